This is an optimization exercise on Yosys and OpenROAD, whose aim is a short achievable clock period and few clock cycles, not a production implementation.
Where RTL was checked, it was by simulation tests only, not by an equivalence proof against the original.
The runs stand in the order in which they began. Some may have run side by side, so a run need not build on the results above it, and the first need not be the original design.
The series may have gaps, and a smaller design here may also do less where the tests do not look.
The RTL of runs 2 to 4, 6, 9 to 13, 21 and 27 to 32 was laid out without a check of its function.
No activity file was given, so power comes from the tool's default toggle rates.

$ cat run.sh
#!/bin/bash
# synth_recipe.tcl (not shown) runs the flow's synth.tcl, then flattens the netlist and writes it again
# the make line also repeats each setting of config.mk as NAME=value (left out here)
make -C /OpenROAD-flow-scripts/flow DESIGN_CONFIG=/design/flow/config.mk WORK_HOME=/design/flow/orfs CLKGATE_MAP_FILE= SYNTH_SCRIPT=/design/flow/synth_recipe.tcl finish
$ cat config.mk
export PLATFORM = sky130hd
export DESIGN_NAME = idxfp
export DESIGN_NICKNAME = idxfp
export VERILOG_FILES = /design/flow/design.v
export SDC_FILE = /design/flow/constraint.sdc
export NUM_CORES = 4
export LEC_CHECK = 0
export CAP_MARGIN = 20
export CORE_MARGIN = 2
export CORE_UTILIZATION = 40
export SLEW_MARGIN = 20
$ cat constraint.sdc
create_clock -name core_clock -period 5.0 [get_ports {clk}]
set_input_delay 1.0000 -clock core_clock [delete_from_list [all_inputs] [get_ports {clk}]]
set_output_delay 1.0000 -clock core_clock [all_outputs]
set_load 0.01 [all_outputs]
$ cat design.v
module idxfp (
    input             clk,
    input             rst,             
    input             reset_capable,   
    input             poll,
    input      [31:0] now,
    output            busy,
    input             rx_avail,
    input       [7:0] rx_data,
    output            rx_pop,
    output            rdr_rst_n,
    output            ev_read,
    output            ev_remove,
    output     [39:0] ev_tag,
    input             cfg_req,
    input             cfg_we,
    input       [1:0] cfg_addr,
    input      [31:0] cfg_wdata,
    output     [31:0] cfg_rdata
);
    localparam [31:0] WAIT_RESET = 32'd1000;
    localparam [4:0]  DRAIN_MAX  = 5'd16;
    localparam [7:0] B_STX = 8'h02;
    localparam [7:0] B_ETX = 8'h03;
    localparam [7:0] B_LF  = 8'h0A;
    localparam [7:0] B_CR  = 8'h0D;
    localparam [1:0] P_IDLE    = 2'd0;
    localparam [1:0] P_SETTLED = 2'd1;
    localparam [1:0] P_AWAIT   = 2'd2;
    localparam [1:0] S_IDLE  = 2'd0;
    localparam [1:0] S_DRAIN = 2'd1;
    localparam [1:0] S_PSM   = 2'd2;
    localparam [1:0] S_END   = 2'd3;
    localparam E_CHK = 0;
    localparam E_FRM = 1;
    localparam E_HEX = 2;
    localparam E_OVF = 3;
    reg  [1:0]  state;
    reg  [4:0]  n;           
    reg         seen;        
    reg  [39:0] cur;         
    reg  [31:0] now_q;       
    reg  [7:0]  fb [0:5];
    reg  [3:0]  hold;
    reg  [3:0]  ncnt;
    reg         fd_err;
    reg         in_frame;
    reg  [1:0]  pstate;
    reg  [32:0] deadline;
    reg  [39:0] last_tag;
    reg  [31:0] wait_r;
    reg  [1:0]  ev_en;
    reg  [3:0]  errstat;
    reg         rdr_rst_n_q;
    reg         ev_read_q;
    reg         ev_remove_q;
    reg  [39:0] ev_tag_q;
    reg  [31:0] cfg_rdata_q;
    wire       is_stx  = (rx_data == B_STX);
    wire       is_etx  = (rx_data == B_ETX);
    wire       is_pad  = (rx_data == B_CR) || (rx_data == B_LF);
    wire       is_hexd = (rx_data >= 8'h30) && (rx_data <= 8'h39);
    wire       is_hexl = (rx_data >= 8'h41) && (rx_data <= 8'h46);
    wire       is_hex  = is_hexd || is_hexl;
    wire       is_inv  = !(is_stx || is_etx || is_pad || is_hex);
    wire [3:0] nib     = is_hexd ? rx_data[3:0] : (rx_data[3:0] + 4'd9);
    wire [7:0] fb_xor  = fb[0] ^ fb[1] ^ fb[2] ^ fb[3] ^ fb[4];
    wire       chk_ok  = (fb_xor == fb[5]);
    assign busy      = (state != S_IDLE);
    assign rx_pop    = (state == S_DRAIN) && rx_avail && (n < DRAIN_MAX);
    assign rdr_rst_n = rdr_rst_n_q;
    assign ev_read   = ev_read_q;
    assign ev_remove = ev_remove_q;
    assign ev_tag    = ev_tag_q;
    assign cfg_rdata = cfg_rdata_q;
    integer i;
    always @(posedge clk) begin
        if (rst) begin
            state       <= S_IDLE;
            n           <= 5'd0;
            seen        <= 1'b0;
            cur         <= 40'd0;
            now_q       <= 32'd0;
            for (i = 0; i < 6; i = i + 1)
                fb[i] <= 8'd0;
            hold        <= 4'd0;
            ncnt        <= 4'd0;
            fd_err      <= 1'b1;
            in_frame    <= 1'b0;
            pstate      <= P_IDLE;
            deadline    <= 33'd0;
            last_tag    <= 40'd0;
            wait_r      <= WAIT_RESET;
            ev_en       <= 2'd0;
            errstat     <= 4'd0;
            rdr_rst_n_q <= 1'b1;
            ev_read_q   <= 1'b0;
            ev_remove_q <= 1'b0;
            ev_tag_q    <= 40'd0;
            cfg_rdata_q <= 32'd0;
        end else begin
            ev_read_q   <= 1'b0;
            ev_remove_q <= 1'b0;
            rdr_rst_n_q <= 1'b1;
            case (state)
            S_IDLE: begin
                if (poll) begin
                    now_q <= now;
                    n     <= 5'd0;
                    seen  <= 1'b0;
                    state <= S_DRAIN;
                end else if (cfg_req) begin
                    if (cfg_we) begin
                        case (cfg_addr)
                        2'd0: wait_r  <= cfg_wdata;
                        2'd1: ev_en   <= cfg_wdata[1:0];
                        2'd2: errstat <= errstat & ~cfg_wdata[3:0];
                        default: ;
                        endcase
                    end else begin
                        case (cfg_addr)
                        2'd0:    cfg_rdata_q <= wait_r;
                        2'd1:    cfg_rdata_q <= {30'd0, ev_en};
                        2'd2:    cfg_rdata_q <= {28'd0, errstat};
                        default: cfg_rdata_q <= 32'd0;
                        endcase
                    end
                end
            end
            S_DRAIN: begin
                if (rx_pop) begin
                    n <= n + 5'd1;
                    if (is_stx) begin
                        if (in_frame)
                            errstat[E_FRM] <= 1'b1;
                        ncnt     <= 4'd0;
                        fd_err   <= 1'b0;
                        in_frame <= 1'b1;
                    end else if (is_etx) begin
                        if (!fd_err) begin
                            if (chk_ok) begin
                                seen <= 1'b1;
                                cur  <= {fb[0], fb[1], fb[2], fb[3], fb[4]};
                            end else if (in_frame) begin
                                errstat[E_CHK] <= 1'b1;
                            end
                        end
                        in_frame <= 1'b0;
                    end else if (is_hex) begin
                        if (!fd_err) begin
                            if (ncnt == 4'd12) begin
                                fd_err <= 1'b1;
                                if (in_frame)
                                    errstat[E_OVF] <= 1'b1;
                            end else if (!ncnt[0]) begin
                                hold <= nib;
                                ncnt <= ncnt + 4'd1;
                            end else begin
                                fb[ncnt[3:1]] <= {hold, nib};
                                ncnt <= ncnt + 4'd1;
                            end
                        end
                    end else if (is_inv) begin
                        if (!fd_err) begin
                            fd_err <= 1'b1;
                            if (in_frame)
                                errstat[E_HEX] <= 1'b1;
                        end
                    end
                end else begin
                    state <= S_PSM;
                end
            end
            S_PSM: begin
                if (seen) begin
                    last_tag <= cur;
                    if (!reset_capable) begin
                        ev_read_q <= ev_en[0];
                        ev_tag_q  <= cur;
                        pstate    <= P_SETTLED;
                    end else begin
                        if (pstate != P_AWAIT) begin
                            ev_read_q <= ev_en[0];
                            ev_tag_q  <= cur;
                        end
                        rdr_rst_n_q <= 1'b0;
                        pstate      <= P_AWAIT;
                        deadline    <= {1'b0, now_q} + {1'b0, wait_r};
                    end
                end else begin
                    if (reset_capable && (pstate == P_AWAIT) &&
                        ({1'b0, now_q} >= deadline)) begin
                        ev_remove_q <= ev_en[1];
                        ev_tag_q    <= last_tag;
                        pstate      <= P_IDLE;
                    end
                end
                state <= S_END;
            end
            S_END: begin
                state <= S_IDLE;
            end
            endcase
        end
    end
endmodule
==> impl_metrics.py, run 1 <==
metrics = {
    "synthesis": {
        "synthCells": 1858,
        "ys_seq_elements": 326,
        "synth_cell_types": 75,
        "synthTopCellsByArea": "dfxtp_1, edfxtp_1, mux2i_1",
        "ys_seq_area_share_pct": 42.5,
        "syn_avg_cell_area_um2": 8.86,
        "ys.flop_type": "dfxtp_1",
        "syn_area_mm2": 0.0165,
        "yosysWarningCount": 1,
        "yosysTopAreaCell": "dfxtp_1",
        "async_reset_ff_share_pct": 0,
        "yosys.area.top_type_share_pct": 33.8,
        "synth_edf_count": 48,
    },
    "final_layout": {
        "multi_input_area_mm2": 0.00875,
        "seq_area_mm2": 0.00701,
        "fillCellCount": 3916,
        "layout-drive-gt1-share_pct": 7.11,
        "fin_nets": 2115,
        "antenna_cells": 0,
        "syn_to_final_growth_pct": 18.8,
    },
    "worst_setup_path": {
        "worstPathCellList": "clkdlybuf4s50_1 -> inv_1 -> ha_1 -> o21bai_1 -> a2111oi_4 -> o21ai_2 -> nor4_4 -> and2b_1 -> a21o_1 -> inv_1 -> a21o_1",
        "r2r_cells": 10,
        "crit_slowest_cell": "a2111oi_4",
        "cpLargestDelayFamily": "compound AO/OA/AOI/OAI gates",
        "cp-start-kind": "input port",
        "crit_type": "input port to register",
        "cp-end-kind": "register",
        "endpoint": "fb[4][4]",
        "worst_r2r_endpoint": "ev_tag_q[26]",
        "cp_data_required_time_ps": 5260,
        "path_buf_inv": 3,
        "cp_num_cells": 11,
        "crit_start": "rx_data[0]",
        "crit_arrival_ps": 4150,
        "cp_max_fo": 11,
        "regToRegSetupSlack_ps": 1630,
        "max_stage_delay_ps": 590,
        "r2r_start": "now_q[10]",
    },
    "clock_tree": {
        "root_buffer": "clkbuf_16",
        "post_cts_buffers": 0,
        "clk_pin_slew_worst_paths_ps": 60,
        "post_cts_resized": 0,
        "htreeDepth": 2,
        "cts_hold_buf": 0,
        "numClockSinks": 326,
        "clock_latency_ps": 540,
        "tritoncts": "built",
        "cts_buffers": 37,
        "clockBufferDepth": 3,
    },
    "floorplanning": {
        "coreArea_mm2": 0.0407,
        "io_pins": 158,
        "dieHeight_um": 207,
        "die_x_um": 207,
        "die-area_mm2": 0.0428,
        "start_util_pct": 40.4,
        "rows": 74,
    },
    "grt": {
        "gr-total-overflow": 0,
        "grt_pass1_wl_mm": 68.3,
        "grt_start_max_net_pins": 101,
        "track_usage_pct": 20.0,
        "grt_pass1_vias": 12700,
        "antenna_found_initial": 0,
    },
    "sta": {
        "post-route-period-util_pct": 77.7,
        "setup_violations": 0,
        "hold_viol": 0,
        "fmax_mhz": 257,
        "worst_pin_slew_ps": 971,
        "holdWs_ps": 449,
        "setup_tns_ps": 0,
        "rsz0062_at_grt": "no",
        "drv_slew": 0,
        "slew-limit-headroom_pct": 35.1,
        "fin_crit_ps": 3890,
        "skew_ps": 16.7,
    },
    "power_and_ir_drop": {
        "irDropWorstVdd_v": 0.000193,
        "power_mw": 6.65,
        "p_leak_nw": 7.49,
        "powerDensity_mw_per_mm2": 340,
    },
    "placement": {
        "io_buffers": 157,
        "dpl.hpwl_mm": 29.8,
        "routabilityCongestion": 0.833,
    },
    "routing": {
        "ant_nets": 0,
        "drt-pass1-iter-count": 5,
        "viasPerCell": 5.28,
        "routedWlPerCell_um": 16.9,
        "drt_first_iter_violations": 860,
        "drc": 0,
        "vias": 13300,
        "drt_wl_total_mm": 42.4,
    },
    "outcome": {
        "status": "timing/DRC/antenna clean",
    },
    "run": {
        "cap_violations": 0,
    },
    "hold_path": {
        "hp-class": "register to register",
    },
}
-- where the power goes --
group          switching, mW  total (mW)  internal (mW)
clock network           1.09        2.58           1.49
registers             0.0913        2.84           2.75
logic                  0.746        1.24          0.490
-- metal layers --
metal  wire length [um]  GRT usage, %
met2              18100          29.4
met5                  0             0
met1              21600          30.1
met4                761          5.62
met3               1920          3.00
-- placed cells by master (no fill, tap or decap), types with 14 or more instances in the layout --
cell type        count
a21o_1              28
inv_1               65
xor2_1              19
a211oi_1            14
nand2b_1            18
buf_4               18
a21oi_1            188
mux2i_1            131
o21ai_0             28
nand2_1            339
dfxtp_1            277
nand3_1             42
nor3_1              24
ha_1                77
xnor2_1             49
nand4_1             14
a221oi_2            39
a22o_1              39
edfxtp_1            48
nor2_1             157
clkbuf_16           39
clkdlybuf4s50_1    156
-- cell usage after synthesis, types with 39 or more instances --
| cell type | count |
|---|---|
| a21oi_1 | 188 |
| a221oi_2 | 39 |
| a22o_1 | 39 |
| clkbuf_1 | 99 |
| dfxtp_1 | 278 |
| edfxtp_1 | 48 |
| ha_1 | 77 |
| inv_1 | 65 |
| mux2i_1 | 131 |
| nand2_1 | 339 |
| nand3_1 | 43 |
| nor2_1 | 159 |
| xnor2_1 | 49 |
-- worst min-delay path, delay by kind of cell (launching register included) --
kind	cells	cell delay [ps]
flip-flops	1	310
AND/OR/NAND/NOR	1	50
AO/OA/AOI/OAI	1	50
-- area by class of cell --
| class | instances | share of cell area (%) |
|---|---|---|
| sequential | 326 | 35.8 |
| timing repair buffer | 177 | 8.93 |
| clock inverter | 13 | 0.397 |
| tap | 532 | 3.40 |
| inverter | 65 | 1.25 |
| clock buffer | 52 | 5.44 |
| multi-input combinational | 1349 | 44.7 |
-- cells by family after synthesis --
group | share of synthesized area, %
AOI/OAI and AO/OA | 17.4
xor gates and xnor gates | 3.62
adders and majority gates | 5.97
buffers and inverters | 4.47
DFF | 42.5
muxes | 8.03
and+or+nand+nor | 18.0
-- sequential cells by signal, summed over array words and instances (netlist names), 2 cells and up --
name	flops
fb	48
cur	40
ev_tag_q	40
last_tag	40
deadline	33
cfg_rdata_q	32
now_q	32
wait_r	32
n	5
errstat	4
hold	4
ncnt	4
ev_en	2
pstate	2
state	2
-- per-stage QoR --
step,instances,setup WS [ps],utilization (%),area (um^2)
final,2514,1110,48.0,19600
after global routing,2514,861,48.0,19600
after CTS,2514,1120,48.0,19600
after detailed placement,2449,562,45.2,18400
after global placement,2448,699,45.2,18400
after floorplan,1858,1680,-,16500
-- worst min-delay path by stage --
stage	startpoint	end	slack [ps]	depth (start not counted)
after floorplan	deadline[19]	deadline[19]	430	2
after global placement	deadline[6]	deadline[6]	440	2
after detailed placement	cfg_rdata_q[21]	cfg_rdata_q[21]	440	2
after CTS	deadline[22]	deadline[22]	450	2
after global routing	deadline[22]	deadline[22]	460	2
final	deadline[6]	deadline[6]	450	2
Testbench counts, summed over its fixed seeds: cycles 65,117.
==> run 2: changes to the inputs <==
==> design.v (replaced) <==
module idxfp (
    input             clk,
    input             rst,             
    input             reset_capable,   
    input             poll,
    input      [31:0] now,
    output            busy,
    input             rx_avail,
    input       [7:0] rx_data,
    output            rx_pop,
    output            rdr_rst_n,
    output            ev_read,
    output            ev_remove,
    output     [39:0] ev_tag,
    input             cfg_req,
    input             cfg_we,
    input       [1:0] cfg_addr,
    input      [31:0] cfg_wdata,
    output     [31:0] cfg_rdata
);
    localparam [31:0] WAIT_RESET = 32'd1000;
    localparam [1:0] P_IDLE    = 2'd0;
    localparam [1:0] P_SETTLED = 2'd1;
    localparam [1:0] P_AWAIT   = 2'd2;
    localparam E_CHK = 0;
    localparam E_FRM = 1;
    localparam E_HEX = 2;
    localparam E_OVF = 3;
    reg         rc;          
    reg         act;         
    reg         pe;          
    reg  [3:0]  cnt;         
    reg         seen;        
    reg         f_rt;        
    reg         f_exp;       
    reg         nr, nm, np;  
    reg  [31:0] now_q;       
    reg  [32:0] dl_c;        
    reg  [7:0]  fb [0:5];
    reg  [3:0]  hold;
    reg  [3:0]  ncnt;
    reg         fd_err;
    reg         in_frame;
    reg  [1:0]  pstate;
    reg  [32:0] deadline;
    reg  [39:0] last_tag;
    reg  [31:0] wait_r;
    reg  [1:0]  ev_en;
    reg  [3:0]  errstat;
    reg  [31:0] cfg_rdata_q;
    wire       is_stx  = (rx_data == 8'h02);
    wire       is_etx  = (rx_data == 8'h03);
    wire       is_pad  = (rx_data == 8'h0D) || (rx_data == 8'h0A);
    wire       is_hexd = (rx_data[7:4] == 4'h3) && (rx_data[3:0] <= 4'h9);
    wire       is_hexl = (rx_data[7:3] == 5'b01000) && (rx_data[2:0] != 3'd0) && (rx_data[2:0] != 3'd7);
    wire       is_hex  = is_hexd || is_hexl;
    wire       is_inv  = !(is_stx || is_etx || is_pad || is_hex);
    wire [3:0] nib     = is_hexd ? rx_data[3:0] : (rx_data[3:0] + 4'd9);
    wire [7:0] fb_xor  = fb[0] ^ fb[1] ^ fb[2] ^ fb[3] ^ fb[4];
    wire       tag_ok  = !fd_err && (fb_xor == fb[5]);
    wire       take    = pe && rx_avail;         
    wire       endc    = act && !take;           
    wire       dec     = take && is_etx && tag_ok;
    wire       seen_n  = seen || dec;
    assign rx_pop    = take;
    assign busy      = act;
    assign ev_read   = nr && !take;
    assign ev_remove = nm && !take;
    assign rdr_rst_n = !(np && !take);
    assign ev_tag    = last_tag;
    assign cfg_rdata = cfg_rdata_q;
    wire need_n  = (seen_n && (f_rt || rc)) || (!seen_n && f_exp && ev_en[1]);
    wire last16  = take && (cnt == 4'd15) && !need_n;
    wire exp_new = rc && (pstate == P_AWAIT) && ({1'b0, now} >= deadline);
    integer i;
    always @(posedge clk) begin
        dl_c <= {1'b0, now_q} + {1'b0, wait_r};
        if (rst) begin
            rc          <= reset_capable;
            act         <= 1'b0;
            pe          <= 1'b0;
            cnt         <= 4'd0;
            seen        <= 1'b0;
            f_rt        <= 1'b0;
            f_exp       <= 1'b0;
            nr          <= 1'b0;
            nm          <= 1'b0;
            np          <= 1'b0;
            now_q       <= 32'd0;
            for (i = 0; i < 6; i = i + 1)
                fb[i] <= 8'd0;
            hold        <= 4'd0;
            ncnt        <= 4'd0;
            fd_err      <= 1'b1;
            in_frame    <= 1'b0;
            pstate      <= P_IDLE;
            deadline    <= 33'd0;
            last_tag    <= 40'd0;
            wait_r      <= WAIT_RESET;
            ev_en       <= 2'd0;
            errstat     <= 4'd0;
            cfg_rdata_q <= 32'd0;
        end else begin
            if (poll && !rx_avail) begin
                if (exp_new)
                    pstate <= P_IDLE;
            end
            if (endc || last16) begin
                if (seen_n) begin
                    pstate <= rc ? P_AWAIT : P_SETTLED;
                    if (rc) deadline <= dl_c;
                end else if (f_exp) begin
                    pstate <= P_IDLE;
                end
            end
            if (poll) begin
                act   <= rx_avail || (exp_new && ev_en[1]);
                pe    <= rx_avail;
                cnt   <= 4'd0;
                seen  <= 1'b0;
                now_q <= now;
                f_rt  <= ev_en[0] && (!rc || pstate != P_AWAIT);
                f_exp <= exp_new;
                nr    <= 1'b0;
                np    <= 1'b0;
                nm    <= exp_new && ev_en[1];
            end else if (take) begin
                cnt  <= cnt + 4'd1;
                pe   <= (cnt != 4'd15);
                if (cnt == 4'd15)
                    act <= need_n;
                seen <= seen_n;
                nr   <= seen_n && f_rt;
                np   <= seen_n && rc;
                nm   <= !seen_n && f_exp && ev_en[1];
            end else if (endc) begin
                act <= 1'b0;
                pe  <= 1'b0;
                nr  <= 1'b0;
                nm  <= 1'b0;
                np  <= 1'b0;
            end
            if (cfg_req) begin
                if (cfg_we) begin
                    case (cfg_addr)
                    2'd0: wait_r  <= cfg_wdata;
                    2'd1: ev_en   <= cfg_wdata[1:0];
                    2'd2: errstat <= errstat & ~cfg_wdata[3:0];
                    default: ;
                    endcase
                end else begin
                    case (cfg_addr)
                    2'd0:    cfg_rdata_q <= wait_r;
                    2'd1:    cfg_rdata_q <= {30'd0, ev_en};
                    2'd2:    cfg_rdata_q <= {28'd0, errstat};
                    default: cfg_rdata_q <= 32'd0;
                    endcase
                end
            end
            if (take) begin
                if (is_stx) begin
                    if (in_frame)
                        errstat[E_FRM] <= 1'b1;
                    ncnt     <= 4'd0;
                    fd_err   <= 1'b0;
                    in_frame <= 1'b1;
                end else if (is_etx) begin
                    if (!fd_err) begin
                        if (tag_ok)
                            last_tag <= {fb[0], fb[1], fb[2], fb[3], fb[4]};
                        else if (in_frame)
                            errstat[E_CHK] <= 1'b1;
                    end
                    in_frame <= 1'b0;
                end else if (is_hex) begin
                    if (!fd_err) begin
                        if (ncnt == 4'd12) begin
                            fd_err <= 1'b1;
                            if (in_frame)
                                errstat[E_OVF] <= 1'b1;
                        end else if (!ncnt[0]) begin
                            hold <= nib;
                            ncnt <= ncnt + 4'd1;
                        end else begin
                            fb[ncnt[3:1]] <= {hold, nib};
                            ncnt <= ncnt + 4'd1;
                        end
                    end
                end else if (is_inv) begin
                    if (!fd_err) begin
                        fd_err <= 1'b1;
                        if (in_frame)
                            errstat[E_HEX] <= 1'b1;
                    end
                end
            end
        end
    end
endmodule
==> impl_metrics.py, run 2 <==
metrics = {
    "synthesis": {
        "yosys.area_share.simple_pct": 16.1,
        "synth_comb_area_leader": "simple AND/OR/NAND/NOR gates",
        "syn_avg_cell_area_um2": 9.40,
        "synthCells": 1355,
        "synthTopCellsByArea": "dfxtp_1, edfxtp_1, ha_1",
        "synth_mux_area_share_pct": 6.61,
        "async_reset_ff_share_pct": 0,
        "ys_seq_area_share_pct": 48.0,
        "synth-xor-area-share_pct": 5.33,
        "ys_seq_elements": 281,
        "yosysMostFrequentCell": "dfxtp_1",
        "syn_area_mm2": 0.0127,
        "yosysWarningCount": 1,
        "synth_cell_types": 64,
        "ys.flop_type": "dfxtp_1",
        "synthAdderAreaFrac_pct": 7.32,
        "synth_edf_count": 49,
        "yosys-top-cells-count": "dfxtp_1, nor2_1, nand2_1",
        "yosysTopAreaCell": "dfxtp_1",
        "synth_compound_area_share_pct": 12.8,
        "yosys.area.top_type_share_pct": 36.4,
    },
    "clock_tree": {
        "root_buffer": "clkbuf_16",
        "clock_latency_ps": 560,
        "post_cts_resized": 0,
        "cts_hold_buf": 0,
        "clockBufferDepth": 3,
        "htreeDepth": 1,
        "numClockSinks": 281,
        "tritoncts": "built",
        "clk_pin_slew_worst_paths_ps": 60,
        "post_cts_buffers": 0,
        "cts_buffers": 30,
    },
    "floorplanning": {
        "coreArea_mm2": 0.0315,
        "rows": 65,
        "dieHeight_um": 182,
        "io_pins": 158,
        "die_x_um": 182,
        "start_util_pct": 40.5,
        "die-area_mm2": 0.0333,
    },
    "routing": {
        "drt_first_iter_violations": 507,
        "routedWlPerCell_um": 16.7,
        "ant_nets": 0,
        "drt_wl_total_mm": 32.1,
        "drt-pass1-iter-count": 5,
        "viasPerCell": 5.10,
        "drc": 0,
        "vias": 9791,
    },
    "sta": {
        "drv_slew": 0,
        "fin_crit_ps": 4150,
        "skew_ps": 13.3,
        "setup_violations": 0,
        "setup_tns_ps": 0,
        "post-route-period-util_pct": 82.9,
        "worst_pin_slew_ps": 998,
        "hold_viol": 0,
        "rsz0062_at_grt": "no",
        "slew-limit-headroom_pct": 33.5,
        "fmax_mhz": 241,
    },
    "worst_setup_path": {
        "regToRegSetupSlack_ps": 1750,
        "crit_slowest_cell": "or4_1",
        "crit_arrival_ps": 4370,
        "worstPathCellList": "clkdlybuf4s50_1 -> ha_1 -> ha_1 -> or4b_4 -> a2111oi_4 -> o21ai_4 -> nor3_2 -> nand2_1 -> or4_1 -> nand2_1",
        "cp_data_required_time_ps": 5220,
        "cpLargestDelayFamily": "simple AND/OR/NAND/NOR gates",
        "cp_max_fo": 9,
        "cp-end-kind": "register",
        "cp-start-kind": "input port",
        "max_stage_delay_ps": 600,
        "r2r_start": "wait_r[1]",
        "crit_start": "rx_data[0]",
        "crit_type": "input port to register",
        "path_buf_inv": 1,
    },
    "run": {
        "cap_violations": 0,
    },
    "grt": {
        "grt_pass1_vias": 9489,
        "gr-total-overflow": 0,
        "grt_pass1_wl_mm": 51.2,
        "antenna_found_initial": 5,
        "grt_start_max_net_pins": 102,
        "track_usage_pct": 19.1,
    },
    "final_layout": {
        "layout-drive-gt1-share_pct": 4.69,
        "largest_reg_flops": 48,
        "design_area_mm2": 0.0156,
        "layout_commonest_cell": "dfxtp_1",
        "syn_to_final_growth_pct": 22.4,
        "final_cell_mix": "dfxtp_1, nor2_1, nand2_1",
        "fin_nets": 1645,
        "fin_util_pct": 49.5,
        "top_register": "fb",
        "top_regs": "fb (48), last_tag (40)",
    },
    "power_and_ir_drop": {
        "power_mw": 4.84,
        "irDropWorstVdd_v": 0.000248,
        "p_leak_nw": 6.01,
        "powerDensity_mw_per_mm2": 311,
    },
    "placement": {
        "io_buffers": 157,
        "dpl.hpwl_mm": 23.2,
        "dpl-instance-area_mm2": 0.0147,
        "routabilityCongestion": 0.835,
    },
    "outcome": {
        "status": "timing/DRC/antenna clean",
    },
    "hold_path": {
        "hold_path.startpoint": "dl_c[32]",
        "hp-class": "register to register",
    },
}
-- run 2: cell type report --
type,instances,area (um^2)
multi-input cells,946,6160
well taps,402,503
clock buffers,41,833
clock inverters,15,73.8
flip-flops and latches,281,6120
diodes,3,7.51
repair buffers,169,1670
inverters,62,233
fillers,2988,15900
-- run 2: layer usage --
metal,up-vias,track usage [%],share of wire (%),wire length [um]
met5,-,0,0.078,25
met4,4,5.13,2.1,673
met3,47,4.19,5.3,1710
met2,216,32.0,46,14700
met1,4566,24.9,47,14900
li1,4958,-,-,-
-- run 2: final timing paths --
path | endpoint | cells after the start
worst min register to register | deadline[32] | 2
worst max register to register | dl_c[31] | 9
worst max-delay path | fb[1][4] | 10
worst min-delay path | deadline[32] | 2
-- run 2: per-stage QoR --
step	hold WS (ps)	cells	worst slack, ps
global placement	419	1860	374
global route	441	1917	700
detailed placement	425	1860	282
CTS	430	1916	869
finish	425	1919	855
floorplan	417	1355	1140
-- run 2: cells by family (layout without fill, tap and decap cells) --
kind of cell	after synthesis	in the layout
adders and majority gates	74	74
buffers and inverters	128	287
AOI/OAI and AO/OA	248	248
and+or+nand+nor	475	475
DFF	281	281
other	0	3
xor gates and xnor gates	65	65
muxes	84	84
-- run 2: worst reg2reg max path, cell delays in order (launching register included) --
cell      delay (ps)
dfxtp_1          400
ha_1             250
a21oi_1          210
o211ai_1         160
o41ai_1          640
o22ai_1          300
nor3_1           460
o31ai_1          220
a311oi_1         370
xnor2_1          160
-- run 2: where the power goes --
| part | total [mW] | switching, mW | leakage [nW] | internal (mW) |
|---|---|---|---|---|
| registers | 2.41 | 0.0391 | 2.39 | 2.37 |
| clock network | 2.04 | 0.884 | 0.443 | 1.16 |
| logic | 0.391 | 0.206 | 3.18 | 0.186 |
| total | 4.84 | 1.13 | 6.01 | 3.71 |
==> run 3: changes to the inputs <==
--- a/config.mk
+++ b/config.mk
@@ -7,2 +7,3 @@
 export LEC_CHECK = 0
+export ABC_CLOCK_PERIOD_IN_PS = 2000
 export CAP_MARGIN = 20
@@ -10,2 +11,3 @@
 export CORE_UTILIZATION = 40
+export SETUP_SLACK_MARGIN = 2.7
 export SLEW_MARGIN = 20
==> impl_metrics.py, run 3 <==
metrics = {
    "outcome": {
        "status": "timing/DRC/antenna clean",
    },
    "sta": {
        "worst_pin_slew_ps": 939,
        "post-route-period-util_pct": 62.0,
        "slew-limit-headroom_pct": 37.3,
        "setup_tns_ps": 0,
        "fmax_mhz": 323,
        "fin_crit_ps": 3100,
        "holdWs_ps": 429,
        "drv_slew": 0,
        "rsz0062_at_grt": "yes",
        "hold_viol": 0,
        "layout_setup_ws_ps": 1900,
        "setup_violations": 0,
        "skew_ps": 13.9,
    },
    "final_layout": {
        "top_regs": "fb (48), last_tag (40)",
        "fin_nets": 1732,
        "multi_input_area_mm2": 0.00748,
        "top_register": "fb",
        "layout-drive-gt1-share_pct": 23.4,
        "seq_area_mm2": 0.00614,
        "fillCellCount": 2701,
        "largest_reg_flops": 48,
        "final_cell_mix": "dfxtp_1, nor2_1, nand2_1",
        "layout_commonest_cell": "dfxtp_1",
        "syn_to_final_growth_pct": 39.3,
        "fin_util_pct": 56.4,
    },
    "synthesis": {
        "ys_seq_area_share_pct": 48.0,
        "synthTopCellsByArea": "dfxtp_1, edfxtp_1, ha_1",
        "async_reset_ff_share_pct": 0,
        "yosysTopAreaCell": "dfxtp_1",
        "yosys-top-cells-count": "dfxtp_1, nor2_1, nand2_1",
        "syn_avg_cell_area_um2": 9.40,
        "syn_area_mm2": 0.0127,
        "yosysWarningCount": 1,
        "yosys.area.top_type_share_pct": 36.4,
        "ys.flop_type": "dfxtp_1",
        "ys_seq_elements": 281,
        "synthCells": 1355,
        "yosysMostFrequentCell": "dfxtp_1",
        "synth_edf_count": 49,
        "synth_cell_types": 64,
    },
    "clock_tree": {
        "clk_pin_slew_worst_paths_ps": 60,
        "root_buffer": "clkbuf_16",
        "clockBufferDepth": 3,
        "cts_hold_buf": 0,
        "cts_buffers": 31,
        "clock_latency_ps": 560,
        "tritoncts": "built",
        "htreeDepth": 1,
        "numClockSinks": 281,
    },
    "routing": {
        "ant_nets": 0,
        "vias": 10400,
        "drt-pass1-iter-count": 5,
        "drc": 0,
        "drt_first_iter_violations": 455,
        "drt_wl_total_mm": 35.4,
        "routedWlPerCell_um": 17.7,
        "viasPerCell": 5.19,
    },
    "power_and_ir_drop": {
        "internal-power_mw": 3.97,
        "power_mw": 5.18,
        "irDropWorstVdd_v": 0.000244,
        "seqPwrFrac_pct": 46.6,
        "power_switching_mw": 1.22,
        "p_leak_nw": 7.11,
        "powerDensity_mw_per_mm2": 292,
        "p_comb_share_pct": 9.6,
        "pwr-share-clk_pct": 43.8,
        "swShare_pct": 23.5,
    },
    "worst_setup_path": {
        "cp_max_fo": 8,
        "crit_type": "input port to register",
        "crit_arrival_ps": 3360,
        "cp-end-kind": "register",
        "cp-start-kind": "input port",
        "cp_data_required_time_ps": 5260,
    },
    "grt": {
        "grt_pass1_wl_mm": 55.0,
        "grt_start_max_net_pins": 80,
        "grt_pass1_vias": 10100,
        "gr-total-overflow": 0,
        "track_usage_pct": 20.6,
        "antenna_found_initial": 4,
    },
    "placement": {
        "routabilityCongestion": 0.812,
        "io_buffers": 157,
        "preCtsSetupSlack_ps": 651,
        "dpl.hpwl_mm": 23.4,
    },
    "floorplanning": {
        "start_util_pct": 40.5,
        "dieHeight_um": 182,
        "io_pins": 158,
        "coreArea_mm2": 0.0315,
        "die_x_um": 182,
        "die-area_mm2": 0.0333,
        "rows": 65,
    },
    "run": {
        "cap_violations": 0,
    },
    "hold_path": {
        "hp-class": "register to register",
    },
}
==> run 3: cell counts after synthesis <==
No cell type changed its count.
==> run 3: worst paths after layout <==
| path | from | end | slack [ps] | cells past startpoint |
|---|---|---|---|---|
| setup / recovery | rx_data[1] | fb[3][7] | 1900 | 10 |
| hold / removal | dl_c[8] | deadline[8] | 430 | 2 |
| setup reg to reg | wait_r[0] | dl_c[22] | 2340 | 14 |
| hold reg to reg | dl_c[8] | deadline[8] | 430 | 2 |
==> run 3: layout make-up <==
class	instances	area share (%)
Antenna cell	1	0.0141
Clock buffer	45	5.12
Clock inverter	11	0.585
Inverter	62	1.37
Multi-Input combinational cell	946	42.1
Sequential cell	281	34.6
Tap cell	402	2.83
Timing Repair Buffer	255	13.3
==> run 3: metrics by stage <==
step           instance area (um^2)  cells
2_1_floorplan                 13000   1355
3_3_place_gp                  14900   1857
3_5_place_dp                  14900   1857
4_1_cts                       17200   1991
5_1_grt                       17800   2002
6_report                      17800   2003
==> run 3: critical path, stage by stage <==
cell       delay, ps
buf_8            100
ha_4             160
ha_4             140
or4b_4           490
a2111oi_4        300
o21ai_4          130
nor3_4           170
nand2_2          110
or4_4            610
nand2_8          130
==> run 3: repair_timing <==
item | 4_1_cts | 5_1_grt
pin swaps | 105 | 79
setup buffers | 78 | 11
cloned | 0 | 0
endpoints found under the setup margin | 311 | 181
gates resized for setup | 393 | 123
==> run 3: power by group through the flow <==
| stage | Sequential, mW | Clock (mW) | Combinational (mW) |
|---|---|---|---|
| after floorplan | 2.44 | 0 | 0.257 |
| after global placement | 2.46 | 0 | 0.401 |
| after detailed placement | 2.46 | 0 | 0.406 |
| after CTS | 2.41 | 2.31 | 0.467 |
| after global routing | 2.42 | 2.40 | 0.541 |
| final | 2.41 | 2.27 | 0.498 |
==> run 3: logic make-up after synthesis <==
family,synth area share (%)
simple gates,16.1
flops,48.0
compound gates,12.8
buf+inv,3.91
mux,6.61
fa+ha+maj,7.32
xor+xnor,5.33
==> run 3: layer usage <==
metal	part of all wire (%)	GRT usage (%)
met5	0.12	0
met4	2.7	4.94
met3	4.8	4.19
met2	50	37.4
met1	42	25.0
==> run 4: changes to the inputs <==
--- a/config.mk
+++ b/config.mk
@@ -7,3 +7,3 @@
 export LEC_CHECK = 0
-export ABC_CLOCK_PERIOD_IN_PS = 2000
+export ABC_CLOCK_PERIOD_IN_PS = 200
 export CAP_MARGIN = 20
==> impl_metrics.py, run 4 <==
metrics = {
    "sta": {
        "setup_violations": 0,
        "worst_pin_slew_ps": 939,
        "slew-limit-headroom_pct": 37.3,
        "rsz0062_at_grt": "yes",
        "hold_viol": 0,
        "drv_slew": 0,
        "fmax_mhz": 323,
        "fin_crit_ps": 3100,
        "skew_ps": 13.9,
        "layout_setup_ws_ps": 1900,
        "post-route-period-util_pct": 62.0,
        "setup_tns_ps": 0,
    },
    "synthesis": {
        "syn_area_mm2": 0.0127,
        "ys_seq_area_share_pct": 48.0,
        "synthAdderAreaFrac_pct": 7.32,
        "synth_comb_area_leader": "simple AND/OR/NAND/NOR gates",
        "yosysMostFrequentCell": "dfxtp_1",
        "synth_edf_count": 49,
        "async_reset_ff_share_pct": 0,
        "ys_seq_elements": 281,
        "syn_avg_cell_area_um2": 9.40,
        "synthCells": 1355,
        "yosys.area_share.simple_pct": 16.1,
        "synth-xor-area-share_pct": 5.33,
        "ys.flop_type": "dfxtp_1",
        "synth_mux_area_share_pct": 6.61,
        "synth_compound_area_share_pct": 12.8,
        "yosysTopAreaCell": "dfxtp_1",
        "yosysWarningCount": 1,
        "yosys-top-cells-count": "dfxtp_1, nor2_1, nand2_1",
        "synth_cell_types": 64,
        "synthTopCellsByArea": "dfxtp_1, edfxtp_1, ha_1",
        "yosys.area.top_type_share_pct": 36.4,
    },
    "worst_setup_path": {
        "crit_path_frequent_cell": "ha_4",
        "cp-end-kind": "register",
        "cp_data_required_time_ps": 5260,
        "cp_max_fo": 8,
        "crit_arrival_ps": 3360,
        "max_stage_delay_ps": 610,
        "crit_slowest_cell": "or4_4",
        "worstPathCellList": "buf_8 -> ha_4 -> ha_4 -> or4b_4 -> a2111oi_4 -> o21ai_4 -> nor3_4 -> nand2_2 -> or4_4 -> nand2_8",
        "crit_type": "input port to register",
        "cp-start-kind": "input port",
    },
    "floorplanning": {
        "die-area_mm2": 0.0333,
        "coreArea_mm2": 0.0315,
        "dieHeight_um": 182,
        "rows": 65,
        "io_pins": 158,
        "start_util_pct": 40.5,
        "die_x_um": 182,
    },
    "grt": {
        "track_usage_pct": 20.6,
        "grt_pass1_wl_mm": 55.0,
        "grt_start_max_net_pins": 80,
        "grt_pass1_vias": 10100,
        "gr-total-overflow": 0,
        "antenna_found_initial": 4,
    },
    "final_layout": {
        "top_regs": "fb (48), last_tag (40)",
        "seq_area_mm2": 0.00614,
        "multi_input_area_mm2": 0.00748,
        "syn_to_final_growth_pct": 39.3,
        "fin_nets": 1732,
        "layout_commonest_cell": "dfxtp_1",
        "top_register": "fb",
        "final_cell_mix": "dfxtp_1, nor2_1, nand2_1",
        "fillCellCount": 2701,
        "layout-drive-gt1-share_pct": 23.4,
        "largest_reg_flops": 48,
    },
    "clock_tree": {
        "clock_latency_ps": 560,
        "tritoncts": "built",
        "numClockSinks": 281,
        "cts_buffers": 31,
        "clockBufferDepth": 3,
        "root_buffer": "clkbuf_16",
        "clk_pin_slew_worst_paths_ps": 60,
        "htreeDepth": 1,
        "cts_hold_buf": 0,
    },
    "power_and_ir_drop": {
        "p_comb_share_pct": 9.6,
        "power_switching_mw": 1.22,
        "swShare_pct": 23.5,
        "internal-power_mw": 3.97,
        "seqPwrFrac_pct": 46.6,
        "pwr-share-clk_pct": 43.8,
        "powerDensity_mw_per_mm2": 292,
        "irDropWorstVdd_v": 0.000244,
        "p_leak_nw": 7.11,
    },
    "placement": {
        "preCtsSetupSlack_ps": 651,
        "routabilityCongestion": 0.812,
        "io_buffers": 157,
        "dpl.hpwl_mm": 23.4,
    },
    "hold_path": {
        "hp-class": "register to register",
    },
    "outcome": {
        "status": "timing/DRC/antenna clean",
    },
    "routing": {
        "drt_first_iter_violations": 455,
        "routedWlPerCell_um": 17.7,
        "ant_nets": 0,
        "drc": 0,
        "viasPerCell": 5.19,
        "vias": 10400,
        "drt-pass1-iter-count": 5,
        "drt_wl_total_mm": 35.4,
    },
    "run": {
        "cap_violations": 0,
    },
}
run 4: path summary, 6_finish.rpt:
check,start,endpoint,slack [ps],depth (start not counted)
worst max-delay path,rx_data[1],fb[3][7],1900,10
worst min-delay path,dl_c[8],deadline[8],430,2
worst max register to register,wait_r[0],dl_c[22],2340,14
worst min register to register,dl_c[8],deadline[8],430,2
run 4: through the flow:
stage	total power, mW	utilization [%]	std cells	area [um^2]	hold WS, ps
after global routing	5.36	56.4	2002	17800	437
after CTS	5.19	54.8	1991	17200	430
after floorplan	2.70	-	1355	13000	417
final	5.18	56.4	2003	17800	429
after detailed placement	2.86	47.3	1857	14900	424
after global placement	2.86	47.3	1857	14900	419
run 4: repair_timing:
action | CTS | global route
endpoints found under the hold margin | 0 | 0
setup buffers | 78 | 11
endpoints found under the setup margin | 311 | 181
gates resized for setup | 393 | 123
pin swaps | 105 | 79
run 4: routing by layer:
layer	share of wire, %	GRT usage, %	vias to the layer above
met5	0.12	0	-
met4	2.7	4.94	6
met1	42	25.0	4939
met3	4.8	4.19	71
li1	-	-	5135
met2	50	37.4	235
run 4: cell families after synthesis:
| group | count (synthesis) |
|---|---|
| simple gates | 475 |
| flops | 281 |
| compound gates | 248 |
| buf+inv | 128 |
| mux | 84 |
| fa+ha+maj | 74 |
| xor+xnor | 65 |
run 4: layout make-up:
type / count / share of cell area (%)
multi-input cells: 946 / 42.1
flip-flops and latches: 281 / 34.6
repair buffers: 255 / 13.3
clock buffers: 45 / 5.12
well taps: 402 / 2.83
inverters: 62 / 1.37
clock inverters: 11 / 0.585
diodes: 1 / 0.0141
run 4: worst max-delay path: cells and delay by family:
kind,cells,cell delay [ps]
buffers and inverters,1,100
adder cells (fa/ha/maj),2,300
AO/OA/AOI/OAI,2,430
AND/OR/NAND/NOR,5,1510
run 4: power by group through the flow:
stage | Sequential (mW) | Clock [mW] | Combinational (mW)
floorplan | 2.44 | 0 | 0.257
global placement | 2.46 | 0 | 0.401
detailed placement | 2.46 | 0 | 0.406
CTS | 2.41 | 2.31 | 0.467
global route | 2.42 | 2.40 | 0.541
finish | 2.41 | 2.27 | 0.498
==> run 5: changes to the inputs <==
--- a/design.v
+++ b/design.v
@@ -24,6 +24,2 @@
     localparam [1:0] P_AWAIT   = 2'd2;
-    localparam E_CHK = 0;
-    localparam E_FRM = 1;
-    localparam E_HEX = 2;
-    localparam E_OVF = 3;
     reg         rc;          
@@ -36,4 +32,5 @@
     reg         nr, nm, np;  
-    reg  [31:0] now_q;       
-    reg  [32:0] dl_c;        
+    reg  [16:0] dl_lo;       
+    reg  [15:0] now_hi;      
+    reg  [16:0] dl_hi;       
     reg  [7:0]  fb [0:5];
@@ -50,16 +47,23 @@
     reg  [31:0] cfg_rdata_q;
-    wire       is_stx  = (rx_data == 8'h02);
-    wire       is_etx  = (rx_data == 8'h03);
-    wire       is_pad  = (rx_data == 8'h0D) || (rx_data == 8'h0A);
-    wire       is_hexd = (rx_data[7:4] == 4'h3) && (rx_data[3:0] <= 4'h9);
-    wire       is_hexl = (rx_data[7:3] == 5'b01000) && (rx_data[2:0] != 3'd0) && (rx_data[2:0] != 3'd7);
-    wire       is_hex  = is_hexd || is_hexl;
-    wire       is_inv  = !(is_stx || is_etx || is_pad || is_hex);
-    wire [3:0] nib     = is_hexd ? rx_data[3:0] : (rx_data[3:0] + 4'd9);
-    wire [7:0] fb_xor  = fb[0] ^ fb[1] ^ fb[2] ^ fb[3] ^ fb[4];
-    wire       tag_ok  = !fd_err && (fb_xor == fb[5]);
-    wire       take    = pe && rx_avail;         
-    wire       endc    = act && !take;           
-    wire       dec     = take && is_etx && tag_ok;
-    wire       seen_n  = seen || dec;
+    wire [7:0] d = rx_data;
+    wire c_stx  = (d == 8'h02);
+    wire c_etx  = (d == 8'h03);
+    wire c_pad  = (d == 8'h0D) || (d == 8'h0A);
+    wire c_hexd = (d[7:4] == 4'h3) && (!d[3] || (d[2:1] == 2'b00));
+    wire c_hexl = (d[7:3] == 5'b01000) && (d[2:0] != 3'd0) && (d[2:0] != 3'd7);
+    wire c_hex  = c_hexd || c_hexl;
+    wire c_inv  = !(c_stx || c_etx || c_pad || c_hex);
+    wire [3:0] nib = c_hexd ? d[3:0] :
+                     {1'b1, (d[2:0] >= 3'd3), (d[2:0] == 3'd1 || d[2:0] == 3'd2 || d[2:0] == 3'd5 || d[2:0] == 3'd6), !d[0]};
+    wire       ok     = !fd_err;
+    wire       n12    = (ncnt == 4'd12);
+    wire       inc    = ok && !n12;           
+    wire       ovf    = ok && n12;            
+    wire       hsel   = inc && !ncnt[0];      
+    wire [7:0] fb_xor = fb[0] ^ fb[1] ^ fb[2] ^ fb[3] ^ fb[4];
+    wire       tag_ok = ok && (fb_xor == fb[5]);
+    wire       take   = pe && rx_avail;       
+    wire       endc   = act && !take;         
+    wire       dec    = take && c_etx && tag_ok;
+    wire       seen_n = seen || dec;
     assign rx_pop    = take;
@@ -76,3 +80,3 @@
     always @(posedge clk) begin
-        dl_c <= {1'b0, now_q} + {1'b0, wait_r};
+        dl_hi <= {1'b0, now_hi} + {1'b0, wait_r[31:16]} + {16'd0, dl_lo[16]};
         if (rst) begin
@@ -88,3 +92,4 @@
             np          <= 1'b0;
-            now_q       <= 32'd0;
+            dl_lo       <= 17'd0;
+            now_hi      <= 16'd0;
             for (i = 0; i < 6; i = i + 1)
@@ -110,3 +115,3 @@
                     pstate <= rc ? P_AWAIT : P_SETTLED;
-                    if (rc) deadline <= dl_c;
+                    if (rc) deadline <= {dl_hi, dl_lo[15:0]};
                 end else if (f_exp) begin
@@ -116,12 +121,13 @@
             if (poll) begin
-                act   <= rx_avail || (exp_new && ev_en[1]);
-                pe    <= rx_avail;
-                cnt   <= 4'd0;
-                seen  <= 1'b0;
-                now_q <= now;
-                f_rt  <= ev_en[0] && (!rc || pstate != P_AWAIT);
-                f_exp <= exp_new;
-                nr    <= 1'b0;
-                np    <= 1'b0;
-                nm    <= exp_new && ev_en[1];
+                act    <= rx_avail || (exp_new && ev_en[1]);
+                pe     <= rx_avail;
+                cnt    <= 4'd0;
+                seen   <= 1'b0;
+                dl_lo  <= {1'b0, now[15:0]} + {1'b0, wait_r[15:0]};
+                now_hi <= now[31:16];
+                f_rt   <= ev_en[0] && (!rc || pstate != P_AWAIT);
+                f_exp  <= exp_new;
+                nr     <= 1'b0;
+                np     <= 1'b0;
+                nm     <= exp_new && ev_en[1];
             end else if (take) begin
@@ -160,5 +166,3 @@
             if (take) begin
-                if (is_stx) begin
-                    if (in_frame)
-                        errstat[E_FRM] <= 1'b1;
+                if (c_stx) begin
                     ncnt     <= 4'd0;
@@ -166,30 +170,21 @@
                     in_frame <= 1'b1;
-                end else if (is_etx) begin
-                    if (!fd_err) begin
-                        if (tag_ok)
-                            last_tag <= {fb[0], fb[1], fb[2], fb[3], fb[4]};
-                        else if (in_frame)
-                            errstat[E_CHK] <= 1'b1;
-                    end
+                end
+                if (c_etx)
                     in_frame <= 1'b0;
-                end else if (is_hex) begin
-                    if (!fd_err) begin
-                        if (ncnt == 4'd12) begin
-                            fd_err <= 1'b1;
-                            if (in_frame)
-                                errstat[E_OVF] <= 1'b1;
-                        end else if (!ncnt[0]) begin
-                            hold <= nib;
-                            ncnt <= ncnt + 4'd1;
-                        end else begin
-                            fb[ncnt[3:1]] <= {hold, nib};
-                            ncnt <= ncnt + 4'd1;
-                        end
-                    end
-                end else if (is_inv) begin
-                    if (!fd_err) begin
-                        fd_err <= 1'b1;
-                        if (in_frame)
-                            errstat[E_HEX] <= 1'b1;
-                    end
+                if (c_hex && inc)
+                    ncnt <= ncnt + 4'd1;
+                if ((c_hex && ovf) || (c_inv && ok))
+                    fd_err <= 1'b1;
+                if (c_hex && hsel)
+                    hold <= nib;
+                for (i = 0; i < 6; i = i + 1)
+                    if (c_hex && inc && ncnt == 2 * i + 1)
+                        fb[i] <= {hold, nib};
+                if (dec)
+                    last_tag <= {fb[0], fb[1], fb[2], fb[3], fb[4]};
+                if (in_frame) begin
+                    if (c_etx && ok && !tag_ok) errstat[0] <= 1'b1;
+                    if (c_stx)                  errstat[1] <= 1'b1;
+                    if (c_inv && ok)            errstat[2] <= 1'b1;
+                    if (c_hex && ovf)           errstat[3] <= 1'b1;
                 end
==> impl_metrics.py, run 5 <==
metrics = {
    "floorplanning": {
        "io_pins": 158,
        "rows": 63,
        "die-area_mm2": 0.0318,
        "dieHeight_um": 178,
        "coreArea_mm2": 0.0298,
        "die_x_um": 178,
        "start_util_pct": 40.8,
    },
    "sta": {
        "setup_violations": 0,
        "drv_slew": 0,
        "skew_ps": 10.1,
        "post-route-period-util_pct": 52.8,
        "fin_crit_ps": 2640,
        "rsz0062_at_grt": "yes",
        "fmax_mhz": 379,
        "hold_viol": 0,
        "setup_tns_ps": 0,
        "slew-limit-headroom_pct": 36.0,
        "worst_pin_slew_ps": 954,
        "layout_setup_ws_ps": 2360,
    },
    "final_layout": {
        "top_register": "fb",
        "final_cell_mix": "dfxtp_1, nor2_1, nand2_1",
        "layout.cells.non_filler": 1950,
        "seq_area_mm2": 0.00535,
        "fin_util_pct": 55.5,
        "top_regs": "fb (48), last_tag (40), deadline (33)",
        "multi_input_area_mm2": 0.00727,
        "layout_commonest_cell": "dfxtp_1",
        "layout-drive-gt1-share_pct": 19.9,
        "fillCellCount": 2693,
        "syn_to_final_growth_pct": 35.8,
        "largest_reg_flops": 48,
        "fin_nets": 1690,
    },
    "power_and_ir_drop": {
        "p_leak_nw": 7.32,
        "irDropWorstVdd_v": 0.000294,
        "powerDensity_mw_per_mm2": 291,
    },
    "routing": {
        "routedWlPerCell_um": 16.8,
        "drc": 0,
        "drt-pass1-iter-count": 4,
        "viasPerCell": 5.08,
        "vias": 9905,
        "drt_first_iter_violations": 349,
        "ant_nets": 0,
        "drt_wl_total_mm": 32.8,
    },
    "clock_tree": {
        "clk_pin_slew_worst_paths_ps": 60,
        "cts_buffers": 29,
        "htreeDepth": 1,
        "numClockSinks": 266,
        "cts_hold_buf": 0,
        "clock_latency_ps": 550,
        "clockBufferDepth": 3,
        "tritoncts": "built",
        "root_buffer": "clkbuf_16",
    },
    "grt": {
        "gr-total-overflow": 0,
        "grt_pass1_vias": 9526,
        "grt_pass1_wl_mm": 50.5,
        "track_usage_pct": 19.8,
        "antenna_found_initial": 3,
        "grt_start_max_net_pins": 114,
    },
    "worst_setup_path": {
        "crit_type": "input port to register",
        "crit_arrival_ps": 3040,
        "cp_data_required_time_ps": 5400,
        "cp-end-kind": "register",
        "cp-start-kind": "input port",
        "cp_max_fo": 3,
    },
    "synthesis": {
        "synthCells": 1337,
        "yosysWarningCount": 2,
        "ys_seq_elements": 266,
        "yosys.area.top_type_share_pct": 43.6,
        "synthTopCellsByArea": "dfxtp_1, mux2i_1, ha_1",
        "synth_cell_types": 67,
        "ys_seq_area_share_pct": 43.9,
        "syn_area_mm2": 0.0122,
        "yosysMostFrequentCell": "dfxtp_1",
        "syn_avg_cell_area_um2": 9.10,
        "yosysTopAreaCell": "dfxtp_1",
        "async_reset_ff_share_pct": 0,
        "synth_edf_count": 1,
        "yosys-top-cells-count": "dfxtp_1, nor2_1, nand2_1",
        "ys.flop_type": "dfxtp_1",
    },
    "outcome": {
        "status": "timing/DRC/antenna clean",
    },
    "hold_path": {
        "hp-class": "register to register",
    },
    "run": {
        "cap_violations": 0,
    },
    "placement": {
        "io_buffers": 157,
        "dp_cells": 1832,
        "preCtsSetupSlack_ps": 993,
        "routabilityCongestion": 0.838,
        "dpl.hpwl_mm": 21.1,
    },
}
## run 5: path summary, 6_finish.rpt
kind	cells after the start	from	slack, ps	end
max	9	rx_data[7]	2360	pstate[0]
min	2	dl_hi[11]	430	deadline[27]
max reg2reg	9	fb[5][2]	2430	pstate[0]
min reg2reg	2	dl_hi[11]	430	deadline[27]
## run 5: cell families after synthesis
| group | after synthesis | share of synthesized area, % |
|---|---|---|
| flip-flops | 266 | 43.9 |
| XOR/XNOR | 60 | 5.24 |
| multiplexers | 125 | 10.3 |
| buffers and inverters | 120 | 3.83 |
| AND/OR/NAND/NOR | 461 | 17.3 |
| AO/OA/AOI/OAI | 231 | 11.7 |
| adder cells (fa/ha/maj) | 74 | 7.80 |
## run 5: per-stage QoR
step / total power [mW] / hold WS [ps] / cell area (um^2)
final: 4.80 / 431 / 16500
after global routing: 4.97 / 447 / 16500
after CTS: 4.82 / 431 / 16100
after detailed placement: 2.59 / 425 / 14400
after global placement: 2.59 / 421 / 14400
after floorplan: 2.44 / 417 / 12600
## run 5: what timing repair did
item,in CTS,in global routing
setup buffers,44,11
pin swaps,72,59
gates cloned,2,5
setup endpoints to repair,234,154
resized for setup,326,77
## run 5: area by class of cell
type	count	area share [%]
sequential	266	32.4
clock inverter	14	1.08
antenna	3	0.0454
clock buffer	39	4.80
timing repair buffer	230	13.4
inverter	57	1.37
multi-input combinational	951	44.0
tap	390	2.95
## run 5: routing by layer
metal,vias up,GRT usage (%),share of wire [%]
li1,4980,-,-
met1,4700,26.6,47
met2,184,33.0,46
met3,41,3.71,4.9
met4,0,4.23,1.9
met5,-,0,0
## run 5: worst max-delay path: stages
cell     delay (ps)
buf_8            90
or4_4           550
nor3_4          150
and3_4          230
nand4_1         230
buf_12          220
a221o_1         350
a32oi_1         150
nor2_1           60
## run 5: power breakdown
part / internal (mW) / leakage (nW) / total [mW] / switching [mW]
combinational: 0.193 / 4.68 / 0.411 / 0.217
sequential: 2.16 / 2.16 / 2.19 / 0.0256
clock: 1.32 / 0.480 / 2.20 / 0.888
Testbench counts for the RTL of run 5, summed over its fixed seeds: cycles 54,285.
==> run 6: changes to the inputs <==
--- a/design.v
+++ b/design.v
@@ -32,5 +32,5 @@
     reg         nr, nm, np;  
-    reg  [16:0] dl_lo;       
-    reg  [15:0] now_hi;      
-    reg  [16:0] dl_hi;       
+    reg  [11:0] dl_lo;       
+    reg  [20:0] now_hi;      
+    reg  [11:0] dl_mid;      
     reg  [7:0]  fb [0:5];
@@ -75,4 +75,3 @@
     assign cfg_rdata = cfg_rdata_q;
-    wire need_n  = (seen_n && (f_rt || rc)) || (!seen_n && f_exp && ev_en[1]);
-    wire last16  = take && (cnt == 4'd15) && !need_n;
+    wire [10:0] dl_top = now_hi[20:11] + wait_r[31:22] + {9'd0, dl_mid[11]};
     wire exp_new = rc && (pstate == P_AWAIT) && ({1'b0, now} >= deadline);
@@ -80,3 +79,3 @@
     always @(posedge clk) begin
-        dl_hi <= {1'b0, now_hi} + {1'b0, wait_r[31:16]} + {16'd0, dl_lo[16]};
+        dl_mid <= {1'b0, now_hi[10:0]} + {1'b0, wait_r[21:11]} + {11'd0, dl_lo[11]};
         if (rst) begin
@@ -92,4 +91,4 @@
             np          <= 1'b0;
-            dl_lo       <= 17'd0;
-            now_hi      <= 16'd0;
+            dl_lo       <= 12'd0;
+            now_hi      <= 21'd0;
             for (i = 0; i < 6; i = i + 1)
@@ -112,6 +111,6 @@
             end
-            if (endc || last16) begin
-                if (seen_n) begin
+            if (endc) begin
+                if (seen) begin
                     pstate <= rc ? P_AWAIT : P_SETTLED;
-                    if (rc) deadline <= {dl_hi, dl_lo[15:0]};
+                    if (rc) deadline <= {dl_top, dl_mid[10:0], dl_lo[10:0]};
                 end else if (f_exp) begin
@@ -125,4 +124,4 @@
                 seen   <= 1'b0;
-                dl_lo  <= {1'b0, now[15:0]} + {1'b0, wait_r[15:0]};
-                now_hi <= now[31:16];
+                dl_lo  <= {1'b0, now[10:0]} + {1'b0, wait_r[10:0]};
+                now_hi <= now[31:11];
                 f_rt   <= ev_en[0] && (!rc || pstate != P_AWAIT);
@@ -135,4 +134,2 @@
                 pe   <= (cnt != 4'd15);
-                if (cnt == 4'd15)
-                    act <= need_n;
                 seen <= seen_n;
==> impl_metrics.py, run 6 <==
metrics = {
    "outcome": {
        "status": "timing/DRC/antenna clean",
    },
    "synthesis": {
        "async_reset_ff_share_pct": 0,
        "syn_avg_cell_area_um2": 8.82,
        "ys_seq_elements": 261,
        "yosys-top-cells-count": "dfxtp_1, nand2_1, nor2_1",
        "syn_area_mm2": 0.0119,
        "yosysTopAreaCell": "dfxtp_1",
        "yosysWarningCount": 2,
        "synthCells": 1345,
        "synthTopCellsByArea": "dfxtp_1, mux2i_1, ha_1",
        "synth_cell_types": 64,
        "ys.flop_type": "dfxtp_1",
        "ys_seq_area_share_pct": 44.1,
        "yosysMostFrequentCell": "dfxtp_1",
        "yosys.area.top_type_share_pct": 43.9,
        "synth_edf_count": 1,
    },
    "sta": {
        "hold_viol": 0,
        "setup_tns_ps": 0,
        "layout_setup_ws_ps": 2270,
        "rsz0062_at_grt": "yes",
        "fmax_mhz": 366,
        "setup_violations": 0,
        "worst_pin_slew_ps": 1040,
        "skew_ps": 8.99,
        "slew-limit-headroom_pct": 30.9,
        "post-route-period-util_pct": 54.6,
        "drv_slew": 0,
        "holdWs_ps": 432,
        "fin_crit_ps": 2730,
    },
    "clock_tree": {
        "cts_buffers": 28,
        "clockBufferDepth": 3,
        "htreeDepth": 1,
        "clock_latency_ps": 530,
        "root_buffer": "clkbuf_16",
        "tritoncts": "built",
        "clk_pin_slew_worst_paths_ps": 60,
        "numClockSinks": 261,
    },
    "run": {
        "cap_violations": 0,
    },
    "floorplanning": {
        "io_pins": 158,
        "dieHeight_um": 176,
        "die-area_mm2": 0.0310,
        "coreArea_mm2": 0.0294,
        "rows": 63,
        "start_util_pct": 40.3,
        "die_x_um": 176,
    },
    "routing": {
        "drt_wl_total_mm": 32.1,
        "drt_first_iter_violations": 586,
        "drt-pass1-iter-count": 5,
        "vias": 9806,
        "ant_nets": 0,
        "drc": 0,
        "viasPerCell": 5.09,
        "routedWlPerCell_um": 16.6,
    },
    "final_layout": {
        "fin_nets": 1663,
        "layout_commonest_cell": "dfxtp_1",
        "layout-drive-gt1-share_pct": 16.2,
        "layout.cells.non_filler": 1926,
        "top_register": "fb",
        "fillCellCount": 2706,
        "final_cell_mix": "dfxtp_1, nand2_1, nor2_1",
        "syn_to_final_growth_pct": 32.3,
        "top_regs": "fb (48), last_tag (40), deadline (33)",
        "largest_reg_flops": 48,
    },
    "placement": {
        "routabilityCongestion": 0.802,
        "io_buffers": 157,
        "dpl.hpwl_mm": 20.8,
        "dp_cells": 1834,
        "preCtsSetupSlack_ps": 1210,
    },
    "worst_setup_path": {
        "cp_data_required_time_ps": 5460,
        "path_buf_inv": 1,
        "cp_max_fo": 8,
        "crit_slowest_cell": "or4_4",
        "cp-end-kind": "register",
        "crit_type": "input port to register",
        "cpLargestDelayFamily": "simple AND/OR/NAND/NOR gates",
        "max_stage_delay_ps": 550,
        "crit_arrival_ps": 3190,
        "worstPathCellList": "buf_8 -> or4_4 -> or3_4 -> a211oi_4 -> and2b_2 -> and3b_2 -> nand2_2 -> a21oi_2",
        "cp-start-kind": "input port",
    },
    "power_and_ir_drop": {
        "irDropWorstVdd_v": 0.000243,
        "p_leak_nw": 6.77,
        "powerDensity_mw_per_mm2": 302,
    },
    "grt": {
        "grt_start_max_net_pins": 142,
        "track_usage_pct": 19.8,
        "gr-total-overflow": 0,
        "grt_pass1_wl_mm": 50.0,
        "antenna_found_initial": 6,
        "grt_pass1_vias": 9611,
    },
    "hold_path": {
        "hp-class": "register to register",
    },
}
-- run 6: worst reg2reg max path, cell delays in order, from the launching register on --
cell	delay [ps]
dfxtp_2	320
inv_2	50
fa_2	220
inv_2	40
fa_2	370
a21o_1	180
a21oi_2	170
o21bai_2	120
a2111oi_4	310
nor3_2	110
or4b_4	480
o311ai_1	100
-- run 6: path summary, 6_finish.rpt --
path	from	end	slack (ps)	cells past startpoint
max reg2reg	now_hi[11]	deadline[30]	2430	11
min	dl_mid[10]	deadline[21]	430	2
min reg2reg	dl_mid[10]	deadline[21]	430	2
max	rx_data[3]	fb[0][1]	2270	8
-- run 6: cell families after synthesis --
| logic type | count (synthesis) | synth area share, % |
|---|---|---|
| simple gates | 487 | 17.7 |
| flops | 261 | 44.1 |
| compound gates | 236 | 12.2 |
| buf+inv | 130 | 4.33 |
| mux | 104 | 8.78 |
| fa+ha+maj | 71 | 7.81 |
| xor+xnor | 56 | 4.95 |
-- run 6: repair_timing --
item | CTS | global route
pin swaps | 76 | 43
gates resized for setup | 279 | 67
hold buffers | 0 | 0
cloned | 0 | 2
setup buffers | 20 | 15
setup endpoints to repair | 258 | 177
-- run 6: routing by layer --
metal  global-route usage, %  wire [um]  part of all wire, %  up-vias
li1                        -          -                    -     4928
met1                    25.7      14400                   45     4599
met2                    33.8      15200                   47      224
met3                    3.96       1860                  5.8       51
met4                    4.65        618                  1.9        4
met5                       0         21                0.066        -
-- run 6: report_power, final --
group	internal [mW]	leakage, nW	switching [mW]	total [mW]
clock network	1.39	0.506	0.831	2.22
registers	2.12	2.12	0.0235	2.14
logic	0.167	4.15	0.209	0.376
-- run 6: layout make-up --
cell class                 count  area (um^2)  area share (%)
sequential                   261         5240            33.4
clock buffer                  45          906            5.77
timing repair buffer         204         1860            11.9
inverter                      60          238            1.52
multi-input combinational    956         6830            43.6
tap                          390          488            3.11
antenna                        3         7.51          0.0479
clock inverter                 7          110           0.702
-- run 6: per-stage QoR --
stage          util, %  total power [mW]  instance area [um^2]
2_1_floorplan        -              2.37                 12100
3_3_place_gp      47.3              2.51                 13900
3_5_place_dp      47.3              2.51                 13900
4_1_cts           52.2              4.76                 15400
5_1_grt           53.3              4.91                 15700
6_report          53.4              4.73                 15700
==> run 7: changes to the inputs <==
==> design.v (replaced) <==
module idxfp (
    input             clk,
    input             rst,             
    input             reset_capable,   
    input             poll,
    input      [31:0] now,
    output            busy,
    input             rx_avail,
    input       [7:0] rx_data,
    output            rx_pop,
    output            rdr_rst_n,
    output            ev_read,
    output            ev_remove,
    output     [39:0] ev_tag,
    input             cfg_req,
    input             cfg_we,
    input       [1:0] cfg_addr,
    input      [31:0] cfg_wdata,
    output     [31:0] cfg_rdata
);
    reg         rc;          
    reg         act;         
    reg         pe;          
    reg  [3:0]  cnt;         
    reg         seen;        
    reg         f_rt;        
    reg         f_exp;       
    reg         nr, nm, np;  
    reg  [11:0] dl_lo;       
    reg  [20:0] now_hi;      
    reg  [11:0] dl_mid;      
    reg  [47:0] fb;          
    reg  [3:0]  hold;
    reg  [3:0]  ncnt;
    reg         fd_err;
    reg         in_frame;
    reg  [1:0]  pstate;
    reg  [32:0] deadline;
    reg  [39:0] last_tag;
    reg  [31:0] wait_r;
    reg  [1:0]  ev_en;
    reg  [3:0]  errstat;
    reg  [31:0] cfg_rdata_q;
    wire        take = pe && rx_avail;    
    assign rx_pop    = take;
    assign busy      = act;
    assign ev_read   = nr && !take;
    assign ev_remove = nm && !take;
    assign rdr_rst_n = !(np && !take);
    assign ev_tag    = last_tag;
    assign cfg_rdata = cfg_rdata_q;
    wire        exp_ge;
    wire [11:0] dl_lo_n;
    wire [11:0] dl_mid_n;
    wire [10:0] dl_top;
    wire        rc_n, act_n, pe_n, seen_n, f_rt_n, f_exp_n, nr_n, nm_n, np_n;
    wire [3:0]  cnt_n;
    wire [11:0] dl_lo_q_n;
    wire [20:0] now_hi_n;
    wire [47:0] fb_n;
    wire [3:0]  hold_n, ncnt_n;
    wire        fd_err_n, in_frame_n;
    wire [1:0]  pstate_n;
    wire [32:0] deadline_n;
    wire [39:0] last_tag_n;
    wire [31:0] wait_n;
    wire [1:0]  ev_en_n;
    wire [3:0]  errstat_n;
    wire [31:0] cfg_rdata_n;
    idxfp_cmp u_cmp (
        .now(now), .deadline(deadline), .ge(exp_ge)
    );
    idxfp_add u_add (
        .now_lo(now[10:0]), .now_hi(now_hi), .wait_r(wait_r),
        .dl_lo(dl_lo), .dl_mid(dl_mid),
        .dl_lo_n(dl_lo_n), .dl_mid_n(dl_mid_n), .dl_top(dl_top)
    );
    idxfp_next u_next (
        .rst(rst), .reset_capable(reset_capable), .poll(poll), .now(now),
        .rx_avail(rx_avail), .d(rx_data),
        .cfg_req(cfg_req), .cfg_we(cfg_we), .cfg_addr(cfg_addr), .cfg_wdata(cfg_wdata),
        .exp_ge(exp_ge), .dl_lo_sum(dl_lo_n), .dl_top(dl_top),
        .rc(rc), .act(act), .pe(pe), .cnt(cnt), .seen(seen), .f_rt(f_rt), .f_exp(f_exp),
        .nr(nr), .nm(nm), .np(np), .dl_lo(dl_lo), .now_hi(now_hi), .dl_mid(dl_mid),
        .fb(fb), .hold(hold), .ncnt(ncnt), .fd_err(fd_err), .in_frame(in_frame),
        .pstate(pstate), .deadline(deadline), .last_tag(last_tag),
        .wait_r(wait_r), .ev_en(ev_en), .errstat(errstat), .cfg_rdata_q(cfg_rdata_q),
        .rc_n(rc_n), .act_n(act_n), .pe_n(pe_n), .cnt_n(cnt_n), .seen_n(seen_n),
        .f_rt_n(f_rt_n), .f_exp_n(f_exp_n), .nr_n(nr_n), .nm_n(nm_n), .np_n(np_n),
        .dl_lo_q_n(dl_lo_q_n), .now_hi_n(now_hi_n),
        .fb_n(fb_n), .hold_n(hold_n), .ncnt_n(ncnt_n), .fd_err_n(fd_err_n),
        .in_frame_n(in_frame_n), .pstate_n(pstate_n), .deadline_n(deadline_n),
        .last_tag_n(last_tag_n), .wait_n(wait_n), .ev_en_n(ev_en_n),
        .errstat_n(errstat_n), .cfg_rdata_n(cfg_rdata_n)
    );
    always @(posedge clk) begin
        rc          <= rc_n;
        act         <= act_n;
        pe          <= pe_n;
        cnt         <= cnt_n;
        seen        <= seen_n;
        f_rt        <= f_rt_n;
        f_exp       <= f_exp_n;
        nr          <= nr_n;
        nm          <= nm_n;
        np          <= np_n;
        dl_lo       <= dl_lo_q_n;
        now_hi      <= now_hi_n;
        dl_mid      <= dl_mid_n;
        fb          <= fb_n;
        hold        <= hold_n;
        ncnt        <= ncnt_n;
        fd_err      <= fd_err_n;
        in_frame    <= in_frame_n;
        pstate      <= pstate_n;
        deadline    <= deadline_n;
        last_tag    <= last_tag_n;
        wait_r      <= wait_n;
        ev_en       <= ev_en_n;
        errstat     <= errstat_n;
        cfg_rdata_q <= cfg_rdata_n;
    end
endmodule
module idxfp_cmp (
    input  [31:0] now,
    input  [32:0] deadline,
    output        ge
);
    assign ge = ({1'b0, now} >= deadline);
endmodule
module idxfp_add (
    input  [10:0] now_lo,
    input  [20:0] now_hi,
    input  [31:0] wait_r,
    input  [11:0] dl_lo,
    input  [11:0] dl_mid,
    output [11:0] dl_lo_n,
    output [11:0] dl_mid_n,
    output [10:0] dl_top
);
    assign dl_lo_n  = {1'b0, now_lo} + {1'b0, wait_r[10:0]};
    assign dl_mid_n = {1'b0, now_hi[10:0]} + {1'b0, wait_r[21:11]} + {11'd0, dl_lo[11]};
    assign dl_top   = now_hi[20:11] + wait_r[31:22] + {9'd0, dl_mid[11]};
endmodule
module idxfp_next (
    input             rst,
    input             reset_capable,
    input             poll,
    input      [31:0] now,
    input             rx_avail,
    input       [7:0] d,
    input             cfg_req,
    input             cfg_we,
    input       [1:0] cfg_addr,
    input      [31:0] cfg_wdata,
    input             exp_ge,
    input      [11:0] dl_lo_sum,
    input      [10:0] dl_top,
    input             rc, act, pe,
    input       [3:0] cnt,
    input             seen, f_rt, f_exp, nr, nm, np,
    input      [11:0] dl_lo,
    input      [20:0] now_hi,
    input      [11:0] dl_mid,
    input      [47:0] fb,
    input       [3:0] hold, ncnt,
    input             fd_err, in_frame,
    input       [1:0] pstate,
    input      [32:0] deadline,
    input      [39:0] last_tag,
    input      [31:0] wait_r,
    input       [1:0] ev_en,
    input       [3:0] errstat,
    input      [31:0] cfg_rdata_q,
    output reg        rc_n, act_n, pe_n,
    output reg  [3:0] cnt_n,
    output reg        seen_n, f_rt_n, f_exp_n, nr_n, nm_n, np_n,
    output reg [11:0] dl_lo_q_n,
    output reg [20:0] now_hi_n,
    output reg [47:0] fb_n,
    output reg  [3:0] hold_n, ncnt_n,
    output reg        fd_err_n, in_frame_n,
    output reg  [1:0] pstate_n,
    output reg [32:0] deadline_n,
    output reg [39:0] last_tag_n,
    output reg [31:0] wait_n,
    output reg  [1:0] ev_en_n,
    output reg  [3:0] errstat_n,
    output reg [31:0] cfg_rdata_n
);
    localparam [31:0] WAIT_RESET = 32'd1000;
    localparam [1:0] P_IDLE    = 2'd0;
    localparam [1:0] P_SETTLED = 2'd1;
    localparam [1:0] P_AWAIT   = 2'd2;
    wire c_stx  = (d == 8'h02);
    wire c_etx  = (d == 8'h03);
    wire c_pad  = (d == 8'h0D) || (d == 8'h0A);
    wire c_hexd = (d[7:4] == 4'h3) && (!d[3] || (d[2:1] == 2'b00));
    wire c_hexl = (d[7:3] == 5'b01000) && (d[2:0] != 3'd0) && (d[2:0] != 3'd7);
    wire c_hex  = c_hexd || c_hexl;
    wire c_inv  = !(c_stx || c_etx || c_pad || c_hex);
    wire [3:0] nib = c_hexd ? d[3:0] :
                     {1'b1, (d[2:0] >= 3'd3), (d[2:0] == 3'd1 || d[2:0] == 3'd2 || d[2:0] == 3'd5 || d[2:0] == 3'd6), !d[0]};
    wire       ok     = !fd_err;
    wire       n12    = (ncnt == 4'd12);
    wire       inc    = ok && !n12;           
    wire       ovf    = ok && n12;            
    wire       hsel   = inc && !ncnt[0];      
    wire [7:0] fb_xor = fb[47:40] ^ fb[39:32] ^ fb[31:24] ^ fb[23:16] ^ fb[15:8];
    wire       tag_ok = ok && (fb_xor == fb[7:0]);
    wire       take   = pe && rx_avail;       
    wire       endc   = act && !take;         
    wire       dec    = take && c_etx && tag_ok;
    wire       seen_b = seen || dec;
    wire exp_new = rc && (pstate == P_AWAIT) && exp_ge;
    integer i;
    always @* begin
        rc_n        = rc;
        act_n       = act;
        pe_n        = pe;
        cnt_n       = cnt;
        seen_n      = seen;
        f_rt_n      = f_rt;
        f_exp_n     = f_exp;
        nr_n        = nr;
        nm_n        = nm;
        np_n        = np;
        dl_lo_q_n   = dl_lo;
        now_hi_n    = now_hi;
        fb_n        = fb;
        hold_n      = hold;
        ncnt_n      = ncnt;
        fd_err_n    = fd_err;
        in_frame_n  = in_frame;
        pstate_n    = pstate;
        deadline_n  = deadline;
        last_tag_n  = last_tag;
        wait_n      = wait_r;
        ev_en_n     = ev_en;
        errstat_n   = errstat;
        cfg_rdata_n = cfg_rdata_q;
        if (rst) begin
            rc_n        = reset_capable;
            act_n       = 1'b0;
            pe_n        = 1'b0;
            cnt_n       = 4'd0;
            seen_n      = 1'b0;
            f_rt_n      = 1'b0;
            f_exp_n     = 1'b0;
            nr_n        = 1'b0;
            nm_n        = 1'b0;
            np_n        = 1'b0;
            dl_lo_q_n   = 12'd0;
            now_hi_n    = 21'd0;
            fb_n        = 48'd0;
            hold_n      = 4'd0;
            ncnt_n      = 4'd0;
            fd_err_n    = 1'b1;
            in_frame_n  = 1'b0;
            pstate_n    = P_IDLE;
            deadline_n  = 33'd0;
            last_tag_n  = 40'd0;
            wait_n      = WAIT_RESET;
            ev_en_n     = 2'd0;
            errstat_n   = 4'd0;
            cfg_rdata_n = 32'd0;
        end else begin
            if (poll && !rx_avail) begin
                if (exp_new)
                    pstate_n = P_IDLE;
            end
            if (endc) begin
                if (seen) begin
                    pstate_n = rc ? P_AWAIT : P_SETTLED;
                    if (rc) deadline_n = {dl_top, dl_mid[10:0], dl_lo[10:0]};
                end else if (f_exp) begin
                    pstate_n = P_IDLE;
                end
            end
            if (poll) begin
                act_n     = rx_avail || (exp_new && ev_en[1]);
                pe_n      = rx_avail;
                cnt_n     = 4'd0;
                seen_n    = 1'b0;
                dl_lo_q_n = dl_lo_sum;
                now_hi_n  = now[31:11];
                f_rt_n    = ev_en[0] && (!rc || pstate != P_AWAIT);
                f_exp_n   = exp_new;
                nr_n      = 1'b0;
                np_n      = 1'b0;
                nm_n      = exp_new && ev_en[1];
            end else if (take) begin
                cnt_n  = cnt + 4'd1;
                pe_n   = (cnt != 4'd15);
                seen_n = seen_b;
                nr_n   = seen_b && f_rt;
                np_n   = seen_b && rc;
                nm_n   = !seen_b && f_exp && ev_en[1];
            end else if (endc) begin
                act_n = 1'b0;
                pe_n  = 1'b0;
                nr_n  = 1'b0;
                nm_n  = 1'b0;
                np_n  = 1'b0;
            end
            if (cfg_req) begin
                if (cfg_we) begin
                    case (cfg_addr)
                    2'd0: wait_n    = cfg_wdata;
                    2'd1: ev_en_n   = cfg_wdata[1:0];
                    2'd2: errstat_n = errstat & ~cfg_wdata[3:0];
                    default: ;
                    endcase
                end else begin
                    case (cfg_addr)
                    2'd0:    cfg_rdata_n = wait_r;
                    2'd1:    cfg_rdata_n = {30'd0, ev_en};
                    2'd2:    cfg_rdata_n = {28'd0, errstat};
                    default: cfg_rdata_n = 32'd0;
                    endcase
                end
            end
            if (take) begin
                if (c_stx) begin
                    ncnt_n     = 4'd0;
                    fd_err_n   = 1'b0;
                    in_frame_n = 1'b1;
                end
                if (c_etx)
                    in_frame_n = 1'b0;
                if (c_hex && inc)
                    ncnt_n = ncnt + 4'd1;
                if ((c_hex && ovf) || (c_inv && ok))
                    fd_err_n = 1'b1;
                if (c_hex && hsel)
                    hold_n = nib;
                for (i = 0; i < 6; i = i + 1)
                    if (c_hex && inc && ncnt == 2 * i + 1)
                        fb_n[47 - 8 * i -: 8] = {hold, nib};
                if (dec)
                    last_tag_n = fb[47:8];
                if (in_frame) begin
                    if (c_etx && ok && !tag_ok) errstat_n[0] = 1'b1;
                    if (c_stx)                  errstat_n[1] = 1'b1;
                    if (c_inv && ok)            errstat_n[2] = 1'b1;
                    if (c_hex && ovf)           errstat_n[3] = 1'b1;
                end
            end
        end
    end
endmodule
--- a/config.mk
+++ b/config.mk
@@ -7,3 +7,2 @@
 export LEC_CHECK = 0
-export ABC_CLOCK_PERIOD_IN_PS = 200
 export CAP_MARGIN = 20
==> impl_metrics.py, run 7 <==
metrics = {
    "synthesis": {
        "syn_area_mm2": 0.0120,
        "yosysMostFrequentCell": "dfxtp_1",
        "synth_cell_types": 69,
        "synthCells": 1323,
        "yosysTopAreaCell": "dfxtp_1",
        "ys_seq_area_share_pct": 43.5,
        "ys_seq_elements": 261,
        "syn_avg_cell_area_um2": 9.09,
        "yosys-top-cells-count": "dfxtp_1, nor2_1, nand2_1",
        "synthTopCellsByArea": "dfxtp_1, mux2i_1, ha_1",
        "ys.flop_type": "dfxtp_1",
        "async_reset_ff_share_pct": 0,
        "yosys.area.top_type_share_pct": 43.3,
        "yosysWarningCount": 2,
        "synth_edf_count": 1,
    },
    "floorplanning": {
        "die-area_mm2": 0.0315,
        "dieHeight_um": 177,
        "die_x_um": 177,
        "rows": 63,
        "io_pins": 158,
        "coreArea_mm2": 0.0296,
        "start_util_pct": 40.6,
    },
    "power_and_ir_drop": {
        "seqPwrFrac_pct": 45.3,
        "swShare_pct": 23.7,
        "irDropWorstVdd_v": 0.000249,
        "pwr-share-clk_pct": 47.0,
        "internal-power_mw": 3.61,
        "powerDensity_mw_per_mm2": 296,
        "power_mw": 4.73,
        "p_comb_share_pct": 7.6,
        "power_switching_mw": 1.12,
        "p_leak_nw": 6.83,
    },
    "clock_tree": {
        "numClockSinks": 261,
        "clk_pin_slew_worst_paths_ps": 60,
        "cts_buffers": 30,
        "htreeDepth": 1,
        "clockBufferDepth": 3,
        "clock_latency_ps": 560,
        "cts_hold_buf": 0,
        "tritoncts": "built",
        "root_buffer": "clkbuf_16",
    },
    "grt": {
        "grt_pass1_vias": 9376,
        "track_usage_pct": 20.3,
        "gr-total-overflow": 0,
        "grt_start_max_net_pins": 83,
        "antenna_found_initial": 2,
        "grt_pass1_wl_mm": 51.0,
    },
    "sta": {
        "drv_slew": 0,
        "setup_violations": 0,
        "slew-limit-headroom_pct": 46.9,
        "rsz0062_at_grt": "yes",
        "worst_pin_slew_ps": 797,
        "post-route-period-util_pct": 53.4,
        "hold_viol": 0,
        "skew_ps": 17.2,
        "fin_crit_ps": 2670,
        "setup_tns_ps": 0,
        "fmax_mhz": 374,
    },
    "routing": {
        "viasPerCell": 5.15,
        "drt_first_iter_violations": 501,
        "drc": 0,
        "ant_nets": 0,
        "drt-pass1-iter-count": 7,
        "routedWlPerCell_um": 17.2,
        "vias": 9900,
        "drt_wl_total_mm": 33.1,
    },
    "placement": {
        "routabilityCongestion": 0.814,
        "io_buffers": 157,
        "dpl.hpwl_mm": 22.5,
    },
    "final_layout": {
        "layout_commonest_cell": "dfxtp_1",
        "seq_area_mm2": 0.00524,
        "largest_reg_flops": 48,
        "final_cell_mix": "dfxtp_1, nor2_1, nand2_1",
        "fin_nets": 1662,
        "layout-drive-gt1-share_pct": 15.5,
        "fillCellCount": 2744,
        "multi_input_area_mm2": 0.00680,
        "syn_to_final_growth_pct": 33.0,
        "top_register": "fb",
        "top_regs": "fb (48), last_tag (40), deadline (33)",
    },
    "worst_setup_path": {
        "crit_slowest_cell": "or4_4",
        "worstPathCellList": "buf_6 -> or4_4 -> nor4b_4 -> nand3_2 -> nor4_4 -> buf_6 -> buf_12 -> buf_12 -> buf_16 -> mux2i_1 -> nor2_1",
        "cpLargestDelayFamily": "simple AND/OR/NAND/NOR gates",
        "crit_type": "input port to register",
        "cp_max_fo": 5,
        "crit_arrival_ps": 3090,
        "cp-end-kind": "register",
        "path_buf_inv": 5,
        "max_stage_delay_ps": 550,
        "cp-start-kind": "input port",
        "cp_data_required_time_ps": 5420,
    },
    "outcome": {
        "status": "timing/DRC/antenna clean",
    },
    "run": {
        "cap_violations": 0,
    },
    "hold_path": {
        "hp-class": "register to register",
    },
}
-- run 7: changes by cell type in the layout (fill, tap and decap cells not counted), moves of 6 or more --
cell,before,now
buf_6,15,21
mux2i_1,104,116
o21a_1,3,13
dlygate4sd2_1,83,89
nand2_2,8,2
mux2i_2,0,6
buf_12,2,9
nor2_1,177,190
nand3_1,18,24
a21oi_1,106,85
nor3_1,16,23
nand2_1,184,145
clkbuf_8,12,5
a21oi_2,12,4
-- run 7: metal layers --
layer	vias up	routed length (um)	global-route usage, %
met4	2	631	4.78
li1	4948	-	-
met3	42	1420	3.32
met1	4714	14600	25.6
met2	194	16400	36.0
met5	-	11	0
-- run 7: kinds of logic (layout without fill, tap and decap cells) --
logic type                 after synthesis  in the layout  synth area share [%]
and+or+nand+nor                        464            464                  17.1
DFF                                    261            261                  43.5
AOI/OAI and AO/OA                      221            221                  12.1
buffers and inverters                  133            343                  4.81
muxes                                  123            123                  10.2
adders and majority gates               71             71                  7.70
xor gates and xnor gates                50             50                  4.56
other                                    0              1                     0
-- run 7: worst reg2reg max path, stage by stage, from the launching register on --
cell	delay (ps)
dfxtp_1	340
xnor2_1	300
xnor3_1	280
nand4_1	250
nor4_4	340
buf_6	170
buf_12	120
buf_12	110
buf_16	120
mux2i_1	220
nor2_1	60
-- run 7: cell type report --
class                      instances  area share, %
timing repair buffer             225           13.8
clock inverter                    14           1.04
multi-input combinational        929           42.5
inverter                          63           1.58
clock buffer                      41           5.26
sequential                       261           32.7
antenna                            1         0.0156
tap                              390           3.05
-- run 7: through the flow --
stage | utilization (%) | setup slack (ps) | hold slack, ps | instance area, um^2 | cells
6_report | 54.0 | 2330 | 432 | 16000 | 1924
5_1_grt | 54.0 | 2260 | 450 | 16000 | 1924
4_1_cts | 52.6 | 2350 | 435 | 15600 | 1901
3_5_place_dp | 47.6 | 1010 | 427 | 14100 | 1811
3_3_place_gp | 47.6 | 1100 | 420 | 14100 | 1811
2_1_floorplan | - | 2230 | 417 | 12300 | 1323
-- run 7: power by group through the flow --
stage / clock, mW / combinational (mW) / sequential (mW)
detailed placement: 0 / 0.339 / 2.19
global route: 2.35 / 0.398 / 2.15
finish: 2.22 / 0.361 / 2.14
floorplan: 0 / 0.195 / 2.18
global placement: 0 / 0.334 / 2.19
CTS: 2.27 / 0.347 / 2.14
-- run 7: final timing paths --
kind,from,end,slack (ps),cells past startpoint
max,rx_data[6],last_tag[18],2330,11
min,dl_mid[9],deadline[20],430,2
max reg2reg,fb[10],last_tag[18],2540,10
min reg2reg,dl_mid[9],deadline[20],430,2
-- run 7: what timing repair did --
action,in CTS,in global routing
setup buffers,30,21
pin swaps,40,39
cloned,5,1
setup endpoints to repair,280,186
gates resized for setup,230,72
Testbench counts for the RTL of run 7, summed over its fixed seeds: cycles 54,354.
==> run 8: changes to the inputs <==
--- a/config.mk
+++ b/config.mk
@@ -12 +12,2 @@
 export SLEW_MARGIN = 20
+export SYNTH_HIERARCHICAL = 1
==> impl_metrics.py, run 8 <==
metrics = {
    "run": {
        "cap_violations": 0,
    },
    "sta": {
        "drv_slew": 0,
        "fin_crit_ps": 2470,
        "worst_pin_slew_ps": 1000,
        "setup_violations": 0,
        "layout_setup_ws_ps": 2530,
        "post-route-period-util_pct": 49.5,
        "slew-limit-headroom_pct": 32.8,
        "setup_tns_ps": 0,
        "hold_viol": 0,
        "rsz0062_at_grt": "yes",
        "fmax_mhz": 404,
        "skew_ps": 12.7,
    },
    "hold_path": {
        "holdPathEnd": "deadline[16]",
        "worstHoldPathCells": 2,
        "hold_path.startpoint": "dl_mid[5]",
        "hp-class": "register to register",
    },
    "worst_setup_path": {
        "crit_arrival_ps": 2900,
        "regToRegSetupSlack_ps": 2620,
        "cp-start-kind": "input port",
        "cp_data_required_time_ps": 5430,
        "r2r_start": "fb[29]",
        "worst_r2r_endpoint": "last_tag[12]",
        "cp_max_fo": 2,
        "crit_type": "input port to register",
        "r2r_cells": 8,
        "cp-end-kind": "register",
    },
    "final_layout": {
        "final_cell_mix": "dfxtp_1, nand2_1, nor2_1",
        "largest_reg_flops": 48,
        "top_regs": "fb (48), last_tag (40), deadline (33)",
        "layout_commonest_cell": "dfxtp_1",
        "fin_nets": 1705,
        "top_register": "fb",
        "fillCellCount": 2817,
        "syn_to_final_growth_pct": 33.1,
        "design_area_mm2": 0.0164,
        "layout-drive-gt1-share_pct": 19.2,
    },
    "synthesis": {
        "synth_edf_count": 0,
        "ys_seq_elements": 261,
        "syn_area_mm2": 0.0123,
        "ys_seq_area_share_pct": 42.4,
        "ys.flop_type": "dfxtp_1",
        "synth_cell_types": 74,
        "synthCells": 1387,
        "yosys.area.top_type_share_pct": 42.4,
        "synthTopCellsByArea": "dfxtp_1, mux2i_1, ha_1",
        "async_reset_ff_share_pct": 0,
        "yosysTopAreaCell": "dfxtp_1",
        "yosysWarningCount": 8,
        "yosysMostFrequentCell": "dfxtp_1",
        "syn_avg_cell_area_um2": 8.88,
        "yosys-top-cells-count": "dfxtp_1, nor2_1, nand2_1",
    },
    "floorplanning": {
        "coreArea_mm2": 0.0304,
        "rows": 64,
        "start_util_pct": 40.5,
        "die-area_mm2": 0.0322,
        "die_x_um": 180,
        "dieHeight_um": 180,
        "io_pins": 158,
    },
    "clock_tree": {
        "root_buffer": "clkbuf_16",
        "clk_pin_slew_worst_paths_ps": 60,
        "cts_buffers": 30,
        "htreeDepth": 1,
        "clockBufferDepth": 3,
        "numClockSinks": 261,
        "tritoncts": "built",
        "clock_latency_ps": 560,
    },
    "routing": {
        "drc": 0,
        "ant_nets": 0,
        "drt_first_iter_violations": 631,
        "vias": 10500,
        "drt_wl_total_mm": 35.0,
        "routedWlPerCell_um": 17.7,
        "viasPerCell": 5.34,
        "drt-pass1-iter-count": 5,
    },
    "grt": {
        "grt_pass1_vias": 10200,
        "grt_start_max_net_pins": 104,
        "grt_use_met3_pct": 4.21,
        "met2_usage_pct": 35.2,
        "grt_pass1_wl_mm": 54.6,
        "gr-max-usage-layer": "met2",
        "track_usage_pct": 20.5,
        "antenna_found_initial": 4,
        "gr-total-overflow": 0,
        "met1_usage_pct": 26.2,
    },
    "placement": {
        "preCtsSetupSlack_ps": 1220,
        "io_buffers": 157,
        "routabilityCongestion": 0.791,
        "dpl.hpwl_mm": 22.5,
        "dpl-instance-area_mm2": 0.0143,
    },
    "power_and_ir_drop": {
        "pwr-share-clk_pct": 48.5,
        "internal-power_mw": 3.77,
        "swShare_pct": 22.8,
        "irDropWorstVdd_v": 0.000260,
        "p_comb_share_pct": 7.7,
        "p_leak_nw": 6.61,
        "seqPwrFrac_pct": 43.8,
        "power_switching_mw": 1.12,
        "powerDensity_mw_per_mm2": 298,
    },
    "outcome": {
        "status": "timing/DRC/antenna clean",
    },
}
## run 8: cell count changes after synthesis, moves of 8 or more
cell     before  now
a21oi_1      89  143
o21ai_1       1   45
nand4_1      12   52
mux2i_1     122   87
nor2_1      191  163
a21o_1        7   18
xnor2_1      25   36
nor3_1       26   16
o21a_1       13    3
nand2_1     150  159
inv_1        61   53
## run 8: power groups by stage
stage / clock network [mW] / registers (mW) / logic, mW
3_5_place_dp: 0 / 2.19 / 0.356
2_1_floorplan: 0 / 2.18 / 0.216
4_1_cts: 2.41 / 2.14 / 0.360
5_1_grt: 2.51 / 2.14 / 0.415
6_report: 2.37 / 2.14 / 0.378
3_3_place_gp: 0 / 2.19 / 0.353
## run 8: how the worst max path moves through the flow
stage | end | slack, ps | startpoint | depth (start not counted)
floorplan | nm | 2310 | now[22] | 9
global placement | fb[33] | 1300 | rx_data[1] | 7
detailed placement | act | 1220 | now[0] | 11
CTS | act | 2380 | now[22] | 10
global route | pstate[1] | 2430 | now[24] | 12
finish | pstate[1] | 2530 | now[11] | 11
## run 8: layout make-up
class	count	area, um^2	area share [%]
Clock inverter	12	201	1.23
Multi-Input combinational cell	995	7320	44.6
Inverter	53	211	1.29
Antenna cell	2	5.00	0.0305
Sequential cell	261	5240	32.0
Tap cell	396	495	3.02
Timing Repair Buffer	212	2040	12.4
Clock buffer	42	886	5.40
## run 8: logic make-up (layout without fill, tap and decap cells)
logic type	after synthesis	count (layout)	synth area share (%)
AOI/OAI and AO/OA	313	313	15.8
xor gates and xnor gates	57	57	5.07
adders and majority gates	71	71	7.51
buffers and inverters	139	319	5.13
DFF	261	261	42.4
muxes	87	87	7.07
other	0	2	0
and+or+nand+nor	459	467	17.0
## run 8: timing repair
action,in CTS,in global routing
hold buffers,0,0
gates cloned,10,4
resized for setup,249,116
pin swaps,66,87
setup buffers,21,14
endpoints found under the setup margin,224,105
hold endpoints to repair,0,0
## run 8: Yosys stat by module (local to each module, per instance)
module      flops+latches  cell area, um^2  cells
idxfp                 261             5260    265
idxfp_next              0             4850    834
idxfp_add               0             1390    178
idxfp_cmp               0              828    110
## run 8: layer usage
layer  vias to the layer above  part of all wire (%)
li1                       5203                     -
met1                      5039                    44
met2                       241                    48
met3                        54                   5.1
met4                         4                   2.7
met5                         -                 0.077
## run 8: stage by stage
| step | total power, mW | instances | hold WS (ps) | util (%) |
|---|---|---|---|---|
| 4_1_cts | 4.92 | 1953 | 440 | 52.1 |
| 2_1_floorplan | 2.40 | 1387 | 417 | - |
| 6_report | 4.89 | 1973 | 437 | 53.9 |
| 3_3_place_gp | 2.54 | 1868 | 420 | 47.1 |
| 3_5_place_dp | 2.54 | 1868 | 432 | 47.1 |
| 5_1_grt | 5.07 | 1972 | 458 | 53.9 |
## run 8: worst max-delay path, cell delays in order
cell	delay (ps)
clkdlybuf4s50_1	440
ha_1	310
nand3_1	80
a211o_1	270
o21ai_2	80
a2111oi_4	80
a211oi_2	210
buf_4	150
nand4_1	70
nand3_1	140
a21oi_2	50
==> run 9: changes to the inputs <==
--- a/design.v
+++ b/design.v
@@ -214,3 +214,4 @@
     wire       seen_b = seen || dec;
-    wire exp_new = rc && (pstate == P_AWAIT) && exp_ge;
+    wire may_exp = rc && (pstate == P_AWAIT);
+    wire exp_new = may_exp && exp_ge;
     integer i;
@@ -267,6 +268,2 @@
         end else begin
-            if (poll && !rx_avail) begin
-                if (exp_new)
-                    pstate_n = P_IDLE;
-            end
             if (endc) begin
@@ -280,3 +277,3 @@
             if (poll) begin
-                act_n     = rx_avail || (exp_new && ev_en[1]);
+                act_n     = rx_avail || may_exp;
                 pe_n      = rx_avail;
==> impl_metrics.py, run 9 <==
metrics = {
    "outcome": {
        "status": "timing/DRC/antenna clean",
    },
    "floorplanning": {
        "dieHeight_um": 179,
        "start_util_pct": 40.4,
        "die-area_mm2": 0.0320,
        "io_pins": 158,
        "coreArea_mm2": 0.0303,
        "rows": 64,
        "die_x_um": 179,
    },
    "final_layout": {
        "final_cell_mix": "dfxtp_1, nand2_1, a21oi_1",
        "top_register": "fb",
        "fin_nets": 1751,
        "layout-drive-gt1-share_pct": 18.3,
        "layout_commonest_cell": "dfxtp_1",
        "largest_reg_flops": 48,
        "syn_to_final_growth_pct": 33.6,
        "top_regs": "fb (48), last_tag (40), deadline (33)",
        "fin_util_pct": 53.9,
        "fillCellCount": 2757,
        "multi_input_area_mm2": 0.00725,
        "layout.cells.non_filler": 2017,
        "design_area_mm2": 0.0164,
        "seq_area_mm2": 0.00525,
    },
    "power_and_ir_drop": {
        "irDropWorstVdd_v": 0.000230,
        "power_mw": 4.71,
        "p_leak_nw": 6.59,
        "powerDensity_mw_per_mm2": 288,
    },
    "clock_tree": {
        "clockBufferDepth": 3,
        "tritoncts": "built",
        "cts_buffers": 29,
        "root_buffer": "clkbuf_16",
        "clock_latency_ps": 540,
        "htreeDepth": 1,
        "clk_pin_slew_worst_paths_ps": 60,
        "numClockSinks": 261,
        "cts_hold_buf": 0,
    },
    "placement": {
        "dp_cells": 1897,
        "dpl.hpwl_mm": 22.7,
        "routabilityCongestion": 0.790,
        "io_buffers": 157,
        "dpl-instance-area_mm2": 0.0143,
        "preCtsSetupSlack_ps": 1310,
    },
    "synthesis": {
        "yosysTopAreaCell": "dfxtp_1",
        "ys_seq_elements": 261,
        "synthCells": 1421,
        "synth_cell_types": 68,
        "ys.flop_type": "dfxtp_1",
        "yosys.area.top_type_share_pct": 42.7,
        "syn_avg_cell_area_um2": 8.62,
        "yosysWarningCount": 8,
        "syn_area_mm2": 0.0122,
        "synth_edf_count": 0,
        "ys_seq_area_share_pct": 42.7,
        "async_reset_ff_share_pct": 0,
        "yosysMostFrequentCell": "dfxtp_1",
        "yosys-top-cells-count": "dfxtp_1, nand2_1, a21oi_1",
        "synthTopCellsByArea": "dfxtp_1, a21oi_1, ha_1",
    },
    "grt": {
        "gr-total-overflow": 0,
        "grt_pass1_wl_mm": 56.6,
        "grt_use_met3_pct": 4.75,
        "gr-max-usage-layer": "met2",
        "track_usage_pct": 22.3,
        "grt_start_max_net_pins": 118,
        "antenna_found_initial": 5,
        "grt_pass1_vias": 10600,
        "met2_usage_pct": 38.3,
        "met1_usage_pct": 27.7,
    },
    "routing": {
        "drt_first_iter_violations": 691,
        "viasPerCell": 5.46,
        "drt-pass1-iter-count": 5,
        "ant_nets": 0,
        "routedWlPerCell_um": 18.1,
        "vias": 11000,
        "drc": 0,
        "drt_wl_total_mm": 36.5,
    },
    "sta": {
        "setup_violations": 0,
        "layout_setup_ws_ps": 2370,
        "post-route-period-util_pct": 52.7,
        "setup_tns_ps": 0,
        "drv_slew": 0,
        "worst_pin_slew_ps": 916,
        "holdWs_ps": 435,
        "fin_crit_ps": 2630,
        "slew-limit-headroom_pct": 39.0,
        "rsz0062_at_grt": "yes",
        "hold_viol": 0,
        "skew_ps": 15.0,
        "fmax_mhz": 380,
    },
    "worst_setup_path": {
        "max_stage_delay_ps": 420,
        "regToRegSetupSlack_ps": 2510,
        "worstPathCellList": "buf_2 -> ha_4 -> nand2_4 -> or3_4 -> a211o_1 -> o21ai_2 -> a2111oi_4 -> a211oi_2 -> nand3_1 -> buf_4 -> a211o_1 -> nand2_1",
        "crit_slowest_cell": "or3_4",
        "cp-end-kind": "register",
        "crit_arrival_ps": 3110,
        "cp-start-kind": "input port",
        "crit_path_frequent_cell": "a211o_1",
        "crit_type": "input port to register",
        "cp_data_required_time_ps": 5480,
        "cp_max_fo": 3,
    },
    "hold_path": {
        "hp-class": "register to register",
    },
    "run": {
        "cap_violations": 0,
    },
}
[run 9: cell types whose count changed after synthesis, sizes merged, moves of 4 or more]
cell	change
a211oi	-4
a21oi	+23
a311oi	-4
buf	-6
clkbuf	+13
mux2i	-19
nand2	+49
nor2	-24
[run 9: cell families (layout without fill, tap and decap cells)]
kind of cell / after synthesis / in the layout / synth area share (%)
AND/OR/NAND/NOR: 490 / 500 / 18.1
AO/OA/AOI/OAI: 333 / 333 / 16.5
flip-flops: 261 / 261 / 42.7
buffers and inverters: 142 / 331 / 4.69
adder cells (fa/ha/maj): 71 / 71 / 7.56
multiplexers: 68 / 68 / 5.56
XOR/XNOR: 56 / 56 / 4.97
other: 0 / 1 / 0
[run 9: timing repair]
| action | CTS | global route |
|---|---|---|
| setup buffers | 36 | 13 |
| pin swaps | 73 | 82 |
| setup endpoints to repair | 260 | 102 |
| gates cloned | 17 | 1 |
| resized for setup | 279 | 66 |
[run 9: final cells by class]
| cell class | instances | area share [%] |
|---|---|---|
| Antenna cell | 1 | 0.0153 |
| Timing Repair Buffer | 228 | 13.3 |
| Sequential cell | 261 | 32.1 |
| Multi-Input combinational cell | 1028 | 44.3 |
| Tap cell | 396 | 3.03 |
| Clock buffer | 38 | 4.76 |
| Clock inverter | 14 | 1.23 |
| Inverter | 51 | 1.22 |
[run 9: worst paths after layout]
path | from | end | depth (start not counted)
setup / recovery | now[18] | nm | 12
hold / removal | dl_mid[8] | deadline[19] | 2
setup reg to reg | deadline[22] | nm | 12
hold reg to reg | dl_mid[8] | deadline[19] | 2
[run 9: modules after synthesis (local to each module, per instance)]
module | flops+latches | cells inside | times used
idxfp | 261 | 265 | 1
idxfp_add | 0 | 178 | 1
idxfp_cmp | 0 | 110 | 1
idxfp_next | 0 | 868 | 1
[run 9: power breakdown]
group | total (mW) | internal (mW) | switching, mW
logic | 0.361 | 0.162 | 0.199
registers | 2.14 | 2.12 | 0.0246
clock network | 2.21 | 1.35 | 0.860
[run 9: routing by layer]
metal	up-vias	share of wire [%]
li1	5340	-
met1	5217	42
met2	348	48
met3	96	7.0
met4	8	3.1
met5	-	0.13
[run 9: critical path: cells and delay by family]
family / cells / cell delay, ps
and+or+nand+nor: 4 / 680
buffers and inverters: 2 / 290
AOI/OAI and AO/OA: 5 / 860
adders and majority gates: 1 / 280
==> run 10: changes to the inputs <==
--- a/design.v
+++ b/design.v
@@ -32,2 +32,3 @@
     reg  [47:0] fb;          
+    reg  [7:0]  syn;         
     reg  [3:0]  hold;
@@ -60,2 +61,3 @@
     wire [47:0] fb_n;
+    wire [7:0]  syn_n;
     wire [3:0]  hold_n, ncnt_n;
@@ -84,3 +86,3 @@
         .nr(nr), .nm(nm), .np(np), .dl_lo(dl_lo), .now_hi(now_hi), .dl_mid(dl_mid),
-        .fb(fb), .hold(hold), .ncnt(ncnt), .fd_err(fd_err), .in_frame(in_frame),
+        .fb(fb), .syn(syn), .hold(hold), .ncnt(ncnt), .fd_err(fd_err), .in_frame(in_frame),
         .pstate(pstate), .deadline(deadline), .last_tag(last_tag),
@@ -90,3 +92,3 @@
         .dl_lo_q_n(dl_lo_q_n), .now_hi_n(now_hi_n),
-        .fb_n(fb_n), .hold_n(hold_n), .ncnt_n(ncnt_n), .fd_err_n(fd_err_n),
+        .fb_n(fb_n), .syn_n(syn_n), .hold_n(hold_n), .ncnt_n(ncnt_n), .fd_err_n(fd_err_n),
         .in_frame_n(in_frame_n), .pstate_n(pstate_n), .deadline_n(deadline_n),
@@ -110,2 +112,3 @@
         fb          <= fb_n;
+        syn         <= syn_n;
         hold        <= hold_n;
@@ -128,3 +131,30 @@
 );
-    assign ge = ({1'b0, now} >= deadline);
+    wire [31:0] g0 = now & ~deadline[31:0];
+    wire [31:0] e0 = ~(now ^ deadline[31:0]);
+    wire [15:0] g1, e1;
+    wire [7:0]  g2, e2;
+    wire [3:0]  g3, e3;
+    wire [1:0]  g4, e4;
+    genvar k;
+    generate
+        for (k = 0; k < 16; k = k + 1) begin : l1
+            assign g1[k] = g0[2*k+1] | (e0[2*k+1] & g0[2*k]);
+            assign e1[k] = e0[2*k+1] & e0[2*k];
+        end
+        for (k = 0; k < 8; k = k + 1) begin : l2
+            assign g2[k] = g1[2*k+1] | (e1[2*k+1] & g1[2*k]);
+            assign e2[k] = e1[2*k+1] & e1[2*k];
+        end
+        for (k = 0; k < 4; k = k + 1) begin : l3
+            assign g3[k] = g2[2*k+1] | (e2[2*k+1] & g2[2*k]);
+            assign e3[k] = e2[2*k+1] & e2[2*k];
+        end
+        for (k = 0; k < 2; k = k + 1) begin : l4
+            assign g4[k] = g3[2*k+1] | (e3[2*k+1] & g3[2*k]);
+            assign e4[k] = e3[2*k+1] & e3[2*k];
+        end
+    endgenerate
+    wire gt = g4[1] | (e4[1] & g4[0]);
+    wire eq = e4[1] & e4[0];
+    assign ge = !deadline[32] && (gt || eq);
 endmodule
@@ -165,2 +195,3 @@
     input      [47:0] fb,
+    input       [7:0] syn,
     input       [3:0] hold, ncnt,
@@ -180,2 +211,3 @@
     output reg [47:0] fb_n,
+    output reg  [7:0] syn_n,
     output reg  [3:0] hold_n, ncnt_n,
@@ -208,4 +240,15 @@
     wire       hsel   = inc && !ncnt[0];      
-    wire [7:0] fb_xor = fb[47:40] ^ fb[39:32] ^ fb[31:24] ^ fb[23:16] ^ fb[15:8];
-    wire       tag_ok = ok && (fb_xor == fb[7:0]);
+    wire       tag_ok = ok && (syn == 8'd0);
+    wire       wr     = c_hex && inc && ncnt[0];   
+    reg  [7:0] fb_old;                        
+    always @* begin
+        case (ncnt[3:1])
+        3'd0:    fb_old = fb[47:40];
+        3'd1:    fb_old = fb[39:32];
+        3'd2:    fb_old = fb[31:24];
+        3'd3:    fb_old = fb[23:16];
+        3'd4:    fb_old = fb[15:8];
+        default: fb_old = fb[7:0];
+        endcase
+    end
     wire       take   = pe && rx_avail;       
@@ -231,2 +274,3 @@
         fb_n        = fb;
+        syn_n       = syn;
         hold_n      = hold;
@@ -256,2 +300,3 @@
             fb_n        = 48'd0;
+            syn_n       = 8'd0;
             hold_n      = 4'd0;
@@ -336,2 +381,4 @@
                         fb_n[47 - 8 * i -: 8] = {hold, nib};
+                if (wr)
+                    syn_n = syn ^ fb_old ^ {hold, nib};
                 if (dec)
==> impl_metrics.py, run 10 <==
metrics = {
    "outcome": {
        "status": "timing/DRC/antenna clean",
    },
    "clock_tree": {
        "root_buffer": "clkbuf_16",
        "numClockSinks": 269,
        "clockBufferDepth": 3,
        "clk_pin_slew_worst_paths_ps": 60,
        "clock_latency_ps": 540,
        "htreeDepth": 1,
        "tritoncts": "built",
        "cts_buffers": 29,
    },
    "grt": {
        "antenna_found_initial": 2,
        "grt_start_max_net_pins": 104,
        "gr-total-overflow": 0,
        "grt_pass1_wl_mm": 53.6,
        "track_usage_pct": 20.0,
        "grt_pass1_vias": 10200,
    },
    "routing": {
        "viasPerCell": 5.24,
        "ant_nets": 0,
        "drt_wl_total_mm": 33.3,
        "vias": 10400,
        "routedWlPerCell_um": 16.8,
        "drt_first_iter_violations": 650,
        "drc": 0,
        "drt-pass1-iter-count": 7,
    },
    "floorplanning": {
        "rows": 64,
        "io_pins": 158,
        "die-area_mm2": 0.0328,
        "start_util_pct": 40.8,
        "die_x_um": 181,
        "dieHeight_um": 181,
        "coreArea_mm2": 0.0307,
    },
    "worst_setup_path": {
        "worstPathCellList": "buf_12 -> a21bo_1 -> buf_2",
        "crit_arrival_ps": 1400,
        "regToRegSetupSlack_ps": 2880,
        "crit_slowest_cell": "a21bo_1",
        "max_stage_delay_ps": 150,
        "path_buf_inv": 2,
        "cpLargestDelayFamily": "buffers and inverters",
        "cp-start-kind": "input port",
        "crit_type": "input port to output pin",
        "cp_data_required_time_ps": 4000,
        "cp_max_fo": 8,
        "cp-end-kind": "output pin",
    },
    "final_layout": {
        "top_register": "fb",
        "top_regs": "fb (48), last_tag (40), deadline (33)",
        "layout.cells.non_filler": 1984,
        "layout_commonest_cell": "dfxtp_1",
        "final_cell_mix": "dfxtp_1, nand2_1, nor2_1",
        "layout-drive-gt1-share_pct": 12.1,
        "fillCellCount": 2969,
        "largest_reg_flops": 48,
        "fin_util_pct": 51.5,
        "design_area_mm2": 0.0158,
        "syn_to_final_growth_pct": 26.2,
        "fin_nets": 1718,
    },
    "sta": {
        "setup_violations": 0,
        "slew-limit-headroom_pct": 45.7,
        "layout_setup_ws_ps": 2600,
        "fmax_mhz": 416,
        "post-route-period-util_pct": 48.1,
        "fin_crit_ps": 2400,
        "skew_ps": 8.99,
        "drv_slew": 0,
        "setup_tns_ps": 0,
        "hold_viol": 0,
        "holdWs_ps": 431,
        "rsz0062_at_grt": "yes",
        "worst_pin_slew_ps": 815,
    },
    "placement": {
        "preCtsSetupSlack_ps": 1550,
        "routabilityCongestion": 0.844,
        "dpl.hpwl_mm": 22.8,
        "dpl-instance-area_mm2": 0.0145,
        "dp_cells": 1912,
        "io_buffers": 157,
    },
    "synthesis": {
        "yosys.area.top_type_share_pct": 42.9,
        "yosysTopAreaCell": "dfxtp_1",
        "synthTopCellsByArea": "dfxtp_1, mux2i_1, nand2_1",
        "ys.flop_type": "dfxtp_1",
        "ys_seq_elements": 269,
        "synth_edf_count": 0,
        "async_reset_ff_share_pct": 0,
        "syn_avg_cell_area_um2": 8.74,
        "syn_area_mm2": 0.0125,
        "yosys-top-cells-count": "dfxtp_1, nand2_1, nor2_1",
        "ys_seq_area_share_pct": 42.9,
        "yosysWarningCount": 8,
        "synth_cell_types": 80,
        "synthCells": 1436,
        "yosysMostFrequentCell": "dfxtp_1",
    },
    "hold_path": {
        "hp-class": "register to register",
    },
    "power_and_ir_drop": {
        "power_mw": 4.81,
        "irDropWorstVdd_v": 0.000283,
        "powerDensity_mw_per_mm2": 304,
        "p_leak_nw": 6.63,
    },
    "run": {
        "cap_violations": 0,
    },
}
## run 10: changes by cell type in the layout (fill, tap and decap cells not counted), sizes merged, moves of 27 or more
cell and change:
o21ai -42, nand2 +36, nor2 +27, mux2i +32, nand4 -34, buf -49
## run 10: what timing repair did
item	in CTS	in global routing
gates resized for setup	185	42
setup buffers	11	7
cloned	1	0
pin swaps	33	14
endpoints found under the setup margin	248	109
hold buffers	0	0
## run 10: where the power goes
part | leakage [nW] | total, mW | switching [mW] | internal (mW)
sequential | 2.18 | 2.21 | 0.0295 | 2.18
clock | 0.487 | 2.22 | 0.864 | 1.35
combinational | 3.97 | 0.382 | 0.207 | 0.175
## run 10: kinds of logic after synthesis
logic type | synth area share [%]
AO/OA/AOI/OAI | 14.5
XOR/XNOR | 2.99
adder cells (fa/ha/maj) | 7.38
buffers and inverters | 4.56
flip-flops | 42.9
multiplexers | 8.87
AND/OR/NAND/NOR | 18.8
## run 10: path summary, 6_finish.rpt
kind                                start            to  depth (start not counted)
worst max-delay path             rx_avail     rdr_rst_n                          3
worst min-delay path            dl_mid[4]  deadline[15]                          2
worst max register to register    ncnt[2]        syn[0]                          6
worst min register to register  dl_mid[4]  deadline[15]                          2
## run 10: modules after synthesis (local to each module, per instance)
module	cell area (um^2)	flops+latches
idxfp	5420	269
idxfp_next	4950	0
idxfp_add	1390	0
idxfp_cmp	800	0
## run 10: per-layer routing
metal  vias to the layer above  global-route usage [%]  wire length [um]
li1                       5191                       -                 -
met1                      4922                    26.6             15600
met2                       215                    33.3             15400
met3                        63                    2.68              1300
met4                         0                    6.76               971
met5                         -                       0                 0
## run 10: final cells by class
cell class              count  area [um^2]  share of cell area (%)
inverters                  49          184                    1.16
well taps                 396          495                    3.13
multi-input cells        1029         7090                    44.8
clock inverters            11          158                   0.995
repair buffers            188         1680                    10.6
flip-flops and latches    269         5400                    34.1
clock buffers              40          827                    5.22
diodes                      2         5.00                  0.0316
## run 10: worst min-delay path, delay by kind of cell, from the launching register on
kind            cells  cell delay (ps)
compound gates      1               50
flops               1              290
simple gates        1               40
==> run 11: changes to the inputs <==
==> flow/run.sh (new file) <==
#!/bin/bash
# The standard layout flow (standard.sh), with the platform's don't-use
# list extended by slow high-fan-in OR/NOR cells, 3-input XOR/XNOR cells and
# the adder cells, so that ABC and the resizer map the logic onto faster
# gates. Everything else, synthesis script included, is the standard flow.
set -euo pipefail
here=$(pwd)
du=$(make -s -C "$FLOW_HOME" DESIGN_CONFIG="$here/config.mk" WORK_HOME="$here/orfs" \
       print-DONT_USE_CELLS 2> "$here/print_dont_use.log" | sed -n 's/^DONT_USE_CELLS: //p')
extra=$(tr '\n' ' ' < "$here/flow/dont_use_extra.txt")
bash standard.sh "DONT_USE_CELLS=$du $extra" finish > "$here/standard_flow.log" 2>&1
==> flow/dont_use_extra.txt (new file) <==
sky130_fd_sc_hd__or3_*
sky130_fd_sc_hd__or3b_*
sky130_fd_sc_hd__or4_*
sky130_fd_sc_hd__or4b_*
sky130_fd_sc_hd__or4bb_*
sky130_fd_sc_hd__nor4_*
sky130_fd_sc_hd__nor4b_*
sky130_fd_sc_hd__nor4bb_*
sky130_fd_sc_hd__xor3_*
sky130_fd_sc_hd__xnor3_*
sky130_fd_sc_hd__a2111o_*
sky130_fd_sc_hd__a2111oi_*
sky130_fd_sc_hd__fa_*
sky130_fd_sc_hd__ha_*
==> standard.sh (new file) <==
#!/bin/bash
# synth_recipe.tcl (not shown) runs the flow's synth.tcl, then flattens the netlist and writes it again
# the make line also repeats each setting of config.mk as NAME=value (left out here)
make -C /OpenROAD-flow-scripts/flow DESIGN_CONFIG=/design/flow/config.mk WORK_HOME=/design/flow/orfs CLKGATE_MAP_FILE= SYNTH_SCRIPT=/design/flow/synth_recipe.tcl "${@:-finish}"
removed: run.sh
==> impl_metrics.py, run 11 <==
metrics = {
    "outcome": {
        "status": "timing/DRC/antenna clean",
    },
    "synthesis": {
        "synth_edf_count": 0,
        "ys_seq_elements": 269,
        "yosys.area.top_type_share_pct": 43.0,
        "synth_mux_area_share_pct": 9.38,
        "synthCells": 1463,
        "async_reset_ff_share_pct": 0,
        "synth-xor-area-share_pct": 6.30,
        "yosysTopAreaCell": "dfxtp_1",
        "synth_compound_area_share_pct": 14.6,
        "synthAdderAreaFrac_pct": 1.59,
        "yosysMostFrequentCell": "dfxtp_1",
        "yosys.area_share.simple_pct": 21.0,
        "yosys-top-cells-count": "dfxtp_1, nand2_1, nor2_1",
        "synth_comb_area_leader": "simple AND/OR/NAND/NOR gates",
        "syn_avg_cell_area_um2": 8.56,
        "ys.flop_type": "dfxtp_1",
        "ys_seq_area_share_pct": 43.0,
        "yosysWarningCount": 8,
        "synthTopCellsByArea": "dfxtp_1, nand2_1, mux2i_1",
        "syn_area_mm2": 0.0125,
        "synth_cell_types": 79,
    },
    "hold_path": {
        "hold_path.startpoint": "dl_mid[6]",
        "hp-class": "register to register",
        "holdPathEnd": "deadline[17]",
        "worstHoldPathCells": 2,
    },
    "run": {
        "cap_violations": 0,
    },
    "routing": {
        "routedWlPerCell_um": 16.5,
        "drt_first_iter_violations": 542,
        "wl_met2_mm": 15.8,
        "drt_wl_total_mm": 33.4,
        "met3_length_mm": 1.42,
        "drc": 0,
        "vias": 10600,
        "viasPerCell": 5.23,
        "top_layer": "met4",
        "drt-pass1-iter-count": 4,
        "ant_nets": 0,
        "m1WireLength_mm": 15.4,
    },
    "placement": {
        "routabilityCongestion": 0.798,
        "dpl.hpwl_mm": 22.3,
        "io_buffers": 157,
        "dp_cells": 1940,
    },
    "sta": {
        "drv_slew": 0,
        "setup_tns_ps": 0,
        "hold_viol": 0,
        "worst_pin_slew_ps": 850,
        "slew-limit-headroom_pct": 43.3,
        "skew_ps": 14.1,
        "fmax_mhz": 419,
        "rsz0062_at_grt": "yes",
        "fin_crit_ps": 2390,
        "post-route-period-util_pct": 47.8,
        "setup_violations": 0,
    },
    "worst_setup_path": {
        "crit_slowest_cell": "a21bo_1",
        "crit_type": "input port to output pin",
        "worstPathCellList": "buf_12 -> a21bo_1 -> buf_2",
        "worst_r2r_endpoint": "deadline[32]",
        "cpLargestDelayFamily": "buffers and inverters",
        "cp-start-kind": "input port",
        "cp-end-kind": "output pin",
        "cp_data_required_time_ps": 4000,
        "max_stage_delay_ps": 150,
        "regToRegSetupSlack_ps": 2790,
        "r2r_start": "wait_r[22]",
        "path_buf_inv": 2,
        "cp_max_fo": 5,
        "crit_arrival_ps": 1390,
        "r2r_cells": 8,
    },
    "floorplanning": {
        "rows": 64,
        "start_util_pct": 40.8,
        "die_x_um": 181,
        "die-area_mm2": 0.0327,
        "coreArea_mm2": 0.0307,
        "io_pins": 158,
        "dieHeight_um": 181,
    },
    "power_and_ir_drop": {
        "seqPwrFrac_pct": 45.7,
        "swShare_pct": 23.3,
        "p_comb_share_pct": 7.4,
        "internal-power_mw": 3.72,
        "pwr-share-clk_pct": 46.9,
        "irDropWorstVdd_v": 0.000267,
        "p_leak_nw": 6.13,
        "powerDensity_mw_per_mm2": 308,
        "power_switching_mw": 1.13,
    },
    "clock_tree": {
        "root_buffer": "clkbuf_16",
        "htreeDepth": 1,
        "clockBufferDepth": 3,
        "numClockSinks": 269,
        "tritoncts": "built",
        "cts_buffers": 31,
        "clock_latency_ps": 550,
        "clk_pin_slew_worst_paths_ps": 60,
        "cts_hold_buf": 0,
    },
    "final_layout": {
        "layout_commonest_cell": "dfxtp_1",
        "final_cell_mix": "dfxtp_1, nand2_1, nor2_1",
        "top_regs": "fb (48), last_tag (40), deadline (33)",
        "syn_to_final_growth_pct": 26.1,
        "largest_reg_flops": 48,
        "top_register": "fb",
        "layout-drive-gt1-share_pct": 13.5,
        "fin_nets": 1685,
        "layout.cells.non_filler": 2027,
    },
    "grt": {
        "track_usage_pct": 19.8,
        "grt_start_max_net_pins": 111,
        "gr-total-overflow": 0,
        "grt_pass1_vias": 10100,
        "antenna_found_initial": 2,
        "grt_pass1_wl_mm": 53.6,
    },
}
[run 11: cell families (layout without fill, tap and decap cells)]
kind of cell    after synthesis  in the layout
other cells                   0              4
compound gates              282            282
buf+inv                     116            280
xor+xnor                     90             90
mux                         108            108
fa+ha+maj                    19             19
simple gates                579            579
flops                       269            269
[run 11: power by group through the flow]
stage	Clock (mW)	Combinational [mW]	Sequential (mW)
2_1_floorplan	0	0.218	2.25
3_3_place_gp	0	0.343	2.26
3_5_place_dp	0	0.347	2.26
4_1_cts	2.32	0.351	2.22
5_1_grt	2.42	0.392	2.22
6_report	2.28	0.360	2.22
[run 11: cell type report]
| cell class | count | area [um^2] |
|---|---|---|
| multi-input combinational | 1078 | 6870 |
| tap | 396 | 495 |
| antenna | 4 | 10.0 |
| inverter | 27 | 104 |
| clock inverter | 15 | 161 |
| fill | 2935 | 14900 |
| sequential | 269 | 5390 |
| timing repair buffer | 197 | 1880 |
| clock buffer | 41 | 873 |
[run 11: per-layer routing]
layer	vias to the layer above	track usage, %
met5	-	0
met4	0	5.39
met3	43	3.16
met2	194	32.9
met1	5072	26.6
li1	5301	-
[run 11: metrics by stage]
| step | instance area [um^2] | hold slack [ps] | total power [mW] | worst slack [ps] | utilization [%] |
|---|---|---|---|---|---|
| detailed placement | 14400 | 425 | 2.61 | 1360 | 46.9 |
| global placement | 14400 | 419 | 2.61 | 1420 | 46.8 |
| global route | 15800 | 444 | 5.04 | 2550 | 51.4 |
| finish | 15800 | 435 | 4.85 | 2610 | 51.5 |
| CTS | 15600 | 435 | 4.89 | 2500 | 50.9 |
| floorplan | 12600 | 417 | 2.47 | 2480 | - |
[run 11: how the worst max path moves through the flow]
stage	start	endpoint	slack [ps]	depth (start not counted)
5_1_grt	now[7]	nm	2550	9
3_5_place_dp	rx_avail	last_tag[19]	1360	7
6_report	rx_avail	rdr_rst_n	2610	3
4_1_cts	rx_avail	rx_pop	2500	3
3_3_place_gp	now[3]	nm	1420	10
2_1_floorplan	now[4]	dl_lo[11]	2480	8
[run 11: tightest hold or removal path, delay by kind of cell (launching register included)]
kind / cells / cell delay (ps)
AO/OA/AOI/OAI: 1 / 50
flip-flops: 1 / 290
AND/OR/NAND/NOR: 1 / 40
[run 11: timing repair]
action,4_1_cts,5_1_grt
setup endpoints to repair,262,160
resized for setup,177,45
pin swaps,25,28
setup buffers,19,6
cloned,1,1
[run 11: per-module statistics from Yosys, one instance, submodules excluded]
module	cells	copies in the design	cell area, um^2	flip-flops and latches
idxfp_cmp	108	1	729	0
idxfp_next	889	1	5000	0
idxfp	273	1	5420	269
idxfp_add	193	1	1380	0
==> run 12: changes to the inputs <==
--- a/design.v
+++ b/design.v
@@ -27,3 +27,4 @@
     reg         f_exp;       
-    reg         nr, nm, np;  
+    reg         nr, nm;      
+    reg         np;          
     reg  [11:0] dl_lo;       
@@ -49,3 +50,3 @@
     assign ev_remove = nm && !take;
-    assign rdr_rst_n = !(np && !take);
+    assign rdr_rst_n = !np;
     assign ev_tag    = last_tag;
@@ -322,3 +323,3 @@
             if (poll) begin
-                act_n     = rx_avail || may_exp;
+                act_n     = rx_avail || exp_new;
                 pe_n      = rx_avail;
==> run.sh (new file) <==
#!/bin/bash
# synth_recipe.tcl (not shown) runs the flow's synth.tcl, then flattens the netlist and writes it again
# the make line also repeats each setting of config.mk as NAME=value (left out here)
make -C /OpenROAD-flow-scripts/flow DESIGN_CONFIG=/design/flow/config.mk WORK_HOME=/design/flow/orfs CLKGATE_MAP_FILE= SYNTH_SCRIPT=/design/flow/synth_recipe.tcl finish
removed: flow/run.sh
removed: flow/dont_use_extra.txt
removed: standard.sh
==> impl_metrics.py, run 12 <==
metrics = {
    "outcome": {
        "status": "timing/DRC/antenna clean",
    },
    "power_and_ir_drop": {
        "p_leak_nw": 6.41,
        "irDropWorstVdd_v": 0.000250,
        "power_switching_mw": 1.14,
        "pwr-share-clk_pct": 46.6,
        "powerDensity_mw_per_mm2": 294,
        "swShare_pct": 23.3,
        "internal-power_mw": 3.75,
        "seqPwrFrac_pct": 45.2,
        "p_comb_share_pct": 8.2,
    },
    "sta": {
        "fmax_mhz": 421,
        "skew_ps": 13.8,
        "worst_pin_slew_ps": 876,
        "setup_violations": 0,
        "fin_crit_ps": 2380,
        "drv_slew": 0,
        "slew-limit-headroom_pct": 41.6,
        "hold_viol": 0,
        "rsz0062_at_grt": "yes",
        "post-route-period-util_pct": 47.5,
        "setup_tns_ps": 0,
    },
    "clock_tree": {
        "htreeDepth": 1,
        "root_buffer": "clkbuf_16",
        "numClockSinks": 269,
        "clk_pin_slew_worst_paths_ps": 60,
        "cts_buffers": 31,
        "tritoncts": "built",
        "clock_latency_ps": 550,
        "clockBufferDepth": 3,
    },
    "synthesis": {
        "synth_cell_types": 82,
        "yosys.area.top_type_share_pct": 42.8,
        "yosysMostFrequentCell": "dfxtp_1",
        "ys_seq_area_share_pct": 42.8,
        "synth_edf_count": 0,
        "yosys-top-cells-count": "dfxtp_1, nand2_1, nor2_1",
        "ys_seq_elements": 269,
        "ys.flop_type": "dfxtp_1",
        "yosysWarningCount": 8,
        "yosysTopAreaCell": "dfxtp_1",
        "syn_area_mm2": 0.0126,
        "syn_avg_cell_area_um2": 8.62,
        "async_reset_ff_share_pct": 0,
        "synthCells": 1461,
        "synthTopCellsByArea": "dfxtp_1, nand2_1, ha_1",
    },
    "floorplanning": {
        "die-area_mm2": 0.0329,
        "coreArea_mm2": 0.0308,
        "rows": 64,
        "start_util_pct": 40.9,
        "io_pins": 158,
        "die_x_um": 181,
        "dieHeight_um": 181,
    },
    "routing": {
        "vias": 10800,
        "drc": 0,
        "drt-pass1-iter-count": 5,
        "routedWlPerCell_um": 17.0,
        "ant_nets": 0,
        "drt_first_iter_violations": 498,
        "drt_wl_total_mm": 34.5,
        "viasPerCell": 5.30,
    },
    "worst_setup_path": {
        "regToRegSetupSlack_ps": 2730,
        "cp_data_required_time_ps": 5440,
        "cp-end-kind": "register",
        "max_stage_delay_ps": 390,
        "crit_type": "input port to register",
        "cpLargestDelayFamily": "compound AO/OA/AOI/OAI gates",
        "cp_max_fo": 2,
        "crit_slowest_cell": "a221o_1",
        "crit_arrival_ps": 2810,
        "cp-start-kind": "input port",
        "worstPathCellList": "buf_6 -> ha_4 -> a21oi_4 -> o21ai_4 -> a221o_1 -> a2bb2oi_4 -> o21ai_1 -> nand4_1 -> nor2_1 -> a22o_1 -> a41o_1",
        "path_buf_inv": 1,
    },
    "grt": {
        "grt_pass1_wl_mm": 55.8,
        "antenna_found_initial": 1,
        "gr-total-overflow": 0,
        "grt_start_max_net_pins": 114,
        "track_usage_pct": 20.7,
        "grt_pass1_vias": 10600,
    },
    "final_layout": {
        "syn_to_final_growth_pct": 32.1,
        "seq_area_mm2": 0.00539,
        "largest_reg_flops": 48,
        "final_cell_mix": "dfxtp_1, nand2_1, nor2_1",
        "fin_nets": 1768,
        "multi_input_area_mm2": 0.00752,
        "layout.cells.non_filler": 2036,
        "top_regs": "fb (48), last_tag (40), deadline (33)",
        "fillCellCount": 2824,
        "top_register": "fb",
        "layout-drive-gt1-share_pct": 18.6,
        "layout_commonest_cell": "dfxtp_1",
    },
    "placement": {
        "dpl.hpwl_mm": 23.5,
        "dp_cells": 1936,
        "io_buffers": 157,
        "routabilityCongestion": 0.802,
    },
    "hold_path": {
        "hp-class": "register to register",
    },
    "run": {
        "cap_violations": 0,
    },
}
==> run 12: cell count changes after synthesis, sizes merged, moves of 12 or more <==
cell,delta
ha,+66
xnor2,-46
inv,+28
a211oi,+27
mux2i,-20
maj3,-19
xor2,-17
a21oi,+15
nand2,-14
nor3,-14
nand2b,-13
a21o,+12
==> run 12: timing repair <==
action	in CTS	in global routing
hold buffers	0	0
setup buffers	33	9
pin swaps	62	18
resized for setup	313	55
gates cloned	1	0
endpoints found under the setup margin	292	129
==> run 12: cell families (layout without fill, tap and decap cells) <==
logic type                 Yosys count  after routing  synth area share (%)
AOI/OAI and AO/OA                  331            331                  17.5
other                                0              2                     0
adders and majority gates           71             71                  7.35
muxes                               89             89                  7.77
buffers and inverters              146            323                  4.60
and+or+nand+nor                    528            528                  18.1
DFF                                269            269                  42.8
xor gates and xnor gates            27             27                  1.88
==> run 12: per-module statistics from Yosys (local to each module, per instance) <==
module	flip-flops and latches	area, um^2	cells
idxfp	269	5410	273
idxfp_add	0	1390	178
idxfp_next	0	5000	901
idxfp_cmp	0	800	109
==> run 12: final timing paths <==
| kind | to | cells after the start | start |
|---|---|---|---|
| min | deadline[12] | 2 | dl_mid[1] |
| max | nm | 11 | now[17] |
| min reg2reg | deadline[12] | 2 | dl_mid[1] |
| max reg2reg | nm | 11 | deadline[17] |
==> run 12: through the flow <==
step / setup WS (ps) / utilization [%] / hold slack [ps] / instance area [um^2] / total power [mW]
after floorplan: 2360 / - / 417 / 13100 / 2.47
after global placement: 1380 / 47.9 / 421 / 14800 / 2.61
after detailed placement: 1310 / 47.9 / 430 / 14800 / 2.62
after CTS: 2520 / 53.4 / 435 / 16500 / 4.92
after global routing: 2540 / 54.0 / 447 / 16600 / 5.06
final: 2620 / 54.0 / 435 / 16600 / 4.88
==> run 12: routing by layer <==
| layer | wire length [um] | track usage [%] |
|---|---|---|
| met5 | 0 | 0 |
| met4 | 759 | 5.17 |
| met2 | 16600 | 36.0 |
| met1 | 15900 | 27.0 |
| met3 | 1290 | 2.81 |
==> run 12: cell type report <==
type                    instances  area share [%]
multi-input cells            1046            45.2
flip-flops and latches        269            32.4
repair buffers                213            11.9
clock buffers                  41            5.31
well taps                     396            2.98
inverters                      55            1.26
clock inverters                14           0.910
diodes                          2          0.0301
==> run 12: worst register-to-register path, cell delays in order, from the launching register on <==
cell and delay, ps:
dfxtp_1 340, inv_1 70, ha_4 250, a21oi_4 170
o21ai_4 90, a221o_1 390, a2bb2oi_4 160, o21ai_1 80
nand4_1 110, nor2_1 60, a22o_1 230, a41o_1 200
==> run 12: power by group through the flow <==
stage | logic (mW) | clock network, mW | registers [mW]
floorplan | 0.224 | 0 | 2.25
global placement | 0.362 | 0 | 2.25
detailed placement | 0.365 | 0 | 2.25
CTS | 0.391 | 2.33 | 2.21
global route | 0.441 | 2.41 | 2.21
finish | 0.400 | 2.28 | 2.21
==> run 13: changes to the inputs <==
--- a/config.mk
+++ b/config.mk
@@ -10,3 +10,3 @@
 export CORE_UTILIZATION = 40
-export SETUP_SLACK_MARGIN = 2.7
+export SETUP_SLACK_MARGIN = 3.0
 export SLEW_MARGIN = 20
==> impl_metrics.py, run 13 <==
metrics = {
    "outcome": {
        "status": "timing/DRC/antenna clean",
    },
    "placement": {
        "dpl-instance-area_mm2": 0.0149,
        "preCtsSetupSlack_ps": 1280,
        "io_buffers": 157,
        "routabilityCongestion": 0.835,
        "dpl.hpwl_mm": 23.6,
        "dp_cells": 1936,
    },
    "sta": {
        "hold_viol": 0,
        "worst_pin_slew_ps": 811,
        "fin_crit_ps": 2440,
        "slew-limit-headroom_pct": 45.9,
        "setup_violations": 0,
        "layout_setup_ws_ps": 2560,
        "skew_ps": 11.8,
        "setup_tns_ps": 0,
        "rsz0062_at_grt": "yes",
        "fmax_mhz": 410,
        "holdWs_ps": 434,
        "post-route-period-util_pct": 48.8,
        "drv_slew": 0,
    },
    "worst_setup_path": {
        "cp_max_fo": 5,
        "worstPathCellList": "buf_12 -> a21boi_4 -> buf_2",
        "cpLargestDelayFamily": "buffers and inverters",
        "r2r_cells": 11,
        "cp-end-kind": "output pin",
        "worst_r2r_endpoint": "nm",
        "regToRegSetupSlack_ps": 2750,
        "endpoint": "ev_read",
        "cp-start-kind": "input port",
        "r2r_start": "deadline[11]",
        "cp_num_cells": 3,
        "path_buf_inv": 2,
        "max_stage_delay_ps": 170,
        "cp_data_required_time_ps": 4000,
        "crit_slowest_cell": "a21boi_4",
        "crit_type": "input port to output pin",
        "crit_arrival_ps": 1440,
        "crit_start": "rx_avail",
    },
    "routing": {
        "drc": 0,
        "met3_length_mm": 1.80,
        "vias": 11400,
        "drt_first_iter_violations": 737,
        "wl_met2_mm": 18.6,
        "top_layer": "met5",
        "m1WireLength_mm": 17.4,
        "routedWlPerCell_um": 18.2,
        "drt_wl_total_mm": 38.7,
        "ant_nets": 0,
        "viasPerCell": 5.35,
        "drt-pass1-iter-count": 5,
    },
    "grt": {
        "grt_start_max_net_pins": 146,
        "antenna_found_initial": 1,
        "track_usage_pct": 21.8,
        "gr-total-overflow": 0,
        "grt_pass1_wl_mm": 58.7,
        "grt_pass1_vias": 11000,
    },
    "final_layout": {
        "fin_util_pct": 60.7,
        "top_regs": "fb (48), last_tag (40), deadline (33)",
        "final_cell_mix": "nand2_1, dfxtp_1, nor2_1",
        "antenna_cells": 0,
        "top_register": "fb",
        "layout.cells.non_filler": 2124,
        "fillCellCount": 2581,
        "design_area_mm2": 0.0187,
        "fin_nets": 1858,
        "layout_commonest_cell": "nand2_1",
        "layout-drive-gt1-share_pct": 37.5,
        "syn_to_final_growth_pct": 48.7,
        "largest_reg_flops": 48,
    },
    "synthesis": {
        "ys.flop_type": "dfxtp_1",
        "ys_seq_elements": 269,
        "ys_seq_area_share_pct": 42.8,
        "yosysMostFrequentCell": "dfxtp_1",
        "syn_area_mm2": 0.0126,
        "yosys.area.top_type_share_pct": 42.8,
        "synthCells": 1461,
        "synthTopCellsByArea": "dfxtp_1, nand2_1, ha_1",
        "synth_edf_count": 0,
        "yosys-top-cells-count": "dfxtp_1, nand2_1, nor2_1",
        "syn_avg_cell_area_um2": 8.62,
        "yosysWarningCount": 8,
        "yosysTopAreaCell": "dfxtp_1",
        "async_reset_ff_share_pct": 0,
        "synth_cell_types": 82,
    },
    "floorplanning": {
        "start_util_pct": 40.9,
        "coreArea_mm2": 0.0308,
        "dieHeight_um": 181,
        "io_pins": 158,
        "rows": 64,
        "die_x_um": 181,
        "die-area_mm2": 0.0329,
    },
    "power_and_ir_drop": {
        "irDropWorstVdd_v": 0.000254,
        "p_leak_nw": 7.04,
        "power_mw": 4.88,
        "powerDensity_mw_per_mm2": 260,
    },
    "clock_tree": {
        "tritoncts": "built",
        "clk_pin_slew_worst_paths_ps": 60,
        "clockBufferDepth": 3,
        "numClockSinks": 269,
        "htreeDepth": 1,
        "cts_buffers": 30,
        "clock_latency_ps": 550,
        "cts_hold_buf": 0,
        "root_buffer": "clkbuf_16",
    },
    "run": {
        "cap_violations": 0,
    },
    "hold_path": {
        "hp-class": "register to register",
    },
}
-- run 13: power by group --
| group | leakage, nW | total [mW] | switching (mW) | internal, mW |
|---|---|---|---|---|
| Clock | 0.501 | 2.24 | 0.895 | 1.35 |
| Combinational | 4.32 | 0.437 | 0.231 | 0.206 |
| Sequential | 2.22 | 2.20 | 0.0256 | 2.18 |
-- run 13: layout make-up --
type                    count  area, um^2  area share (%)
clock inverters            10         103           0.548
inverters                  55         210            1.12
multi-input cells        1046        8150            43.5
repair buffers            304        3340            17.8
well taps                 396         495            2.65
flip-flops and latches    269        5530            29.5
clock buffers              44         905            4.83
-- run 13: timing repair --
action,4_1_cts,5_1_grt
gates cloned,9,8
pin swaps,104,71
setup buffers,71,46
hold endpoints to repair,0,0
gates resized for setup,827,133
endpoints found under the setup margin,316,244
-- run 13: cell families after synthesis --
group | synth area share [%]
buf+inv | 4.60
flops | 42.8
simple gates | 18.1
xor+xnor | 1.88
compound gates | 17.5
fa+ha+maj | 7.35
mux | 7.77
-- run 13: layer usage --
metal / vias up / track usage (%)
met5: - / 0
met4: 2 / 6.05
met3: 69 / 3.43
met2: 276 / 36.8
met1: 5464 / 28.9
li1: 5550 / -
-- run 13: worst register-to-register path, delay by kind of cell (launching register included) --
| kind | cells | cell delay, ps |
|---|---|---|
| compound gates | 6 | 1150 |
| fa+ha+maj | 1 | 240 |
| buf+inv | 1 | 70 |
| flops | 1 | 330 |
| simple gates | 3 | 340 |
-- run 13: how the worst min path moves through the flow --
stage | slack, ps | start | cells after the start | to
final | 430 | dl_mid[2] | 2 | deadline[13]
after global routing | 450 | dl_mid[10] | 2 | deadline[21]
after CTS | 440 | dl_mid[2] | 2 | deadline[13]
after detailed placement | 430 | dl_mid[8] | 2 | deadline[19]
after global placement | 420 | dl_mid[8] | 2 | deadline[19]
after floorplan | 420 | dl_mid[0] | 2 | deadline[11]
-- run 13: Yosys stat by module, one instance, submodules excluded --
module,cells inside,cell area [um^2],copies in the design
idxfp,273,5410,1
idxfp_add,178,1390,1
idxfp_cmp,109,800,1
idxfp_next,901,5000,1
==> run 14: changes to the inputs <==
--- a/design.v
+++ b/design.v
@@ -58,2 +58,3 @@
     wire        rc_n, act_n, pe_n, seen_n, f_rt_n, f_exp_n, nr_n, nm_n, np_n;
+    wire        act_a, act_b, f_exp_a, f_exp_b, nm_a, nm_b;
     wire [3:0]  cnt_n;
@@ -84,3 +85,3 @@
         .cfg_req(cfg_req), .cfg_we(cfg_we), .cfg_addr(cfg_addr), .cfg_wdata(cfg_wdata),
-        .exp_ge(exp_ge), .dl_lo_sum(dl_lo_n), .dl_top(dl_top),
+        .dl_lo_sum(dl_lo_n), .dl_top(dl_top),
         .rc(rc), .act(act), .pe(pe), .cnt(cnt), .seen(seen), .f_rt(f_rt), .f_exp(f_exp),
@@ -90,4 +91,5 @@
         .wait_r(wait_r), .ev_en(ev_en), .errstat(errstat), .cfg_rdata_q(cfg_rdata_q),
-        .rc_n(rc_n), .act_n(act_n), .pe_n(pe_n), .cnt_n(cnt_n), .seen_n(seen_n),
-        .f_rt_n(f_rt_n), .f_exp_n(f_exp_n), .nr_n(nr_n), .nm_n(nm_n), .np_n(np_n),
+        .rc_n(rc_n), .act_n(act_b), .pe_n(pe_n), .cnt_n(cnt_n), .seen_n(seen_n),
+        .f_rt_n(f_rt_n), .f_exp_n(f_exp_b), .nr_n(nr_n), .nm_n(nm_b), .np_n(np_n),
+        .act_a(act_a), .f_exp_a(f_exp_a), .nm_a(nm_a),
         .dl_lo_q_n(dl_lo_q_n), .now_hi_n(now_hi_n),
@@ -98,2 +100,6 @@
     );
+    idxfp_late u_late (
+        .ge(exp_ge), .a({act_a, f_exp_a, nm_a}), .b({act_b, f_exp_b, nm_b}),
+        .y({act_n, f_exp_n, nm_n})
+    );
     always @(posedge clk) begin
@@ -161,2 +167,10 @@
 endmodule
+module idxfp_late (
+    input        ge,
+    input  [2:0] a,
+    input  [2:0] b,
+    output [2:0] y
+);
+    assign y = b | (a & {3{ge}});
+endmodule
 module idxfp_add (
@@ -186,3 +200,2 @@
     input      [31:0] cfg_wdata,
-    input             exp_ge,
     input      [11:0] dl_lo_sum,
@@ -221,3 +234,4 @@
     output reg  [3:0] errstat_n,
-    output reg [31:0] cfg_rdata_n
+    output reg [31:0] cfg_rdata_n,
+    output            act_a, f_exp_a, nm_a
 );
@@ -259,3 +273,6 @@
     wire may_exp = rc && (pstate == P_AWAIT);
-    wire exp_new = may_exp && exp_ge;
+    wire exp_new = 1'b0;                      
+    assign act_a   = !rst && poll && may_exp;
+    assign f_exp_a = !rst && poll && may_exp;
+    assign nm_a    = !rst && poll && may_exp && ev_en[1];
     integer i;
--- a/config.mk
+++ b/config.mk
@@ -10,3 +10,3 @@
 export CORE_UTILIZATION = 40
-export SETUP_SLACK_MARGIN = 3.0
+export SETUP_SLACK_MARGIN = 2.7
 export SLEW_MARGIN = 20
==> impl_metrics.py, run 14 <==
metrics = {
    "worst_setup_path": {
        "path_buf_inv": 2,
        "crit_arrival_ps": 1370,
        "max_stage_delay_ps": 130,
        "cp-start-kind": "input port",
        "worstPathCellList": "buf_8 -> and2_1 -> buf_2",
        "cp-end-kind": "output pin",
        "cp_data_required_time_ps": 4000,
        "cp_max_fo": 4,
        "regToRegSetupSlack_ps": 2820,
        "crit_slowest_cell": "and2_1",
        "crit_type": "input port to output pin",
        "cpLargestDelayFamily": "buffers and inverters",
    },
    "synthesis": {
        "synthCells": 1428,
        "ys_seq_area_share_pct": 43.6,
        "async_reset_ff_share_pct": 0,
        "ys_seq_elements": 269,
        "yosysMostFrequentCell": "dfxtp_1",
        "yosys-top-cells-count": "dfxtp_1, nand2_1, a21oi_1",
        "synth_edf_count": 0,
        "yosysWarningCount": 8,
        "ys.flop_type": "dfxtp_1",
        "synth_cell_types": 72,
        "synthTopCellsByArea": "dfxtp_1, mux2i_1, nand2_1",
        "yosysTopAreaCell": "dfxtp_1",
        "syn_avg_cell_area_um2": 8.66,
        "yosys.area.top_type_share_pct": 43.6,
        "syn_area_mm2": 0.0124,
    },
    "placement": {
        "preCtsSetupSlack_ps": 1300,
        "io_buffers": 157,
        "routabilityCongestion": 0.791,
        "dpl.hpwl_mm": 21.8,
    },
    "power_and_ir_drop": {
        "p_leak_nw": 6.51,
        "seqPwrFrac_pct": 47.6,
        "irDropWorstVdd_v": 0.000235,
        "swShare_pct": 23.8,
        "powerDensity_mw_per_mm2": 296,
        "pwr-share-clk_pct": 44.6,
        "p_comb_share_pct": 7.8,
        "power_switching_mw": 1.10,
        "internal-power_mw": 3.53,
    },
    "clock_tree": {
        "htreeDepth": 1,
        "cts_buffers": 29,
        "cts_hold_buf": 0,
        "clock_latency_ps": 540,
        "root_buffer": "clkbuf_16",
        "tritoncts": "built",
        "clockBufferDepth": 3,
        "numClockSinks": 269,
        "clk_pin_slew_worst_paths_ps": 60,
    },
    "sta": {
        "fin_crit_ps": 2370,
        "slew-limit-headroom_pct": 42.2,
        "worst_pin_slew_ps": 867,
        "post-route-period-util_pct": 47.3,
        "drv_slew": 0,
        "skew_ps": 7.22,
        "setup_violations": 0,
        "rsz0062_at_grt": "yes",
        "fmax_mhz": 423,
        "hold_viol": 0,
        "setup_tns_ps": 0,
        "layout_setup_ws_ps": 2630,
    },
    "floorplanning": {
        "coreArea_mm2": 0.0305,
        "dieHeight_um": 180,
        "rows": 64,
        "start_util_pct": 40.5,
        "die-area_mm2": 0.0323,
        "io_pins": 158,
        "die_x_um": 180,
    },
    "routing": {
        "drt_first_iter_violations": 688,
        "viasPerCell": 5.18,
        "drt-pass1-iter-count": 6,
        "ant_nets": 0,
        "vias": 10200,
        "drc": 0,
        "routedWlPerCell_um": 16.1,
        "drt_wl_total_mm": 31.9,
    },
    "grt": {
        "grt_pass1_wl_mm": 52.5,
        "antenna_found_initial": 2,
        "grt_start_max_net_pins": 142,
        "gr-total-overflow": 0,
        "track_usage_pct": 19.3,
        "grt_pass1_vias": 9997,
    },
    "final_layout": {
        "top_regs": "fb (48), last_tag (40), deadline (33)",
        "final_cell_mix": "dfxtp_1, nand2_1, nor2_1",
        "syn_to_final_growth_pct": 26.7,
        "layout-drive-gt1-share_pct": 12.6,
        "top_register": "fb",
        "fin_nets": 1709,
        "largest_reg_flops": 48,
        "layout_commonest_cell": "dfxtp_1",
    },
    "hold_path": {
        "hp-class": "register to register",
    },
    "outcome": {
        "status": "timing/DRC/antenna clean",
    },
    "run": {
        "cap_violations": 0,
    },
}
-- run 14: cell count changes after synthesis, moves of 5 or more --
cell      delta
a211oi_1    -31
a21oi_1     +19
mux2_2       -5
mux2i_1     +19
nand3b_1     +9
nor2_1      -11
nor2b_1      -8
o21a_1      -11
o21ai_0      +7
or3_1        +6
xnor2_1      +8
-- run 14: cell type report --
cell class | instances | area (um^2)
Antenna cell | 1 | 2.50
Tap cell | 396 | 495
Fill cell | 2885 | 14900
Clock buffer | 38 | 810
Sequential cell | 269 | 5390
Inverter | 51 | 191
Clock inverter | 15 | 111
Multi-Input combinational cell | 1025 | 7030
Timing Repair Buffer | 181 | 1620
-- run 14: stage by stage --
step	total power [mW]	instances	area (um^2)	hold WS, ps	utilization (%)
after floorplan	2.46	1428	12600	417	-
after global placement	2.60	1908	14400	421	47.2
after detailed placement	2.60	1908	14400	427	47.2
after CTS	4.68	1969	15500	436	50.8
after global routing	4.82	1976	15700	454	51.3
final	4.63	1976	15700	435	51.3
-- run 14: cell families after synthesis --
family	share of synthesized area [%]
multiplexers	9.15
AO/OA/AOI/OAI	14.1
adder cells (fa/ha/maj)	7.49
AND/OR/NAND/NOR	18.8
XOR/XNOR	2.61
buffers and inverters	4.29
flip-flops	43.6
-- run 14: per-module statistics from Yosys, one instance, submodules excluded --
| module | flip-flops and latches | cells inside |
|---|---|---|
| idxfp_next | 0 | 865 |
| idxfp_late | 0 | 3 |
| idxfp | 269 | 273 |
| idxfp_cmp | 0 | 109 |
| idxfp_add | 0 | 178 |
-- run 14: routing by layer --
metal	share of wire [%]	routed length [um]	vias up	global-route usage (%)
met5	0.041	13	-	0
met4	2.3	728	2	4.75
met3	4.1	1310	46	2.86
met2	47	14800	207	32.3
met1	47	15000	4815	26.2
li1	-	-	5161	-
-- run 14: final timing paths --
kind              from           end  cells after the start
max reg2reg     syn[4]   last_tag[6]                      6
min          dl_mid[5]  deadline[16]                      2
min reg2reg  dl_mid[5]  deadline[16]                      2
max           rx_avail        rx_pop                      3
-- run 14: repair_timing --
item / CTS / global route
gates resized for setup: 200 / 33
pin swaps: 28 / 17
setup endpoints to repair: 255 / 123
gates cloned: 1 / 0
setup buffers: 7 / 6
endpoints found under the hold margin: 0 / 0
-- run 14: worst register-to-register path: cells and delay by family, from the launching register on --
kind / cells / cell delay (ps)
buffers and inverters: 1 / 270
AND/OR/NAND/NOR: 4 / 1320
flip-flops: 1 / 320
AO/OA/AOI/OAI: 1 / 180
-- run 14: power groups by stage --
stage	sequential [mW]	clock [mW]	combinational, mW
after floorplan	2.24	0	0.214
after detailed placement	2.25	0	0.349
after global routing	2.21	2.21	0.401
after global placement	2.25	0	0.345
final	2.20	2.07	0.362
after CTS	2.20	2.12	0.357
Testbench counts for the RTL of run 14, summed over its fixed seeds: cycles 54,354.
==> run 15: changes to the inputs <==
--- a/config.mk
+++ b/config.mk
@@ -10,3 +10,3 @@
 export CORE_UTILIZATION = 40
-export SETUP_SLACK_MARGIN = 2.7
+export SETUP_SLACK_MARGIN = 2.85
 export SLEW_MARGIN = 20
==> impl_metrics.py, run 15 <==
metrics = {
    "outcome": {
        "status": "timing/DRC/antenna clean",
    },
    "routing": {
        "drt_first_iter_violations": 533,
        "drt_wl_total_mm": 33.6,
        "routedWlPerCell_um": 16.9,
        "viasPerCell": 5.18,
        "vias": 10300,
        "ant_nets": 0,
        "drt-pass1-iter-count": 5,
        "drc": 0,
    },
    "synthesis": {
        "synthTopCellsByArea": "dfxtp_1, mux2i_1, nand2_1",
        "ys.flop_type": "dfxtp_1",
        "ys_seq_elements": 269,
        "async_reset_ff_share_pct": 0,
        "yosysTopAreaCell": "dfxtp_1",
        "synth_edf_count": 0,
        "yosysMostFrequentCell": "dfxtp_1",
        "yosysWarningCount": 8,
        "syn_area_mm2": 0.0124,
        "yosys-top-cells-count": "dfxtp_1, nand2_1, a21oi_1",
        "ys_seq_area_share_pct": 43.6,
        "synth_cell_types": 72,
        "synthCells": 1428,
        "syn_avg_cell_area_um2": 8.66,
        "yosys.area.top_type_share_pct": 43.6,
    },
    "grt": {
        "grt_pass1_vias": 10100,
        "track_usage_pct": 19.8,
        "gr-total-overflow": 0,
        "antenna_found_initial": 2,
        "grt_start_max_net_pins": 127,
        "grt_pass1_wl_mm": 53.3,
    },
    "sta": {
        "fmax_mhz": 423,
        "post-route-period-util_pct": 47.3,
        "slew-limit-headroom_pct": 27.3,
        "worst_pin_slew_ps": 1090,
        "hold_viol": 0,
        "fin_crit_ps": 2360,
        "setup_violations": 0,
        "holdWs_ps": 435,
        "drv_slew": 0,
        "rsz0062_at_grt": "yes",
        "setup_tns_ps": 0,
        "skew_ps": 7.76,
    },
    "floorplanning": {
        "rows": 64,
        "die_x_um": 180,
        "die-area_mm2": 0.0323,
        "dieHeight_um": 180,
        "coreArea_mm2": 0.0305,
        "io_pins": 158,
        "start_util_pct": 40.5,
    },
    "worst_setup_path": {
        "cp_max_fo": 7,
        "cp-start-kind": "input port",
        "crit_arrival_ps": 1360,
        "cp-end-kind": "output pin",
        "crit_type": "input port to output pin",
        "cp_data_required_time_ps": 4000,
    },
    "clock_tree": {
        "root_buffer": "clkbuf_16",
        "cts_buffers": 30,
        "clock_latency_ps": 550,
        "clockBufferDepth": 3,
        "tritoncts": "built",
        "numClockSinks": 269,
        "htreeDepth": 1,
        "clk_pin_slew_worst_paths_ps": 60,
    },
    "final_layout": {
        "multi_input_area_mm2": 0.00734,
        "seq_area_mm2": 0.00542,
        "top_register": "fb",
        "final_cell_mix": "dfxtp_1, nand2_1, nor2_1",
        "top_regs": "fb (48), last_tag (40), deadline (33)",
        "fin_nets": 1727,
        "layout_commonest_cell": "dfxtp_1",
        "syn_to_final_growth_pct": 30.8,
        "fillCellCount": 2890,
        "layout-drive-gt1-share_pct": 22.2,
        "largest_reg_flops": 48,
    },
    "placement": {
        "dpl.hpwl_mm": 22.5,
        "routabilityCongestion": 0.795,
        "io_buffers": 157,
    },
    "hold_path": {
        "hp-class": "register to register",
    },
    "power_and_ir_drop": {
        "irDropWorstVdd_v": 0.000254,
        "powerDensity_mw_per_mm2": 305,
        "p_leak_nw": 6.44,
    },
    "run": {
        "cap_violations": 0,
    },
}
run 15: cell counts after synthesis:
No cell type changed its count.
run 15: cell families after synthesis:
| group | after synthesis | synth area share (%) |
|---|---|---|
| and+or+nand+nor | 528 | 18.8 |
| AOI/OAI and AO/OA | 286 | 14.1 |
| DFF | 269 | 43.6 |
| buffers and inverters | 135 | 4.29 |
| muxes | 103 | 9.15 |
| adders and majority gates | 71 | 7.49 |
| xor gates and xnor gates | 36 | 2.61 |
run 15: final timing paths:
| path | from | depth (start not counted) | to | slack (ps) |
|---|---|---|---|---|
| max | rx_avail | 3 | ev_read | 2640 |
| max reg2reg | pe | 8 | hold[0] | 2830 |
| min | dl_mid[4] | 2 | deadline[15] | 430 |
| min reg2reg | dl_mid[4] | 2 | deadline[15] | 430 |
run 15: per-layer routing:
metal,routed length (um),part of all wire (%),GRT usage (%)
met4,771,2.3,4.78
met1,15700,47,26.6
met2,15700,47,32.9
met3,1450,4.3,3.87
met5,13,0.039,0
run 15: critical path, cell delays in order:
cell      delay, ps
buf_8           110
a21boi_2        110
buf_2           140
run 15: per-stage QoR:
stage | utilization, % | setup WS, ps | cells | area, um^2 | power, mW
floorplan | - | 2390 | 1428 | 12700 | 2.46
global placement | 47.3 | 1400 | 1910 | 14400 | 2.60
finish | 53.0 | 2640 | 1996 | 16200 | 4.93
global route | 53.0 | 2600 | 1995 | 16200 | 5.10
CTS | 52.5 | 2620 | 1990 | 16000 | 4.96
detailed placement | 47.4 | 1340 | 1911 | 14500 | 2.61
run 15: cell type report:
cell class                 count  share of cell area, %
multi-input combinational   1025                   45.4
tap                          396                   3.06
inverter                      51                   1.18
clock inverter                14                   1.08
clock buffer                  42                   5.49
antenna                        1                 0.0155
sequential                   269                   33.5
timing repair buffer         198                   10.3
run 15: Yosys stat by module, one instance, submodules excluded:
module	times used	flip-flops and latches	cell area, um^2
idxfp	1	269	5410
idxfp_late	1	0	22.5
idxfp_add	1	0	1390
idxfp_next	1	0	4740
idxfp_cmp	1	0	800
run 15: repair_timing:
action / in CTS / in global routing
setup buffers: 22 / 5
hold buffers: 0 / 0
gates cloned: 1 / 0
gates resized for setup: 390 / 137
pin swaps: 37 / 39
endpoints found under the setup margin: 283 / 234
run 15: power by group:
| group | internal, mW | leakage (nW) | switching [mW] | total (mW) |
|---|---|---|---|---|
| Combinational | 0.183 | 3.72 | 0.215 | 0.398 |
| Clock | 1.44 | 0.533 | 0.889 | 2.33 |
| Sequential | 2.18 | 2.19 | 0.0238 | 2.20 |
==> run 16: changes to the inputs <==
--- a/design.v
+++ b/design.v
@@ -34,2 +34,3 @@
     reg  [7:0]  syn;         
+    reg  [4:0]  eqb;         
     reg  [3:0]  hold;
@@ -46,6 +47,8 @@
     wire        take = pe && rx_avail;    
+    wire        settled = fd_err || (syn != 8'd0) || (seen && (&eqb));
+    wire        last_ok = (cnt == 4'd15) && settled;
     assign rx_pop    = take;
     assign busy      = act;
-    assign ev_read   = nr && !take;
-    assign ev_remove = nm && !take;
+    assign ev_read   = nr && !(take && !last_ok);
+    assign ev_remove = nm && !(take && !last_ok);
     assign rdr_rst_n = !np;
@@ -64,2 +67,3 @@
     wire [7:0]  syn_n;
+    wire [4:0]  eqb_n;
     wire [3:0]  hold_n, ncnt_n;
@@ -88,3 +92,3 @@
         .nr(nr), .nm(nm), .np(np), .dl_lo(dl_lo), .now_hi(now_hi), .dl_mid(dl_mid),
-        .fb(fb), .syn(syn), .hold(hold), .ncnt(ncnt), .fd_err(fd_err), .in_frame(in_frame),
+        .fb(fb), .syn(syn), .eqb(eqb), .hold(hold), .ncnt(ncnt), .fd_err(fd_err), .in_frame(in_frame),
         .pstate(pstate), .deadline(deadline), .last_tag(last_tag),
@@ -95,3 +99,3 @@
         .dl_lo_q_n(dl_lo_q_n), .now_hi_n(now_hi_n),
-        .fb_n(fb_n), .syn_n(syn_n), .hold_n(hold_n), .ncnt_n(ncnt_n), .fd_err_n(fd_err_n),
+        .fb_n(fb_n), .syn_n(syn_n), .eqb_n(eqb_n), .hold_n(hold_n), .ncnt_n(ncnt_n), .fd_err_n(fd_err_n),
         .in_frame_n(in_frame_n), .pstate_n(pstate_n), .deadline_n(deadline_n),
@@ -120,2 +124,3 @@
         syn         <= syn_n;
+        eqb         <= eqb_n;
         hold        <= hold_n;
@@ -210,2 +215,3 @@
     input       [7:0] syn,
+    input       [4:0] eqb,
     input       [3:0] hold, ncnt,
@@ -226,2 +232,3 @@
     output reg  [7:0] syn_n,
+    output reg  [4:0] eqb_n,
     output reg  [3:0] hold_n, ncnt_n,
@@ -271,2 +278,3 @@
     wire       dec    = take && c_etx && tag_ok;
+    wire       fin16  = take && (cnt == 4'd15) && (!tag_ok || (seen && (&eqb)));
     wire       seen_b = seen || dec;
@@ -293,2 +301,3 @@
         syn_n       = syn;
+        eqb_n       = eqb;
         hold_n      = hold;
@@ -319,2 +328,3 @@
             syn_n       = 8'd0;
+            eqb_n       = 5'h1f;
             hold_n      = 4'd0;
@@ -331,3 +341,3 @@
         end else begin
-            if (endc) begin
+            if (endc || fin16) begin
                 if (seen) begin
@@ -358,2 +368,8 @@
                 nm_n   = !seen_b && f_exp && ev_en[1];
+                if (fin16) begin
+                    act_n = 1'b0;
+                    nr_n  = 1'b0;
+                    nm_n  = 1'b0;
+                    np_n  = 1'b0;
+                end
             end else if (endc) begin
@@ -401,2 +417,7 @@
                     syn_n = syn ^ fb_old ^ {hold, nib};
+                for (i = 0; i < 5; i = i + 1)
+                    if (c_hex && inc && ncnt == 2 * i + 1)
+                        eqb_n[i] = ({hold, nib} == last_tag[39 - 8 * i -: 8]);
+                if (dec)
+                    eqb_n = 5'h1f;
                 if (dec)
--- a/config.mk
+++ b/config.mk
@@ -10,3 +10,3 @@
 export CORE_UTILIZATION = 40
-export SETUP_SLACK_MARGIN = 2.85
+export SETUP_SLACK_MARGIN = 2.7
 export SLEW_MARGIN = 20
==> impl_metrics.py, run 16 <==
metrics = {
    "clock_tree": {
        "clk_pin_slew_worst_paths_ps": 60,
        "numClockSinks": 274,
        "clock_latency_ps": 540,
        "cts_hold_buf": 0,
        "root_buffer": "clkbuf_16",
        "tritoncts": "built",
        "clockBufferDepth": 3,
        "htreeDepth": 1,
        "cts_buffers": 31,
    },
    "synthesis": {
        "ys.flop_type": "dfxtp_1",
        "ys_seq_area_share_pct": 41.6,
        "yosys.area.top_type_share_pct": 41.6,
        "synth_edf_count": 0,
        "yosys-top-cells-count": "nand2_1, dfxtp_1, a21oi_1",
        "synth_cell_types": 69,
        "yosysMostFrequentCell": "nand2_1",
        "syn_area_mm2": 0.0132,
        "async_reset_ff_share_pct": 0,
        "ys_seq_elements": 274,
        "yosysTopAreaCell": "dfxtp_1",
        "synthTopCellsByArea": "dfxtp_1, nand2_1, a21oi_1",
        "syn_avg_cell_area_um2": 8.45,
        "yosysWarningCount": 8,
        "synthCells": 1559,
    },
    "routing": {
        "viasPerCell": 5.25,
        "drc": 0,
        "routedWlPerCell_um": 17.3,
        "drt_wl_total_mm": 37.6,
        "top_layer": "met4",
        "vias": 11400,
        "drt_first_iter_violations": 735,
        "m1WireLength_mm": 17.5,
        "drt-pass1-iter-count": 5,
        "ant_nets": 0,
        "wl_met2_mm": 17.3,
        "met3_length_mm": 1.97,
    },
    "final_layout": {
        "design_area_mm2": 0.0170,
        "fin_nets": 1862,
        "top_regs": "fb (48), last_tag (40), deadline (33)",
        "syn_to_final_growth_pct": 28.8,
        "multi_input_area_mm2": 0.00769,
        "layout_commonest_cell": "nand2_1",
        "largest_reg_flops": 48,
        "final_cell_mix": "nand2_1, dfxtp_1, a21oi_1",
        "antenna_cells": 0,
        "layout-drive-gt1-share_pct": 14.8,
        "fillCellCount": 3065,
        "fin_util_pct": 52.3,
        "top_register": "fb",
        "layout.cells.non_filler": 2175,
        "seq_area_mm2": 0.00550,
    },
    "floorplanning": {
        "coreArea_mm2": 0.0325,
        "dieHeight_um": 185,
        "io_pins": 158,
        "rows": 66,
        "die-area_mm2": 0.0344,
        "start_util_pct": 40.6,
        "die_x_um": 185,
    },
    "grt": {
        "grt_start_max_net_pins": 203,
        "grt_pass1_wl_mm": 58.7,
        "antenna_found_initial": 0,
        "grt_pass1_vias": 10900,
        "gr-total-overflow": 0,
        "track_usage_pct": 21.3,
    },
    "placement": {
        "dp_cells": 2074,
        "dpl.hpwl_mm": 25.0,
        "preCtsSetupSlack_ps": 1150,
        "dpl-instance-area_mm2": 0.0153,
        "routabilityCongestion": 0.858,
        "io_buffers": 157,
    },
    "power_and_ir_drop": {
        "power_mw": 5.01,
        "p_comb_share_pct": 8.5,
        "seqPwrFrac_pct": 44.8,
        "irDropWorstVdd_v": 0.000272,
        "power_switching_mw": 1.16,
        "p_leak_nw": 6.85,
        "internal-power_mw": 3.85,
        "powerDensity_mw_per_mm2": 295,
        "swShare_pct": 23.1,
        "pwr-share-clk_pct": 46.7,
    },
    "sta": {
        "skew_ps": 8.11,
        "post-route-period-util_pct": 53.9,
        "fmax_mhz": 371,
        "layout_setup_ws_ps": 2300,
        "setup_tns_ps": 0,
        "worst_pin_slew_ps": 1030,
        "rsz0062_at_grt": "yes",
        "setup_violations": 0,
        "slew-limit-headroom_pct": 31.6,
        "fin_crit_ps": 2700,
        "hold_viol": 0,
        "drv_slew": 0,
        "holdWs_ps": 434,
    },
    "worst_setup_path": {
        "cp_max_fo": 2,
        "crit_arrival_ps": 1700,
        "cp-end-kind": "output pin",
        "cp-start-kind": "input port",
        "crit_slowest_cell": "and4bb_2",
        "cp_data_required_time_ps": 4000,
        "max_stage_delay_ps": 200,
        "crit_type": "input port to output pin",
        "worstPathCellList": "buf_8 -> and4bb_2 -> o211a_1 -> a21oi_2 -> buf_2",
    },
    "hold_path": {
        "hp-class": "register to register",
    },
    "run": {
        "cap_violations": 0,
    },
    "outcome": {
        "status": "timing/DRC/antenna clean",
    },
}
## run 16: cell types whose count changed after synthesis, moves of 12 or more
| cell | previous run | this run |
|---|---|---|
| a21oi_1 | 168 | 188 |
| xor2_1 | 6 | 41 |
| and3_1 | 3 | 15 |
| nor2_1 | 164 | 141 |
| nand3_1 | 22 | 37 |
| nand2_1 | 248 | 289 |
| a211oi_1 | 2 | 24 |
| mux2i_1 | 95 | 59 |
## run 16: timing repair
action / 4_1_cts / 5_1_grt
cloned: 2 / 0
gates resized for setup: 207 / 65
endpoints found under the setup margin: 297 / 145
pin swaps: 40 / 28
setup buffers: 31 / 12
## run 16: layer usage
layer  vias up  global-route usage (%)
met5         -                       0
met3        63                    3.35
met4         0                    5.21
met1      5412                    29.4
li1       5657                       -
met2       281                    34.9
## run 16: cell families after synthesis
logic type / synth area share, %
multiplexers: 5.85
buffers and inverters: 5.03
AO/OA/AOI/OAI: 16.4
AND/OR/NAND/NOR: 18.9
adder cells (fa/ha/maj): 7.03
flip-flops: 41.6
XOR/XNOR: 5.11
## run 16: layout make-up
class                   instances  share of cell area [%]
clock buffers                  43                    5.25
inverters                      60                    1.33
repair buffers                213                    11.4
clock inverters                13                   0.974
well taps                     442                    3.26
multi-input cells            1130                    45.4
flip-flops and latches        274                    32.4
## run 16: critical path: cells and delay by family
kind | cells | cell delay [ps]
AOI/OAI and AO/OA | 2 | 270
buffers and inverters | 2 | 220
and+or+nand+nor | 1 | 200
## run 16: modules after synthesis (local to each module, per instance)
| module | area [um^2] | flops+latches | times used | cells inside |
|---|---|---|---|---|
| idxfp | 5580 | 274 | 1 | 288 |
| idxfp_late | 22.5 | 0 | 1 | 3 |
| idxfp_next | 5280 | 0 | 1 | 972 |
| idxfp_add | 1490 | 0 | 1 | 187 |
| idxfp_cmp | 800 | 0 | 1 | 109 |
## run 16: power groups by stage
| stage | Clock, mW | Sequential (mW) | Combinational, mW |
|---|---|---|---|
| 3_5_place_dp | 0 | 2.29 | 0.382 |
| 3_3_place_gp | 0 | 2.29 | 0.378 |
| 6_report | 2.34 | 2.24 | 0.424 |
| 4_1_cts | 2.38 | 2.24 | 0.407 |
| 5_1_grt | 2.48 | 2.25 | 0.463 |
| 2_1_floorplan | 0 | 2.29 | 0.242 |
## run 16: worst paths after layout
path | startpoint | endpoint | slack (ps) | depth (start not counted)
worst max-delay path | rx_avail | ev_remove | 2300 | 5
worst min register to register | dl_mid[1] | deadline[12] | 430 | 2
worst min-delay path | dl_mid[1] | deadline[12] | 430 | 2
worst max register to register | ncnt[2] | syn[7] | 2790 | 6
Testbench counts for the RTL of run 16, summed over its fixed seeds: cycles 53,321.
==> run 17: changes to the inputs <==
--- a/design.v
+++ b/design.v
@@ -23,2 +23,3 @@
     reg         pe;          
+    reg         pq;          
     reg  [3:0]  cnt;         
@@ -47,8 +48,6 @@
     wire        take = pe && rx_avail;    
-    wire        settled = fd_err || (syn != 8'd0) || (seen && (&eqb));
-    wire        last_ok = (cnt == 4'd15) && settled;
     assign rx_pop    = take;
     assign busy      = act;
-    assign ev_read   = nr && !(take && !last_ok);
-    assign ev_remove = nm && !(take && !last_ok);
+    assign ev_read   = nr && !(pq && rx_avail);
+    assign ev_remove = nm && !(pq && rx_avail);
     assign rdr_rst_n = !np;
@@ -60,3 +59,3 @@
     wire [10:0] dl_top;
-    wire        rc_n, act_n, pe_n, seen_n, f_rt_n, f_exp_n, nr_n, nm_n, np_n;
+    wire        rc_n, act_n, pe_n, pq_n, seen_n, f_rt_n, f_exp_n, nr_n, nm_n, np_n;
     wire        act_a, act_b, f_exp_a, f_exp_b, nm_a, nm_b;
@@ -90,3 +89,3 @@
         .dl_lo_sum(dl_lo_n), .dl_top(dl_top),
-        .rc(rc), .act(act), .pe(pe), .cnt(cnt), .seen(seen), .f_rt(f_rt), .f_exp(f_exp),
+        .rc(rc), .act(act), .pe(pe), .pq(pq), .cnt(cnt), .seen(seen), .f_rt(f_rt), .f_exp(f_exp),
         .nr(nr), .nm(nm), .np(np), .dl_lo(dl_lo), .now_hi(now_hi), .dl_mid(dl_mid),
@@ -95,3 +94,3 @@
         .wait_r(wait_r), .ev_en(ev_en), .errstat(errstat), .cfg_rdata_q(cfg_rdata_q),
-        .rc_n(rc_n), .act_n(act_b), .pe_n(pe_n), .cnt_n(cnt_n), .seen_n(seen_n),
+        .rc_n(rc_n), .act_n(act_b), .pe_n(pe_n), .pq_n(pq_n), .cnt_n(cnt_n), .seen_n(seen_n),
         .f_rt_n(f_rt_n), .f_exp_n(f_exp_b), .nr_n(nr_n), .nm_n(nm_b), .np_n(np_n),
@@ -112,2 +111,3 @@
         pe          <= pe_n;
+        pq          <= pq_n;
         cnt         <= cnt_n;
@@ -207,3 +207,3 @@
     input      [10:0] dl_top,
-    input             rc, act, pe,
+    input             rc, act, pe, pq,
     input       [3:0] cnt,
@@ -225,3 +225,3 @@
     input      [31:0] cfg_rdata_q,
-    output reg        rc_n, act_n, pe_n,
+    output reg        rc_n, act_n, pe_n, pq_n,
     output reg  [3:0] cnt_n,
@@ -278,3 +278,3 @@
     wire       dec    = take && c_etx && tag_ok;
-    wire       fin16  = take && (cnt == 4'd15) && (!tag_ok || (seen && (&eqb)));
+    wire       fin16  = take && !pq;
     wire       seen_b = seen || dec;
@@ -290,2 +290,3 @@
         pe_n        = pe;
+        pq_n        = pq;
         cnt_n       = cnt;
@@ -317,2 +318,3 @@
             pe_n        = 1'b0;
+            pq_n        = 1'b0;
             cnt_n       = 4'd0;
@@ -352,2 +354,3 @@
                 pe_n      = rx_avail;
+                pq_n      = rx_avail;
                 cnt_n     = 4'd0;
@@ -368,2 +371,3 @@
                 nm_n   = !seen_b && f_exp && ev_en[1];
+                pq_n   = (cnt != 4'd15);
                 if (fin16) begin
@@ -377,2 +381,3 @@
                 pe_n  = 1'b0;
+                pq_n  = 1'b0;
                 nr_n  = 1'b0;
@@ -422,2 +427,4 @@
                     eqb_n = 5'h1f;
+                if (cnt == 4'd14 && (fd_err_n || (seen_b && (&eqb_n))))
+                    pq_n = 1'b0;
                 if (dec)
==> impl_metrics.py, run 17 <==
metrics = {
    "outcome": {
        "status": "timing/DRC/antenna clean",
    },
    "power_and_ir_drop": {
        "powerDensity_mw_per_mm2": 290,
        "pwr-share-clk_pct": 48.8,
        "p_comb_share_pct": 8.4,
        "power_switching_mw": 1.20,
        "seqPwrFrac_pct": 42.9,
        "internal-power_mw": 4.06,
        "irDropWorstVdd_v": 0.000286,
        "p_leak_nw": 7.44,
        "swShare_pct": 22.8,
    },
    "worst_setup_path": {
        "crit_path_frequent_cell": "buf_12",
        "cpLargestDelayFamily": "simple AND/OR/NAND/NOR gates",
        "crit_slowest_cell": "and4bb_4",
        "cp-end-kind": "register",
        "path_buf_inv": 5,
        "cp-start-kind": "input port",
        "max_stage_delay_ps": 390,
        "crit_start": "rx_data[7]",
        "crit_arrival_ps": 2760,
        "cp_max_fo": 10,
        "worstPathCellList": "buf_12 -> and4bb_4 -> buf_12 -> nand2_8 -> a21oi_4 -> buf_6 -> buf_4 -> nand3_4 -> nor2_4 -> buf_12 -> mux2i_1 -> nor2_1",
        "crit_type": "input port to register",
        "r2r_start": "ncnt[1]",
        "cp_data_required_time_ps": 5390,
    },
    "synthesis": {
        "synth_compound_area_share_pct": 15.7,
        "synth_comb_area_leader": "simple AND/OR/NAND/NOR gates",
        "yosysTopAreaCell": "dfxtp_1",
        "yosysWarningCount": 8,
        "synth_mux_area_share_pct": 9.00,
        "yosys.area.top_type_share_pct": 40.2,
        "synthTopCellsByArea": "dfxtp_1, mux2i_1, ha_1",
        "synthCells": 1579,
        "ys_seq_area_share_pct": 40.2,
        "async_reset_ff_share_pct": 0,
        "synth_edf_count": 0,
        "synth-xor-area-share_pct": 4.63,
        "yosysMostFrequentCell": "dfxtp_1",
        "yosys-top-cells-count": "dfxtp_1, nor2_1, nand2_1",
        "yosys.area_share.simple_pct": 19.1,
        "synth_cell_types": 91,
        "syn_avg_cell_area_um2": 8.68,
        "ys_seq_elements": 275,
        "synthAdderAreaFrac_pct": 6.85,
        "ys.flop_type": "dfxtp_1",
        "syn_area_mm2": 0.0137,
    },
    "sta": {
        "setup_tns_ps": 0,
        "fin_crit_ps": 2360,
        "hold_viol": 0,
        "setup_violations": 0,
        "skew_ps": 9.68,
        "post-route-period-util_pct": 47.3,
        "slew-limit-headroom_pct": 26.3,
        "worst_pin_slew_ps": 1110,
        "layout_setup_ws_ps": 2640,
        "drv_slew": 0,
        "holdWs_ps": 433,
        "fmax_mhz": 423,
        "rsz0062_at_grt": "yes",
    },
    "routing": {
        "drt_wl_total_mm": 40.5,
        "routedWlPerCell_um": 18.2,
        "drc": 0,
        "vias": 12000,
        "drt_first_iter_violations": 824,
        "ant_nets": 0,
        "drt-pass1-iter-count": 5,
        "viasPerCell": 5.36,
    },
    "clock_tree": {
        "cts_buffers": 31,
        "clk_pin_slew_worst_paths_ps": 60,
        "clock_latency_ps": 550,
        "cts_hold_buf": 0,
        "htreeDepth": 1,
        "tritoncts": "built",
        "clockBufferDepth": 3,
        "numClockSinks": 275,
        "root_buffer": "clkbuf_16",
    },
    "final_layout": {
        "fin_nets": 1912,
        "top_register": "fb",
        "syn_to_final_growth_pct": 32.5,
        "final_cell_mix": "dfxtp_1, nor2_1, nand2_1",
        "layout_commonest_cell": "dfxtp_1",
        "layout-drive-gt1-share_pct": 17.6,
        "top_regs": "fb (48), last_tag (40), deadline (33)",
        "largest_reg_flops": 48,
        "design_area_mm2": 0.0181,
    },
    "floorplanning": {
        "io_pins": 158,
        "start_util_pct": 40.8,
        "coreArea_mm2": 0.0336,
        "die-area_mm2": 0.0357,
        "dieHeight_um": 189,
        "rows": 67,
        "die_x_um": 189,
    },
    "grt": {
        "grt_pass1_vias": 11500,
        "antenna_found_initial": 2,
        "grt_pass1_wl_mm": 62.7,
        "gr-total-overflow": 0,
        "grt_start_max_net_pins": 161,
        "track_usage_pct": 21.6,
    },
    "placement": {
        "preCtsSetupSlack_ps": 859,
        "dpl-instance-area_mm2": 0.0159,
        "io_buffers": 157,
        "dpl.hpwl_mm": 26.5,
        "routabilityCongestion": 0.843,
    },
    "hold_path": {
        "hp-class": "register to register",
        "hold_path.startpoint": "dl_mid[7]",
    },
    "run": {
        "cap_violations": 0,
    },
}
-- run 17: power by group through the flow --
stage	logic [mW]	registers (mW)	clock network, mW
finish	0.440	2.26	2.57
global route	0.480	2.26	2.73
CTS	0.430	2.26	2.62
detailed placement	0.405	2.31	0
global placement	0.399	2.30	0
floorplan	0.259	2.30	0
-- run 17: final cells by class --
cell class                      count  area (um^2)
Clock inverter                     15          283
Fill cell                        3055        15500
Antenna cell                        2         5.00
Timing Repair Buffer              239         2350
Inverter                           59          221
Clock buffer                       41          873
Multi-Input combinational cell   1153         8310
Sequential cell                   275         5540
Tap cell                          448          561
-- run 17: kinds of logic after synthesis --
logic type,after synthesis
AO/OA/AOI/OAI,331
flip-flops,275
multiplexers,122
XOR/XNOR,64
adder cells (fa/ha/maj),72
buffers and inverters,153
AND/OR/NAND/NOR,562
-- run 17: path summary, 6_finish.rpt --
path | endpoint | slack, ps | cells after the start
hold / removal | deadline[18] | 430 | 2
setup / recovery | fb[22] | 2640 | 12
setup reg to reg | syn[0] | 2770 | 11
hold reg to reg | deadline[18] | 430 | 2
-- run 17: per-layer routing --
layer | track usage, % | vias up | routed length [um]
met5 | 0 | - | 0
met4 | 4.45 | 0 | 733
met3 | 3.26 | 54 | 2420
met2 | 34.8 | 317 | 18000
met1 | 30.7 | 5731 | 19400
li1 | - | 5867 | -
-- run 17: Yosys stat by module, one instance, submodules excluded --
module	times used	flops+latches	cells inside	cell area, um^2
idxfp_next	1	0	1013	5970
idxfp_cmp	1	0	109	800
idxfp	1	275	279	5530
idxfp_add	1	0	175	1380
idxfp_late	1	0	3	22.5
-- run 17: per-stage QoR --
stage	util [%]	cells	power (mW)
global placement	47.3	2110	2.70
global route	54.0	2231	5.46
finish	54.0	2232	5.26
floorplan	-	1579	2.56
CTS	52.7	2206	5.30
detailed placement	47.3	2110	2.71
-- run 17: timing repair --
item / CTS / global route
cloned: 4 / 7
setup buffers: 36 / 17
pin swaps: 48 / 45
resized for setup: 265 / 60
setup endpoints to repair: 290 / 140
-- run 17: worst reg2reg max path, cell delays in order (launching register included) --
cell and delay (ps):
dfxtp_4 360, buf_4 180, buf_4 180, inv_1 140
ha_1 230, nand3_1 190, nand4_1 170, buf_4 190
buf_6 130, a21oi_4 130, xnor2_2 120, nor2_1 50
Testbench counts for the RTL of run 17, summed over its fixed seeds: cycles 53,383.
==> run 18: changes to the inputs <==
--- a/config.mk
+++ b/config.mk
@@ -9,3 +9,3 @@
 export CORE_MARGIN = 2
-export CORE_UTILIZATION = 40
+export CORE_UTILIZATION = 60
 export SETUP_SLACK_MARGIN = 2.7
==> impl_metrics.py, run 18 <==
metrics = {
    "worst_setup_path": {
        "crit_type": "input port to register",
        "worstPathCellList": "buf_2 -> and4bb_4 -> and2_4 -> nor4b_1 -> nor4_2 -> nor4_1 -> a211o_1 -> a31oi_1",
        "max_stage_delay_ps": 600,
        "cp_data_required_time_ps": 5420,
        "cp-end-kind": "register",
        "worst_r2r_endpoint": "pq",
        "crit_arrival_ps": 2850,
        "cp_max_fo": 7,
        "cp-start-kind": "input port",
        "crit_slowest_cell": "nor4b_1",
        "regToRegSetupSlack_ps": 2580,
        "r2r_cells": 7,
        "r2r_start": "hold[1]",
    },
    "synthesis": {
        "yosys-top-cells-count": "dfxtp_1, nor2_1, nand2_1",
        "ys_seq_elements": 275,
        "synth_compound_area_share_pct": 15.7,
        "yosysTopAreaCell": "dfxtp_1",
        "synth_edf_count": 0,
        "synth_cell_types": 91,
        "synth_mux_area_share_pct": 9.00,
        "yosysMostFrequentCell": "dfxtp_1",
        "async_reset_ff_share_pct": 0,
        "ys.flop_type": "dfxtp_1",
        "synthTopCellsByArea": "dfxtp_1, mux2i_1, ha_1",
        "ys_seq_area_share_pct": 40.2,
        "yosys.area_share.simple_pct": 19.1,
        "synthAdderAreaFrac_pct": 6.85,
        "yosys.area.top_type_share_pct": 40.2,
        "yosysWarningCount": 8,
        "synth_comb_area_leader": "simple AND/OR/NAND/NOR gates",
        "synthCells": 1579,
        "synth-xor-area-share_pct": 4.63,
        "syn_avg_cell_area_um2": 8.68,
        "syn_area_mm2": 0.0137,
    },
    "sta": {
        "slew-limit-headroom_pct": 43.8,
        "setup_tns_ps": 0,
        "worst_pin_slew_ps": 842,
        "fmax_mhz": 411,
        "fin_crit_ps": 2430,
        "holdWs_ps": 436,
        "skew_ps": 9.14,
        "hold_viol": 0,
        "drv_slew": 0,
        "setup_violations": 0,
        "rsz0062_at_grt": "yes",
        "post-route-period-util_pct": 48.7,
        "layout_setup_ws_ps": 2570,
    },
    "power_and_ir_drop": {
        "powerDensity_mw_per_mm2": 277,
        "p_leak_nw": 7.40,
        "irDropWorstVdd_v": 0.000298,
    },
    "final_layout": {
        "layout-drive-gt1-share_pct": 17.9,
        "fin_util_pct": 79.7,
        "fin_nets": 1908,
        "top_register": "fb",
        "syn_to_final_growth_pct": 31.0,
        "largest_reg_flops": 48,
        "top_regs": "fb (48), last_tag (40), deadline (33)",
        "final_cell_mix": "dfxtp_1, nor2_1, nand2_1",
        "layout_commonest_cell": "dfxtp_1",
    },
    "clock_tree": {
        "root_buffer": "clkbuf_16",
        "htreeDepth": 1,
        "tritoncts": "built",
        "clock_latency_ps": 550,
        "clockBufferDepth": 3,
        "numClockSinks": 275,
        "cts_hold_buf": 0,
        "cts_buffers": 29,
        "clk_pin_slew_worst_paths_ps": 60,
    },
    "grt": {
        "grt_pass1_wl_mm": 61.3,
        "gr-total-overflow": 0,
        "antenna_found_initial": 1,
        "grt_start_max_net_pins": 108,
        "track_usage_pct": 31.4,
        "grt_pass1_vias": 11500,
    },
    "routing": {
        "drt_first_iter_violations": 845,
        "drc": 0,
        "viasPerCell": 6.03,
        "drt_wl_total_mm": 40.4,
        "vias": 12400,
        "routedWlPerCell_um": 19.6,
        "ant_nets": 0,
        "drt-pass1-iter-count": 5,
    },
    "hold_path": {
        "holdPathEnd": "deadline[13]",
        "hp-class": "register to register",
        "hold_path.startpoint": "dl_mid[2]",
        "worstHoldPathCells": 2,
    },
    "placement": {
        "preCtsSetupSlack_ps": 995,
        "dpl.hpwl_mm": 25.7,
        "routabilityCongestion": 0.870,
        "io_buffers": 157,
    },
    "floorplanning": {
        "dieHeight_um": 155,
        "die_x_um": 155,
        "die-area_mm2": 0.0241,
        "rows": 55,
        "start_util_pct": 60.9,
        "coreArea_mm2": 0.0225,
        "io_pins": 158,
    },
    "run": {
        "cap_violations": 0,
    },
    "outcome": {
        "status": "timing/DRC/antenna clean",
    },
}
## run 18: report_power, final
group          switching [mW]  internal, mW  total [mW]  leakage, nW
Combinational           0.243         0.212       0.455         4.67
Clock                   0.886          1.37        2.26        0.493
Sequential             0.0285          2.23        2.26         2.24
Total                    1.16          3.81        4.97         7.40
## run 18: cell type report
| cell class | count | area (um^2) |
|---|---|---|
| multi-input cells | 1151 | 8410 |
| flip-flops and latches | 275 | 5540 |
| fillers | 1561 | 4560 |
| repair buffers | 239 | 2420 |
| clock buffers | 43 | 848 |
| well taps | 285 | 357 |
| inverters | 59 | 221 |
| clock inverters | 9 | 149 |
| diodes | 1 | 2.50 |
## run 18: kinds of logic after synthesis
kind of cell             after synthesis
AND/OR/NAND/NOR                      562
AO/OA/AOI/OAI                        331
flip-flops                           275
buffers and inverters                153
multiplexers                         122
adder cells (fa/ha/maj)               72
XOR/XNOR                              64
## run 18: worst max path at each step
| stage | depth (start not counted) | slack, ps | from | endpoint |
|---|---|---|---|---|
| 6_report | 8 | 2570 | rx_data[4] | pq |
| 5_1_grt | 10 | 2510 | rx_data[7] | eqb[0] |
| 4_1_cts | 3 | 2640 | rx_avail | ev_remove |
| 3_5_place_dp | 7 | 990 | rx_data[7] | syn[3] |
| 3_3_place_gp | 7 | 1090 | rx_data[7] | syn[4] |
| 2_1_floorplan | 9 | 2330 | rx_data[6] | syn[1] |
## run 18: modules after synthesis, one instance, submodules excluded
module	area, um^2	flops+latches
idxfp_cmp	800	0
idxfp_next	5970	0
idxfp_add	1380	0
idxfp	5530	275
idxfp_late	22.5	0
## run 18: layer usage
layer / wire length [um] / vias up / track usage, %
met3: 2750 / 153 / 3.73
li1: - / 5850 / -
met1: 16200 / 5890 / 39.9
met2: 19300 / 536 / 54.3
met5: 0 / - / 0
met4: 2130 / 0 / 13.1
## run 18: per-stage QoR
stage                     power [mW]  std cells  area, um^2
after detailed placement        2.70       1945       15700
after global placement          2.70       1945       15700
after floorplan                 2.56       1579       14100
after CTS                       4.96       2038       17400
after global routing            5.12       2062       17900
final                           4.97       2062       17900
## run 18: worst max-delay path: cells and delay by family
kind,cells,cell delay (ps)
AO/OA/AOI/OAI,2,260
buffers and inverters,1,140
AND/OR/NAND/NOR,5,1440
## run 18: what timing repair did
action | in CTS | in global routing
endpoints found under the setup margin | 259 | 150
setup buffers | 35 | 22
pin swaps | 39 | 52
cloned | 6 | 1
resized for setup | 247 | 95
==> run 19: changes to the inputs <==
==> flow/run.sh (new file) <==
#!/bin/bash
# The standard layout flow (standard.sh), with the platform's don't-use
# list extended by slow high-fan-in OR/NOR cells, 3-input XOR/XNOR cells and
# the adder cells, so that ABC and the resizer map the logic onto faster
# gates. Everything else, synthesis script included, is the standard flow.
set -euo pipefail
here=$(pwd)
du=$(make -s -C "$FLOW_HOME" DESIGN_CONFIG="$here/config.mk" WORK_HOME="$here/orfs" \
       print-DONT_USE_CELLS 2> "$here/print_dont_use.log" | sed -n 's/^DONT_USE_CELLS: //p')
extra=$(tr '\n' ' ' < "$here/flow/dont_use_extra.txt")
bash standard.sh "DONT_USE_CELLS=$du $extra" finish > "$here/standard_flow.log" 2>&1
==> flow/dont_use_extra.txt (new file) <==
sky130_fd_sc_hd__or3_*
sky130_fd_sc_hd__or3b_*
sky130_fd_sc_hd__or4_*
sky130_fd_sc_hd__or4b_*
sky130_fd_sc_hd__or4bb_*
sky130_fd_sc_hd__nor4_*
sky130_fd_sc_hd__nor4b_*
sky130_fd_sc_hd__nor4bb_*
sky130_fd_sc_hd__xor3_*
sky130_fd_sc_hd__xnor3_*
sky130_fd_sc_hd__a2111o_*
sky130_fd_sc_hd__a2111oi_*
sky130_fd_sc_hd__fa_*
sky130_fd_sc_hd__ha_*
==> standard.sh (new file) <==
#!/bin/bash
# synth_recipe.tcl (not shown) runs the flow's synth.tcl, then flattens the netlist and writes it again
# the make line also repeats each setting of config.mk as NAME=value (left out here)
make -C /OpenROAD-flow-scripts/flow DESIGN_CONFIG=/design/flow/config.mk WORK_HOME=/design/flow/orfs CLKGATE_MAP_FILE= SYNTH_SCRIPT=/design/flow/synth_recipe.tcl "${@:-finish}"
--- a/config.mk
+++ b/config.mk
@@ -9,3 +9,3 @@
 export CORE_MARGIN = 2
-export CORE_UTILIZATION = 60
+export CORE_UTILIZATION = 40
 export SETUP_SLACK_MARGIN = 2.7
removed: run.sh
==> impl_metrics.py, run 19 <==
metrics = {
    "grt": {
        "gr-total-overflow": 0,
        "grt_pass1_wl_mm": 63.1,
        "antenna_found_initial": 2,
        "grt_start_max_net_pins": 132,
        "track_usage_pct": 22.1,
        "grt_pass1_vias": 11500,
    },
    "worst_setup_path": {
        "cp-start-kind": "input port",
        "max_stage_delay_ps": 160,
        "crit_type": "input port to output pin",
        "crit_slowest_cell": "a21boi_4",
        "cp_data_required_time_ps": 4000,
        "crit_arrival_ps": 1430,
        "cp-end-kind": "output pin",
        "cp_max_fo": 5,
        "regToRegSetupSlack_ps": 2750,
        "worstPathCellList": "buf_12 -> a21boi_4 -> buf_2",
    },
    "clock_tree": {
        "clk_pin_slew_worst_paths_ps": 60,
        "cts_buffers": 31,
        "root_buffer": "clkbuf_16",
        "clock_latency_ps": 570,
        "clockBufferDepth": 3,
        "tritoncts": "built",
        "numClockSinks": 275,
        "htreeDepth": 1,
    },
    "synthesis": {
        "yosysWarningCount": 8,
        "yosys.area.top_type_share_pct": 40.7,
        "yosys-top-cells-count": "nand2_1, dfxtp_1, nor2_1",
        "ys_seq_elements": 275,
        "ys.flop_type": "dfxtp_1",
        "synth_cell_types": 96,
        "yosysMostFrequentCell": "nand2_1",
        "synthTopCellsByArea": "dfxtp_1, nand2_1, a21oi_1",
        "ys_seq_area_share_pct": 40.7,
        "synth_edf_count": 0,
        "synthCells": 1618,
        "syn_area_mm2": 0.0135,
        "syn_avg_cell_area_um2": 8.36,
        "async_reset_ff_share_pct": 0,
        "yosysTopAreaCell": "dfxtp_1",
    },
    "placement": {
        "routabilityCongestion": 0.835,
        "dpl.hpwl_mm": 27.4,
        "io_buffers": 157,
    },
    "floorplanning": {
        "start_util_pct": 40.5,
        "die_x_um": 188,
        "coreArea_mm2": 0.0334,
        "io_pins": 158,
        "dieHeight_um": 188,
        "rows": 67,
        "die-area_mm2": 0.0353,
    },
    "routing": {
        "vias": 12100,
        "drt-pass1-iter-count": 7,
        "ant_nets": 0,
        "drc": 0,
        "routedWlPerCell_um": 17.9,
        "drt_wl_total_mm": 40.5,
        "viasPerCell": 5.33,
        "drt_first_iter_violations": 869,
    },
    "power_and_ir_drop": {
        "irDropWorstVdd_v": 0.000294,
        "powerDensity_mw_per_mm2": 284,
        "power_mw": 4.99,
        "p_leak_nw": 6.79,
    },
    "run": {
        "cap_violations": 0,
    },
    "sta": {
        "skew_ps": 30.3,
        "slew-limit-headroom_pct": 35.8,
        "setup_violations": 0,
        "rsz0062_at_grt": "yes",
        "setup_tns_ps": 0,
        "post-route-period-util_pct": 48.6,
        "fmax_mhz": 412,
        "worst_pin_slew_ps": 963,
        "hold_viol": 0,
        "fin_crit_ps": 2430,
        "drv_slew": 0,
    },
    "final_layout": {
        "layout_commonest_cell": "nand2_1",
        "final_cell_mix": "nand2_1, dfxtp_1, nor2_1",
        "fillCellCount": 3069,
        "syn_to_final_growth_pct": 29.8,
        "largest_reg_flops": 48,
        "top_regs": "fb (48), last_tag (40), deadline (33)",
        "fin_nets": 1878,
        "layout-drive-gt1-share_pct": 18.0,
        "fin_util_pct": 52.5,
        "top_register": "fb",
    },
    "hold_path": {
        "hp-class": "register to register",
    },
    "outcome": {
        "status": "timing/DRC/antenna clean",
    },
}
## run 19: cells by family (layout without fill, tap and decap cells)
logic type      count (synthesis)  in the layout  synth area share (%)
compound gates                366            366                  18.4
xor+xnor                      125            125                  8.23
other cells                     0              1                     0
mux                            76             76                  5.70
simple gates                  628            628                  21.3
fa+ha+maj                      20             20                  1.55
flops                         275            275                  40.7
buf+inv                       128            328                  4.20
## run 19: timing repair
| item | 4_1_cts | 5_1_grt |
|---|---|---|
| gates cloned | 1 | 1 |
| setup endpoints to repair | 273 | 150 |
| hold buffers | 0 | 0 |
| setup buffers | 43 | 22 |
| pin swaps | 39 | 57 |
| resized for setup | 225 | 93 |
## run 19: cell type report
cell class	count	area (um^2)	area share (%)
antenna	1	2.50	0.0142
clock buffer	44	875	4.98
clock inverter	10	138	0.783
inverter	30	113	0.641
multi-input combinational	1215	8000	45.5
sequential	275	5550	31.6
tap	448	561	3.19
timing repair buffer	244	2330	13.3
## run 19: Yosys stat by module, one instance, submodules excluded
module | flip-flops and latches | copies in the design | area [um^2]
idxfp | 275 | 1 | 5530
idxfp_late | 0 | 1 | 22.5
idxfp_next | 0 | 1 | 5880
idxfp_add | 0 | 1 | 1370
idxfp_cmp | 0 | 1 | 729
## run 19: where the power goes
part / switching, mW / internal [mW]
registers: 0.0433 / 2.23
logic: 0.239 / 0.206
clock network: 0.910 / 1.36
total: 1.19 / 3.80
## run 19: final timing paths
check | depth (start not counted) | end | from
worst max-delay path | 3 | ev_read | rx_avail
worst min-delay path | 2 | deadline[12] | dl_mid[1]
worst max register to register | 8 | syn[6] | ncnt[2]
worst min register to register | 2 | deadline[12] | dl_mid[1]
## run 19: critical path: cells and delay by family
kind | cells | cell delay [ps]
buf+inv | 2 | 260
compound gates | 1 | 160
## run 19: metrics by stage
stage / cell area (um^2) / setup WS, ps / hold WS [ps] / cells
6_report: 17600 / 2570 / 433 / 2267
3_3_place_gp: 15500 / 1250 / 420 / 2145
3_5_place_dp: 15500 / 1180 / 427 / 2145
4_1_cts: 17000 / 2490 / 436 / 2243
2_1_floorplan: 13700 / 2410 / 417 / 1618
5_1_grt: 17600 / 2550 / 455 / 2267
## run 19: routing by layer
metal / GRT usage, % / wire, um
met5: 0 / 11
met4: 5.69 / 887
met3: 3.09 / 1980
met2: 36.5 / 19200
met1: 30.2 / 18400
==> run 20: changes to the inputs <==
--- a/design.v
+++ b/design.v
@@ -279,2 +279,19 @@
     wire       fin16  = take && !pq;
+    wire       wr04   = wr && (ncnt[3:1] <= 3'd4);
+    reg  [7:0] lt_sel;                        
+    reg  [4:0] sel_oh;
+    always @* begin
+        case (ncnt[3:1])
+        3'd0:    begin lt_sel = last_tag[39:32]; sel_oh = 5'b00001; end
+        3'd1:    begin lt_sel = last_tag[31:24]; sel_oh = 5'b00010; end
+        3'd2:    begin lt_sel = last_tag[23:16]; sel_oh = 5'b00100; end
+        3'd3:    begin lt_sel = last_tag[15:8];  sel_oh = 5'b01000; end
+        default: begin lt_sel = last_tag[7:0];   sel_oh = 5'b10000; end
+        endcase
+    end
+    wire [7:0] lt_ch  = (lt_sel[3:0] < 4'd10) ? (8'h30 + {4'd0, lt_sel[3:0]})
+                                              : (8'h37 + {4'd0, lt_sel[3:0]});
+    wire       eq_new = (hold == lt_sel[7:4]) && (d == lt_ch);
+    wire       eq_rest = &(eqb | sel_oh);
+    wire       eqall_n = dec || (wr04 ? (eq_rest && eq_new) : (&eqb));
     wire       seen_b = seen || dec;
@@ -424,6 +441,6 @@
                     if (c_hex && inc && ncnt == 2 * i + 1)
-                        eqb_n[i] = ({hold, nib} == last_tag[39 - 8 * i -: 8]);
+                        eqb_n[i] = eq_new;
                 if (dec)
                     eqb_n = 5'h1f;
-                if (cnt == 4'd14 && (fd_err_n || (seen_b && (&eqb_n))))
+                if (cnt == 4'd14 && (fd_err_n || (seen_b && eqall_n)))
                     pq_n = 1'b0;
==> run.sh (new file) <==
#!/bin/bash
# synth_recipe.tcl (not shown) runs the flow's synth.tcl, then flattens the netlist and writes it again
# the make line also repeats each setting of config.mk as NAME=value (left out here)
make -C /OpenROAD-flow-scripts/flow DESIGN_CONFIG=/design/flow/config.mk WORK_HOME=/design/flow/orfs CLKGATE_MAP_FILE= SYNTH_SCRIPT=/design/flow/synth_recipe.tcl finish
removed: flow/run.sh
removed: flow/dont_use_extra.txt
removed: standard.sh
==> impl_metrics.py, run 20 <==
metrics = {
    "worst_setup_path": {
        "cp-end-kind": "register",
        "crit_arrival_ps": 3210,
        "cp_data_required_time_ps": 5460,
        "cp_max_fo": 6,
        "crit_type": "input port to register",
        "cp-start-kind": "input port",
    },
    "outcome": {
        "status": "timing/DRC/antenna clean",
    },
    "final_layout": {
        "fillCellCount": 3059,
        "design_area_mm2": 0.0174,
        "multi_input_area_mm2": 0.00795,
        "top_register": "fb",
        "layout.cells.non_filler": 2207,
        "largest_reg_flops": 48,
        "syn_to_final_growth_pct": 30.8,
        "top_regs": "fb (48), last_tag (40), deadline (33)",
        "seq_area_mm2": 0.00553,
        "final_cell_mix": "nand2_1, dfxtp_1, nor2_1",
        "layout-drive-gt1-share_pct": 15.6,
        "fin_util_pct": 53.4,
        "fin_nets": 1897,
        "layout_commonest_cell": "nand2_1",
    },
    "synthesis": {
        "async_reset_ff_share_pct": 0,
        "yosys.area.top_type_share_pct": 41.3,
        "ys.flop_type": "dfxtp_1",
        "synth_edf_count": 0,
        "yosysTopAreaCell": "dfxtp_1",
        "ys_seq_area_share_pct": 41.3,
        "synth_cell_types": 79,
        "synthTopCellsByArea": "dfxtp_1, nand2_1, mux2i_1",
        "yosysMostFrequentCell": "dfxtp_1",
        "synthCells": 1583,
        "yosys-top-cells-count": "dfxtp_1, nand2_1, nor2_1",
        "ys_seq_elements": 275,
        "yosysWarningCount": 8,
        "syn_avg_cell_area_um2": 8.41,
        "syn_area_mm2": 0.0133,
    },
    "routing": {
        "vias": 11800,
        "drt-pass1-iter-count": 5,
        "drt_first_iter_violations": 892,
        "drc": 0,
        "drt_wl_total_mm": 40.3,
        "ant_nets": 0,
        "viasPerCell": 5.36,
        "routedWlPerCell_um": 18.3,
    },
    "sta": {
        "setup_violations": 0,
        "fin_crit_ps": 2750,
        "fmax_mhz": 364,
        "rsz0062_at_grt": "yes",
        "worst_pin_slew_ps": 927,
        "drv_slew": 0,
        "skew_ps": 14.0,
        "post-route-period-util_pct": 55.0,
        "slew-limit-headroom_pct": 38.2,
        "setup_tns_ps": 0,
        "hold_viol": 0,
    },
    "clock_tree": {
        "clk_pin_slew_worst_paths_ps": 60,
        "clockBufferDepth": 3,
        "numClockSinks": 275,
        "root_buffer": "clkbuf_16",
        "htreeDepth": 1,
        "cts_buffers": 30,
        "clock_latency_ps": 560,
        "tritoncts": "built",
        "cts_hold_buf": 0,
    },
    "floorplanning": {
        "die_x_um": 186,
        "start_util_pct": 40.8,
        "dieHeight_um": 186,
        "coreArea_mm2": 0.0326,
        "io_pins": 158,
        "die-area_mm2": 0.0348,
        "rows": 66,
    },
    "grt": {
        "met2_usage_pct": 36.7,
        "grt_pass1_vias": 11400,
        "gr-max-usage-layer": "met2",
        "track_usage_pct": 22.6,
        "grt_start_max_net_pins": 191,
        "grt_use_met3_pct": 3.57,
        "gr-total-overflow": 0,
        "antenna_found_initial": 3,
        "met1_usage_pct": 31.1,
        "grt_pass1_wl_mm": 63.7,
    },
    "placement": {
        "io_buffers": 157,
        "dpl-instance-area_mm2": 0.0154,
        "dp_cells": 2107,
        "dpl.hpwl_mm": 27.0,
        "routabilityCongestion": 0.879,
    },
    "power_and_ir_drop": {
        "swShare_pct": 23.4,
        "p_leak_nw": 6.74,
        "powerDensity_mw_per_mm2": 275,
        "p_comb_share_pct": 8.2,
        "internal-power_mw": 3.67,
        "irDropWorstVdd_v": 0.000252,
        "power_mw": 4.79,
        "pwr-share-clk_pct": 44.7,
        "power_switching_mw": 1.12,
        "seqPwrFrac_pct": 47.1,
    },
    "run": {
        "cap_violations": 0,
    },
    "hold_path": {
        "hp-class": "register to register",
    },
}
-- run 20: cell types whose count changed after synthesis, sizes merged, moves of 12 or more --
| cell | change |
|---|---|
| buf | -15 |
| clkbuf | +14 |
| ha | +67 |
| inv | +29 |
| maj3 | -20 |
| mux2i | +18 |
| nand2 | -12 |
| nor3 | -15 |
| xnor2 | -57 |
| xor2 | -27 |
-- run 20: cells by family after synthesis --
logic type	share of synthesized area [%]
buffers and inverters	4.66
DFF	41.3
and+or+nand+nor	18.8
xor gates and xnor gates	2.70
adders and majority gates	7.05
muxes	8.16
AOI/OAI and AO/OA	17.3
-- run 20: Yosys stat by module (local to each module, per instance) --
module	times used	cell area, um^2	cells	flip-flops and latches
idxfp_cmp	1	800	109	0
idxfp_next	1	5580	1014	0
idxfp	1	5530	279	275
idxfp_late	1	22.5	3	0
idxfp_add	1	1390	178	0
-- run 20: what timing repair did --
item	CTS	global route
gates cloned	3	1
pin swaps	59	26
resized for setup	272	47
setup buffers	33	10
setup endpoints to repair	280	169
-- run 20: through the flow --
| step | worst slack (ps) | hold WS [ps] |
|---|---|---|
| 5_1_grt | 2220 | 465 |
| 3_3_place_gp | 852 | 421 |
| 2_1_floorplan | 1850 | 417 |
| 6_report | 2250 | 432 |
| 4_1_cts | 2350 | 436 |
| 3_5_place_dp | 818 | 428 |
-- run 20: per-layer routing --
metal | wire length, um | share of wire, %
met1 | 18600 | 46
met2 | 18600 | 46
met3 | 2120 | 5.3
met4 | 987 | 2.4
met5 | 0 | 0
-- run 20: final timing paths --
| kind | startpoint | endpoint | slack, ps | cells after the start |
|---|---|---|---|---|
| worst max register to register | ncnt[0] | fb[11] | 2380 | 12 |
| worst min register to register | dl_mid[7] | deadline[18] | 430 | 2 |
| worst min-delay path | dl_mid[7] | deadline[18] | 430 | 2 |
| worst max-delay path | rx_data[5] | fb[11] | 2250 | 11 |
-- run 20: critical path, stage by stage --
cell      delay (ps)
buf_8             90
or3_4            380
or4_4            460
a211oi_4         270
buf_6            190
nand2_8           70
nor3_4           250
buf_6            160
buf_16           110
nor2_2            30
a211oi_1         200
-- run 20: area by class of cell --
class / count / area share (%)
Timing Repair Buffer: 226 / 12.7
Sequential cell: 275 / 31.7
Clock inverter: 5 / 0.287
Antenna cell: 3 / 0.0431
Multi-Input combinational cell: 1151 / 45.6
Clock buffer: 45 / 5.10
Inverter: 60 / 1.29
Tap cell: 442 / 3.18
-- run 20: power groups by stage --
stage / combinational (mW) / clock, mW / sequential, mW
after global placement: 0.361 / 0 / 2.30
after global routing: 0.431 / 2.28 / 2.26
final: 0.391 / 2.14 / 2.25
after CTS: 0.381 / 2.19 / 2.25
after detailed placement: 0.364 / 0 / 2.30
after floorplan: 0.219 / 0 / 2.30
Testbench counts for the RTL of run 20, summed over its fixed seeds: cycles 53,383.
==> run 21: changes to the inputs <==
--- a/design.v
+++ b/design.v
@@ -194,2 +194,23 @@
 endmodule
+module idxfp_cls (
+    input      [7:0] d,
+    input      [7:0] ch,
+    output           c_stx,
+    output           c_etx,
+    output           c_hex,
+    output           c_inv,
+    output     [3:0] nib,
+    output           d_eq
+);
+    wire c_pad  = (d == 8'h0D) || (d == 8'h0A);
+    wire c_hexd = (d[7:4] == 4'h3) && (!d[3] || (d[2:1] == 2'b00));
+    wire c_hexl = (d[7:3] == 5'b01000) && (d[2:0] != 3'd0) && (d[2:0] != 3'd7);
+    assign c_stx = (d == 8'h02);
+    assign c_etx = (d == 8'h03);
+    assign c_hex = c_hexd || c_hexl;
+    assign c_inv = !(c_stx || c_etx || c_pad || c_hex);
+    assign nib   = c_hexd ? d[3:0] :
+                   {1'b1, (d[2:0] >= 3'd3), (d[2:0] == 3'd1 || d[2:0] == 3'd2 || d[2:0] == 3'd5 || d[2:0] == 3'd6), !d[0]};
+    assign d_eq  = (d == ch);
+endmodule
 module idxfp_next (
@@ -248,11 +269,9 @@
     localparam [1:0] P_AWAIT   = 2'd2;
-    wire c_stx  = (d == 8'h02);
-    wire c_etx  = (d == 8'h03);
-    wire c_pad  = (d == 8'h0D) || (d == 8'h0A);
-    wire c_hexd = (d[7:4] == 4'h3) && (!d[3] || (d[2:1] == 2'b00));
-    wire c_hexl = (d[7:3] == 5'b01000) && (d[2:0] != 3'd0) && (d[2:0] != 3'd7);
-    wire c_hex  = c_hexd || c_hexl;
-    wire c_inv  = !(c_stx || c_etx || c_pad || c_hex);
-    wire [3:0] nib = c_hexd ? d[3:0] :
-                     {1'b1, (d[2:0] >= 3'd3), (d[2:0] == 3'd1 || d[2:0] == 3'd2 || d[2:0] == 3'd5 || d[2:0] == 3'd6), !d[0]};
+    wire       c_stx, c_etx, c_hex, c_inv, d_eq;
+    wire [3:0] nib;
+    wire [7:0] lt_ch;
+    idxfp_cls u_cls (
+        .d(d), .ch(lt_ch), .c_stx(c_stx), .c_etx(c_etx), .c_hex(c_hex),
+        .c_inv(c_inv), .nib(nib), .d_eq(d_eq)
+    );
     wire       ok     = !fd_err;
@@ -291,5 +310,5 @@
     end
-    wire [7:0] lt_ch  = (lt_sel[3:0] < 4'd10) ? (8'h30 + {4'd0, lt_sel[3:0]})
+    assign     lt_ch  = (lt_sel[3:0] < 4'd10) ? (8'h30 + {4'd0, lt_sel[3:0]})
                                               : (8'h37 + {4'd0, lt_sel[3:0]});
-    wire       eq_new = (hold == lt_sel[7:4]) && (d == lt_ch);
+    wire       eq_new = (hold == lt_sel[7:4]) && d_eq;
     wire       eq_rest = &(eqb | sel_oh);
==> impl_metrics.py, run 21 <==
metrics = {
    "outcome": {
        "status": "timing/DRC/antenna clean",
    },
    "final_layout": {
        "final_cell_mix": "dfxtp_1, nand2_1, nor2_1",
        "layout_commonest_cell": "dfxtp_1",
        "layout-drive-gt1-share_pct": 19.3,
        "syn_to_final_growth_pct": 32.4,
        "design_area_mm2": 0.0179,
        "largest_reg_flops": 48,
        "fillCellCount": 3165,
        "top_register": "fb",
        "fin_nets": 1898,
        "top_regs": "fb (48), last_tag (40), deadline (33)",
    },
    "sta": {
        "setup_tns_ps": 0,
        "skew_ps": 27.0,
        "setup_violations": 0,
        "fin_crit_ps": 2770,
        "drv_slew": 0,
        "post-route-period-util_pct": 55.5,
        "worst_pin_slew_ps": 901,
        "hold_viol": 0,
        "fmax_mhz": 361,
        "slew-limit-headroom_pct": 39.9,
        "rsz0062_at_grt": "yes",
    },
    "synthesis": {
        "ys.flop_type": "dfxtp_1",
        "ys_seq_area_share_pct": 40.7,
        "yosys.area.top_type_share_pct": 40.7,
        "syn_area_mm2": 0.0135,
        "yosysMostFrequentCell": "dfxtp_1",
        "async_reset_ff_share_pct": 0,
        "ys_seq_elements": 275,
        "yosysWarningCount": 8,
        "synthCells": 1581,
        "yosys-top-cells-count": "dfxtp_1, nand2_1, a21oi_1",
        "syn_avg_cell_area_um2": 8.55,
        "yosysTopAreaCell": "dfxtp_1",
        "synth_edf_count": 0,
        "synth_cell_types": 84,
        "synthTopCellsByArea": "dfxtp_1, nand2_1, mux2i_1",
    },
    "routing": {
        "drc": 0,
        "vias": 11800,
        "drt_first_iter_violations": 698,
        "ant_nets": 0,
        "routedWlPerCell_um": 17.8,
        "drt_wl_total_mm": 39.5,
        "drt-pass1-iter-count": 5,
        "viasPerCell": 5.34,
    },
    "clock_tree": {
        "root_buffer": "clkbuf_16",
        "clk_pin_slew_worst_paths_ps": 60,
        "tritoncts": "built",
        "cts_buffers": 31,
        "cts_hold_buf": 0,
        "numClockSinks": 275,
        "clockBufferDepth": 3,
        "htreeDepth": 1,
        "clock_latency_ps": 580,
    },
    "power_and_ir_drop": {
        "irDropWorstVdd_v": 0.000263,
        "power_switching_mw": 1.19,
        "internal-power_mw": 3.83,
        "swShare_pct": 23.7,
        "pwr-share-clk_pct": 46.9,
        "p_comb_share_pct": 8.1,
        "powerDensity_mw_per_mm2": 280,
        "p_leak_nw": 7.29,
        "seqPwrFrac_pct": 45.0,
    },
    "worst_setup_path": {
        "worst_r2r_endpoint": "pq",
        "cp-start-kind": "register",
        "cp_max_fo": 21,
        "cp-end-kind": "register",
        "r2r_cells": 5,
        "regToRegSetupSlack_ps": 2230,
        "endpoint": "pq",
        "r2r_start": "ncnt[2]",
        "crit_type": "register to register",
        "crit_arrival_ps": 3220,
        "crit_start": "ncnt[2]",
        "cp_data_required_time_ps": 5450,
    },
    "grt": {
        "grt_pass1_vias": 11600,
        "grt_pass1_wl_mm": 62.9,
        "track_usage_pct": 21.9,
        "grt_start_max_net_pins": 113,
        "antenna_found_initial": 3,
        "gr-total-overflow": 0,
    },
    "placement": {
        "dpl.hpwl_mm": 26.5,
        "dpl-instance-area_mm2": 0.0157,
        "routabilityCongestion": 0.851,
        "io_buffers": 157,
    },
    "floorplanning": {
        "rows": 67,
        "io_pins": 158,
        "die-area_mm2": 0.0353,
        "start_util_pct": 40.5,
        "coreArea_mm2": 0.0334,
        "die_x_um": 188,
        "dieHeight_um": 188,
    },
    "run": {
        "cap_violations": 0,
    },
    "hold_path": {
        "hp-class": "register to register",
    },
}
run 21: cell count changes after synthesis, moves of 9 or more:
cell,delta
nor2_1,-28
a21oi_1,+11
mux2i_1,+9
o21ai_0,-9
a211oi_1,-24
mux2_2,+15
o22ai_1,+11
run 21: layer usage:
layer  global-route usage, %  routed length (um)
met2                    36.2               18700
met1                    29.7               18300
met5                       0                   0
met3                    3.11                1640
met4                    6.45                 931
run 21: cells by family after synthesis:
logic type,share of synthesized area (%)
mux,10.3
xor+xnor,2.79
buf+inv,4.87
other cells,0.0278
simple gates,18.8
compound gates,15.1
fa+ha+maj,7.41
flops,40.7
run 21: worst min-delay path by stage:
stage	from	endpoint	slack, ps	cells after the start
after global routing	dl_mid[3]	deadline[14]	460	2
after global placement	dl_mid[2]	deadline[13]	420	2
final	dl_mid[8]	deadline[19]	410	2
after CTS	dl_mid[8]	deadline[19]	410	2
after detailed placement	dl_mid[3]	deadline[14]	430	2
after floorplan	dl_mid[0]	deadline[11]	420	2
run 21: what timing repair did:
| action | CTS | global route |
|---|---|---|
| pin swaps | 45 | 48 |
| gates resized for setup | 291 | 70 |
| setup endpoints to repair | 263 | 188 |
| setup buffers | 28 | 16 |
| gates cloned | 7 | 1 |
run 21: cell type report:
class / instances / area, um^2 / share of cell area [%]
flip-flops and latches: 275 / 5520 / 30.8
diodes: 3 / 7.51 / 0.0420
clock buffers: 45 / 868 / 4.85
repair buffers: 221 / 2100 / 11.7
inverters: 60 / 233 / 1.30
well taps: 448 / 561 / 3.13
multi-input cells: 1151 / 8420 / 47.1
clock inverters: 13 / 184 / 1.03
run 21: per-stage QoR:
stage / instances / hold slack (ps) / util (%) / total power, mW / worst slack [ps]
floorplan: 1581 / 417 / - / 2.53 / 1940
global placement: 2102 / 420 / 47.1 / 2.67 / 1150
detailed placement: 2103 / 428 / 47.1 / 2.68 / 1060
CTS: 2196 / 410 / 52.6 / 5.05 / 2270
global route: 2216 / 456 / 53.6 / 5.20 / 2180
finish: 2216 / 414 / 53.6 / 5.01 / 2230
run 21: critical path: stages, from the launching register on:
cell and delay, ps:
dfxtp_2 510, buf_4 330, nor2b_1 740, a311oi_1 220, or4_1 500, o311a_1 350
run 21: per-module statistics from Yosys (local to each module, per instance):
module / area, um^2 / cells / flip-flops and latches / copies in the design
idxfp: 5530 / 279 / 275 / 1
idxfp_next: 5480 / 974 / 0 / 1
idxfp_add: 1360 / 172 / 0 / 1
idxfp_cmp: 800 / 109 / 0 / 1
idxfp_cls: 314 / 44 / 0 / 1
idxfp_late: 22.5 / 3 / 0 / 1
run 21: power groups by stage:
stage	Combinational (mW)	Sequential [mW]	Clock, mW
global route	0.447	2.26	2.49
floorplan	0.229	2.30	0
finish	0.405	2.26	2.35
global placement	0.369	2.30	0
CTS	0.393	2.26	2.40
detailed placement	0.375	2.30	0
==> run 22: changes to the inputs <==
--- a/design.v
+++ b/design.v
@@ -298,3 +298,2 @@
     wire       fin16  = take && !pq;
-    wire       wr04   = wr && (ncnt[3:1] <= 3'd4);
     reg  [7:0] lt_sel;                        
@@ -313,4 +312,5 @@
     wire       eq_new = (hold == lt_sel[7:4]) && d_eq;
-    wire       eq_rest = &(eqb | sel_oh);
-    wire       eqall_n = dec || (wr04 ? (eq_rest && eq_new) : (&eqb));
+    wire       can_wr  = ok && ncnt[0] && (ncnt[3:1] <= 3'd4);
+    wire       settle  = (fd_err && !c_stx) || dec ||
+                         (seen && (&eqb) && (!can_wr || !c_hex));
     wire       seen_b = seen || dec;
@@ -463,3 +463,3 @@
                     eqb_n = 5'h1f;
-                if (cnt == 4'd14 && (fd_err_n || (seen_b && eqall_n)))
+                if (cnt == 4'd14 && settle)
                     pq_n = 1'b0;
==> impl_metrics.py, run 22 <==
metrics = {
    "worst_setup_path": {
        "crit_start": "ncnt[1]",
        "r2r_start": "ncnt[1]",
        "crit_type": "register to register",
        "crit_slowest_cell": "mux4_2",
        "worstPathCellList": "mux4_2 -> mux2_4 -> inv_4 -> ha_4 -> nand2_2 -> mux2i_2 -> xnor2_1 -> nand4_1 -> nor2_2 -> and4_4 -> a2111o_1",
        "max_stage_delay_ps": 570,
        "worst_r2r_endpoint": "eqb[3]",
        "regToRegSetupSlack_ps": 2330,
        "endpoint": "eqb[3]",
        "cp-start-kind": "register",
        "cp_data_required_time_ps": 5400,
        "crit_arrival_ps": 3070,
        "cp-end-kind": "register",
        "cp_max_fo": 5,
        "r2r_cells": 11,
    },
    "synthesis": {
        "syn_area_mm2": 0.0134,
        "syn_avg_cell_area_um2": 8.82,
        "yosysMostFrequentCell": "dfxtp_1",
        "synth_cell_types": 93,
        "synth_edf_count": 0,
        "ys.flop_type": "dfxtp_1",
        "yosys.area.top_type_share_pct": 41.0,
        "synthCells": 1521,
        "yosysWarningCount": 8,
        "yosys-top-cells-count": "dfxtp_1, nand2_1, nor2_1",
        "ys_seq_elements": 275,
        "yosysTopAreaCell": "dfxtp_1",
        "ys_seq_area_share_pct": 41.0,
        "async_reset_ff_share_pct": 0,
        "synthTopCellsByArea": "dfxtp_1, mux2i_1, nand2_1",
    },
    "sta": {
        "holdWs_ps": 431,
        "fin_crit_ps": 2670,
        "skew_ps": 18.0,
        "post-route-period-util_pct": 53.5,
        "rsz0062_at_grt": "yes",
        "worst_pin_slew_ps": 989,
        "setup_violations": 0,
        "slew-limit-headroom_pct": 34.1,
        "setup_tns_ps": 0,
        "hold_viol": 0,
        "drv_slew": 0,
        "fmax_mhz": 374,
    },
    "routing": {
        "drt_first_iter_violations": 677,
        "drt-pass1-iter-count": 6,
        "viasPerCell": 5.32,
        "routedWlPerCell_um": 18.4,
        "ant_nets": 0,
        "drt_wl_total_mm": 40.2,
        "drc": 0,
        "vias": 11600,
    },
    "floorplanning": {
        "rows": 67,
        "start_util_pct": 40.3,
        "dieHeight_um": 187,
        "io_pins": 158,
        "die_x_um": 187,
        "coreArea_mm2": 0.0333,
        "die-area_mm2": 0.0350,
    },
    "power_and_ir_drop": {
        "seqPwrFrac_pct": 44.2,
        "pwr-share-clk_pct": 47.9,
        "power_switching_mw": 1.18,
        "p_leak_nw": 7.10,
        "swShare_pct": 23.2,
        "internal-power_mw": 3.92,
        "irDropWorstVdd_v": 0.000204,
        "powerDensity_mw_per_mm2": 282,
        "p_comb_share_pct": 7.9,
    },
    "final_layout": {
        "top_regs": "fb (48), last_tag (40), deadline (33)",
        "syn_to_final_growth_pct": 35.0,
        "layout-drive-gt1-share_pct": 21.6,
        "largest_reg_flops": 48,
        "final_cell_mix": "dfxtp_1, nand2_1, nor2_1",
        "fillCellCount": 3029,
        "antenna_cells": 0,
        "design_area_mm2": 0.0181,
        "multi_input_area_mm2": 0.00822,
        "top_register": "fb",
        "layout.cells.non_filler": 2182,
        "layout_commonest_cell": "dfxtp_1",
        "seq_area_mm2": 0.00551,
        "fin_nets": 1872,
    },
    "placement": {
        "dpl.hpwl_mm": 25.6,
        "io_buffers": 157,
        "dp_cells": 2051,
        "dpl-instance-area_mm2": 0.0155,
        "routabilityCongestion": 0.846,
    },
    "grt": {
        "grt_pass1_wl_mm": 62.9,
        "track_usage_pct": 22.1,
        "gr-total-overflow": 0,
        "grt_pass1_vias": 11200,
        "antenna_found_initial": 1,
        "grt_start_max_net_pins": 116,
    },
    "outcome": {
        "status": "timing/DRC/antenna clean",
    },
    "clock_tree": {
        "tritoncts": "built",
        "cts_buffers": 34,
        "htreeDepth": 2,
        "clockBufferDepth": 3,
        "numClockSinks": 275,
        "clock_latency_ps": 510,
        "clk_pin_slew_worst_paths_ps": 60,
        "cts_hold_buf": 0,
        "root_buffer": "clkbuf_16",
    },
    "hold_path": {
        "hp-class": "register to register",
    },
    "run": {
        "cap_violations": 0,
    },
}
run 22: worst min-delay path by stage:
| stage | start | to | slack [ps] | cells past startpoint |
|---|---|---|---|---|
| 2_1_floorplan | dl_mid[0] | deadline[11] | 420 | 2 |
| 3_3_place_gp | dl_mid[7] | deadline[18] | 420 | 2 |
| 3_5_place_dp | dl_mid[8] | deadline[19] | 430 | 2 |
| 4_1_cts | dl_mid[8] | deadline[19] | 430 | 2 |
| 5_1_grt | dl_mid[5] | deadline[16] | 460 | 2 |
| 6_report | dl_mid[8] | deadline[19] | 430 | 2 |
run 22: cells by family after synthesis:
kind of cell               count (synthesis)  share of synthesized area (%)
muxes                                    128                           10.7
buffers and inverters                    150                           4.87
and+or+nand+nor                          530                           17.9
DFF                                      275                           41.0
AOI/OAI and AO/OA                        310                           14.8
other                                      1                         0.0279
adders and majority gates                 77                           7.46
xor gates and xnor gates                  50                           3.26
run 22: power groups by stage:
stage	sequential, mW	clock, mW	combinational (mW)
after floorplan	2.30	0	0.224
final	2.25	2.44	0.404
after global routing	2.26	2.59	0.443
after detailed placement	2.30	0	0.366
after global placement	2.30	0	0.362
after CTS	2.25	2.49	0.386
run 22: layout make-up:
cell class	instances	area share, %
Tap cell	448	3.09
Inverter	60	1.28
Clock buffer	45	5.32
Timing Repair Buffer	244	13.7
Clock inverter	11	0.753
Sequential cell	275	30.4
Multi-Input combinational cell	1099	45.4
run 22: worst max-delay path, delay by kind of cell (launching register included):
| family | cells | cell delay (ps) |
|---|---|---|
| mux | 3 | 1100 |
| flops | 1 | 420 |
| simple gates | 4 | 380 |
| compound gates | 1 | 350 |
| fa+ha+maj | 1 | 130 |
| xor+xnor | 1 | 100 |
| buf+inv | 1 | 80 |
run 22: what timing repair did:
| action | in CTS | in global routing |
|---|---|---|
| endpoints found under the setup margin | 273 | 192 |
| pin swaps | 70 | 55 |
| cloned | 11 | 1 |
| resized for setup | 288 | 107 |
| setup buffers | 40 | 23 |
run 22: metrics by stage:
stage	setup slack [ps]	util (%)	power (mW)
after global routing	2240	54.4	5.29
after CTS	2290	52.8	5.13
final	2330	54.4	5.10
after detailed placement	873	46.6	2.67
after floorplan	2290	-	2.52
after global placement	996	46.6	2.66
run 22: per-layer routing:
metal	up-vias	GRT usage, %	routed length (um)
met5	-	0	13
met4	2	6.35	1020
met3	75	3.45	2370
met2	351	37.1	19000
met1	5550	29.6	17800
li1	5635	-	-
run 22: Yosys stat by module, one instance, submodules excluded:
module      flip-flops and latches  cells inside  cell area (um^2)  copies in the design
idxfp_late                       0             3              22.5                     1
idxfp_next                       0           914              5390                     1
idxfp                          275           279              5530                     1
idxfp_add                        0           172              1360                     1
idxfp_cmp                        0           109               800                     1
idxfp_cls                        0            44               314                     1
Testbench counts for the RTL of run 22, summed over its fixed seeds: cycles 53,695.
==> run 23: changes to the inputs <==
--- a/design.v
+++ b/design.v
@@ -196,3 +196,3 @@
     input      [7:0] d,
-    input      [7:0] ch,
+    input     [39:0] ch,
     output           c_stx,
@@ -202,3 +202,3 @@
     output     [3:0] nib,
-    output           d_eq
+    output     [4:0] d_eq
 );
@@ -213,3 +213,3 @@
                    {1'b1, (d[2:0] >= 3'd3), (d[2:0] == 3'd1 || d[2:0] == 3'd2 || d[2:0] == 3'd5 || d[2:0] == 3'd6), !d[0]};
-    assign d_eq  = (d == ch);
+    assign d_eq  = {d == ch[7:0], d == ch[15:8], d == ch[23:16], d == ch[31:24], d == ch[39:32]};
 endmodule
@@ -269,5 +269,6 @@
     localparam [1:0] P_AWAIT   = 2'd2;
-    wire       c_stx, c_etx, c_hex, c_inv, d_eq;
+    wire       c_stx, c_etx, c_hex, c_inv;
+    wire [4:0] d_eq;
     wire [3:0] nib;
-    wire [7:0] lt_ch;
+    wire [39:0] lt_ch;
     idxfp_cls u_cls (
@@ -298,16 +299,16 @@
     wire       fin16  = take && !pq;
-    reg  [7:0] lt_sel;                        
-    reg  [4:0] sel_oh;
-    always @* begin
-        case (ncnt[3:1])
-        3'd0:    begin lt_sel = last_tag[39:32]; sel_oh = 5'b00001; end
-        3'd1:    begin lt_sel = last_tag[31:24]; sel_oh = 5'b00010; end
-        3'd2:    begin lt_sel = last_tag[23:16]; sel_oh = 5'b00100; end
-        3'd3:    begin lt_sel = last_tag[15:8];  sel_oh = 5'b01000; end
-        default: begin lt_sel = last_tag[7:0];   sel_oh = 5'b10000; end
-        endcase
-    end
-    assign     lt_ch  = (lt_sel[3:0] < 4'd10) ? (8'h30 + {4'd0, lt_sel[3:0]})
-                                              : (8'h37 + {4'd0, lt_sel[3:0]});
-    wire       eq_new = (hold == lt_sel[7:4]) && d_eq;
+    genvar g;
+    generate
+        for (g = 0; g < 5; g = g + 1) begin : ltc
+            wire [3:0] v = last_tag[35 - 8 * g -: 4];
+            assign lt_ch[39 - 8 * g -: 8] = (v < 4'd10) ? (8'h30 + {4'd0, v})
+                                                        : (8'h37 + {4'd0, v});
+        end
+    endgenerate
+    wire [4:0] eq_new;
+    generate
+        for (g = 0; g < 5; g = g + 1) begin : eqn
+            assign eq_new[g] = (hold == last_tag[39 - 8 * g -: 4]) && d_eq[g];
+        end
+    endgenerate
     wire       can_wr  = ok && ncnt[0] && (ncnt[3:1] <= 3'd4);
@@ -460,3 +461,3 @@
                     if (c_hex && inc && ncnt == 2 * i + 1)
-                        eqb_n[i] = eq_new;
+                        eqb_n[i] = eq_new[i];
                 if (dec)
==> impl_metrics.py, run 23 <==
metrics = {
    "outcome": {
        "status": "timing/DRC/antenna clean",
    },
    "power_and_ir_drop": {
        "irDropWorstVdd_v": 0.000254,
        "power_mw": 4.99,
        "powerDensity_mw_per_mm2": 265,
        "p_leak_nw": 7.53,
    },
    "routing": {
        "drt-pass1-iter-count": 5,
        "routedWlPerCell_um": 18.2,
        "drt_first_iter_violations": 856,
        "drc": 0,
        "m1WireLength_mm": 19.2,
        "vias": 12300,
        "top_layer": "met5",
        "drt_wl_total_mm": 42.3,
        "met3_length_mm": 2.17,
        "ant_nets": 0,
        "viasPerCell": 5.27,
        "wl_met2_mm": 20.1,
    },
    "worst_setup_path": {
        "regToRegSetupSlack_ps": 2640,
        "path_buf_inv": 4,
        "cp_num_cells": 11,
        "endpoint": "syn[7]",
        "cpLargestDelayFamily": "simple AND/OR/NAND/NOR gates",
        "crit_arrival_ps": 2920,
        "crit_start": "rx_data[3]",
        "cp-start-kind": "input port",
        "crit_type": "input port to register",
        "r2r_cells": 6,
        "cp-end-kind": "register",
        "crit_slowest_cell": "mux2_4",
        "r2r_start": "ncnt[2]",
        "max_stage_delay_ps": 310,
        "cp_data_required_time_ps": 5440,
        "cp_max_fo": 12,
        "worstPathCellList": "buf_12 -> nor4_4 -> nand3_2 -> nand2_4 -> nand4b_1 -> buf_4 -> nor3_4 -> buf_6 -> buf_16 -> a21boi_4 -> mux2_4",
        "worst_r2r_endpoint": "syn[0]",
    },
    "final_layout": {
        "fin_nets": 2014,
        "layout_commonest_cell": "dfxtp_1",
        "layout.cells.non_filler": 2330,
        "top_register": "fb",
        "syn_to_final_growth_pct": 34.1,
        "fillCellCount": 3121,
        "largest_reg_flops": 48,
        "seq_area_mm2": 0.00554,
        "antenna_cells": 0,
        "multi_input_area_mm2": 0.00889,
        "layout-drive-gt1-share_pct": 19.6,
        "top_regs": "fb (48), last_tag (40), deadline (33)",
        "final_cell_mix": "dfxtp_1, nand2_1, nor2_1",
    },
    "synthesis": {
        "synthAdderAreaFrac_pct": 7.47,
        "yosysWarningCount": 8,
        "synth_comb_area_leader": "simple AND/OR/NAND/NOR gates",
        "async_reset_ff_share_pct": 0,
        "synthTopCellsByArea": "dfxtp_1, nand2_1, mux2i_1",
        "yosysTopAreaCell": "dfxtp_1",
        "synth_mux_area_share_pct": 8.00,
        "ys_seq_elements": 275,
        "yosys-top-cells-count": "dfxtp_1, nand2_1, a21oi_1",
        "syn_area_mm2": 0.0141,
        "synth-xor-area-share_pct": 6.16,
        "synth_cell_types": 76,
        "ys.flop_type": "dfxtp_1",
        "yosys.area.top_type_share_pct": 39.1,
        "synthCells": 1676,
        "synth_compound_area_share_pct": 14.6,
        "synth_edf_count": 0,
        "ys_seq_area_share_pct": 39.1,
        "syn_avg_cell_area_um2": 8.40,
        "yosys.area_share.simple_pct": 19.2,
        "yosysMostFrequentCell": "dfxtp_1",
    },
    "clock_tree": {
        "clockBufferDepth": 3,
        "htreeDepth": 1,
        "tritoncts": "built",
        "clock_latency_ps": 570,
        "cts_buffers": 30,
        "numClockSinks": 275,
        "root_buffer": "clkbuf_16",
        "clk_pin_slew_worst_paths_ps": 60,
    },
    "floorplanning": {
        "die_x_um": 192,
        "dieHeight_um": 192,
        "die-area_mm2": 0.0367,
        "coreArea_mm2": 0.0346,
        "start_util_pct": 40.6,
        "io_pins": 158,
        "rows": 68,
    },
    "sta": {
        "hold_viol": 0,
        "rsz0062_at_grt": "yes",
        "skew_ps": 10.4,
        "post-route-period-util_pct": 49.4,
        "setup_violations": 0,
        "slew-limit-headroom_pct": 26.0,
        "holdWs_ps": 432,
        "fmax_mhz": 405,
        "setup_tns_ps": 0,
        "layout_setup_ws_ps": 2530,
        "fin_crit_ps": 2470,
        "worst_pin_slew_ps": 1110,
        "drv_slew": 0,
    },
    "run": {
        "cap_violations": 0,
    },
    "grt": {
        "gr-total-overflow": 0,
        "grt_start_max_net_pins": 158,
        "grt_pass1_vias": 11400,
        "track_usage_pct": 21.5,
        "grt_pass1_wl_mm": 62.8,
        "antenna_found_initial": 2,
    },
    "placement": {
        "io_buffers": 157,
        "routabilityCongestion": 0.859,
        "dp_cells": 2208,
        "dpl.hpwl_mm": 27.5,
        "preCtsSetupSlack_ps": 804,
    },
    "hold_path": {
        "hp-class": "register to register",
    },
}
-- run 23: power breakdown --
part           total (mW)  internal, mW  switching (mW)
combinational       0.438         0.205           0.234
sequential           2.26          2.23          0.0265
clock                2.30          1.39           0.904
total                4.99          3.83            1.16
-- run 23: cells by family after synthesis --
group / Yosys count
buffers and inverters: 184
AO/OA/AOI/OAI: 327
adder cells (fa/ha/maj): 81
flip-flops: 275
XOR/XNOR: 99
AND/OR/NAND/NOR: 598
multiplexers: 111
other: 1
-- run 23: metrics by stage --
stage	util (%)	instance area [um^2]
2_1_floorplan	-	14500
5_1_grt	54.5	18900
3_5_place_dp	46.8	16200
6_report	54.5	18900
3_3_place_gp	46.8	16200
4_1_cts	51.4	17800
-- run 23: tightest hold or removal path, cell delays in order (launching register included) --
cell,delay [ps]
dfxtp_1,290
nand2_1,50
a21oi_1,50
-- run 23: routing by layer --
| metal | up-vias | track usage, % |
|---|---|---|
| met1 | 5848 | 29.5 |
| met5 | - | 0 |
| li1 | 6074 | - |
| met3 | 64 | 3.05 |
| met2 | 295 | 35.6 |
| met4 | 4 | 5.47 |
-- run 23: area by class of cell --
cell class                      instances  share of cell area, %
Clock buffer                           49                   5.05
Clock inverter                          6                  0.484
Inverter                               81                   1.66
Multi-Input combinational cell       1222                   47.1
Sequential cell                       275                   29.3
Tap cell                              455                   3.02
Timing Repair Buffer                  242                   13.3
-- run 23: modules after synthesis (local to each module, per instance) --
module	cells	times used	cell area, um^2	flops+latches
idxfp_cmp	109	1	800	0
idxfp_cls	94	1	709	0
idxfp_add	172	1	1360	0
idxfp_late	3	1	22.5	0
idxfp	279	1	5530	275
idxfp_next	1019	1	5650	0
-- run 23: repair_timing --
| item | CTS | global route |
|---|---|---|
| pin swaps | 33 | 54 |
| endpoints found under the hold margin | 0 | 0 |
| hold buffers | 0 | 0 |
| gates cloned | 4 | 12 |
| setup buffers | 25 | 26 |
| gates resized for setup | 272 | 176 |
| setup endpoints to repair | 259 | 156 |
-- run 23: how the worst min path moves through the flow --
stage                     startpoint            to  cells after the start
final                      dl_mid[8]  deadline[19]                      2
after global routing       dl_mid[0]  deadline[11]                      2
after CTS                  dl_mid[8]  deadline[19]                      2
after detailed placement   dl_mid[2]  deadline[13]                      2
after global placement     dl_mid[0]  deadline[11]                      2
after floorplan            dl_mid[0]  deadline[11]                      2
Testbench counts for the RTL of run 23, summed over its fixed seeds: cycles 53,695.
==> run 24: changes to the inputs <==
==> flow/run.sh (new file) <==
#!/bin/bash
# The standard layout flow (standard.sh), with the platform's don't-use
# list extended by slow high-fan-in OR/NOR cells, 3-input XOR/XNOR cells and
# the adder cells, so that ABC and the resizer map the logic onto faster
# gates. Everything else, synthesis script included, is the standard flow.
set -euo pipefail
here=$(pwd)
du=$(make -s -C "$FLOW_HOME" DESIGN_CONFIG="$here/config.mk" WORK_HOME="$here/orfs" \
       print-DONT_USE_CELLS 2> "$here/print_dont_use.log" | sed -n 's/^DONT_USE_CELLS: //p')
extra=$(tr '\n' ' ' < "$here/flow/dont_use_extra.txt")
bash standard.sh "DONT_USE_CELLS=$du $extra" finish > "$here/standard_flow.log" 2>&1
==> flow/dont_use_extra.txt (new file) <==
sky130_fd_sc_hd__or3_*
sky130_fd_sc_hd__or3b_*
sky130_fd_sc_hd__or4_*
sky130_fd_sc_hd__or4b_*
sky130_fd_sc_hd__or4bb_*
sky130_fd_sc_hd__nor4_*
sky130_fd_sc_hd__nor4b_*
sky130_fd_sc_hd__nor4bb_*
sky130_fd_sc_hd__xor3_*
sky130_fd_sc_hd__xnor3_*
sky130_fd_sc_hd__a2111o_*
sky130_fd_sc_hd__a2111oi_*
sky130_fd_sc_hd__fa_*
sky130_fd_sc_hd__ha_*
sky130_fd_sc_hd__nor3_*
sky130_fd_sc_hd__nor3b_*
sky130_fd_sc_hd__and4b_*
sky130_fd_sc_hd__and4bb_*
sky130_fd_sc_hd__mux4_*
==> standard.sh (new file) <==
#!/bin/bash
# synth_recipe.tcl (not shown) runs the flow's synth.tcl, then flattens the netlist and writes it again
# the make line also repeats each setting of config.mk as NAME=value (left out here)
make -C /OpenROAD-flow-scripts/flow DESIGN_CONFIG=/design/flow/config.mk WORK_HOME=/design/flow/orfs CLKGATE_MAP_FILE= SYNTH_SCRIPT=/design/flow/synth_recipe.tcl "${@:-finish}"
removed: run.sh
==> impl_metrics.py, run 24 <==
metrics = {
    "outcome": {
        "status": "timing/DRC/antenna clean",
    },
    "final_layout": {
        "layout_commonest_cell": "dfxtp_1",
        "fin_nets": 1900,
        "top_register": "fb",
        "layout-drive-gt1-share_pct": 15.7,
        "final_cell_mix": "dfxtp_1, nand2_1, nor2_1",
        "fin_util_pct": 51.2,
        "top_regs": "fb (48), last_tag (40), deadline (33)",
        "largest_reg_flops": 48,
        "design_area_mm2": 0.0177,
        "syn_to_final_growth_pct": 26.3,
    },
    "floorplanning": {
        "die-area_mm2": 0.0364,
        "die_x_um": 191,
        "start_util_pct": 40.5,
        "coreArea_mm2": 0.0345,
        "rows": 68,
        "dieHeight_um": 191,
        "io_pins": 158,
    },
    "sta": {
        "rsz0062_at_grt": "yes",
        "slew-limit-headroom_pct": 47.3,
        "setup_tns_ps": 0,
        "skew_ps": 7.06,
        "setup_violations": 0,
        "fmax_mhz": 398,
        "drv_slew": 0,
        "worst_pin_slew_ps": 790,
        "fin_crit_ps": 2510,
        "hold_viol": 0,
        "post-route-period-util_pct": 50.3,
    },
    "routing": {
        "ant_nets": 0,
        "routedWlPerCell_um": 17.2,
        "viasPerCell": 5.25,
        "vias": 12100,
        "drt-pass1-iter-count": 5,
        "drc": 0,
        "drt_wl_total_mm": 39.6,
        "drt_first_iter_violations": 651,
    },
    "clock_tree": {
        "cts_hold_buf": 0,
        "cts_buffers": 30,
        "numClockSinks": 275,
        "root_buffer": "clkbuf_16",
        "clk_pin_slew_worst_paths_ps": 60,
        "clock_latency_ps": 560,
        "htreeDepth": 1,
        "tritoncts": "built",
        "clockBufferDepth": 3,
    },
    "grt": {
        "grt_pass1_wl_mm": 62.4,
        "grt_start_max_net_pins": 102,
        "antenna_found_initial": 0,
        "grt_pass1_vias": 11700,
        "gr-total-overflow": 0,
        "track_usage_pct": 21.2,
    },
    "placement": {
        "routabilityCongestion": 0.846,
        "dpl.hpwl_mm": 27.1,
        "io_buffers": 157,
        "dpl-instance-area_mm2": 0.0159,
    },
    "synthesis": {
        "ys.flop_type": "dfxtp_1",
        "yosys.area.top_type_share_pct": 39.4,
        "synthCells": 1662,
        "synthAdderAreaFrac_pct": 1.81,
        "synth_cell_types": 82,
        "syn_area_mm2": 0.0140,
        "async_reset_ff_share_pct": 0,
        "ys_seq_elements": 275,
        "synthTopCellsByArea": "dfxtp_1, mux2i_1, xnor2_1",
        "synth_comb_area_leader": "simple AND/OR/NAND/NOR gates",
        "yosysWarningCount": 8,
        "synth_edf_count": 0,
        "yosys.area_share.simple_pct": 20.2,
        "syn_avg_cell_area_um2": 8.41,
        "synth-xor-area-share_pct": 9.47,
        "yosysTopAreaCell": "dfxtp_1",
        "synth_mux_area_share_pct": 8.80,
        "yosysMostFrequentCell": "dfxtp_1",
        "synth_compound_area_share_pct": 15.5,
        "yosys-top-cells-count": "dfxtp_1, nand2_1, nor2_1",
        "ys_seq_area_share_pct": 39.4,
    },
    "hold_path": {
        "hp-class": "register to register",
        "holdPathEnd": "deadline[18]",
        "worstHoldPathCells": 2,
        "hold_path.startpoint": "dl_mid[7]",
    },
    "worst_setup_path": {
        "crit_arrival_ps": 3010,
        "cp-end-kind": "register",
        "regToRegSetupSlack_ps": 2620,
        "cp-start-kind": "input port",
        "cp_data_required_time_ps": 5500,
        "worst_r2r_endpoint": "syn[2]",
        "r2r_start": "ncnt[2]",
        "r2r_cells": 6,
        "crit_type": "input port to register",
        "cp_max_fo": 3,
    },
    "power_and_ir_drop": {
        "power_mw": 4.91,
        "powerDensity_mw_per_mm2": 278,
        "p_leak_nw": 7.05,
        "irDropWorstVdd_v": 0.000235,
    },
    "run": {
        "cap_violations": 0,
    },
}
[run 24: changes by cell type after synthesis, moves of 18 or more]
cell | before | now
nor3_1 | 18 | 0
nand2_1 | 271 | 253
nor2_1 | 169 | 199
xnor2_1 | 79 | 118
inv_1 | 80 | 45
ha_1 | 76 | 0
a21oi_1 | 173 | 126
nand2b_1 | 8 | 38
[run 24: through the flow]
step | hold slack (ps) | setup WS, ps | std cells
after floorplan | 417 | 2250 | 1666
after global placement | 420 | 878 | 2192
after detailed placement | 426 | 795 | 2192
after CTS | 436 | 2460 | 2274
after global routing | 455 | 2420 | 2296
final | 434 | 2490 | 2297
[run 24: modules after synthesis, one instance, submodules excluded]
module,cells inside,cell area [um^2],times used,flops+latches
idxfp,279,5530,1,275
idxfp_next,995,5640,1,0
idxfp_add,189,1390,1,0
idxfp_cls,88,664,1,0
idxfp_late,3,22.5,1,0
idxfp_cmp,108,722,1,0
[run 24: metal layers]
layer | track usage (%) | share of wire [%] | wire (um) | up-vias
met5 | 0 | 0 | 0 | -
met4 | 5.75 | 2.3 | 903 | 0
met3 | 3.07 | 4.6 | 1820 | 72
met2 | 35.4 | 46 | 18400 | 269
met1 | 28.4 | 47 | 18500 | 5731
li1 | - | - | - | 5987
[run 24: how the worst max path moves through the flow]
stage / to / start / depth (start not counted) / slack (ps)
floorplan: syn[4] / rx_data[7] / 10 / 2250
global placement: eqb[1] / rx_data[0] / 9 / 880
detailed placement: eqb[1] / rx_data[0] / 9 / 800
CTS: nm / now[0] / 9 / 2460
global route: nm / now[0] / 9 / 2420
finish: nm / now[19] / 9 / 2490
[run 24: cells by family (layout without fill, tap and decap cells)]
logic type / Yosys count / count (layout)
AOI/OAI and AO/OA: 314 / 314
xor gates and xnor gates: 151 / 151
adders and majority gates: 24 / 24
buffers and inverters: 152 / 324
DFF: 275 / 275
muxes: 121 / 121
other: 1 / 6
and+or+nand+nor: 624 / 627
[run 24: repair_timing]
item / 4_1_cts / 5_1_grt
resized for setup: 256 / 51
cloned: 2 / 1
pin swaps: 24 / 27
setup buffers: 26 / 21
setup endpoints to repair: 287 / 136
[run 24: report_power, final]
| group | switching [mW] | total [mW] | internal (mW) | leakage [nW] |
|---|---|---|---|---|
| clock network | 0.906 | 2.23 | 1.33 | 0.493 |
| logic | 0.214 | 0.404 | 0.190 | 4.32 |
| registers | 0.0384 | 2.27 | 2.23 | 2.24 |
| total | 1.16 | 4.91 | 3.75 | 7.05 |
[run 24: worst max-delay path: stages]
cell	delay, ps
clkdlybuf4s50_1	470
xor2_1	180
a211oi_2	240
a21oi_2	90
maj3_2	320
a21oi_2	180
a211oi_4	80
o31ai_4	290
a21o_1	160
[run 24: area by class of cell]
cell class                 instances  area, um^2
antenna                            1        2.50
clock buffer                      40         838
clock inverter                    14         165
fill                            3290       16800
inverter                          46         179
multi-input combinational       1242        8310
sequential                       275        5530
tap                              455         569
timing repair buffer             224        2060
==> run 25: changes to the inputs <==
==> design.v: back to that of run 17 <==
==> run.sh (new file) <==
#!/bin/bash
# synth_recipe.tcl (not shown) runs the flow's synth.tcl, then flattens the netlist and writes it again
# the make line also repeats each setting of config.mk as NAME=value (left out here)
make -C /OpenROAD-flow-scripts/flow DESIGN_CONFIG=/design/flow/config.mk WORK_HOME=/design/flow/orfs CLKGATE_MAP_FILE= SYNTH_SCRIPT=/design/flow/synth_recipe.tcl finish
--- a/config.mk
+++ b/config.mk
@@ -10,3 +10,3 @@
 export CORE_UTILIZATION = 40
-export SETUP_SLACK_MARGIN = 2.7
+export SETUP_SLACK_MARGIN = 2.6
 export SLEW_MARGIN = 20
removed: flow/run.sh
removed: flow/dont_use_extra.txt
removed: standard.sh
==> impl_metrics.py, run 25 <==
metrics = {
    "outcome": {
        "status": "timing/DRC/antenna clean",
    },
    "synthesis": {
        "synth_edf_count": 0,
        "ys_seq_area_share_pct": 40.2,
        "yosysWarningCount": 8,
        "async_reset_ff_share_pct": 0,
        "yosysMostFrequentCell": "dfxtp_1",
        "syn_avg_cell_area_um2": 8.68,
        "yosysTopAreaCell": "dfxtp_1",
        "synthTopCellsByArea": "dfxtp_1, mux2i_1, ha_1",
        "synthCells": 1579,
        "ys_seq_elements": 275,
        "yosys.area.top_type_share_pct": 40.2,
        "yosys-top-cells-count": "dfxtp_1, nor2_1, nand2_1",
        "synth_cell_types": 91,
        "ys.flop_type": "dfxtp_1",
        "syn_area_mm2": 0.0137,
    },
    "placement": {
        "dpl.hpwl_mm": 26.4,
        "routabilityCongestion": 0.868,
        "io_buffers": 157,
        "dpl-instance-area_mm2": 0.0157,
        "preCtsSetupSlack_ps": 899,
        "dp_cells": 2107,
    },
    "power_and_ir_drop": {
        "p_comb_share_pct": 8.5,
        "seqPwrFrac_pct": 45.1,
        "irDropWorstVdd_v": 0.000240,
        "pwr-share-clk_pct": 46.4,
        "internal-power_mw": 3.84,
        "power_mw": 5.00,
        "swShare_pct": 23.1,
        "power_switching_mw": 1.16,
        "powerDensity_mw_per_mm2": 287,
        "p_leak_nw": 7.21,
    },
    "clock_tree": {
        "tritoncts": "built",
        "htreeDepth": 1,
        "cts_buffers": 31,
        "clock_latency_ps": 560,
        "clk_pin_slew_worst_paths_ps": 60,
        "root_buffer": "clkbuf_16",
        "numClockSinks": 275,
        "clockBufferDepth": 3,
        "cts_hold_buf": 0,
    },
    "final_layout": {
        "seq_area_mm2": 0.00554,
        "layout-drive-gt1-share_pct": 14.4,
        "multi_input_area_mm2": 0.00811,
        "top_regs": "fb (48), last_tag (40), deadline (33)",
        "antenna_cells": 0,
        "fin_util_pct": 51.9,
        "layout.cells.non_filler": 2197,
        "syn_to_final_growth_pct": 27.2,
        "layout_commonest_cell": "dfxtp_1",
        "largest_reg_flops": 48,
        "top_register": "fb",
        "fillCellCount": 3079,
        "final_cell_mix": "dfxtp_1, nor2_1, nand2_1",
        "design_area_mm2": 0.0174,
        "fin_nets": 1884,
    },
    "worst_setup_path": {
        "crit_arrival_ps": 2820,
        "crit_start": "rx_data[4]",
        "crit_type": "input port to register",
        "crit_slowest_cell": "and4bb_4",
        "cpLargestDelayFamily": "buffers and inverters",
        "r2r_start": "hold[0]",
        "crit_path_frequent_cell": "buf_4",
        "worstPathCellList": "buf_2 -> and4bb_4 -> nand2_4 -> a21oi_4 -> buf_12 -> nand4_1 -> buf_4 -> buf_4 -> a21oi_2 -> xnor2_1 -> nor2_1",
        "cp-start-kind": "input port",
        "path_buf_inv": 4,
        "cp_max_fo": 6,
        "cp_data_required_time_ps": 5400,
        "max_stage_delay_ps": 320,
        "cp-end-kind": "register",
    },
    "grt": {
        "track_usage_pct": 21.1,
        "grt_start_max_net_pins": 160,
        "grt_pass1_vias": 11100,
        "gr-total-overflow": 0,
        "antenna_found_initial": 1,
        "grt_pass1_wl_mm": 61.2,
    },
    "sta": {
        "hold_viol": 0,
        "skew_ps": 8.87,
        "setup_violations": 0,
        "setup_tns_ps": 0,
        "fin_crit_ps": 2420,
        "drv_slew": 0,
        "slew-limit-headroom_pct": 25.7,
        "worst_pin_slew_ps": 1110,
        "holdWs_ps": 424,
        "post-route-period-util_pct": 48.4,
        "rsz0062_at_grt": "yes",
        "fmax_mhz": 413,
        "layout_setup_ws_ps": 2580,
    },
    "hold_path": {
        "hp-class": "register to register",
        "hold_path.startpoint": "dl_mid[5]",
    },
    "floorplanning": {
        "dieHeight_um": 189,
        "start_util_pct": 40.8,
        "die_x_um": 189,
        "coreArea_mm2": 0.0336,
        "die-area_mm2": 0.0357,
        "rows": 67,
        "io_pins": 158,
    },
    "routing": {
        "viasPerCell": 5.34,
        "vias": 11700,
        "drt-pass1-iter-count": 7,
        "drt_first_iter_violations": 768,
        "routedWlPerCell_um": 17.8,
        "drt_wl_total_mm": 39.2,
        "drc": 0,
        "ant_nets": 0,
    },
    "run": {
        "cap_violations": 0,
    },
}
==> run 25: changes by cell type in the layout (fill, tap and decap cells not counted), moves of 12 or more <==
cell	previous run	this run
xnor2_1	118	47
nand2_1	248	183
ha_1	0	58
nand2b_1	36	9
dlygate4sd2_1	69	94
xor2_1	33	11
clkdlybuf4s50_1	57	40
maj3_2	16	0
inv_1	43	58
nor2_1	192	206
buf_6	23	10
nor3_1	0	13
a21o_1	6	18
==> run 25: worst register-to-register path: stages, from the launching register on <==
cell     delay [ps]
dfxtp_1         800
xnor2_1         200
nand3_1         290
nor4_4          430
a31oi_2         170
nor4_1          220
a31oi_1         130
==> run 25: repair_timing <==
action                     CTS  global route
resized for setup          214            72
cloned                       2             2
setup endpoints to repair  297           152
pin swaps                   24            23
setup buffers               26             9
==> run 25: power groups by stage <==
stage	Clock [mW]	Combinational, mW	Sequential (mW)
after CTS	2.36	0.409	2.26
after global placement	0	0.391	2.30
after detailed placement	0	0.392	2.30
after floorplan	0	0.253	2.30
final	2.32	0.425	2.26
after global routing	2.47	0.468	2.26
==> run 25: cell families after synthesis <==
| logic type | synth area share, % |
|---|---|
| AND/OR/NAND/NOR | 19.1 |
| buffers and inverters | 4.63 |
| flip-flops | 40.2 |
| multiplexers | 9.00 |
| AO/OA/AOI/OAI | 15.7 |
| XOR/XNOR | 4.63 |
| adder cells (fa/ha/maj) | 6.85 |
==> run 25: final timing paths <==
path / slack (ps) / depth (start not counted) / endpoint
min reg2reg: 420 / 2 / deadline[16]
max: 2580 / 11 / syn[1]
min: 420 / 2 / deadline[16]
max reg2reg: 2630 / 6 / pq
==> run 25: final cells by class <==
class | count | area share [%]
multi-input combinational | 1153 | 46.5
sequential | 275 | 31.8
timing repair buffer | 211 | 11.3
clock buffer | 43 | 5.05
tap | 448 | 3.22
inverter | 59 | 1.27
clock inverter | 8 | 0.847
==> run 25: per-module statistics from Yosys (local to each module, per instance) <==
module / flip-flops and latches / cells inside / area (um^2) / times used
idxfp_next: 0 / 1013 / 5970 / 1
idxfp: 275 / 279 / 5530 / 1
idxfp_add: 0 / 175 / 1380 / 1
idxfp_cmp: 0 / 109 / 800 / 1
idxfp_late: 0 / 3 / 22.5 / 1
==> run 25: routing by layer <==
metal  wire length [um]  vias up  track usage, %
met5                  0        -               0
met4                592        0            4.09
met3               1770       39            2.39
met2              17700      280            33.7
met1              19100     5604            30.7
li1                   -     5802               -
Testbench counts for the RTL of run 25, summed over its fixed seeds: cycles 53,383.
==> run 26: changes to the inputs <==
--- a/config.mk
+++ b/config.mk
@@ -10,3 +10,3 @@
 export CORE_UTILIZATION = 40
-export SETUP_SLACK_MARGIN = 2.6
+export SETUP_SLACK_MARGIN = 2.8
 export SLEW_MARGIN = 20
==> impl_metrics.py, run 26 <==
metrics = {
    "power_and_ir_drop": {
        "swShare_pct": 23.9,
        "p_leak_nw": 7.51,
        "internal-power_mw": 3.68,
        "p_comb_share_pct": 9.7,
        "irDropWorstVdd_v": 0.000230,
        "seqPwrFrac_pct": 46.6,
        "powerDensity_mw_per_mm2": 257,
        "power_switching_mw": 1.15,
        "pwr-share-clk_pct": 43.7,
        "power_mw": 4.83,
    },
    "sta": {
        "setup_violations": 0,
        "worst_pin_slew_ps": 847,
        "slew-limit-headroom_pct": 43.5,
        "post-route-period-util_pct": 47.8,
        "setup_tns_ps": 0,
        "rsz0062_at_grt": "yes",
        "fmax_mhz": 418,
        "holdWs_ps": 431,
        "hold_viol": 0,
        "drv_slew": 0,
        "skew_ps": 14.5,
        "fin_crit_ps": 2390,
    },
    "routing": {
        "drt-pass1-iter-count": 5,
        "ant_nets": 0,
        "vias": 12200,
        "drt_wl_total_mm": 42.3,
        "viasPerCell": 5.41,
        "drt_first_iter_violations": 769,
        "drc": 0,
        "routedWlPerCell_um": 18.7,
    },
    "grt": {
        "gr-total-overflow": 0,
        "gr-max-usage-layer": "met2",
        "met2_usage_pct": 35.3,
        "grt_pass1_vias": 11600,
        "antenna_found_initial": 1,
        "track_usage_pct": 22.5,
        "grt_start_max_net_pins": 155,
        "grt_pass1_wl_mm": 64.4,
        "met1_usage_pct": 32.6,
        "grt_use_met3_pct": 3.19,
    },
    "final_layout": {
        "fin_util_pct": 55.9,
        "largest_reg_flops": 48,
        "top_regs": "fb (48), last_tag (40), deadline (33)",
        "top_register": "fb",
        "layout-drive-gt1-share_pct": 25.1,
        "final_cell_mix": "dfxtp_1, nor2_1, nand2_1",
        "fin_nets": 1938,
        "layout_commonest_cell": "dfxtp_1",
        "fillCellCount": 2957,
        "syn_to_final_growth_pct": 37.3,
        "layout.cells.non_filler": 2254,
    },
    "worst_setup_path": {
        "crit_arrival_ps": 2800,
        "crit_path_frequent_cell": "buf_6",
        "max_stage_delay_ps": 370,
        "cp-start-kind": "input port",
        "crit_slowest_cell": "and4bb_4",
        "worstPathCellList": "buf_8 -> and4bb_4 -> buf_12 -> nand2_8 -> a21oi_4 -> buf_6 -> buf_6 -> buf_6 -> nand3_4 -> nor2_4 -> clkbuf_16 -> mux2i_1 -> nor2_1",
        "cpLargestDelayFamily": "simple AND/OR/NAND/NOR gates",
        "crit_type": "input port to register",
        "cp_max_fo": 4,
        "cp-end-kind": "register",
        "cp_data_required_time_ps": 5400,
        "path_buf_inv": 6,
    },
    "placement": {
        "routabilityCongestion": 0.810,
        "dpl.hpwl_mm": 26.2,
        "dp_cells": 2105,
        "io_buffers": 157,
    },
    "floorplanning": {
        "rows": 67,
        "dieHeight_um": 189,
        "io_pins": 158,
        "die-area_mm2": 0.0357,
        "start_util_pct": 40.8,
        "die_x_um": 189,
        "coreArea_mm2": 0.0336,
    },
    "synthesis": {
        "yosysWarningCount": 8,
        "async_reset_ff_share_pct": 0,
        "ys.flop_type": "dfxtp_1",
        "synthAdderAreaFrac_pct": 6.85,
        "yosys.area_share.simple_pct": 19.1,
        "yosysTopAreaCell": "dfxtp_1",
        "synth_edf_count": 0,
        "yosys-top-cells-count": "dfxtp_1, nor2_1, nand2_1",
        "ys_seq_elements": 275,
        "synthCells": 1579,
        "synth_cell_types": 91,
        "yosys.area.top_type_share_pct": 40.2,
        "synth_mux_area_share_pct": 9.00,
        "syn_area_mm2": 0.0137,
        "synthTopCellsByArea": "dfxtp_1, mux2i_1, ha_1",
        "synth_compound_area_share_pct": 15.7,
        "synth_comb_area_leader": "simple AND/OR/NAND/NOR gates",
        "synth-xor-area-share_pct": 4.63,
        "ys_seq_area_share_pct": 40.2,
        "yosysMostFrequentCell": "dfxtp_1",
        "syn_avg_cell_area_um2": 8.68,
    },
    "clock_tree": {
        "htreeDepth": 1,
        "root_buffer": "clkbuf_16",
        "tritoncts": "built",
        "cts_buffers": 30,
        "numClockSinks": 275,
        "clock_latency_ps": 560,
        "clk_pin_slew_worst_paths_ps": 60,
        "clockBufferDepth": 3,
    },
    "run": {
        "cap_violations": 0,
    },
    "hold_path": {
        "hp-class": "register to register",
    },
    "outcome": {
        "status": "timing/DRC/antenna clean",
    },
}
==> run 26: cell counts after synthesis <==
Identical to the previous run, type by type.
==> run 26: through the flow <==
step                      worst slack, ps  area (um^2)
after CTS                            2640        18200
after global placement               1030        15900
after floorplan                      2330        14100
after detailed placement              968        15900
after global routing                 2540        18800
final                                2610        18800
==> run 26: cell families after synthesis <==
family                   Yosys count
AO/OA/AOI/OAI                    331
XOR/XNOR                          64
adder cells (fa/ha/maj)           72
buffers and inverters            153
flip-flops                       275
multiplexers                     122
AND/OR/NAND/NOR                  562
==> run 26: worst paths after layout <==
check	from	end	slack [ps]	cells after the start
max	rx_data[6]	fb[25]	2610	13
min	dl_mid[8]	deadline[19]	430	2
max reg2reg	ncnt[0]	pq	2780	7
min reg2reg	dl_mid[8]	deadline[19]	430	2
==> run 26: cell type report <==
cell class	instances	area, um^2	area share [%]
inverter	59	221	1.18
tap	448	561	2.98
sequential	275	5590	29.7
antenna	1	2.50	0.0133
timing repair buffer	264	2780	14.8
clock inverter	5	50.0	0.266
multi-input combinational	1155	8740	46.4
clock buffer	47	876	4.66
==> run 26: worst reg2reg max path, delay by kind of cell, from the launching register on <==
family | cells | cell delay, ps
compound gates | 3 | 580
fa+ha+maj | 1 | 380
flops | 1 | 520
simple gates | 3 | 590
==> run 26: power by group through the flow <==
stage                     Sequential (mW)  Combinational (mW)  Clock (mW)
final                                2.25               0.467        2.11
after global routing                 2.26               0.508        2.24
after CTS                            2.25               0.446        2.16
after detailed placement             2.31               0.403           0
after global placement               2.30               0.399           0
after floorplan                      2.30               0.260           0
==> run 26: layer usage <==
| metal | wire length (um) | up-vias | share of wire [%] |
|---|---|---|---|
| li1 | - | 5937 | - |
| met1 | 20000 | 5847 | 47 |
| met2 | 18900 | 336 | 45 |
| met3 | 2490 | 63 | 5.9 |
| met4 | 854 | 0 | 2.0 |
| met5 | 0 | - | 0 |
==> run 26: per-module statistics from Yosys, one instance, submodules excluded <==
module | times used | flops+latches | cell area [um^2] | cells
idxfp | 1 | 275 | 5530 | 279
idxfp_add | 1 | 0 | 1380 | 175
idxfp_cmp | 1 | 0 | 800 | 109
idxfp_late | 1 | 0 | 22.5 | 3
idxfp_next | 1 | 0 | 5970 | 1013
==> run 26: timing repair <==
item	4_1_cts	5_1_grt
gates cloned	13	3
hold buffers	0	0
setup endpoints to repair	306	233
gates resized for setup	423	169
pin swaps	71	81
setup buffers	62	18
==> run 27: changes to the inputs <==
--- a/design.v
+++ b/design.v
@@ -194,2 +194,23 @@
 endmodule
+module idxfp_cls (
+    input      [7:0] d,
+    input     [39:0] ch,
+    output           c_stx,
+    output           c_etx,
+    output           c_hex,
+    output           c_inv,
+    output     [3:0] nib,
+    output     [4:0] d_eq
+);
+    wire c_pad  = (d == 8'h0D) || (d == 8'h0A);
+    wire c_hexd = (d[7:4] == 4'h3) && (!d[3] || (d[2:1] == 2'b00));
+    wire c_hexl = (d[7:3] == 5'b01000) && (d[2:0] != 3'd0) && (d[2:0] != 3'd7);
+    assign c_stx = (d == 8'h02);
+    assign c_etx = (d == 8'h03);
+    assign c_hex = c_hexd || c_hexl;
+    assign c_inv = !(c_stx || c_etx || c_pad || c_hex);
+    assign nib   = c_hexd ? d[3:0] :
+                   {1'b1, (d[2:0] >= 3'd3), (d[2:0] == 3'd1 || d[2:0] == 3'd2 || d[2:0] == 3'd5 || d[2:0] == 3'd6), !d[0]};
+    assign d_eq  = {d == ch[7:0], d == ch[15:8], d == ch[23:16], d == ch[31:24], d == ch[39:32]};
+endmodule
 module idxfp_next (
@@ -248,11 +269,10 @@
     localparam [1:0] P_AWAIT   = 2'd2;
-    wire c_stx  = (d == 8'h02);
-    wire c_etx  = (d == 8'h03);
-    wire c_pad  = (d == 8'h0D) || (d == 8'h0A);
-    wire c_hexd = (d[7:4] == 4'h3) && (!d[3] || (d[2:1] == 2'b00));
-    wire c_hexl = (d[7:3] == 5'b01000) && (d[2:0] != 3'd0) && (d[2:0] != 3'd7);
-    wire c_hex  = c_hexd || c_hexl;
-    wire c_inv  = !(c_stx || c_etx || c_pad || c_hex);
-    wire [3:0] nib = c_hexd ? d[3:0] :
-                     {1'b1, (d[2:0] >= 3'd3), (d[2:0] == 3'd1 || d[2:0] == 3'd2 || d[2:0] == 3'd5 || d[2:0] == 3'd6), !d[0]};
+    wire       c_stx, c_etx, c_hex, c_inv;
+    wire [4:0] d_eq;
+    wire [3:0] nib;
+    wire [39:0] lt_ch;
+    idxfp_cls u_cls (
+        .d(d), .ch(lt_ch), .c_stx(c_stx), .c_etx(c_etx), .c_hex(c_hex),
+        .c_inv(c_inv), .nib(nib), .d_eq(d_eq)
+    );
     wire       ok     = !fd_err;
@@ -279,2 +299,30 @@
     wire       fin16  = take && !pq;
+    genvar g;
+    generate
+        for (g = 0; g < 5; g = g + 1) begin : ltc
+            wire [3:0] v = last_tag[35 - 8 * g -: 4];
+            assign lt_ch[39 - 8 * g -: 8] = (v < 4'd10) ? (8'h30 + {4'd0, v})
+                                                        : (8'h37 + {4'd0, v});
+        end
+    endgenerate
+    wire [4:0] eq_new;
+    generate
+        for (g = 0; g < 5; g = g + 1) begin : eqn
+            assign eq_new[g] = (hold == last_tag[39 - 8 * g -: 4]) && d_eq[g];
+        end
+    endgenerate
+    reg  [4:0] sel_oh;                        
+    always @* begin
+        case (ncnt[3:1])
+        3'd0:    sel_oh = 5'b00001;
+        3'd1:    sel_oh = 5'b00010;
+        3'd2:    sel_oh = 5'b00100;
+        3'd3:    sel_oh = 5'b01000;
+        3'd4:    sel_oh = 5'b10000;
+        default: sel_oh = 5'b00000;
+        endcase
+    end
+    wire       can_wr  = inc && ncnt[0] && (ncnt[3:1] <= 3'd4);
+    wire       eqall_n = dec || (&eqb && !(can_wr && c_hex)) ||
+                         (can_wr && (&(eqb | sel_oh)) && (|(eq_new & sel_oh)));
     wire       seen_b = seen || dec;
@@ -424,6 +472,6 @@
                     if (c_hex && inc && ncnt == 2 * i + 1)
-                        eqb_n[i] = ({hold, nib} == last_tag[39 - 8 * i -: 8]);
+                        eqb_n[i] = eq_new[i];
                 if (dec)
                     eqb_n = 5'h1f;
-                if (cnt == 4'd14 && (fd_err_n || (seen_b && (&eqb_n))))
+                if (cnt == 4'd14 && (fd_err_n || (seen_b && eqall_n)))
                     pq_n = 1'b0;
--- a/config.mk
+++ b/config.mk
@@ -10,3 +10,3 @@
 export CORE_UTILIZATION = 40
-export SETUP_SLACK_MARGIN = 2.8
+export SETUP_SLACK_MARGIN = 2.7
 export SLEW_MARGIN = 20
==> impl_metrics.py, run 27 <==
metrics = {
    "synthesis": {
        "ys_seq_elements": 275,
        "synthTopCellsByArea": "dfxtp_1, mux2i_1, nand2_1",
        "ys.flop_type": "dfxtp_1",
        "async_reset_ff_share_pct": 0,
        "synth_cell_types": 84,
        "ys_seq_area_share_pct": 38.6,
        "synthCells": 1691,
        "yosysMostFrequentCell": "dfxtp_1",
        "yosysTopAreaCell": "dfxtp_1",
        "syn_area_mm2": 0.0143,
        "yosys.area.top_type_share_pct": 38.6,
        "yosysWarningCount": 8,
        "yosys-top-cells-count": "dfxtp_1, nand2_1, nor2_1",
        "syn_avg_cell_area_um2": 8.44,
        "synth_edf_count": 0,
    },
    "sta": {
        "fmax_mhz": 384,
        "setup_violations": 0,
        "layout_setup_ws_ps": 2400,
        "hold_viol": 0,
        "fin_crit_ps": 2600,
        "skew_ps": 16.4,
        "post-route-period-util_pct": 52.1,
        "slew-limit-headroom_pct": 41.0,
        "worst_pin_slew_ps": 886,
        "setup_tns_ps": 0,
        "drv_slew": 0,
        "rsz0062_at_grt": "yes",
    },
    "grt": {
        "antenna_found_initial": 0,
        "gr-max-usage-layer": "met2",
        "met1_usage_pct": 28.4,
        "gr-total-overflow": 0,
        "grt_pass1_vias": 12300,
        "track_usage_pct": 23.1,
        "grt_pass1_wl_mm": 67.7,
        "grt_use_met3_pct": 3.02,
        "met2_usage_pct": 41.0,
        "grt_start_max_net_pins": 123,
    },
    "clock_tree": {
        "cts_hold_buf": 0,
        "htreeDepth": 1,
        "root_buffer": "clkbuf_16",
        "cts_buffers": 30,
        "clk_pin_slew_worst_paths_ps": 60,
        "tritoncts": "built",
        "clock_latency_ps": 560,
        "numClockSinks": 275,
        "clockBufferDepth": 3,
    },
    "final_layout": {
        "fin_nets": 2035,
        "layout-drive-gt1-share_pct": 20.2,
        "syn_to_final_growth_pct": 34.5,
        "top_regs": "fb (48), last_tag (40), deadline (33)",
        "layout.cells.non_filler": 2359,
        "design_area_mm2": 0.0192,
        "final_cell_mix": "dfxtp_1, nand2_1, nor2_1",
        "top_register": "fb",
        "largest_reg_flops": 48,
        "layout_commonest_cell": "dfxtp_1",
    },
    "routing": {
        "routedWlPerCell_um": 18.6,
        "vias": 12600,
        "drt-pass1-iter-count": 5,
        "drt_wl_total_mm": 43.9,
        "drc": 0,
        "viasPerCell": 5.36,
        "drt_first_iter_violations": 617,
        "ant_nets": 0,
    },
    "power_and_ir_drop": {
        "p_leak_nw": 7.79,
        "powerDensity_mw_per_mm2": 268,
        "irDropWorstVdd_v": 0.000299,
    },
    "placement": {
        "io_buffers": 157,
        "dpl.hpwl_mm": 28.1,
        "preCtsSetupSlack_ps": 906,
        "dpl-instance-area_mm2": 0.0164,
        "dp_cells": 2231,
        "routabilityCongestion": 0.866,
    },
    "worst_setup_path": {
        "cp-end-kind": "register",
        "crit_arrival_ps": 3010,
        "cp-start-kind": "input port",
        "r2r_start": "ncnt[1]",
        "cp_data_required_time_ps": 5410,
        "regToRegSetupSlack_ps": 2460,
        "r2r_cells": 8,
        "crit_type": "input port to register",
        "cp_max_fo": 5,
        "worst_r2r_endpoint": "syn[5]",
    },
    "floorplanning": {
        "dieHeight_um": 193,
        "die-area_mm2": 0.0372,
        "start_util_pct": 40.4,
        "rows": 69,
        "io_pins": 158,
        "coreArea_mm2": 0.0353,
        "die_x_um": 193,
    },
    "hold_path": {
        "holdPathEnd": "deadline[17]",
        "hold_path.startpoint": "dl_mid[6]",
        "worstHoldPathCells": 2,
        "hp-class": "register to register",
    },
    "outcome": {
        "status": "timing/DRC/antenna clean",
    },
    "run": {
        "cap_violations": 0,
    },
}
## run 27: changes by cell type after synthesis, moves of 12 or more
cell,previous run,this run
a211oi_1,21,6
a21oi_1,137,165
inv_1,59,86
mux2i_1,113,101
nand2_1,185,260
nand4_1,12,28
nor2_1,209,178
xnor2_1,47,80
## run 27: Yosys stat by module (local to each module, per instance)
| module | cells inside | area (um^2) |
|---|---|---|
| idxfp_cmp | 109 | 800 |
| idxfp_add | 172 | 1360 |
| idxfp_next | 1034 | 5840 |
| idxfp | 279 | 5530 |
| idxfp_late | 3 | 22.5 |
| idxfp_cls | 94 | 709 |
## run 27: per-stage QoR
stage                     util, %  hold slack, ps  power (mW)
final                        54.4             436        5.15
after global routing         54.3             453        5.32
after CTS                    52.8             439        5.18
after detailed placement     46.4             430        2.71
after global placement       46.4             420        2.70
after floorplan                 -             417        2.55
## run 27: routing by layer
layer,up-vias,share of wire (%)
li1,6189,-
met3,95,4.8
met1,6032,42
met2,318,49
met5,-,0
met4,0,4.2
## run 27: power by group
part	internal, mW	switching (mW)
Clock	1.52	0.936
Sequential	2.23	0.0259
Combinational	0.200	0.235
## run 27: timing repair
item | 4_1_cts | 5_1_grt
setup buffers | 32 | 21
endpoints found under the hold margin | 0 | 0
cloned | 16 | 2
resized for setup | 363 | 101
endpoints found under the setup margin | 279 | 180
pin swaps | 53 | 61
## run 27: final cells by class
type	count	area (um^2)
multi-input combinational	1233	8970
inverter	86	334
clock inverter	17	241
antenna	1	2.50
fill	3196	16100
clock buffer	39	866
timing repair buffer	247	2650
tap	461	577
sequential	275	5550
## run 27: kinds of logic (layout without fill, tap and decap cells)
logic type	count (synthesis)	after routing	share of synthesized area, %
multiplexers	116	116	8.66
XOR/XNOR	99	99	6.08
AND/OR/NAND/NOR	605	607	19.4
other	1	6	0.0263
adder cells (fa/ha/maj)	81	81	7.37
flip-flops	275	275	38.6
AO/OA/AOI/OAI	325	325	14.4
buffers and inverters	189	389	5.49
## run 27: worst max-delay path, cell delays in order
cell      delay (ps)
buf_12           110
nor4_4           300
nor3b_2          230
and2_4           210
nand4b_1         130
buf_6            140
or3_4            450
buf_8            180
buf_12           150
nand2_4           70
a21oi_2           40
## run 27: worst max path at each step
stage                           from      endpoint  slack (ps)  cells past startpoint
after floorplan           rx_data[6]        syn[2]        1930                     10
after global placement    rx_data[0]        fb[27]        1000                     11
after detailed placement  rx_data[0]        fb[27]         910                     11
after CTS                 rx_data[0]        syn[2]        2360                     10
after global routing      rx_data[4]  last_tag[19]        2360                     11
final                     rx_data[4]  last_tag[25]        2400                     11
==> run 28: changes to the inputs <==
--- a/design.v
+++ b/design.v
@@ -84,3 +84,3 @@
     );
-    idxfp_next u_next (
+    idxfp_next #(.PART(0)) u_ctl (
         .rst(rst), .reset_capable(reset_capable), .poll(poll), .now(now),
@@ -98,6 +98,25 @@
         .dl_lo_q_n(dl_lo_q_n), .now_hi_n(now_hi_n),
+        .fb_n(), .syn_n(), .eqb_n(), .hold_n(), .ncnt_n(), .fd_err_n(),
+        .in_frame_n(), .pstate_n(pstate_n), .deadline_n(deadline_n),
+        .last_tag_n(), .wait_n(wait_n), .ev_en_n(ev_en_n),
+        .errstat_n(), .cfg_rdata_n(cfg_rdata_n)
+    );
+    idxfp_next #(.PART(1)) u_feed (
+        .rst(rst), .reset_capable(reset_capable), .poll(poll), .now(now),
+        .rx_avail(rx_avail), .d(rx_data),
+        .cfg_req(cfg_req), .cfg_we(cfg_we), .cfg_addr(cfg_addr), .cfg_wdata(cfg_wdata),
+        .dl_lo_sum(dl_lo_n), .dl_top(dl_top),
+        .rc(rc), .act(act), .pe(pe), .pq(pq), .cnt(cnt), .seen(seen), .f_rt(f_rt), .f_exp(f_exp),
+        .nr(nr), .nm(nm), .np(np), .dl_lo(dl_lo), .now_hi(now_hi), .dl_mid(dl_mid),
+        .fb(fb), .syn(syn), .eqb(eqb), .hold(hold), .ncnt(ncnt), .fd_err(fd_err), .in_frame(in_frame),
+        .pstate(pstate), .deadline(deadline), .last_tag(last_tag),
+        .wait_r(wait_r), .ev_en(ev_en), .errstat(errstat), .cfg_rdata_q(cfg_rdata_q),
+        .rc_n(), .act_n(), .pe_n(), .pq_n(), .cnt_n(), .seen_n(),
+        .f_rt_n(), .f_exp_n(), .nr_n(), .nm_n(), .np_n(),
+        .act_a(), .f_exp_a(), .nm_a(),
+        .dl_lo_q_n(), .now_hi_n(),
         .fb_n(fb_n), .syn_n(syn_n), .eqb_n(eqb_n), .hold_n(hold_n), .ncnt_n(ncnt_n), .fd_err_n(fd_err_n),
-        .in_frame_n(in_frame_n), .pstate_n(pstate_n), .deadline_n(deadline_n),
-        .last_tag_n(last_tag_n), .wait_n(wait_n), .ev_en_n(ev_en_n),
-        .errstat_n(errstat_n), .cfg_rdata_n(cfg_rdata_n)
+        .in_frame_n(in_frame_n), .pstate_n(), .deadline_n(),
+        .last_tag_n(last_tag_n), .wait_n(), .ev_en_n(),
+        .errstat_n(errstat_n), .cfg_rdata_n()
     );
@@ -215,3 +234,5 @@
 endmodule
-module idxfp_next (
+module idxfp_next #(
+    parameter PART = 0
+) (
     input             rst,
@@ -246,21 +267,75 @@
     input      [31:0] cfg_rdata_q,
-    output reg        rc_n, act_n, pe_n, pq_n,
-    output reg  [3:0] cnt_n,
-    output reg        seen_n, f_rt_n, f_exp_n, nr_n, nm_n, np_n,
-    output reg [11:0] dl_lo_q_n,
-    output reg [20:0] now_hi_n,
-    output reg [47:0] fb_n,
-    output reg  [7:0] syn_n,
-    output reg  [4:0] eqb_n,
-    output reg  [3:0] hold_n, ncnt_n,
-    output reg        fd_err_n, in_frame_n,
-    output reg  [1:0] pstate_n,
-    output reg [32:0] deadline_n,
-    output reg [39:0] last_tag_n,
-    output reg [31:0] wait_n,
-    output reg  [1:0] ev_en_n,
-    output reg  [3:0] errstat_n,
-    output reg [31:0] cfg_rdata_n,
+    output            rc_n, act_n, pe_n, pq_n,
+    output      [3:0] cnt_n,
+    output            seen_n, f_rt_n, f_exp_n, nr_n, nm_n, np_n,
+    output     [11:0] dl_lo_q_n,
+    output     [20:0] now_hi_n,
+    output     [47:0] fb_n,
+    output      [7:0] syn_n,
+    output      [4:0] eqb_n,
+    output      [3:0] hold_n, ncnt_n,
+    output            fd_err_n, in_frame_n,
+    output      [1:0] pstate_n,
+    output     [32:0] deadline_n,
+    output     [39:0] last_tag_n,
+    output     [31:0] wait_n,
+    output      [1:0] ev_en_n,
+    output      [3:0] errstat_n,
+    output     [31:0] cfg_rdata_n,
     output            act_a, f_exp_a, nm_a
 );
+    reg          rc_n_i;
+    reg          act_n_i;
+    reg          pe_n_i;
+    reg          pq_n_i;
+    reg  [3:0]   cnt_n_i;
+    reg          seen_n_i;
+    reg          f_rt_n_i;
+    reg          f_exp_n_i;
+    reg          nr_n_i;
+    reg          nm_n_i;
+    reg          np_n_i;
+    reg  [11:0]  dl_lo_q_n_i;
+    reg  [20:0]  now_hi_n_i;
+    reg  [47:0]  fb_n_i;
+    reg  [7:0]   syn_n_i;
+    reg  [4:0]   eqb_n_i;
+    reg  [3:0]   hold_n_i;
+    reg  [3:0]   ncnt_n_i;
+    reg          fd_err_n_i;
+    reg          in_frame_n_i;
+    reg  [1:0]   pstate_n_i;
+    reg  [32:0]  deadline_n_i;
+    reg  [39:0]  last_tag_n_i;
+    reg  [31:0]  wait_n_i;
+    reg  [1:0]   ev_en_n_i;
+    reg  [3:0]   errstat_n_i;
+    reg  [31:0]  cfg_rdata_n_i;
+    assign rc_n = (PART == 0) ? rc_n_i : 0;
+    assign act_n = (PART == 0) ? act_n_i : 0;
+    assign pe_n = (PART == 0) ? pe_n_i : 0;
+    assign pq_n = (PART == 0) ? pq_n_i : 0;
+    assign cnt_n = (PART == 0) ? cnt_n_i : 0;
+    assign seen_n = (PART == 0) ? seen_n_i : 0;
+    assign f_rt_n = (PART == 0) ? f_rt_n_i : 0;
+    assign f_exp_n = (PART == 0) ? f_exp_n_i : 0;
+    assign nr_n = (PART == 0) ? nr_n_i : 0;
+    assign nm_n = (PART == 0) ? nm_n_i : 0;
+    assign np_n = (PART == 0) ? np_n_i : 0;
+    assign dl_lo_q_n = (PART == 0) ? dl_lo_q_n_i : 0;
+    assign now_hi_n = (PART == 0) ? now_hi_n_i : 0;
+    assign fb_n = (PART == 1) ? fb_n_i : 0;
+    assign syn_n = (PART == 1) ? syn_n_i : 0;
+    assign eqb_n = (PART == 1) ? eqb_n_i : 0;
+    assign hold_n = (PART == 1) ? hold_n_i : 0;
+    assign ncnt_n = (PART == 1) ? ncnt_n_i : 0;
+    assign fd_err_n = (PART == 1) ? fd_err_n_i : 0;
+    assign in_frame_n = (PART == 1) ? in_frame_n_i : 0;
+    assign pstate_n = (PART == 0) ? pstate_n_i : 0;
+    assign deadline_n = (PART == 0) ? deadline_n_i : 0;
+    assign last_tag_n = (PART == 1) ? last_tag_n_i : 0;
+    assign wait_n = (PART == 0) ? wait_n_i : 0;
+    assign ev_en_n = (PART == 0) ? ev_en_n_i : 0;
+    assign errstat_n = (PART == 1) ? errstat_n_i : 0;
+    assign cfg_rdata_n = (PART == 0) ? cfg_rdata_n_i : 0;
     localparam [31:0] WAIT_RESET = 32'd1000;
@@ -330,62 +405,62 @@
     wire exp_new = 1'b0;                      
-    assign act_a   = !rst && poll && may_exp;
-    assign f_exp_a = !rst && poll && may_exp;
-    assign nm_a    = !rst && poll && may_exp && ev_en[1];
+    assign act_a   = (PART == 0) && !rst && poll && may_exp;
+    assign f_exp_a = (PART == 0) && !rst && poll && may_exp;
+    assign nm_a    = (PART == 0) && !rst && poll && may_exp && ev_en[1];
     integer i;
     always @* begin
-        rc_n        = rc;
-        act_n       = act;
-        pe_n        = pe;
-        pq_n        = pq;
-        cnt_n       = cnt;
-        seen_n      = seen;
-        f_rt_n      = f_rt;
-        f_exp_n     = f_exp;
-        nr_n        = nr;
-        nm_n        = nm;
-        np_n        = np;
-        dl_lo_q_n   = dl_lo;
-        now_hi_n    = now_hi;
-        fb_n        = fb;
-        syn_n       = syn;
-        eqb_n       = eqb;
-        hold_n      = hold;
-        ncnt_n      = ncnt;
-        fd_err_n    = fd_err;
-        in_frame_n  = in_frame;
-        pstate_n    = pstate;
-        deadline_n  = deadline;
-        last_tag_n  = last_tag;
-        wait_n      = wait_r;
-        ev_en_n     = ev_en;
-        errstat_n   = errstat;
-        cfg_rdata_n = cfg_rdata_q;
+        rc_n_i        = rc;
+        act_n_i       = act;
+        pe_n_i        = pe;
+        pq_n_i        = pq;
+        cnt_n_i       = cnt;
+        seen_n_i      = seen;
+        f_rt_n_i      = f_rt;
+        f_exp_n_i     = f_exp;
+        nr_n_i        = nr;
+        nm_n_i        = nm;
+        np_n_i        = np;
+        dl_lo_q_n_i   = dl_lo;
+        now_hi_n_i    = now_hi;
+        fb_n_i        = fb;
+        syn_n_i       = syn;
+        eqb_n_i       = eqb;
+        hold_n_i      = hold;
+        ncnt_n_i      = ncnt;
+        fd_err_n_i    = fd_err;
+        in_frame_n_i  = in_frame;
+        pstate_n_i    = pstate;
+        deadline_n_i  = deadline;
+        last_tag_n_i  = last_tag;
+        wait_n_i      = wait_r;
+        ev_en_n_i     = ev_en;
+        errstat_n_i   = errstat;
+        cfg_rdata_n_i = cfg_rdata_q;
         if (rst) begin
-            rc_n        = reset_capable;
-            act_n       = 1'b0;
-            pe_n        = 1'b0;
-            pq_n        = 1'b0;
-            cnt_n       = 4'd0;
-            seen_n      = 1'b0;
-            f_rt_n      = 1'b0;
-            f_exp_n     = 1'b0;
-            nr_n        = 1'b0;
-            nm_n        = 1'b0;
-            np_n        = 1'b0;
-            dl_lo_q_n   = 12'd0;
-            now_hi_n    = 21'd0;
-            fb_n        = 48'd0;
-            syn_n       = 8'd0;
-            eqb_n       = 5'h1f;
-            hold_n      = 4'd0;
-            ncnt_n      = 4'd0;
-            fd_err_n    = 1'b1;
-            in_frame_n  = 1'b0;
-            pstate_n    = P_IDLE;
-            deadline_n  = 33'd0;
-            last_tag_n  = 40'd0;
-            wait_n      = WAIT_RESET;
-            ev_en_n     = 2'd0;
-            errstat_n   = 4'd0;
-            cfg_rdata_n = 32'd0;
+            rc_n_i        = reset_capable;
+            act_n_i       = 1'b0;
+            pe_n_i        = 1'b0;
+            pq_n_i        = 1'b0;
+            cnt_n_i       = 4'd0;
+            seen_n_i      = 1'b0;
+            f_rt_n_i      = 1'b0;
+            f_exp_n_i     = 1'b0;
+            nr_n_i        = 1'b0;
+            nm_n_i        = 1'b0;
+            np_n_i        = 1'b0;
+            dl_lo_q_n_i   = 12'd0;
+            now_hi_n_i    = 21'd0;
+            fb_n_i        = 48'd0;
+            syn_n_i       = 8'd0;
+            eqb_n_i       = 5'h1f;
+            hold_n_i      = 4'd0;
+            ncnt_n_i      = 4'd0;
+            fd_err_n_i    = 1'b1;
+            in_frame_n_i  = 1'b0;
+            pstate_n_i    = P_IDLE;
+            deadline_n_i  = 33'd0;
+            last_tag_n_i  = 40'd0;
+            wait_n_i      = WAIT_RESET;
+            ev_en_n_i     = 2'd0;
+            errstat_n_i   = 4'd0;
+            cfg_rdata_n_i = 32'd0;
         end else begin
@@ -393,6 +468,6 @@
                 if (seen) begin
-                    pstate_n = rc ? P_AWAIT : P_SETTLED;
-                    if (rc) deadline_n = {dl_top, dl_mid[10:0], dl_lo[10:0]};
+                    pstate_n_i = rc ? P_AWAIT : P_SETTLED;
+                    if (rc) deadline_n_i = {dl_top, dl_mid[10:0], dl_lo[10:0]};
                 end else if (f_exp) begin
-                    pstate_n = P_IDLE;
+                    pstate_n_i = P_IDLE;
                 end
@@ -400,35 +475,35 @@
             if (poll) begin
-                act_n     = rx_avail || exp_new;
-                pe_n      = rx_avail;
-                pq_n      = rx_avail;
-                cnt_n     = 4'd0;
-                seen_n    = 1'b0;
-                dl_lo_q_n = dl_lo_sum;
-                now_hi_n  = now[31:11];
-                f_rt_n    = ev_en[0] && (!rc || pstate != P_AWAIT);
-                f_exp_n   = exp_new;
-                nr_n      = 1'b0;
-                np_n      = 1'b0;
-                nm_n      = exp_new && ev_en[1];
+                act_n_i     = rx_avail || exp_new;
+                pe_n_i      = rx_avail;
+                pq_n_i      = rx_avail;
+                cnt_n_i     = 4'd0;
+                seen_n_i    = 1'b0;
+                dl_lo_q_n_i = dl_lo_sum;
+                now_hi_n_i  = now[31:11];
+                f_rt_n_i    = ev_en[0] && (!rc || pstate != P_AWAIT);
+                f_exp_n_i   = exp_new;
+                nr_n_i      = 1'b0;
+                np_n_i      = 1'b0;
+                nm_n_i      = exp_new && ev_en[1];
             end else if (take) begin
-                cnt_n  = cnt + 4'd1;
-                pe_n   = (cnt != 4'd15);
-                seen_n = seen_b;
-                nr_n   = seen_b && f_rt;
-                np_n   = seen_b && rc;
-                nm_n   = !seen_b && f_exp && ev_en[1];
-                pq_n   = (cnt != 4'd15);
+                cnt_n_i  = cnt + 4'd1;
+                pe_n_i   = (cnt != 4'd15);
+                seen_n_i = seen_b;
+                nr_n_i   = seen_b && f_rt;
+                np_n_i   = seen_b && rc;
+                nm_n_i   = !seen_b && f_exp && ev_en[1];
+                pq_n_i   = (cnt != 4'd15);
                 if (fin16) begin
-                    act_n = 1'b0;
-                    nr_n  = 1'b0;
-                    nm_n  = 1'b0;
-                    np_n  = 1'b0;
+                    act_n_i = 1'b0;
+                    nr_n_i  = 1'b0;
+                    nm_n_i  = 1'b0;
+                    np_n_i  = 1'b0;
                 end
             end else if (endc) begin
-                act_n = 1'b0;
-                pe_n  = 1'b0;
-                pq_n  = 1'b0;
-                nr_n  = 1'b0;
-                nm_n  = 1'b0;
-                np_n  = 1'b0;
+                act_n_i = 1'b0;
+                pe_n_i  = 1'b0;
+                pq_n_i  = 1'b0;
+                nr_n_i  = 1'b0;
+                nm_n_i  = 1'b0;
+                np_n_i  = 1'b0;
             end
@@ -437,5 +512,5 @@
                     case (cfg_addr)
-                    2'd0: wait_n    = cfg_wdata;
-                    2'd1: ev_en_n   = cfg_wdata[1:0];
-                    2'd2: errstat_n = errstat & ~cfg_wdata[3:0];
+                    2'd0: wait_n_i    = cfg_wdata;
+                    2'd1: ev_en_n_i   = cfg_wdata[1:0];
+                    2'd2: errstat_n_i = errstat & ~cfg_wdata[3:0];
                     default: ;
@@ -444,6 +519,6 @@
                     case (cfg_addr)
-                    2'd0:    cfg_rdata_n = wait_r;
-                    2'd1:    cfg_rdata_n = {30'd0, ev_en};
-                    2'd2:    cfg_rdata_n = {28'd0, errstat};
-                    default: cfg_rdata_n = 32'd0;
+                    2'd0:    cfg_rdata_n_i = wait_r;
+                    2'd1:    cfg_rdata_n_i = {30'd0, ev_en};
+                    2'd2:    cfg_rdata_n_i = {28'd0, errstat};
+                    default: cfg_rdata_n_i = 32'd0;
                     endcase
@@ -453,33 +528,33 @@
                 if (c_stx) begin
-                    ncnt_n     = 4'd0;
-                    fd_err_n   = 1'b0;
-                    in_frame_n = 1'b1;
+                    ncnt_n_i     = 4'd0;
+                    fd_err_n_i   = 1'b0;
+                    in_frame_n_i = 1'b1;
                 end
                 if (c_etx)
-                    in_frame_n = 1'b0;
+                    in_frame_n_i = 1'b0;
                 if (c_hex && inc)
-                    ncnt_n = ncnt + 4'd1;
+                    ncnt_n_i = ncnt + 4'd1;
                 if ((c_hex && ovf) || (c_inv && ok))
-                    fd_err_n = 1'b1;
+                    fd_err_n_i = 1'b1;
                 if (c_hex && hsel)
-                    hold_n = nib;
+                    hold_n_i = nib;
                 for (i = 0; i < 6; i = i + 1)
                     if (c_hex && inc && ncnt == 2 * i + 1)
-                        fb_n[47 - 8 * i -: 8] = {hold, nib};
+                        fb_n_i[47 - 8 * i -: 8] = {hold, nib};
                 if (wr)
-                    syn_n = syn ^ fb_old ^ {hold, nib};
+                    syn_n_i = syn ^ fb_old ^ {hold, nib};
                 for (i = 0; i < 5; i = i + 1)
                     if (c_hex && inc && ncnt == 2 * i + 1)
-                        eqb_n[i] = eq_new[i];
+                        eqb_n_i[i] = eq_new[i];
                 if (dec)
-                    eqb_n = 5'h1f;
-                if (cnt == 4'd14 && (fd_err_n || (seen_b && eqall_n)))
-                    pq_n = 1'b0;
+                    eqb_n_i = 5'h1f;
+                if (cnt == 4'd14 && (fd_err_n_i || (seen_b && eqall_n)))
+                    pq_n_i = 1'b0;
                 if (dec)
-                    last_tag_n = fb[47:8];
+                    last_tag_n_i = fb[47:8];
                 if (in_frame) begin
-                    if (c_etx && ok && !tag_ok) errstat_n[0] = 1'b1;
-                    if (c_stx)                  errstat_n[1] = 1'b1;
-                    if (c_inv && ok)            errstat_n[2] = 1'b1;
-                    if (c_hex && ovf)           errstat_n[3] = 1'b1;
+                    if (c_etx && ok && !tag_ok) errstat_n_i[0] = 1'b1;
+                    if (c_stx)                  errstat_n_i[1] = 1'b1;
+                    if (c_inv && ok)            errstat_n_i[2] = 1'b1;
+                    if (c_hex && ovf)           errstat_n_i[3] = 1'b1;
                 end
==> impl_metrics.py, run 28 <==
metrics = {
    "outcome": {
        "status": "timing/DRC/antenna clean",
    },
    "routing": {
        "drt-pass1-iter-count": 5,
        "drt_first_iter_violations": 892,
        "drt_wl_total_mm": 47.6,
        "drc": 0,
        "viasPerCell": 5.30,
        "vias": 14000,
        "routedWlPerCell_um": 18.0,
        "ant_nets": 0,
    },
    "floorplanning": {
        "io_pins": 158,
        "dieHeight_um": 202,
        "start_util_pct": 40.6,
        "rows": 72,
        "coreArea_mm2": 0.0387,
        "die_x_um": 202,
        "die-area_mm2": 0.0409,
    },
    "final_layout": {
        "top_register": "fb",
        "fin_nets": 2277,
        "final_cell_mix": "nand2_1, dfxtp_1, nor2_1",
        "layout_commonest_cell": "nand2_1",
        "largest_reg_flops": 48,
        "fillCellCount": 3576,
        "fin_util_pct": 53.6,
        "top_regs": "fb (48), last_tag (40), deadline (33)",
        "syn_to_final_growth_pct": 32.1,
        "layout-drive-gt1-share_pct": 19.9,
    },
    "sta": {
        "drv_slew": 0,
        "setup_tns_ps": 0,
        "rsz0062_at_grt": "yes",
        "post-route-period-util_pct": 51.0,
        "holdWs_ps": 426,
        "fmax_mhz": 392,
        "slew-limit-headroom_pct": 27.0,
        "skew_ps": 17.0,
        "worst_pin_slew_ps": 1090,
        "setup_violations": 0,
        "fin_crit_ps": 2550,
        "hold_viol": 0,
    },
    "worst_setup_path": {
        "worst_r2r_endpoint": "dl_lo[10]",
        "crit_type": "input port to register",
        "endpoint": "dl_lo[10]",
        "cp-end-kind": "register",
        "crit_start": "now[0]",
        "cp_max_fo": 2,
        "regToRegSetupSlack_ps": 2500,
        "r2r_cells": 10,
        "crit_arrival_ps": 2990,
        "r2r_start": "wait_r[0]",
        "cp_data_required_time_ps": 5440,
        "cp-start-kind": "input port",
        "worstPathCellList": "buf_8 -> ha_4 -> inv_2 -> fa_2 -> nor2b_4 -> o211ai_2 -> a21boi_2 -> mux2_4 -> or4_1 -> mux2i_1 -> nor2_1",
        "crit_slowest_cell": "or4_1",
        "max_stage_delay_ps": 460,
    },
    "hold_path": {
        "hp-class": "register to register",
        "worstHoldPathCells": 2,
    },
    "clock_tree": {
        "numClockSinks": 275,
        "clk_pin_slew_worst_paths_ps": 60,
        "clockBufferDepth": 3,
        "clock_latency_ps": 590,
        "cts_buffers": 31,
        "htreeDepth": 1,
        "tritoncts": "built",
        "root_buffer": "clkbuf_16",
    },
    "grt": {
        "track_usage_pct": 22.1,
        "gr-total-overflow": 0,
        "grt_start_max_net_pins": 160,
        "antenna_found_initial": 4,
        "grt_pass1_vias": 13400,
        "grt_pass1_wl_mm": 73.1,
    },
    "synthesis": {
        "synthCells": 1914,
        "yosysWarningCount": 9,
        "syn_area_mm2": 0.0157,
        "syn_avg_cell_area_um2": 8.22,
    },
    "run": {
        "cap_violations": 0,
    },
    "power_and_ir_drop": {
        "power_mw": 5.04,
        "irDropWorstVdd_v": 0.000271,
        "p_leak_nw": 8.26,
        "powerDensity_mw_per_mm2": 243,
    },
    "placement": {
        "dpl.hpwl_mm": 31.6,
        "io_buffers": 157,
        "routabilityCongestion": 0.840,
    },
}
## run 28: changes by cell type in the layout (fill, tap and decap cells not counted), moves of 10 or more
cell and change:
xor2_1 +11, a21oi_1 +23, inv_1 +33, a21oi_2 -11, dfxtp_2 -11, o21ai_0 +10, nand2_1 +28, dfxtp_1 -10
dlymetal6s2s_1 +11, xnor2_1 +48, buf_4 +19, dfxtp_4 +21, dlygate4sd2_1 -20
## run 28: cell type report
cell class | instances | area, um^2 | area share (%)
Multi-Input combinational cell | 1416 | 10300 | 49.6
Inverter | 120 | 455 | 2.19
Clock buffer | 44 | 895 | 4.31
Clock inverter | 11 | 129 | 0.620
Timing Repair Buffer | 262 | 2730 | 13.1
Sequential cell | 275 | 5620 | 27.0
Antenna cell | 4 | 10.0 | 0.0482
Tap cell | 518 | 648 | 3.12
## run 28: worst min path at each step
stage,from,endpoint,slack [ps]
after floorplan,dl_mid[0],deadline[11],420
after global placement,dl_mid[3],deadline[14],420
after detailed placement,dl_mid[0],deadline[11],430
after CTS,dl_mid[8],deadline[19],430
after global routing,dl_mid[10],deadline[21],450
final,dl_mid[8],deadline[19],430
## run 28: worst max-delay path, delay by kind of cell
kind / cells / cell delay [ps]
mux: 2 / 480
compound gates: 2 / 270
simple gates: 3 / 640
fa+ha+maj: 2 / 480
buf+inv: 2 / 110
## run 28: routing by layer
metal / GRT usage, % / wire, um / vias up
met2: 35.7 / 22200 / 359
met5: 0 / 0 / -
met3: 2.72 / 2350 / 83
li1: - / - / 6894
met4: 7.51 / 1180 / 0
met1: 30.6 / 21900 / 6710
## run 28: per-stage QoR
stage | worst slack, ps | area, um^2 | instances
5_1_grt | 2380 | 20800 | 2650
3_3_place_gp | 1110 | 17900 | 2513
4_1_cts | 2420 | 20100 | 2625
6_report | 2450 | 20800 | 2650
2_1_floorplan | 2030 | 16100 | 1922
3_5_place_dp | 1010 | 17900 | 2513
## run 28: power by group
group | switching, mW | internal [mW]
clock network | 0.943 | 1.35
logic | 0.269 | 0.242
registers | 0.0263 | 2.22
## run 28: what timing repair did
item,CTS,global route
hold buffers,0,0
pin swaps,96,37
setup endpoints to repair,237,135
resized for setup,381,124
gates cloned,14,1
setup buffers,43,20
==> run 29: changes to the inputs <==
==> flow/run.sh (new file) <==
#!/bin/bash
# The standard layout flow (standard.sh), with the platform's don't-use
# list extended by slow high-fan-in OR/NOR cells, 3-input XOR/XNOR cells and
# the adder cells, so that ABC and the resizer map the logic onto faster
# gates. Everything else, synthesis script included, is the standard flow.
set -euo pipefail
here=$(pwd)
du=$(make -s -C "$FLOW_HOME" DESIGN_CONFIG="$here/config.mk" WORK_HOME="$here/orfs" \
       print-DONT_USE_CELLS 2> "$here/print_dont_use.log" | sed -n 's/^DONT_USE_CELLS: //p')
extra=$(tr '\n' ' ' < "$here/flow/dont_use_extra.txt")
bash standard.sh "DONT_USE_CELLS=$du $extra" finish > "$here/standard_flow.log" 2>&1
==> flow/dont_use_extra.txt (new file) <==
sky130_fd_sc_hd__or3_*
sky130_fd_sc_hd__or3b_*
sky130_fd_sc_hd__or4_*
sky130_fd_sc_hd__or4b_*
sky130_fd_sc_hd__or4bb_*
sky130_fd_sc_hd__nor4_*
sky130_fd_sc_hd__nor4b_*
sky130_fd_sc_hd__nor4bb_*
sky130_fd_sc_hd__xor3_*
sky130_fd_sc_hd__xnor3_*
sky130_fd_sc_hd__a2111o_*
sky130_fd_sc_hd__a2111oi_*
sky130_fd_sc_hd__fa_*
sky130_fd_sc_hd__ha_*
sky130_fd_sc_hd__nor3_*
sky130_fd_sc_hd__nor3b_*
sky130_fd_sc_hd__and4b_*
sky130_fd_sc_hd__and4bb_*
sky130_fd_sc_hd__mux4_*
==> standard.sh (new file) <==
#!/bin/bash
# synth_recipe.tcl (not shown) runs the flow's synth.tcl, then flattens the netlist and writes it again
# the make line also repeats each setting of config.mk as NAME=value (left out here)
make -C /OpenROAD-flow-scripts/flow DESIGN_CONFIG=/design/flow/config.mk WORK_HOME=/design/flow/orfs CLKGATE_MAP_FILE= SYNTH_SCRIPT=/design/flow/synth_recipe.tcl "${@:-finish}"
removed: run.sh
==> impl_metrics.py, run 29 <==
metrics = {
    "outcome": {
        "status": "timing/DRC/antenna clean",
    },
    "floorplanning": {
        "die-area_mm2": 0.0399,
        "start_util_pct": 40.6,
        "dieHeight_um": 200,
        "io_pins": 158,
        "coreArea_mm2": 0.0378,
        "die_x_um": 200,
        "rows": 71,
    },
    "routing": {
        "vias": 13800,
        "routedWlPerCell_um": 18.2,
        "drt-pass1-iter-count": 5,
        "ant_nets": 0,
        "drt_first_iter_violations": 925,
        "viasPerCell": 5.33,
        "drc": 0,
        "drt_wl_total_mm": 47.1,
    },
    "worst_setup_path": {
        "crit_slowest_cell": "mux2_4",
        "crit_arrival_ps": 2840,
        "cpLargestDelayFamily": "simple AND/OR/NAND/NOR gates",
        "crit_path_frequent_cell": "buf_12",
        "worstPathCellList": "buf_8 -> buf_12 -> or2_1 -> mux2_4 -> a21o_1 -> nor2b_4 -> and3_4 -> buf_12 -> nand3_4 -> mux2i_1 -> nor2_1",
        "regToRegSetupSlack_ps": 2660,
        "path_buf_inv": 3,
        "max_stage_delay_ps": 280,
        "cp_max_fo": 8,
        "crit_type": "input port to register",
        "cp_data_required_time_ps": 5420,
        "cp-end-kind": "register",
        "cp-start-kind": "input port",
    },
    "synthesis": {
        "yosysWarningCount": 9,
        "syn_avg_cell_area_um2": 8.17,
        "synthCells": 1878,
        "syn_area_mm2": 0.0153,
    },
    "clock_tree": {
        "htreeDepth": 1,
        "clock_latency_ps": 570,
        "tritoncts": "built",
        "cts_buffers": 31,
        "numClockSinks": 275,
        "clk_pin_slew_worst_paths_ps": 60,
        "clockBufferDepth": 3,
        "cts_hold_buf": 0,
        "root_buffer": "clkbuf_16",
    },
    "final_layout": {
        "top_register": "fb",
        "syn_to_final_growth_pct": 26.9,
        "top_regs": "fb (48), last_tag (40), deadline (33)",
        "largest_reg_flops": 48,
        "final_cell_mix": "nand2_1, dfxtp_1, nor2_1",
        "layout_commonest_cell": "nand2_1",
        "layout-drive-gt1-share_pct": 16.7,
        "fin_nets": 2137,
    },
    "grt": {
        "grt_pass1_wl_mm": 72.7,
        "grt_pass1_vias": 13200,
        "grt_start_max_net_pins": 150,
        "gr-total-overflow": 0,
        "antenna_found_initial": 2,
        "track_usage_pct": 23.0,
    },
    "power_and_ir_drop": {
        "p_leak_nw": 7.73,
        "swShare_pct": 24.0,
        "pwr-share-clk_pct": 45.2,
        "powerDensity_mw_per_mm2": 253,
        "power_mw": 4.93,
        "p_comb_share_pct": 9.1,
        "seqPwrFrac_pct": 45.7,
        "power_switching_mw": 1.18,
        "irDropWorstVdd_v": 0.000305,
        "internal-power_mw": 3.75,
    },
    "sta": {
        "fin_crit_ps": 2420,
        "hold_viol": 0,
        "fmax_mhz": 413,
        "setup_tns_ps": 0,
        "worst_pin_slew_ps": 996,
        "post-route-period-util_pct": 48.4,
        "rsz0062_at_grt": "yes",
        "skew_ps": 11.5,
        "drv_slew": 0,
        "setup_violations": 0,
        "slew-limit-headroom_pct": 33.6,
    },
    "placement": {
        "io_buffers": 157,
        "dpl.hpwl_mm": 31.5,
        "routabilityCongestion": 0.867,
    },
    "hold_path": {
        "hp-class": "register to register",
    },
    "run": {
        "cap_violations": 0,
    },
}
[run 29: cell types whose count changed in the layout (fill, tap and decap cells not counted), moves of 13 or more]
| cell | change |
|---|---|
| nand2_1 | +21 |
| xnor2_1 | +50 |
| ha_4 | -22 |
| nand2b_1 | +33 |
| o21ai_0 | +37 |
| nor3_1 | -14 |
| ha_1 | -62 |
| nand2_4 | -23 |
| nand2_2 | -24 |
| nor2_1 | +20 |
| maj3_2 | +13 |
| a21oi_1 | -28 |
| xor2_1 | +14 |
| inv_1 | -54 |
[run 29: tightest hold or removal path, cell delays in order, from the launching register on]
cell and delay [ps]:
dfxtp_1 290, nand2_1 50, a21oi_1 50
[run 29: worst paths after layout]
check                             startpoint            to  cells past startpoint
worst max-delay path              rx_data[1]        fb[23]                     11
worst min-delay path               dl_mid[9]  deadline[20]                      2
worst max register to register  last_tag[10]            pq                     10
worst min register to register     dl_mid[9]  deadline[20]                      2
[run 29: timing repair]
action                                  in CTS  in global routing
endpoints found under the hold margin        0                  0
gates cloned                                 9                  1
pin swaps                                   30                 21
setup buffers                               38                 16
gates resized for setup                    300                 78
endpoints found under the setup margin     261                139
[run 29: per-layer routing]
layer  up-vias  global-route usage (%)  wire, um
met5         -                       0        17
met4         2                    7.05      1200
met3        76                    3.73      2790
met2       393                    36.3     21400
met1      6577                    32.1     21700
li1       6762                       -         -
[run 29: power groups by stage]
stage	Combinational [mW]	Sequential, mW	Clock [mW]
finish	0.448	2.25	2.23
CTS	0.441	2.25	2.28
floorplan	0.268	2.30	0
detailed placement	0.408	2.31	0
global placement	0.404	2.31	0
global route	0.487	2.26	2.36
[run 29: per-stage QoR]
step | cell area, um^2 | hold WS, ps | setup WS [ps] | utilization, % | std cells
2_1_floorplan | 15500 | 417 | 2350 | - | 1886
3_3_place_gp | 17200 | 421 | 1150 | 45.7 | 2470
3_5_place_dp | 17200 | 427 | 952 | 45.7 | 2470
4_1_cts | 19100 | 436 | 2520 | 50.6 | 2572
5_1_grt | 19500 | 452 | 2520 | 51.6 | 2589
6_report | 19500 | 434 | 2580 | 51.6 | 2591
[run 29: layout make-up]
class / instances / area [um^2]
fill: 3547 / 18300
multi-input combinational: 1437 / 9510
sequential: 275 / 5620
timing repair buffer: 245 / 2450
clock buffer: 49 / 933
tap: 511 / 639
inverter: 66 / 248
clock inverter: 6 / 62.6
antenna: 2 / 5.00
==> run 30: changes to the inputs <==
--- a/flow/dont_use_extra.txt
+++ b/flow/dont_use_extra.txt
@@ -19 +19,4 @@
 sky130_fd_sc_hd__mux4_*
+sky130_fd_sc_hd__mux2_*
+sky130_fd_sc_hd__and4_*
+sky130_fd_sc_hd__o2111a_*
==> impl_metrics.py, run 30 <==
metrics = {
    "synthesis": {
        "syn_avg_cell_area_um2": 8.13,
        "synthCells": 1854,
        "yosysWarningCount": 9,
        "syn_area_mm2": 0.0151,
    },
    "placement": {
        "routabilityCongestion": 0.897,
        "io_buffers": 157,
        "dpl.hpwl_mm": 31.1,
    },
    "routing": {
        "viasPerCell": 5.26,
        "drt_first_iter_violations": 756,
        "wl_met2_mm": 21.7,
        "routedWlPerCell_um": 17.7,
        "ant_nets": 0,
        "drc": 0,
        "m1WireLength_mm": 20.2,
        "met3_length_mm": 2.37,
        "drt_wl_total_mm": 45.7,
        "drt-pass1-iter-count": 6,
        "vias": 13600,
        "top_layer": "met4",
    },
    "clock_tree": {
        "clock_latency_ps": 580,
        "clockBufferDepth": 3,
        "root_buffer": "clkbuf_16",
        "numClockSinks": 275,
        "htreeDepth": 1,
        "tritoncts": "built",
        "cts_buffers": 30,
        "clk_pin_slew_worst_paths_ps": 60,
    },
    "sta": {
        "slew-limit-headroom_pct": 42.8,
        "setup_violations": 0,
        "fin_crit_ps": 2600,
        "drv_slew": 0,
        "post-route-period-util_pct": 52.1,
        "setup_tns_ps": 0,
        "hold_viol": 0,
        "fmax_mhz": 384,
        "worst_pin_slew_ps": 858,
        "skew_ps": 17.2,
        "rsz0062_at_grt": "yes",
    },
    "final_layout": {
        "fillCellCount": 3612,
        "multi_input_area_mm2": 0.00922,
        "layout-drive-gt1-share_pct": 17.9,
        "largest_reg_flops": 48,
        "syn_to_final_growth_pct": 27.8,
        "top_register": "fb",
        "layout_commonest_cell": "nand2_1",
        "seq_area_mm2": 0.00564,
        "final_cell_mix": "nand2_1, dfxtp_1, nor2_1",
        "fin_nets": 2123,
        "top_regs": "fb (48), last_tag (40), deadline (33)",
    },
    "worst_setup_path": {
        "crit_type": "input port to register",
        "crit_path_frequent_cell": "maj3_2",
        "crit_start": "now[1]",
        "cp_max_fo": 2,
        "crit_slowest_cell": "maj3_2",
        "max_stage_delay_ps": 350,
        "cp-end-kind": "register",
        "crit_arrival_ps": 3040,
        "cp_data_required_time_ps": 5440,
        "r2r_start": "dl_mid[11]",
        "cp-start-kind": "input port",
        "worstPathCellList": "buf_8 -> o211ai_1 -> buf_4 -> a31oi_4 -> maj3_2 -> o2bb2ai_4 -> maj3_2 -> maj3_2 -> xor2_1 -> mux2i_1 -> nor2_1",
    },
    "run": {
        "cap_violations": 0,
    },
    "floorplanning": {
        "die-area_mm2": 0.0392,
        "dieHeight_um": 198,
        "coreArea_mm2": 0.0374,
        "io_pins": 158,
        "rows": 71,
        "die_x_um": 198,
        "start_util_pct": 40.3,
    },
    "power_and_ir_drop": {
        "irDropWorstVdd_v": 0.000247,
        "powerDensity_mw_per_mm2": 270,
        "p_leak_nw": 7.37,
        "power_mw": 5.20,
    },
    "grt": {
        "gr-total-overflow": 0,
        "track_usage_pct": 22.5,
        "grt_pass1_vias": 12800,
        "grt_start_max_net_pins": 106,
        "antenna_found_initial": 2,
        "grt_pass1_wl_mm": 70.0,
    },
    "hold_path": {
        "hp-class": "register to register",
        "hold_path.startpoint": "dl_mid[5]",
    },
    "outcome": {
        "status": "timing/DRC/antenna clean",
    },
}
run 30: layout make-up:
cell class / count / share of cell area, %
clock inverter: 14 / 1.40
clock buffer: 42 / 4.49
timing repair buffer: 259 / 12.3
tap: 511 / 3.32
antenna: 3 / 0.0390
sequential: 275 / 29.3
multi-input combinational: 1410 / 47.9
inverter: 66 / 1.29
run 30: path summary, 6_finish.rpt:
check | to | slack [ps] | cells after the start
setup / recovery | dl_lo[8] | 2400 | 11
setup reg to reg | deadline[29] | 2470 | 9
hold / removal | deadline[16] | 430 | 2
hold reg to reg | deadline[16] | 430 | 2
run 30: timing repair:
item                                    4_1_cts  5_1_grt
endpoints found under the hold margin         0        0
setup buffers                                48       27
gates resized for setup                     298      102
pin swaps                                    43       45
hold buffers                                  0        0
endpoints found under the setup margin      248      141
cloned                                        2        1
run 30: stage by stage:
step / util [%] / hold WS, ps / setup WS [ps] / std cells / instance area [um^2]
floorplan: - / 417 / 2110 / 1862 / 15400
global placement: 45.6 / 422 / 1260 / 2443 / 17000
detailed placement: 45.6 / 425 / 1240 / 2443 / 17000
CTS: 50.2 / 432 / 2460 / 2549 / 18800
global route: 51.5 / 450 / 2370 / 2579 / 19300
finish: 51.5 / 434 / 2400 / 2580 / 19300
run 30: worst max-delay path: cells and delay by family:
kind | cells | cell delay [ps]
adders and majority gates | 3 | 1000
muxes | 1 | 180
xor gates and xnor gates | 1 | 150
buffers and inverters | 2 | 240
AOI/OAI and AO/OA | 3 | 390
and+or+nand+nor | 1 | 80
run 30: layer usage:
layer | vias to the layer above | global-route usage (%)
met1 | 6497 | 29.7
met2 | 355 | 37.6
met3 | 84 | 3.17
met5 | - | 0
met4 | 0 | 7.30
li1 | 6645 | -
run 30: power by group:
group          internal [mW]  total (mW)  switching, mW
registers               2.21        2.25         0.0335
logic                  0.211       0.448          0.237
clock network           1.57        2.51          0.940
==> run 31: changes to the inputs <==
--- a/design.v
+++ b/design.v
@@ -388,16 +388,5 @@
     endgenerate
-    reg  [4:0] sel_oh;                        
-    always @* begin
-        case (ncnt[3:1])
-        3'd0:    sel_oh = 5'b00001;
-        3'd1:    sel_oh = 5'b00010;
-        3'd2:    sel_oh = 5'b00100;
-        3'd3:    sel_oh = 5'b01000;
-        3'd4:    sel_oh = 5'b10000;
-        default: sel_oh = 5'b00000;
-        endcase
-    end
-    wire       can_wr  = inc && ncnt[0] && (ncnt[3:1] <= 3'd4);
-    wire       eqall_n = dec || (&eqb && !(can_wr && c_hex)) ||
-                         (can_wr && (&(eqb | sel_oh)) && (|(eq_new & sel_oh)));
+    wire       can_wr  = ok && ncnt[0] && (ncnt[3:1] <= 3'd4);
+    wire       settle  = (fd_err && !c_stx) || dec ||
+                         (seen && (&eqb) && (!can_wr || !c_hex));
     wire       seen_b = seen || dec;
@@ -550,3 +539,3 @@
                     eqb_n_i = 5'h1f;
-                if (cnt == 4'd14 && (fd_err_n_i || (seen_b && eqall_n)))
+                if (cnt == 4'd14 && settle)
                     pq_n_i = 1'b0;
==> run.sh (new file) <==
#!/bin/bash
# synth_recipe.tcl (not shown) runs the flow's synth.tcl, then flattens the netlist and writes it again
# the make line also repeats each setting of config.mk as NAME=value (left out here)
make -C /OpenROAD-flow-scripts/flow DESIGN_CONFIG=/design/flow/config.mk WORK_HOME=/design/flow/orfs CLKGATE_MAP_FILE= SYNTH_SCRIPT=/design/flow/synth_recipe.tcl finish
removed: flow/run.sh
removed: flow/dont_use_extra.txt
removed: standard.sh
==> impl_metrics.py, run 31 <==
metrics = {
    "outcome": {
        "status": "timing/DRC/antenna clean",
    },
    "placement": {
        "io_buffers": 157,
        "dpl-instance-area_mm2": 0.0165,
        "routabilityCongestion": 0.807,
        "dpl.hpwl_mm": 28.0,
    },
    "sta": {
        "setup_violations": 0,
        "fmax_mhz": 390,
        "rsz0062_at_grt": "yes",
        "slew-limit-headroom_pct": 39.6,
        "fin_crit_ps": 2560,
        "post-route-period-util_pct": 51.3,
        "drv_slew": 0,
        "hold_viol": 0,
        "worst_pin_slew_ps": 906,
        "setup_tns_ps": 0,
        "skew_ps": 8.79,
    },
    "final_layout": {
        "fin_nets": 2047,
        "top_register": "fb",
        "top_regs": "fb (48), last_tag (40), deadline (33)",
        "seq_area_mm2": 0.00555,
        "layout-drive-gt1-share_pct": 17.5,
        "largest_reg_flops": 48,
        "fillCellCount": 3357,
        "layout_commonest_cell": "dfxtp_1",
        "final_cell_mix": "dfxtp_1, nand2_1, nor2_1",
        "design_area_mm2": 0.0189,
        "multi_input_area_mm2": 0.00898,
        "syn_to_final_growth_pct": 30.0,
    },
    "routing": {
        "routedWlPerCell_um": 17.9,
        "drc": 0,
        "viasPerCell": 5.32,
        "drt_wl_total_mm": 42.2,
        "vias": 12600,
        "drt_first_iter_violations": 654,
        "drt-pass1-iter-count": 5,
        "ant_nets": 0,
    },
    "clock_tree": {
        "htreeDepth": 1,
        "clk_pin_slew_worst_paths_ps": 60,
        "numClockSinks": 275,
        "clockBufferDepth": 3,
        "cts_buffers": 31,
        "root_buffer": "clkbuf_16",
        "clock_latency_ps": 570,
        "tritoncts": "built",
    },
    "hold_path": {
        "hp-class": "register to register",
        "holdPathEnd": "deadline[15]",
        "hold_path.startpoint": "dl_mid[4]",
        "worstHoldPathCells": 2,
    },
    "floorplanning": {
        "die_x_um": 195,
        "start_util_pct": 40.8,
        "coreArea_mm2": 0.0357,
        "die-area_mm2": 0.0379,
        "rows": 69,
        "io_pins": 158,
        "dieHeight_um": 195,
    },
    "worst_setup_path": {
        "crit_slowest_cell": "or4_1",
        "cp-end-kind": "register",
        "crit_arrival_ps": 2980,
        "cp_data_required_time_ps": 5420,
        "cp-start-kind": "input port",
        "regToRegSetupSlack_ps": 2480,
        "worst_r2r_endpoint": "dl_lo[10]",
        "r2r_start": "wait_r[0]",
        "max_stage_delay_ps": 470,
        "r2r_cells": 10,
        "cp_max_fo": 2,
        "crit_type": "input port to register",
        "worstPathCellList": "buf_8 -> ha_4 -> inv_2 -> fa_2 -> nor2b_4 -> o211ai_2 -> a21boi_2 -> mux2_1 -> or4_1 -> mux2i_1 -> nor2_1",
    },
    "grt": {
        "grt_pass1_wl_mm": 65.2,
        "met2_usage_pct": 35.1,
        "gr-total-overflow": 0,
        "grt_start_max_net_pins": 137,
        "grt_pass1_vias": 12100,
        "met1_usage_pct": 28.9,
        "grt_use_met3_pct": 2.62,
        "gr-max-usage-layer": "met2",
        "track_usage_pct": 21.0,
        "antenna_found_initial": 1,
    },
    "synthesis": {
        "syn_avg_cell_area_um2": 8.44,
        "syn_area_mm2": 0.0145,
        "yosysWarningCount": 9,
        "synthCells": 1722,
    },
    "run": {
        "cap_violations": 0,
    },
    "power_and_ir_drop": {
        "p_leak_nw": 7.37,
        "irDropWorstVdd_v": 0.000270,
        "powerDensity_mw_per_mm2": 271,
    },
}
-- run 31: cell count changes in the layout (fill, tap and decap cells not counted), moves of 22 or more --
cell	change
xor2_1	-25
nand2b_1	-34
ha_1	+55
maj3_2	-22
nand2_1	-44
buf_4	-40
xnor2_1	-99
ha_4	+22
o21ai_0	-49
dfxtp_1	+29
inv_1	+29
-- run 31: final cells by class --
class                   count  share of cell area (%)
well taps                 461                    3.05
multi-input cells        1247                    47.5
flip-flops and latches    275                    29.4
repair buffers            231                    12.3
inverters                  96                    1.97
clock inverters            12                    1.07
diodes                      1                  0.0132
clock buffers              41                    4.67
-- run 31: metrics by stage --
| step | worst slack, ps | utilization, % | total power [mW] | std cells | hold WS (ps) |
|---|---|---|---|---|---|
| finish | 2440 | 53.0 | 5.13 | 2364 | 435 |
| global route | 2310 | 53.0 | 5.32 | 2364 | 451 |
| CTS | 2430 | 50.8 | 5.16 | 2338 | 437 |
| detailed placement | 965 | 46.3 | 2.72 | 2257 | 430 |
| global placement | 1070 | 46.2 | 2.71 | 2256 | 422 |
| floorplan | 2030 | - | 2.58 | 1726 | 417 |
-- run 31: what timing repair did --
item | 4_1_cts | 5_1_grt
cloned | 4 | 9
setup endpoints to repair | 268 | 163
resized for setup | 287 | 127
hold buffers | 0 | 0
pin swaps | 35 | 32
hold endpoints to repair | 0 | 0
setup buffers | 24 | 16
-- run 31: routing by layer --
layer / wire length [um] / up-vias
met1: 19700 / 5998
met4: 870 / 0
met3: 1910 / 57
met2: 19800 / 282
li1: - / 6235
met5: 0 / -
-- run 31: how the worst max path moves through the flow --
stage,cells after the start,endpoint,slack (ps),start
final,11,dl_lo[10],2440,now[0]
after global routing,8,dl_lo[10],2310,now[10]
after CTS,11,dl_lo[10],2430,now[0]
after detailed placement,11,fb[25],960,rx_data[0]
after global placement,11,fb[30],1070,rx_data[0]
after floorplan,10,dl_lo[10],2030,now[0]
-- run 31: power breakdown --
part | switching, mW | internal, mW | leakage, nW
sequential | 0.0271 | 2.23 | 2.24
combinational | 0.250 | 0.220 | 4.59
clock | 0.916 | 1.49 | 0.536
total | 1.19 | 3.94 | 7.37
-- run 31: critical path: cells and delay by family --
| kind | cells | cell delay [ps] |
|---|---|---|
| AOI/OAI and AO/OA | 2 | 250 |
| adders and majority gates | 2 | 480 |
| and+or+nand+nor | 3 | 670 |
| buffers and inverters | 2 | 110 |
| muxes | 2 | 460 |
==> run 32: changes to the inputs <==
==> flow/run.sh (new file) <==
#!/bin/bash
# The standard layout flow (standard.sh), with the platform's don't-use
# list extended by slow high-fan-in OR/NOR cells, 3-input XOR/XNOR cells and
# the adder cells, so that ABC and the resizer map the logic onto faster
# gates. Everything else, synthesis script included, is the standard flow.
set -euo pipefail
here=$(pwd)
du=$(make -s -C "$FLOW_HOME" DESIGN_CONFIG="$here/config.mk" WORK_HOME="$here/orfs" \
       print-DONT_USE_CELLS 2> "$here/print_dont_use.log" | sed -n 's/^DONT_USE_CELLS: //p')
extra=$(tr '\n' ' ' < "$here/flow/dont_use_extra.txt")
bash standard.sh "DONT_USE_CELLS=$du $extra" finish > "$here/standard_flow.log" 2>&1
==> flow/dont_use_extra.txt (new file) <==
sky130_fd_sc_hd__or3_*
sky130_fd_sc_hd__or3b_*
sky130_fd_sc_hd__or4_*
sky130_fd_sc_hd__or4b_*
sky130_fd_sc_hd__or4bb_*
sky130_fd_sc_hd__nor4_*
sky130_fd_sc_hd__nor4b_*
sky130_fd_sc_hd__nor4bb_*
sky130_fd_sc_hd__xor3_*
sky130_fd_sc_hd__xnor3_*
sky130_fd_sc_hd__a2111o_*
sky130_fd_sc_hd__a2111oi_*
sky130_fd_sc_hd__fa_*
sky130_fd_sc_hd__ha_*
sky130_fd_sc_hd__nor3_*
sky130_fd_sc_hd__nor3b_*
sky130_fd_sc_hd__and4b_*
sky130_fd_sc_hd__and4bb_*
sky130_fd_sc_hd__mux4_*
==> standard.sh (new file) <==
#!/bin/bash
# synth_recipe.tcl (not shown) runs the flow's synth.tcl, then flattens the netlist and writes it again
# the make line also repeats each setting of config.mk as NAME=value (left out here)
make -C /OpenROAD-flow-scripts/flow DESIGN_CONFIG=/design/flow/config.mk WORK_HOME=/design/flow/orfs CLKGATE_MAP_FILE= SYNTH_SCRIPT=/design/flow/synth_recipe.tcl "${@:-finish}"
removed: run.sh
==> impl_metrics.py, run 32 <==
metrics = {
    "outcome": {
        "status": "timing/DRC/antenna clean",
    },
    "sta": {
        "holdWs_ps": 436,
        "worst_pin_slew_ps": 857,
        "fmax_mhz": 406,
        "slew-limit-headroom_pct": 42.9,
        "setup_tns_ps": 0,
        "rsz0062_at_grt": "yes",
        "post-route-period-util_pct": 49.3,
        "fin_crit_ps": 2460,
        "drv_slew": 0,
        "setup_violations": 0,
        "skew_ps": 8.91,
        "hold_viol": 0,
    },
    "routing": {
        "drt-pass1-iter-count": 5,
        "drc": 0,
        "routedWlPerCell_um": 17.7,
        "vias": 12400,
        "drt_wl_total_mm": 41.6,
        "ant_nets": 0,
        "viasPerCell": 5.29,
        "drt_first_iter_violations": 761,
    },
    "placement": {
        "dpl.hpwl_mm": 27.9,
        "io_buffers": 157,
        "dp_cells": 2242,
        "routabilityCongestion": 0.839,
        "dpl-instance-area_mm2": 0.0160,
    },
    "grt": {
        "grt_pass1_vias": 11700,
        "gr-total-overflow": 0,
        "grt_pass1_wl_mm": 64.2,
        "antenna_found_initial": 3,
        "grt_start_max_net_pins": 109,
        "track_usage_pct": 21.8,
    },
    "final_layout": {
        "final_cell_mix": "nand2_1, dfxtp_1, nor2_1",
        "largest_reg_flops": 48,
        "layout-drive-gt1-share_pct": 14.8,
        "fillCellCount": 3317,
        "seq_area_mm2": 0.00556,
        "multi_input_area_mm2": 0.00832,
        "syn_to_final_growth_pct": 25.7,
        "layout.cells.non_filler": 2351,
        "fin_nets": 1952,
        "top_regs": "fb (48), last_tag (40), deadline (33)",
        "top_register": "fb",
        "design_area_mm2": 0.0178,
        "layout_commonest_cell": "nand2_1",
    },
    "worst_setup_path": {
        "cp-start-kind": "input port",
        "cp_data_required_time_ps": 5450,
        "cp-end-kind": "register",
        "cpLargestDelayFamily": "compound AO/OA/AOI/OAI gates",
        "crit_arrival_ps": 2910,
        "path_buf_inv": 1,
        "r2r_start": "wait_r[22]",
        "worstPathCellList": "buf_8 -> nand2b_4 -> maj3_2 -> a211oi_2 -> o221ai_2 -> a211o_1 -> a211oi_4 -> o31ai_4 -> a21o_1",
        "regToRegSetupSlack_ps": 2700,
        "max_stage_delay_ps": 380,
        "crit_type": "input port to register",
        "crit_start": "now[0]",
        "cp_max_fo": 3,
        "crit_slowest_cell": "a211oi_4",
    },
    "clock_tree": {
        "root_buffer": "clkbuf_16",
        "clk_pin_slew_worst_paths_ps": 60,
        "cts_buffers": 31,
        "clock_latency_ps": 560,
        "tritoncts": "built",
        "numClockSinks": 275,
        "clockBufferDepth": 3,
        "cts_hold_buf": 0,
        "htreeDepth": 1,
    },
    "run": {
        "cap_violations": 0,
    },
    "floorplanning": {
        "start_util_pct": 40.8,
        "die_x_um": 192,
        "dieHeight_um": 192,
        "die-area_mm2": 0.0369,
        "rows": 68,
        "coreArea_mm2": 0.0347,
        "io_pins": 158,
    },
    "synthesis": {
        "syn_area_mm2": 0.0142,
        "synthCells": 1715,
        "syn_avg_cell_area_um2": 8.26,
        "yosysWarningCount": 9,
    },
    "hold_path": {
        "hold_path.startpoint": "dl_mid[7]",
        "hp-class": "register to register",
    },
    "power_and_ir_drop": {
        "p_leak_nw": 7.09,
        "powerDensity_mw_per_mm2": 284,
        "irDropWorstVdd_v": 0.000236,
    },
}
==> run 32: area by class of cell <==
type / instances / share of cell area (%)
Sequential cell: 275 / 31.2
Clock inverter: 10 / 0.871
Clock buffer: 46 / 5.12
Inverter: 54 / 1.14
Tap cell: 455 / 3.20
Timing Repair Buffer: 226 / 11.7
Multi-Input combinational cell: 1283 / 46.7
Antenna cell: 2 / 0.0281
==> run 32: metrics by stage <==
| step | worst slack, ps | utilization, % | total power, mW |
|---|---|---|---|
| after floorplan | 2160 | - | 2.55 |
| after global placement | 848 | 46.0 | 2.69 |
| after detailed placement | 799 | 46.0 | 2.69 |
| after CTS | 2480 | 50.4 | 5.08 |
| after global routing | 2480 | 51.3 | 5.23 |
| final | 2540 | 51.3 | 5.05 |
==> run 32: path summary, 6_finish.rpt <==
| check | endpoint | depth (start not counted) |
|---|---|---|
| worst max-delay path | act | 9 |
| worst min-delay path | deadline[18] | 2 |
| worst max register to register | deadline[29] | 8 |
| worst min register to register | deadline[18] | 2 |
==> run 32: what timing repair did <==
item	4_1_cts	5_1_grt
cloned	4	0
hold endpoints to repair	0	0
pin swaps	21	45
resized for setup	241	67
endpoints found under the setup margin	288	154
setup buffers	34	13
==> run 32: worst reg2reg max path, delay by kind of cell (launching register included) <==
kind                     cells  cell delay (ps)
adder cells (fa/ha/maj)      3             1010
AO/OA/AOI/OAI                3              620
flip-flops                   1              340
XOR/XNOR                     1              160
AND/OR/NAND/NOR              1               90
==> run 32: layer usage <==
| layer | vias up | GRT usage (%) | routed length, um |
|---|---|---|---|
| met3 | 52 | 3.05 | 2050 |
| met4 | 2 | 5.61 | 756 |
| met1 | 5972 | 30.2 | 19400 |
| met5 | - | 0 | 13 |
| li1 | 6172 | - | - |
| met2 | 245 | 35.4 | 19300 |
==> run 32: power by group <==
part	internal (mW)	leakage (nW)	switching [mW]
sequential	2.23	2.24	0.0387
combinational	0.194	4.32	0.218
clock	1.46	0.520	0.919
==> run 33: changes to the inputs <==
==> design.v (replaced) <==
module idxfp (
    input             clk,
    input             rst,             
    input             reset_capable,   
    input             poll,
    input      [31:0] now,
    output            busy,
    input             rx_avail,
    input       [7:0] rx_data,
    output            rx_pop,
    output            rdr_rst_n,
    output            ev_read,
    output            ev_remove,
    output     [39:0] ev_tag,
    input             cfg_req,
    input             cfg_we,
    input       [1:0] cfg_addr,
    input      [31:0] cfg_wdata,
    output     [31:0] cfg_rdata
);
    reg         rc;          
    reg         act;         
    reg         pe;          
    reg         pq;          
    reg  [3:0]  cnt;         
    reg         seen;        
    reg         f_rt;        
    reg         f_exp;       
    reg         nr, nm;      
    reg         np;          
    reg  [11:0] dl_lo;       
    reg  [20:0] now_hi;      
    reg  [11:0] dl_mid;      
    reg  [47:0] fb;          
    reg  [7:0]  syn;         
    reg  [4:0]  eqb;         
    reg  [3:0]  hold;
    reg  [3:0]  ncnt;
    reg         fd_err;
    reg         in_frame;
    reg  [1:0]  pstate;
    reg  [32:0] deadline;
    reg  [39:0] last_tag;
    reg  [31:0] wait_r;
    reg  [1:0]  ev_en;
    reg  [3:0]  errstat;
    reg  [31:0] cfg_rdata_q;
    wire        take = pe && rx_avail;    
    assign rx_pop    = take;
    assign busy      = act;
    assign ev_read   = nr && !(pq && rx_avail);
    assign ev_remove = nm && !(pq && rx_avail);
    assign rdr_rst_n = !np;
    assign ev_tag    = last_tag;
    assign cfg_rdata = cfg_rdata_q;
    wire        exp_ge;
    wire [11:0] dl_lo_n;
    wire [11:0] dl_mid_n;
    wire [10:0] dl_top;
    wire        rc_n, act_n, pe_n, pq_n, seen_n, f_rt_n, f_exp_n, nr_n, nm_n, np_n;
    wire        act_a, act_b, f_exp_a, f_exp_b, nm_a, nm_b;
    wire [3:0]  cnt_n;
    wire [11:0] dl_lo_q_n;
    wire [20:0] now_hi_n;
    wire [47:0] fb_n;
    wire [7:0]  syn_n;
    wire [4:0]  eqb_n;
    wire [3:0]  hold_n, ncnt_n;
    wire        fd_err_n, in_frame_n;
    wire [1:0]  pstate_n;
    wire [32:0] deadline_n;
    wire [39:0] last_tag_n;
    wire [31:0] wait_n;
    wire [1:0]  ev_en_n;
    wire [3:0]  errstat_n;
    wire [31:0] cfg_rdata_n;
    idxfp_cmp u_cmp (
        .now(now), .deadline(deadline), .ge(exp_ge)
    );
    idxfp_add u_add (
        .now_lo(now[10:0]), .now_hi(now_hi), .wait_r(wait_r),
        .dl_lo(dl_lo), .dl_mid(dl_mid),
        .dl_lo_n(dl_lo_n), .dl_mid_n(dl_mid_n), .dl_top(dl_top)
    );
    idxfp_next u_next (
        .rst(rst), .reset_capable(reset_capable), .poll(poll), .now(now),
        .rx_avail(rx_avail), .d(rx_data),
        .cfg_req(cfg_req), .cfg_we(cfg_we), .cfg_addr(cfg_addr), .cfg_wdata(cfg_wdata),
        .dl_lo_sum(dl_lo_n), .dl_top(dl_top),
        .rc(rc), .act(act), .pe(pe), .pq(pq), .cnt(cnt), .seen(seen), .f_rt(f_rt), .f_exp(f_exp),
        .nr(nr), .nm(nm), .np(np), .dl_lo(dl_lo), .now_hi(now_hi), .dl_mid(dl_mid),
        .fb(fb), .syn(syn), .eqb(eqb), .hold(hold), .ncnt(ncnt), .fd_err(fd_err), .in_frame(in_frame),
        .pstate(pstate), .deadline(deadline), .last_tag(last_tag),
        .wait_r(wait_r), .ev_en(ev_en), .errstat(errstat), .cfg_rdata_q(cfg_rdata_q),
        .rc_n(rc_n), .act_n(act_b), .pe_n(pe_n), .pq_n(pq_n), .cnt_n(cnt_n), .seen_n(seen_n),
        .f_rt_n(f_rt_n), .f_exp_n(f_exp_b), .nr_n(nr_n), .nm_n(nm_b), .np_n(np_n),
        .act_a(act_a), .f_exp_a(f_exp_a), .nm_a(nm_a),
        .dl_lo_q_n(dl_lo_q_n), .now_hi_n(now_hi_n),
        .fb_n(fb_n), .syn_n(syn_n), .eqb_n(eqb_n), .hold_n(hold_n), .ncnt_n(ncnt_n), .fd_err_n(fd_err_n),
        .in_frame_n(in_frame_n), .pstate_n(pstate_n), .deadline_n(deadline_n),
        .last_tag_n(last_tag_n), .wait_n(wait_n), .ev_en_n(ev_en_n),
        .errstat_n(errstat_n), .cfg_rdata_n(cfg_rdata_n)
    );
    idxfp_late u_late (
        .ge(exp_ge), .a({act_a, f_exp_a, nm_a}), .b({act_b, f_exp_b, nm_b}),
        .y({act_n, f_exp_n, nm_n})
    );
    always @(posedge clk) begin
        rc          <= rc_n;
        act         <= act_n;
        pe          <= pe_n;
        pq          <= pq_n;
        cnt         <= cnt_n;
        seen        <= seen_n;
        f_rt        <= f_rt_n;
        f_exp       <= f_exp_n;
        nr          <= nr_n;
        nm          <= nm_n;
        np          <= np_n;
        dl_lo       <= dl_lo_q_n;
        now_hi      <= now_hi_n;
        dl_mid      <= dl_mid_n;
        fb          <= fb_n;
        syn         <= syn_n;
        eqb         <= eqb_n;
        hold        <= hold_n;
        ncnt        <= ncnt_n;
        fd_err      <= fd_err_n;
        in_frame    <= in_frame_n;
        pstate      <= pstate_n;
        deadline    <= deadline_n;
        last_tag    <= last_tag_n;
        wait_r      <= wait_n;
        ev_en       <= ev_en_n;
        errstat     <= errstat_n;
        cfg_rdata_q <= cfg_rdata_n;
    end
endmodule
module idxfp_cmp (
    input  [31:0] now,
    input  [32:0] deadline,
    output        ge
);
    wire [31:0] g0 = now & ~deadline[31:0];
    wire [31:0] e0 = ~(now ^ deadline[31:0]);
    wire [15:0] g1, e1;
    wire [7:0]  g2, e2;
    wire [3:0]  g3, e3;
    wire [1:0]  g4, e4;
    genvar k;
    generate
        for (k = 0; k < 16; k = k + 1) begin : l1
            assign g1[k] = g0[2*k+1] | (e0[2*k+1] & g0[2*k]);
            assign e1[k] = e0[2*k+1] & e0[2*k];
        end
        for (k = 0; k < 8; k = k + 1) begin : l2
            assign g2[k] = g1[2*k+1] | (e1[2*k+1] & g1[2*k]);
            assign e2[k] = e1[2*k+1] & e1[2*k];
        end
        for (k = 0; k < 4; k = k + 1) begin : l3
            assign g3[k] = g2[2*k+1] | (e2[2*k+1] & g2[2*k]);
            assign e3[k] = e2[2*k+1] & e2[2*k];
        end
        for (k = 0; k < 2; k = k + 1) begin : l4
            assign g4[k] = g3[2*k+1] | (e3[2*k+1] & g3[2*k]);
            assign e4[k] = e3[2*k+1] & e3[2*k];
        end
    endgenerate
    wire gt = g4[1] | (e4[1] & g4[0]);
    wire eq = e4[1] & e4[0];
    assign ge = !deadline[32] && (gt || eq);
endmodule
module idxfp_late (
    input        ge,
    input  [2:0] a,
    input  [2:0] b,
    output [2:0] y
);
    assign y = b | (a & {3{ge}});
endmodule
module idxfp_add (
    input  [10:0] now_lo,
    input  [20:0] now_hi,
    input  [31:0] wait_r,
    input  [11:0] dl_lo,
    input  [11:0] dl_mid,
    output [11:0] dl_lo_n,
    output [11:0] dl_mid_n,
    output [10:0] dl_top
);
    assign dl_lo_n  = {1'b0, now_lo} + {1'b0, wait_r[10:0]};
    assign dl_mid_n = {1'b0, now_hi[10:0]} + {1'b0, wait_r[21:11]} + {11'd0, dl_lo[11]};
    assign dl_top   = now_hi[20:11] + wait_r[31:22] + {9'd0, dl_mid[11]};
endmodule
module idxfp_next (
    input             rst,
    input             reset_capable,
    input             poll,
    input      [31:0] now,
    input             rx_avail,
    input       [7:0] d,
    input             cfg_req,
    input             cfg_we,
    input       [1:0] cfg_addr,
    input      [31:0] cfg_wdata,
    input      [11:0] dl_lo_sum,
    input      [10:0] dl_top,
    input             rc, act, pe, pq,
    input       [3:0] cnt,
    input             seen, f_rt, f_exp, nr, nm, np,
    input      [11:0] dl_lo,
    input      [20:0] now_hi,
    input      [11:0] dl_mid,
    input      [47:0] fb,
    input       [7:0] syn,
    input       [4:0] eqb,
    input       [3:0] hold, ncnt,
    input             fd_err, in_frame,
    input       [1:0] pstate,
    input      [32:0] deadline,
    input      [39:0] last_tag,
    input      [31:0] wait_r,
    input       [1:0] ev_en,
    input       [3:0] errstat,
    input      [31:0] cfg_rdata_q,
    output reg        rc_n, act_n, pe_n, pq_n,
    output reg  [3:0] cnt_n,
    output reg        seen_n, f_rt_n, f_exp_n, nr_n, nm_n, np_n,
    output reg [11:0] dl_lo_q_n,
    output reg [20:0] now_hi_n,
    output reg [47:0] fb_n,
    output reg  [7:0] syn_n,
    output reg  [4:0] eqb_n,
    output reg  [3:0] hold_n, ncnt_n,
    output reg        fd_err_n, in_frame_n,
    output reg  [1:0] pstate_n,
    output reg [32:0] deadline_n,
    output reg [39:0] last_tag_n,
    output reg [31:0] wait_n,
    output reg  [1:0] ev_en_n,
    output reg  [3:0] errstat_n,
    output reg [31:0] cfg_rdata_n,
    output            act_a, f_exp_a, nm_a
);
    localparam [31:0] WAIT_RESET = 32'd1000;
    localparam [1:0] P_IDLE    = 2'd0;
    localparam [1:0] P_SETTLED = 2'd1;
    localparam [1:0] P_AWAIT   = 2'd2;
    wire c_stx  = (d == 8'h02);
    wire c_etx  = (d == 8'h03);
    wire c_pad  = (d == 8'h0D) || (d == 8'h0A);
    wire c_hexd = (d[7:4] == 4'h3) && (!d[3] || (d[2:1] == 2'b00));
    wire c_hexl = (d[7:3] == 5'b01000) && (d[2:0] != 3'd0) && (d[2:0] != 3'd7);
    wire c_hex  = c_hexd || c_hexl;
    wire c_inv  = !(c_stx || c_etx || c_pad || c_hex);
    wire [3:0] nib = c_hexd ? d[3:0] :
                     {1'b1, (d[2:0] >= 3'd3), (d[2:0] == 3'd1 || d[2:0] == 3'd2 || d[2:0] == 3'd5 || d[2:0] == 3'd6), !d[0]};
    wire       ok     = !fd_err;
    wire       n12    = (ncnt == 4'd12);
    wire       inc    = ok && !n12;           
    wire       ovf    = ok && n12;            
    wire       hsel   = inc && !ncnt[0];      
    wire       tag_ok = ok && (syn == 8'd0);
    wire       wr     = c_hex && inc && ncnt[0];   
    reg  [7:0] fb_old;                        
    always @* begin
        case (ncnt[3:1])
        3'd0:    fb_old = fb[47:40];
        3'd1:    fb_old = fb[39:32];
        3'd2:    fb_old = fb[31:24];
        3'd3:    fb_old = fb[23:16];
        3'd4:    fb_old = fb[15:8];
        default: fb_old = fb[7:0];
        endcase
    end
    wire       take   = pe && rx_avail;       
    wire       endc   = act && !take;         
    wire       dec    = take && c_etx && tag_ok;
    wire       fin16  = take && !pq;
    wire       seen_b = seen || dec;
    wire may_exp = rc && (pstate == P_AWAIT);
    wire exp_new = 1'b0;                      
    assign act_a   = !rst && poll && may_exp;
    assign f_exp_a = !rst && poll && may_exp;
    assign nm_a    = !rst && poll && may_exp && ev_en[1];
    integer i;
    always @* begin
        rc_n        = rc;
        act_n       = act;
        pe_n        = pe;
        pq_n        = pq;
        cnt_n       = cnt;
        seen_n      = seen;
        f_rt_n      = f_rt;
        f_exp_n     = f_exp;
        nr_n        = nr;
        nm_n        = nm;
        np_n        = np;
        dl_lo_q_n   = dl_lo;
        now_hi_n    = now_hi;
        fb_n        = fb;
        syn_n       = syn;
        eqb_n       = eqb;
        hold_n      = hold;
        ncnt_n      = ncnt;
        fd_err_n    = fd_err;
        in_frame_n  = in_frame;
        pstate_n    = pstate;
        deadline_n  = deadline;
        last_tag_n  = last_tag;
        wait_n      = wait_r;
        ev_en_n     = ev_en;
        errstat_n   = errstat;
        cfg_rdata_n = cfg_rdata_q;
        begin
            if (endc || fin16) begin
                if (seen) begin
                    pstate_n = rc ? P_AWAIT : P_SETTLED;
                    if (rc) deadline_n = {dl_top, dl_mid[10:0], dl_lo[10:0]};
                end else if (f_exp) begin
                    pstate_n = P_IDLE;
                end
            end
            if (poll) begin
                act_n     = rx_avail || exp_new;
                pe_n      = rx_avail;
                pq_n      = rx_avail;
                cnt_n     = 4'd0;
                seen_n    = 1'b0;
                dl_lo_q_n = dl_lo_sum;
                now_hi_n  = now[31:11];
                f_rt_n    = ev_en[0] && (!rc || pstate != P_AWAIT);
                f_exp_n   = exp_new;
                nr_n      = 1'b0;
                np_n      = 1'b0;
                nm_n      = exp_new && ev_en[1];
            end else if (take) begin
                cnt_n  = cnt + 4'd1;
                pe_n   = (cnt != 4'd15);
                seen_n = seen_b;
                nr_n   = seen_b && f_rt;
                np_n   = seen_b && rc;
                nm_n   = !seen_b && f_exp && ev_en[1];
                pq_n   = (cnt != 4'd15);
                if (fin16) begin
                    act_n = 1'b0;
                    nr_n  = 1'b0;
                    nm_n  = 1'b0;
                    np_n  = 1'b0;
                end
            end else if (endc) begin
                act_n = 1'b0;
                pe_n  = 1'b0;
                pq_n  = 1'b0;
                nr_n  = 1'b0;
                nm_n  = 1'b0;
                np_n  = 1'b0;
            end
            if (cfg_req) begin
                if (cfg_we) begin
                    case (cfg_addr)
                    2'd0: wait_n    = cfg_wdata;
                    2'd1: ev_en_n   = cfg_wdata[1:0];
                    2'd2: errstat_n = errstat & ~cfg_wdata[3:0];
                    default: ;
                    endcase
                end else begin
                    case (cfg_addr)
                    2'd0:    cfg_rdata_n = wait_r;
                    2'd1:    cfg_rdata_n = {30'd0, ev_en};
                    2'd2:    cfg_rdata_n = {28'd0, errstat};
                    default: cfg_rdata_n = 32'd0;
                    endcase
                end
            end
            if (take) begin
                if (c_stx) begin
                    ncnt_n     = 4'd0;
                    fd_err_n   = 1'b0;
                    in_frame_n = 1'b1;
                end
                if (c_etx)
                    in_frame_n = 1'b0;
                if (c_hex && inc)
                    ncnt_n = ncnt + 4'd1;
                if ((c_hex && ovf) || (c_inv && ok))
                    fd_err_n = 1'b1;
                if (c_hex && hsel)
                    hold_n = nib;
                for (i = 0; i < 6; i = i + 1)
                    if (c_hex && inc && ncnt == 2 * i + 1)
                        fb_n[47 - 8 * i -: 8] = {hold, nib};
                if (wr)
                    syn_n = syn ^ fb_old ^ {hold, nib};
                for (i = 0; i < 5; i = i + 1)
                    if (c_hex && inc && ncnt == 2 * i + 1)
                        eqb_n[i] = ({hold, nib} == last_tag[39 - 8 * i -: 8]);
                if (dec)
                    eqb_n = 5'h1f;
                if (cnt == 4'd14 && (fd_err_n || (seen_b && (&eqb_n))))
                    pq_n = 1'b0;
                if (dec)
                    last_tag_n = fb[47:8];
                if (in_frame) begin
                    if (c_etx && ok && !tag_ok) errstat_n[0] = 1'b1;
                    if (c_stx)                  errstat_n[1] = 1'b1;
                    if (c_inv && ok)            errstat_n[2] = 1'b1;
                    if (c_hex && ovf)           errstat_n[3] = 1'b1;
                end
            end
        end
        if (rst) begin
            rc_n        = reset_capable;
            act_n       = 1'b0;
            pe_n        = 1'b0;
            nr_n        = 1'b0;
            nm_n        = 1'b0;
            np_n        = 1'b0;
            fb_n        = 48'd0;
            syn_n       = 8'd0;
            eqb_n       = 5'h1f;
            fd_err_n    = 1'b1;
            in_frame_n  = 1'b0;
            pstate_n    = P_IDLE;
            deadline_n  = 33'd0;
            last_tag_n  = 40'd0;
            wait_n      = WAIT_RESET;
            ev_en_n     = 2'd0;
            errstat_n   = 4'd0;
        end
    end
endmodule
==> run.sh (new file) <==
#!/bin/bash
# synth_recipe.tcl (not shown) runs the flow's synth.tcl, then flattens the netlist and writes it again
# the make line also repeats each setting of config.mk as NAME=value (left out here)
make -C /OpenROAD-flow-scripts/flow DESIGN_CONFIG=/design/flow/config.mk WORK_HOME=/design/flow/orfs CLKGATE_MAP_FILE= SYNTH_SCRIPT=/design/flow/synth_recipe.tcl finish
removed: flow/run.sh
removed: flow/dont_use_extra.txt
removed: standard.sh
==> impl_metrics.py, run 33 <==
metrics = {
    "outcome": {
        "status": "timing/DRC/antenna clean",
    },
    "final_layout": {
        "layout_commonest_cell": "nand2_1",
        "largest_reg_flops": 48,
        "top_regs": "fb (48), last_tag (40), deadline (33)",
        "layout-drive-gt1-share_pct": 19.9,
        "fin_nets": 1873,
        "fin_util_pct": 53.7,
        "final_cell_mix": "nand2_1, dfxtp_1, a21oi_1",
        "top_register": "fb",
        "antenna_cells": 0,
        "syn_to_final_growth_pct": 32.2,
    },
    "sta": {
        "setup_violations": 0,
        "setup_tns_ps": 0,
        "worst_pin_slew_ps": 835,
        "drv_slew": 0,
        "post-route-period-util_pct": 49.3,
        "fin_crit_ps": 2460,
        "hold_viol": 0,
        "slew-limit-headroom_pct": 44.3,
        "rsz0062_at_grt": "yes",
        "fmax_mhz": 406,
        "skew_ps": 25.6,
    },
    "routing": {
        "top_layer": "met4",
        "m1WireLength_mm": 17.8,
        "drc": 0,
        "met3_length_mm": 1.66,
        "wl_met2_mm": 17.4,
        "ant_nets": 0,
        "drt_wl_total_mm": 37.7,
        "vias": 11500,
        "routedWlPerCell_um": 17.3,
        "viasPerCell": 5.26,
        "drt-pass1-iter-count": 5,
        "drt_first_iter_violations": 591,
    },
    "grt": {
        "grt_start_max_net_pins": 79,
        "antenna_found_initial": 0,
        "gr-total-overflow": 0,
        "grt_pass1_vias": 11400,
        "grt_pass1_wl_mm": 59.7,
        "track_usage_pct": 21.5,
    },
    "synthesis": {
        "ys_seq_area_share_pct": 41.5,
        "ys.flop_type": "dfxtp_1",
        "syn_area_mm2": 0.0133,
        "async_reset_ff_share_pct": 0,
        "yosys-top-cells-count": "nand2_1, dfxtp_1, a21oi_1",
        "synthTopCellsByArea": "dfxtp_1, nand2_1, ha_1",
        "syn_avg_cell_area_um2": 8.66,
        "yosysTopAreaCell": "dfxtp_1",
        "synth_edf_count": 0,
        "yosys.area.top_type_share_pct": 41.5,
        "synthCells": 1532,
        "ys_seq_elements": 275,
        "synth_cell_types": 79,
        "yosysMostFrequentCell": "nand2_1",
        "yosysWarningCount": 8,
    },
    "floorplanning": {
        "io_pins": 158,
        "dieHeight_um": 186,
        "rows": 66,
        "die-area_mm2": 0.0346,
        "start_util_pct": 40.7,
        "coreArea_mm2": 0.0326,
        "die_x_um": 186,
    },
    "power_and_ir_drop": {
        "powerDensity_mw_per_mm2": 293,
        "p_leak_nw": 6.86,
        "irDropWorstVdd_v": 0.000254,
    },
    "worst_setup_path": {
        "cp_data_required_time_ps": 5420,
        "cp-start-kind": "input port",
        "crit_arrival_ps": 2880,
        "cp-end-kind": "register",
        "cp_max_fo": 6,
        "crit_type": "input port to register",
    },
    "clock_tree": {
        "htreeDepth": 1,
        "clock_latency_ps": 560,
        "clockBufferDepth": 3,
        "cts_buffers": 30,
        "numClockSinks": 275,
        "root_buffer": "clkbuf_16",
        "tritoncts": "built",
        "clk_pin_slew_worst_paths_ps": 60,
        "cts_hold_buf": 0,
    },
    "placement": {
        "routabilityCongestion": 0.879,
        "io_buffers": 157,
        "dpl.hpwl_mm": 25.4,
    },
    "run": {
        "cap_violations": 0,
    },
    "hold_path": {
        "hp-class": "register to register",
    },
}
-- run 33: final timing paths --
check	startpoint	slack, ps	end	cells past startpoint
max	rx_data[6]	2540	fb[6]	10
min	dl_mid[3]	430	deadline[14]	2
max reg2reg	hold[3]	2610	pq	7
min reg2reg	dl_mid[3]	430	deadline[14]	2
-- run 33: cell type report --
cell class,count,area [um^2]
Clock buffer,50,947
Clock inverter,6,80.1
Fill cell,2999,15100
Inverter,66,258
Multi-Input combinational cell,1104,7910
Sequential cell,275,5540
Tap cell,442,553
Timing Repair Buffer,239,2250
-- run 33: what timing repair did --
action / 4_1_cts / 5_1_grt
gates cloned: 3 / 1
pin swaps: 36 / 52
setup endpoints to repair: 239 / 103
resized for setup: 266 / 76
setup buffers: 43 / 16
-- run 33: through the flow --
step | cells | setup slack [ps] | area (um^2) | hold WS, ps | power (mW)
floorplan | 1532 | 2180 | 13700 | 417 | 2.66
global placement | 2062 | 843 | 15500 | 426 | 2.84
detailed placement | 2063 | 724 | 15500 | 433 | 2.85
CTS | 2165 | 2620 | 17200 | 439 | 5.17
global route | 2182 | 2490 | 17500 | 455 | 5.34
finish | 2182 | 2540 | 17500 | 434 | 5.13
-- run 33: cells by family after synthesis --
logic type / share of synthesized area, %
and+or+nand+nor: 17.4
AOI/OAI and AO/OA: 17.1
DFF: 41.5
buffers and inverters: 4.80
muxes: 6.74
adders and majority gates: 7.45
xor gates and xnor gates: 4.93
-- run 33: metal layers --
metal  vias up  track usage (%)
li1       5683                -
met1      5479             29.5
met2       265             35.9
met3        55             2.62
met4         0             5.73
met5         -                0
-- run 33: critical path: stages --
cell	delay, ps
buf_8	100
and4bb_4	370
buf_6	130
nand2_8	60
a21oi_4	210
nand3_4	170
buf_6	190
or4_4	470
nand2_1	110
a21oi_2	50
-- run 33: where the power goes --
part | switching, mW | leakage, nW | internal (mW)
combinational | 0.271 | 4.10 | 0.261
sequential | 0.0528 | 2.25 | 2.27
clock | 0.898 | 0.508 | 1.38
-- run 33: per-module statistics from Yosys (local to each module, per instance) --
module	times used	flip-flops and latches
idxfp_late	1	0
idxfp_add	1	0
idxfp_next	1	0
idxfp_cmp	1	0
idxfp	1	275
Testbench counts for the RTL of run 33, summed over its fixed seeds: cycles 53,383.
==> run 34: changes to the inputs <==
==> flow/run.sh (new file) <==
#!/bin/bash
# The standard layout flow (standard.sh), with the platform's don't-use
# list extended by slow high-fan-in OR/NOR cells, 3-input XOR/XNOR cells and
# the adder cells, so that ABC and the resizer map the logic onto faster
# gates. Everything else, synthesis script included, is the standard flow.
set -euo pipefail
here=$(pwd)
du=$(make -s -C "$FLOW_HOME" DESIGN_CONFIG="$here/config.mk" WORK_HOME="$here/orfs" \
       print-DONT_USE_CELLS 2> "$here/print_dont_use.log" | sed -n 's/^DONT_USE_CELLS: //p')
extra=$(tr '\n' ' ' < "$here/flow/dont_use_extra.txt")
bash standard.sh "DONT_USE_CELLS=$du $extra" finish > "$here/standard_flow.log" 2>&1
==> flow/dont_use_extra.txt (new file) <==
sky130_fd_sc_hd__or3_*
sky130_fd_sc_hd__or3b_*
sky130_fd_sc_hd__or4_*
sky130_fd_sc_hd__or4b_*
sky130_fd_sc_hd__or4bb_*
sky130_fd_sc_hd__nor4_*
sky130_fd_sc_hd__nor4b_*
sky130_fd_sc_hd__nor4bb_*
sky130_fd_sc_hd__xor3_*
sky130_fd_sc_hd__xnor3_*
sky130_fd_sc_hd__a2111o_*
sky130_fd_sc_hd__a2111oi_*
sky130_fd_sc_hd__fa_*
sky130_fd_sc_hd__ha_*
==> standard.sh (new file) <==
#!/bin/bash
# synth_recipe.tcl (not shown) runs the flow's synth.tcl, then flattens the netlist and writes it again
# the make line also repeats each setting of config.mk as NAME=value (left out here)
make -C /OpenROAD-flow-scripts/flow DESIGN_CONFIG=/design/flow/config.mk WORK_HOME=/design/flow/orfs CLKGATE_MAP_FILE= SYNTH_SCRIPT=/design/flow/synth_recipe.tcl "${@:-finish}"
removed: run.sh
==> impl_metrics.py, run 34 <==
metrics = {
    "sta": {
        "worst_pin_slew_ps": 853,
        "setup_violations": 0,
        "post-route-period-util_pct": 48.2,
        "hold_viol": 0,
        "drv_slew": 0,
        "rsz0062_at_grt": "yes",
        "slew-limit-headroom_pct": 43.1,
        "setup_tns_ps": 0,
        "fin_crit_ps": 2410,
        "skew_ps": 15.9,
        "layout_setup_ws_ps": 2590,
        "fmax_mhz": 415,
    },
    "clock_tree": {
        "htreeDepth": 1,
        "cts_buffers": 30,
        "clk_pin_slew_worst_paths_ps": 60,
        "clock_latency_ps": 560,
        "clockBufferDepth": 3,
        "tritoncts": "built",
        "root_buffer": "clkbuf_16",
        "numClockSinks": 275,
        "cts_hold_buf": 0,
    },
    "synthesis": {
        "ys.flop_type": "dfxtp_1",
        "yosys.area_share.simple_pct": 20.4,
        "synth_edf_count": 0,
        "yosysTopAreaCell": "dfxtp_1",
        "ys_seq_elements": 275,
        "yosys-top-cells-count": "nand2_1, dfxtp_1, a21oi_1",
        "ys_seq_area_share_pct": 42.0,
        "synthAdderAreaFrac_pct": 1.52,
        "synthTopCellsByArea": "dfxtp_1, nand2_1, a21oi_1",
        "synth_compound_area_share_pct": 18.0,
        "yosysMostFrequentCell": "nand2_1",
        "syn_area_mm2": 0.0131,
        "synth_cell_types": 85,
        "yosys.area.top_type_share_pct": 42.0,
        "synthCells": 1560,
        "async_reset_ff_share_pct": 0,
        "synth_comb_area_leader": "simple AND/OR/NAND/NOR gates",
        "syn_avg_cell_area_um2": 8.41,
        "synth_mux_area_share_pct": 5.72,
        "synth-xor-area-share_pct": 8.53,
        "yosysWarningCount": 8,
    },
    "run": {
        "cap_violations": 0,
    },
    "power_and_ir_drop": {
        "power_switching_mw": 1.21,
        "internal-power_mw": 3.78,
        "irDropWorstVdd_v": 0.000248,
        "p_leak_nw": 6.36,
        "p_comb_share_pct": 9.3,
        "pwr-share-clk_pct": 44.1,
        "powerDensity_mw_per_mm2": 300,
        "swShare_pct": 24.3,
        "seqPwrFrac_pct": 46.6,
    },
    "worst_setup_path": {
        "cp_data_required_time_ps": 5440,
        "crit_start": "now[0]",
        "cp-start-kind": "input port",
        "crit_arrival_ps": 2850,
        "crit_path_frequent_cell": "a211oi_4",
        "cp_max_fo": 3,
        "path_buf_inv": 1,
        "r2r_cells": 7,
        "worstPathCellList": "buf_8 -> nand2b_4 -> maj3_2 -> a211oi_4 -> o221ai_4 -> a211oi_4 -> o21bai_4 -> a41o_1 -> a21o_1",
        "max_stage_delay_ps": 340,
        "crit_slowest_cell": "maj3_2",
        "cp-end-kind": "register",
        "crit_type": "input port to register",
        "cpLargestDelayFamily": "compound AO/OA/AOI/OAI gates",
        "r2r_start": "hold[1]",
        "cp_num_cells": 9,
    },
    "final_layout": {
        "fin_nets": 1790,
        "layout_commonest_cell": "nand2_1",
        "top_register": "fb",
        "top_regs": "fb (48), last_tag (40), deadline (33)",
        "layout.cells.non_filler": 2176,
        "layout-drive-gt1-share_pct": 17.1,
        "syn_to_final_growth_pct": 27.1,
        "largest_reg_flops": 48,
        "final_cell_mix": "nand2_1, dfxtp_1, a21oi_1",
    },
    "placement": {
        "dp_cells": 2085,
        "routabilityCongestion": 0.841,
        "dpl.hpwl_mm": 26.0,
        "io_buffers": 157,
        "preCtsSetupSlack_ps": 1010,
    },
    "floorplanning": {
        "rows": 66,
        "coreArea_mm2": 0.0325,
        "die_x_um": 185,
        "start_util_pct": 40.4,
        "io_pins": 158,
        "dieHeight_um": 185,
        "die-area_mm2": 0.0343,
    },
    "outcome": {
        "status": "timing/DRC/antenna clean",
    },
    "hold_path": {
        "hold_path.startpoint": "dl_mid[5]",
        "worstHoldPathCells": 2,
        "hp-class": "register to register",
    },
    "routing": {
        "ant_nets": 0,
        "viasPerCell": 5.31,
        "drc": 0,
        "vias": 11600,
        "drt_first_iter_violations": 649,
        "routedWlPerCell_um": 17.3,
        "drt_wl_total_mm": 37.6,
        "drt-pass1-iter-count": 7,
    },
    "grt": {
        "grt_start_max_net_pins": 107,
        "grt_pass1_wl_mm": 59.0,
        "track_usage_pct": 21.5,
        "antenna_found_initial": 4,
        "gr-total-overflow": 0,
        "grt_pass1_vias": 10900,
    },
}
run 34: cell types whose count changed in the layout (fill, tap and decap cells not counted), moves of 15 or more:
cell     before  now
buf_6        22    7
ha_1         48    0
ha_4         22    0
inv_1        62   29
mux2i_1      39   21
nand2_1     267  305
xnor2_1      39   92
run 34: logic make-up (layout without fill, tap and decap cells):
logic type / count (synthesis) / count (layout)
AO/OA/AOI/OAI: 369 / 370
XOR/XNOR: 126 / 126
adder cells (fa/ha/maj): 19 / 19
buffers and inverters: 123 / 293
flip-flops: 275 / 275
multiplexers: 65 / 65
other: 0 / 1
AND/OR/NAND/NOR: 583 / 585
run 34: tightest hold or removal path, cell delays in order, from the launching register on:
cell	delay [ps]
dfxtp_1	300
nand2_1	50
a21oi_1	50
run 34: power groups by stage:
stage          clock [mW]  combinational (mW)  sequential [mW]
2_1_floorplan           0               0.291             2.36
3_3_place_gp            0               0.438             2.37
3_5_place_dp            0               0.444             2.38
4_1_cts              2.25               0.454             2.33
5_1_grt              2.33               0.505             2.34
6_report             2.20               0.465             2.33
run 34: what timing repair did:
item | 4_1_cts | 5_1_grt
gates cloned | 3 | 0
setup endpoints to repair | 287 | 87
gates resized for setup | 195 | 64
setup buffers | 25 | 6
pin swaps | 24 | 26
run 34: path summary, 6_finish.rpt:
path                   to  slack [ps]
min reg2reg  deadline[16]         440
max reg2reg            pq        2770
min          deadline[16]         440
max                   act        2590
run 34: layout make-up:
type	count	area [um^2]
diodes	1	2.50
clock buffers	45	898
clock inverters	11	88.8
fillers	3095	15800
inverters	31	116
multi-input cells	1165	7580
flip-flops and latches	275	5530
well taps	442	553
repair buffers	206	1900
run 34: through the flow:
step	power [mW]	cell area [um^2]	hold WS [ps]	utilization (%)
floorplan	2.65	13400	417	-
global placement	2.81	15200	422	46.9
detailed placement	2.82	15200	428	46.9
CTS	5.03	16500	436	50.7
global route	5.18	16700	448	51.4
finish	5.00	16700	435	51.4
run 34: modules after synthesis, one instance, submodules excluded:
module	area, um^2	cells inside	times used	flip-flops and latches
idxfp_late	22.5	3	1	0
idxfp_next	5460	977	1	0
idxfp	5530	279	1	275
idxfp_add	1380	193	1	0
idxfp_cmp	729	108	1	0
run 34: routing by layer:
layer / track usage, % / part of all wire [%]
met2: 36.3 / 48
met5: 0 / 0.035
met4: 5.21 / 2.0
met1: 28.6 / 45
met3: 3.60 / 5.2
==> run 35: changes to the inputs <==
--- a/flow/dont_use_extra.txt
+++ b/flow/dont_use_extra.txt
@@ -14 +14,8 @@
 sky130_fd_sc_hd__ha_*
+sky130_fd_sc_hd__maj3_*
+sky130_fd_sc_hd__a211oi_*
+sky130_fd_sc_hd__a211o_*
+sky130_fd_sc_hd__a311o_*
+sky130_fd_sc_hd__a311oi_*
+sky130_fd_sc_hd__o311a_*
+sky130_fd_sc_hd__o311ai_*
==> impl_metrics.py, run 35 <==
metrics = {
    "grt": {
        "grt_pass1_vias": 11300,
        "track_usage_pct": 21.5,
        "antenna_found_initial": 3,
        "grt_pass1_wl_mm": 61.7,
        "met1_usage_pct": 28.7,
        "grt_start_max_net_pins": 95,
        "grt_use_met3_pct": 3.44,
        "gr-max-usage-layer": "met2",
        "gr-total-overflow": 0,
        "met2_usage_pct": 35.4,
    },
    "placement": {
        "dp_cells": 2126,
        "dpl.hpwl_mm": 26.4,
        "preCtsSetupSlack_ps": 1180,
        "io_buffers": 157,
        "routabilityCongestion": 0.837,
    },
    "clock_tree": {
        "cts_buffers": 31,
        "root_buffer": "clkbuf_16",
        "clock_latency_ps": 560,
        "cts_hold_buf": 0,
        "clk_pin_slew_worst_paths_ps": 60,
        "tritoncts": "built",
        "numClockSinks": 275,
        "htreeDepth": 1,
        "clockBufferDepth": 3,
    },
    "worst_setup_path": {
        "cp_max_fo": 4,
        "crit_start": "rx_avail",
        "cp-end-kind": "output pin",
        "crit_type": "input port to output pin",
        "r2r_start": "ncnt[3]",
        "cp_data_required_time_ps": 4000,
        "cp-start-kind": "input port",
        "crit_arrival_ps": 1360,
    },
    "routing": {
        "drc": 0,
        "routedWlPerCell_um": 17.6,
        "drt-pass1-iter-count": 7,
        "drt_first_iter_violations": 736,
        "drt_wl_total_mm": 39.0,
        "viasPerCell": 5.31,
        "vias": 11800,
        "ant_nets": 0,
    },
    "synthesis": {
        "yosysWarningCount": 8,
        "yosys.area.top_type_share_pct": 41.2,
        "ys_seq_elements": 275,
        "async_reset_ff_share_pct": 0,
        "synth_cell_types": 85,
        "yosysMostFrequentCell": "nand2_1",
        "ys.flop_type": "dfxtp_1",
        "yosysTopAreaCell": "dfxtp_1",
        "synth_edf_count": 0,
        "syn_area_mm2": 0.0134,
        "synthCells": 1606,
        "synthTopCellsByArea": "dfxtp_1, nand2_1, a21oi_1",
        "ys_seq_area_share_pct": 41.2,
        "yosys-top-cells-count": "nand2_1, dfxtp_1, a21oi_1",
        "syn_avg_cell_area_um2": 8.32,
    },
    "floorplanning": {
        "rows": 66,
        "start_util_pct": 40.8,
        "die_x_um": 187,
        "coreArea_mm2": 0.0327,
        "io_pins": 158,
        "dieHeight_um": 187,
        "die-area_mm2": 0.0349,
    },
    "run": {
        "cap_violations": 0,
    },
    "sta": {
        "setup_violations": 0,
        "fin_crit_ps": 2360,
        "hold_viol": 0,
        "slew-limit-headroom_pct": 32.3,
        "setup_tns_ps": 0,
        "fmax_mhz": 423,
        "drv_slew": 0,
        "skew_ps": 10.8,
        "rsz0062_at_grt": "yes",
        "post-route-period-util_pct": 47.3,
        "layout_setup_ws_ps": 2640,
        "worst_pin_slew_ps": 1020,
    },
    "final_layout": {
        "layout_commonest_cell": "nand2_1",
        "fin_util_pct": 51.5,
        "fillCellCount": 3206,
        "largest_reg_flops": 48,
        "final_cell_mix": "nand2_1, dfxtp_1, a21oi_1",
        "fin_nets": 1830,
        "top_regs": "fb (48), last_tag (40), deadline (33)",
        "syn_to_final_growth_pct": 26.2,
        "top_register": "fb",
        "layout.cells.non_filler": 2218,
        "layout-drive-gt1-share_pct": 16.4,
    },
    "power_and_ir_drop": {
        "power_switching_mw": 1.24,
        "swShare_pct": 23.7,
        "powerDensity_mw_per_mm2": 311,
        "p_leak_nw": 6.50,
        "internal-power_mw": 4.00,
        "pwr-share-clk_pct": 46.9,
        "p_comb_share_pct": 8.7,
        "irDropWorstVdd_v": 0.000299,
        "seqPwrFrac_pct": 44.5,
    },
    "outcome": {
        "status": "timing/DRC/antenna clean",
    },
    "hold_path": {
        "hold_path.startpoint": "dl_mid[0]",
        "hp-class": "register to register",
    },
}
run 35: cell types whose count changed after synthesis, moves of 9 or more:
cell and change:
a21oi_1 +12, clkbuf_1 -9, nor2_1 +26, o21ai_0 +11
a211oi_1 -22, maj3_1 -12, nor3_1 +12, xor2_1 +9
nand3_1 -9, xnor2_1 -9
run 35: critical path, cell delays in order:
cell and delay, ps:
buf_8 110, and2_4 140, buf_6 110
run 35: cells by family (layout without fill, tap and decap cells):
| logic type | after synthesis | count (layout) | share of synthesized area, % |
|---|---|---|---|
| compound gates | 395 | 396 | 19.0 |
| xor+xnor | 126 | 126 | 8.38 |
| buf+inv | 126 | 290 | 4.25 |
| flops | 275 | 275 | 41.2 |
| mux | 75 | 75 | 6.45 |
| other cells | 0 | 2 | 0 |
| simple gates | 609 | 612 | 20.7 |
run 35: final timing paths:
path	depth (start not counted)	slack, ps	to
setup / recovery	3	2640	rx_pop
hold / removal	2	430	deadline[11]
hold reg to reg	2	430	deadline[11]
setup reg to reg	6	2760	pq
run 35: final cells by class:
cell class              instances  area, um^2  share of cell area [%]
diodes                          2        5.00                  0.0297
clock buffers                  44         905                    5.37
clock inverters                14         208                    1.23
inverters                      33         124                   0.735
multi-input cells            1209        7720                    45.8
flip-flops and latches        275        5540                    32.9
well taps                     442         553                    3.28
repair buffers                199        1800                    10.7
run 35: timing repair:
item                       4_1_cts  5_1_grt
pin swaps                       21       22
gates resized for setup        195       64
cloned                           2        2
setup endpoints to repair      285      145
setup buffers                   18       10
run 35: metrics by stage:
| stage | cell area (um^2) | hold WS [ps] | total power [mW] |
|---|---|---|---|
| after floorplan | 13500 | 417 | 2.65 |
| after global placement | 15300 | 421 | 2.81 |
| after detailed placement | 15300 | 426 | 2.82 |
| after CTS | 16600 | 436 | 5.27 |
| after global routing | 16900 | 445 | 5.43 |
| final | 16900 | 433 | 5.24 |
run 35: power by group through the flow:
stage | Combinational, mW | Sequential (mW) | Clock (mW)
floorplan | 0.287 | 2.36 | 0
global placement | 0.436 | 2.38 | 0
detailed placement | 0.441 | 2.38 | 0
CTS | 0.449 | 2.33 | 2.50
global route | 0.500 | 2.34 | 2.59
finish | 0.455 | 2.33 | 2.45
run 35: Yosys stat by module, one instance, submodules excluded:
| module | times used | cells inside |
|---|---|---|
| idxfp_cmp | 1 | 116 |
| idxfp | 1 | 279 |
| idxfp_late | 1 | 3 |
| idxfp_add | 1 | 217 |
| idxfp_next | 1 | 991 |
run 35: routing by layer:
metal,part of all wire (%),vias up
li1,-,5852
met1,45,5561
met2,46,292
met3,5.2,82
met4,3.6,0
met5,0,-
==> run 36: changes to the inputs <==
--- a/flow/dont_use_extra.txt
+++ b/flow/dont_use_extra.txt
@@ -21 +21,6 @@
 sky130_fd_sc_hd__o311ai_*
+sky130_fd_sc_hd__nor3_*
+sky130_fd_sc_hd__nor3b_*
+sky130_fd_sc_hd__and4b_*
+sky130_fd_sc_hd__and4bb_*
+sky130_fd_sc_hd__mux4_*
==> impl_metrics.py, run 36 <==
metrics = {
    "worst_setup_path": {
        "path_buf_inv": 2,
        "crit_arrival_ps": 1400,
        "cp-end-kind": "output pin",
        "cp_max_fo": 5,
        "cp-start-kind": "input port",
        "worstPathCellList": "buf_12 -> a21boi_4 -> buf_2",
        "max_stage_delay_ps": 150,
        "crit_slowest_cell": "buf_2",
        "crit_type": "input port to output pin",
        "cpLargestDelayFamily": "buffers and inverters",
        "cp_data_required_time_ps": 4000,
    },
    "routing": {
        "ant_nets": 0,
        "m1WireLength_mm": 17.1,
        "vias": 11900,
        "wl_met2_mm": 18.3,
        "top_layer": "met4",
        "met3_length_mm": 2.17,
        "drt_first_iter_violations": 760,
        "routedWlPerCell_um": 17.4,
        "viasPerCell": 5.33,
        "drc": 0,
        "drt-pass1-iter-count": 6,
        "drt_wl_total_mm": 38.9,
    },
    "synthesis": {
        "synthTopCellsByArea": "dfxtp_1, nand2_1, a21oi_1",
        "yosysWarningCount": 8,
        "syn_area_mm2": 0.0135,
        "yosysMostFrequentCell": "nand2_1",
        "synth_edf_count": 0,
        "ys.flop_type": "dfxtp_1",
        "async_reset_ff_share_pct": 0,
        "synthCells": 1627,
        "ys_seq_elements": 275,
        "syn_avg_cell_area_um2": 8.27,
        "yosys-top-cells-count": "nand2_1, dfxtp_1, a21oi_1",
        "yosysTopAreaCell": "dfxtp_1",
        "yosys.area.top_type_share_pct": 40.9,
        "ys_seq_area_share_pct": 40.9,
        "synth_cell_types": 83,
    },
    "sta": {
        "rsz0062_at_grt": "yes",
        "setup_violations": 0,
        "fin_crit_ps": 2400,
        "setup_tns_ps": 0,
        "holdWs_ps": 436,
        "post-route-period-util_pct": 47.9,
        "slew-limit-headroom_pct": 34.3,
        "fmax_mhz": 417,
        "skew_ps": 14.1,
        "drv_slew": 0,
        "hold_viol": 0,
        "worst_pin_slew_ps": 985,
    },
    "floorplanning": {
        "rows": 67,
        "io_pins": 158,
        "dieHeight_um": 187,
        "start_util_pct": 40.3,
        "coreArea_mm2": 0.0334,
        "die-area_mm2": 0.0351,
        "die_x_um": 187,
    },
    "clock_tree": {
        "cts_hold_buf": 0,
        "clockBufferDepth": 3,
        "htreeDepth": 1,
        "clock_latency_ps": 560,
        "tritoncts": "built",
        "root_buffer": "clkbuf_16",
        "cts_buffers": 31,
        "clk_pin_slew_worst_paths_ps": 60,
        "numClockSinks": 275,
    },
    "final_layout": {
        "fillCellCount": 3266,
        "layout_commonest_cell": "nand2_1",
        "fin_util_pct": 50.3,
        "fin_nets": 1847,
        "top_register": "fb",
        "final_cell_mix": "nand2_1, dfxtp_1, a21oi_1",
        "syn_to_final_growth_pct": 24.7,
        "layout.cells.non_filler": 2239,
        "largest_reg_flops": 48,
        "layout-drive-gt1-share_pct": 14.9,
        "top_regs": "fb (48), last_tag (40), deadline (33)",
    },
    "run": {
        "cap_violations": 0,
    },
    "grt": {
        "grt_pass1_vias": 11500,
        "antenna_found_initial": 1,
        "grt_start_max_net_pins": 91,
        "grt_pass1_wl_mm": 62.2,
        "gr-total-overflow": 0,
        "track_usage_pct": 21.7,
    },
    "placement": {
        "routabilityCongestion": 0.891,
        "io_buffers": 157,
        "dpl.hpwl_mm": 27.1,
        "dp_cells": 2158,
    },
    "outcome": {
        "status": "timing/DRC/antenna clean",
    },
    "power_and_ir_drop": {
        "p_leak_nw": 6.52,
        "powerDensity_mw_per_mm2": 304,
        "irDropWorstVdd_v": 0.000260,
    },
    "hold_path": {
        "hp-class": "register to register",
    },
}
==> run 36: changes by cell type in the layout (fill, tap and decap cells not counted), moves of 7 or more <==
| cell | change |
|---|---|
| nor3_1 | -30 |
| a21oi_1 | +14 |
| and3_1 | +12 |
| dlygate4sd2_1 | -10 |
| nand2_1 | +9 |
| nor3_2 | -9 |
| mux2i_1 | +7 |
==> run 36: final cells by class <==
cell class              instances  area, um^2  area share [%]
clock buffers                  48         910            5.42
multi-input cells            1223        7680            45.8
flip-flops and latches        275        5540            33.0
inverters                      39         146           0.872
repair buffers                196        1820            10.8
clock inverters                 9         135           0.805
well taps                     448         561            3.34
diodes                          1        2.50          0.0149
==> run 36: worst paths after layout <==
| check | startpoint | end | slack, ps | cells past startpoint |
|---|---|---|---|---|
| hold / removal | dl_mid[7] | deadline[18] | 440 | 2 |
| setup reg to reg | ncnt[1] | pq | 2820 | 8 |
| setup / recovery | rx_avail | ev_read | 2600 | 3 |
| hold reg to reg | dl_mid[7] | deadline[18] | 440 | 2 |
==> run 36: what timing repair did <==
action | CTS | global route
pin swaps | 17 | 14
gates resized for setup | 200 | 62
setup buffers | 21 | 1
endpoints found under the setup margin | 296 | 123
gates cloned | 1 | 0
endpoints found under the hold margin | 0 | 0
==> run 36: routing by layer <==
layer  vias up  track usage (%)
met3        75             3.58
met2       316             37.2
met5         -                0
met1      5655             27.8
li1       5890                -
met4         0             6.94
==> run 36: where the power goes <==
group | leakage, nW | internal [mW] | switching (mW)
registers | 2.25 | 2.26 | 0.0642
logic | 3.77 | 0.216 | 0.231
clock network | 0.505 | 1.40 | 0.931
total | 6.52 | 3.88 | 1.23
==> run 36: stage by stage <==
| stage | worst slack (ps) | instance area, um^2 | total power [mW] |
|---|---|---|---|
| 2_1_floorplan | 2470 | 13600 | 2.64 |
| 3_3_place_gp | 1210 | 15400 | 2.80 |
| 3_5_place_dp | 1150 | 15400 | 2.81 |
| 4_1_cts | 2560 | 16700 | 5.15 |
| 5_1_grt | 2600 | 16800 | 5.30 |
| 6_report | 2600 | 16800 | 5.11 |
==> run 36: tightest hold or removal path: cells and delay by family (launching register included) <==
family	cells	cell delay, ps
AOI/OAI and AO/OA	1	50
DFF	1	300
and+or+nand+nor	1	40
==> run 36: logic make-up after synthesis <==
family	count (synthesis)	share of synthesized area [%]
xor+xnor	123	8.23
compound gates	418	20.3
mux	78	6.22
buf+inv	129	4.11
simple gates	604	20.2
flops	275	40.9
==> run 36: Yosys stat by module (local to each module, per instance) <==
| module | flops+latches | times used |
|---|---|---|
| idxfp_next | 0 | 1 |
| idxfp | 275 | 1 |
| idxfp_add | 0 | 1 |
| idxfp_cmp | 0 | 1 |
| idxfp_late | 0 | 1 |
==> run 37: changes to the inputs <==
==> flow/run.sh (replaced) <==
#!/bin/bash
# The standard layout flow (standard.sh), with the platform's don't-use
# list extended by the slow cells listed in dont_use_extra.txt (high-fan-in
# OR/NOR cells, 3-input XOR/XNOR, adder and majority cells, wide AND-OR
# cells), so that ABC and the resizer map the logic onto faster gates.
# Everything else, synthesis script included, is the standard flow.
set -euo pipefail
here=$(pwd)
du=$(make -s -C "$FLOW_HOME" DESIGN_CONFIG="$here/config.mk" WORK_HOME="$here/orfs" \
       print-DONT_USE_CELLS 2> "$here/print_dont_use.log" | sed -n 's/^DONT_USE_CELLS: //p')
if [[ -z "$du" ]]; then
  echo "could not read the platform's DONT_USE_CELLS" >&2
  exit 1
fi
extra=$(tr '\n' ' ' < "$here/flow/dont_use_extra.txt")
bash standard.sh "DONT_USE_CELLS=$du $extra" finish > "$here/standard_flow.log" 2>&1
--- a/flow/dont_use_extra.txt
+++ b/flow/dont_use_extra.txt
@@ -21,6 +21 @@
 sky130_fd_sc_hd__o311ai_*
-sky130_fd_sc_hd__nor3_*
-sky130_fd_sc_hd__nor3b_*
-sky130_fd_sc_hd__and4b_*
-sky130_fd_sc_hd__and4bb_*
-sky130_fd_sc_hd__mux4_*
==> impl_metrics.py, run 37 <==
metrics = {
    "outcome": {
        "status": "timing/DRC/antenna clean",
    },
    "sta": {
        "worst_pin_slew_ps": 1020,
        "post-route-period-util_pct": 47.3,
        "layout_setup_ws_ps": 2640,
        "fmax_mhz": 423,
        "rsz0062_at_grt": "yes",
        "slew-limit-headroom_pct": 32.3,
        "holdWs_ps": 433,
        "hold_viol": 0,
        "setup_violations": 0,
        "skew_ps": 10.8,
        "drv_slew": 0,
        "fin_crit_ps": 2360,
        "setup_tns_ps": 0,
    },
    "floorplanning": {
        "rows": 66,
        "die_x_um": 187,
        "die-area_mm2": 0.0349,
        "dieHeight_um": 187,
        "coreArea_mm2": 0.0327,
        "start_util_pct": 40.8,
        "io_pins": 158,
    },
    "grt": {
        "antenna_found_initial": 3,
        "gr-total-overflow": 0,
        "grt_start_max_net_pins": 95,
        "grt_pass1_vias": 11300,
        "track_usage_pct": 21.5,
        "grt_pass1_wl_mm": 61.7,
    },
    "routing": {
        "drt_wl_total_mm": 39.0,
        "drt_first_iter_violations": 736,
        "drt-pass1-iter-count": 7,
        "ant_nets": 0,
        "drc": 0,
        "viasPerCell": 5.31,
        "vias": 11800,
        "routedWlPerCell_um": 17.6,
    },
    "placement": {
        "routabilityCongestion": 0.837,
        "preCtsSetupSlack_ps": 1180,
        "dp_cells": 2126,
        "dpl.hpwl_mm": 26.4,
        "io_buffers": 157,
    },
    "clock_tree": {
        "tritoncts": "built",
        "cts_buffers": 31,
        "root_buffer": "clkbuf_16",
        "clock_latency_ps": 560,
        "clockBufferDepth": 3,
        "numClockSinks": 275,
        "clk_pin_slew_worst_paths_ps": 60,
        "htreeDepth": 1,
    },
    "final_layout": {
        "layout-drive-gt1-share_pct": 16.4,
        "fin_nets": 1830,
        "fillCellCount": 3206,
        "layout.cells.non_filler": 2218,
        "syn_to_final_growth_pct": 26.2,
        "fin_util_pct": 51.5,
        "final_cell_mix": "nand2_1, dfxtp_1, a21oi_1",
        "largest_reg_flops": 48,
        "layout_commonest_cell": "nand2_1",
        "top_regs": "fb (48), last_tag (40), deadline (33)",
        "top_register": "fb",
    },
    "synthesis": {
        "synth_mux_area_share_pct": 6.45,
        "synthAdderAreaFrac_pct": 0,
        "synth_compound_area_share_pct": 19.0,
        "ys_seq_area_share_pct": 41.2,
        "synth_edf_count": 0,
        "async_reset_ff_share_pct": 0,
        "yosys-top-cells-count": "nand2_1, dfxtp_1, a21oi_1",
        "ys_seq_elements": 275,
        "synth_comb_area_leader": "simple AND/OR/NAND/NOR gates",
        "ys.flop_type": "dfxtp_1",
        "yosysTopAreaCell": "dfxtp_1",
        "yosysWarningCount": 8,
        "synth_cell_types": 85,
        "synth-xor-area-share_pct": 8.38,
        "yosys.area.top_type_share_pct": 41.2,
        "syn_area_mm2": 0.0134,
        "syn_avg_cell_area_um2": 8.32,
        "synthTopCellsByArea": "dfxtp_1, nand2_1, a21oi_1",
        "synthCells": 1606,
        "yosysMostFrequentCell": "nand2_1",
        "yosys.area_share.simple_pct": 20.7,
    },
    "worst_setup_path": {
        "cp_data_required_time_ps": 4000,
        "cp-end-kind": "output pin",
        "regToRegSetupSlack_ps": 2760,
        "cp_max_fo": 4,
        "crit_arrival_ps": 1360,
        "crit_type": "input port to output pin",
        "cp-start-kind": "input port",
    },
    "run": {
        "cap_violations": 0,
    },
    "power_and_ir_drop": {
        "irDropWorstVdd_v": 0.000299,
        "p_leak_nw": 6.50,
        "powerDensity_mw_per_mm2": 311,
    },
    "hold_path": {
        "hp-class": "register to register",
    },
}
-- run 37: cell count changes after synthesis, sizes merged, moves of 7 or more --
cell    before  now
mux2i       33   26
and3        23    8
o21a         5   12
a21oi      188  177
o211ai      16    9
nand2      319  312
nor3         0   43
nor3b        0    7
-- run 37: cell families (layout without fill, tap and decap cells) --
family / after synthesis / in the layout
simple gates: 609 / 612
other cells: 0 / 2
mux: 75 / 75
buf+inv: 126 / 290
compound gates: 395 / 396
xor+xnor: 126 / 126
flops: 275 / 275
-- run 37: per-layer routing --
metal | global-route usage (%) | vias to the layer above | routed length (um)
li1 | - | 5852 | -
met1 | 28.7 | 5561 | 17400
met2 | 35.4 | 292 | 18100
met3 | 3.44 | 82 | 2040
met4 | 7.23 | 0 | 1390
met5 | 0 | - | 0
-- run 37: metrics by stage --
stage               instance area (um^2)  total power, mW
global placement                   15300             2.81
global route                       16900             5.43
floorplan                          13500             2.65
detailed placement                 15300             2.82
CTS                                16600             5.27
finish                             16900             5.24
-- run 37: report_power, final --
| group | total (mW) | internal, mW | switching, mW |
|---|---|---|---|
| Clock | 2.45 | 1.51 | 0.941 |
| Sequential | 2.33 | 2.26 | 0.0662 |
| Combinational | 0.455 | 0.220 | 0.235 |
| Total | 5.24 | 4.00 | 1.24 |
-- run 37: final timing paths --
kind                                 from  cells after the start            to
worst max-delay path             rx_avail                      3        rx_pop
worst min-delay path            dl_mid[0]                      2  deadline[11]
worst max register to register    ncnt[3]                      6            pq
worst min register to register  dl_mid[0]                      2  deadline[11]
-- run 37: critical path: stages --
cell	delay, ps
buf_8	110
and2_4	140
buf_6	110
-- run 37: area by class of cell --
type | instances | area (um^2) | share of cell area (%)
tap | 442 | 553 | 3.28
antenna | 2 | 5.00 | 0.0297
clock buffer | 44 | 905 | 5.37
timing repair buffer | 199 | 1800 | 10.7
multi-input combinational | 1209 | 7720 | 45.8
inverter | 33 | 124 | 0.735
clock inverter | 14 | 208 | 1.23
sequential | 275 | 5540 | 32.9
-- run 37: Yosys stat by module, one instance, submodules excluded --
module      flip-flops and latches  cells inside  area [um^2]
idxfp_next                       0           991         5600
idxfp_cmp                        0           116          694
idxfp_add                        0           217         1510
idxfp                          275           279         5530
idxfp_late                       0             3         22.5
-- run 37: what timing repair did --
action	CTS	global route
pin swaps	21	22
hold buffers	0	0
gates cloned	2	2
resized for setup	195	64
setup buffers	18	10
setup endpoints to repair	285	145
==> run 38: changes to the inputs <==
--- a/design.v
+++ b/design.v
@@ -314,3 +314,31 @@
         cfg_rdata_n = cfg_rdata_q;
-        begin
+        if (rst) begin
+            rc_n        = reset_capable;
+            act_n       = 1'b0;
+            pe_n        = 1'b0;
+            pq_n        = 1'b0;
+            cnt_n       = 4'd0;
+            seen_n      = 1'b0;
+            f_rt_n      = 1'b0;
+            f_exp_n     = 1'b0;
+            nr_n        = 1'b0;
+            nm_n        = 1'b0;
+            np_n        = 1'b0;
+            dl_lo_q_n   = 12'd0;
+            now_hi_n    = 21'd0;
+            fb_n        = 48'd0;
+            syn_n       = 8'd0;
+            eqb_n       = 5'h1f;
+            hold_n      = 4'd0;
+            ncnt_n      = 4'd0;
+            fd_err_n    = 1'b1;
+            in_frame_n  = 1'b0;
+            pstate_n    = P_IDLE;
+            deadline_n  = 33'd0;
+            last_tag_n  = 40'd0;
+            wait_n      = WAIT_RESET;
+            ev_en_n     = 2'd0;
+            errstat_n   = 4'd0;
+            cfg_rdata_n = 32'd0;
+        end else begin
             if (endc || fin16) begin
@@ -411,21 +439,2 @@
         end
-        if (rst) begin
-            rc_n        = reset_capable;
-            act_n       = 1'b0;
-            pe_n        = 1'b0;
-            nr_n        = 1'b0;
-            nm_n        = 1'b0;
-            np_n        = 1'b0;
-            fb_n        = 48'd0;
-            syn_n       = 8'd0;
-            eqb_n       = 5'h1f;
-            fd_err_n    = 1'b1;
-            in_frame_n  = 1'b0;
-            pstate_n    = P_IDLE;
-            deadline_n  = 33'd0;
-            last_tag_n  = 40'd0;
-            wait_n      = WAIT_RESET;
-            ev_en_n     = 2'd0;
-            errstat_n   = 4'd0;
-        end
     end
==> impl_metrics.py, run 38 <==
metrics = {
    "clock_tree": {
        "cts_buffers": 34,
        "clockBufferDepth": 3,
        "cts_hold_buf": 0,
        "tritoncts": "built",
        "htreeDepth": 2,
        "clock_latency_ps": 520,
        "numClockSinks": 275,
        "clk_pin_slew_worst_paths_ps": 50,
        "root_buffer": "clkbuf_16",
    },
    "final_layout": {
        "top_regs": "fb (48), last_tag (40), deadline (33)",
        "top_register": "fb",
        "fin_util_pct": 51.6,
        "largest_reg_flops": 48,
        "final_cell_mix": "dfxtp_1, nor2_1, nand2_1",
        "seq_area_mm2": 0.00553,
        "layout_commonest_cell": "dfxtp_1",
        "design_area_mm2": 0.0179,
        "multi_input_area_mm2": 0.00837,
        "layout-drive-gt1-share_pct": 15.7,
        "syn_to_final_growth_pct": 26.8,
        "fillCellCount": 3204,
        "fin_nets": 1919,
    },
    "power_and_ir_drop": {
        "powerDensity_mw_per_mm2": 284,
        "p_leak_nw": 7.16,
        "irDropWorstVdd_v": 0.000206,
    },
    "routing": {
        "viasPerCell": 5.37,
        "routedWlPerCell_um": 17.8,
        "drc": 0,
        "ant_nets": 0,
        "drt_wl_total_mm": 41.2,
        "drt-pass1-iter-count": 5,
        "drt_first_iter_violations": 901,
        "vias": 12400,
    },
    "synthesis": {
        "synthTopCellsByArea": "dfxtp_1, mux2i_1, nor2_1",
        "async_reset_ff_share_pct": 0,
        "yosys.area.top_type_share_pct": 39.1,
        "yosys-top-cells-count": "dfxtp_1, nor2_1, nand2_1",
        "ys_seq_area_share_pct": 39.1,
        "synth_edf_count": 0,
        "yosysWarningCount": 8,
        "syn_area_mm2": 0.0141,
        "yosysTopAreaCell": "dfxtp_1",
        "ys_seq_elements": 275,
        "ys.flop_type": "dfxtp_1",
        "synthCells": 1682,
        "syn_avg_cell_area_um2": 8.37,
        "yosysMostFrequentCell": "dfxtp_1",
        "synth_cell_types": 100,
    },
    "floorplanning": {
        "start_util_pct": 40.7,
        "io_pins": 158,
        "coreArea_mm2": 0.0346,
        "die_x_um": 192,
        "dieHeight_um": 192,
        "die-area_mm2": 0.0367,
        "rows": 68,
    },
    "worst_setup_path": {
        "cp-end-kind": "output pin",
        "regToRegSetupSlack_ps": 2760,
        "crit_arrival_ps": 1350,
        "cp_max_fo": 8,
        "cp_data_required_time_ps": 4000,
        "cp-start-kind": "input port",
        "r2r_cells": 7,
        "r2r_start": "hold[1]",
        "crit_start": "rx_avail",
        "crit_type": "input port to output pin",
        "worst_r2r_endpoint": "pq",
    },
    "sta": {
        "slew-limit-headroom_pct": 38.9,
        "setup_tns_ps": 0,
        "worst_pin_slew_ps": 907,
        "hold_viol": 0,
        "setup_violations": 0,
        "skew_ps": 25.0,
        "drv_slew": 0,
        "rsz0062_at_grt": "yes",
        "fin_crit_ps": 2350,
        "layout_setup_ws_ps": 2650,
        "fmax_mhz": 425,
        "post-route-period-util_pct": 47.1,
    },
    "hold_path": {
        "hold_path.startpoint": "dl_mid[1]",
        "hp-class": "register to register",
        "worstHoldPathCells": 2,
        "holdPathEnd": "deadline[12]",
    },
    "outcome": {
        "status": "timing/DRC/antenna clean",
    },
    "grt": {
        "gr-total-overflow": 0,
        "grt_pass1_wl_mm": 65.2,
        "grt_pass1_vias": 11800,
        "grt_use_met3_pct": 4.28,
        "track_usage_pct": 22.1,
        "met2_usage_pct": 34.9,
        "antenna_found_initial": 3,
        "met1_usage_pct": 31.1,
        "gr-max-usage-layer": "met2",
        "grt_start_max_net_pins": 90,
    },
    "placement": {
        "io_buffers": 157,
        "dpl-instance-area_mm2": 0.0160,
        "preCtsSetupSlack_ps": 1250,
        "routabilityCongestion": 0.887,
        "dpl.hpwl_mm": 28.3,
    },
    "run": {
        "cap_violations": 0,
    },
}
-- run 38: cell types whose count changed in the layout (fill, tap and decap cells not counted), sizes merged, moves of 8 or more --
cell / before / now
nor2: 131 / 268
nand2: 312 / 216
mux2i: 26 / 105
mux2: 45 / 10
a21oi: 177 / 145
a22oi: 3 / 34
buf: 52 / 81
a22o: 29 / 2
o21ai: 70 / 45
xnor2: 85 / 70
nand3: 35 / 44
o21a: 13 / 5
-- run 38: modules after synthesis (local to each module, per instance) --
| module | copies in the design | cells | area (um^2) | flops+latches |
|---|---|---|---|---|
| idxfp | 1 | 279 | 5530 | 275 |
| idxfp_add | 1 | 242 | 1640 | 0 |
| idxfp_cmp | 1 | 116 | 694 | 0 |
| idxfp_late | 1 | 3 | 22.5 | 0 |
| idxfp_next | 1 | 1042 | 6190 | 0 |
-- run 38: cell families (layout without fill, tap and decap cells) --
family | Yosys count | in the layout | synth area share [%]
flip-flops | 275 | 275 | 39.1
XOR/XNOR | 115 | 115 | 7.26
other | 0 | 4 | 0
AO/OA/AOI/OAI | 363 | 363 | 18.0
buffers and inverters | 132 | 305 | 4.54
multiplexers | 115 | 115 | 8.29
AND/OR/NAND/NOR | 682 | 683 | 22.8
-- run 38: per-stage QoR --
step / hold WS (ps) / total power, mW / std cells
floorplan: 417 / 2.57 / 1682
global placement: 420 / 2.72 / 2212
detailed placement: 427 / 2.72 / 2212
CTS: 436 / 5.11 / 2303
global route: 445 / 5.26 / 2313
finish: 434 / 5.08 / 2315
-- run 38: worst max-delay path, cell delays in order --
cell and delay, ps:
buf_12 110, a21boi_2 110, buf_2 140
-- run 38: how the worst max path moves through the flow --
stage | to | depth (start not counted)
after floorplan | fb[18] | 9
after global placement | last_tag[12] | 7
after detailed placement | last_tag[33] | 7
after CTS | rx_pop | 3
after global routing | ev_read | 3
final | ev_remove | 3
-- run 38: repair_timing --
item,in CTS,in global routing
setup buffers,31,7
gates resized for setup,241,59
endpoints found under the setup margin,291,141
pin swaps,29,36
gates cloned,6,1
-- run 38: final cells by class --
class | count | area share, %
Antenna cell | 4 | 0.0561
Sequential cell | 275 | 31.0
Tap cell | 455 | 3.19
Clock buffer | 43 | 5.24
Inverter | 32 | 0.715
Clock inverter | 11 | 0.729
Timing Repair Buffer | 219 | 12.2
Multi-Input combinational cell | 1276 | 46.9
-- run 38: power by group --
group | internal (mW) | total, mW | switching, mW
clock | 1.42 | 2.37 | 0.949
sequential | 2.23 | 2.27 | 0.0429
combinational | 0.194 | 0.433 | 0.239
total | 3.85 | 5.08 | 1.23
-- run 38: routing by layer --
metal | part of all wire [%] | up-vias
met5 | 0 | -
met3 | 6.5 | 62
met1 | 46 | 5881
li1 | - | 6154
met4 | 1.9 | 0
met2 | 45 | 343
Testbench counts for the RTL of run 38, summed over its fixed seeds: cycles 53,383.

==> static timing again, ports no longer ideal <==
The flow's constraints put no driver on any port. The routed layouts listed below were extracted and timed again, unchanged, in two steps. Step 1: set_driving_cell puts a clkbuf_16 on clk and a buf_2 on each other input, an assumption about the parent block. Step 2 times the ports against the registers' clock, not the clock port: input delays grow and output delays shrink by t, the midpoint of the rising clock arrivals with the driver on. a / b / c = ideal ports / drivers / drivers and shift; a / b = the first two.
run | shift t [ns] | setup WS [ns] | latest minus earliest clock arrival (ns) | slew at the worst register clock pin (ns)
run 1 | 0.587 | 1.113 / 1.110 / 0.523 | 0.019 / 0.019 | 0.06 / 0.06
run 2 | 0.601 | 0.855 / 0.884 / 0.282 | 0.013 / 0.013 | 0.06 / 0.06
run 3 | 0.601 | 1.902 / 1.906 / 1.305 | 0.016 / 0.016 | 0.06 / 0.06
run 4 | 0.601 | 1.902 / 1.906 / 1.305 | 0.016 / 0.016 | 0.06 / 0.06
run 5 | 0.592 | 2.361 / 2.358 / 1.766 | 0.010 / 0.010 | 0.06 / 0.06
run 6 | 0.578 | 2.268 / 2.276 / 1.698 | 0.010 / 0.010 | 0.06 / 0.06
run 7 | 0.600 | 2.330 / 2.344 / 1.744 | 0.018 / 0.018 | 0.06 / 0.06
run 8 | 0.601 | 2.527 / 2.520 / 1.919 | 0.016 / 0.016 | 0.06 / 0.06
run 9 | 0.584 | 2.366 / 2.370 / 1.786 | 0.018 / 0.018 | 0.06 / 0.06
run 10 | 0.585 | 2.596 / 2.548 / 2.191 | 0.009 / 0.009 | 0.07 / 0.07
run 11 | 0.594 | 2.612 / 2.536 / 2.053 | 0.014 / 0.014 | 0.06 / 0.06
run 12 | 0.596 | 2.625 / 2.608 / 2.049 | 0.014 / 0.014 | 0.06 / 0.06
run 13 | 0.602 | 2.559 / 2.489 / 2.039 | 0.014 / 0.014 | 0.06 / 0.06
run 14 | 0.588 | 2.633 / 2.595 / 2.170 | 0.011 / 0.010 | 0.06 / 0.06
run 15 | 0.599 | 2.637 / 2.600 / 2.127 | 0.009 / 0.009 | 0.06 / 0.06
run 16 | 0.591 | 2.303 / 2.260 / 2.133 | 0.009 / 0.009 | 0.06 / 0.06
run 17 | 0.599 | 2.637 / 2.607 / 2.041 | 0.010 / 0.011 | 0.07 / 0.07
run 18 | 0.597 | 2.567 / 2.580 / 1.983 | 0.009 / 0.010 | 0.07 / 0.07
run 19 | 0.606 | 2.570 / 2.524 / 1.960 | 0.034 / 0.034 | 0.06 / 0.06
run 20 | 0.605 | 2.251 / 2.266 / 1.661 | 0.018 / 0.017 | 0.06 / 0.06
run 21 | 0.623 | 2.227 / 2.227 / 1.718 | 0.029 / 0.029 | 0.06 / 0.06
run 22 | 0.550 | 2.326 / 2.326 / 1.967 | 0.022 / 0.022 | 0.06 / 0.06
run 23 | 0.614 | 2.529 / 2.536 / 1.922 | 0.011 / 0.010 | 0.06 / 0.06
run 24 | 0.603 | 2.486 / 2.497 / 1.894 | 0.008 / 0.008 | 0.06 / 0.06
run 25 | 0.601 | 2.580 / 2.597 / 1.995 | 0.012 / 0.013 | 0.06 / 0.06
run 26 | 0.599 | 2.608 / 2.606 / 2.008 | 0.016 / 0.015 | 0.06 / 0.06
run 27 | 0.603 | 2.397 / 2.391 / 1.788 | 0.017 / 0.017 | 0.07 / 0.07
run 28 | 0.635 | 2.448 / 2.448 / 1.814 | 0.018 / 0.017 | 0.06 / 0.06
run 29 | 0.621 | 2.578 / 2.571 / 1.961 | 0.013 / 0.014 | 0.06 / 0.06
run 30 | 0.626 | 2.395 / 2.392 / 1.766 | 0.021 / 0.022 | 0.06 / 0.06
run 31 | 0.615 | 2.437 / 2.420 / 1.805 | 0.010 / 0.009 | 0.06 / 0.06
run 32 | 0.605 | 2.537 / 2.512 / 1.906 | 0.010 / 0.009 | 0.06 / 0.06
run 33 | 0.603 | 2.535 / 2.544 / 1.941 | 0.028 / 0.028 | 0.06 / 0.06
run 34 | 0.602 | 2.591 / 2.575 / 1.973 | 0.017 / 0.016 | 0.06 / 0.06
run 35 | 0.603 | 2.635 / 2.598 / 2.175 | 0.013 / 0.012 | 0.07 / 0.07
run 36 | 0.613 | 2.603 / 2.553 / 2.128 | 0.018 / 0.017 | 0.06 / 0.06
run 37 | 0.603 | 2.635 / 2.598 / 2.175 | 0.013 / 0.012 | 0.07 / 0.07
run 38 | 0.560 | 2.646 / 2.597 / 2.180 | 0.025 / 0.025 | 0.06 / 0.06
After both steps setup and hold are still met in every run listed. For run 28, which loses most, drivers alone change the setup slack by 0.000 ns; drivers and shift together by -0.634 ns.
